What follows belongs to an exercise in optimizing a design on an open flow for small area, a short achievable clock period and few clock cycles; a production flow would make more cautious choices. RTL that was checked went through simulation tests only; none was proved equivalent to the original. Order is by start time. A run may have started before the one above it ended, and the first run may already hold edits. Not every run is shown, and edits may drop behaviour that the tests do not exercise. No functional check of the RTL was part of runs 1 to 9, 12 to 14 and 31.

<file path="design/flow/design.v">
module mctp_rx (
    input  wire        clk,
    input  wire        rst,             
    input  wire        start_valid,
    output wire        start_ready,
    input  wire [7:0]  cfg_mtu,         
    input  wire        cfg_pec_check,   
    input  wire        in_valid,        
    output wire        in_ready,
    input  wire [7:0]  in_data,
    output reg         out_valid,       
    input  wire        out_ready,
    output reg  [7:0]  out_data,
    output wire        done_valid,      
    input  wire        done_ready,
    output reg  [1:0]  done_status,     
    output reg  [9:0]  done_pkts,       
    output reg  [12:0] done_rx_len,     
    output reg  [12:0] done_raw_len,    
    output wire        done_mic_ok      
);
    localparam [12:0] REPLY_CAP = 13'd5120;
    localparam [2:0] S_IDLE = 3'd0, S_HDR = 3'd1, S_BODY = 3'd2, S_PEC = 3'd3, S_DONE = 3'd4;
    localparam [1:0] ST_OK = 2'd0, ST_BADBC = 2'd1, ST_OVF = 2'd2, ST_PEC = 2'd3;
    function [7:0] crc8_byte(input [7:0] c, input [7:0] b);
        integer i;
        reg [7:0] x;
        begin
            x = c ^ b;
            for (i = 0; i < 8; i = i + 1)
                x = x[7] ? ((x << 1) ^ 8'h07) : (x << 1);
            crc8_byte = x;
        end
    endfunction
    function [31:0] crc32_byte(input [31:0] c, input [7:0] b);
        integer i;
        reg [31:0] x;
        begin
            x = c ^ {24'd0, b};
            for (i = 0; i < 8; i = i + 1)
                x = x[0] ? ((x >> 1) ^ 32'h82F63B78) : (x >> 1);
            crc32_byte = x;
        end
    endfunction
    reg [2:0]  state;
    reg [2:0]  hidx;
    reg [7:0]  mtu;
    reg        pec_check;
    reg [7:0]  bc;
    reg        eom;
    reg [7:0]  pay_left;
    reg [7:0]  crc8;
    reg [31:0] crc32;       
    reg [31:0] win;         
    reg [2:0]  wcount;
    wire        adv       = !out_valid || out_ready;
    wire        hdr_ovf   = ({1'b0, done_raw_len} + 14'd8) > {1'b0, REPLY_CAP};
    wire        take      = in_valid && in_ready;
    wire [7:0]  crc8_next = crc8_byte(crc8, in_data);
    wire        bc_bad    = (bc < 8'd5) || ({1'b0, bc} > ({1'b0, mtu} + 9'd5));
    wire        body_ovf  = ({1'b0, done_raw_len} + {6'd0, bc} + 14'd4) > {1'b0, REPLY_CAP};
    assign start_ready = (state == S_IDLE);
    assign in_ready    = (state == S_HDR && !hdr_ovf) ||
                         (state == S_BODY && hidx != 3'd0 && adv) ||
                         (state == S_PEC);
    assign done_valid  = (state == S_DONE) && !out_valid;
    assign done_mic_ok = (done_status == ST_OK) && (wcount == 3'd4) && (~crc32 == win);
    always @(posedge clk) begin
        if (rst) begin
            state     <= S_IDLE;
            out_valid <= 1'b0;
            out_data  <= 8'd0;
        end else begin
            if (out_valid && out_ready)
                out_valid <= 1'b0;
            case (state)
            S_IDLE: begin
                if (start_valid) begin
                    mtu          <= cfg_mtu;
                    pec_check    <= cfg_pec_check;
                    done_status  <= ST_OK;
                    done_pkts    <= 10'd0;
                    done_rx_len  <= 13'd0;
                    done_raw_len <= 13'd0;
                    crc32        <= 32'hFFFFFFFF;
                    win          <= 32'd0;
                    wcount       <= 3'd0;
                    hidx         <= 3'd0;
                    state        <= S_HDR;
                end
            end
            S_HDR: begin
                if (hdr_ovf) begin
                    done_status <= ST_OVF;
                    state       <= S_DONE;
                end else if (take) begin
                    hidx <= hidx + 3'd1;
                    if (hidx == 3'd2)
                        bc <= in_data;
                    if (hidx == 3'd4)
                        crc8 <= crc8_byte(8'd0, in_data);
                    else if (hidx > 3'd4)
                        crc8 <= crc8_next;
                    if (hidx == 3'd7) begin
                        eom <= in_data[6];
                        state <= S_BODY;    
                    end
                end
            end
            S_BODY: begin
                if (hidx == 3'd0) begin
                    if (bc_bad) begin
                        done_status <= ST_BADBC;
                        state       <= S_DONE;
                    end else if (body_ovf) begin
                        done_status <= ST_OVF;
                        state       <= S_DONE;
                    end else begin
                        pay_left <= bc - 8'd5;
                        hidx     <= 3'd1;
                        if (bc == 8'd5)
                            state <= S_PEC;
                    end
                end else if (take) begin
                    out_valid <= 1'b1;
                    out_data  <= in_data;
                    crc8      <= crc8_next;
                    win       <= {in_data, win[31:8]};
                    if (wcount == 3'd4)
                        crc32 <= crc32_byte(crc32, win[7:0]);
                    else
                        wcount <= wcount + 3'd1;
                    pay_left <= pay_left - 8'd1;
                    if (pay_left == 8'd1)
                        state <= S_PEC;
                end
            end
            S_PEC: begin
                if (take) begin
                    if (pec_check && in_data != crc8) begin
                        done_status <= ST_PEC;
                        state       <= S_DONE;
                    end else begin
                        done_pkts    <= done_pkts + 10'd1;
                        done_rx_len  <= done_rx_len + {5'd0, bc} - 13'd5;
                        done_raw_len <= done_raw_len + {5'd0, bc} + 13'd4;
                        hidx         <= 3'd0;
                        state        <= eom ? S_DONE : S_HDR;
                    end
                end
            end
            default: begin  
                if (done_valid && done_ready)
                    state <= S_IDLE;
            end
            endcase
        end
    end
endmodule
</file>
<file path="design/flow/run.sh">
#!/bin/bash
# synth_recipe.tcl (not shown) runs the flow's synth.tcl, then flattens the netlist and writes it again
# the make line also repeats each setting of config.mk as NAME=value (left out here)
make -C /OpenROAD-flow-scripts/flow DESIGN_CONFIG=/design/flow/config.mk WORK_HOME=/design/flow/orfs CLKGATE_MAP_FILE= SYNTH_SCRIPT=/design/flow/synth_recipe.tcl finish
</file>
<file path="design/flow/config.mk">
export PLATFORM = sky130hd
export DESIGN_NAME = mctp_rx
export DESIGN_NICKNAME = mctp_rx
export VERILOG_FILES = /design/flow/design.v
export SDC_FILE = /design/flow/constraint.sdc
export NUM_CORES = 4
export LEC_CHECK = 0
export CAP_MARGIN = 20
export CORE_MARGIN = 2
export CORE_UTILIZATION = 40
export SLEW_MARGIN = 20
</file>
<file path="design/flow/constraint.sdc">
create_clock -name core_clock -period 5.0 [get_ports {clk}]
set_input_delay 1.0000 -clock core_clock [delete_from_list [all_inputs] [get_ports {clk}]]
set_output_delay 1.0000 -clock core_clock [all_outputs]
set_load 0.01 [all_outputs]
</file>
==> parameters.txt, run 1 <==
Parameter                              Value

Worst hold path
  Number of instances on the worst hold path ... 2
  Worst hold endpoint ... out_data[3]
  Worst hold path type ... flop to flop
  Launch instance of the worst min-delay path ... out_data[3]

Worst setup path
  Kind of cell adding the most delay to the critical path ... simple AND/OR/NAND/NOR gates
  Start of the worst register-to-register path ... bc[2]
  Slowest-stage cell, CP ... sky130_fd_sc_hd__clkdlybuf4s50_1
  WS Path Type ... flop to output port
  Critical path capture point type ... output port
  R2R Path End ... pay_left[3]
  Worst reg-to-reg setup slack ... ~1100 ps
  Worst r2r path cells ... 14
  Arrival time at the worst endpoint ... between 3000 and 4000 ps
  CP Data Required Time ... 4000 ps
  Crit path max fanout ... 10
  Buffers and inverters on the worst path ... 1
  Critical path, cell by cell ... ha_1 -> nor4bb_1 -> and4_1 -> a211oi_1 -> o31ai_2 -> and2_2 -> nor2_2 -> o31ai_1 -> clkdlybuf4s50_1
  CP max stage delay ... approximately 670 ps
  CP Launch Type ... flop

Synth
  Post-Syn Area per Cell ... 10.8 um^2
  Cell variety after synth ... 64
  Count of mapped cells out of synthesis ... 887
  Most common cell in the netlist ... sky130_fd_sc_hd__edfxtp_1
  Total of flip-flops plus latches after synthesis ... 154
  Sequential share of the synthesized area ... between 40% and 50%
  Ys async rst share ... 0%
  Library cell with the largest summed area after synthesis ... sky130_fd_sc_hd__edfxtp_1
  Number of enable-type register cells in the synthesized netlist ... 142
  Synth Cell Area ... 9610 um^2
  Top-area cell type share of the netlist area ... between 40 and 50%
  Warnings from Yosys ... 1
  Ranking of synthesized cells by instance count ... sky130_fd_sc_hd__edfxtp_1, sky130_fd_sc_hd__xnor2_1, sky130_fd_sc_hd__nor2_1
  Syn Nets ... slightly below 1,000
  Top flip-flop cell by instance count after synthesis ... sky130_fd_sc_hd__edfxtp_1
  Cell types with the largest area share after synthesis ... sky130_fd_sc_hd__edfxtp_1, sky130_fd_sc_hd__xnor2_1, sky130_fd_sc_hd__ha_1, sky130_fd_sc_hd__xor2_1, sky130_fd_sc_hd__and3_1

Global route
  Met2 track utilization from global routing ... 28.2%
  Number of antenna violations at the first check in global routing ... 0
  Busiest grt layer ... met2
  Fraction of met1 tracks used by global routing ... 26.2%
  Maximum number of pins on one net before global-route repair ... between 40 and 50
  First-pass GRT wire length ... between 30,000 and 40,000 um
  Met3 Use GR ... between 3 and 4%
  Number of global-route vias before repair ... roughly 6,700
  Sum of overflow across all layers after global routing ... 0
  Global-route usage over all layers ... around 18%

Cells and area
  Area added between synthesis and finish ... 18.4%
  Number of filler instances in the final layout ... 2,218
  Ant diodes ... 0
  Number of nets at the end of the flow ... roughly 1,100
  Share of post-route cells with drive strength above 1 ... 7.87%

Clocking
  CTS resizes ... 0
  H-tree lvl count ... 4
  Clock slew at the register clock pins of the worst setup and hold paths ... ~70 ps
  Clock tree from TritonCTS ... done
  Clock latency of the later-clocked register in the worst-skew pair ... between 400 and 500 ps
  Clock Tree Root ... sky130_fd_sc_hd__clkbuf_16
  Clock Tree Buf Depth ... 2
  Setup Buffers After CTS ... 0
  Number of clock sinks ... 154
  Number of buffers created by CTS ... 17
  Hold-fix buffers at CTS ... 0

STA
  Hold violation total from the final report ... 0
  Max Clock Freq ... approximately 230 MHz
  Transition time at the pin with the least slew margin ... ~800 ps
  Final period demand of the worst path ... 4420 ps
  Slew Viols, Final ... 0
  Setup TNS after final layout ... 0 ps
  Number of setup violations in the final report ... 0
  Max-Slew Margin vs Limit ... a little under half
  Setup repair after global routing missed its margin ... false
  Fin Clk Skew ... 16.5 ps
  Final clock period utilization by the worst path ... approximately nine tenths

Drt
  Wire length reported by the detailed router ... between 20,000 and 25,000 um
  Total number of vias ... just under 7,000
  DR pass1 iterations ... 4
  Number of routed nets with antenna violations ... 0
  DRT iter0 DRCs ... ~480
  Drt wl/cell ... around 17 um
  DRC ... 0
  Drt via density ... 5.18

Placement
  Final weighted congestion in routability-driven placement ... between 0.8 and 0.9
  Detail Placement HPWL ... ~16,000 um
  Buffers added on ports ... 73

Die
  Row count ... between 50 and 60
  Die span in y ... 159 um
  Starting density of the core ... ~41%
  Number of top-level pins ... between 70 and 80
  Placeable core area ... around 24,000 um^2
  Die Span X ... ~160 um
  Area of the die ... ~25,000 um^2

Outcome
  Result of the run ... timing/DRC/antenna clean

Run
  Number of max-cap violations ... 0
-- flip-flops by register name, summed over array words and instances (netlist names), 8 cells and up --
register	cells
bc	8
pay_left	8
crc32	32
crc8	8
done_pkts	10
done_rx_len	13
mtu	8
win	32
done_raw_len	13
out_data	8
-- through the flow --
step	utilization (%)	cells	worst slack (ps)	hold WS [ps]	cell area, um^2
floorplan	-	887	891	531	9610
global placement	45.8	1267	1170	478	10800
detailed placement	45.8	1267	1080	486	10800
CTS	48.3	1298	588	507	11400
global route	48.3	1298	416	530	11400
finish	48.3	1298	579	499	11400
-- how the worst max path moves through the flow --
| stage | startpoint | end | depth (start not counted) |
|---|---|---|---|
| after floorplan | in_data[6] | done_pkts[0] | 8 |
| after global placement | done_raw_len[3] | in_ready | 9 |
| after detailed placement | done_raw_len[3] | in_ready | 9 |
| after CTS | done_raw_len[3] | in_ready | 9 |
| after global routing | done_raw_len[3] | in_ready | 9 |
| final | done_raw_len[3] | in_ready | 9 |
-- per-layer routing --
layer,up-vias,routed length [um]
met4,0,408
met5,-,0
li1,3308,-
met3,33,993
met2,174,10100
met1,3208,11000
-- cell families (layout without fill, tap and decap cells) --
group           Yosys count  in the layout  share of synthesized area (%)
compound gates          107            107                           7.41
fa+ha+maj                61             61                           8.10
xor+xnor                184            184                           17.8
flops                   154            154                           46.9
mux                      10             10                           1.09
simple gates            287            287                           15.2
buf+inv                  84            176                           3.46
-- worst register-to-register path, delay by kind of cell, from the launching register on --
| family | cells | cell delay (ps) |
|---|---|---|
| multiplexers | 1 | 340 |
| AND/OR/NAND/NOR | 2 | 400 |
| adder cells (fa/ha/maj) | 2 | 750 |
| buffers and inverters | 3 | 400 |
| flip-flops | 1 | 510 |
| AO/OA/AOI/OAI | 6 | 1180 |
-- cells in the final DEF, fill, tap and decap left out, drive strengths merged, types with 3 or more instances in the layout --
master,synthesis,routed
edfxtp,142,142
and3,44,44
nand3,20,20
inv,53,60
dfxtp,12,12
ha,59,59
a211oi,8,8
a31oi,9,9
nor4b,3,3
nor4,11,11
o21ai,27,27
nor2b,11,11
nor3,19,19
a211o,4,4
clkinvlp,0,4
xor2,53,53
nand2b,4,4
clkdlybuf4s50,0,73
nand4,11,11
and4,3,3
xnor2,131,131
a21o,5,5
buf,8,19
or4,3,3
and2,9,9
o21a,5,5
or3,6,6
o31a,3,3
nor2,69,69
mux2i,9,9
nand2,66,66
a21oi,29,29
clkbuf,23,17
o31ai,3,3
-- cell type report --
class                   instances  area (um^2)  share of cell area, %
multi-input cells             649         4800                   42.2
flip-flops and latches        154         4500                   39.6
inverters                      53          199                   1.75
clock buffers                  17          425                   3.74
well taps                     319          399                   3.51
repair buffers                 92          873                   7.68
clock inverters                14          180                   1.58
Power of run 1 is not shown: the default activity estimate is doubtful for this run.
==> inputs of run 2 (changes only) <==
==> design/flow/design.v (replaced) <==
module mctp_rx (
    input  wire        clk,
    input  wire        rst,             
    input  wire        start_valid,
    output wire        start_ready,
    input  wire [7:0]  cfg_mtu,         
    input  wire        cfg_pec_check,   
    input  wire        in_valid,        
    output wire        in_ready,
    input  wire [7:0]  in_data,
    output reg         out_valid,       
    input  wire        out_ready,
    output reg  [7:0]  out_data,
    output wire        done_valid,      
    input  wire        done_ready,
    output reg  [1:0]  done_status,     
    output reg  [9:0]  done_pkts,       
    output reg  [12:0] done_rx_len,     
    output reg  [12:0] done_raw_len,    
    output wire        done_mic_ok      
);
    localparam [12:0] REPLY_CAP = 13'd5120;
    localparam [31:0] MIC_RESIDUE = 32'hB798B438;
    localparam [1:0] ST_OK = 2'd0, ST_BADBC = 2'd1, ST_OVF = 2'd2, ST_PEC = 2'd3;
    function [7:0] crc8_byte(input [7:0] c, input [7:0] b);
        integer i;
        reg [7:0] x;
        begin
            x = c ^ b;
            for (i = 0; i < 8; i = i + 1)
                x = x[7] ? ((x << 1) ^ 8'h07) : (x << 1);
            crc8_byte = x;
        end
    endfunction
    function [31:0] crc32_byte(input [31:0] c, input [7:0] b);
        integer i;
        reg [31:0] x;
        begin
            x = c ^ {24'd0, b};
            for (i = 0; i < 8; i = i + 1)
                x = x[0] ? ((x >> 1) ^ 32'h82F63B78) : (x >> 1);
            crc32_byte = x;
        end
    endfunction
    reg        s_idle, s_hdr, s_body, s_pec, s_done;
    reg [7:0]  mtu;
    reg        pec_check;
    reg [7:0]  bc;
    reg [7:0]  cnt;         
    reg        eom;
    reg [7:0]  crc8;
    reg [31:0] crc32;       
    reg        sk_valid;    
    reg [7:0]  sk_data;
    reg        bc_bad_r;    
    reg        body_ovf_r;  
    reg        next_ovf_r;  
    wire [12:0] raw_sum  = done_raw_len + {5'd0, bc} + 13'd4;
    wire [12:0] rx_sum   = done_rx_len + {5'd0, bc} - 13'd5;
    wire take      = in_valid && in_ready;
    wire out_fire  = out_valid && out_ready;
    wire [7:0] crc8_next = crc8_byte(crc8, in_data);
    wire pec_bad   = pec_check && (in_data != crc8);
    assign start_ready = s_idle;
    assign in_ready    = s_hdr || (s_body && !sk_valid) || s_pec;
    assign done_valid  = s_done && !out_valid;
    assign done_mic_ok = (done_status == ST_OK) && (done_rx_len[12:2] != 11'd0) &&
                         (crc32 == MIC_RESIDUE);
    always @(posedge clk) begin
        bc_bad_r   <= (bc < 8'd5) || ({1'b0, bc} > ({1'b0, mtu} + 9'd5));
        body_ovf_r <= raw_sum > REPLY_CAP;
        next_ovf_r <= raw_sum > (REPLY_CAP - 13'd8);
        if (rst) begin
            out_valid <= 1'b0;
            sk_valid  <= 1'b0;
        end else if (!out_valid || out_ready) begin
            if (sk_valid) begin
                out_data <= sk_data;
                sk_valid <= 1'b0;
            end else if (take && s_body) begin
                out_data <= in_data;
            end
            out_valid <= sk_valid || (take && s_body);
        end else if (take && s_body) begin
            sk_data  <= in_data;
            sk_valid <= 1'b1;
        end
        if (out_fire)
            crc32 <= crc32_byte(crc32, out_data);
        if (rst) begin
            s_idle <= 1'b1;
            s_hdr  <= 1'b0;
            s_body <= 1'b0;
            s_pec  <= 1'b0;
            s_done <= 1'b0;
        end else begin
            if (s_idle && start_valid) begin
                mtu          <= cfg_mtu;
                pec_check    <= cfg_pec_check;
                done_status  <= ST_OK;
                done_pkts    <= 10'd0;
                done_rx_len  <= 13'd0;
                done_raw_len <= 13'd0;
                crc32        <= 32'hFFFFFFFF;
                crc8         <= 8'd0;
                cnt          <= 8'd0;
                s_idle       <= 1'b0;
                s_hdr        <= 1'b1;
            end
            if (s_hdr && take) begin
                cnt <= cnt + 8'd1;
                if (cnt[2:0] == 3'd2)
                    bc <= in_data;
                if (cnt[2])
                    crc8 <= crc8_next;
                if (cnt[2:0] == 3'd7) begin
                    eom   <= in_data[6];
                    s_hdr <= 1'b0;
                    if (bc_bad_r) begin
                        done_status <= ST_BADBC;
                        s_done      <= 1'b1;
                    end else if (body_ovf_r) begin
                        done_status <= ST_OVF;
                        s_done      <= 1'b1;
                    end else if (bc == 8'd5) begin
                        s_pec <= 1'b1;
                    end else begin
                        cnt    <= bc;
                        s_body <= 1'b1;
                    end
                end
            end
            if (s_body && take) begin
                crc8 <= crc8_next;
                cnt  <= cnt - 8'd1;
                if (cnt == 8'd6) begin
                    s_body <= 1'b0;
                    s_pec  <= 1'b1;
                end
            end
            if (s_pec && take) begin
                s_pec <= 1'b0;
                if (pec_bad) begin
                    done_status <= ST_PEC;
                    s_done      <= 1'b1;
                end else begin
                    done_pkts    <= done_pkts + 10'd1;
                    done_rx_len  <= rx_sum;
                    done_raw_len <= raw_sum;
                    crc8         <= 8'd0;
                    cnt          <= 8'd0;
                    if (eom) begin
                        s_done <= 1'b1;
                    end else if (next_ovf_r) begin
                        done_status <= ST_OVF;
                        s_done      <= 1'b1;
                    end else begin
                        s_hdr <= 1'b1;
                    end
                end
            end
            if (done_valid && done_ready) begin
                s_done <= 1'b0;
                s_idle <= 1'b1;
            end
        end
    end
endmodule
==> parameters.txt, run 2 <==
Parameter                              Value

Outcome
  Result of the run ... timing/DRC/antenna clean

STA
  Setup repair after global routing missed its margin ... false
  Slew Viols, Final ... 0
  Hold violation total from the final report ... 0
  Final period demand of the worst path ... 3540 ps
  Transition time at the pin with the least slew margin ... 1070 ps
  Final clock period utilization by the worst path ... a little over two thirds
  Max-Slew Margin vs Limit ... between 20% and 30%
  Setup TNS after final layout ... 0 ps
  Worst hold slack across all endpoints ... 471 ps
  Fin Clk Skew ... a little under 8 ps
  Number of setup violations in the final report ... 0
  Max Clock Freq ... 282 MHz

Clocking
  Number of clock sinks ... 130
  Clock latency of the later-clocked register in the worst-skew pair ... between 400 and 500 ps
  Clock slew at the register clock pins of the worst setup and hold paths ... approximately 60 ps
  Clock tree from TritonCTS ... done
  H-tree lvl count ... 4
  Clock Tree Buf Depth ... 2
  Hold-fix buffers at CTS ... 0
  Clock Tree Root ... sky130_fd_sc_hd__clkbuf_16
  CTS resizes ... 0
  Number of buffers created by CTS ... 17
  Setup Buffers After CTS ... 0

Worst setup path
  Slowest-stage cell, CP ... sky130_fd_sc_hd__o31ai_1
  CP Data Required Time ... 5170 ps
  Critical path capture point type ... flop
  Critical path, cell by cell ... clkdlybuf4s50_1 -> xnor2_1 -> ha_1 -> nand3_1 -> o31ai_1 -> nand3_2 -> buf_4 -> and3_1 -> a211o_1
  CP Launch Type ... primary input
  WS Path Type ... primary input to flop
  CP max stage delay ... approximately 670 ps
  Arrival time at the worst endpoint ... around 3700 ps
  Crit path max fanout ... 52

Cells and area
  Area occupied by registers ... 3480 um^2
  Area of combinational cells with multiple inputs ... 4480 um^2
  Largest reg by FF count ... crc32
  Final Core Density ... between 40 and 50%
  Number of nets at the end of the flow ... a little under 1,000
  Most frequent cells in the layout ... sky130_fd_sc_hd__edfxtp_1, sky130_fd_sc_hd__nand2_1, sky130_fd_sc_hd__xnor2_1, sky130_fd_sc_hd__clkdlybuf4s50_1, sky130_fd_sc_hd__inv_1
  Most common library cell in the layout ignoring fill and taps ... sky130_fd_sc_hd__edfxtp_1
  Regs by FF count ... crc32 x32, done_raw_len x13, done_rx_len x13
  Number of filler instances in the final layout ... around 1,900
  Share of post-route cells with drive strength above 1 ... under 10%
  Layout Cells excl Fill ... between 1,000 and 1,500
  Area added between synthesis and finish ... 19.2%
  Number of flip-flops under the largest register name ... 32
  Ant diodes ... 0

Die
  Placeable core area ... 20,300 um^2
  Die span in y ... 148 um
  Area of the die ... 21,900 um^2
  Row count ... between 50 and 60
  Starting density of the core ... 40.9%
  Number of top-level pins ... 74
  Die Span X ... between 100 and 150 um

Synth
  Cell types with the largest area share after synthesis ... sky130_fd_sc_hd__edfxtp_1, sky130_fd_sc_hd__dfxtp_1, sky130_fd_sc_hd__ha_1, sky130_fd_sc_hd__xnor2_1, sky130_fd_sc_hd__xor2_1
  Ranking of synthesized cells by instance count ... sky130_fd_sc_hd__edfxtp_1, sky130_fd_sc_hd__nand2_1, sky130_fd_sc_hd__xnor2_1
  Count of mapped cells out of synthesis ... approximately 840
  Top flip-flop cell by instance count after synthesis ... sky130_fd_sc_hd__edfxtp_1
  Most common cell in the netlist ... sky130_fd_sc_hd__edfxtp_1
  Ys async rst share ... 0%
  Syn Nets ... 916
  Warnings from Yosys ... 1
  Total of flip-flops plus latches after synthesis ... 130
  Synth Cell Area ... approximately 8300 um^2
  Cell variety after synth ... 61
  Top-area cell type share of the netlist area ... about a third
  Number of enable-type register cells in the synthesized netlist ... just under 90
  Library cell with the largest summed area after synthesis ... sky130_fd_sc_hd__edfxtp_1
  Sequential share of the synthesized area ... between 40% and 50%
  Post-Syn Area per Cell ... between 9 and 10 um^2

Drt
  Number of routed nets with antenna violations ... 0
  DRT iter0 DRCs ... about 430
  Drt via density ... roughly 5.3
  Wire length reported by the detailed router ... 20,400 um
  Total number of vias ... ~6,300
  Drt wl/cell ... roughly 17 um
  DRC ... 0
  DR pass1 iterations ... 5

Global route
  Maximum number of pins on one net before global-route repair ... 64
  Met2 track utilization from global routing ... a little under a third
  Fraction of met1 tracks used by global routing ... between 20% and 30%
  Busiest grt layer ... met2
  Sum of overflow across all layers after global routing ... 0
  First-pass GRT wire length ... approximately 33,000 um
  Number of antenna violations at the first check in global routing ... 0
  Number of global-route vias before repair ... about 6,000
  Global-route usage over all layers ... 19.1%
  Met3 Use GR ... roughly 2.9%

Placement
  Final weighted congestion in routability-driven placement ... between 0.8 and 0.9
  Detail Placement HPWL ... around 15,000 um
  Total placed cells including tap cells ... 1,160
  Buffers added on ports ... 73

Worst hold path
  Worst hold path type ... flop to flop

Run
  Number of max-cap violations ... 0
==> run 2: cell types whose count changed in the layout (fill, tap and decap cells not counted), sizes merged, moves of 26 or more <==
cell and delta:
xnor2 -42, o211ai +28, o21ai +26, dfxtp +30, and3 -39, edfxtp -54
==> run 2: cell families (layout without fill, tap and decap cells) <==
logic type                 Yosys count  in the layout  synth area share [%]
and+or+nand+nor                    232            232                  13.4
AOI/OAI and AO/OA                  188            188                  14.6
xor gates and xnor gates           132            132                  16.2
DFF                                130            130                  42.0
buffers and inverters               91            176                  4.12
adders and majority gates           56             56                  8.63
muxes                                8              8                  1.09
==> run 2: routing by layer <==
layer / vias up / share of wire, %
met5: - / 0
met4: 0 / 1.9
met3: 22 / 2.9
met2: 114 / 47
met1: 2970 / 48
li1: 3170 / -
==> run 2: worst paths after layout <==
kind,startpoint,depth (start not counted),slack [ps],end
worst min register to register,s_done,1,470,s_done
worst max-delay path,in_data[7],9,1460,done_rx_len[12]
worst min-delay path,s_done,1,470,s_done
worst max register to register,bc[1],13,1810,done_rx_len[11]
==> run 2: worst max-delay path: cells and delay by family <==
family / cells / cell delay (ps)
AO/OA/AOI/OAI: 2 / 890
buffers and inverters: 2 / 790
AND/OR/NAND/NOR: 3 / 440
XOR/XNOR: 1 / 360
adder cells (fa/ha/maj): 1 / 220
==> run 2: area by class of cell <==
type | instances | share of cell area (%)
multi-input combinational | 616 | 45.3
sequential | 130 | 35.2
timing repair buffer | 85 | 8.30
clock buffer | 19 | 4.38
tap | 270 | 3.42
inverter | 59 | 2.24
clock inverter | 13 | 1.14
==> run 2: stage by stage <==
step                setup WS, ps  cell area (um^2)
global route                1200              9890
global placement            1110              9340
CTS                         1480              9890
finish                      1460              9890
detailed placement          1040              9340
floorplan                   1520              8300
Power of run 2 is not shown: the default activity estimate is doubtful for this run.
==> inputs of run 3 (changes only) <==
--- a/design/flow/config.mk
+++ b/design/flow/config.mk
@@ -9,3 +9,4 @@
 export CORE_MARGIN = 2
 export CORE_UTILIZATION = 40
+export SETUP_SLACK_MARGIN = 2.5
 export SLEW_MARGIN = 20
==> parameters.txt, run 3 <==
Parameter                              Value

Outcome
  Result of the run ... timing/DRC/antenna clean

Placement
  Detail Placement HPWL ... about 15,000 um
  Final weighted congestion in routability-driven placement ... around 0.83
  Buffers added on ports ... between 70 and 80
  Pre-CTS setup slack ... ~960 ps

Drt
  Total number of vias ... between 7,000 and 8,000
  Drt via density ... around 5.4
  DR pass1 iterations ... 5
  Total length of routed met3 wires ... 1020 um
  Number of routed nets with antenna violations ... 0
  Routed length on met2 ... 12,100 um
  Wire length the detailed router placed on met1 ... 11,100 um
  Drt wl/cell ... around 19 um
  Highest layer used for signal routing ... met4
  DRT iter0 DRCs ... roughly 490
  DRC ... 0
  Wire length reported by the detailed router ... 24,700 um

Worst setup path
  Arrival time at the worst endpoint ... between 1500 and 2000 ps
  Critical path capture point type ... output port
  Crit path max fanout ... 2
  Worst reg-to-reg setup slack ... 2200 ps
  Worst r2r path cells ... 12
  R2R Path End ... body_ovf_r
  CP Data Required Time ... roughly 4000 ps
  WS Path Type ... flop to output port
  Start of the worst register-to-register path ... bc[1]
  CP Launch Type ... flop

STA
  Final clock period utilization by the worst path ... around three fifths
  Transition time at the pin with the least slew margin ... between 700 and 800 ps
  Setup repair after global routing missed its margin ... true
  Final period demand of the worst path ... 2990 ps
  Max Clock Freq ... ~330 MHz
  Fin Clk Skew ... about 13 ps
  Max-Slew Margin vs Limit ... 51.0%
  Slew Viols, Final ... 0
  Hold violation total from the final report ... 0
  Worst hold slack across all endpoints ... between 500 and 600 ps
  Setup slack after layout ... 2010 ps
  Setup TNS after final layout ... 0 ps
  Number of setup violations in the final report ... 0

Cells and area
  Most common library cell in the layout ignoring fill and taps ... sky130_fd_sc_hd__edfxtp_1
  Number of nets at the end of the flow ... 1,090
  Area added between synthesis and finish ... 44.2%
  Ant diodes ... 0
  Regs by FF count ... crc32 x32, done_raw_len x13, done_rx_len x13
  Share of post-route cells with drive strength above 1 ... around 33%
  Number of filler instances in the final layout ... about 1,700
  Most frequent cells in the layout ... sky130_fd_sc_hd__edfxtp_1, sky130_fd_sc_hd__buf_4, sky130_fd_sc_hd__nand2_1, sky130_fd_sc_hd__xnor2_1, sky130_fd_sc_hd__clkdlybuf4s50_1
  Number of flip-flops under the largest register name ... 32
  Largest reg by FF count ... crc32

Clocking
  Number of clock sinks ... 130
  H-tree lvl count ... 4
  Clock Tree Root ... sky130_fd_sc_hd__clkbuf_16
  Clock slew at the register clock pins of the worst setup and hold paths ... 60 ps
  Hold-fix buffers at CTS ... 0
  Clock tree from TritonCTS ... done
  Clock Tree Buf Depth ... 2
  Number of buffers created by CTS ... 17
  Clock latency of the later-clocked register in the worst-skew pair ... between 400 and 500 ps

Die
  Starting density of the core ... ~41%
  Number of top-level pins ... 74
  Die Span X ... 148 um
  Die span in y ... around 150 um
  Row count ... 52
  Area of the die ... between 20,000 and 25,000 um^2
  Placeable core area ... 20,300 um^2

Worst hold path
  Worst hold endpoint ... crc32[26]
  Launch instance of the worst min-delay path ... crc32[26]
  Worst hold path type ... flop to flop
  Number of instances on the worst hold path ... 2

Synth
  Synth Cell Area ... roughly 8300 um^2
  Top-area cell type share of the netlist area ... a little under a third
  Post-Syn Area per Cell ... 9.91 um^2
  Sequential share of the synthesized area ... between 40% and 50%
  Library cell with the largest summed area after synthesis ... sky130_fd_sc_hd__edfxtp_1
  Cell variety after synth ... between 60 and 70
  Warnings from Yosys ... 1
  Syn Nets ... 916
  Number of enable-type register cells in the synthesized netlist ... 88
  Count of mapped cells out of synthesis ... about 840
  Ys async rst share ... 0%
  Cell types with the largest area share after synthesis ... sky130_fd_sc_hd__edfxtp_1, sky130_fd_sc_hd__dfxtp_1, sky130_fd_sc_hd__ha_1, sky130_fd_sc_hd__xnor2_1, sky130_fd_sc_hd__xor2_1
  Most common cell in the netlist ... sky130_fd_sc_hd__edfxtp_1
  Top flip-flop cell by instance count after synthesis ... sky130_fd_sc_hd__edfxtp_1
  Ranking of synthesized cells by instance count ... sky130_fd_sc_hd__edfxtp_1, sky130_fd_sc_hd__nand2_1, sky130_fd_sc_hd__xnor2_1
  Total of flip-flops plus latches after synthesis ... 130

Global route
  Sum of overflow across all layers after global routing ... 0
  Maximum number of pins on one net before global-route repair ... 64
  First-pass GRT wire length ... roughly 37,000 um
  Number of antenna violations at the first check in global routing ... 0
  Number of global-route vias before repair ... approximately 6,700
  Global-route usage over all layers ... between 20 and 25%

Run
  Number of max-cap violations ... 0
run 3: cell counts after synthesis:
Identical to the previous run, type by type.
run 3: worst max-delay path by stage:
| stage | to | slack, ps | from | cells after the start |
|---|---|---|---|---|
| after floorplan | crc32[12] | 2190 | rst | 6 |
| after global placement | done_pkts[9] | 1010 | in_data[6] | 10 |
| after detailed placement | done_pkts[9] | 960 | in_data[6] | 10 |
| after CTS | done_mic_ok | 2000 | done_rx_len[3] | 5 |
| after global routing | done_mic_ok | 1930 | done_rx_len[4] | 5 |
| final | done_mic_ok | 2010 | done_rx_len[4] | 5 |
run 3: area by class of cell:
type | instances | area, um^2 | area share [%]
Clock buffer | 18 | 429 | 3.59
Clock inverter | 14 | 165 | 1.38
Inverter | 59 | 236 | 1.98
Multi-Input combinational cell | 619 | 5580 | 46.6
Sequential cell | 130 | 3500 | 29.2
Tap cell | 270 | 338 | 2.82
Timing Repair Buffer | 184 | 1720 | 14.4
run 3: logic make-up after synthesis:
kind of cell	count (synthesis)	synth area share (%)
mux	8	1.09
compound gates	188	14.6
xor+xnor	132	16.2
buf+inv	91	4.12
simple gates	232	13.4
flops	130	42.0
fa+ha+maj	56	8.63
run 3: what timing repair did:
| action | 4_1_cts | 5_1_grt |
|---|---|---|
| resized for setup | 143 | 119 |
| pin swaps | 46 | 76 |
| setup buffers | 66 | 36 |
| endpoints found under the setup margin | 97 | 82 |
| gates cloned | 4 | 0 |
run 3: critical path: stages, from the launching register on:
cell                       delay, ps
sky130_fd_sc_hd__edfxtp_1        440
sky130_fd_sc_hd__or4_4           550
sky130_fd_sc_hd__nor3_2          120
sky130_fd_sc_hd__a41o_1          250
sky130_fd_sc_hd__nor4_2           70
sky130_fd_sc_hd__buf_2           140
run 3: stage by stage:
step,utilization [%],instance area [um^2],std cells
3_5_place_dp,47.3,9590,1156
5_1_grt,58.9,12000,1294
6_report,58.9,12000,1294
3_3_place_gp,47.3,9590,1156
2_1_floorplan,-,8710,837
4_1_cts,55.4,11200,1258
run 3: layer usage:
layer  track usage (%)  up-vias
met4              6.67        0
met2              35.3      178
li1                  -     3364
met3              4.23       33
met5                 0        -
met1              29.2     3443
Power of run 3 is not shown: the default activity estimate is doubtful for this run.
==> inputs of run 4 (changes only) <==
--- a/design/flow/config.mk
+++ b/design/flow/config.mk
@@ -9,4 +9,4 @@
 export CORE_MARGIN = 2
 export CORE_UTILIZATION = 40
-export SETUP_SLACK_MARGIN = 2.5
+export SETUP_SLACK_MARGIN = 3.2
 export SLEW_MARGIN = 20
==> parameters.txt, run 4 <==
Parameter                              Value

Outcome
  Result of the run ... timing/DRC/antenna clean

Synth
  Post-Syn Area per Cell ... roughly 10 um^2
  Sequential share of the synthesized area ... between 40% and 50%
  Cell types with the largest area share after synthesis ... sky130_fd_sc_hd__edfxtp_1, sky130_fd_sc_hd__dfxtp_1, sky130_fd_sc_hd__ha_1, sky130_fd_sc_hd__xnor2_1, sky130_fd_sc_hd__xor2_1
  Warnings from Yosys ... 1
  Most common cell in the netlist ... sky130_fd_sc_hd__edfxtp_1
  Syn Nets ... 916
  Ys async rst share ... 0%
  Number of enable-type register cells in the synthesized netlist ... roughly 90
  Top flip-flop cell by instance count after synthesis ... sky130_fd_sc_hd__edfxtp_1
  Synth Cell Area ... around 8300 um^2
  Top-area cell type share of the netlist area ... a little under a third
  Ranking of synthesized cells by instance count ... sky130_fd_sc_hd__edfxtp_1, sky130_fd_sc_hd__nand2_1, sky130_fd_sc_hd__xnor2_1
  Cell variety after synth ... 61
  Library cell with the largest summed area after synthesis ... sky130_fd_sc_hd__edfxtp_1
  Count of mapped cells out of synthesis ... 837
  Total of flip-flops plus latches after synthesis ... between 100 and 150

Drt
  DRT iter0 DRCs ... between 600 and 700
  Total number of vias ... about 7,700
  Wire length reported by the detailed router ... roughly 28,000 um
  Drt via density ... about 5.4
  DRC ... 0
  Drt wl/cell ... between 20 and 25 um
  Number of routed nets with antenna violations ... 0
  DR pass1 iterations ... 5

Die
  Area of the die ... about 22,000 um^2
  Row count ... 52
  Number of top-level pins ... 74
  Placeable core area ... around 20,000 um^2
  Die Span X ... between 100 and 150 um
  Starting density of the core ... 40.9%
  Die span in y ... ~150 um

Run
  Number of max-cap violations ... 0

Worst setup path
  CP max stage delay ... approximately 370 ps
  R2R Path End ... body_ovf_r
  Start of the worst register-to-register path ... bc[7]
  Critical path, cell by cell ... nor4bb_2 -> nand3_1 -> a41o_1 -> nor4_2 -> buf_2
  Destination of the critical timing path ... done_mic_ok
  CP Data Required Time ... roughly 4000 ps
  Arrival time at the worst endpoint ... about 1900 ps
  CP Launch Type ... flop
  WS Path Type ... flop to output port
  Worst r2r path cells ... 9
  Worst reg-to-reg setup slack ... about 2200 ps
  Slowest-stage cell, CP ... sky130_fd_sc_hd__dfxtp_1
  Critical path capture point type ... output port
  Critical Path Source ... crc32[19]
  Crit path max fanout ... 3

Clocking
  Clock tree from TritonCTS ... done
  Clock Tree Root ... sky130_fd_sc_hd__clkbuf_16
  Clock latency of the later-clocked register in the worst-skew pair ... ~440 ps
  Number of buffers created by CTS ... 17
  Clock Tree Buf Depth ... 2
  Clock slew at the register clock pins of the worst setup and hold paths ... 60 ps
  H-tree lvl count ... 4
  Number of clock sinks ... 130

Cells and area
  Ant diodes ... 0
  Area added between synthesis and finish ... 62.3%
  Regs by FF count ... crc32 x32, done_raw_len x13, done_rx_len x13
  Number of nets at the end of the flow ... 1,203
  Most common library cell in the layout ignoring fill and taps ... sky130_fd_sc_hd__buf_4
  Largest reg by FF count ... crc32
  Number of flip-flops under the largest register name ... 32
  Number of filler instances in the final layout ... 1,470
  Non-Filler Cell Area, Final ... roughly 13,000 um^2
  Share of post-route cells with drive strength above 1 ... 49.8%
  Most frequent cells in the layout ... sky130_fd_sc_hd__buf_4, sky130_fd_sc_hd__buf_6, sky130_fd_sc_hd__edfxtp_1, sky130_fd_sc_hd__nand2_1, sky130_fd_sc_hd__xnor2_1

Global route
  Global-route usage over all layers ... roughly a quarter
  Number of global-route vias before repair ... 7,616
  Maximum number of pins on one net before global-route repair ... 64
  Sum of overflow across all layers after global routing ... 0
  Number of antenna violations at the first check in global routing ... 0
  First-pass GRT wire length ... between 40,000 and 50,000 um

Worst hold path
  Worst hold path type ... flop to flop
  Number of instances on the worst hold path ... 2

STA
  Setup repair after global routing missed its margin ... true
  Number of setup violations in the final report ... 0
  Fin Clk Skew ... between 15 and 20 ps
  Hold violation total from the final report ... 0
  Setup TNS after final layout ... 0 ps
  Final clock period utilization by the worst path ... 58.8%
  Max-Slew Margin vs Limit ... between 40% and 50%
  Transition time at the pin with the least slew margin ... just under 900 ps
  Slew Viols, Final ... 0
  Max Clock Freq ... between 300 and 400 MHz
  Final period demand of the worst path ... around 3000 ps

Placement
  Post-place instance area ... 9720 um^2
  Final weighted congestion in routability-driven placement ... about 0.84
  Buffers added on ports ... between 70 and 80
  Detail Placement HPWL ... between 10,000 and 15,000 um
==> run 4: kinds of logic after synthesis <==
| group | after synthesis | synth area share (%) |
|---|---|---|
| multiplexers | 8 | 1.09 |
| XOR/XNOR | 132 | 16.2 |
| adder cells (fa/ha/maj) | 56 | 8.63 |
| buffers and inverters | 91 | 4.12 |
| AND/OR/NAND/NOR | 232 | 13.4 |
| flip-flops | 130 | 42.0 |
| AO/OA/AOI/OAI | 188 | 14.6 |
==> run 4: per-stage QoR <==
step / worst slack (ps) / instances / hold WS [ps] / utilization, %
after floorplan: 2190 / 837 / 445 / -
after global placement: 1060 / 1157 / 501 / 47.9
after detailed placement: 1020 / 1157 / 510 / 47.9
after CTS: 2050 / 1371 / 503 / 62.6
after global routing: 2020 / 1407 / 543 / 66.3
final: 2060 / 1407 / 514 / 66.3
==> run 4: worst max-delay path: cells and delay by family, from the launching register on <==
family,cells,cell delay [ps]
DFF,1,370
AOI/OAI and AO/OA,1,280
buffers and inverters,1,190
and+or+nand+nor,3,660
==> run 4: routing by layer <==
layer	up-vias	wire [um]	share of wire, %	track usage (%)
li1	3606	-	-	-
met1	3725	11800	42	31.2
met2	251	14100	50	42.1
met3	68	1480	5.2	4.63
met4	0	821	2.9	7.38
met5	-	0	0	0
==> run 4: worst min-delay path by stage <==
stage                     startpoint        end  slack (ps)
after global placement        s_body     s_body         500
after detailed placement   crc32[28]  crc32[28]         510
final                      crc32[25]  crc32[25]         510
after global routing       crc32[28]  crc32[28]         540
after floorplan               s_done     s_done         440
after CTS                     s_done     s_done         500
==> run 4: area by class of cell <==
type | instances | area [um^2] | area share (%)
clock buffers | 20 | 478 | 3.55
clock inverters | 12 | 78.8 | 0.586
inverters | 59 | 234 | 1.74
multi-input cells | 622 | 5980 | 44.4
flip-flops and latches | 130 | 3510 | 26.0
well taps | 270 | 338 | 2.51
repair buffers | 294 | 2850 | 21.2
==> run 4: repair_timing <==
| item | in CTS | in global routing |
|---|---|---|
| hold buffers | 0 | 0 |
| gates resized for setup | 500 | 111 |
| gates cloned | 8 | 1 |
| pin swaps | 98 | 84 |
| setup buffers | 174 | 35 |
| setup endpoints to repair | 235 | 174 |
Power of run 4 is not shown: the default activity estimate is doubtful for this run.
==> inputs of run 5 (changes only) <==
==> design/flow/design.v (replaced) <==
module mctp_rx (
    input  wire        clk,
    input  wire        rst,             
    input  wire        start_valid,
    output wire        start_ready,
    input  wire [7:0]  cfg_mtu,         
    input  wire        cfg_pec_check,   
    input  wire        in_valid,        
    output wire        in_ready,
    input  wire [7:0]  in_data,
    output reg         out_valid,       
    input  wire        out_ready,
    output reg  [7:0]  out_data,
    output wire        done_valid,      
    input  wire        done_ready,
    output reg  [1:0]  done_status,     
    output reg  [9:0]  done_pkts,       
    output reg  [12:0] done_rx_len,     
    output reg  [12:0] done_raw_len,    
    output reg         done_mic_ok      
);
    localparam [1:0] ST_OK = 2'd0, ST_BADBC = 2'd1, ST_OVF = 2'd2, ST_PEC = 2'd3;
    localparam [7:0]  MIC_X0 = 8'h85;
    localparam [23:0] MIC_HI = 24'h9F9B5C;
    function [7:0] crc8_byte(input [7:0] c, input [7:0] b);
        integer i;
        reg [7:0] x;
        begin
            x = c ^ b;
            for (i = 0; i < 8; i = i + 1)
                x = x[7] ? ((x << 1) ^ 8'h07) : (x << 1);
            crc8_byte = x;
        end
    endfunction
    function [31:0] crc32_byte(input [31:0] c, input [7:0] b);
        integer i;
        reg [31:0] x;
        begin
            x = c ^ {24'd0, b};
            for (i = 0; i < 8; i = i + 1)
                x = x[0] ? ((x >> 1) ^ 32'h82F63B78) : (x >> 1);
            crc32_byte = x;
        end
    endfunction
    reg        s_idle, s_hdr, s_body, s_pec, s_done;
    reg        ir;          
    reg        dv;          
    reg [7:0]  mtu;
    reg        pec_check;
    reg [8:0]  bcm5;        
    reg [7:0]  cnt;         
    reg        eom;
    reg [7:0]  crc8;
    reg [31:0] crc32;
    reg        sk_valid;    
    reg [7:0]  sk_data;
    reg        bc_bad_r;    
    reg        body_ovf_r;  
    reg        next_ovf_r;  
    assign start_ready = s_idle;
    assign in_ready    = ir;
    assign done_valid  = dv;
    wire take      = in_valid && ir;
    wire take_hdr  = take && s_hdr;
    wire take_body = take && s_body;
    wire take_pec  = take && s_pec;
    wire hdr_last  = take_hdr && (cnt[2:0] == 3'd0);
    wire hdr_fail  = bc_bad_r || body_ovf_r;
    wire bc_zero   = (bcm5[7:0] == 8'd0);
    wire body_last = take_body && (cnt == 8'd1);
    wire pec_bad   = pec_check && (in_data != crc8);
    wire commit    = take_pec && !pec_bad;
    wire done_fire = dv && done_ready;
    wire start     = s_idle && start_valid;
    wire out_free  = !out_valid || out_ready;
    wire out_fire  = out_valid && out_ready;
    wire s_idle_n = rst || (s_idle && !start_valid) || done_fire;
    wire s_hdr_n  = !rst && (start || (s_hdr && !hdr_last) ||
                             (commit && !eom && !next_ovf_r));
    wire s_body_n = !rst && ((hdr_last && !hdr_fail && !bc_zero) ||
                             (s_body && !body_last));
    wire s_pec_n  = !rst && ((hdr_last && !hdr_fail && bc_zero) || body_last ||
                             (s_pec && !take));
    wire s_done_n = !rst && ((hdr_last && hdr_fail) ||
                             (take_pec && (pec_bad || eom || next_ovf_r)) ||
                             (s_done && !done_fire));
    wire ov_n     = !rst && (out_free ? (sk_valid || take_body) : 1'b1);
    wire sk_n     = !rst && !out_free && (sk_valid || take_body);
    wire [7:0] crc8_next = crc8_byte(crc8, in_data);
    wire       mic_match = ((crc32[7:0] ^ out_data) == MIC_X0) && (crc32[31:8] == MIC_HI);
    always @(posedge clk) begin
        s_idle    <= s_idle_n;
        s_hdr     <= s_hdr_n;
        s_body    <= s_body_n;
        s_pec     <= s_pec_n;
        s_done    <= s_done_n;
        ir        <= s_hdr_n || (s_body_n && !sk_n) || s_pec_n;
        dv        <= s_done_n && !ov_n;
        out_valid <= ov_n;
        sk_valid  <= sk_n;
        bc_bad_r   <= bcm5[8] || (bcm5[7:0] > mtu);
        body_ovf_r <= ({1'b0, done_raw_len} + {6'd0, bcm5[7:0]}) > 14'd5111;
        next_ovf_r <= ({1'b0, done_raw_len} + {6'd0, bcm5[7:0]}) > 14'd5103;
        if (out_free) begin
            if (sk_valid)
                out_data <= sk_data;
            else if (take_body)
                out_data <= in_data;
        end else if (take_body) begin
            sk_data <= in_data;
        end
        if (out_fire) begin
            crc32 <= crc32_byte(crc32, out_data);
            if (done_status == ST_OK)
                done_mic_ok <= mic_match;
        end
        if (start) begin
            mtu          <= cfg_mtu;
            pec_check    <= cfg_pec_check;
            done_status  <= ST_OK;
            done_pkts    <= 10'd0;
            done_rx_len  <= 13'd0;
            done_raw_len <= 13'd0;
            done_mic_ok  <= 1'b0;
            crc32        <= 32'hFFFFFFFF;
            crc8         <= 8'd0;
            cnt          <= 8'd7;
        end
        if (take_hdr) begin
            cnt <= cnt - 8'd1;
            if (cnt[2:0] == 3'd5)
                bcm5 <= {1'b0, in_data} - 9'd5;
            if (!cnt[2])
                crc8 <= crc8_next;
            if (cnt[2:0] == 3'd0) begin
                eom <= in_data[6];
                if (hdr_fail) begin
                    done_status <= bc_bad_r ? ST_BADBC : ST_OVF;
                    done_mic_ok <= 1'b0;
                end else begin
                    cnt <= bcm5[7:0];
                end
            end
        end
        if (take_body) begin
            crc8 <= crc8_next;
            cnt  <= cnt - 8'd1;
        end
        if (take_pec) begin
            if (pec_bad) begin
                done_status <= ST_PEC;
                done_mic_ok <= 1'b0;
            end else begin
                done_pkts    <= done_pkts + 10'd1;
                done_rx_len  <= done_rx_len + {5'd0, bcm5[7:0]};
                done_raw_len <= done_raw_len + {5'd0, bcm5[7:0]} + 13'd9;
                crc8         <= 8'd0;
                cnt          <= 8'd7;
                if (!eom && next_ovf_r) begin
                    done_status <= ST_OVF;
                    done_mic_ok <= 1'b0;
                end
            end
        end
    end
endmodule
--- a/design/flow/config.mk
+++ b/design/flow/config.mk
@@ -9,4 +9,3 @@
 export CORE_MARGIN = 2
 export CORE_UTILIZATION = 40
-export SETUP_SLACK_MARGIN = 3.2
 export SLEW_MARGIN = 20
==> parameters.txt, run 5 <==
Parameter                              Value

Outcome
  Result of the run ... timing/DRC/antenna clean

Worst setup path
  WS Path Type ... primary input to flop
  CP Launch Type ... primary input
  Arrival time at the worst endpoint ... approximately 3800 ps
  Worst reg-to-reg setup slack ... around 2100 ps
  Start of the worst register-to-register path ... bcm5[1]
  Critical path capture point type ... flop
  CP Data Required Time ... between 5000 and 6000 ps
  Worst r2r path cells ... 8
  Crit path max fanout ... 7
  R2R Path End ... body_ovf_r

STA
  Setup repair after global routing missed its margin ... false
  Max-Slew Margin vs Limit ... 36.4%
  Transition time at the pin with the least slew margin ... 950 ps
  Hold violation total from the final report ... 0
  Max Clock Freq ... around 280 MHz
  Setup slack after layout ... approximately 1500 ps
  Fin Clk Skew ... approximately 11 ps
  Final period demand of the worst path ... 3530 ps
  Number of setup violations in the final report ... 0
  Setup TNS after final layout ... 0 ps
  Slew Viols, Final ... 0
  Final clock period utilization by the worst path ... 70.6%

Clocking
  H-tree lvl count ... 4
  Number of buffers created by CTS ... 17
  Clock slew at the register clock pins of the worst setup and hold paths ... around 60 ps
  Clock Tree Buf Depth ... 2
  Setup Buffers After CTS ... 0
  Number of clock sinks ... approximately 130
  Clock latency of the later-clocked register in the worst-skew pair ... approximately 420 ps
  Clock Tree Root ... sky130_fd_sc_hd__clkbuf_16
  Clock tree from TritonCTS ... done
  Hold-fix buffers at CTS ... 0
  CTS resizes ... 0

Synth
  Number of enable-type register cells in the synthesized netlist ... 35
  Ranking of synthesized cells by instance count ... sky130_fd_sc_hd__dfxtp_1, sky130_fd_sc_hd__xnor2_1, sky130_fd_sc_hd__o21ai_0
  Top flip-flop cell by instance count after synthesis ... sky130_fd_sc_hd__dfxtp_1
  Ys async rst share ... 0%
  Syn Nets ... 905
  Sequential share of the synthesized area ... between 30 and 40%
  Synth Cell Area ... roughly 7700 um^2
  Cell types with the largest area share after synthesis ... sky130_fd_sc_hd__dfxtp_1, sky130_fd_sc_hd__edfxtp_1, sky130_fd_sc_hd__xnor2_1, sky130_fd_sc_hd__ha_1, sky130_fd_sc_hd__o21ai_0
  Warnings from Yosys ... 1
  Synthesized-area fraction occupied by ao, oa, aoi and oai cells ... about 16%
  Count of mapped cells out of synthesis ... between 800 and 900
  Total of flip-flops plus latches after synthesis ... approximately 130
  Share of synthesized area spent on multiplexers ... less than 1%
  Top-area cell type share of the netlist area ... 25.7%
  Cell variety after synth ... between 50 and 60
  Most common cell in the netlist ... sky130_fd_sc_hd__dfxtp_1
  Area share of xor/xnor cells in the synthesized design ... 16.8%
  Arithmetic-cell share of the synthesized area counting full adders, half adders and majority gates ... between 8 and 9%
  Post-Syn Area per Cell ... 9.27 um^2
  Combinational family with the most area after synthesis ... XOR/XNOR gates
  Library cell with the largest summed area after synthesis ... sky130_fd_sc_hd__dfxtp_1
  Synthesized-area fraction occupied by and/or/nand/nor cells ... about 14%

Cells and area
  Ant diodes ... 0
  Number of filler instances in the final layout ... roughly 1,800
  Non-Filler Cell Area, Final ... a little over 9000 um^2
  Regs by FF count ... crc32 x32, done_raw_len x13, done_rx_len x13
  Most common library cell in the layout ignoring fill and taps ... sky130_fd_sc_hd__dfxtp_1
  Largest reg by FF count ... crc32
  Share of post-route cells with drive strength above 1 ... 7.03%
  Number of flip-flops under the largest register name ... 32
  Most frequent cells in the layout ... sky130_fd_sc_hd__dfxtp_1, sky130_fd_sc_hd__xnor2_1, sky130_fd_sc_hd__clkdlybuf4s50_1, sky130_fd_sc_hd__o21ai_0, sky130_fd_sc_hd__nand2_1
  Number of nets at the end of the flow ... 970
  Area added between synthesis and finish ... 20.5%

Global route
  Number of antenna violations at the first check in global routing ... 0
  Sum of overflow across all layers after global routing ... 0
  Number of global-route vias before repair ... roughly 5,800
  Global-route usage over all layers ... around a fifth
  Maximum number of pins on one net before global-route repair ... 62
  First-pass GRT wire length ... approximately 31,000 um

Drt
  Total number of vias ... a little over 6,000
  DRT iter0 DRCs ... 469
  DR pass1 iterations ... 5
  DRC ... 0
  Wire length reported by the detailed router ... 19,500 um
  Drt via density ... ~5.2
  Drt wl/cell ... 16.6 um
  Number of routed nets with antenna violations ... 0

Die
  Starting density of the core ... 41.0%
  Die span in y ... approximately 140 um
  Number of top-level pins ... 74
  Placeable core area ... between 15,000 and 20,000 um^2
  Die Span X ... approximately 140 um
  Area of the die ... between 20,000 and 25,000 um^2
  Row count ... 50

Worst hold path
  Worst hold path type ... flop to flop
  Launch instance of the worst min-delay path ... bcm5[8]
  Worst hold endpoint ... bc_bad_r
  Number of instances on the worst hold path ... 1

Placement
  Post-place instance area ... between 8000 and 9000 um^2
  Buffers added on ports ... 73
  Final weighted congestion in routability-driven placement ... 0.869
  Pre-CTS setup slack ... roughly 1000 ps
  Detail Placement HPWL ... about 14,000 um

Run
  Number of max-cap violations ... 0
run 5: worst max path at each step:
stage / start / to / slack, ps / cells past startpoint
after floorplan: in_data[3] / done_rx_len[12] / 1910 / 10
after global placement: in_data[6] / done_rx_len[10] / 1150 / 10
after detailed placement: in_data[5] / done_rx_len[12] / 1020 / 10
after CTS: in_data[5] / done_rx_len[10] / 1440 / 10
after global routing: in_data[6] / done_rx_len[12] / 1170 / 10
final: in_data[6] / done_rx_len[10] / 1470 / 10
run 5: cells by family after synthesis:
| family | after synthesis |
|---|---|
| AO/OA/AOI/OAI | 203 |
| XOR/XNOR | 129 |
| adder cells (fa/ha/maj) | 49 |
| buffers and inverters | 85 |
| flip-flops | 134 |
| multiplexers | 6 |
| AND/OR/NAND/NOR | 227 |
run 5: final cells by class:
class | instances | area (um^2) | area share, %
clock buffer | 19 | 433 | 4.65
sequential | 134 | 3030 | 32.6
multi-input combinational | 614 | 4370 | 47.0
timing repair buffer | 80 | 783 | 8.42
clock inverter | 13 | 168 | 1.80
tap | 260 | 325 | 3.50
inverter | 51 | 191 | 2.06
run 5: layer usage:
metal  up-vias  wire length, um  GRT usage, %
met4         0              329          6.36
li1       3055                -             -
met3        22              865          3.92
met1      2858             9460          27.5
met2       137             8840          30.5
met5         -                0             0
run 5: through the flow:
stage,util [%],hold WS (ps),instances
after global routing,49.4,506,1171
after global placement,46.2,451,1138
after floorplan,-,398,833
after detailed placement,46.2,468,1138
final,49.4,484,1171
after CTS,49.4,490,1170
run 5: worst max-delay path, stage by stage:
cell and delay [ps]:
sky130_fd_sc_hd__clkdlybuf4s50_1 590, sky130_fd_sc_hd__xnor2_1 410, sky130_fd_sc_hd__ha_1 210, sky130_fd_sc_hd__nand3_1 80
sky130_fd_sc_hd__o31ai_2 530, sky130_fd_sc_hd__and3_1 240, sky130_fd_sc_hd__o211ai_1 120, sky130_fd_sc_hd__or2_2 330
sky130_fd_sc_hd__a221oi_1 260, sky130_fd_sc_hd__a21oi_1 60
Power of run 5 is not shown: the default activity estimate is doubtful for this run.
==> inputs of run 6 (changes only) <==
--- a/design/flow/design.v
+++ b/design/flow/design.v
@@ -58,4 +58,5 @@
     reg        body_ovf_r;  
     reg        next_ovf_r;  
+    reg        commit_r;    
     assign start_ready = s_idle;
     assign in_ready    = ir;
@@ -85,4 +86,5 @@
                              (take_pec && (pec_bad || eom || next_ovf_r)) ||
                              (s_done && !done_fire));
+    wire dv_n     = s_done_n && !ov_n && !commit;
     wire ov_n     = !rst && (out_free ? (sk_valid || take_body) : 1'b1);
     wire sk_n     = !rst && !out_free && (sk_valid || take_body);
@@ -96,5 +98,6 @@
         s_done    <= s_done_n;
         ir        <= s_hdr_n || (s_body_n && !sk_n) || s_pec_n;
-        dv        <= s_done_n && !ov_n;
+        dv        <= dv_n;
+        commit_r  <= commit && !rst;
         out_valid <= ov_n;
         sk_valid  <= sk_n;
@@ -148,18 +151,18 @@
         end
         if (take_pec) begin
+            crc8 <= 8'd0;
+            cnt  <= 8'd7;
             if (pec_bad) begin
                 done_status <= ST_PEC;
                 done_mic_ok <= 1'b0;
-            end else begin
-                done_pkts    <= done_pkts + 10'd1;
-                done_rx_len  <= done_rx_len + {5'd0, bcm5[7:0]};
-                done_raw_len <= done_raw_len + {5'd0, bcm5[7:0]} + 13'd9;
-                crc8         <= 8'd0;
-                cnt          <= 8'd7;
-                if (!eom && next_ovf_r) begin
-                    done_status <= ST_OVF;
-                    done_mic_ok <= 1'b0;
-                end
+            end else if (!eom && next_ovf_r) begin
+                done_status <= ST_OVF;
+                done_mic_ok <= 1'b0;
             end
+        end
+        if (commit_r) begin
+            done_pkts    <= done_pkts + 10'd1;
+            done_rx_len  <= done_rx_len + {5'd0, bcm5[7:0]};
+            done_raw_len <= done_raw_len + {5'd0, bcm5[7:0]} + 13'd9;
         end
     end
--- a/design/flow/config.mk
+++ b/design/flow/config.mk
@@ -9,3 +9,4 @@
 export CORE_MARGIN = 2
 export CORE_UTILIZATION = 40
+export SETUP_SLACK_MARGIN = 2.8
 export SLEW_MARGIN = 20
==> parameters.txt, run 6 <==
Parameter                              Value

Cells and area
  Non-Filler Cell Area, Final ... approximately 11,000 um^2
  Number of flip-flops under the largest register name ... 32
  Share of post-route cells with drive strength above 1 ... 25.4%
  Most frequent cells in the layout ... sky130_fd_sc_hd__buf_4, sky130_fd_sc_hd__edfxtp_1, sky130_fd_sc_hd__xnor2_1, sky130_fd_sc_hd__dfxtp_1, sky130_fd_sc_hd__nand2_1
  Area added between synthesis and finish ... 34.0%
  Number of nets at the end of the flow ... roughly 1,000
  Ant diodes ... 0
  Most common library cell in the layout ignoring fill and taps ... sky130_fd_sc_hd__buf_4
  Regs by FF count ... crc32 x32, done_raw_len x13, done_rx_len x13
  Number of filler instances in the final layout ... roughly 1,800
  Largest reg by FF count ... crc32

Placement
  Pre-CTS setup slack ... 1620 ps
  Detail Placement HPWL ... 13,900 um
  Buffers added on ports ... 73
  Post-place instance area ... 9320 um^2
  Final weighted congestion in routability-driven placement ... between 0.8 and 0.9

Synth
  Top flip-flop cell by instance count after synthesis ... sky130_fd_sc_hd__edfxtp_1
  Synth Cell Area ... ~8100 um^2
  Cell variety after synth ... 63
  Number of enable-type register cells in the synthesized netlist ... between 70 and 80
  Share of synthesized area spent on multiplexers ... under 10%
  Combinational family with the most area after synthesis ... XOR/XNOR gates
  Ys async rst share ... 0%
  Sequential share of the synthesized area ... between 40 and 50%
  Area share of xor/xnor cells in the synthesized design ... 17.3%
  Synthesized-area fraction occupied by ao, oa, aoi and oai cells ... 12.0%
  Top-area cell type share of the netlist area ... a little over a quarter
  Arithmetic-cell share of the synthesized area counting full adders, half adders and majority gates ... 8.45%
  Post-Syn Area per Cell ... around 10 um^2
  Synthesized-area fraction occupied by and/or/nand/nor cells ... between 10% and 20%
  Library cell with the largest summed area after synthesis ... sky130_fd_sc_hd__edfxtp_1
  Most common cell in the netlist ... sky130_fd_sc_hd__xnor2_1
  Cell types with the largest area share after synthesis ... sky130_fd_sc_hd__edfxtp_1, sky130_fd_sc_hd__dfxtp_1, sky130_fd_sc_hd__xnor2_1, sky130_fd_sc_hd__ha_1, sky130_fd_sc_hd__xor2_1
  Count of mapped cells out of synthesis ... just under 800
  Syn Nets ... 868
  Ranking of synthesized cells by instance count ... sky130_fd_sc_hd__xnor2_1, sky130_fd_sc_hd__edfxtp_1, sky130_fd_sc_hd__dfxtp_1, sky130_fd_sc_hd__nand2_1, sky130_fd_sc_hd__inv_1
  Warnings from Yosys ... 1
  Total of flip-flops plus latches after synthesis ... approximately 140

STA
  Max Clock Freq ... 384 MHz
  Transition time at the pin with the least slew margin ... 767 ps
  Hold violation total from the final report ... 0
  Fin Clk Skew ... around 12 ps
  Max-Slew Margin vs Limit ... between 40% and 50%
  Setup repair after global routing missed its margin ... true
  Setup TNS after final layout ... 0 ps
  Number of setup violations in the final report ... 0
  Slew Viols, Final ... 0
  Final clock period utilization by the worst path ... ~52%
  Setup slack after layout ... 2400 ps
  Final period demand of the worst path ... around 2600 ps

Worst hold path
  Number of instances on the worst hold path ... 1
  Launch instance of the worst min-delay path ... bcm5[8]
  Worst hold path type ... flop to flop
  Worst hold endpoint ... bc_bad_r

Worst setup path
  CP max stage delay ... between 500 and 600 ps
  R2R Path End ... done_rx_len[12]
  Worst reg-to-reg setup slack ... 2400 ps
  Kind of cell adding the most delay to the critical path ... compound AO/OA/AOI/OAI gates
  CP dominant cell by count ... sky130_fd_sc_hd__o21ai_2
  Critical path capture point type ... flop
  Slowest-stage cell, CP ... sky130_fd_sc_hd__edfxtp_1
  Crit path max fanout ... 5
  CP Launch Type ... flop
  Critical path, cell by cell ... buf_6 -> ha_4 -> inv_2 -> fa_2 -> nor2b_4 -> o21ai_2 -> a21oi_2 -> o21ai_2 -> a211oi_2 -> nand3_1 -> mux2i_1
  WS Path Type ... flop to flop
  Start of the worst register-to-register path ... bcm5[0]
  Worst r2r path cells ... 11
  Buffers and inverters on the worst path ... 2
  CP Data Required Time ... 5180 ps
  Arrival time at the worst endpoint ... between 2000 and 3000 ps

Global route
  Number of global-route vias before repair ... roughly 6,000
  Number of antenna violations at the first check in global routing ... 0
  First-pass GRT wire length ... 33,100 um
  Maximum number of pins on one net before global-route repair ... between 60 and 70
  Sum of overflow across all layers after global routing ... 0
  Global-route usage over all layers ... 19.7%

Clocking
  Clock Tree Root ... sky130_fd_sc_hd__clkbuf_16
  H-tree lvl count ... 4
  Number of clock sinks ... around 140
  Clock tree from TritonCTS ... done
  Clock Tree Buf Depth ... 2
  Number of buffers created by CTS ... 17
  Clock latency of the later-clocked register in the worst-skew pair ... ~430 ps
  Clock slew at the register clock pins of the worst setup and hold paths ... approximately 70 ps

Drt
  Wire length reported by the detailed router ... 21,800 um
  Total number of vias ... around 6,300
  DR pass1 iterations ... 5
  Drt wl/cell ... 17.6 um
  Drt via density ... 5.11
  Number of routed nets with antenna violations ... 0
  DRT iter0 DRCs ... ~470
  DRC ... 0

Die
  Die span in y ... ~150 um
  Number of top-level pins ... 74
  Placeable core area ... between 20,000 and 25,000 um^2
  Row count ... between 50 and 60
  Starting density of the core ... roughly two fifths
  Die Span X ... 146 um
  Area of the die ... between 20,000 and 25,000 um^2

Run
  Number of max-cap violations ... 0

Outcome
  Result of the run ... timing/DRC/antenna clean
run 6: cell types whose count changed after synthesis, moves of 8 or more:
| cell | previous run | this run |
|---|---|---|
| sky130_fd_sc_hd__and2_1 | 3 | 24 |
| sky130_fd_sc_hd__clkbuf_1 | 30 | 20 |
| sky130_fd_sc_hd__dfxtp_1 | 99 | 64 |
| sky130_fd_sc_hd__edfxtp_1 | 35 | 71 |
| sky130_fd_sc_hd__nand3_1 | 32 | 15 |
| sky130_fd_sc_hd__nor2_1 | 52 | 44 |
| sky130_fd_sc_hd__o21ai_0 | 67 | 26 |
run 6: how the worst max path moves through the flow:
| stage | slack (ps) | start | cells after the start | to |
|---|---|---|---|---|
| global route | 2270 | bcm5[1] | 10 | done_raw_len[10] |
| global placement | 1620 | start_valid | 6 | crc8[2] |
| finish | 2400 | bcm5[0] | 11 | done_rx_len[12] |
| CTS | 2420 | bcm5[0] | 11 | body_ovf_r |
| detailed placement | 1620 | start_valid | 6 | crc8[2] |
| floorplan | 2690 | done_raw_len[1] | 10 | done_raw_len[10] |
run 6: cells by family (layout without fill, tap and decap cells):
logic type               after synthesis  count (layout)
AND/OR/NAND/NOR                      234             236
flip-flops                           135             135
adder cells (fa/ha/maj)               50              50
buffers and inverters                 79             251
XOR/XNOR                             132             132
multiplexers                          11              11
AO/OA/AOI/OAI                        154             154
run 6: per-stage QoR:
stage / utilization (%) / hold slack, ps / cells
2_1_floorplan: - / 398 / 795
3_3_place_gp: 46.3 / 478 / 1115
3_5_place_dp: 46.3 / 484 / 1115
4_1_cts: 51.8 / 496 / 1203
5_1_grt: 54.1 / 517 / 1239
6_report: 54.1 / 494 / 1239
run 6: repair_timing:
action                     in CTS  in global routing
setup buffers                  54                 35
hold buffers                    0                  0
pin swaps                      30                 36
cloned                          2                  1
gates resized for setup       134                 63
setup endpoints to repair     189                 55
run 6: final cells by class:
class / count / area [um^2] / share of cell area (%)
Tap cell: 270 / 338 / 3.11
Multi-Input combinational cell: 583 / 5010 / 46.0
Clock buffer: 17 / 425 / 3.91
Timing Repair Buffer: 164 / 1360 / 12.5
Clock inverter: 15 / 113 / 1.04
Sequential cell: 135 / 3420 / 31.4
Timing Repair inverter: 1 / 7.51 / 0.0690
Inverter: 54 / 209 / 1.92
run 6: layer usage:
layer | up-vias | global-route usage [%] | part of all wire, %
met5 | - | 0 | 0
met2 | 152 | 31.2 | 47
met3 | 28 | 3.47 | 3.7
met1 | 3049 | 27.7 | 47
li1 | 3102 | - | -
met4 | 0 | 5.83 | 1.8
run 6: worst register-to-register path: cells and delay by family, from the launching register on:
kind	cells	cell delay, ps
AO/OA/AOI/OAI	4	680
AND/OR/NAND/NOR	2	320
flip-flops	1	530
adder cells (fa/ha/maj)	2	490
buffers and inverters	2	200
multiplexers	1	140
Power of run 6 is not shown: the default activity estimate is doubtful for this run.
==> inputs of run 7 (changes only) <==
--- a/design/flow/design.v
+++ b/design/flow/design.v
@@ -58,5 +58,4 @@
     reg        body_ovf_r;  
     reg        next_ovf_r;  
-    reg        commit_r;    
     assign start_ready = s_idle;
     assign in_ready    = ir;
@@ -86,5 +85,4 @@
                              (take_pec && (pec_bad || eom || next_ovf_r)) ||
                              (s_done && !done_fire));
-    wire dv_n     = s_done_n && !ov_n && !commit;
     wire ov_n     = !rst && (out_free ? (sk_valid || take_body) : 1'b1);
     wire sk_n     = !rst && !out_free && (sk_valid || take_body);
@@ -98,6 +96,5 @@
         s_done    <= s_done_n;
         ir        <= s_hdr_n || (s_body_n && !sk_n) || s_pec_n;
-        dv        <= dv_n;
-        commit_r  <= commit && !rst;
+        dv        <= s_done_n && !ov_n;
         out_valid <= ov_n;
         sk_valid  <= sk_n;
@@ -156,13 +153,13 @@
                 done_status <= ST_PEC;
                 done_mic_ok <= 1'b0;
-            end else if (!eom && next_ovf_r) begin
-                done_status <= ST_OVF;
-                done_mic_ok <= 1'b0;
+            end else begin
+                done_pkts    <= done_pkts + 10'd1;
+                done_rx_len  <= done_rx_len + {5'd0, bcm5[7:0]};
+                done_raw_len <= done_raw_len + {5'd0, bcm5[7:0]} + 13'd9;
+                if (!eom && next_ovf_r) begin
+                    done_status <= ST_OVF;
+                    done_mic_ok <= 1'b0;
+                end
             end
-        end
-        if (commit_r) begin
-            done_pkts    <= done_pkts + 10'd1;
-            done_rx_len  <= done_rx_len + {5'd0, bcm5[7:0]};
-            done_raw_len <= done_raw_len + {5'd0, bcm5[7:0]} + 13'd9;
         end
     end
==> parameters.txt, run 7 <==
Parameter                              Value

Worst hold path
  Worst hold endpoint ... done_pkts[9]
  Number of instances on the worst hold path ... 1
  Worst hold path type ... flop to flop
  Launch instance of the worst min-delay path ... done_pkts[9]

Synth
  Cell types with the largest area share after synthesis ... sky130_fd_sc_hd__dfxtp_1, sky130_fd_sc_hd__edfxtp_1, sky130_fd_sc_hd__xnor2_1, sky130_fd_sc_hd__ha_1, sky130_fd_sc_hd__xor2_1
  Ranking of synthesized cells by instance count ... sky130_fd_sc_hd__dfxtp_1, sky130_fd_sc_hd__nand2_1, sky130_fd_sc_hd__xnor2_1
  Library cell with the largest summed area after synthesis ... sky130_fd_sc_hd__dfxtp_1
  Post-Syn Area per Cell ... roughly 9.4 um^2
  Most common cell in the netlist ... sky130_fd_sc_hd__dfxtp_1
  Count of mapped cells out of synthesis ... 839
  Warnings from Yosys ... 1
  Syn Nets ... between 900 and 1,000
  Cell variety after synth ... 66
  Ys async rst share ... 0%
  Sequential share of the synthesized area ... between 30% and 40%
  Total of flip-flops plus latches after synthesis ... 134
  Top-area cell type share of the netlist area ... 25.2%
  Top flip-flop cell by instance count after synthesis ... sky130_fd_sc_hd__dfxtp_1
  Number of enable-type register cells in the synthesized netlist ... 35
  Synth Cell Area ... between 7000 and 8000 um^2

Drt
  Wire length reported by the detailed router ... 23,300 um
  DR pass1 iterations ... 5
  DRC ... 0
  DRT iter0 DRCs ... approximately 460
  Number of routed nets with antenna violations ... 0
  Drt via density ... 5.35
  Drt wl/cell ... about 18 um
  Total number of vias ... slightly below 7,000

Cells and area
  Non-Filler Cell Area, Final ... 11,600 um^2
  Area added between synthesis and finish ... 47.1%
  Number of flip-flops under the largest register name ... 32
  Regs by FF count ... crc32 x32, done_raw_len x13, done_rx_len x13
  Number of nets at the end of the flow ... 1,094
  Share of post-route cells with drive strength above 1 ... between 30% and 40%
  Area occupied by registers ... 3060 um^2
  Most frequent cells in the layout ... sky130_fd_sc_hd__buf_4, sky130_fd_sc_hd__dfxtp_1, sky130_fd_sc_hd__nand2_1, sky130_fd_sc_hd__xnor2_1, sky130_fd_sc_hd__dlygate4sd2_1
  Number of filler instances in the final layout ... 1,628
  Area of combinational cells with multiple inputs ... around 5500 um^2
  Most common library cell in the layout ignoring fill and taps ... sky130_fd_sc_hd__buf_4
  Largest reg by FF count ... crc32
  Ant diodes ... 0
  Final Core Density ... about three fifths

STA
  Max Clock Freq ... about 380 MHz
  Transition time at the pin with the least slew margin ... slightly above 600 ps
  Fin Clk Skew ... approximately 9.0 ps
  Hold violation total from the final report ... 0
  Setup TNS after final layout ... 0 ps
  Slew Viols, Final ... 0
  Setup repair after global routing missed its margin ... true
  Number of setup violations in the final report ... 0
  Max-Slew Margin vs Limit ... roughly 59%
  Final clock period utilization by the worst path ... between 50% and 60%
  Setup slack after layout ... 2350 ps
  Final period demand of the worst path ... 2650 ps

Placement
  Pre-CTS setup slack ... 1110 ps
  Post-place instance area ... 8930 um^2
  Detail Placement HPWL ... approximately 14,000 um
  Final weighted congestion in routability-driven placement ... just under 0.9
  Buffers added on ports ... 73

Global route
  Sum of overflow across all layers after global routing ... 0
  Number of global-route vias before repair ... 6,350
  Global-route usage over all layers ... between 20% and 30%
  First-pass GRT wire length ... roughly 35,000 um
  Number of antenna violations at the first check in global routing ... 1
  Maximum number of pins on one net before global-route repair ... between 60 and 70

Run
  Number of max-cap violations ... 0

Worst setup path
  Worst r2r path cells ... 11
  Critical path capture point type ... flop
  Arrival time at the worst endpoint ... about 3000 ps
  WS Path Type ... flop to flop
  Worst reg-to-reg setup slack ... ~2400 ps
  Crit path max fanout ... 3
  Start of the worst register-to-register path ... bcm5[1]
  CP Data Required Time ... 5320 ps
  CP Launch Type ... flop
  R2R Path End ... done_raw_len[9]

Clocking
  Clock Tree Buf Depth ... 2
  Clock slew at the register clock pins of the worst setup and hold paths ... ~60 ps
  Clock latency of the later-clocked register in the worst-skew pair ... 430 ps
  Clock Tree Root ... sky130_fd_sc_hd__clkbuf_16
  Clock tree from TritonCTS ... done
  Number of buffers created by CTS ... 17
  Number of clock sinks ... roughly 130
  H-tree lvl count ... 4

Die
  Placeable core area ... 19,400 um^2
  Starting density of the core ... about two fifths
  Number of top-level pins ... 74
  Die Span X ... around 140 um
  Row count ... 51
  Die span in y ... 144 um
  Area of the die ... 20,800 um^2

Outcome
  Result of the run ... timing/DRC/antenna clean
==> run 7: changes by cell type in the layout (fill, tap and decap cells not counted), sizes merged, moves of 8 or more <==
cell	change
edfxtp	-36
dfxtp	+35
buf	+33
o21ai	+26
and2	-21
nand3	+19
nand2	+14
a31oi	+9
inv	-8
==> run 7: cell families (layout without fill, tap and decap cells) <==
logic type	count (synthesis)	count (layout)	synth area share [%]
AND/OR/NAND/NOR	251	252	15.8
AO/OA/AOI/OAI	195	195	15.1
flip-flops	134	134	38.6
XOR/XNOR	124	124	17.0
buffers and inverters	77	272	3.69
adder cells (fa/ha/maj)	49	49	8.56
multiplexers	9	9	1.24
==> run 7: critical path, cell delays in order, from the launching register on <==
cell	delay [ps]
sky130_fd_sc_hd__edfxtp_1	480
sky130_fd_sc_hd__ha_4	270
sky130_fd_sc_hd__ha_4	170
sky130_fd_sc_hd__fa_2	360
sky130_fd_sc_hd__nor2b_4	140
sky130_fd_sc_hd__nor3_2	210
sky130_fd_sc_hd__or3_4	180
sky130_fd_sc_hd__a21oi_4	60
sky130_fd_sc_hd__o41ai_4	310
sky130_fd_sc_hd__buf_4	190
sky130_fd_sc_hd__nor3_1	40
sky130_fd_sc_hd__a21o_1	150
==> run 7: layer usage <==
metal,global-route usage (%),vias to the layer above,part of all wire (%)
li1,-,3346,-
met1,30.3,3391,44
met2,35.5,172,49
met3,4.40,40,4.7
met4,8.02,2,2.3
met5,0,-,0.056
==> run 7: final cells by class <==
cell class / count / area share, %
clock buffers: 17 / 3.68
clock inverters: 15 / 1.27
inverters: 43 / 1.47
multi-input cells: 629 / 47.5
flip-flops and latches: 134 / 26.5
well taps: 265 / 2.87
repair buffers: 197 / 16.7
==> run 7: per-stage QoR <==
stage / hold slack [ps] / instances
5_1_grt: 477 / 1300
4_1_cts: 467 / 1268
3_3_place_gp: 454 / 1148
6_report: 469 / 1300
2_1_floorplan: 398 / 839
3_5_place_dp: 447 / 1148
==> run 7: worst max-delay path by stage <==
| stage | cells past startpoint | endpoint | startpoint |
|---|---|---|---|
| 2_1_floorplan | 11 | done_raw_len[10] | in_data[3] |
| 3_3_place_gp | 10 | done_raw_len[10] | in_data[4] |
| 3_5_place_dp | 10 | done_raw_len[10] | in_data[4] |
| 4_1_cts | 11 | done_raw_len[9] | bcm5[1] |
| 5_1_grt | 9 | done_raw_len[10] | bcm5[2] |
| 6_report | 11 | done_raw_len[9] | bcm5[1] |
==> run 7: timing repair <==
action / in CTS / in global routing
setup endpoints to repair: 174 / 86
pin swaps: 59 / 62
hold buffers: 0 / 0
resized for setup: 273 / 98
setup buffers: 78 / 32
gates cloned: 10 / 0
Power of run 7 is not shown: the default activity estimate is doubtful for this run.
==> inputs of run 8 (changes only) <==
--- a/design/flow/design.v
+++ b/design/flow/design.v
@@ -44,4 +44,5 @@
     endfunction
     reg        s_idle, s_hdr, s_body, s_pec, s_done;
+    reg        s_inv1, s_loop, s_fin, s_inv2;
     reg        ir;          
     reg        dv;          
@@ -67,8 +68,9 @@
     wire hdr_last  = take_hdr && (cnt[2:0] == 3'd0);
     wire hdr_fail  = bc_bad_r || body_ovf_r;
+    wire hdr_ok    = hdr_last && !hdr_fail;
     wire bc_zero   = (bcm5[7:0] == 8'd0);
     wire body_last = take_body && (cnt == 8'd1);
+    wire cnt_zero  = (cnt == 8'd0);
     wire pec_bad   = pec_check && (in_data != crc8);
-    wire commit    = take_pec && !pec_bad;
     wire done_fire = dv && done_ready;
     wire start     = s_idle && start_valid;
@@ -77,14 +79,28 @@
     wire s_idle_n = rst || (s_idle && !start_valid) || done_fire;
     wire s_hdr_n  = !rst && (start || (s_hdr && !hdr_last) ||
-                             (commit && !eom && !next_ovf_r));
-    wire s_body_n = !rst && ((hdr_last && !hdr_fail && !bc_zero) ||
-                             (s_body && !body_last));
-    wire s_pec_n  = !rst && ((hdr_last && !hdr_fail && bc_zero) || body_last ||
-                             (s_pec && !take));
+                             (take_pec && !pec_bad && !eom && !next_ovf_r));
+    wire s_body_n = !rst && ((hdr_ok && !bc_zero) || (s_body && !body_last));
+    wire s_pec_n  = !rst && ((hdr_ok && bc_zero) || body_last || (s_pec && !take));
+    wire s_inv1_n = !rst && take_pec && pec_bad;
+    wire s_loop_n = !rst && (s_inv1 || (s_loop && !cnt_zero));
+    wire s_fin_n  = !rst && s_loop && cnt_zero;
+    wire s_inv2_n = !rst && s_fin;
     wire s_done_n = !rst && ((hdr_last && hdr_fail) ||
-                             (take_pec && (pec_bad || eom || next_ovf_r)) ||
-                             (s_done && !done_fire));
+                             (take_pec && !pec_bad && (eom || next_ovf_r)) ||
+                             s_inv2 || (s_done && !done_fire));
     wire ov_n     = !rst && (out_free ? (sk_valid || take_body) : 1'b1);
     wire sk_n     = !rst && !out_free && (sk_valid || take_body);
+    wire        raw_inc1 = take_body || take_pec || s_loop;
+    wire        raw_inc8 = hdr_ok || s_fin;
+    wire [3:0]  raw_lo   = {1'b0, done_raw_len[2:0]} + {3'd0, raw_inc1};
+    wire [9:0]  raw_hi   = done_raw_len[12:3] + {9'd0, raw_lo[3] || raw_inc8};
+    wire        rx_inc   = take_body || (s_loop && !cnt_zero);
+    wire        pkts_inc = take_pec || s_fin;
+    wire        inv      = s_inv1 || s_inv2;
+    wire [8:0]  cap_s  = {1'b0, done_raw_len[7:0]} + {1'b0, bcm5[7:0]};
+    wire [4:0]  cap_hi = done_raw_len[12:8];
+    wire        cap_19 = (cap_hi == 5'd19);
+    wire        cap_18 = (cap_hi == 5'd18);
+    wire        cap_20 = (cap_hi >= 5'd20);
     wire [7:0] crc8_next = crc8_byte(crc8, in_data);
     wire       mic_match = ((crc32[7:0] ^ out_data) == MIC_X0) && (crc32[31:8] == MIC_HI);
@@ -94,4 +110,8 @@
         s_body    <= s_body_n;
         s_pec     <= s_pec_n;
+        s_inv1    <= s_inv1_n;
+        s_loop    <= s_loop_n;
+        s_fin     <= s_fin_n;
+        s_inv2    <= s_inv2_n;
         s_done    <= s_done_n;
         ir        <= s_hdr_n || (s_body_n && !sk_n) || s_pec_n;
@@ -100,6 +120,8 @@
         sk_valid  <= sk_n;
         bc_bad_r   <= bcm5[8] || (bcm5[7:0] > mtu);
-        body_ovf_r <= ({1'b0, done_raw_len} + {6'd0, bcm5[7:0]}) > 14'd5111;
-        next_ovf_r <= ({1'b0, done_raw_len} + {6'd0, bcm5[7:0]}) > 14'd5103;
+        if (s_hdr) begin
+            body_ovf_r <= cap_20 || (cap_19 && cap_s > 9'd247) || (cap_18 && cap_s > 9'd503);
+            next_ovf_r <= cap_20 || (cap_19 && cap_s > 9'd239) || (cap_18 && cap_s > 9'd495);
+        end
         if (out_free) begin
             if (sk_valid)
@@ -114,4 +136,16 @@
             if (done_status == ST_OK)
                 done_mic_ok <= mic_match;
+        end
+        if (inv) begin
+            done_raw_len <= ~done_raw_len;
+            done_rx_len  <= ~done_rx_len;
+            done_pkts    <= ~done_pkts;
+        end else begin
+            if (raw_inc1 || raw_inc8)
+                done_raw_len <= {raw_hi, raw_lo[2:0]};
+            if (rx_inc)
+                done_rx_len <= done_rx_len + 13'd1;
+            if (pkts_inc)
+                done_pkts <= done_pkts + 10'd1;
         end
         if (start) begin
@@ -153,14 +187,13 @@
                 done_status <= ST_PEC;
                 done_mic_ok <= 1'b0;
-            end else begin
-                done_pkts    <= done_pkts + 10'd1;
-                done_rx_len  <= done_rx_len + {5'd0, bcm5[7:0]};
-                done_raw_len <= done_raw_len + {5'd0, bcm5[7:0]} + 13'd9;
-                if (!eom && next_ovf_r) begin
-                    done_status <= ST_OVF;
-                    done_mic_ok <= 1'b0;
-                end
+            end else if (!eom && next_ovf_r) begin
+                done_status <= ST_OVF;
+                done_mic_ok <= 1'b0;
             end
         end
+        if (s_inv1)
+            cnt <= bcm5[7:0];
+        if (s_loop && !cnt_zero)
+            cnt <= cnt - 8'd1;
     end
 endmodule
==> parameters.txt, run 8 <==
Parameter                              Value

Outcome
  Result of the run ... timing/DRC/antenna clean

Clocking
  Clock latency of the later-clocked register in the worst-skew pair ... around 420 ps
  Clock slew at the register clock pins of the worst setup and hold paths ... ~60 ps
  Clock tree from TritonCTS ... done
  Number of buffers created by CTS ... 17
  Clock Tree Root ... sky130_fd_sc_hd__clkbuf_16
  Hold-fix buffers at CTS ... 0
  Number of clock sinks ... around 140
  H-tree lvl count ... 4
  Clock Tree Buf Depth ... 2

Cells and area
  Most common library cell in the layout ignoring fill and taps ... sky130_fd_sc_hd__dfxtp_1
  Number of flip-flops under the largest register name ... 32
  Number of filler instances in the final layout ... between 1,000 and 1,500
  Non-Filler Cell Area, Final ... approximately 10,000 um^2
  Area added between synthesis and finish ... 39.3%
  Share of post-route cells with drive strength above 1 ... between 20% and 30%
  Largest reg by FF count ... crc32
  Ant diodes ... 0
  Regs by FF count ... crc32 x32, done_raw_len x13, done_rx_len x13
  Number of nets at the end of the flow ... about 940
  Most frequent cells in the layout ... sky130_fd_sc_hd__dfxtp_1, sky130_fd_sc_hd__xnor2_1, sky130_fd_sc_hd__nor2_1, sky130_fd_sc_hd__buf_4, sky130_fd_sc_hd__nand2_1

Die
  Die span in y ... around 140 um
  Row count ... between 40 and 50
  Starting density of the core ... 40.4%
  Number of top-level pins ... 74
  Placeable core area ... approximately 18,000 um^2
  Area of the die ... 19,100 um^2
  Die Span X ... about 140 um

Drt
  DRT iter0 DRCs ... approximately 480
  Drt wl/cell ... 17.4 um
  Wire length reported by the detailed router ... about 20,000 um
  Total number of vias ... ~6,000
  Number of routed nets with antenna violations ... 0
  DRC ... 0
  Drt via density ... 5.33
  DR pass1 iterations ... 5

Synth
  Top-area cell type share of the netlist area ... between 20% and 30%
  Ys async rst share ... 0%
  Cell variety after synth ... 53
  Synthesized-area fraction occupied by ao, oa, aoi and oai cells ... between 10 and 15%
  Synthesized-area fraction occupied by and/or/nand/nor cells ... a little over an eighth
  Cell types with the largest area share after synthesis ... sky130_fd_sc_hd__dfxtp_1, sky130_fd_sc_hd__edfxtp_1, sky130_fd_sc_hd__xnor2_1, sky130_fd_sc_hd__xor2_1, sky130_fd_sc_hd__ha_1
  Total of flip-flops plus latches after synthesis ... between 100 and 150
  Warnings from Yosys ... 1
  Number of enable-type register cells in the synthesized netlist ... 45
  Ranking of synthesized cells by instance count ... sky130_fd_sc_hd__dfxtp_1, sky130_fd_sc_hd__xnor2_1, sky130_fd_sc_hd__nor2_1
  Sequential share of the synthesized area ... between 40% and 50%
  Syn Nets ... between 700 and 800
  Share of synthesized area spent on multiplexers ... less than 1%
  Post-Syn Area per Cell ... approximately 9.7 um^2
  Most common cell in the netlist ... sky130_fd_sc_hd__dfxtp_1
  Count of mapped cells out of synthesis ... between 700 and 800
  Area share of xor/xnor cells in the synthesized design ... 18.9%
  Top flip-flop cell by instance count after synthesis ... sky130_fd_sc_hd__dfxtp_1
  Combinational family with the most area after synthesis ... XOR/XNOR gates
  Synth Cell Area ... about 7000 um^2
  Arithmetic-cell share of the synthesized area counting full adders, half adders and majority gates ... between 5 and 6%
  Library cell with the largest summed area after synthesis ... sky130_fd_sc_hd__dfxtp_1

STA
  Setup repair after global routing missed its margin ... true
  Transition time at the pin with the least slew margin ... between 700 and 800 ps
  Max Clock Freq ... around 420 MHz
  Hold violation total from the final report ... 0
  Fin Clk Skew ... roughly 9 ps
  Number of setup violations in the final report ... 0
  Slew Viols, Final ... 0
  Final clock period utilization by the worst path ... 48.0%
  Worst hold slack across all endpoints ... just under 500 ps
  Max-Slew Margin vs Limit ... between 40% and 50%
  Setup TNS after final layout ... 0 ps
  Final period demand of the worst path ... roughly 2400 ps

Worst setup path
  Critical path capture point type ... flop
  WS Path Type ... primary input to flop
  Critical path, cell by cell ... buf_12 -> and2_4 -> nand3_4 -> nor3_4 -> a311o_1 -> ha_2 -> and3_4 -> and4_4 -> a31oi_4 -> xor2_1 -> nor2_1
  CP Data Required Time ... ~5300 ps
  CP max stage delay ... ~340 ps
  Worst reg-to-reg setup slack ... about 2600 ps
  Crit path max fanout ... 3
  Start of the worst register-to-register path ... bcm5[2]
  R2R Path End ... next_ovf_r
  Slowest-stage cell, CP ... sky130_fd_sc_hd__a311o_1
  Worst r2r path cells ... 10
  Arrival time at the worst endpoint ... 2710 ps
  CP Launch Type ... primary input

Global route
  Global-route usage over all layers ... between 10% and 20%
  Maximum number of pins on one net before global-route repair ... 37
  Sum of overflow across all layers after global routing ... 0
  Number of global-route vias before repair ... 5,810
  First-pass GRT wire length ... approximately 30,000 um
  Number of antenna violations at the first check in global routing ... 0

Worst hold path
  Number of instances on the worst hold path ... 1
  Worst hold endpoint ... bc_bad_r
  Worst hold path type ... flop to flop
  Launch instance of the worst min-delay path ... bcm5[8]

Placement
  Detail Placement HPWL ... 13,200 um
  Final weighted congestion in routability-driven placement ... about 0.86
  Post-place instance area ... about 8300 um^2
  Buffers added on ports ... 73

Run
  Number of max-cap violations ... 0
[run 8: cell count changes in the layout (fill, tap and decap cells not counted), sizes merged, moves of 7 or more]
cell | before | now
a211oi | 2 | 12
a21oi | 45 | 32
buf | 130 | 80
clkbuf | 19 | 27
edfxtp | 35 | 45
fa | 8 | 1
ha | 41 | 29
inv | 46 | 33
nand2 | 79 | 63
nand3 | 34 | 10
nor2 | 51 | 74
o21ai | 63 | 45
xnor2 | 87 | 94
xor2 | 36 | 51
[run 8: stage by stage]
step / utilization, % / setup WS (ps) / instances
finish: 56.2 / 2600 / 1126
global route: 56.2 / 2510 / 1126
CTS: 52.6 / 2540 / 1085
detailed placement: 46.6 / 1510 / 1026
global placement: 46.6 / 1560 / 1026
floorplan: - / 2350 / 745
[run 8: worst max path at each step]
| stage | from | endpoint | slack [ps] | cells after the start |
|---|---|---|---|---|
| final | in_valid | done_raw_len[12] | 2600 | 11 |
| after global routing | bcm5[0] | body_ovf_r | 2510 | 10 |
| after CTS | bcm5[0] | body_ovf_r | 2540 | 10 |
| after detailed placement | in_valid | done_raw_len[12] | 1510 | 11 |
| after global placement | in_valid | done_raw_len[12] | 1560 | 11 |
| after floorplan | in_valid | done_raw_len[12] | 2350 | 10 |
[run 8: repair_timing]
action,CTS,global route
endpoints found under the setup margin,170,50
pin swaps,32,47
resized for setup,174,57
setup buffers,27,41
[run 8: worst max-delay path: cells and delay by family]
family,cells,cell delay (ps)
adders and majority gates,1,210
xor gates and xnor gates,1,160
and+or+nand+nor,6,750
buffers and inverters,1,110
AOI/OAI and AO/OA,2,470
[run 8: cells by family after synthesis]
family | count (synthesis)
buffers and inverters | 58
muxes | 6
and+or+nand+nor | 211
DFF | 138
AOI/OAI and AO/OA | 157
xor gates and xnor gates | 145
adders and majority gates | 30
[run 8: routing by layer]
| layer | GRT usage, % | vias up | share of wire, % |
|---|---|---|---|
| met3 | 3.67 | 26 | 4.5 |
| li1 | - | 2895 | - |
| met2 | 32.8 | 170 | 49 |
| met4 | 5.85 | 0 | 1.6 |
| met1 | 26.2 | 2909 | 45 |
| met5 | 0 | - | 0 |
[run 8: cell type report]
| cell class | instances | area [um^2] | area share (%) |
|---|---|---|---|
| Clock inverter | 5 | 78.8 | 0.786 |
| Inverter | 33 | 126 | 1.26 |
| Sequential cell | 138 | 3240 | 32.3 |
| Clock buffer | 27 | 526 | 5.24 |
| Tap cell | 229 | 287 | 2.86 |
| Multi-Input combinational cell | 549 | 4490 | 44.8 |
| Timing Repair Buffer | 145 | 1280 | 12.7 |
Power of run 8 is not shown: the default activity estimate is doubtful for this run.
==> inputs of run 9 (changes only) <==
--- a/design/flow/config.mk
+++ b/design/flow/config.mk
@@ -9,4 +9,4 @@
 export CORE_MARGIN = 2
 export CORE_UTILIZATION = 40
-export SETUP_SLACK_MARGIN = 2.8
+export SETUP_SLACK_MARGIN = 3.1
 export SLEW_MARGIN = 20
==> parameters.txt, run 9 <==
Parameter                              Value

Placement
  Final weighted congestion in routability-driven placement ... 0.854
  Buffers added on ports ... 73
  Pre-CTS setup slack ... roughly 1500 ps
  Detail Placement HPWL ... 12,900 um

Global route
  Number of global-route vias before repair ... a little over 6,000
  Sum of overflow across all layers after global routing ... 0
  First-pass GRT wire length ... between 30,000 and 40,000 um
  Maximum number of pins on one net before global-route repair ... 41
  Global-route usage over all layers ... 20.7%
  Number of antenna violations at the first check in global routing ... 0

Die
  Die span in y ... 138 um
  Starting density of the core ... roughly two fifths
  Number of top-level pins ... 74
  Die Span X ... between 100 and 150 um
  Row count ... just under 50
  Area of the die ... about 19,000 um^2
  Placeable core area ... between 15,000 and 20,000 um^2

Worst setup path
  Arrival time at the worst endpoint ... 2720 ps
  Slowest-stage cell, CP ... sky130_fd_sc_hd__edfxtp_1
  Critical path, cell by cell ... inv_1 -> fa_2 -> nor2b_2 -> o2111ai_2 -> o21ai_1 -> a311oi_2 -> a2111oi_2 -> and4_1 -> a21o_1
  Start of the worst register-to-register path ... bcm5[1]
  CP max stage delay ... between 400 and 500 ps
  Crit path max fanout ... 4
  CP Data Required Time ... 5290 ps
  Buffers and inverters on the worst path ... 1
  WS Path Type ... flop to flop
  CP Launch Type ... flop
  Critical path capture point type ... flop
  Critical Path Source ... bcm5[1]
  Worst reg-to-reg setup slack ... 2570 ps
  Kind of cell adding the most delay to the critical path ... compound AO/OA/AOI/OAI gates

STA
  Transition time at the pin with the least slew margin ... between 700 and 800 ps
  Setup slack after layout ... between 2000 and 3000 ps
  Slew Viols, Final ... 0
  Hold violation total from the final report ... 0
  Number of setup violations in the final report ... 0
  Max-Slew Margin vs Limit ... around 49%
  Max Clock Freq ... roughly 410 MHz
  Setup TNS after final layout ... 0 ps
  Fin Clk Skew ... ~7.6 ps
  Final period demand of the worst path ... about 2400 ps
  Setup repair after global routing missed its margin ... true
  Final clock period utilization by the worst path ... about half
  Worst hold slack across all endpoints ... between 400 and 500 ps

Synth
  Post-Syn Area per Cell ... 9.67 um^2
  Ranking of synthesized cells by instance count ... sky130_fd_sc_hd__dfxtp_1, sky130_fd_sc_hd__xnor2_1, sky130_fd_sc_hd__nor2_1
  Syn Nets ... around 800
  Synth Cell Area ... approximately 7000 um^2
  Total of flip-flops plus latches after synthesis ... between 100 and 150
  Most common cell in the netlist ... sky130_fd_sc_hd__dfxtp_1
  Count of mapped cells out of synthesis ... between 700 and 800
  Cell variety after synth ... 53
  Cell types with the largest area share after synthesis ... sky130_fd_sc_hd__dfxtp_1, sky130_fd_sc_hd__edfxtp_1, sky130_fd_sc_hd__xnor2_1, sky130_fd_sc_hd__xor2_1, sky130_fd_sc_hd__ha_1
  Top-area cell type share of the netlist area ... between 20% and 30%
  Number of enable-type register cells in the synthesized netlist ... 45
  Ys async rst share ... 0%
  Library cell with the largest summed area after synthesis ... sky130_fd_sc_hd__dfxtp_1
  Sequential share of the synthesized area ... around 45%
  Warnings from Yosys ... 1
  Top flip-flop cell by instance count after synthesis ... sky130_fd_sc_hd__dfxtp_1

Drt
  Wire length reported by the detailed router ... ~22,000 um
  Drt via density ... between 5 and 6
  DRC ... 0
  DRT iter0 DRCs ... 416
  Drt wl/cell ... between 15 and 20 um
  Number of routed nets with antenna violations ... 0
  DR pass1 iterations ... 5
  Total number of vias ... 6,400

Clocking
  H-tree lvl count ... 4
  Clock Tree Buf Depth ... 2
  Hold-fix buffers at CTS ... 0
  Clock tree from TritonCTS ... done
  Clock latency of the later-clocked register in the worst-skew pair ... approximately 430 ps
  Clock slew at the register clock pins of the worst setup and hold paths ... about 60 ps
  Number of buffers created by CTS ... 17
  Clock Tree Root ... sky130_fd_sc_hd__clkbuf_16
  Number of clock sinks ... approximately 140

Cells and area
  Ant diodes ... 0
  Most frequent cells in the layout ... sky130_fd_sc_hd__buf_4, sky130_fd_sc_hd__buf_6, sky130_fd_sc_hd__nor2_1, sky130_fd_sc_hd__xnor2_1, sky130_fd_sc_hd__nand2_1
  Share of post-route cells with drive strength above 1 ... between 40% and 50%
  Number of nets at the end of the flow ... 1,016
  Number of filler instances in the final layout ... 1,290
  Largest reg by FF count ... crc32
  Area occupied by registers ... about 3300 um^2
  Area of combinational cells with multiple inputs ... ~5100 um^2
  Number of flip-flops under the largest register name ... 32
  Regs by FF count ... crc32 x32, done_raw_len x13, done_rx_len x13
  Most common library cell in the layout ignoring fill and taps ... sky130_fd_sc_hd__buf_4
  Area added between synthesis and finish ... 60.7%

Worst hold path
  Worst hold path type ... flop to flop
  Launch instance of the worst min-delay path ... bcm5[8]

Run
  Number of max-cap violations ... 0

Outcome
  Result of the run ... timing/DRC/antenna clean
[run 9: cells by family after synthesis]
family          Yosys count  share of synthesized area, %
compound gates          157                          13.8
xor+xnor                145                          18.9
fa+ha+maj                30                          5.32
buf+inv                  58                          3.02
flops                   138                          44.6
mux                       6                         0.921
simple gates            211                          13.4
[run 9: layout make-up]
| type | count | share of cell area, % |
|---|---|---|
| Inverter | 33 | 1.21 |
| Timing Repair Buffer | 222 | 18.0 |
| Multi-Input combinational cell | 550 | 44.3 |
| Tap cell | 229 | 2.48 |
| Timing Repair inverter | 1 | 0.0757 |
| Clock inverter | 10 | 0.995 |
| Sequential cell | 138 | 28.8 |
| Clock buffer | 22 | 4.11 |
[run 9: metrics by stage]
step | cells | cell area, um^2 | utilization, %
6_report | 1205 | 11600 | 64.9
4_1_cts | 1135 | 10300 | 58.0
5_1_grt | 1205 | 11600 | 64.9
2_1_floorplan | 745 | 7730 | -
3_3_place_gp | 1023 | 8580 | 48.1
3_5_place_dp | 1023 | 8580 | 48.1
[run 9: timing repair]
item / in CTS / in global routing
cloned: 1 / 1
pin swaps: 40 / 94
setup endpoints to repair: 198 / 160
setup buffers: 79 / 69
resized for setup: 423 / 156
[run 9: worst paths after layout]
kind,depth (start not counted),endpoint
worst min register to register,1,bc_bad_r
worst max register to register,9,body_ovf_r
worst max-delay path,9,body_ovf_r
worst min-delay path,1,bc_bad_r
[run 9: worst reg2reg max path, delay by kind of cell, from the launching register on]
kind | cells | cell delay, ps
AOI/OAI and AO/OA | 5 | 900
DFF | 1 | 470
and+or+nand+nor | 2 | 400
adders and majority gates | 1 | 370
buffers and inverters | 1 | 140
[run 9: routing by layer]
| metal | routed length, um | GRT usage, % |
|---|---|---|
| met5 | 0 | 0 |
| met4 | 481 | 8.27 |
| met3 | 1120 | 4.26 |
| met2 | 11100 | 33.5 |
| met1 | 9290 | 27.3 |
Power of run 9 is not shown: the default activity estimate is doubtful for this run.
==> inputs of run 10 (changes only) <==
--- a/design/flow/design.v
+++ b/design/flow/design.v
@@ -58,5 +58,4 @@
     reg        bc_bad_r;    
     reg        body_ovf_r;  
-    reg        next_ovf_r;  
     assign start_ready = s_idle;
     assign in_ready    = ir;
@@ -72,4 +71,5 @@
     wire body_last = take_body && (cnt == 8'd1);
     wire cnt_zero  = (cnt == 8'd0);
+    wire next_ovf  = (done_raw_len >= 13'd5112);
     wire pec_bad   = pec_check && (in_data != crc8);
     wire done_fire = dv && done_ready;
@@ -79,5 +79,5 @@
     wire s_idle_n = rst || (s_idle && !start_valid) || done_fire;
     wire s_hdr_n  = !rst && (start || (s_hdr && !hdr_last) ||
-                             (take_pec && !pec_bad && !eom && !next_ovf_r));
+                             (take_pec && !pec_bad && !eom && !next_ovf));
     wire s_body_n = !rst && ((hdr_ok && !bc_zero) || (s_body && !body_last));
     wire s_pec_n  = !rst && ((hdr_ok && bc_zero) || body_last || (s_pec && !take));
@@ -87,12 +87,12 @@
     wire s_inv2_n = !rst && s_fin;
     wire s_done_n = !rst && ((hdr_last && hdr_fail) ||
-                             (take_pec && !pec_bad && (eom || next_ovf_r)) ||
+                             (take_pec && !pec_bad && (eom || next_ovf)) ||
                              s_inv2 || (s_done && !done_fire));
     wire ov_n     = !rst && (out_free ? (sk_valid || take_body) : 1'b1);
     wire sk_n     = !rst && !out_free && (sk_valid || take_body);
-    wire        raw_inc1 = take_body || take_pec || s_loop;
-    wire        raw_inc8 = hdr_ok || s_fin;
-    wire [3:0]  raw_lo   = {1'b0, done_raw_len[2:0]} + {3'd0, raw_inc1};
-    wire [9:0]  raw_hi   = done_raw_len[12:3] + {9'd0, raw_lo[3] || raw_inc8};
+    wire        raw_inc  = take_body || take_pec || s_loop || hdr_ok || s_fin;
+    wire        raw_by8  = s_hdr || s_fin;
+    wire [12:0] raw_p1   = done_raw_len + 13'd1;
+    wire [12:0] raw_p8   = {done_raw_len[12:3] + 10'd1, done_raw_len[2:0]};
     wire        rx_inc   = take_body || (s_loop && !cnt_zero);
     wire        pkts_inc = take_pec || s_fin;
@@ -120,14 +120,11 @@
         sk_valid  <= sk_n;
         bc_bad_r   <= bcm5[8] || (bcm5[7:0] > mtu);
-        if (s_hdr) begin
-            body_ovf_r <= cap_20 || (cap_19 && cap_s > 9'd247) || (cap_18 && cap_s > 9'd503);
-            next_ovf_r <= cap_20 || (cap_19 && cap_s > 9'd239) || (cap_18 && cap_s > 9'd495);
-        end
+        body_ovf_r <= cap_20 || (cap_19 && cap_s > 9'd247) || (cap_18 && cap_s > 9'd503);
         if (out_free) begin
             if (sk_valid)
                 out_data <= sk_data;
-            else if (take_body)
+            else if (s_body)
                 out_data <= in_data;
-        end else if (take_body) begin
+        end else if (!sk_valid) begin
             sk_data <= in_data;
         end
@@ -142,6 +139,6 @@
             done_pkts    <= ~done_pkts;
         end else begin
-            if (raw_inc1 || raw_inc8)
-                done_raw_len <= {raw_hi, raw_lo[2:0]};
+            if (raw_inc)
+                done_raw_len <= raw_by8 ? raw_p8 : raw_p1;
             if (rx_inc)
                 done_rx_len <= done_rx_len + 13'd1;
@@ -161,12 +158,13 @@
             cnt          <= 8'd7;
         end
+        if (s_hdr && cnt[2:0] == 3'd5)
+            bcm5 <= {1'b0, in_data} - 9'd5;
+        if (s_hdr && cnt[2:0] == 3'd0)
+            eom <= in_data[6];
         if (take_hdr) begin
             cnt <= cnt - 8'd1;
-            if (cnt[2:0] == 3'd5)
-                bcm5 <= {1'b0, in_data} - 9'd5;
             if (!cnt[2])
                 crc8 <= crc8_next;
             if (cnt[2:0] == 3'd0) begin
-                eom <= in_data[6];
                 if (hdr_fail) begin
                     done_status <= bc_bad_r ? ST_BADBC : ST_OVF;
@@ -187,5 +185,5 @@
                 done_status <= ST_PEC;
                 done_mic_ok <= 1'b0;
-            end else if (!eom && next_ovf_r) begin
+            end else if (!eom && next_ovf) begin
                 done_status <= ST_OVF;
                 done_mic_ok <= 1'b0;
--- a/design/flow/config.mk
+++ b/design/flow/config.mk
@@ -9,4 +9,4 @@
 export CORE_MARGIN = 2
 export CORE_UTILIZATION = 40
-export SETUP_SLACK_MARGIN = 3.1
+export SETUP_SLACK_MARGIN = 2.8
 export SLEW_MARGIN = 20
==> parameters.txt, run 10 <==
Parameter                              Value

Worst setup path
  Critical path, cell by cell ... or4_4 -> o41a_4 -> or2_4 -> nor3b_4 -> a31oi_1 -> xor2_1 -> nor2_1
  CP Launch Type ... flop
  Kind of cell adding the most delay to the critical path ... simple AND/OR/NAND/NOR gates
  Worst reg-to-reg setup slack ... roughly 2700 ps
  Crit path max fanout ... 4
  Arrival time at the worst endpoint ... ~2600 ps
  WS Path Type ... flop to flop
  Buffers and inverters on the worst path ... 0
  Worst r2r path cells ... 7
  Start of the worst register-to-register path ... cnt[2]
  CP Data Required Time ... 5290 ps
  CP max stage delay ... between 500 and 600 ps
  R2R Path End ... done_rx_len[9]
  Slowest-stage cell, CP ... sky130_fd_sc_hd__or4_4
  Critical path capture point type ... flop

Clocking
  Clock Tree Buf Depth ... 2
  H-tree lvl count ... 4
  Number of buffers created by CTS ... 17
  Clock slew at the register clock pins of the worst setup and hold paths ... approximately 60 ps
  Hold-fix buffers at CTS ... 0
  Clock Tree Root ... sky130_fd_sc_hd__clkbuf_16
  Clock tree from TritonCTS ... done
  Clock latency of the later-clocked register in the worst-skew pair ... roughly 420 ps
  Number of clock sinks ... 137

STA
  Setup TNS after final layout ... 0 ps
  Final clock period utilization by the worst path ... a little under half
  Setup repair after global routing missed its margin ... true
  Number of setup violations in the final report ... 0
  Final period demand of the worst path ... approximately 2300 ps
  Setup slack after layout ... approximately 2700 ps
  Hold violation total from the final report ... 0
  Fin Clk Skew ... ~15 ps
  Transition time at the pin with the least slew margin ... between 700 and 800 ps
  Max Clock Freq ... roughly 430 MHz
  Slew Viols, Final ... 0
  Max-Slew Margin vs Limit ... between 50 and 60%

Cells and area
  Number of nets at the end of the flow ... 911
  Final Core Density ... 54.2%
  Area added between synthesis and finish ... 34.0%
  Largest reg by FF count ... crc32
  Regs by FF count ... crc32 x32, done_raw_len x13, done_rx_len x13
  Number of flip-flops under the largest register name ... 32
  Ant diodes ... 0
  Most frequent cells in the layout ... sky130_fd_sc_hd__dfxtp_1, sky130_fd_sc_hd__xnor2_1, sky130_fd_sc_hd__nor2_1, sky130_fd_sc_hd__nand2_1, sky130_fd_sc_hd__dlygate4sd2_1
  Share of post-route cells with drive strength above 1 ... 23.6%
  Most common library cell in the layout ignoring fill and taps ... sky130_fd_sc_hd__dfxtp_1
  Non-Filler Cell Area, Final ... slightly below 10,000 um^2

Die
  Placeable core area ... between 15,000 and 20,000 um^2
  Row count ... slightly below 50
  Starting density of the core ... 40.4%
  Die span in y ... ~140 um
  Die Span X ... ~140 um
  Number of top-level pins ... between 70 and 80
  Area of the die ... 19,100 um^2

Drt
  Drt via density ... between 5 and 6
  DRC ... 0
  Number of routed nets with antenna violations ... 0
  DR pass1 iterations ... 5
  Total number of vias ... 5,872
  Drt wl/cell ... 17.1 um
  DRT iter0 DRCs ... about 340
  Wire length reported by the detailed router ... between 15,000 and 20,000 um

Outcome
  Result of the run ... timing/DRC/antenna clean

Synth
  Top flip-flop cell by instance count after synthesis ... sky130_fd_sc_hd__dfxtp_1
  Post-Syn Area per Cell ... 9.74 um^2
  Ranking of synthesized cells by instance count ... sky130_fd_sc_hd__dfxtp_1, sky130_fd_sc_hd__xnor2_1, sky130_fd_sc_hd__nor2_1
  Most common cell in the netlist ... sky130_fd_sc_hd__dfxtp_1
  Count of mapped cells out of synthesis ... 741
  Cell types with the largest area share after synthesis ... sky130_fd_sc_hd__dfxtp_1, sky130_fd_sc_hd__edfxtp_1, sky130_fd_sc_hd__xnor2_1, sky130_fd_sc_hd__xor2_1, sky130_fd_sc_hd__ha_1
  Synth Cell Area ... approximately 7200 um^2
  Cell variety after synth ... 54
  Total of flip-flops plus latches after synthesis ... ~140
  Number of enable-type register cells in the synthesized netlist ... 43
  Sequential share of the synthesized area ... a little over two fifths
  Syn Nets ... ~790
  Ys async rst share ... 0%
  Warnings from Yosys ... 1
  Top-area cell type share of the netlist area ... a little over a quarter
  Library cell with the largest summed area after synthesis ... sky130_fd_sc_hd__dfxtp_1

Global route
  Maximum number of pins on one net before global-route repair ... 40
  First-pass GRT wire length ... 29,600 um
  Global-route usage over all layers ... roughly a fifth
  Number of antenna violations at the first check in global routing ... 1
  Sum of overflow across all layers after global routing ... 0
  Number of global-route vias before repair ... 5,653

Placement
  Pre-CTS setup slack ... just under 2000 ps
  Post-place instance area ... roughly 8300 um^2
  Buffers added on ports ... 73
  Final weighted congestion in routability-driven placement ... between 0.8 and 0.9
  Detail Placement HPWL ... about 13,000 um

Worst hold path
  Number of instances on the worst hold path ... 1
  Worst hold path type ... flop to flop
  Worst hold endpoint ... bc_bad_r
  Launch instance of the worst min-delay path ... bcm5[8]

Run
  Number of max-cap violations ... 0
==> run 10: cell types whose count changed in the layout (fill, tap and decap cells not counted), sizes merged, moves of 4 or more <==
| cell | delta |
|---|---|
| a211oi | -4 |
| buf | -154 |
| dlygate4sd2 | +51 |
| nand2 | -10 |
| or2 | +4 |
| nand3 | +4 |
| nand4 | -4 |
| o21ai | -7 |
| inv | -5 |
| xnor2 | +6 |
==> run 10: per-stage QoR <==
stage / hold slack [ps] / cells
2_1_floorplan: 398 / 741
3_3_place_gp: 426 / 1020
3_5_place_dp: 423 / 1020
4_1_cts: 440 / 1071
5_1_grt: 458 / 1101
6_report: 448 / 1101
==> run 10: cell families after synthesis <==
logic type / share of synthesized area, %
adders and majority gates: 5.13
buffers and inverters: 3.02
and+or+nand+nor: 14.8
muxes: 0.936
DFF: 44.0
AOI/OAI and AO/OA: 12.4
xor gates and xnor gates: 19.7
==> run 10: cell type report <==
type                    instances  area [um^2]
clock buffers                  19          433
clock inverters                13          170
fillers                      1528         8170
inverters                      29          114
multi-input cells             548         4430
flip-flops and latches        137         3200
well taps                     229          287
repair buffers                126         1030
==> run 10: how the worst max path moves through the flow <==
stage	from	endpoint	slack (ps)	depth (start not counted)
3_5_place_dp	in_data[4]	dv	1930	8
6_report	cnt[2]	done_rx_len[9]	2680	7
5_1_grt	cnt[5]	done_rx_len[9]	2640	7
4_1_cts	out_data[1]	crc32[5]	2620	6
3_3_place_gp	in_data[4]	dv	1980	8
2_1_floorplan	cnt[2]	done_rx_len[9]	2680	8
==> run 10: repair_timing <==
action | CTS | global route
setup buffers | 19 | 30
endpoints found under the hold margin | 0 | 0
gates resized for setup | 120 | 75
setup endpoints to repair | 158 | 78
pin swaps | 18 | 33
==> run 10: routing by layer <==
layer | wire length (um) | up-vias | track usage [%] | part of all wire, %
met2 | 9400 | 165 | 32.2 | 50
met3 | 837 | 24 | 3.53 | 4.4
met1 | 8320 | 2856 | 25.1 | 44
met4 | 253 | 2 | 6.23 | 1.3
met5 | 16 | - | 0 | 0.085
li1 | - | 2825 | - | -
Testbench counts for the RTL of run 10, summed over its fixed seeds: cycles 37,863.
Power of run 10 is not shown: the default activity estimate is doubtful for this run.
==> inputs of run 11 (changes only) <==
--- a/design/flow/config.mk
+++ b/design/flow/config.mk
@@ -9,4 +9,5 @@
 export CORE_MARGIN = 2
 export CORE_UTILIZATION = 40
+export CTS_BUF_LIST = sky130_fd_sc_hd__clkbuf_4 sky130_fd_sc_hd__clkbuf_8
 export SETUP_SLACK_MARGIN = 2.8
 export SLEW_MARGIN = 20
==> parameters.txt, run 11 <==
Parameter                              Value

Placement
  Final weighted congestion in routability-driven placement ... around 0.87
  Total placed cells including tap cells ... 1,020
  Buffers added on ports ... 73
  Detail Placement HPWL ... roughly 13,000 um

Synth
  Synthesized-area fraction occupied by and/or/nand/nor cells ... approximately 15%
  Warnings from Yosys ... 1
  Total of flip-flops plus latches after synthesis ... 137
  Post-Syn Area per Cell ... ~9.7 um^2
  Ys async rst share ... 0%
  Ranking of synthesized cells by instance count ... sky130_fd_sc_hd__dfxtp_1, sky130_fd_sc_hd__xnor2_1, sky130_fd_sc_hd__nor2_1
  Area share of xor/xnor cells in the synthesized design ... 19.7%
  Library cell with the largest summed area after synthesis ... sky130_fd_sc_hd__dfxtp_1
  Cell types with the largest area share after synthesis ... sky130_fd_sc_hd__dfxtp_1, sky130_fd_sc_hd__edfxtp_1, sky130_fd_sc_hd__xnor2_1, sky130_fd_sc_hd__xor2_1, sky130_fd_sc_hd__ha_1
  Syn Nets ... 793
  Sequential share of the synthesized area ... between 40 and 50%
  Arithmetic-cell share of the synthesized area counting full adders, half adders and majority gates ... under 10%
  Top-area cell type share of the netlist area ... approximately a quarter
  Top flip-flop cell by instance count after synthesis ... sky130_fd_sc_hd__dfxtp_1
  Cell variety after synth ... 54
  Synthesized-area fraction occupied by ao, oa, aoi and oai cells ... ~12%
  Combinational family with the most area after synthesis ... XOR/XNOR gates
  Count of mapped cells out of synthesis ... around 740
  Synth Cell Area ... approximately 7200 um^2
  Number of enable-type register cells in the synthesized netlist ... 43
  Share of synthesized area spent on multiplexers ... less than 1%
  Most common cell in the netlist ... sky130_fd_sc_hd__dfxtp_1

STA
  Fin Clk Skew ... about 12 ps
  Setup TNS after final layout ... 0 ps
  Setup repair after global routing missed its margin ... true
  Final period demand of the worst path ... 2310 ps
  Transition time at the pin with the least slew margin ... approximately 730 ps
  Number of setup violations in the final report ... 0
  Max Clock Freq ... between 400 and 500 MHz
  Slew Viols, Final ... 0
  Final clock period utilization by the worst path ... 46.2%
  Max-Slew Margin vs Limit ... between 50% and 60%
  Hold violation total from the final report ... 0

Drt
  DRC ... 0
  Wire length reported by the detailed router ... roughly 19,000 um
  Drt wl/cell ... 17.2 um
  Drt via density ... 5.30
  DRT iter0 DRCs ... approximately 360
  DR pass1 iterations ... 6
  Number of routed nets with antenna violations ... 0
  Total number of vias ... 5,870

Cells and area
  Share of post-route cells with drive strength above 1 ... 26.3%
  Number of filler instances in the final layout ... 1,547
  Number of flip-flops under the largest register name ... 32
  Number of nets at the end of the flow ... roughly 920
  Most common library cell in the layout ignoring fill and taps ... sky130_fd_sc_hd__xnor2_1
  Ant diodes ... 0
  Final Core Density ... approximately 54%
  Largest reg by FF count ... crc32
  Area added between synthesis and finish ... 32.8%
  Regs by FF count ... crc32 x32, done_raw_len x13, done_rx_len x13
  Most frequent cells in the layout ... sky130_fd_sc_hd__xnor2_1, sky130_fd_sc_hd__nor2_1, sky130_fd_sc_hd__dfxtp_1, sky130_fd_sc_hd__buf_4, sky130_fd_sc_hd__nand2_1
  Layout Cells excl Fill ... roughly 1,100

Global route
  Busiest grt layer ... met2
  Number of global-route vias before repair ... 5,719
  Sum of overflow across all layers after global routing ... 0
  Met2 track utilization from global routing ... 33.1%
  Global-route usage over all layers ... about a fifth
  Met3 Use GR ... under 10%
  Fraction of met1 tracks used by global routing ... approximately 26%
  Number of antenna violations at the first check in global routing ... 0
  First-pass GRT wire length ... 30,200 um
  Maximum number of pins on one net before global-route repair ... 40

Worst setup path
  Critical path capture point type ... flop
  Kind of cell adding the most delay to the critical path ... simple AND/OR/NAND/NOR gates
  Start of the worst register-to-register path ... cnt[4]
  Crit path max fanout ... 4
  Worst reg-to-reg setup slack ... ~2700 ps
  WS Path Type ... flop to flop
  CP Launch Type ... flop
  CP max stage delay ... about 520 ps
  Worst r2r path cells ... 7
  Count of cell instances traversed by the critical path ... 7
  Slowest-stage cell, CP ... sky130_fd_sc_hd__or4_4
  CP Data Required Time ... between 5000 and 6000 ps
  Destination of the critical timing path ... done_rx_len[9]
  R2R Path End ... done_rx_len[9]
  Arrival time at the worst endpoint ... approximately 2700 ps
  Critical Path Source ... cnt[4]
  Buffers and inverters on the worst path ... 0
  Critical path, cell by cell ... or4_4 -> o41a_4 -> or2_4 -> nor3b_4 -> a31oi_2 -> xor2_1 -> nor2_1

Die
  Placeable core area ... between 15,000 and 20,000 um^2
  Starting density of the core ... roughly two fifths
  Die span in y ... roughly 140 um
  Area of the die ... 19,100 um^2
  Row count ... 49
  Die Span X ... 138 um
  Number of top-level pins ... 74

Clocking
  Clock Tree Root ... sky130_fd_sc_hd__clkbuf_8
  Hold-fix buffers at CTS ... 0
  Clock tree from TritonCTS ... done
  H-tree lvl count ... 4
  Number of clock sinks ... approximately 140
  Clock slew at the register clock pins of the worst setup and hold paths ... approximately 80 ps
  Number of buffers created by CTS ... 17
  Clock latency of the later-clocked register in the worst-skew pair ... 460 ps
  Clock Tree Buf Depth ... 2

Outcome
  Result of the run ... timing/DRC/antenna clean

Worst hold path
  Worst hold path type ... flop to flop

Run
  Number of max-cap violations ... 0
## run 11: timing repair
action,CTS,global route
pin swaps,34,35
gates resized for setup,157,76
setup endpoints to repair,148,77
setup buffers,29,26
## run 11: cell type report
cell class                      count  area [um^2]  area share (%)
Clock inverter                     13          170            1.78
Sequential cell                   137         3220            33.6
Tap cell                          229          287            2.99
Multi-Input combinational cell    548         4460            46.6
Clock buffer                       19          249            2.60
Inverter                           29          111            1.16
Timing Repair Buffer              132         1080            11.3
## run 11: per-layer routing
| layer | up-vias | wire (um) |
|---|---|---|
| li1 | 2838 | - |
| met1 | 2864 | 8400 |
| met2 | 144 | 9630 |
| met3 | 24 | 643 |
| met4 | 0 | 321 |
| met5 | - | 0 |
## run 11: kinds of logic after synthesis
logic type               count (synthesis)
flip-flops                             137
XOR/XNOR                               153
buffers and inverters                   56
AO/OA/AOI/OAI                          141
adder cells (fa/ha/maj)                 29
multiplexers                             6
AND/OR/NAND/NOR                        219
## run 11: through the flow
| stage | cell area, um^2 | hold WS [ps] | setup slack [ps] |
|---|---|---|---|
| finish | 9580 | 448 | 2690 |
| global placement | 8270 | 426 | 1980 |
| CTS | 9080 | 439 | 2600 |
| floorplan | 7360 | 398 | 2680 |
| global route | 9580 | 459 | 2650 |
| detailed placement | 8270 | 423 | 1930 |
## run 11: worst reg2reg max path: stages, from the launching register on
cell	delay, ps
sky130_fd_sc_hd__edfxtp_1	460
sky130_fd_sc_hd__or4_4	520
sky130_fd_sc_hd__o41a_4	400
sky130_fd_sc_hd__or2_4	270
sky130_fd_sc_hd__nor3b_4	170
sky130_fd_sc_hd__a31oi_2	180
sky130_fd_sc_hd__xor2_1	160
sky130_fd_sc_hd__nor2_1	50
## run 11: worst min path at each step
| stage | from | cells after the start | to |
|---|---|---|---|
| after floorplan | bcm5[8] | 1 | bc_bad_r |
| after global placement | bcm5[8] | 1 | bc_bad_r |
| after detailed placement | bcm5[8] | 1 | bc_bad_r |
| after CTS | bcm5[8] | 1 | bc_bad_r |
| after global routing | bcm5[8] | 1 | bc_bad_r |
| final | bcm5[8] | 1 | bc_bad_r |
Power of run 11 is not shown: the default activity estimate is doubtful for this run.
==> inputs of run 12 (changes only) <==
--- a/design/flow/design.v
+++ b/design/flow/design.v
@@ -51,4 +51,6 @@
     reg [8:0]  bcm5;        
     reg [7:0]  cnt;         
+    reg        cnt1_r;      
+    reg        cnt0_r;      
     reg        eom;
     reg [7:0]  crc8;
@@ -69,6 +71,6 @@
     wire hdr_ok    = hdr_last && !hdr_fail;
     wire bc_zero   = (bcm5[7:0] == 8'd0);
-    wire body_last = take_body && (cnt == 8'd1);
-    wire cnt_zero  = (cnt == 8'd0);
+    wire body_last = take_body && cnt1_r;
+    wire cnt_zero  = cnt0_r;
     wire next_ovf  = (done_raw_len >= 13'd5112);
     wire pec_bad   = pec_check && (in_data != crc8);
@@ -156,5 +158,4 @@
             crc32        <= 32'hFFFFFFFF;
             crc8         <= 8'd0;
-            cnt          <= 8'd7;
         end
         if (s_hdr && cnt[2:0] == 3'd5)
@@ -163,5 +164,4 @@
             eom <= in_data[6];
         if (take_hdr) begin
-            cnt <= cnt - 8'd1;
             if (!cnt[2])
                 crc8 <= crc8_next;
@@ -170,6 +170,4 @@
                     done_status <= bc_bad_r ? ST_BADBC : ST_OVF;
                     done_mic_ok <= 1'b0;
-                end else begin
-                    cnt <= bcm5[7:0];
                 end
             end
@@ -177,9 +175,7 @@
         if (take_body) begin
             crc8 <= crc8_next;
-            cnt  <= cnt - 8'd1;
         end
         if (take_pec) begin
             crc8 <= 8'd0;
-            cnt  <= 8'd7;
             if (pec_bad) begin
                 done_status <= ST_PEC;
@@ -190,8 +186,17 @@
             end
         end
-        if (s_inv1)
-            cnt <= bcm5[7:0];
-        if (s_loop && !cnt_zero)
-            cnt <= cnt - 8'd1;
+        if (start || take_pec) begin
+            cnt    <= 8'd7;
+            cnt1_r <= 1'b0;
+            cnt0_r <= 1'b0;
+        end else if ((hdr_last && !hdr_fail) || s_inv1) begin
+            cnt    <= bcm5[7:0];
+            cnt1_r <= (bcm5[7:0] == 8'd1);
+            cnt0_r <= bc_zero;
+        end else if (take_hdr || take_body || (s_loop && !cnt_zero)) begin
+            cnt    <= cnt - 8'd1;
+            cnt1_r <= (cnt == 8'd2);
+            cnt0_r <= cnt1_r;
+        end
     end
 endmodule
==> parameters.txt, run 12 <==
Parameter                              Value

Synth
  Combinational family with the most area after synthesis ... XOR/XNOR gates
  Number of enable-type register cells in the synthesized netlist ... 35
  Most common cell in the netlist ... sky130_fd_sc_hd__dfxtp_1
  Synthesized-area fraction occupied by and/or/nand/nor cells ... approximately 14%
  Synthesized-area fraction occupied by ao, oa, aoi and oai cells ... 12.9%
  Arithmetic-cell share of the synthesized area counting full adders, half adders and majority gates ... around 5.2%
  Syn Nets ... between 800 and 900
  Warnings from Yosys ... 1
  Post-Syn Area per Cell ... roughly 9.6 um^2
  Count of mapped cells out of synthesis ... ~760
  Library cell with the largest summed area after synthesis ... sky130_fd_sc_hd__dfxtp_1
  Top flip-flop cell by instance count after synthesis ... sky130_fd_sc_hd__dfxtp_1
  Cell variety after synth ... between 50 and 60
  Area share of xor/xnor cells in the synthesized design ... 20.4%
  Synth Cell Area ... 7320 um^2
  Cell types with the largest area share after synthesis ... sky130_fd_sc_hd__dfxtp_1, sky130_fd_sc_hd__edfxtp_1, sky130_fd_sc_hd__xnor2_1, sky130_fd_sc_hd__ha_1, sky130_fd_sc_hd__xor2_1
  Total of flip-flops plus latches after synthesis ... roughly 140
  Ranking of synthesized cells by instance count ... sky130_fd_sc_hd__dfxtp_1, sky130_fd_sc_hd__xnor2_1, sky130_fd_sc_hd__nor2_1
  Top-area cell type share of the netlist area ... 28.4%
  Sequential share of the synthesized area ... 42.8%
  Share of synthesized area spent on multiplexers ... 1.20%
  Ys async rst share ... 0%

Drt
  Wire length reported by the detailed router ... 19,200 um
  Drt via density ... approximately 5.3
  Drt wl/cell ... 17.2 um
  Total number of vias ... slightly below 6,000
  DRC ... 0
  DR pass1 iterations ... 4
  DRT iter0 DRCs ... between 300 and 400
  Number of routed nets with antenna violations ... 0

Outcome
  Result of the run ... timing/DRC/antenna clean

Placement
  Detail Placement HPWL ... around 13,000 um
  Buffers added on ports ... 73
  Pre-CTS setup slack ... ~1800 ps
  Final weighted congestion in routability-driven placement ... 0.883

Clocking
  Number of clock sinks ... between 100 and 150
  Clock Tree Root ... sky130_fd_sc_hd__clkbuf_8
  H-tree lvl count ... 4
  Clock slew at the register clock pins of the worst setup and hold paths ... about 80 ps
  Clock Tree Buf Depth ... 2
  Clock latency of the later-clocked register in the worst-skew pair ... approximately 450 ps
  Number of buffers created by CTS ... 17
  Hold-fix buffers at CTS ... 0
  Clock tree from TritonCTS ... done

STA
  Setup slack after layout ... between 2000 and 3000 ps
  Final clock period utilization by the worst path ... a little under half
  Hold violation total from the final report ... 0
  Max Clock Freq ... about 440 MHz
  Final period demand of the worst path ... 2290 ps
  Setup repair after global routing missed its margin ... true
  Number of setup violations in the final report ... 0
  Fin Clk Skew ... 12.8 ps
  Setup TNS after final layout ... 0 ps
  Max-Slew Margin vs Limit ... 51.2%
  Slew Viols, Final ... 0
  Transition time at the pin with the least slew margin ... around 730 ps

Cells and area
  Largest reg by FF count ... crc32
  Share of post-route cells with drive strength above 1 ... between 20% and 30%
  Regs by FF count ... crc32 x32, done_raw_len x13, done_rx_len x13
  Number of flip-flops under the largest register name ... 32
  Number of filler instances in the final layout ... about 1,600
  Number of nets at the end of the flow ... between 900 and 1,000
  Area added between synthesis and finish ... 29.2%
  Ant diodes ... 0
  Most common library cell in the layout ignoring fill and taps ... sky130_fd_sc_hd__xnor2_1
  Most frequent cells in the layout ... sky130_fd_sc_hd__xnor2_1, sky130_fd_sc_hd__dfxtp_1, sky130_fd_sc_hd__nor2_1, sky130_fd_sc_hd__nand2_1, sky130_fd_sc_hd__dlygate4sd2_1

Worst setup path
  Arrival time at the worst endpoint ... around 2600 ps
  CP Data Required Time ... between 5000 and 6000 ps
  Buffers and inverters on the worst path ... 0
  CP Launch Type ... flop
  Kind of cell adding the most delay to the critical path ... simple AND/OR/NAND/NOR gates
  CP max stage delay ... around 530 ps
  Critical path, cell by cell ... or4_1 -> or4_4 -> o21ai_2 -> a21oi_2 -> nor2b_1 -> or3_1
  Critical path capture point type ... flop
  Slowest-stage cell, CP ... sky130_fd_sc_hd__or4_1
  WS Path Type ... flop to flop
  Crit path max fanout ... 3

Die
  Row count ... just under 50
  Die span in y ... roughly 140 um
  Starting density of the core ... around two fifths
  Area of the die ... 19,400 um^2
  Die Span X ... about 140 um
  Placeable core area ... between 15,000 and 20,000 um^2
  Number of top-level pins ... between 70 and 80

Global route
  Global-route usage over all layers ... around 19%
  Maximum number of pins on one net before global-route repair ... between 60 and 70
  Sum of overflow across all layers after global routing ... 0
  Number of global-route vias before repair ... approximately 5,700
  Number of antenna violations at the first check in global routing ... 0
  First-pass GRT wire length ... between 20,000 and 30,000 um

Run
  Number of max-cap violations ... 0

Worst hold path
  Worst hold path type ... flop to flop
run 12: per-layer routing:
| layer | vias up | GRT usage [%] | part of all wire, % |
|---|---|---|---|
| li1 | 2875 | - | - |
| met1 | 2873 | 25.5 | 45 |
| met2 | 112 | 32.1 | 49 |
| met3 | 25 | 4.40 | 4.0 |
| met4 | 0 | 6.01 | 1.8 |
| met5 | - | 0 | 0 |
run 12: cell families (layout without fill, tap and decap cells):
kind of cell | after synthesis | after routing
simple gates | 225 | 225
compound gates | 151 | 151
xor+xnor | 147 | 147
flops | 139 | 139
buf+inv | 62 | 188
fa+ha+maj | 30 | 30
mux | 8 | 8
run 12: final cells by class:
cell class                 instances  area [um^2]  area share (%)
clock buffer                      19          262            2.77
sequential                       139         3180            33.6
clock inverter                    13          189            2.00
inverter                          36          136            1.44
multi-input combinational        561         4370            46.2
tap                              229          287            3.03
timing repair buffer             120         1030            10.9
run 12: repair_timing:
| item | in CTS | in global routing |
|---|---|---|
| endpoints found under the setup margin | 139 | 58 |
| setup buffers | 27 | 15 |
| cloned | 0 | 1 |
| pin swaps | 12 | 23 |
| gates resized for setup | 137 | 59 |
run 12: final timing paths:
| path | startpoint | end | slack [ps] | cells past startpoint |
|---|---|---|---|---|
| worst min register to register | s_loop | s_fin | 470 | 2 |
| worst max register to register | bcm5[5] | ir | 2710 | 6 |
| worst max-delay path | bcm5[5] | ir | 2710 | 6 |
| worst min-delay path | s_loop | s_fin | 470 | 2 |
run 12: per-stage QoR:
| step | cell area, um^2 | instances | util, % | hold WS, ps |
|---|---|---|---|---|
| finish | 9460 | 1117 | 52.6 | 469 |
| global route | 9460 | 1117 | 52.6 | 504 |
| CTS | 9170 | 1101 | 51.1 | 472 |
| detailed placement | 8350 | 1042 | 46.5 | 457 |
| global placement | 8350 | 1042 | 46.5 | 460 |
| floorplan | 7420 | 762 | - | 398 |
run 12: tightest hold or removal path: stages, from the launching register on:
cell	delay (ps)
sky130_fd_sc_hd__dfxtp_1	330
sky130_fd_sc_hd__nand2_1	70
sky130_fd_sc_hd__nor2_1	30
Power of run 12 is not shown: the default activity estimate is doubtful for this run.
==> inputs of run 13 (changes only) <==
==> design/flow/flow/run.sh (new file) <==
#!/bin/bash
# The standard layout (standard.sh: standard synthesis, then ORFS to
# finish), with plain sky130 buffers on the ports instead of the delay cells
# that buffer_ports picks by default.
export BUFFER_PORTS_ARGS="-buffer_cell sky130_fd_sc_hd__buf_2"
bash standard.sh > standard.log 2>&1
==> design/flow/standard.sh (new file) <==
#!/bin/bash
# synth_recipe.tcl (not shown) runs the flow's synth.tcl, then flattens the netlist and writes it again
# the make line also repeats each setting of config.mk as NAME=value (left out here)
make -C /OpenROAD-flow-scripts/flow DESIGN_CONFIG=/design/flow/config.mk WORK_HOME=/design/flow/orfs CLKGATE_MAP_FILE= SYNTH_SCRIPT=/design/flow/synth_recipe.tcl "${@:-finish}"
removed: design/flow/run.sh
==> parameters.txt, run 13 <==
Parameter                              Value

Synth
  Ys async rst share ... 0%
  Most common cell in the netlist ... sky130_fd_sc_hd__dfxtp_1
  Cell types with the largest area share after synthesis ... sky130_fd_sc_hd__dfxtp_1, sky130_fd_sc_hd__edfxtp_1, sky130_fd_sc_hd__xnor2_1, sky130_fd_sc_hd__ha_1, sky130_fd_sc_hd__xor2_1
  Sequential share of the synthesized area ... between 40% and 50%
  Syn Nets ... between 800 and 900
  Top-area cell type share of the netlist area ... 28.4%
  Top flip-flop cell by instance count after synthesis ... sky130_fd_sc_hd__dfxtp_1
  Post-Syn Area per Cell ... 9.61 um^2
  Total of flip-flops plus latches after synthesis ... about 140
  Ranking of synthesized cells by instance count ... sky130_fd_sc_hd__dfxtp_1, sky130_fd_sc_hd__xnor2_1, sky130_fd_sc_hd__nor2_1
  Library cell with the largest summed area after synthesis ... sky130_fd_sc_hd__dfxtp_1
  Warnings from Yosys ... 1
  Count of mapped cells out of synthesis ... roughly 760
  Number of enable-type register cells in the synthesized netlist ... 35
  Synth Cell Area ... 7320 um^2
  Cell variety after synth ... 55

Worst hold path
  Worst hold endpoint ... s_fin
  Launch instance of the worst min-delay path ... cnt0_r
  Worst hold path type ... flop to flop
  Number of instances on the worst hold path ... 2

Clocking
  Clock tree from TritonCTS ... done
  Clock Tree Root ... sky130_fd_sc_hd__clkbuf_8
  H-tree lvl count ... 4
  Clock Tree Buf Depth ... 2
  Clock slew at the register clock pins of the worst setup and hold paths ... ~90 ps
  Clock latency of the later-clocked register in the worst-skew pair ... approximately 460 ps
  Number of buffers created by CTS ... 17
  Number of clock sinks ... 139

STA
  Max Clock Freq ... ~440 MHz
  Max-Slew Margin vs Limit ... between 50% and 60%
  Setup repair after global routing missed its margin ... true
  Transition time at the pin with the least slew margin ... a little over 700 ps
  Fin Clk Skew ... 11.7 ps
  Final period demand of the worst path ... 2250 ps
  Number of setup violations in the final report ... 0
  Setup TNS after final layout ... 0 ps
  Hold violation total from the final report ... 0
  Slew Viols, Final ... 0
  Final clock period utilization by the worst path ... 45.0%

Worst setup path
  WS Path Type ... flop to flop
  CP Launch Type ... flop
  Critical path capture point type ... flop
  CP Data Required Time ... between 5000 and 6000 ps
  Start of the worst register-to-register path ... out_data[2]
  Crit path max fanout ... 6
  Arrival time at the worst endpoint ... 2600 ps
  Worst r2r path cells ... 6
  R2R Path End ... crc32[2]
  Worst reg-to-reg setup slack ... 2750 ps

Global route
  Met2 track utilization from global routing ... between 20% and 30%
  Busiest grt layer ... met2
  Number of antenna violations at the first check in global routing ... 1
  Sum of overflow across all layers after global routing ... 0
  Global-route usage over all layers ... roughly 19%
  Maximum number of pins on one net before global-route repair ... 52
  Number of global-route vias before repair ... 5,273
  Fraction of met1 tracks used by global routing ... between 20% and 30%
  Met3 Use GR ... under 10%
  First-pass GRT wire length ... approximately 28,000 um

Cells and area
  Most frequent cells in the layout ... sky130_fd_sc_hd__dfxtp_1, sky130_fd_sc_hd__xnor2_1, sky130_fd_sc_hd__nor2_1, sky130_fd_sc_hd__buf_2, sky130_fd_sc_hd__nand2_1
  Share of post-route cells with drive strength above 1 ... 23.2%
  Regs by FF count ... crc32 x32, done_raw_len x13, done_rx_len x13
  Area added between synthesis and finish ... 20.3%
  Most common library cell in the layout ignoring fill and taps ... sky130_fd_sc_hd__dfxtp_1
  Number of nets at the end of the flow ... slightly above 900
  Number of flip-flops under the largest register name ... 32
  Number of filler instances in the final layout ... around 1,700
  Largest reg by FF count ... crc32

Die
  Starting density of the core ... approximately two fifths
  Die Span X ... between 100 and 150 um
  Number of top-level pins ... 74
  Area of the die ... 19,400 um^2
  Die span in y ... 139 um
  Placeable core area ... 18,000 um^2
  Row count ... 49

Drt
  Drt via density ... 5.13
  DR pass1 iterations ... 6
  Drt wl/cell ... approximately 16 um
  Total number of vias ... approximately 5,600
  Wire length reported by the detailed router ... between 15,000 and 20,000 um
  DRC ... 0
  DRT iter0 DRCs ... 320
  Number of routed nets with antenna violations ... 0

Placement
  Buffers added on ports ... 73
  Final weighted congestion in routability-driven placement ... 0.839
  Detail Placement HPWL ... 12,600 um

Run
  Number of max-cap violations ... 0

Outcome
  Result of the run ... timing/DRC/antenna clean
-- run 13: kinds of logic (layout without fill, tap and decap cells) --
kind of cell,count (synthesis),after routing,synth area share [%]
AND/OR/NAND/NOR,225,225,14.3
AO/OA/AOI/OAI,151,151,12.9
XOR/XNOR,147,147,20.4
flip-flops,139,139,42.8
buffers and inverters,62,166,3.18
adder cells (fa/ha/maj),30,30,5.23
multiplexers,8,8,1.20
other,0,1,0
-- run 13: what timing repair did --
item,in CTS,in global routing
pin swaps,6,9
hold buffers,0,0
gates resized for setup,19,33
endpoints found under the setup margin,31,45
setup buffers,15,7
-- run 13: layout make-up --
class	count	area [um^2]	area share, %
Timing Repair Buffer	98	571	6.48
Antenna cell	1	2.50	0.0284
Clock buffer	18	248	2.81
Multi-Input combinational cell	561	4290	48.7
Tap cell	229	287	3.25
Clock inverter	14	135	1.53
Inverter	36	138	1.56
Sequential cell	139	3140	35.7
-- run 13: worst max path at each step --
stage	start	end	slack [ps]	depth (start not counted)
3_5_place_dp	in_data[4]	dv	2230	9
6_report	out_data[2]	crc32[2]	2750	6
3_3_place_gp	start_valid	cnt[0]	2250	6
4_1_cts	bcm5[5]	ir	2750	6
2_1_floorplan	in_data[3]	dv	2570	10
5_1_grt	out_data[3]	crc32[1]	2650	6
-- run 13: critical path, cell delays in order, from the launching register on --
cell,delay [ps]
sky130_fd_sc_hd__edfxtp_1,470
sky130_fd_sc_hd__xnor2_4,280
sky130_fd_sc_hd__xnor3_2,540
sky130_fd_sc_hd__xor2_2,240
sky130_fd_sc_hd__xor2_1,300
sky130_fd_sc_hd__xnor2_1,220
sky130_fd_sc_hd__o21ai_1,90
-- run 13: through the flow --
stage	worst slack (ps)	utilization, %	hold WS, ps	area, um^2	std cells
floorplan	2570	-	398	7420	762
global placement	2250	44.4	453	7980	1041
detailed placement	2230	44.4	452	7980	1041
CTS	2750	47.9	476	8600	1088
global route	2650	49.0	486	8810	1096
finish	2750	49.0	473	8810	1096
-- run 13: layer usage --
metal  share of wire [%]  up-vias
met2                  46      110
met5                   0        -
met4                 1.6        0
met1                  48     2661
li1                    -     2828
met3                 4.2       20
Power of run 13 is not shown: the default activity estimate is doubtful for this run.
==> inputs of run 14 (changes only) <==
==> design/flow/run.sh (new file) <==
#!/bin/bash
# synth_recipe.tcl (not shown) runs the flow's synth.tcl, then flattens the netlist and writes it again
# the make line also repeats each setting of config.mk as NAME=value (left out here)
make -C /OpenROAD-flow-scripts/flow DESIGN_CONFIG=/design/flow/config.mk WORK_HOME=/design/flow/orfs CLKGATE_MAP_FILE= SYNTH_SCRIPT=/design/flow/synth_recipe.tcl finish
--- a/design/flow/config.mk
+++ b/design/flow/config.mk
@@ -12,2 +12,3 @@
 export SETUP_SLACK_MARGIN = 2.8
 export SLEW_MARGIN = 20
+export TNS_END_PERCENT = 10
removed: design/flow/flow/run.sh
removed: design/flow/standard.sh
==> parameters.txt, run 14 <==
Parameter                              Value

Die
  Die Span X ... 139 um
  Number of top-level pins ... 74
  Starting density of the core ... just over 40%
  Placeable core area ... around 18,000 um^2
  Area of the die ... approximately 19,000 um^2
  Row count ... 49
  Die span in y ... between 100 and 150 um

Drt
  DRT iter0 DRCs ... ~290
  Drt wl/cell ... approximately 16 um
  DRC ... 0
  Total number of vias ... approximately 5,600
  Number of routed nets with antenna violations ... 0
  DR pass1 iterations ... 4
  Drt via density ... between 5 and 6
  Wire length reported by the detailed router ... 17,600 um

Global route
  First-pass GRT wire length ... approximately 29,000 um
  Maximum number of pins on one net before global-route repair ... 65
  Fraction of met1 tracks used by global routing ... 25.6%
  Met2 track utilization from global routing ... between 20% and 30%
  Busiest grt layer ... met2
  Global-route usage over all layers ... roughly 18%
  Sum of overflow across all layers after global routing ... 0
  Number of global-route vias before repair ... ~5,400
  Number of antenna violations at the first check in global routing ... 0
  Met3 Use GR ... about 4%

STA
  Setup repair after global routing missed its margin ... true
  Fin Clk Skew ... between 9 and 10 ps
  Transition time at the pin with the least slew margin ... 696 ps
  Hold violation total from the final report ... 0
  Max Clock Freq ... 414 MHz
  Number of setup violations in the final report ... 0
  Setup TNS after final layout ... 0 ps
  Final clock period utilization by the worst path ... 48.3%
  Max-Slew Margin vs Limit ... approximately 53%
  Worst hold slack across all endpoints ... roughly 480 ps
  Slew Viols, Final ... 0
  Final period demand of the worst path ... around 2400 ps

Clocking
  Clock tree from TritonCTS ... done
  H-tree lvl count ... 4
  Clock slew at the register clock pins of the worst setup and hold paths ... about 80 ps
  Clock Tree Buf Depth ... 2
  Number of buffers created by CTS ... 17
  Clock latency of the later-clocked register in the worst-skew pair ... 440 ps
  Clock Tree Root ... sky130_fd_sc_hd__clkbuf_8
  Hold-fix buffers at CTS ... 0
  Number of clock sinks ... approximately 140

Outcome
  Result of the run ... timing/DRC/antenna clean

Cells and area
  Most frequent cells in the layout ... sky130_fd_sc_hd__xnor2_1, sky130_fd_sc_hd__dfxtp_1, sky130_fd_sc_hd__nor2_1, sky130_fd_sc_hd__nand2_1, sky130_fd_sc_hd__clkdlybuf4s50_1
  Share of post-route cells with drive strength above 1 ... about 17%
  Layout Cells excl Fill ... 1,101
  Regs by FF count ... crc32 x32, done_raw_len x13, done_rx_len x13
  Largest reg by FF count ... crc32
  Number of nets at the end of the flow ... 912
  Most common library cell in the layout ignoring fill and taps ... sky130_fd_sc_hd__xnor2_1
  Number of flip-flops under the largest register name ... 32
  Ant diodes ... 0
  Area added between synthesis and finish ... 25.9%

Synth
  Number of enable-type register cells in the synthesized netlist ... 35
  Top-area cell type share of the netlist area ... between 20% and 30%
  Post-Syn Area per Cell ... 9.61 um^2
  Top flip-flop cell by instance count after synthesis ... sky130_fd_sc_hd__dfxtp_1
  Sequential share of the synthesized area ... a little over two fifths
  Ranking of synthesized cells by instance count ... sky130_fd_sc_hd__dfxtp_1, sky130_fd_sc_hd__xnor2_1, sky130_fd_sc_hd__nor2_1
  Most common cell in the netlist ... sky130_fd_sc_hd__dfxtp_1
  Cell variety after synth ... 55
  Count of mapped cells out of synthesis ... 762
  Warnings from Yosys ... 1
  Cell types with the largest area share after synthesis ... sky130_fd_sc_hd__dfxtp_1, sky130_fd_sc_hd__edfxtp_1, sky130_fd_sc_hd__xnor2_1, sky130_fd_sc_hd__ha_1, sky130_fd_sc_hd__xor2_1
  Ys async rst share ... 0%
  Total of flip-flops plus latches after synthesis ... 139
  Synth Cell Area ... roughly 7300 um^2
  Syn Nets ... 815
  Library cell with the largest summed area after synthesis ... sky130_fd_sc_hd__dfxtp_1

Worst setup path
  Critical path, cell by cell ... clkdlybuf4s50_1
  CP Data Required Time ... approximately 4000 ps
  Arrival time at the worst endpoint ... about 1400 ps
  CP Launch Type ... flop
  Slowest-stage cell, CP ... sky130_fd_sc_hd__clkdlybuf4s50_1
  Kind of cell adding the most delay to the critical path ... buffers and inverters
  CP max stage delay ... between 500 and 600 ps
  Crit path max fanout ... 7
  Critical path capture point type ... output port
  Buffers and inverters on the worst path ... 1
  WS Path Type ... flop to output port

Placement
  Final weighted congestion in routability-driven placement ... 0.824
  Detail Placement HPWL ... 12,800 um
  Total placed cells including tap cells ... 1,043
  Buffers added on ports ... 73

Worst hold path
  Worst hold path type ... flop to flop

Run
  Number of max-cap violations ... 0
==> run 14: metrics by stage <==
| stage | area, um^2 | worst slack [ps] | util (%) |
|---|---|---|---|
| after floorplan | 7370 | 2570 | - |
| after global placement | 8300 | 1760 | 46.2 |
| after detailed placement | 8310 | 1720 | 46.3 |
| after CTS | 9060 | 2560 | 50.4 |
| after global routing | 9220 | 2530 | 51.3 |
| final | 9220 | 2580 | 51.3 |
==> run 14: area by class of cell <==
cell class | count | area (um^2)
Clock buffer | 25 | 313
Clock inverter | 7 | 160
Fill cell | 1654 | 8750
Inverter | 36 | 136
Multi-Input combinational cell | 561 | 4190
Sequential cell | 139 | 3170
Tap cell | 229 | 287
Timing Repair Buffer | 104 | 957
==> run 14: logic make-up after synthesis <==
family / after synthesis / synth area share [%]
buffers and inverters: 62 / 3.18
AO/OA/AOI/OAI: 151 / 12.9
adder cells (fa/ha/maj): 30 / 5.23
XOR/XNOR: 147 / 20.4
flip-flops: 139 / 42.8
multiplexers: 8 / 1.20
AND/OR/NAND/NOR: 225 / 14.3
==> run 14: timing repair <==
| action | in CTS | in global routing |
|---|---|---|
| setup buffers | 16 | 10 |
| gates resized for setup | 89 | 19 |
| pin swaps | 9 | 4 |
| setup endpoints to repair | 133 | 109 |
| cloned | 0 | 0 |
==> run 14: final timing paths <==
path	startpoint	cells past startpoint	slack, ps	end
worst max register to register	bcm5[0]	9	2640	body_ovf_r
worst min register to register	s_loop	2	480	s_fin
worst max-delay path	done_raw_len[2]	1	2580	done_raw_len[2]
worst min-delay path	s_loop	2	480	s_fin
==> run 14: routing by layer <==
metal	wire (um)	up-vias
met1	8510	2669
met5	0	-
li1	-	2842
met3	551	18
met4	272	0
met2	8300	85
Power of run 14 is not shown: the default activity estimate is doubtful for this run.
==> inputs of run 15 (changes only) <==
--- a/design/flow/design.v
+++ b/design/flow/design.v
@@ -50,4 +50,6 @@
     reg        pec_check;
     reg [8:0]  bcm5;        
+    reg        bc5_r;       
+    reg        bc6_r;       
     reg [7:0]  cnt;         
     reg        cnt1_r;      
@@ -70,5 +72,5 @@
     wire hdr_fail  = bc_bad_r || body_ovf_r;
     wire hdr_ok    = hdr_last && !hdr_fail;
-    wire bc_zero   = (bcm5[7:0] == 8'd0);
+    wire bc_zero   = bc5_r;
     wire body_last = take_body && cnt1_r;
     wire cnt_zero  = cnt0_r;
@@ -159,6 +161,9 @@
             crc8         <= 8'd0;
         end
-        if (s_hdr && cnt[2:0] == 3'd5)
-            bcm5 <= {1'b0, in_data} - 9'd5;
+        if (s_hdr && cnt[2:0] == 3'd5) begin
+            bcm5  <= {1'b0, in_data} - 9'd5;
+            bc5_r <= (in_data == 8'd5);
+            bc6_r <= (in_data == 8'd6);
+        end
         if (s_hdr && cnt[2:0] == 3'd0)
             eom <= in_data[6];
@@ -192,5 +197,5 @@
         end else if ((hdr_last && !hdr_fail) || s_inv1) begin
             cnt    <= bcm5[7:0];
-            cnt1_r <= (bcm5[7:0] == 8'd1);
+            cnt1_r <= bc6_r;
             cnt0_r <= bc_zero;
         end else if (take_hdr || take_body || (s_loop && !cnt_zero)) begin
==> design/flow/flow/run.sh (new file) <==
#!/bin/bash
# The standard layout (standard.sh: standard synthesis, then ORFS to
# finish), with plain sky130 buffers on the ports instead of the delay cells
# that buffer_ports picks by default.
export BUFFER_PORTS_ARGS="-buffer_cell sky130_fd_sc_hd__buf_2"
bash standard.sh > standard.log 2>&1
==> design/flow/standard.sh (new file) <==
#!/bin/bash
# synth_recipe.tcl (not shown) runs the flow's synth.tcl, then flattens the netlist and writes it again
# the make line also repeats each setting of config.mk as NAME=value (left out here)
make -C /OpenROAD-flow-scripts/flow DESIGN_CONFIG=/design/flow/config.mk WORK_HOME=/design/flow/orfs CLKGATE_MAP_FILE= SYNTH_SCRIPT=/design/flow/synth_recipe.tcl "${@:-finish}"
--- a/design/flow/config.mk
+++ b/design/flow/config.mk
@@ -12,3 +12,2 @@
 export SETUP_SLACK_MARGIN = 2.8
 export SLEW_MARGIN = 20
-export TNS_END_PERCENT = 10
removed: design/flow/run.sh
==> parameters.txt, run 15 <==
Parameter                              Value

Synth
  Library cell with the largest summed area after synthesis ... sky130_fd_sc_hd__dfxtp_1
  Top-area cell type share of the netlist area ... between 20 and 30%
  Top flip-flop cell by instance count after synthesis ... sky130_fd_sc_hd__dfxtp_1
  Total of flip-flops plus latches after synthesis ... 141
  Post-Syn Area per Cell ... 9.87 um^2
  Count of mapped cells out of synthesis ... ~770
  Ranking of synthesized cells by instance count ... sky130_fd_sc_hd__dfxtp_1, sky130_fd_sc_hd__xnor2_1, sky130_fd_sc_hd__nor2_1
  Number of enable-type register cells in the synthesized netlist ... 37
  Cell variety after synth ... 53
  Most common cell in the netlist ... sky130_fd_sc_hd__dfxtp_1
  Sequential share of the synthesized area ... a little over two fifths
  Syn Nets ... 821
  Synth Cell Area ... 7560 um^2
  Warnings from Yosys ... 1
  Cell types with the largest area share after synthesis ... sky130_fd_sc_hd__dfxtp_1, sky130_fd_sc_hd__edfxtp_1, sky130_fd_sc_hd__xnor2_1, sky130_fd_sc_hd__xor2_1, sky130_fd_sc_hd__ha_1
  Ys async rst share ... 0%

Global route
  Maximum number of pins on one net before global-route repair ... 46
  Number of global-route vias before repair ... around 5,400
  First-pass GRT wire length ... ~29,000 um
  Global-route usage over all layers ... a little under a fifth
  Number of antenna violations at the first check in global routing ... 0
  Sum of overflow across all layers after global routing ... 0

Drt
  Total number of vias ... about 5,600
  Drt wl/cell ... between 15 and 20 um
  Number of routed nets with antenna violations ... 0
  Drt via density ... just over 5
  DRC ... 0
  Wire length reported by the detailed router ... 18,000 um
  DR pass1 iterations ... 5
  DRT iter0 DRCs ... roughly 380

Outcome
  Result of the run ... timing/DRC/antenna clean

Worst setup path
  CP max stage delay ... ~500 ps
  Slowest-stage cell, CP ... sky130_fd_sc_hd__edfxtp_1
  Critical path, cell by cell ... buf_6 -> xor2_4 -> xor2_4 -> xnor2_4 -> buf_6 -> xor2_4 -> xnor2_1 -> o211ai_1
  Arrival time at the worst endpoint ... 2480 ps
  Kind of cell adding the most delay to the critical path ... XOR/XNOR gates
  CP Data Required Time ... approximately 5300 ps
  Buffers and inverters on the worst path ... 2
  CP dominant cell by count ... sky130_fd_sc_hd__xor2_4
  WS Path Type ... flop to flop
  CP Launch Type ... flop
  Crit path max fanout ... 7
  Critical path capture point type ... flop

Cells and area
  Regs by FF count ... crc32 x32, done_raw_len x13, done_rx_len x13
  Largest reg by FF count ... crc32
  Number of nets at the end of the flow ... ~900
  Share of post-route cells with drive strength above 1 ... about a quarter
  Ant diodes ... 0
  Number of flip-flops under the largest register name ... 32
  Most frequent cells in the layout ... sky130_fd_sc_hd__dfxtp_1, sky130_fd_sc_hd__nor2_1, sky130_fd_sc_hd__xnor2_1, sky130_fd_sc_hd__buf_2, sky130_fd_sc_hd__nand2_1
  Most common library cell in the layout ignoring fill and taps ... sky130_fd_sc_hd__dfxtp_1
  Layout Cells excl Fill ... ~1,100
  Area added between synthesis and finish ... 21.4%

STA
  Hold violation total from the final report ... 0
  Worst hold slack across all endpoints ... roughly 470 ps
  Number of setup violations in the final report ... 0
  Final period demand of the worst path ... about 2200 ps
  Max-Slew Margin vs Limit ... a little under a third
  Transition time at the pin with the least slew margin ... 1040 ps
  Slew Viols, Final ... 0
  Setup TNS after final layout ... 0 ps
  Max Clock Freq ... around 460 MHz
  Final clock period utilization by the worst path ... roughly 43%
  Setup repair after global routing missed its margin ... true
  Fin Clk Skew ... 14.1 ps

Run
  Number of max-cap violations ... 0

Clocking
  Clock Tree Root ... sky130_fd_sc_hd__clkbuf_8
  Number of buffers created by CTS ... 17
  Clock slew at the register clock pins of the worst setup and hold paths ... approximately 80 ps
  Number of clock sinks ... 141
  Hold-fix buffers at CTS ... 0
  Clock latency of the later-clocked register in the worst-skew pair ... about 460 ps
  Clock tree from TritonCTS ... done
  H-tree lvl count ... 4
  Clock Tree Buf Depth ... 2

Placement
  Detail Placement HPWL ... approximately 13,000 um
  Buffers added on ports ... 73
  Final weighted congestion in routability-driven placement ... ~0.86
  Total placed cells including tap cells ... ~1,000

Worst hold path
  Worst hold path type ... flop to flop

Die
  Area of the die ... ~20,000 um^2
  Row count ... 50
  Placeable core area ... between 15,000 and 20,000 um^2
  Starting density of the core ... 40.5%
  Die span in y ... roughly 140 um
  Number of top-level pins ... 74
  Die Span X ... 141 um
-- run 15: kinds of logic after synthesis --
family	after synthesis	synth area share [%]
AO/OA/AOI/OAI	146	12.2
buffers and inverters	61	3.03
AND/OR/NAND/NOR	225	14.2
multiplexers	9	1.31
flip-flops	141	42.2
adder cells (fa/ha/maj)	32	5.40
XOR/XNOR	152	21.7
-- run 15: cell type report --
class	instances	area [um^2]
Tap cell	234	293
Clock inverter	15	176
Fill cell	1758	9470
Timing Repair Buffer	114	716
Clock buffer	17	234
Inverter	29	109
Sequential cell	141	3210
Multi-Input combinational cell	564	4440
-- run 15: final timing paths --
check / start / to / slack (ps) / cells past startpoint
setup / recovery: out_data[1] / crc32[17] / 2830 / 8
hold / removal: cnt0_r / s_fin / 470 / 2
setup reg to reg: out_data[1] / crc32[17] / 2830 / 8
hold reg to reg: cnt0_r / s_fin / 470 / 2
-- run 15: what timing repair did --
item | CTS | global route
setup buffers | 16 | 21
pin swaps | 14 | 19
gates resized for setup | 8 | 34
endpoints found under the setup margin | 46 | 34
-- run 15: layer usage --
| layer | vias up | share of wire (%) | track usage, % |
|---|---|---|---|
| met5 | - | 0 | 0 |
| met4 | 0 | 0.72 | 4.42 |
| met3 | 12 | 3.3 | 4.02 |
| met2 | 104 | 46 | 29.4 |
| met1 | 2668 | 50 | 26.4 |
| li1 | 2864 | - | - |
-- run 15: worst register-to-register path, stage by stage, from the launching register on --
cell                       delay [ps]
sky130_fd_sc_hd__edfxtp_1         500
sky130_fd_sc_hd__buf_6            190
sky130_fd_sc_hd__xor2_4           220
sky130_fd_sc_hd__xor2_4           290
sky130_fd_sc_hd__xnor2_4          160
sky130_fd_sc_hd__buf_6            140
sky130_fd_sc_hd__xor2_4           290
sky130_fd_sc_hd__xnor2_1          160
sky130_fd_sc_hd__o211ai_1          90
-- run 15: stage by stage --
step                      utilization (%)  instance area (um^2)  worst slack (ps)
final                                49.2                  9180              2830
after detailed placement             44.4                  8280              2190
after global placement               44.4                  8280              2270
after CTS                            47.6                  8870              2790
after floorplan                         -                  7740              2550
after global routing                 49.2                  9180              2760
Testbench counts for the RTL of run 15, summed over its fixed seeds: cycles 37,863.
Power of run 15 is not shown: the default activity estimate is doubtful for this run.
==> inputs of run 16 (changes only) <==
--- a/design/flow/config.mk
+++ b/design/flow/config.mk
@@ -10,4 +10,4 @@
 export CORE_UTILIZATION = 40
 export CTS_BUF_LIST = sky130_fd_sc_hd__clkbuf_4 sky130_fd_sc_hd__clkbuf_8
-export SETUP_SLACK_MARGIN = 2.8
+export SETUP_SLACK_MARGIN = 3.0
 export SLEW_MARGIN = 20
==> parameters.txt, run 16 <==
Parameter                              Value

Die
  Row count ... 50
  Die span in y ... between 100 and 150 um
  Placeable core area ... 18,600 um^2
  Die Span X ... ~140 um
  Number of top-level pins ... 74
  Starting density of the core ... between 40% and 50%
  Area of the die ... approximately 20,000 um^2

STA
  Hold violation total from the final report ... 0
  Max Clock Freq ... approximately 470 MHz
  Number of setup violations in the final report ... 0
  Transition time at the pin with the least slew margin ... roughly 740 ps
  Max-Slew Margin vs Limit ... between 50% and 60%
  Fin Clk Skew ... ~14 ps
  Setup TNS after final layout ... 0 ps
  Final period demand of the worst path ... ~2100 ps
  Final clock period utilization by the worst path ... between 40% and 50%
  Slew Viols, Final ... 0
  Setup repair after global routing missed its margin ... true
  Setup slack after layout ... around 2900 ps

Placement
  Detail Placement HPWL ... 12,400 um
  Final weighted congestion in routability-driven placement ... approximately 0.8
  Pre-CTS setup slack ... between 2000 and 2500 ps
  Post-place instance area ... about 8400 um^2
  Buffers added on ports ... 73
  Total placed cells including tap cells ... about 1,000

Cells and area
  Largest reg by FF count ... crc32
  Number of nets at the end of the flow ... just under 1,000
  Regs by FF count ... crc32 x32, done_raw_len x13, done_rx_len x13
  Number of flip-flops under the largest register name ... 32
  Number of filler instances in the final layout ... around 1,600
  Most frequent cells in the layout ... sky130_fd_sc_hd__nor2_1, sky130_fd_sc_hd__buf_4, sky130_fd_sc_hd__dfxtp_1, sky130_fd_sc_hd__buf_2, sky130_fd_sc_hd__xnor2_1
  Share of post-route cells with drive strength above 1 ... a little under 40%
  Most common library cell in the layout ignoring fill and taps ... sky130_fd_sc_hd__nor2_1
  Area added between synthesis and finish ... 38.0%
  Non-Filler Cell Area, Final ... ~10,000 um^2
  Layout Cells excl Fill ... ~1,200

Drt
  Number of routed nets with antenna violations ... 0
  Drt wl/cell ... 16.5 um
  DR pass1 iterations ... 6
  DRT iter0 DRCs ... about 320
  DRC ... 0
  Wire length reported by the detailed router ... 19,200 um
  Drt via density ... 5.11
  Total number of vias ... 5,963

Worst setup path
  Critical path, cell by cell ... buf_6 -> xor2_4 -> xor2_4 -> xnor2_4 -> buf_12 -> xor2_4 -> buf_6 -> or3_1 -> nand3_1
  CP max stage delay ... 470 ps
  R2R Path End ... crc32[11]
  Worst reg-to-reg setup slack ... ~2900 ps
  Crit path max fanout ... 6
  CP dominant cell by count ... sky130_fd_sc_hd__xor2_4
  Arrival time at the worst endpoint ... between 2000 and 3000 ps
  CP Data Required Time ... 5400 ps
  Start of the worst register-to-register path ... out_data[1]
  Worst r2r path cells ... 9
  Kind of cell adding the most delay to the critical path ... XOR/XNOR gates
  Critical path capture point type ... flop
  Slowest-stage cell, CP ... sky130_fd_sc_hd__edfxtp_1
  CP Launch Type ... flop
  WS Path Type ... flop to flop
  Count of cell instances traversed by the critical path ... 9
  Destination of the critical timing path ... crc32[11]
  Buffers and inverters on the worst path ... 3
  Critical Path Source ... out_data[1]

Synth
  Synth Cell Area ... roughly 7600 um^2
  Ranking of synthesized cells by instance count ... sky130_fd_sc_hd__dfxtp_1, sky130_fd_sc_hd__xnor2_1, sky130_fd_sc_hd__nor2_1
  Sequential share of the synthesized area ... between 40 and 50%
  Top-area cell type share of the netlist area ... 27.5%
  Post-Syn Area per Cell ... ~9.9 um^2
  Count of mapped cells out of synthesis ... 766
  Number of enable-type register cells in the synthesized netlist ... 37
  Warnings from Yosys ... 1
  Library cell with the largest summed area after synthesis ... sky130_fd_sc_hd__dfxtp_1
  Cell types with the largest area share after synthesis ... sky130_fd_sc_hd__dfxtp_1, sky130_fd_sc_hd__edfxtp_1, sky130_fd_sc_hd__xnor2_1, sky130_fd_sc_hd__xor2_1, sky130_fd_sc_hd__ha_1
  Ys async rst share ... 0%
  Most common cell in the netlist ... sky130_fd_sc_hd__dfxtp_1
  Total of flip-flops plus latches after synthesis ... between 100 and 150
  Cell variety after synth ... 53
  Top flip-flop cell by instance count after synthesis ... sky130_fd_sc_hd__dfxtp_1
  Syn Nets ... between 800 and 900

Clocking
  H-tree lvl count ... 4
  Clock Tree Buf Depth ... 2
  Clock latency of the later-clocked register in the worst-skew pair ... 460 ps
  Number of clock sinks ... 141
  Number of buffers created by CTS ... 17
  Hold-fix buffers at CTS ... 0
  Clock tree from TritonCTS ... done
  Clock slew at the register clock pins of the worst setup and hold paths ... about 90 ps
  Clock Tree Root ... sky130_fd_sc_hd__clkbuf_8

Global route
  Sum of overflow across all layers after global routing ... 0
  First-pass GRT wire length ... between 30,000 and 40,000 um
  Number of global-route vias before repair ... between 5,000 and 6,000
  Number of antenna violations at the first check in global routing ... 1
  Global-route usage over all layers ... a little under a fifth
  Maximum number of pins on one net before global-route repair ... 57

Worst hold path
  Number of instances on the worst hold path ... 1
  Worst hold path type ... flop to flop

Run
  Number of max-cap violations ... 0

Outcome
  Result of the run ... timing/DRC/antenna clean
-- run 16: routing by layer --
| metal | track usage (%) | vias to the layer above | wire [um] |
|---|---|---|---|
| met5 | 0 | - | 0 |
| met4 | 5.79 | 0 | 239 |
| li1 | - | 2973 | - |
| met1 | 26.3 | 2848 | 9180 |
| met3 | 3.71 | 18 | 705 |
| met2 | 30.6 | 124 | 9120 |
-- run 16: timing repair --
item / 4_1_cts / 5_1_grt
pin swaps: 39 / 41
setup buffers: 60 / 31
setup endpoints to repair: 131 / 85
gates resized for setup: 108 / 89
-- run 16: logic make-up after synthesis --
family | count (synthesis) | share of synthesized area [%]
xor gates and xnor gates | 152 | 21.7
DFF | 141 | 42.2
AOI/OAI and AO/OA | 146 | 12.2
adders and majority gates | 32 | 5.40
buffers and inverters | 61 | 3.03
muxes | 9 | 1.31
and+or+nand+nor | 225 | 14.2
-- run 16: worst min-delay path by stage --
stage | slack [ps] | to | start
floorplan | 400 | bc_bad_r | bcm5[8]
global placement | 420 | bc_bad_r | bcm5[8]
detailed placement | 420 | bc_bad_r | bcm5[8]
CTS | 440 | bc_bad_r | bcm5[8]
global route | 450 | bc_bad_r | bcm5[8]
finish | 430 | bc_bad_r | bcm5[8]
-- run 16: area by class of cell --
| cell class | count | area (um^2) | area share [%] |
|---|---|---|---|
| sequential | 141 | 3320 | 31.9 |
| clock inverter | 12 | 193 | 1.85 |
| tap | 234 | 293 | 2.81 |
| timing repair buffer | 166 | 1290 | 12.3 |
| multi-input combinational | 564 | 4950 | 47.4 |
| antenna | 1 | 2.50 | 0.0240 |
| clock buffer | 20 | 263 | 2.52 |
| inverter | 29 | 119 | 1.14 |
-- run 16: stage by stage --
stage	util, %	hold WS [ps]
3_3_place_gp	45.3	421
2_1_floorplan	-	398
5_1_grt	55.9	452
3_5_place_dp	45.3	421
6_report	55.9	431
4_1_cts	52.2	444
Power of run 16 is not shown: the default activity estimate is doubtful for this run.
==> inputs of run 17 (changes only) <==
--- a/design/flow/config.mk
+++ b/design/flow/config.mk
@@ -8,6 +8,7 @@
 export CAP_MARGIN = 20
 export CORE_MARGIN = 2
-export CORE_UTILIZATION = 40
+export CORE_UTILIZATION = 65
 export CTS_BUF_LIST = sky130_fd_sc_hd__clkbuf_4 sky130_fd_sc_hd__clkbuf_8
-export SETUP_SLACK_MARGIN = 3.0
+export PLACE_DENSITY = 0.75
+export SETUP_SLACK_MARGIN = 2.8
 export SLEW_MARGIN = 20
==> parameters.txt, run 17 <==
Parameter                              Value

Placement
  Final weighted congestion in routability-driven placement ... a little over 0.9
  Buffers added on ports ... 73
  Detail Placement HPWL ... ~12,000 um

Global route
  First-pass GRT wire length ... 28,700 um
  Global-route usage over all layers ... 29.1%
  Sum of overflow across all layers after global routing ... 0
  Maximum number of pins on one net before global-route repair ... 38
  Number of antenna violations at the first check in global routing ... 1
  Number of global-route vias before repair ... between 5,000 and 6,000

Run
  Number of max-cap violations ... 0

STA
  Max-Slew Margin vs Limit ... between 40% and 50%
  Setup TNS after final layout ... 0 ps
  Hold violation total from the final report ... 0
  Setup repair after global routing missed its margin ... true
  Final clock period utilization by the worst path ... between 40% and 50%
  Final period demand of the worst path ... roughly 2200 ps
  Number of setup violations in the final report ... 0
  Transition time at the pin with the least slew margin ... about 760 ps
  Fin Clk Skew ... 8.30 ps
  Max Clock Freq ... 446 MHz
  Slew Viols, Final ... 0

Worst hold path
  Worst hold path type ... flop to flop

Cells and area
  Regs by FF count ... crc32 x32, done_raw_len x13, done_rx_len x13
  Number of filler instances in the final layout ... approximately 730
  Share of post-route cells with drive strength above 1 ... between 20% and 30%
  Most frequent cells in the layout ... sky130_fd_sc_hd__dfxtp_1, sky130_fd_sc_hd__nor2_1, sky130_fd_sc_hd__xnor2_1, sky130_fd_sc_hd__buf_2, sky130_fd_sc_hd__nand2_1
  Number of flip-flops under the largest register name ... 32
  Area added between synthesis and finish ... 20.4%
  Number of nets at the end of the flow ... approximately 900
  Largest reg by FF count ... crc32
  Ant diodes ... 0
  Most common library cell in the layout ignoring fill and taps ... sky130_fd_sc_hd__dfxtp_1

Drt
  DRC ... 0
  Wire length reported by the detailed router ... approximately 18,000 um
  Number of routed nets with antenna violations ... 0
  DR pass1 iterations ... 5
  DRT iter0 DRCs ... 448
  Drt via density ... roughly 5.8
  Total number of vias ... 5,888
  Drt wl/cell ... roughly 17 um

Clocking
  Clock latency of the later-clocked register in the worst-skew pair ... about 460 ps
  Number of buffers created by CTS ... 17
  Number of clock sinks ... 141
  Clock tree from TritonCTS ... done
  Clock Tree Buf Depth ... 2
  Clock Tree Root ... sky130_fd_sc_hd__clkbuf_8
  H-tree lvl count ... 4
  Hold-fix buffers at CTS ... 0
  Clock slew at the register clock pins of the worst setup and hold paths ... about 80 ps

Die
  Placeable core area ... about 11,000 um^2
  Starting density of the core ... ~66%
  Die span in y ... about 110 um
  Row count ... 39
  Area of the die ... 12,500 um^2
  Die Span X ... about 110 um
  Number of top-level pins ... 74

Synth
  Cell types with the largest area share after synthesis ... sky130_fd_sc_hd__dfxtp_1, sky130_fd_sc_hd__edfxtp_1, sky130_fd_sc_hd__xnor2_1, sky130_fd_sc_hd__xor2_1, sky130_fd_sc_hd__ha_1
  Ranking of synthesized cells by instance count ... sky130_fd_sc_hd__dfxtp_1, sky130_fd_sc_hd__xnor2_1, sky130_fd_sc_hd__nor2_1
  Ys async rst share ... 0%
  Count of mapped cells out of synthesis ... ~770
  Most common cell in the netlist ... sky130_fd_sc_hd__dfxtp_1
  Synth Cell Area ... between 7000 and 8000 um^2
  Library cell with the largest summed area after synthesis ... sky130_fd_sc_hd__dfxtp_1
  Number of enable-type register cells in the synthesized netlist ... 37
  Sequential share of the synthesized area ... 42.2%
  Top-area cell type share of the netlist area ... 27.5%
  Post-Syn Area per Cell ... around 9.9 um^2
  Warnings from Yosys ... 1
  Syn Nets ... approximately 820
  Total of flip-flops plus latches after synthesis ... approximately 140
  Top flip-flop cell by instance count after synthesis ... sky130_fd_sc_hd__dfxtp_1
  Cell variety after synth ... 53

Worst setup path
  Arrival time at the worst endpoint ... between 2000 and 3000 ps
  CP Launch Type ... flop
  Crit path max fanout ... 6
  CP Data Required Time ... about 5400 ps
  Critical path capture point type ... flop
  WS Path Type ... flop to flop

Outcome
  Result of the run ... timing/DRC/antenna clean
run 17: cell counts after synthesis:
No cell type changed its count.
run 17: routing by layer:
layer  vias to the layer above  global-route usage, %  share of wire, %
li1                       2862                      -                 -
met1                      2801                   38.6                43
met2                       188                   46.9                49
met3                        35                   7.08               5.7
met4                         2                   9.79               2.1
met5                         -                      0             0.039
run 17: cell type report:
| class | count | area [um^2] | share of cell area (%) |
|---|---|---|---|
| clock buffers | 18 | 241 | 2.65 |
| clock inverters | 14 | 199 | 2.19 |
| inverters | 29 | 116 | 1.28 |
| multi-input cells | 564 | 4440 | 48.8 |
| flip-flops and latches | 141 | 3210 | 35.2 |
| well taps | 143 | 179 | 1.97 |
| repair buffers | 114 | 718 | 7.89 |
run 17: worst paths after layout:
check               from  cells after the start  slack, ps         endpoint
setup / recovery  cnt[1]                      8       2760  done_raw_len[8]
hold / removal    cnt0_r                      2        470            s_fin
setup reg to reg  cnt[1]                      8       2760  done_raw_len[8]
hold reg to reg   cnt0_r                      2        470            s_fin
run 17: cell families (layout without fill, tap and decap cells):
group	after synthesis	after routing	synth area share [%]
simple gates	225	225	14.2
xor+xnor	152	152	21.7
compound gates	146	146	12.2
flops	141	141	42.2
buf+inv	61	175	3.03
fa+ha+maj	32	32	5.40
mux	9	9	1.31
run 17: repair_timing:
action	CTS	global route
resized for setup	13	29
setup buffers	10	26
pin swaps	8	20
endpoints found under the setup margin	41	56
run 17: critical path, cell delays in order (launching register included):
cell and delay [ps]:
sky130_fd_sc_hd__dfxtp_4 360, sky130_fd_sc_hd__inv_4 60, sky130_fd_sc_hd__ha_4 120, sky130_fd_sc_hd__nand3b_1 180
sky130_fd_sc_hd__nor4_4 400, sky130_fd_sc_hd__nor4_4 130, sky130_fd_sc_hd__o31a_1 400, sky130_fd_sc_hd__or3_4 390
sky130_fd_sc_hd__a21oi_2 130
run 17: per-stage QoR:
step	std cells	utilization (%)	worst slack [ps]	hold WS (ps)	cell area, um^2
floorplan	766	-	2550	398	7740
global placement	955	71.9	2240	442	8180
detailed placement	955	71.9	2170	462	8180
CTS	997	77.5	2800	470	8810
global route	1023	80.0	2680	512	9100
finish	1023	80.0	2760	471	9100
Power of run 17 is not shown: the default activity estimate is doubtful for this run.
==> inputs of run 18 (changes only) <==
==> design/flow/flow/run.sh (replaced) <==
#!/bin/bash
# The standard layout (standard.sh: standard synthesis, then ORFS to
# finish), with plain sky130 buffers on the ports instead of the delay cells
# that buffer_ports picks by default, and a clock tree without dummy loads.
export BUFFER_PORTS_ARGS="-buffer_cell sky130_fd_sc_hd__buf_2"
export CTS_ARGS="-sink_clustering_enable -repair_clock_nets -buf_list {sky130_fd_sc_hd__clkbuf_4 sky130_fd_sc_hd__clkbuf_8} -dont_use_dummy_load"
bash standard.sh > standard.log 2>&1
--- a/design/flow/config.mk
+++ b/design/flow/config.mk
@@ -8,7 +8,6 @@
 export CAP_MARGIN = 20
 export CORE_MARGIN = 2
-export CORE_UTILIZATION = 65
+export CORE_UTILIZATION = 40
 export CTS_BUF_LIST = sky130_fd_sc_hd__clkbuf_4 sky130_fd_sc_hd__clkbuf_8
-export PLACE_DENSITY = 0.75
 export SETUP_SLACK_MARGIN = 2.8
 export SLEW_MARGIN = 20
==> parameters.txt, run 18 <==
Parameter                              Value

Run
  Number of max-cap violations ... 0

Global route
  Maximum number of pins on one net before global-route repair ... 46
  Number of antenna violations at the first check in global routing ... 0
  Number of global-route vias before repair ... 5,388
  Sum of overflow across all layers after global routing ... 0
  First-pass GRT wire length ... between 20,000 and 30,000 um
  Global-route usage over all layers ... between 15 and 20%

Worst setup path
  Critical Path Source ... in_data[6]
  Critical path, cell by cell ... buf_4 -> xnor2_4 -> buf_4 -> xor2_2 -> xor2_1 -> xor2_1 -> or3_1 -> a21oi_1
  WS Path Type ... primary input to flop
  Arrival time at the worst endpoint ... between 2000 and 3000 ps
  Crit path max fanout ... 6
  Worst r2r path cells ... 8
  Worst reg-to-reg setup slack ... around 2900 ps
  Buffers and inverters on the worst path ... 2
  Kind of cell adding the most delay to the critical path ... XOR/XNOR gates
  R2R Path End ... crc32[7]
  Start of the worst register-to-register path ... out_data[0]
  Destination of the critical timing path ... crc8[2]
  CP Data Required Time ... about 5400 ps
  Critical path capture point type ... flop
  CP Launch Type ... primary input
  CP max stage delay ... 320 ps
  Slowest-stage cell, CP ... sky130_fd_sc_hd__or3_1
  Count of cell instances traversed by the critical path ... 8

Cells and area
  Regs by FF count ... crc32 x32, done_raw_len x13, done_rx_len x13
  Largest reg by FF count ... crc32
  Number of flip-flops under the largest register name ... 32
  Area added between synthesis and finish ... 18.1%
  Layout Cells excl Fill ... between 1,000 and 1,500
  Ant diodes ... 0
  Most frequent cells in the layout ... sky130_fd_sc_hd__dfxtp_1, sky130_fd_sc_hd__nor2_1, sky130_fd_sc_hd__xnor2_1, sky130_fd_sc_hd__buf_2, sky130_fd_sc_hd__nand2_1
  Number of nets at the end of the flow ... ~900
  Share of post-route cells with drive strength above 1 ... between 20% and 30%
  Number of filler instances in the final layout ... roughly 1,800
  Most common library cell in the layout ignoring fill and taps ... sky130_fd_sc_hd__dfxtp_1

Worst hold path
  Number of instances on the worst hold path ... 2
  Worst hold path type ... flop to flop

Die
  Placeable core area ... 18,600 um^2
  Starting density of the core ... 40.5%
  Number of top-level pins ... 74
  Die Span X ... around 140 um
  Row count ... 50
  Die span in y ... between 100 and 150 um
  Area of the die ... 20,000 um^2

STA
  Hold violation total from the final report ... 0
  Slew Viols, Final ... 0
  Max-Slew Margin vs Limit ... about a third
  Max Clock Freq ... around 460 MHz
  Setup slack after layout ... between 2000 and 3000 ps
  Number of setup violations in the final report ... 0
  Transition time at the pin with the least slew margin ... about 1000 ps
  Final period demand of the worst path ... around 2200 ps
  Setup repair after global routing missed its margin ... true
  Final clock period utilization by the worst path ... between 40% and 50%
  Fin Clk Skew ... 33.2 ps
  Setup TNS after final layout ... 0 ps

Drt
  DR pass1 iterations ... 5
  Drt via density ... a little over 5
  Drt wl/cell ... 16.3 um
  DRT iter0 DRCs ... approximately 350
  Number of routed nets with antenna violations ... 0
  Wire length reported by the detailed router ... 17,800 um
  Total number of vias ... 5,620
  DRC ... 0

Placement
  Total placed cells including tap cells ... approximately 1,000
  Final weighted congestion in routability-driven placement ... 0.860
  Detail Placement HPWL ... about 13,000 um
  Pre-CTS setup slack ... approximately 2200 ps
  Buffers added on ports ... 73

Clocking
  H-tree lvl count ... 4
  Clock Tree Buf Depth ... 2
  Number of buffers created by CTS ... 17
  Clock latency of the later-clocked register in the worst-skew pair ... 450 ps
  Clock slew at the register clock pins of the worst setup and hold paths ... 70 ps
  Clock Tree Root ... sky130_fd_sc_hd__clkbuf_8
  Clock tree from TritonCTS ... done
  Number of clock sinks ... around 140

Synth
  Cell variety after synth ... 53
  Post-Syn Area per Cell ... about 9.9 um^2
  Ranking of synthesized cells by instance count ... sky130_fd_sc_hd__dfxtp_1, sky130_fd_sc_hd__xnor2_1, sky130_fd_sc_hd__nor2_1
  Cell types with the largest area share after synthesis ... sky130_fd_sc_hd__dfxtp_1, sky130_fd_sc_hd__edfxtp_1, sky130_fd_sc_hd__xnor2_1, sky130_fd_sc_hd__xor2_1, sky130_fd_sc_hd__ha_1
  Most common cell in the netlist ... sky130_fd_sc_hd__dfxtp_1
  Total of flip-flops plus latches after synthesis ... between 100 and 150
  Library cell with the largest summed area after synthesis ... sky130_fd_sc_hd__dfxtp_1
  Count of mapped cells out of synthesis ... 766
  Sequential share of the synthesized area ... a little over two fifths
  Number of enable-type register cells in the synthesized netlist ... 37
  Warnings from Yosys ... 1
  Top flip-flop cell by instance count after synthesis ... sky130_fd_sc_hd__dfxtp_1
  Ys async rst share ... 0%
  Synth Cell Area ... approximately 7600 um^2
  Top-area cell type share of the netlist area ... around 28%
  Syn Nets ... 821

Outcome
  Result of the run ... timing/DRC/antenna clean
## run 18: changes by cell type in the layout (fill, tap and decap cells not counted), sizes merged
cell	previous run	this run
clkinv	9	0
clkbuf	19	18
bufinv	5	0
buf	113	108
## run 18: final cells by class
class,count,area [um^2],share of cell area [%]
Timing Repair Buffer,109,671,7.51
Sequential cell,141,3200,35.9
Multi-Input combinational cell,564,4420,49.5
Clock buffer,17,234,2.62
Inverter,29,109,1.22
Tap cell,234,293,3.28
## run 18: worst min-delay path by stage
stage               endpoint  slack (ps)  startpoint
finish                 s_fin         460      cnt0_r
CTS                    s_fin         460      cnt0_r
floorplan           bc_bad_r         400     bcm5[8]
global route           s_fin         490      cnt0_r
detailed placement     s_fin         450      cnt0_r
global placement       s_fin         460      cnt0_r
## run 18: what timing repair did
item / CTS / global route
hold buffers: 0 / 0
setup buffers: 15 / 17
gates resized for setup: 11 / 23
pin swaps: 14 / 15
setup endpoints to repair: 45 / 29
## run 18: cells by family after synthesis
kind of cell / after synthesis / synth area share (%)
AOI/OAI and AO/OA: 146 / 12.2
adders and majority gates: 32 / 5.40
and+or+nand+nor: 225 / 14.2
DFF: 141 / 42.2
xor gates and xnor gates: 152 / 21.7
muxes: 9 / 1.31
buffers and inverters: 61 / 3.03
## run 18: through the flow
| stage | util, % | hold slack [ps] | cell area [um^2] |
|---|---|---|---|
| 2_1_floorplan | - | 398 | 7740 |
| 3_3_place_gp | 44.4 | 457 | 8280 |
| 3_5_place_dp | 44.4 | 446 | 8280 |
| 4_1_cts | 46.8 | 461 | 8720 |
| 5_1_grt | 47.9 | 493 | 8920 |
| 6_report | 47.9 | 458 | 8920 |
## run 18: worst min-delay path, cell delays in order (launching register included)
cell and delay (ps):
sky130_fd_sc_hd__dfxtp_1 330, sky130_fd_sc_hd__nand2_1 60, sky130_fd_sc_hd__nor2_1 30
## run 18: layer usage
metal / up-vias / wire length [um] / track usage (%)
met3: 19 / 579 / 3.61
met5: - / 0 / 0
met4: 0 / 333 / 6.00
met2: 105 / 7940 / 28.7
met1: 2660 / 8950 / 26.3
li1: 2836 / - / -
Power of run 18 is not shown: the default activity estimate is doubtful for this run.
==> inputs of run 19 (changes only) <==
==> design/flow/flow/run.sh (replaced) <==
#!/bin/bash
# The standard layout (standard.sh: standard synthesis, then ORFS to
# finish), with plain sky130 buffers on the ports instead of the delay cells
# that buffer_ports picks by default, and a clock tree without dummy loads.
export BUFFER_PORTS_ARGS="-buffer_cell sky130_fd_sc_hd__buf_1"
export CTS_ARGS="-sink_clustering_enable -repair_clock_nets -buf_list {sky130_fd_sc_hd__clkbuf_4 sky130_fd_sc_hd__clkbuf_8} -dont_use_dummy_load"
bash standard.sh > standard.log 2>&1
==> parameters.txt, run 19 <==
Parameter                              Value

Synth
  Top flip-flop cell by instance count after synthesis ... sky130_fd_sc_hd__dfxtp_1
  Cell types with the largest area share after synthesis ... sky130_fd_sc_hd__dfxtp_1, sky130_fd_sc_hd__edfxtp_1, sky130_fd_sc_hd__xnor2_1, sky130_fd_sc_hd__xor2_1, sky130_fd_sc_hd__ha_1
  Ranking of synthesized cells by instance count ... sky130_fd_sc_hd__dfxtp_1, sky130_fd_sc_hd__xnor2_1, sky130_fd_sc_hd__nor2_1
  Ys async rst share ... 0%
  Post-Syn Area per Cell ... 9.87 um^2
  Synth Cell Area ... 7560 um^2
  Warnings from Yosys ... 1
  Most common cell in the netlist ... sky130_fd_sc_hd__dfxtp_1
  Library cell with the largest summed area after synthesis ... sky130_fd_sc_hd__dfxtp_1
  Sequential share of the synthesized area ... 42.2%
  Syn Nets ... 821
  Cell variety after synth ... 53
  Count of mapped cells out of synthesis ... 766
  Total of flip-flops plus latches after synthesis ... 141
  Number of enable-type register cells in the synthesized netlist ... 37
  Top-area cell type share of the netlist area ... between 20% and 30%

Clocking
  Number of clock sinks ... around 140
  Clock latency of the later-clocked register in the worst-skew pair ... roughly 450 ps
  Clock Tree Root ... sky130_fd_sc_hd__clkbuf_8
  H-tree lvl count ... 4
  Clock Tree Buf Depth ... 2
  Clock tree from TritonCTS ... done
  Hold-fix buffers at CTS ... 0
  Number of buffers created by CTS ... 17
  Clock slew at the register clock pins of the worst setup and hold paths ... ~60 ps

Worst hold path
  Number of instances on the worst hold path ... 2
  Launch instance of the worst min-delay path ... cnt0_r
  Worst hold endpoint ... s_fin
  Worst hold path type ... flop to flop

Worst setup path
  Arrival time at the worst endpoint ... 2460 ps
  Start of the worst register-to-register path ... out_data[0]
  R2R Path End ... crc32[2]
  Worst reg-to-reg setup slack ... between 2000 and 3000 ps
  Crit path max fanout ... 3
  Critical path, cell by cell ... xnor2_4 -> buf_12 -> xor2_4 -> xnor2_4 -> buf_4 -> buf_4 -> xor2_1 -> xnor2_1 -> o21ai_1
  Worst r2r path cells ... 9
  Kind of cell adding the most delay to the critical path ... XOR/XNOR gates
  CP Launch Type ... flop
  Buffers and inverters on the worst path ... 3
  Critical path capture point type ... flop
  CP max stage delay ... 520 ps
  CP Data Required Time ... 5310 ps
  Slowest-stage cell, CP ... sky130_fd_sc_hd__edfxtp_1
  WS Path Type ... flop to flop

Global route
  Number of antenna violations at the first check in global routing ... 0
  Met2 track utilization from global routing ... roughly 28%
  Fraction of met1 tracks used by global routing ... a little over a quarter
  Maximum number of pins on one net before global-route repair ... 38
  Met3 Use GR ... 3.58%
  Global-route usage over all layers ... 18.3%
  Number of global-route vias before repair ... approximately 5,200
  First-pass GRT wire length ... 28,500 um
  Sum of overflow across all layers after global routing ... 0
  Busiest grt layer ... met2

STA
  Setup repair after global routing missed its margin ... true
  Slew Viols, Final ... 0
  Fin Clk Skew ... approximately 28 ps
  Max-Slew Margin vs Limit ... between 40% and 50%
  Final period demand of the worst path ... 2160 ps
  Setup TNS after final layout ... 0 ps
  Transition time at the pin with the least slew margin ... slightly below 800 ps
  Hold violation total from the final report ... 0
  Final clock period utilization by the worst path ... between 40% and 50%
  Number of setup violations in the final report ... 0
  Max Clock Freq ... around 460 MHz

Placement
  Buffers added on ports ... between 70 and 80
  Final weighted congestion in routability-driven placement ... between 0.8 and 0.9
  Detail Placement HPWL ... about 13,000 um

Cells and area
  Number of flip-flops under the largest register name ... 32
  Number of filler instances in the final layout ... ~1,700
  Regs by FF count ... crc32 x32, done_raw_len x13, done_rx_len x13
  Most common library cell in the layout ignoring fill and taps ... sky130_fd_sc_hd__dfxtp_1
  Ant diodes ... 0
  Area of combinational cells with multiple inputs ... 4480 um^2
  Share of post-route cells with drive strength above 1 ... approximately 16%
  Area occupied by registers ... between 3000 and 4000 um^2
  Largest reg by FF count ... crc32
  Number of nets at the end of the flow ... between 900 and 1,000
  Area added between synthesis and finish ... 19.3%
  Most frequent cells in the layout ... sky130_fd_sc_hd__dfxtp_1, sky130_fd_sc_hd__nor2_1, sky130_fd_sc_hd__xnor2_1, sky130_fd_sc_hd__buf_1, sky130_fd_sc_hd__nand2_1

Drt
  Wire length reported by the detailed router ... between 15,000 and 20,000 um
  DRT iter0 DRCs ... approximately 430
  Drt wl/cell ... 16.4 um
  Number of routed nets with antenna violations ... 0
  Total number of vias ... approximately 5,700
  Drt via density ... 5.16
  DRC ... 0
  DR pass1 iterations ... 5

Die
  Starting density of the core ... between 40% and 50%
  Die Span X ... 141 um
  Placeable core area ... around 19,000 um^2
  Number of top-level pins ... between 70 and 80
  Area of the die ... around 20,000 um^2
  Row count ... 50
  Die span in y ... 141 um

Run
  Number of max-cap violations ... 0

Outcome
  Result of the run ... timing/DRC/antenna clean
run 19: cell families (layout without fill, tap and decap cells):
kind of cell,count (synthesis),count (layout),share of synthesized area [%]
AND/OR/NAND/NOR,225,225,14.2
XOR/XNOR,152,152,21.7
multiplexers,9,9,1.31
adder cells (fa/ha/maj),32,32,5.40
flip-flops,141,141,42.2
AO/OA/AOI/OAI,146,146,12.2
buffers and inverters,61,163,3.03
run 19: metrics by stage:
stage	setup WS [ps]	cells	util, %	hold WS (ps)	area, um^2
2_1_floorplan	2550	766	-	398	7740
3_3_place_gp	2210	1045	43.9	459	8190
3_5_place_dp	2130	1045	44.0	454	8190
4_1_cts	2800	1073	46.0	471	8580
5_1_grt	2760	1102	48.4	532	9020
6_report	2840	1102	48.4	481	9020
run 19: final cells by class:
type / instances / area share [%]
Multi-Input combinational cell: 564 / 49.7
Sequential cell: 141 / 35.5
Timing Repair Buffer: 117 / 7.60
Tap cell: 234 / 3.25
Clock buffer: 17 / 2.59
Inverter: 29 / 1.29
run 19: worst max path at each step:
| stage | slack [ps] | start | cells after the start | end |
|---|---|---|---|---|
| floorplan | 2550 | in_data[3] | 10 | dv |
| global placement | 2210 | in_valid | 8 | done_pkts[7] |
| detailed placement | 2130 | in_data[4] | 9 | dv |
| CTS | 2800 | in_data[6] | 9 | dv |
| global route | 2760 | out_data[0] | 8 | crc32[24] |
| finish | 2840 | out_data[0] | 9 | crc32[2] |
run 19: worst min-delay path, cell delays in order (launching register included):
cell,delay (ps)
sky130_fd_sc_hd__dfxtp_1,330
sky130_fd_sc_hd__nand2_1,70
sky130_fd_sc_hd__nor2_1,40
run 19: what timing repair did:
action                     in CTS  in global routing
setup endpoints to repair      46                 46
pin swaps                       4                 22
gates resized for setup        15                 53
setup buffers                  11                 29
run 19: metal layers:
metal  wire length, um  part of all wire [%]
met1              9020                    50
met2              8300                    46
met3               591                   3.3
met4               191                   1.1
met5                 0                     0
Power of run 19 is not shown: the default activity estimate is doubtful for this run.
==> inputs of run 20 (changes only) <==
==> design/flow/flow/run.sh (replaced) <==
#!/bin/bash
# The standard layout (standard.sh: standard synthesis, then ORFS to
# finish), with plain sky130 buffers on the ports instead of the delay cells
# that buffer_ports picks by default, and a clock tree without dummy loads.
export BUFFER_PORTS_ARGS="-buffer_cell sky130_fd_sc_hd__buf_2"
export CTS_ARGS="-sink_clustering_enable -repair_clock_nets -buf_list {sky130_fd_sc_hd__clkbuf_4 sky130_fd_sc_hd__clkbuf_8} -dont_use_dummy_load -sink_clustering_size 40 -sink_clustering_max_diameter 120"
bash standard.sh > standard.log 2>&1
==> parameters.txt, run 20 <==
Parameter                              Value

Global route
  Global-route usage over all layers ... 18.6%
  First-pass GRT wire length ... just under 30,000 um
  Maximum number of pins on one net before global-route repair ... 46
  Sum of overflow across all layers after global routing ... 0
  Number of global-route vias before repair ... approximately 5,400
  Number of antenna violations at the first check in global routing ... 0

Cells and area
  Number of nets at the end of the flow ... 917
  Area added between synthesis and finish ... 18.1%
  Non-Filler Cell Area, Final ... around 9000 um^2
  Ant diodes ... 0
  Largest reg by FF count ... crc32
  Number of flip-flops under the largest register name ... 32
  Number of filler instances in the final layout ... 1,770
  Most common library cell in the layout ignoring fill and taps ... sky130_fd_sc_hd__dfxtp_1
  Most frequent cells in the layout ... sky130_fd_sc_hd__dfxtp_1, sky130_fd_sc_hd__nor2_1, sky130_fd_sc_hd__xnor2_1, sky130_fd_sc_hd__buf_2, sky130_fd_sc_hd__nand2_1
  Regs by FF count ... crc32 x32, done_raw_len x13, done_rx_len x13
  Share of post-route cells with drive strength above 1 ... ~22%

Worst setup path
  Slowest-stage cell, CP ... sky130_fd_sc_hd__or3_1
  CP max stage delay ... around 320 ps
  Arrival time at the worst endpoint ... ~2500 ps
  Count of cell instances traversed by the critical path ... 8
  CP Launch Type ... primary input
  Buffers and inverters on the worst path ... 2
  Worst r2r path cells ... 8
  WS Path Type ... primary input to flop
  Crit path max fanout ... 6
  Kind of cell adding the most delay to the critical path ... XOR/XNOR gates
  Critical path, cell by cell ... buf_4 -> xnor2_4 -> buf_4 -> xor2_2 -> xor2_1 -> xor2_1 -> or3_1 -> a21oi_1
  CP Data Required Time ... between 5000 and 6000 ps
  Critical path capture point type ... flop

STA
  Hold violation total from the final report ... 0
  Transition time at the pin with the least slew margin ... 1020 ps
  Setup TNS after final layout ... 0 ps
  Max-Slew Margin vs Limit ... 31.7%
  Setup repair after global routing missed its margin ... true
  Slew Viols, Final ... 0
  Max Clock Freq ... approximately 460 MHz
  Fin Clk Skew ... around 33 ps
  Final period demand of the worst path ... about 2200 ps
  Number of setup violations in the final report ... 0
  Final clock period utilization by the worst path ... between 40% and 50%

Synth
  Most common cell in the netlist ... sky130_fd_sc_hd__dfxtp_1
  Area share of xor/xnor cells in the synthesized design ... a little over a fifth
  Cell variety after synth ... 53
  Synthesized-area fraction occupied by and/or/nand/nor cells ... between 10 and 15%
  Syn Nets ... 821
  Library cell with the largest summed area after synthesis ... sky130_fd_sc_hd__dfxtp_1
  Ys async rst share ... 0%
  Number of enable-type register cells in the synthesized netlist ... 37
  Total of flip-flops plus latches after synthesis ... between 100 and 150
  Ranking of synthesized cells by instance count ... sky130_fd_sc_hd__dfxtp_1, sky130_fd_sc_hd__xnor2_1, sky130_fd_sc_hd__nor2_1
  Sequential share of the synthesized area ... a little over two fifths
  Top flip-flop cell by instance count after synthesis ... sky130_fd_sc_hd__dfxtp_1
  Synth Cell Area ... between 7000 and 8000 um^2
  Arithmetic-cell share of the synthesized area counting full adders, half adders and majority gates ... under 10%
  Share of synthesized area spent on multiplexers ... 1.31%
  Cell types with the largest area share after synthesis ... sky130_fd_sc_hd__dfxtp_1, sky130_fd_sc_hd__edfxtp_1, sky130_fd_sc_hd__xnor2_1, sky130_fd_sc_hd__xor2_1, sky130_fd_sc_hd__ha_1
  Synthesized-area fraction occupied by ao, oa, aoi and oai cells ... about an eighth
  Post-Syn Area per Cell ... 9.87 um^2
  Count of mapped cells out of synthesis ... ~770
  Top-area cell type share of the netlist area ... about 28%
  Warnings from Yosys ... 1
  Combinational family with the most area after synthesis ... XOR/XNOR gates

Die
  Row count ... 50
  Placeable core area ... 18,600 um^2
  Starting density of the core ... between 40% and 50%
  Die Span X ... between 100 and 150 um
  Area of the die ... ~20,000 um^2
  Die span in y ... approximately 140 um
  Number of top-level pins ... 74

Drt
  Drt wl/cell ... between 15 and 20 um
  DR pass1 iterations ... 5
  DRC ... 0
  Wire length reported by the detailed router ... about 18,000 um
  DRT iter0 DRCs ... 345
  Number of routed nets with antenna violations ... 0
  Total number of vias ... ~5,600
  Drt via density ... between 5 and 6

Worst hold path
  Worst hold path type ... flop to flop
  Number of instances on the worst hold path ... 2

Clocking
  Clock Tree Buf Depth ... 2
  H-tree lvl count ... 4
  Clock Tree Root ... sky130_fd_sc_hd__clkbuf_8
  Number of clock sinks ... ~140
  Clock slew at the register clock pins of the worst setup and hold paths ... ~70 ps
  Number of buffers created by CTS ... 17
  Clock tree from TritonCTS ... done
  Clock latency of the later-clocked register in the worst-skew pair ... approximately 450 ps

Placement
  Detail Placement HPWL ... roughly 13,000 um
  Buffers added on ports ... 73
  Final weighted congestion in routability-driven placement ... 0.860
  Post-place instance area ... 8280 um^2

Run
  Number of max-cap violations ... 0

Outcome
  Result of the run ... timing/DRC/antenna clean
## run 20: cell counts after synthesis
Identical to the previous run, type by type.
## run 20: final timing paths
kind                                 end   startpoint  slack (ps)
worst max-delay path             crc8[2]   in_data[6]        2830
worst min-delay path               s_fin       cnt0_r         460
worst max register to register  crc32[7]  out_data[0]        2880
worst min register to register     s_fin       cnt0_r         460
## run 20: tightest hold or removal path, cell delays in order (launching register included)
cell and delay, ps:
sky130_fd_sc_hd__dfxtp_1 330, sky130_fd_sc_hd__nand2_1 60, sky130_fd_sc_hd__nor2_1 30
## run 20: routing by layer
layer | global-route usage [%] | share of wire (%) | up-vias
li1 | - | - | 2836
met1 | 26.3 | 50 | 2660
met2 | 28.7 | 45 | 105
met3 | 3.61 | 3.3 | 19
met4 | 6.00 | 1.9 | 0
met5 | 0 | 0 | -
## run 20: area by class of cell
| cell class | instances | area [um^2] | share of cell area, % |
|---|---|---|---|
| flip-flops and latches | 141 | 3200 | 35.9 |
| well taps | 234 | 293 | 3.28 |
| clock buffers | 17 | 234 | 2.62 |
| multi-input cells | 564 | 4420 | 49.5 |
| repair buffers | 109 | 671 | 7.51 |
| inverters | 29 | 109 | 1.22 |
## run 20: timing repair
action	CTS	global route
gates cloned	0	0
hold buffers	0	0
gates resized for setup	11	23
setup buffers	15	17
pin swaps	14	15
endpoints found under the setup margin	45	29
## run 20: through the flow
step / utilization (%) / hold slack [ps] / setup slack, ps / cells
after floorplan: - / 398 / 2550 / 766
after global routing: 47.9 / 493 / 2730 / 1094
final: 47.9 / 458 / 2830 / 1094
after global placement: 44.4 / 457 / 2270 / 1044
after detailed placement: 44.4 / 446 / 2190 / 1045
after CTS: 46.8 / 461 / 2780 / 1077
## run 20: cell families (layout without fill, tap and decap cells)
group / Yosys count / count (layout)
mux: 9 / 9
buf+inv: 61 / 155
flops: 141 / 141
xor+xnor: 152 / 152
simple gates: 225 / 225
fa+ha+maj: 32 / 32
compound gates: 146 / 146
Power of run 20 is not shown: the default activity estimate is doubtful for this run.
==> inputs of run 21 (changes only) <==
==> design/flow/flow/run.sh (replaced) <==
#!/bin/bash
# The standard layout (standard.sh: standard synthesis, then ORFS to
# finish), with plain sky130 buffers on the ports instead of the delay cells
# that buffer_ports picks by default, and a clock tree without dummy loads.
export BUFFER_PORTS_ARGS="-buffer_cell sky130_fd_sc_hd__buf_2"
export CTS_ARGS="-sink_clustering_enable -repair_clock_nets -buf_list {sky130_fd_sc_hd__clkbuf_4 sky130_fd_sc_hd__clkbuf_8} -dont_use_dummy_load"
bash standard.sh > standard.log 2>&1
--- a/design/flow/config.mk
+++ b/design/flow/config.mk
@@ -10,4 +10,4 @@
 export CORE_UTILIZATION = 40
 export CTS_BUF_LIST = sky130_fd_sc_hd__clkbuf_4 sky130_fd_sc_hd__clkbuf_8
-export SETUP_SLACK_MARGIN = 2.8
+export SETUP_SLACK_MARGIN = 2.7
 export SLEW_MARGIN = 20
==> parameters.txt, run 21 <==
Parameter                              Value

Worst setup path
  Critical path capture point type ... flop
  Worst r2r path cells ... 6
  Arrival time at the worst endpoint ... 2610 ps
  Worst reg-to-reg setup slack ... 2830 ps
  Start of the worst register-to-register path ... out_data[1]
  CP Launch Type ... primary input
  WS Path Type ... primary input to flop
  Crit path max fanout ... 7
  R2R Path End ... crc32[11]
  CP Data Required Time ... 5370 ps

Synth
  Cell variety after synth ... 53
  Ranking of synthesized cells by instance count ... sky130_fd_sc_hd__dfxtp_1, sky130_fd_sc_hd__xnor2_1, sky130_fd_sc_hd__nor2_1
  Synth Cell Area ... between 7000 and 8000 um^2
  Cell types with the largest area share after synthesis ... sky130_fd_sc_hd__dfxtp_1, sky130_fd_sc_hd__edfxtp_1, sky130_fd_sc_hd__xnor2_1, sky130_fd_sc_hd__xor2_1, sky130_fd_sc_hd__ha_1
  Number of enable-type register cells in the synthesized netlist ... 37
  Ys async rst share ... 0%
  Count of mapped cells out of synthesis ... ~770
  Top flip-flop cell by instance count after synthesis ... sky130_fd_sc_hd__dfxtp_1
  Warnings from Yosys ... 1
  Total of flip-flops plus latches after synthesis ... approximately 140
  Sequential share of the synthesized area ... a little over two fifths
  Top-area cell type share of the netlist area ... between 20% and 30%
  Post-Syn Area per Cell ... about 10 um^2
  Library cell with the largest summed area after synthesis ... sky130_fd_sc_hd__dfxtp_1
  Syn Nets ... between 800 and 900
  Most common cell in the netlist ... sky130_fd_sc_hd__dfxtp_1

Drt
  Total number of vias ... between 5,000 and 6,000
  Drt wl/cell ... 16.5 um
  Wire length reported by the detailed router ... 17,700 um
  Drt via density ... ~5.2
  DR pass1 iterations ... 4
  DRT iter0 DRCs ... between 300 and 400
  Number of routed nets with antenna violations ... 0
  DRC ... 0

Clocking
  Clock slew at the register clock pins of the worst setup and hold paths ... 70 ps
  Clock Tree Root ... sky130_fd_sc_hd__clkbuf_8
  Clock Tree Buf Depth ... 2
  Clock tree from TritonCTS ... done
  Clock latency of the later-clocked register in the worst-skew pair ... around 440 ps
  H-tree lvl count ... 4
  Hold-fix buffers at CTS ... 0
  Number of clock sinks ... 141
  Number of buffers created by CTS ... 17

Global route
  Maximum number of pins on one net before global-route repair ... 60
  Sum of overflow across all layers after global routing ... 0
  Number of global-route vias before repair ... between 5,000 and 6,000
  Global-route usage over all layers ... between 10% and 20%
  First-pass GRT wire length ... 28,300 um
  Number of antenna violations at the first check in global routing ... 0

Worst hold path
  Worst hold path type ... flop to flop
  Worst hold endpoint ... s_fin
  Number of instances on the worst hold path ... 2
  Launch instance of the worst min-delay path ... cnt0_r

Cells and area
  Share of post-route cells with drive strength above 1 ... roughly a fifth
  Number of nets at the end of the flow ... about 900
  Final Core Density ... 46.4%
  Area added between synthesis and finish ... 14.5%
  Regs by FF count ... crc32 x32, done_raw_len x13, done_rx_len x13
  Number of flip-flops under the largest register name ... 32
  Area occupied by registers ... 3200 um^2
  Number of filler instances in the final layout ... ~1,800
  Largest reg by FF count ... crc32
  Most common library cell in the layout ignoring fill and taps ... sky130_fd_sc_hd__dfxtp_1
  Most frequent cells in the layout ... sky130_fd_sc_hd__dfxtp_1, sky130_fd_sc_hd__nor2_1, sky130_fd_sc_hd__xnor2_1, sky130_fd_sc_hd__buf_2, sky130_fd_sc_hd__nand2_1
  Ant diodes ... 0
  Area of combinational cells with multiple inputs ... about 4300 um^2

Die
  Row count ... 50
  Placeable core area ... ~19,000 um^2
  Starting density of the core ... around 40%
  Die span in y ... between 100 and 150 um
  Die Span X ... about 140 um
  Number of top-level pins ... 74
  Area of the die ... 20,000 um^2

STA
  Hold violation total from the final report ... 0
  Setup repair after global routing missed its margin ... true
  Setup TNS after final layout ... 0 ps
  Max Clock Freq ... roughly 450 MHz
  Number of setup violations in the final report ... 0
  Final period demand of the worst path ... roughly 2200 ps
  Fin Clk Skew ... 24.3 ps
  Transition time at the pin with the least slew margin ... between 900 and 1000 ps
  Max-Slew Margin vs Limit ... roughly a third
  Final clock period utilization by the worst path ... about 45%
  Slew Viols, Final ... 0

Placement
  Final weighted congestion in routability-driven placement ... roughly 0.84
  Buffers added on ports ... 73
  Detail Placement HPWL ... approximately 13,000 um

Outcome
  Result of the run ... timing/DRC/antenna clean

Run
  Number of max-cap violations ... 0
==> run 21: cells by family after synthesis <==
family / synth area share [%]
fa+ha+maj: 5.40
compound gates: 12.2
mux: 1.31
flops: 42.2
buf+inv: 3.03
xor+xnor: 21.7
simple gates: 14.2
==> run 21: worst max-delay path by stage <==
stage / start / endpoint / slack, ps
5_1_grt: in_valid / done_raw_len[8] / 2690
2_1_floorplan: in_data[3] / dv / 2550
3_5_place_dp: in_data[4] / dv / 2210
4_1_cts: done_raw_len[0] / ir / 2700
6_report: in_valid / done_raw_len[8] / 2760
3_3_place_gp: in_data[4] / dv / 2270
==> run 21: critical path, cell delays in order <==
cell and delay [ps]:
sky130_fd_sc_hd__buf_2 120, sky130_fd_sc_hd__nand2_2 140, sky130_fd_sc_hd__nor4_4 320, sky130_fd_sc_hd__nor4_4 120
sky130_fd_sc_hd__o31a_1 400, sky130_fd_sc_hd__or3_1 370, sky130_fd_sc_hd__a21oi_1 130
==> run 21: per-layer routing <==
layer / vias to the layer above / global-route usage (%) / wire length, um
li1: 2793 / - / -
met1: 2640 / 26.6 / 8590
met2: 136 / 27.8 / 8070
met3: 17 / 3.61 / 813
met4: 0 / 5.05 / 192
met5: - / 0 / 0
==> run 21: cell type report <==
type | instances | area share [%]
Clock buffer | 17 | 2.70
Inverter | 29 | 1.26
Multi-Input combinational cell | 564 | 50.1
Sequential cell | 141 | 36.9
Tap cell | 234 | 3.38
Timing Repair Buffer | 89 | 5.61
==> run 21: stage by stage <==
step           hold slack, ps  instances  worst slack [ps]  cell area [um^2]
2_1_floorplan             398        766              2550              7670
3_3_place_gp              462       1045              2270              8210
3_5_place_dp              460       1045              2210              8210
4_1_cts                   473       1070              2700              8510
5_1_grt                   492       1074              2690              8650
6_report                  477       1074              2760              8650
==> run 21: repair_timing <==
item | in CTS | in global routing
setup buffers | 8 | 4
pin swaps | 7 | 4
endpoints found under the setup margin | 26 | 25
gates resized for setup | 1 | 14
Power of run 21 is not shown: the default activity estimate is doubtful for this run.
==> inputs of run 22 (changes only) <==
--- a/design/flow/config.mk
+++ b/design/flow/config.mk
@@ -10,4 +10,4 @@
 export CORE_UTILIZATION = 40
 export CTS_BUF_LIST = sky130_fd_sc_hd__clkbuf_4 sky130_fd_sc_hd__clkbuf_8
-export SETUP_SLACK_MARGIN = 2.7
+export SETUP_SLACK_MARGIN = 2.9
 export SLEW_MARGIN = 20
==> parameters.txt, run 22 <==
Parameter                              Value

Outcome
  Result of the run ... timing/DRC/antenna clean

Worst setup path
  Critical path capture point type ... output port
  CP max stage delay ... between 500 and 600 ps
  Arrival time at the worst endpoint ... about 1200 ps
  Buffers and inverters on the worst path ... 1
  Crit path max fanout ... 3
  Kind of cell adding the most delay to the critical path ... flip-flops
  CP Launch Type ... flop
  Critical path, cell by cell ... buf_2
  WS Path Type ... flop to output port
  Slowest-stage cell, CP ... sky130_fd_sc_hd__edfxtp_1
  CP Data Required Time ... about 4000 ps

STA
  Fin Clk Skew ... roughly 26 ps
  Setup repair after global routing missed its margin ... true
  Transition time at the pin with the least slew margin ... 837 ps
  Setup TNS after final layout ... 0 ps
  Max-Slew Margin vs Limit ... a little over two fifths
  Final clock period utilization by the worst path ... a little over two fifths
  Max Clock Freq ... ~460 MHz
  Slew Viols, Final ... 0
  Number of setup violations in the final report ... 0
  Hold violation total from the final report ... 0
  Final period demand of the worst path ... 2170 ps

Clocking
  Clock Tree Root ... sky130_fd_sc_hd__clkbuf_8
  Number of clock sinks ... 141
  H-tree lvl count ... 4
  Clock latency of the later-clocked register in the worst-skew pair ... between 400 and 500 ps
  Number of buffers created by CTS ... 17
  Clock tree from TritonCTS ... done
  Clock slew at the register clock pins of the worst setup and hold paths ... ~70 ps
  Clock Tree Buf Depth ... 2

Drt
  Wire length reported by the detailed router ... 18,500 um
  DRC ... 0
  Drt wl/cell ... ~17 um
  DR pass1 iterations ... 4
  Number of routed nets with antenna violations ... 0
  DRT iter0 DRCs ... 322
  Total number of vias ... approximately 5,700
  Drt via density ... 5.12

Synth
  Ys async rst share ... 0%
  Share of synthesized area spent on multiplexers ... 1.31%
  Top-area cell type share of the netlist area ... between 20% and 30%
  Count of mapped cells out of synthesis ... around 770
  Combinational family with the most area after synthesis ... XOR/XNOR gates
  Arithmetic-cell share of the synthesized area counting full adders, half adders and majority gates ... under 10%
  Cell types with the largest area share after synthesis ... sky130_fd_sc_hd__dfxtp_1, sky130_fd_sc_hd__edfxtp_1, sky130_fd_sc_hd__xnor2_1, sky130_fd_sc_hd__xor2_1, sky130_fd_sc_hd__ha_1
  Synthesized-area fraction occupied by ao, oa, aoi and oai cells ... about an eighth
  Total of flip-flops plus latches after synthesis ... around 140
  Number of enable-type register cells in the synthesized netlist ... 37
  Post-Syn Area per Cell ... 9.87 um^2
  Sequential share of the synthesized area ... roughly 42%
  Warnings from Yosys ... 1
  Most common cell in the netlist ... sky130_fd_sc_hd__dfxtp_1
  Ranking of synthesized cells by instance count ... sky130_fd_sc_hd__dfxtp_1, sky130_fd_sc_hd__xnor2_1, sky130_fd_sc_hd__nor2_1
  Synth Cell Area ... between 7000 and 8000 um^2
  Library cell with the largest summed area after synthesis ... sky130_fd_sc_hd__dfxtp_1
  Synthesized-area fraction occupied by and/or/nand/nor cells ... between 10 and 15%
  Area share of xor/xnor cells in the synthesized design ... between 20% and 30%
  Cell variety after synth ... 53
  Syn Nets ... roughly 820
  Top flip-flop cell by instance count after synthesis ... sky130_fd_sc_hd__dfxtp_1

Placement
  Buffers added on ports ... 73
  Final weighted congestion in routability-driven placement ... around 0.87
  Detail Placement HPWL ... between 10,000 and 15,000 um

Global route
  Global-route usage over all layers ... a little under a fifth
  Sum of overflow across all layers after global routing ... 0
  First-pass GRT wire length ... about 29,000 um
  Number of global-route vias before repair ... between 5,000 and 6,000
  Maximum number of pins on one net before global-route repair ... 60
  Number of antenna violations at the first check in global routing ... 0

Die
  Die span in y ... 141 um
  Number of top-level pins ... between 70 and 80
  Starting density of the core ... 40.5%
  Row count ... 50
  Area of the die ... 20,000 um^2
  Die Span X ... 141 um
  Placeable core area ... approximately 19,000 um^2

Cells and area
  Most common library cell in the layout ignoring fill and taps ... sky130_fd_sc_hd__dfxtp_1
  Number of nets at the end of the flow ... 942
  Final Core Density ... a little over 50%
  Number of flip-flops under the largest register name ... 32
  Area added between synthesis and finish ... 25.0%
  Number of filler instances in the final layout ... roughly 1,700
  Most frequent cells in the layout ... sky130_fd_sc_hd__dfxtp_1, sky130_fd_sc_hd__nor2_1, sky130_fd_sc_hd__xnor2_1, sky130_fd_sc_hd__buf_2, sky130_fd_sc_hd__nand2_1
  Regs by FF count ... crc32 x32, done_raw_len x13, done_rx_len x13
  Ant diodes ... 0
  Share of post-route cells with drive strength above 1 ... around 29%
  Largest reg by FF count ... crc32

Run
  Number of max-cap violations ... 0

Worst hold path
  Worst hold path type ... flop to flop
-- run 22: cell types whose count changed in the layout (fill, tap and decap cells not counted), moves of 5 or more --
cell	change
sky130_fd_sc_hd__dfxtp_2	+17
sky130_fd_sc_hd__xnor2_2	+7
sky130_fd_sc_hd__xor2_4	+5
sky130_fd_sc_hd__dfxtp_1	-19
sky130_fd_sc_hd__xnor2_1	-8
sky130_fd_sc_hd__buf_4	+34
sky130_fd_sc_hd__buf_6	+11
sky130_fd_sc_hd__buf_2	-7
-- run 22: metrics by stage --
stage                     instance area, um^2  instances  hold slack [ps]  worst slack, ps
after global routing                     9450       1119              473             2760
after CTS                                9020       1095              441             2770
after detailed placement                 8350       1045              446             2230
after floorplan                          7820        766              398             2550
final                                    9450       1119              453             2830
after global placement                   8350       1045              458             2280
-- run 22: worst paths after layout --
path,start,to,slack [ps],cells after the start
hold reg to reg,cnt0_r,s_fin,450,2
hold / removal,cnt0_r,s_fin,450,2
setup / recovery,out_data[1],out_data[1],2830,1
setup reg to reg,out_data[0],crc32[8],2840,9
-- run 22: final cells by class --
| class | count | area, um^2 | area share (%) |
|---|---|---|---|
| clock buffer | 17 | 234 | 2.48 |
| inverter | 29 | 109 | 1.15 |
| multi-input combinational | 564 | 4640 | 49.1 |
| sequential | 141 | 3220 | 34.1 |
| tap | 234 | 293 | 3.10 |
| timing repair buffer | 134 | 955 | 10.1 |
-- run 22: timing repair --
item | CTS | global route
hold endpoints to repair | 0 | 0
pin swaps | 19 | 35
gates resized for setup | 39 | 51
setup endpoints to repair | 78 | 60
setup buffers | 33 | 24
hold buffers | 0 | 0
-- run 22: metal layers --
metal / wire (um) / GRT usage, %
met1: 9030 / 27.4
met2: 8350 / 27.6
met3: 860 / 4.32
met4: 240 / 4.74
met5: 0 / 0
-- run 22: cells by family (layout without fill, tap and decap cells) --
kind of cell | after synthesis | after routing
adder cells (fa/ha/maj) | 32 | 32
multiplexers | 9 | 9
XOR/XNOR | 152 | 152
AO/OA/AOI/OAI | 146 | 146
flip-flops | 141 | 141
buffers and inverters | 61 | 180
AND/OR/NAND/NOR | 225 | 225
Power of run 22 is not shown: the default activity estimate is doubtful for this run.
==> inputs of run 23 (changes only) <==
--- a/design/flow/config.mk
+++ b/design/flow/config.mk
@@ -10,4 +10,5 @@
 export CORE_UTILIZATION = 40
 export CTS_BUF_LIST = sky130_fd_sc_hd__clkbuf_4 sky130_fd_sc_hd__clkbuf_8
-export SETUP_SLACK_MARGIN = 2.9
+export GPL_TIMING_DRIVEN = 0
+export SETUP_SLACK_MARGIN = 2.8
 export SLEW_MARGIN = 20
==> parameters.txt, run 23 <==
Parameter                              Value

Clocking
  Clock tree from TritonCTS ... done
  Number of clock sinks ... around 140
  Clock latency of the later-clocked register in the worst-skew pair ... approximately 450 ps
  Clock Tree Buf Depth ... 2
  Clock slew at the register clock pins of the worst setup and hold paths ... about 60 ps
  Number of buffers created by CTS ... 17
  Hold-fix buffers at CTS ... 0
  Clock Tree Root ... sky130_fd_sc_hd__clkbuf_8
  H-tree lvl count ... 4

Synth
  Top flip-flop cell by instance count after synthesis ... sky130_fd_sc_hd__dfxtp_1
  Synth Cell Area ... about 7600 um^2
  Cell variety after synth ... 53
  Sequential share of the synthesized area ... between 40% and 50%
  Syn Nets ... just over 800
  Most common cell in the netlist ... sky130_fd_sc_hd__dfxtp_1
  Top-area cell type share of the netlist area ... between 20% and 30%
  Total of flip-flops plus latches after synthesis ... ~140
  Cell types with the largest area share after synthesis ... sky130_fd_sc_hd__dfxtp_1, sky130_fd_sc_hd__edfxtp_1, sky130_fd_sc_hd__xnor2_1, sky130_fd_sc_hd__xor2_1, sky130_fd_sc_hd__ha_1
  Number of enable-type register cells in the synthesized netlist ... 37
  Ranking of synthesized cells by instance count ... sky130_fd_sc_hd__dfxtp_1, sky130_fd_sc_hd__xnor2_1, sky130_fd_sc_hd__nor2_1
  Library cell with the largest summed area after synthesis ... sky130_fd_sc_hd__dfxtp_1
  Warnings from Yosys ... 1
  Count of mapped cells out of synthesis ... between 700 and 800
  Post-Syn Area per Cell ... roughly 10 um^2
  Ys async rst share ... 0%

Global route
  Number of global-route vias before repair ... between 5,000 and 6,000
  Maximum number of pins on one net before global-route repair ... 19
  Sum of overflow across all layers after global routing ... 0
  Global-route usage over all layers ... around a fifth
  First-pass GRT wire length ... ~30,000 um
  Number of antenna violations at the first check in global routing ... 0

Drt
  Wire length reported by the detailed router ... approximately 19,000 um
  Total number of vias ... a little under 6,000
  DR pass1 iterations ... 7
  Drt wl/cell ... around 17 um
  DRT iter0 DRCs ... 476
  Number of routed nets with antenna violations ... 0
  DRC ... 0
  Drt via density ... approximately 5.2

Die
  Die Span X ... roughly 140 um
  Area of the die ... 20,000 um^2
  Die span in y ... 141 um
  Starting density of the core ... between 40% and 50%
  Number of top-level pins ... 74
  Placeable core area ... ~19,000 um^2
  Row count ... 50

Cells and area
  Most frequent cells in the layout ... sky130_fd_sc_hd__dfxtp_1, sky130_fd_sc_hd__nor2_1, sky130_fd_sc_hd__xnor2_1, sky130_fd_sc_hd__buf_2, sky130_fd_sc_hd__nand2_1
  Share of post-route cells with drive strength above 1 ... between 20 and 25%
  Area added between synthesis and finish ... 23.7%
  Largest reg by FF count ... crc32
  Most common library cell in the layout ignoring fill and taps ... sky130_fd_sc_hd__dfxtp_1
  Area of combinational cells with multiple inputs ... 4550 um^2
  Number of filler instances in the final layout ... ~1,800
  Area occupied by registers ... ~3200 um^2
  Number of flip-flops under the largest register name ... 32
  Regs by FF count ... crc32 x32, done_raw_len x13, done_rx_len x13
  Ant diodes ... 0
  Number of nets at the end of the flow ... between 900 and 1,000

Worst setup path
  Critical path capture point type ... flop
  Slowest-stage cell, CP ... sky130_fd_sc_hd__o31a_1
  Crit path max fanout ... 7
  Critical path, cell by cell ... buf_2 -> nand2_4 -> nor4_4 -> nor4_4 -> buf_6 -> o31a_1 -> a211oi_2 -> xnor2_1 -> nor2_1
  CP max stage delay ... roughly 380 ps
  Kind of cell adding the most delay to the critical path ... compound AO/OA/AOI/OAI gates
  WS Path Type ... primary input to flop
  CP Launch Type ... primary input
  CP dominant cell by count ... sky130_fd_sc_hd__nor4_4
  Arrival time at the worst endpoint ... approximately 2500 ps
  CP Data Required Time ... approximately 5300 ps
  Buffers and inverters on the worst path ... 2

STA
  Number of setup violations in the final report ... 0
  Slew Viols, Final ... 0
  Final period demand of the worst path ... approximately 2200 ps
  Setup TNS after final layout ... 0 ps
  Transition time at the pin with the least slew margin ... 760 ps
  Max Clock Freq ... 453 MHz
  Setup repair after global routing missed its margin ... true
  Hold violation total from the final report ... 0
  Max-Slew Margin vs Limit ... around 50%
  Fin Clk Skew ... 21.0 ps
  Final clock period utilization by the worst path ... around 44%

Outcome
  Result of the run ... timing/DRC/antenna clean

Placement
  Detail Placement HPWL ... between 10,000 and 15,000 um
  Buffers added on ports ... 73
  Final weighted congestion in routability-driven placement ... 0.885

Run
  Number of max-cap violations ... 0

Worst hold path
  Worst hold path type ... flop to flop
==> run 23: changes by cell type in the layout (fill, tap and decap cells not counted), sizes merged <==
cell	change
buf	-11
clkbuf	+30
==> run 23: cell type report <==
type,instances,area share (%)
flip-flops and latches,141,34.3
clock buffers,17,2.50
multi-input cells,564,48.6
plain buffers,32,1.77
inverters,29,1.22
well taps,234,3.13
repair buffers,121,8.48
==> run 23: kinds of logic (layout without fill, tap and decap cells) <==
family                   after synthesis  count (layout)  synth area share, %
AND/OR/NAND/NOR                      225             225                 14.2
XOR/XNOR                             152             152                 21.7
AO/OA/AOI/OAI                        146             146                 12.2
flip-flops                           141             141                 42.2
buffers and inverters                 61             199                 3.03
adder cells (fa/ha/maj)               32              32                 5.40
multiplexers                           9               9                 1.31
==> run 23: per-stage QoR <==
stage | area [um^2] | setup WS (ps) | std cells | utilization, % | hold WS, ps
final | 9350 | 2790 | 1138 | 50.2 | 430
after global routing | 9350 | 2730 | 1138 | 50.2 | 457
after CTS | 9020 | 2760 | 1118 | 48.4 | 432
after global placement | 8400 | 1920 | 1073 | 45.0 | 452
after detailed placement | 8400 | 1910 | 1073 | 45.0 | 425
after floorplan | 7740 | 2550 | 766 | - | 398
==> run 23: worst reg2reg max path, cell delays in order (launching register included) <==
cell	delay, ps
sky130_fd_sc_hd__dfxtp_4	360
sky130_fd_sc_hd__inv_4	80
sky130_fd_sc_hd__ha_4	120
sky130_fd_sc_hd__nand3b_1	130
sky130_fd_sc_hd__nor4_4	330
sky130_fd_sc_hd__nor4_4	90
sky130_fd_sc_hd__buf_6	160
sky130_fd_sc_hd__o31a_1	380
sky130_fd_sc_hd__a211oi_2	240
sky130_fd_sc_hd__xnor2_1	140
sky130_fd_sc_hd__nor2_1	60
==> run 23: worst paths after layout <==
| check | from | to | slack, ps | cells past startpoint |
|---|---|---|---|---|
| max reg2reg | cnt[0] | done_raw_len[12] | 2800 | 10 |
| max | in_valid | done_raw_len[12] | 2790 | 9 |
| min reg2reg | bcm5[8] | bc_bad_r | 430 | 1 |
| min | bcm5[8] | bc_bad_r | 430 | 1 |
==> run 23: what timing repair did <==
item,4_1_cts,5_1_grt
cloned,0,0
gates resized for setup,29,47
setup buffers,28,20
pin swaps,16,28
hold endpoints to repair,0,0
endpoints found under the setup margin,70,84
==> run 23: routing by layer <==
metal  global-route usage, %  up-vias  wire length [um]
li1                        -     2937                 -
met1                    28.1     2821              9460
met2                    30.6      150              8760
met3                    3.98       17               897
met4                    3.95        0               191
met5                       0        -                 0
Power of run 23 is not shown: the default activity estimate is doubtful for this run.
==> inputs of run 24 (changes only) <==
--- a/design/flow/flow/run.sh
+++ b/design/flow/flow/run.sh
@@ -5,3 +5,3 @@
 export BUFFER_PORTS_ARGS="-buffer_cell sky130_fd_sc_hd__buf_2"
 export CTS_ARGS="-sink_clustering_enable -repair_clock_nets -buf_list {sky130_fd_sc_hd__clkbuf_4 sky130_fd_sc_hd__clkbuf_8} -dont_use_dummy_load"
-bash standard.sh > standard.log 2>&1
+bash standard.sh SKIP_GATE_CLONING=1 finish > standard.log 2>&1
--- a/design/flow/config.mk
+++ b/design/flow/config.mk
@@ -10,5 +10,4 @@
 export CORE_UTILIZATION = 40
 export CTS_BUF_LIST = sky130_fd_sc_hd__clkbuf_4 sky130_fd_sc_hd__clkbuf_8
-export GPL_TIMING_DRIVEN = 0
 export SETUP_SLACK_MARGIN = 2.8
 export SLEW_MARGIN = 20
==> parameters.txt, run 24 <==
Parameter                              Value

Outcome
  Result of the run ... timing/DRC/antenna clean

Synth
  Synth Cell Area ... approximately 7600 um^2
  Sequential share of the synthesized area ... 42.2%
  Area share of xor/xnor cells in the synthesized design ... roughly 22%
  Ys async rst share ... 0%
  Library cell with the largest summed area after synthesis ... sky130_fd_sc_hd__dfxtp_1
  Synthesized-area fraction occupied by ao, oa, aoi and oai cells ... approximately 12%
  Share of synthesized area spent on multiplexers ... ~1.3%
  Combinational family with the most area after synthesis ... XOR/XNOR gates
  Cell types with the largest area share after synthesis ... sky130_fd_sc_hd__dfxtp_1, sky130_fd_sc_hd__edfxtp_1, sky130_fd_sc_hd__xnor2_1, sky130_fd_sc_hd__xor2_1, sky130_fd_sc_hd__ha_1
  Warnings from Yosys ... 1
  Count of mapped cells out of synthesis ... 766
  Number of enable-type register cells in the synthesized netlist ... 37
  Synthesized-area fraction occupied by and/or/nand/nor cells ... between 10 and 15%
  Total of flip-flops plus latches after synthesis ... 141
  Post-Syn Area per Cell ... 9.87 um^2
  Syn Nets ... just over 800
  Cell variety after synth ... 53
  Arithmetic-cell share of the synthesized area counting full adders, half adders and majority gates ... roughly 5.4%
  Top flip-flop cell by instance count after synthesis ... sky130_fd_sc_hd__dfxtp_1
  Most common cell in the netlist ... sky130_fd_sc_hd__dfxtp_1
  Ranking of synthesized cells by instance count ... sky130_fd_sc_hd__dfxtp_1, sky130_fd_sc_hd__xnor2_1, sky130_fd_sc_hd__nor2_1
  Top-area cell type share of the netlist area ... around 28%

Cells and area
  Non-Filler Cell Area, Final ... 8920 um^2
  Most frequent cells in the layout ... sky130_fd_sc_hd__dfxtp_1, sky130_fd_sc_hd__nor2_1, sky130_fd_sc_hd__xnor2_1, sky130_fd_sc_hd__buf_2, sky130_fd_sc_hd__nand2_1
  Final Core Density ... between 40% and 50%
  Share of post-route cells with drive strength above 1 ... 22.2%
  Number of nets at the end of the flow ... around 920
  Regs by FF count ... crc32 x32, done_raw_len x13, done_rx_len x13
  Number of filler instances in the final layout ... about 1,800
  Number of flip-flops under the largest register name ... 32
  Largest reg by FF count ... crc32
  Ant diodes ... 0
  Area added between synthesis and finish ... 18.1%
  Most common library cell in the layout ignoring fill and taps ... sky130_fd_sc_hd__dfxtp_1

Placement
  Final weighted congestion in routability-driven placement ... 0.860
  Post-place instance area ... between 8000 and 9000 um^2
  Buffers added on ports ... 73
  Detail Placement HPWL ... 12,700 um

Die
  Number of top-level pins ... 74
  Row count ... 50
  Die Span X ... between 100 and 150 um
  Area of the die ... 20,000 um^2
  Starting density of the core ... approximately 41%
  Placeable core area ... ~19,000 um^2
  Die span in y ... around 140 um

Worst setup path
  Worst reg-to-reg setup slack ... 2880 ps
  Worst r2r path cells ... 8
  Crit path max fanout ... 6
  Slowest-stage cell, CP ... sky130_fd_sc_hd__or3_1
  Start of the worst register-to-register path ... out_data[0]
  Critical path, cell by cell ... buf_4 -> xnor2_4 -> buf_4 -> xor2_2 -> xor2_1 -> xor2_1 -> or3_1 -> a21oi_1
  Critical path capture point type ... flop
  WS Path Type ... primary input to flop
  R2R Path End ... crc32[7]
  CP Data Required Time ... 5370 ps
  Destination of the critical timing path ... crc8[2]
  CP max stage delay ... around 320 ps
  Critical Path Source ... in_data[6]
  CP Launch Type ... primary input
  Arrival time at the worst endpoint ... 2540 ps

STA
  Max-Slew Margin vs Limit ... a little under a third
  Number of setup violations in the final report ... 0
  Final clock period utilization by the worst path ... ~43%
  Worst hold slack across all endpoints ... approximately 460 ps
  Transition time at the pin with the least slew margin ... about 1000 ps
  Final period demand of the worst path ... 2170 ps
  Slew Viols, Final ... 0
  Setup TNS after final layout ... 0 ps
  Hold violation total from the final report ... 0
  Setup repair after global routing missed its margin ... true
  Max Clock Freq ... 461 MHz
  Fin Clk Skew ... around 33 ps

Drt
  Number of routed nets with antenna violations ... 0
  Drt via density ... ~5
  DRC ... 0
  DR pass1 iterations ... 5
  DRT iter0 DRCs ... 345
  Wire length reported by the detailed router ... ~18,000 um
  Drt wl/cell ... ~16 um
  Total number of vias ... ~5,600

Clocking
  Clock latency of the later-clocked register in the worst-skew pair ... approximately 450 ps
  Clock slew at the register clock pins of the worst setup and hold paths ... 70 ps
  Clock Tree Buf Depth ... 2
  Clock tree from TritonCTS ... done
  Number of buffers created by CTS ... 17
  Hold-fix buffers at CTS ... 0
  H-tree lvl count ... 4
  Clock Tree Root ... sky130_fd_sc_hd__clkbuf_8
  Number of clock sinks ... between 100 and 150

Run
  Number of max-cap violations ... 0

Global route
  Global-route usage over all layers ... a little under a fifth
  First-pass GRT wire length ... between 20,000 and 30,000 um
  Maximum number of pins on one net before global-route repair ... 46
  Number of antenna violations at the first check in global routing ... 0
  Sum of overflow across all layers after global routing ... 0
  Number of global-route vias before repair ... roughly 5,400

Worst hold path
  Number of instances on the worst hold path ... 2
  Worst hold path type ... flop to flop
==> run 24: cell counts after synthesis <==
Identical to the previous run, type by type.
==> run 24: metal layers <==
| metal | GRT usage [%] | share of wire (%) | vias up | wire, um |
|---|---|---|---|---|
| li1 | - | - | 2836 | - |
| met1 | 26.3 | 50 | 2660 | 8950 |
| met2 | 28.7 | 45 | 105 | 7940 |
| met3 | 3.61 | 3.3 | 19 | 579 |
| met4 | 6.00 | 1.9 | 0 | 333 |
| met5 | 0 | 0 | - | 0 |
==> run 24: kinds of logic (layout without fill, tap and decap cells) <==
family | count (synthesis) | after routing
and+or+nand+nor | 225 | 225
xor gates and xnor gates | 152 | 152
AOI/OAI and AO/OA | 146 | 146
DFF | 141 | 141
buffers and inverters | 61 | 155
adders and majority gates | 32 | 32
muxes | 9 | 9
==> run 24: metrics by stage <==
stage	instances	worst slack, ps
after floorplan	766	2550
after global placement	1044	2270
after CTS	1077	2780
after detailed placement	1045	2190
final	1094	2830
after global routing	1094	2730
==> run 24: worst min-delay path by stage <==
stage	start	end
finish	cnt0_r	s_fin
global route	cnt0_r	s_fin
CTS	cnt0_r	s_fin
detailed placement	cnt0_r	s_fin
global placement	cnt0_r	s_fin
floorplan	bcm5[8]	bc_bad_r
==> run 24: layout make-up <==
cell class | count | area [um^2] | area share [%]
Sequential cell | 141 | 3200 | 35.9
Clock buffer | 17 | 234 | 2.62
Tap cell | 234 | 293 | 3.28
Multi-Input combinational cell | 564 | 4420 | 49.5
Inverter | 29 | 109 | 1.22
Timing Repair Buffer | 109 | 671 | 7.51
==> run 24: repair_timing <==
item                                    CTS  global route
pin swaps                                14            15
resized for setup                        11            23
endpoints found under the setup margin   45            29
setup buffers                            15            17
==> run 24: critical path, delay by kind of cell <==
| kind | cells | cell delay [ps] |
|---|---|---|
| AO/OA/AOI/OAI | 1 | 140 |
| XOR/XNOR | 4 | 760 |
| buffers and inverters | 2 | 300 |
| AND/OR/NAND/NOR | 1 | 320 |
Power of run 24 is not shown: the default activity estimate is doubtful for this run.
==> inputs of run 25 (changes only) <==
--- a/design/flow/design.v
+++ b/design/flow/design.v
@@ -47,10 +47,11 @@
     reg        ir;          
     reg        dv;          
-    reg [7:0]  mtu;
+    reg [8:0]  mtu7;        
     reg        pec_check;
-    reg [8:0]  bcm5;        
+    reg [8:0]  bc2;         
+    reg        bclt5_r;     
     reg        bc5_r;       
     reg        bc6_r;       
-    reg [7:0]  cnt;         
+    reg [8:0]  cnt;         
     reg        cnt1_r;      
     reg        cnt0_r;      
@@ -102,9 +103,9 @@
     wire        pkts_inc = take_pec || s_fin;
     wire        inv      = s_inv1 || s_inv2;
-    wire [8:0]  cap_s  = {1'b0, done_raw_len[7:0]} + {1'b0, bcm5[7:0]};
     wire [4:0]  cap_hi = done_raw_len[12:8];
     wire        cap_19 = (cap_hi == 5'd19);
     wire        cap_18 = (cap_hi == 5'd18);
     wire        cap_20 = (cap_hi >= 5'd20);
+    wire        cap_ge = (bc2[7:0] >= ~done_raw_len[7:0]);
     wire [7:0] crc8_next = crc8_byte(crc8, in_data);
     wire       mic_match = ((crc32[7:0] ^ out_data) == MIC_X0) && (crc32[31:8] == MIC_HI);
@@ -123,6 +124,6 @@
         out_valid <= ov_n;
         sk_valid  <= sk_n;
-        bc_bad_r   <= bcm5[8] || (bcm5[7:0] > mtu);
-        body_ovf_r <= cap_20 || (cap_19 && cap_s > 9'd247) || (cap_18 && cap_s > 9'd503);
+        bc_bad_r   <= bclt5_r || (bc2 > mtu7);
+        body_ovf_r <= cap_20 || (cap_19 && (bc2[8] || cap_ge)) || (cap_18 && bc2[8] && cap_ge);
         if (out_free) begin
             if (sk_valid)
@@ -151,5 +152,5 @@
         end
         if (start) begin
-            mtu          <= cfg_mtu;
+            mtu7         <= {1'b0, cfg_mtu} + 9'd7;
             pec_check    <= cfg_pec_check;
             done_status  <= ST_OK;
@@ -162,5 +163,6 @@
         end
         if (s_hdr && cnt[2:0] == 3'd5) begin
-            bcm5  <= {1'b0, in_data} - 9'd5;
+            bc2     <= {1'b0, in_data} + 9'd2;
+            bclt5_r <= (in_data < 8'd5);
             bc5_r <= (in_data == 8'd5);
             bc6_r <= (in_data == 8'd6);
@@ -192,14 +194,14 @@
         end
         if (start || take_pec) begin
-            cnt    <= 8'd7;
+            cnt    <= 9'd7;
             cnt1_r <= 1'b0;
             cnt0_r <= 1'b0;
         end else if ((hdr_last && !hdr_fail) || s_inv1) begin
-            cnt    <= bcm5[7:0];
+            cnt    <= bc2;
             cnt1_r <= bc6_r;
             cnt0_r <= bc_zero;
         end else if (take_hdr || take_body || (s_loop && !cnt_zero)) begin
-            cnt    <= cnt - 8'd1;
-            cnt1_r <= (cnt == 8'd2);
+            cnt    <= cnt - 9'd1;
+            cnt1_r <= (cnt == 9'd9);
             cnt0_r <= cnt1_r;
         end
--- a/design/flow/flow/run.sh
+++ b/design/flow/flow/run.sh
@@ -5,3 +5,3 @@
 export BUFFER_PORTS_ARGS="-buffer_cell sky130_fd_sc_hd__buf_2"
 export CTS_ARGS="-sink_clustering_enable -repair_clock_nets -buf_list {sky130_fd_sc_hd__clkbuf_4 sky130_fd_sc_hd__clkbuf_8} -dont_use_dummy_load"
-bash standard.sh SKIP_GATE_CLONING=1 finish > standard.log 2>&1
+bash standard.sh > standard.log 2>&1
==> parameters.txt, run 25 <==
Parameter                              Value

Die
  Die span in y ... about 140 um
  Number of top-level pins ... 74
  Row count ... 50
  Placeable core area ... roughly 19,000 um^2
  Starting density of the core ... about two fifths
  Die Span X ... ~140 um
  Area of the die ... approximately 20,000 um^2

Synth
  Top flip-flop cell by instance count after synthesis ... sky130_fd_sc_hd__dfxtp_1
  Total of flip-flops plus latches after synthesis ... 144
  Post-Syn Area per Cell ... just under 10 um^2
  Cell variety after synth ... 60
  Syn Nets ... 826
  Ys async rst share ... 0%
  Warnings from Yosys ... 1
  Count of mapped cells out of synthesis ... 773
  Cell types with the largest area share after synthesis ... sky130_fd_sc_hd__dfxtp_1, sky130_fd_sc_hd__edfxtp_1, sky130_fd_sc_hd__xnor2_1, sky130_fd_sc_hd__xor2_1, sky130_fd_sc_hd__ha_1
  Library cell with the largest summed area after synthesis ... sky130_fd_sc_hd__dfxtp_1
  Most common cell in the netlist ... sky130_fd_sc_hd__dfxtp_1
  Number of enable-type register cells in the synthesized netlist ... 39
  Synth Cell Area ... around 7500 um^2
  Ranking of synthesized cells by instance count ... sky130_fd_sc_hd__dfxtp_1, sky130_fd_sc_hd__xnor2_1, sky130_fd_sc_hd__nor2_1
  Top-area cell type share of the netlist area ... between 20% and 30%
  Sequential share of the synthesized area ... approximately 43%

STA
  Max-Slew Margin vs Limit ... between 40% and 50%
  Transition time at the pin with the least slew margin ... approximately 780 ps
  Setup TNS after final layout ... 0 ps
  Slew Viols, Final ... 0
  Hold violation total from the final report ... 0
  Number of setup violations in the final report ... 0
  Fin Clk Skew ... between 20 and 25 ps
  Setup slack after layout ... about 2800 ps
  Final period demand of the worst path ... between 2000 and 2500 ps
  Max Clock Freq ... 456 MHz
  Setup repair after global routing missed its margin ... true
  Final clock period utilization by the worst path ... 43.8%

Clocking
  Clock tree from TritonCTS ... done
  Hold-fix buffers at CTS ... 0
  Number of buffers created by CTS ... 17
  Clock latency of the later-clocked register in the worst-skew pair ... approximately 440 ps
  Clock Tree Buf Depth ... 2
  Number of clock sinks ... between 100 and 150
  H-tree lvl count ... 4
  Clock Tree Root ... sky130_fd_sc_hd__clkbuf_8
  Clock slew at the register clock pins of the worst setup and hold paths ... 70 ps

Cells and area
  Most frequent cells in the layout ... sky130_fd_sc_hd__dfxtp_1, sky130_fd_sc_hd__xnor2_1, sky130_fd_sc_hd__nor2_1, sky130_fd_sc_hd__buf_2, sky130_fd_sc_hd__nand2_1
  Area added between synthesis and finish ... 17.3%
  Largest reg by FF count ... crc32
  Most common library cell in the layout ignoring fill and taps ... sky130_fd_sc_hd__dfxtp_1
  Share of post-route cells with drive strength above 1 ... 20.3%
  Regs by FF count ... crc32 x32, done_raw_len x13, done_rx_len x13
  Number of filler instances in the final layout ... ~1,800
  Number of nets at the end of the flow ... just over 900
  Final Core Density ... 47.5%
  Layout Cells excl Fill ... about 1,100
  Number of flip-flops under the largest register name ... 32

Drt
  Number of routed nets with antenna violations ... 0
  DRC ... 0
  Drt via density ... around 5.2
  Drt wl/cell ... approximately 16 um
  Total number of vias ... ~5,700
  Wire length reported by the detailed router ... approximately 18,000 um
  DRT iter0 DRCs ... slightly above 400
  DR pass1 iterations ... 4

Global route
  Maximum number of pins on one net before global-route repair ... 64
  First-pass GRT wire length ... ~28,000 um
  Sum of overflow across all layers after global routing ... 0
  Global-route usage over all layers ... between 10% and 20%
  Number of global-route vias before repair ... approximately 5,200
  Number of antenna violations at the first check in global routing ... 0

Worst setup path
  WS Path Type ... primary input to flop
  Critical path capture point type ... flop
  CP max stage delay ... around 300 ps
  Buffers and inverters on the worst path ... 1
  Crit path max fanout ... 8
  Critical path, cell by cell ... buf_4 -> xnor2_4 -> ha_2 -> nand3_2 -> o31ai_4 -> nand2_1 -> a21o_1 -> a31oi_2 -> and3_1
  CP Launch Type ... primary input
  CP Data Required Time ... roughly 5400 ps
  Arrival time at the worst endpoint ... around 2600 ps
  Kind of cell adding the most delay to the critical path ... compound AO/OA/AOI/OAI gates
  Slowest-stage cell, CP ... sky130_fd_sc_hd__o31ai_4

Outcome
  Result of the run ... timing/DRC/antenna clean

Placement
  Pre-CTS setup slack ... between 2000 and 2500 ps
  Buffers added on ports ... between 70 and 80
  Final weighted congestion in routability-driven placement ... 0.817
  Total placed cells including tap cells ... about 1,100
  Detail Placement HPWL ... 12,300 um

Worst hold path
  Worst hold path type ... flop to flop

Run
  Number of max-cap violations ... 0
-- run 25: per-layer routing --
layer  GRT usage [%]  part of all wire [%]  up-vias
li1                -                     -     2865
met1            24.2                    47     2658
met2            27.7                    47      123
met3            4.82                   5.4       16
met4            4.37                   1.2        0
met5               0                     0        -
-- run 25: through the flow --
stage | instance area, um^2 | hold WS, ps
floorplan | 7710 | 417
global placement | 8270 | 449
detailed placement | 8270 | 451
CTS | 8560 | 473
global route | 8830 | 509
finish | 8830 | 468
-- run 25: cells by family (layout without fill, tap and decap cells) --
| group | Yosys count | in the layout | share of synthesized area, % |
|---|---|---|---|
| other cells | 0 | 1 | 0 |
| flops | 144 | 144 | 43.5 |
| mux | 8 | 8 | 1.18 |
| buf+inv | 57 | 144 | 2.86 |
| simple gates | 230 | 230 | 14.6 |
| fa+ha+maj | 30 | 30 | 4.99 |
| xor+xnor | 150 | 150 | 20.2 |
| compound gates | 154 | 154 | 12.7 |
-- run 25: path summary, 6_finish.rpt --
check	start	to	slack, ps	depth (start not counted)
setup reg to reg	out_data[3]	crc32[8]	2870	7
hold / removal	cnt0_r	s_fin	470	2
hold reg to reg	cnt0_r	s_fin	470	2
setup / recovery	in_data[3]	dv	2810	9
-- run 25: final cells by class --
type                            count  area, um^2  share of cell area [%]
Sequential cell                   144        3280                    37.1
Inverter                           30         113                    1.28
Clock buffer                       17         234                    2.65
Tap cell                          234         293                    3.32
Multi-Input combinational cell    572        4360                    49.4
Timing Repair Buffer               97         551                    6.24
Antenna cell                        1        2.50                  0.0283
-- run 25: repair_timing --
action | in CTS | in global routing
pin swaps | 0 | 12
setup buffers | 0 | 19
endpoints found under the setup margin | 12 | 33
resized for setup | 5 | 21
-- run 25: worst min-delay path: stages (launching register included) --
cell and delay (ps):
sky130_fd_sc_hd__dfxtp_1 330, sky130_fd_sc_hd__nand2_1 60, sky130_fd_sc_hd__nor2_1 30
Testbench counts for the RTL of run 25, summed over its fixed seeds: cycles 37,863.
Power of run 25 is not shown: the default activity estimate is doubtful for this run.
==> inputs of run 26 (changes only) <==
--- a/design/flow/design.v
+++ b/design/flow/design.v
@@ -77,5 +77,6 @@
     wire cnt_zero  = cnt0_r;
     wire next_ovf  = (done_raw_len >= 13'd5112);
-    wire pec_bad   = pec_check && (in_data != crc8);
+    wire pec_ok    = !pec_check || (in_data == crc8);
+    wire pec_bad   = !pec_ok;
     wire done_fire = dv && done_ready;
     wire start     = s_idle && start_valid;
@@ -83,6 +84,8 @@
     wire out_fire  = out_valid && out_ready;
     wire s_idle_n = rst || (s_idle && !start_valid) || done_fire;
-    wire s_hdr_n  = !rst && (start || (s_hdr && !hdr_last) ||
-                             (take_pec && !pec_bad && !eom && !next_ovf));
+    wire pec_next = !rst && take_pec && !eom && !next_ovf;    
+    wire pec_end  = !rst && take_pec && (eom || next_ovf);    
+    wire s_hdr_p  = !rst && (start || (s_hdr && !hdr_last));
+    wire s_hdr_n  = s_hdr_p || (pec_next && pec_ok);
     wire s_body_n = !rst && ((hdr_ok && !bc_zero) || (s_body && !body_last));
     wire s_pec_n  = !rst && ((hdr_ok && bc_zero) || body_last || (s_pec && !take));
@@ -91,7 +94,6 @@
     wire s_fin_n  = !rst && s_loop && cnt_zero;
     wire s_inv2_n = !rst && s_fin;
-    wire s_done_n = !rst && ((hdr_last && hdr_fail) ||
-                             (take_pec && !pec_bad && (eom || next_ovf)) ||
-                             s_inv2 || (s_done && !done_fire));
+    wire s_done_p = !rst && ((hdr_last && hdr_fail) || s_inv2 || (s_done && !done_fire));
+    wire s_done_n = s_done_p || (pec_end && pec_ok);
     wire ov_n     = !rst && (out_free ? (sk_valid || take_body) : 1'b1);
     wire sk_n     = !rst && !out_free && (sk_valid || take_body);
@@ -120,6 +122,6 @@
         s_inv2    <= s_inv2_n;
         s_done    <= s_done_n;
-        ir        <= s_hdr_n || (s_body_n && !sk_n) || s_pec_n;
-        dv        <= s_done_n && !ov_n;
+        ir        <= s_hdr_p || (s_body_n && !sk_n) || s_pec_n || (pec_next && pec_ok);
+        dv        <= (s_done_p && !ov_n) || (pec_end && !ov_n && pec_ok);
         out_valid <= ov_n;
         sk_valid  <= sk_n;
==> parameters.txt, run 26 <==
Parameter                              Value

Synth
  Count of mapped cells out of synthesis ... between 700 and 800
  Most common cell in the netlist ... sky130_fd_sc_hd__dfxtp_1
  Top flip-flop cell by instance count after synthesis ... sky130_fd_sc_hd__dfxtp_1
  Library cell with the largest summed area after synthesis ... sky130_fd_sc_hd__dfxtp_1
  Syn Nets ... roughly 840
  Number of enable-type register cells in the synthesized netlist ... 39
  Cell types with the largest area share after synthesis ... sky130_fd_sc_hd__dfxtp_1, sky130_fd_sc_hd__edfxtp_1, sky130_fd_sc_hd__xnor2_1, sky130_fd_sc_hd__xor2_1, sky130_fd_sc_hd__ha_1
  Arithmetic-cell share of the synthesized area counting full adders, half adders and majority gates ... a little under 5%
  Ranking of synthesized cells by instance count ... sky130_fd_sc_hd__dfxtp_1, sky130_fd_sc_hd__xnor2_1, sky130_fd_sc_hd__nor2_1
  Synthesized-area fraction occupied by ao, oa, aoi and oai cells ... between 10% and 20%
  Area share of xor/xnor cells in the synthesized design ... 18.5%
  Warnings from Yosys ... 1
  Cell variety after synth ... approximately 60
  Post-Syn Area per Cell ... 9.58 um^2
  Share of synthesized area spent on multiplexers ... 1.44%
  Total of flip-flops plus latches after synthesis ... about 140
  Top-area cell type share of the netlist area ... ~28%
  Synth Cell Area ... between 7000 and 8000 um^2
  Combinational family with the most area after synthesis ... XOR/XNOR gates
  Synthesized-area fraction occupied by and/or/nand/nor cells ... 13.9%
  Sequential share of the synthesized area ... between 40% and 50%
  Ys async rst share ... 0%

Worst hold path
  Launch instance of the worst min-delay path ... cnt0_r
  Number of instances on the worst hold path ... 2
  Worst hold path type ... flop to flop
  Worst hold endpoint ... s_fin

Cells and area
  Largest reg by FF count ... crc32
  Regs by FF count ... crc32 x32, done_raw_len x13, done_rx_len x13
  Number of flip-flops under the largest register name ... 32
  Share of post-route cells with drive strength above 1 ... about a fifth
  Area occupied by registers ... around 3300 um^2
  Most common library cell in the layout ignoring fill and taps ... sky130_fd_sc_hd__dfxtp_1
  Number of nets at the end of the flow ... a little over 900
  Final Core Density ... a little under half
  Area added between synthesis and finish ... 16.8%
  Area of combinational cells with multiple inputs ... around 4400 um^2
  Number of filler instances in the final layout ... ~1,800
  Ant diodes ... 0
  Most frequent cells in the layout ... sky130_fd_sc_hd__dfxtp_1, sky130_fd_sc_hd__xnor2_1, sky130_fd_sc_hd__nor2_1, sky130_fd_sc_hd__buf_2, sky130_fd_sc_hd__nand2_1

Global route
  Number of antenna violations at the first check in global routing ... 0
  First-pass GRT wire length ... roughly 29,000 um
  Number of global-route vias before repair ... between 5,000 and 6,000
  Maximum number of pins on one net before global-route repair ... 66
  Sum of overflow across all layers after global routing ... 0
  Global-route usage over all layers ... between 10% and 20%

Drt
  Drt via density ... around 5.3
  DRT iter0 DRCs ... 395
  DR pass1 iterations ... 5
  Number of routed nets with antenna violations ... 0
  Wire length reported by the detailed router ... 18,000 um
  Total number of vias ... roughly 5,800
  Drt wl/cell ... 16.4 um
  DRC ... 0

Clocking
  Clock Tree Buf Depth ... 2
  Hold-fix buffers at CTS ... 0
  Clock tree from TritonCTS ... done
  H-tree lvl count ... 4
  Number of clock sinks ... approximately 140
  Clock Tree Root ... sky130_fd_sc_hd__clkbuf_8
  Clock latency of the later-clocked register in the worst-skew pair ... 450 ps
  Clock slew at the register clock pins of the worst setup and hold paths ... around 80 ps
  Number of buffers created by CTS ... 17

STA
  Max Clock Freq ... around 460 MHz
  Final clock period utilization by the worst path ... 43.3%
  Slew Viols, Final ... 0
  Max-Slew Margin vs Limit ... about half
  Final period demand of the worst path ... between 2000 and 2500 ps
  Transition time at the pin with the least slew margin ... between 700 and 800 ps
  Number of setup violations in the final report ... 0
  Setup repair after global routing missed its margin ... true
  Setup TNS after final layout ... 0 ps
  Fin Clk Skew ... 23.3 ps
  Hold violation total from the final report ... 0

Worst setup path
  Arrival time at the worst endpoint ... between 2000 and 3000 ps
  CP Launch Type ... primary input
  Start of the worst register-to-register path ... out_data[7]
  Crit path max fanout ... 7
  WS Path Type ... primary input to flop
  R2R Path End ... done_mic_ok
  CP Data Required Time ... ~5400 ps
  Worst reg-to-reg setup slack ... 2850 ps
  Worst r2r path cells ... 6
  Critical path capture point type ... flop

Die
  Die Span X ... 141 um
  Row count ... 50
  Starting density of the core ... between 40% and 50%
  Placeable core area ... around 19,000 um^2
  Area of the die ... between 15,000 and 20,000 um^2
  Die span in y ... 141 um
  Number of top-level pins ... 74

Placement
  Final weighted congestion in routability-driven placement ... 0.826
  Detail Placement HPWL ... about 13,000 um
  Buffers added on ports ... 73

Outcome
  Result of the run ... timing/DRC/antenna clean

Run
  Number of max-cap violations ... 0
==> run 26: cell types whose count changed after synthesis, moves of 5 or more <==
cell	delta
sky130_fd_sc_hd__a21oi_1	+7
sky130_fd_sc_hd__nand2_1	-6
sky130_fd_sc_hd__o21ai_0	+11
sky130_fd_sc_hd__xor2_1	-5
==> run 26: timing repair <==
item | 4_1_cts | 5_1_grt
resized for setup | 7 | 28
pin swaps | 5 | 12
setup endpoints to repair | 5 | 31
setup buffers | 7 | 11
==> run 26: per-layer routing <==
| layer | wire length (um) | vias to the layer above | global-route usage (%) | part of all wire [%] |
|---|---|---|---|---|
| met1 | 8890 | 2753 | 25.4 | 49 |
| met4 | 236 | 0 | 5.37 | 1.3 |
| met5 | 0 | - | 0 | 0 |
| met2 | 8300 | 99 | 29.5 | 46 |
| li1 | - | 2916 | - | - |
| met3 | 590 | 20 | 3.95 | 3.3 |
==> run 26: kinds of logic after synthesis <==
family / count (synthesis)
AO/OA/AOI/OAI: 177
XOR/XNOR: 141
adder cells (fa/ha/maj): 30
buffers and inverters: 64
multiplexers: 10
AND/OR/NAND/NOR: 222
flip-flops: 144
==> run 26: critical path, cell delays in order <==
cell and delay, ps:
sky130_fd_sc_hd__buf_4 150, sky130_fd_sc_hd__xnor2_4 180, sky130_fd_sc_hd__ha_2 210, sky130_fd_sc_hd__nand3_2 100
sky130_fd_sc_hd__o31ai_4 340, sky130_fd_sc_hd__nand2_1 90, sky130_fd_sc_hd__a21o_1 180, sky130_fd_sc_hd__a21oi_2 120
sky130_fd_sc_hd__and3_1 160
==> run 26: metrics by stage <==
step / instances / area (um^2) / hold WS (ps) / setup slack, ps
CTS: 1091 / 8580 / 450 / 2770
floorplan: 788 / 7730 / 423 / 2600
global placement: 1067 / 8230 / 441 / 2310
detailed placement: 1067 / 8230 / 438 / 2290
finish: 1102 / 8810 / 448 / 2840
global route: 1102 / 8810 / 483 / 2690
==> run 26: worst max-delay path by stage <==
stage | startpoint | cells after the start | slack [ps] | endpoint
3_3_place_gp | in_valid | 7 | 2310 | cnt[4]
3_5_place_dp | in_valid | 7 | 2290 | cnt[4]
4_1_cts | out_ready | 5 | 2770 | done_mic_ok
2_1_floorplan | in_data[3] | 9 | 2600 | dv
5_1_grt | out_data[1] | 6 | 2690 | crc32[16]
6_report | in_data[4] | 9 | 2840 | dv
==> run 26: area by class of cell <==
| type | instances | area share (%) |
|---|---|---|
| clock buffer | 17 | 2.66 |
| sequential | 144 | 37.2 |
| tap | 234 | 3.32 |
| timing repair buffer | 94 | 6.05 |
| multi-input combinational | 580 | 49.4 |
| inverter | 33 | 1.41 |
Testbench counts for the RTL of run 26, summed over its fixed seeds: cycles 37,863.
Power of run 26 is not shown: the default activity estimate is doubtful for this run.
==> inputs of run 27 (changes only) <==
--- a/design/flow/config.mk
+++ b/design/flow/config.mk
@@ -10,4 +10,4 @@
 export CORE_UTILIZATION = 40
 export CTS_BUF_LIST = sky130_fd_sc_hd__clkbuf_4 sky130_fd_sc_hd__clkbuf_8
-export SETUP_SLACK_MARGIN = 2.8
+export SETUP_SLACK_MARGIN = 2.86
 export SLEW_MARGIN = 20
==> parameters.txt, run 27 <==
Parameter                              Value

Outcome
  Result of the run ... timing/DRC/antenna clean

Synth
  Total of flip-flops plus latches after synthesis ... between 100 and 150
  Ys async rst share ... 0%
  Count of mapped cells out of synthesis ... between 700 and 800
  Synthesized-area fraction occupied by ao, oa, aoi and oai cells ... between 10% and 20%
  Syn Nets ... roughly 840
  Post-Syn Area per Cell ... between 9 and 10 um^2
  Synth Cell Area ... 7550 um^2
  Combinational family with the most area after synthesis ... XOR/XNOR gates
  Share of synthesized area spent on multiplexers ... approximately 1.4%
  Most common cell in the netlist ... sky130_fd_sc_hd__dfxtp_1
  Synthesized-area fraction occupied by and/or/nand/nor cells ... roughly 14%
  Number of enable-type register cells in the synthesized netlist ... 39
  Area share of xor/xnor cells in the synthesized design ... between 10% and 20%
  Top-area cell type share of the netlist area ... 27.9%
  Arithmetic-cell share of the synthesized area counting full adders, half adders and majority gates ... 4.97%
  Warnings from Yosys ... 1
  Library cell with the largest summed area after synthesis ... sky130_fd_sc_hd__dfxtp_1
  Ranking of synthesized cells by instance count ... sky130_fd_sc_hd__dfxtp_1, sky130_fd_sc_hd__xnor2_1, sky130_fd_sc_hd__nor2_1
  Cell types with the largest area share after synthesis ... sky130_fd_sc_hd__dfxtp_1, sky130_fd_sc_hd__edfxtp_1, sky130_fd_sc_hd__xnor2_1, sky130_fd_sc_hd__xor2_1, sky130_fd_sc_hd__ha_1
  Top flip-flop cell by instance count after synthesis ... sky130_fd_sc_hd__dfxtp_1
  Sequential share of the synthesized area ... 43.4%
  Cell variety after synth ... just under 60

Cells and area
  Area added between synthesis and finish ... 18.4%
  Regs by FF count ... crc32 x32, done_raw_len x13, done_rx_len x13
  Most common library cell in the layout ignoring fill and taps ... sky130_fd_sc_hd__dfxtp_1
  Ant diodes ... 0
  Share of post-route cells with drive strength above 1 ... a little over a fifth
  Number of filler instances in the final layout ... between 1,500 and 2,000
  Number of nets at the end of the flow ... 926
  Number of flip-flops under the largest register name ... 32
  Largest reg by FF count ... crc32
  Most frequent cells in the layout ... sky130_fd_sc_hd__dfxtp_1, sky130_fd_sc_hd__xnor2_1, sky130_fd_sc_hd__nor2_1, sky130_fd_sc_hd__buf_2, sky130_fd_sc_hd__nand2_1

Drt
  DRC ... 0
  DR pass1 iterations ... 5
  Number of routed nets with antenna violations ... 0
  DRT iter0 DRCs ... ~360
  Drt wl/cell ... around 16 um
  Drt via density ... approximately 5.2
  Total number of vias ... around 5,800
  Wire length reported by the detailed router ... approximately 18,000 um

STA
  Transition time at the pin with the least slew margin ... about 710 ps
  Final clock period utilization by the worst path ... between 40% and 50%
  Hold violation total from the final report ... 0
  Number of setup violations in the final report ... 0
  Max-Slew Margin vs Limit ... a little over half
  Max Clock Freq ... roughly 430 MHz
  Setup repair after global routing missed its margin ... true
  Final period demand of the worst path ... approximately 2300 ps
  Slew Viols, Final ... 0
  Fin Clk Skew ... approximately 24 ps
  Setup TNS after final layout ... 0 ps

Worst setup path
  Crit path max fanout ... 5
  Kind of cell adding the most delay to the critical path ... simple AND/OR/NAND/NOR gates
  CP Launch Type ... flop
  Arrival time at the worst endpoint ... 2690 ps
  Buffers and inverters on the worst path ... 0
  Slowest-stage cell, CP ... sky130_fd_sc_hd__edfxtp_1
  CP Data Required Time ... 5350 ps
  WS Path Type ... flop to flop
  CP max stage delay ... around 500 ps
  Critical path, cell by cell ... xnor2_4 -> nand4_1 -> or4_1 -> nor4_4 -> mux2i_1 -> a2111oi_2
  Critical path capture point type ... flop

Global route
  Number of antenna violations at the first check in global routing ... 0
  Maximum number of pins on one net before global-route repair ... between 60 and 70
  Sum of overflow across all layers after global routing ... 0
  Global-route usage over all layers ... roughly 18%
  First-pass GRT wire length ... 28,700 um
  Number of global-route vias before repair ... between 5,000 and 6,000

Clocking
  Number of clock sinks ... 144
  Clock tree from TritonCTS ... done
  Number of buffers created by CTS ... 17
  Clock Tree Buf Depth ... 2
  Clock latency of the later-clocked register in the worst-skew pair ... about 460 ps
  H-tree lvl count ... 4
  Clock Tree Root ... sky130_fd_sc_hd__clkbuf_8
  Hold-fix buffers at CTS ... 0
  Clock slew at the register clock pins of the worst setup and hold paths ... about 70 ps

Placement
  Buffers added on ports ... 73
  Final weighted congestion in routability-driven placement ... between 0.8 and 0.9
  Detail Placement HPWL ... between 10,000 and 15,000 um

Die
  Die span in y ... around 140 um
  Area of the die ... about 20,000 um^2
  Placeable core area ... ~19,000 um^2
  Row count ... 50
  Number of top-level pins ... 74
  Starting density of the core ... between 40% and 50%
  Die Span X ... about 140 um

Run
  Number of max-cap violations ... 0

Worst hold path
  Worst hold path type ... flop to flop
-- run 27: changes by cell type in the layout (fill, tap and decap cells not counted), sizes merged --
cell	delta
clkbuf	-1
buf	+4
-- run 27: worst reg2reg max path, cell delays in order, from the launching register on --
cell	delay, ps
sky130_fd_sc_hd__edfxtp_1	500
sky130_fd_sc_hd__xnor2_4	360
sky130_fd_sc_hd__nand4_1	170
sky130_fd_sc_hd__or4_1	480
sky130_fd_sc_hd__nor4_4	270
sky130_fd_sc_hd__mux2i_1	150
sky130_fd_sc_hd__a2111oi_2	330
-- run 27: final timing paths --
| kind | start | endpoint | slack, ps | cells after the start |
|---|---|---|---|---|
| max | out_data[6] | done_mic_ok | 2660 | 6 |
| min | s_loop | s_fin | 470 | 2 |
| max reg2reg | out_data[6] | done_mic_ok | 2660 | 6 |
| min reg2reg | s_loop | s_fin | 470 | 2 |
-- run 27: cells by family (layout without fill, tap and decap cells) --
kind of cell               after synthesis  in the layout
buffers and inverters                   64            147
DFF                                    144            144
adders and majority gates               30             30
AOI/OAI and AO/OA                      177            177
and+or+nand+nor                        222            222
xor gates and xnor gates               141            141
muxes                                   10             10
-- run 27: through the flow --
stage	instances	hold slack (ps)	util [%]	setup WS, ps	instance area [um^2]
2_1_floorplan	788	423	-	2600	7790
3_3_place_gp	1067	453	44.6	2260	8280
3_5_place_dp	1067	452	44.6	2200	8280
4_1_cts	1089	461	46.6	2710	8660
5_1_grt	1105	498	48.1	2550	8930
6_report	1105	467	48.1	2660	8930
-- run 27: final cells by class --
| type | instances | area, um^2 | share of cell area [%] |
|---|---|---|---|
| multi-input combinational | 580 | 4400 | 49.3 |
| inverter | 33 | 124 | 1.39 |
| sequential | 144 | 3280 | 36.8 |
| tap | 234 | 293 | 3.28 |
| clock buffer | 17 | 234 | 2.62 |
| timing repair buffer | 97 | 596 | 6.67 |
-- run 27: repair_timing --
action	4_1_cts	5_1_grt
pin swaps	4	17
endpoints found under the setup margin	26	46
setup buffers	5	16
resized for setup	15	36
hold endpoints to repair	0	0
-- run 27: routing by layer --
metal | part of all wire, % | wire length [um] | global-route usage, % | vias up
li1 | - | - | - | 2931
met1 | 48 | 8610 | 26.0 | 2705
met2 | 47 | 8320 | 28.5 | 105
met3 | 4.3 | 774 | 4.29 | 17
met4 | 1.0 | 180 | 4.63 | 0
met5 | 0 | 0 | 0 | -
Power of run 27 is not shown: the default activity estimate is doubtful for this run.
==> inputs of run 28 (changes only) <==
==> design/flow/flow/run.sh (replaced) <==
#!/bin/bash
# The standard layout (standard.sh: standard synthesis, then ORFS to
# finish), with plain sky130 buffers on the ports instead of the delay cells
# that buffer_ports picks by default, and a clock tree without dummy loads.
export BUFFER_PORTS_ARGS="-buffer_cell sky130_fd_sc_hd__buf_2"
export CTS_ARGS="-sink_clustering_enable -repair_clock_nets -buf_list {sky130_fd_sc_hd__clkbuf_4} -root_buf sky130_fd_sc_hd__clkbuf_8 -dont_use_dummy_load"
bash standard.sh > standard.log 2>&1
--- a/design/flow/config.mk
+++ b/design/flow/config.mk
@@ -10,4 +10,4 @@
 export CORE_UTILIZATION = 40
 export CTS_BUF_LIST = sky130_fd_sc_hd__clkbuf_4 sky130_fd_sc_hd__clkbuf_8
-export SETUP_SLACK_MARGIN = 2.86
+export SETUP_SLACK_MARGIN = 2.8
 export SLEW_MARGIN = 20
==> parameters.txt, run 28 <==
Parameter                              Value

Clocking
  Clock Tree Buf Depth ... 2
  Clock Tree Root ... sky130_fd_sc_hd__clkbuf_8
  Clock latency of the later-clocked register in the worst-skew pair ... 430 ps
  Hold-fix buffers at CTS ... 0
  Clock tree from TritonCTS ... done
  H-tree lvl count ... 4
  Clock slew at the register clock pins of the worst setup and hold paths ... between 100 and 150 ps
  Number of buffers created by CTS ... 17
  Number of clock sinks ... 144

Cells and area
  Number of nets at the end of the flow ... around 900
  Ant diodes ... 0
  Most frequent cells in the layout ... sky130_fd_sc_hd__dfxtp_1, sky130_fd_sc_hd__xnor2_1, sky130_fd_sc_hd__nor2_1, sky130_fd_sc_hd__buf_2, sky130_fd_sc_hd__nand2_1
  Regs by FF count ... crc32 x32, done_raw_len x13, done_rx_len x13
  Share of post-route cells with drive strength above 1 ... approximately a fifth
  Number of flip-flops under the largest register name ... 32
  Area added between synthesis and finish ... 16.4%
  Largest reg by FF count ... crc32
  Most common library cell in the layout ignoring fill and taps ... sky130_fd_sc_hd__dfxtp_1

Die
  Starting density of the core ... between 40% and 50%
  Die Span X ... 141 um
  Row count ... 50
  Die span in y ... about 140 um
  Placeable core area ... 18,600 um^2
  Area of the die ... 20,000 um^2
  Number of top-level pins ... 74

STA
  Final period demand of the worst path ... between 2000 and 2500 ps
  Worst hold slack across all endpoints ... around 450 ps
  Max-Slew Margin vs Limit ... between 40% and 50%
  Transition time at the pin with the least slew margin ... about 780 ps
  Setup TNS after final layout ... 0 ps
  Fin Clk Skew ... about 36 ps
  Max Clock Freq ... roughly 470 MHz
  Setup repair after global routing missed its margin ... true
  Number of setup violations in the final report ... 0
  Final clock period utilization by the worst path ... 42.9%
  Hold violation total from the final report ... 0
  Slew Viols, Final ... 0

Worst setup path
  CP Data Required Time ... around 5300 ps
  WS Path Type ... primary input to flop
  CP Launch Type ... primary input
  Critical path capture point type ... flop
  Worst r2r path cells ... 6
  Slowest-stage cell, CP ... sky130_fd_sc_hd__o31ai_4
  Crit path max fanout ... 8
  Critical path, cell by cell ... buf_4 -> xnor2_4 -> ha_4 -> nand3_4 -> o31ai_4 -> nand2_1 -> a21o_1 -> a21oi_2 -> and3_1
  Arrival time at the worst endpoint ... ~2500 ps
  CP max stage delay ... between 300 and 400 ps

Synth
  Ranking of synthesized cells by instance count ... sky130_fd_sc_hd__dfxtp_1, sky130_fd_sc_hd__xnor2_1, sky130_fd_sc_hd__nor2_1
  Cell variety after synth ... about 60
  Library cell with the largest summed area after synthesis ... sky130_fd_sc_hd__dfxtp_1
  Top-area cell type share of the netlist area ... between 20% and 30%
  Ys async rst share ... 0%
  Total of flip-flops plus latches after synthesis ... between 100 and 150
  Syn Nets ... roughly 840
  Warnings from Yosys ... 1
  Number of enable-type register cells in the synthesized netlist ... 39
  Most common cell in the netlist ... sky130_fd_sc_hd__dfxtp_1
  Post-Syn Area per Cell ... about 9.6 um^2
  Cell types with the largest area share after synthesis ... sky130_fd_sc_hd__dfxtp_1, sky130_fd_sc_hd__edfxtp_1, sky130_fd_sc_hd__xnor2_1, sky130_fd_sc_hd__xor2_1, sky130_fd_sc_hd__ha_1
  Sequential share of the synthesized area ... a little over two fifths
  Top flip-flop cell by instance count after synthesis ... sky130_fd_sc_hd__dfxtp_1
  Count of mapped cells out of synthesis ... roughly 800
  Synth Cell Area ... around 7500 um^2

Drt
  Total number of vias ... roughly 5,800
  Drt via density ... about 5.3
  DRT iter0 DRCs ... 418
  Number of routed nets with antenna violations ... 0
  DRC ... 0
  DR pass1 iterations ... 5
  Wire length reported by the detailed router ... roughly 18,000 um
  Drt wl/cell ... 16.2 um

Placement
  Final weighted congestion in routability-driven placement ... approximately 0.83
  Detail Placement HPWL ... 12,800 um
  Buffers added on ports ... 73

Global route
  Global-route usage over all layers ... a little under a fifth
  Sum of overflow across all layers after global routing ... 0
  Number of global-route vias before repair ... between 5,000 and 6,000
  Maximum number of pins on one net before global-route repair ... 66
  Number of antenna violations at the first check in global routing ... 0
  First-pass GRT wire length ... 28,600 um

Outcome
  Result of the run ... timing/DRC/antenna clean

Run
  Number of max-cap violations ... 0

Worst hold path
  Number of instances on the worst hold path ... 2
  Worst hold path type ... flop to flop
## run 28: cell counts after synthesis
No cell type changed its count.
## run 28: area by class of cell
cell class                 instances  area, um^2
timing repair buffer              95         547
inverter                          33         124
clock buffer                      17         134
fill                            1765        9790
sequential                       144        3280
tap                              234         293
multi-input combinational        580        4410
## run 28: final timing paths
kind	end	slack (ps)	start
hold reg to reg	s_fin	450	cnt0_r
setup reg to reg	crc32[16]	2890	out_data[0]
hold / removal	s_fin	450	cnt0_r
setup / recovery	dv	2850	in_data[6]
## run 28: stage by stage
| stage | util [%] | instances | setup WS, ps | cell area (um^2) |
|---|---|---|---|---|
| 3_3_place_gp | 44.3 | 1067 | 2310 | 8230 |
| 4_1_cts | 45.6 | 1091 | 2760 | 8480 |
| 5_1_grt | 47.3 | 1103 | 2690 | 8790 |
| 2_1_floorplan | - | 788 | 2600 | 7730 |
| 6_report | 47.3 | 1103 | 2850 | 8790 |
| 3_5_place_dp | 44.3 | 1067 | 2290 | 8230 |
## run 28: layer usage
layer	part of all wire, %	vias up	track usage, %
met5	0	-	0
met4	1.4	0	4.89
met3	4.6	20	4.05
met1	48	2754	25.4
li1	-	2929	-
met2	46	105	29.3
## run 28: worst max-delay path, delay by kind of cell
| family | cells | cell delay [ps] |
|---|---|---|
| simple gates | 3 | 320 |
| buf+inv | 1 | 160 |
| xor+xnor | 1 | 200 |
| compound gates | 3 | 640 |
| fa+ha+maj | 1 | 170 |
## run 28: logic make-up after synthesis
group                    Yosys count  synth area share [%]
AO/OA/AOI/OAI                    177                  14.7
XOR/XNOR                         141                  18.5
adder cells (fa/ha/maj)           30                  4.97
buffers and inverters             64                  3.18
flip-flops                       144                  43.4
multiplexers                      10                  1.44
AND/OR/NAND/NOR                  222                  13.9
## run 28: timing repair
item / 4_1_cts / 5_1_grt
setup buffers: 7 / 12
endpoints found under the hold margin: 0 / 0
gates resized for setup: 7 / 38
endpoints found under the setup margin: 5 / 31
pin swaps: 5 / 19
Power of run 28 is not shown: the default activity estimate is doubtful for this run.
==> inputs of run 29 (changes only) <==
==> design/flow/flow/run.sh (replaced) <==
#!/bin/bash
# The standard layout (standard.sh: standard synthesis, then ORFS to
# finish), with plain sky130 buffers on the ports instead of the delay cells
# that buffer_ports picks by default, and a clock tree without dummy loads.
export BUFFER_PORTS_ARGS="-buffer_cell sky130_fd_sc_hd__buf_2"
export CTS_ARGS="-sink_clustering_enable -repair_clock_nets -buf_list {sky130_fd_sc_hd__clkbuf_4 sky130_fd_sc_hd__clkbuf_8} -dont_use_dummy_load"
bash standard.sh > standard.log 2>&1
--- a/design/flow/config.mk
+++ b/design/flow/config.mk
@@ -10,4 +10,5 @@
 export CORE_UTILIZATION = 40
 export CTS_BUF_LIST = sky130_fd_sc_hd__clkbuf_4 sky130_fd_sc_hd__clkbuf_8
+export PLACE_DENSITY = 0.4
 export SETUP_SLACK_MARGIN = 2.8
 export SLEW_MARGIN = 20
==> parameters.txt, run 29 <==
Parameter                              Value

Synth
  Top-area cell type share of the netlist area ... about 28%
  Synth Cell Area ... about 7500 um^2
  Cell types with the largest area share after synthesis ... sky130_fd_sc_hd__dfxtp_1, sky130_fd_sc_hd__edfxtp_1, sky130_fd_sc_hd__xnor2_1, sky130_fd_sc_hd__xor2_1, sky130_fd_sc_hd__ha_1
  Post-Syn Area per Cell ... ~9.6 um^2
  Library cell with the largest summed area after synthesis ... sky130_fd_sc_hd__dfxtp_1
  Warnings from Yosys ... 1
  Number of enable-type register cells in the synthesized netlist ... 39
  Ranking of synthesized cells by instance count ... sky130_fd_sc_hd__dfxtp_1, sky130_fd_sc_hd__xnor2_1, sky130_fd_sc_hd__nor2_1
  Top flip-flop cell by instance count after synthesis ... sky130_fd_sc_hd__dfxtp_1
  Cell variety after synth ... 59
  Count of mapped cells out of synthesis ... 788
  Sequential share of the synthesized area ... between 40 and 50%
  Most common cell in the netlist ... sky130_fd_sc_hd__dfxtp_1
  Syn Nets ... 841
  Ys async rst share ... 0%
  Total of flip-flops plus latches after synthesis ... around 140

Cells and area
  Most frequent cells in the layout ... sky130_fd_sc_hd__dfxtp_1, sky130_fd_sc_hd__xnor2_1, sky130_fd_sc_hd__nor2_1, sky130_fd_sc_hd__buf_2, sky130_fd_sc_hd__nand2_1
  Ant diodes ... 0
  Regs by FF count ... crc32 x32, done_raw_len x13, done_rx_len x13
  Layout Cells excl Fill ... 1,104
  Number of flip-flops under the largest register name ... 32
  Area added between synthesis and finish ... 18.4%
  Number of nets at the end of the flow ... slightly above 900
  Largest reg by FF count ... crc32
  Most common library cell in the layout ignoring fill and taps ... sky130_fd_sc_hd__dfxtp_1
  Share of post-route cells with drive strength above 1 ... between 20% and 30%

Die
  Row count ... 50
  Area of the die ... 20,000 um^2
  Die Span X ... 141 um
  Placeable core area ... 18,600 um^2
  Number of top-level pins ... 74
  Die span in y ... about 140 um
  Starting density of the core ... between 40 and 50%

Clocking
  Clock Tree Root ... sky130_fd_sc_hd__clkbuf_8
  Clock tree from TritonCTS ... done
  Clock Tree Buf Depth ... 2
  Clock latency of the later-clocked register in the worst-skew pair ... approximately 460 ps
  Number of buffers created by CTS ... 17
  H-tree lvl count ... 4
  Clock slew at the register clock pins of the worst setup and hold paths ... 60 ps
  Number of clock sinks ... 144

STA
  Hold violation total from the final report ... 0
  Setup repair after global routing missed its margin ... true
  Max-Slew Margin vs Limit ... around half
  Setup TNS after final layout ... 0 ps
  Max Clock Freq ... approximately 460 MHz
  Transition time at the pin with the least slew margin ... between 700 and 800 ps
  Fin Clk Skew ... 36.2 ps
  Worst hold slack across all endpoints ... approximately 460 ps
  Slew Viols, Final ... 0
  Final period demand of the worst path ... roughly 2200 ps
  Final clock period utilization by the worst path ... 43.7%
  Number of setup violations in the final report ... 0

Global route
  Sum of overflow across all layers after global routing ... 0
  First-pass GRT wire length ... approximately 31,000 um
  Number of antenna violations at the first check in global routing ... 1
  Global-route usage over all layers ... between 15 and 20%
  Maximum number of pins on one net before global-route repair ... 57
  Number of global-route vias before repair ... between 5,000 and 6,000

Worst setup path
  Critical path capture point type ... flop
  WS Path Type ... primary input to flop
  Critical path, cell by cell ... buf_4 -> xnor2_4 -> ha_4 -> nand3_4 -> o31ai_4 -> buf_4 -> o21ai_2 -> a2111oi_2
  CP dominant cell by count ... sky130_fd_sc_hd__buf_4
  Arrival time at the worst endpoint ... approximately 2500 ps
  CP Launch Type ... primary input
  CP max stage delay ... 350 ps
  Slowest-stage cell, CP ... sky130_fd_sc_hd__o31ai_4
  CP Data Required Time ... 5330 ps
  Crit path max fanout ... 6

Drt
  Total number of vias ... 5,892
  DRT iter0 DRCs ... between 300 and 400
  Drt via density ... between 5 and 6
  Drt wl/cell ... about 17 um
  Number of routed nets with antenna violations ... 0
  Wire length reported by the detailed router ... ~19,000 um
  DRC ... 0
  DR pass1 iterations ... 5

Run
  Number of max-cap violations ... 0

Placement
  Buffers added on ports ... 73
  Final weighted congestion in routability-driven placement ... ~0.84
  Total placed cells including tap cells ... 1,068
  Detail Placement HPWL ... ~14,000 um

Outcome
  Result of the run ... timing/DRC/antenna clean

Worst hold path
  Worst hold path type ... flop to flop
-- run 29: cell counts after synthesis --
No cell type changed its count.
-- run 29: cell type report --
class                           instances  area, um^2
Clock buffer                           17         234
Fill cell                            1788        9650
Inverter                               33         124
Multi-Input combinational cell        580        4410
Sequential cell                       144        3280
Tap cell                              234         293
Timing Repair Buffer                   96         589
-- run 29: final timing paths --
kind,endpoint,from,slack (ps),cells after the start
hold / removal,s_fin,s_loop,460,2
setup reg to reg,done_mic_ok,out_data[4],2830,6
hold reg to reg,s_fin,s_loop,460,2
setup / recovery,done_mic_ok,in_data[5],2810,8
-- run 29: layer usage --
layer / track usage, % / wire [um] / vias to the layer above
li1: - / - / 2928
met1: 27.2 / 9340 / 2836
met2: 30.9 / 8900 / 100
met3: 3.91 / 613 / 26
met4: 6.58 / 312 / 2
met5: 0 / 13 / -
-- run 29: through the flow --
stage	setup WS (ps)	area [um^2]	utilization, %
6_report	2810	8930	48.1
5_1_grt	2730	8930	48.1
4_1_cts	2710	8580	46.2
3_5_place_dp	2250	8240	44.3
3_3_place_gp	2270	8240	44.3
2_1_floorplan	2600	7730	-
-- run 29: cell families after synthesis --
group | share of synthesized area (%)
compound gates | 14.7
xor+xnor | 18.5
fa+ha+maj | 4.97
buf+inv | 3.18
flops | 43.4
mux | 1.44
simple gates | 13.9
-- run 29: critical path: cells and delay by family --
kind,cells,cell delay (ps)
AOI/OAI and AO/OA,3,710
xor gates and xnor gates,1,200
adders and majority gates,1,180
buffers and inverters,2,330
and+or+nand+nor,1,90
-- run 29: timing repair --
item | 4_1_cts | 5_1_grt
gates resized for setup | 9 | 46
hold buffers | 0 | 0
hold endpoints to repair | 0 | 0
endpoints found under the setup margin | 13 | 35
pin swaps | 3 | 14
setup buffers | 4 | 15
Power of run 29 is not shown: the default activity estimate is doubtful for this run.
==> inputs of run 30 (changes only) <==
--- a/design/flow/config.mk
+++ b/design/flow/config.mk
@@ -10,5 +10,5 @@
 export CORE_UTILIZATION = 40
 export CTS_BUF_LIST = sky130_fd_sc_hd__clkbuf_4 sky130_fd_sc_hd__clkbuf_8
-export PLACE_DENSITY = 0.4
+export PLACE_DENSITY = 0.8
 export SETUP_SLACK_MARGIN = 2.8
 export SLEW_MARGIN = 20
==> parameters.txt, run 30 <==
Parameter                              Value

Worst setup path
  CP Data Required Time ... 5330 ps
  Buffers and inverters on the worst path ... 0
  Kind of cell adding the most delay to the critical path ... simple AND/OR/NAND/NOR gates
  Critical path, cell by cell ... xor2_4 -> nand2_1 -> or4_1 -> nor4_4 -> mux2i_1 -> a2111oi_2
  Slowest-stage cell, CP ... sky130_fd_sc_hd__or4_1
  Crit path max fanout ... 5
  CP max stage delay ... approximately 580 ps
  Arrival time at the worst endpoint ... 2570 ps
  Critical path capture point type ... flop
  WS Path Type ... flop to flop
  CP Launch Type ... flop

Synth
  Count of mapped cells out of synthesis ... around 790
  Cell variety after synth ... between 50 and 60
  Synth Cell Area ... roughly 7500 um^2
  Ranking of synthesized cells by instance count ... sky130_fd_sc_hd__dfxtp_1, sky130_fd_sc_hd__xnor2_1, sky130_fd_sc_hd__nor2_1
  Library cell with the largest summed area after synthesis ... sky130_fd_sc_hd__dfxtp_1
  Synthesized-area fraction occupied by ao, oa, aoi and oai cells ... roughly 15%
  Syn Nets ... 841
  Combinational family with the most area after synthesis ... XOR/XNOR gates
  Total of flip-flops plus latches after synthesis ... 144
  Ys async rst share ... 0%
  Arithmetic-cell share of the synthesized area counting full adders, half adders and majority gates ... 4.97%
  Warnings from Yosys ... 1
  Area share of xor/xnor cells in the synthesized design ... between 10% and 20%
  Cell types with the largest area share after synthesis ... sky130_fd_sc_hd__dfxtp_1, sky130_fd_sc_hd__edfxtp_1, sky130_fd_sc_hd__xnor2_1, sky130_fd_sc_hd__xor2_1, sky130_fd_sc_hd__ha_1
  Top-area cell type share of the netlist area ... between 20% and 30%
  Number of enable-type register cells in the synthesized netlist ... 39
  Top flip-flop cell by instance count after synthesis ... sky130_fd_sc_hd__dfxtp_1
  Share of synthesized area spent on multiplexers ... between 1 and 1.5%
  Post-Syn Area per Cell ... 9.58 um^2
  Sequential share of the synthesized area ... 43.4%
  Synthesized-area fraction occupied by and/or/nand/nor cells ... 13.9%
  Most common cell in the netlist ... sky130_fd_sc_hd__dfxtp_1

Drt
  Wire length reported by the detailed router ... around 18,000 um
  DRT iter0 DRCs ... between 500 and 600
  DR pass1 iterations ... 5
  Drt via density ... 5.45
  Drt wl/cell ... about 16 um
  Number of routed nets with antenna violations ... 0
  Total number of vias ... 5,936
  DRC ... 0

Global route
  Met2 track utilization from global routing ... between 20% and 30%
  Sum of overflow across all layers after global routing ... 0
  Fraction of met1 tracks used by global routing ... ~22%
  First-pass GRT wire length ... 27,700 um
  Busiest grt layer ... met2
  Number of global-route vias before repair ... between 5,000 and 6,000
  Maximum number of pins on one net before global-route repair ... 66
  Global-route usage over all layers ... between 15 and 20%
  Number of antenna violations at the first check in global routing ... 0
  Met3 Use GR ... between 3 and 4%

Cells and area
  Area occupied by registers ... approximately 3300 um^2
  Non-Filler Cell Area, Final ... 8660 um^2
  Number of flip-flops under the largest register name ... 32
  Share of post-route cells with drive strength above 1 ... approximately 18%
  Area added between synthesis and finish ... 14.7%
  Most frequent cells in the layout ... sky130_fd_sc_hd__dfxtp_1, sky130_fd_sc_hd__xnor2_1, sky130_fd_sc_hd__buf_2, sky130_fd_sc_hd__nor2_1, sky130_fd_sc_hd__nand2_1
  Regs by FF count ... crc32 x32, done_raw_len x13, done_rx_len x13
  Largest reg by FF count ... crc32
  Most common library cell in the layout ignoring fill and taps ... sky130_fd_sc_hd__dfxtp_1
  Ant diodes ... 0
  Number of nets at the end of the flow ... 911
  Area of combinational cells with multiple inputs ... roughly 4300 um^2
  Number of filler instances in the final layout ... between 1,500 and 2,000

Clocking
  Clock slew at the register clock pins of the worst setup and hold paths ... around 70 ps
  Number of clock sinks ... around 140
  Clock tree from TritonCTS ... done
  H-tree lvl count ... 4
  Clock Tree Root ... sky130_fd_sc_hd__clkbuf_8
  Clock latency of the later-clocked register in the worst-skew pair ... roughly 460 ps
  Clock Tree Buf Depth ... 2
  Number of buffers created by CTS ... 17

Die
  Placeable core area ... 18,600 um^2
  Die Span X ... 141 um
  Area of the die ... roughly 20,000 um^2
  Die span in y ... between 100 and 150 um
  Starting density of the core ... 40.6%
  Row count ... 50
  Number of top-level pins ... 74

STA
  Hold violation total from the final report ... 0
  Number of setup violations in the final report ... 0
  Fin Clk Skew ... between 20 and 25 ps
  Setup TNS after final layout ... 0 ps
  Slew Viols, Final ... 0
  Setup repair after global routing missed its margin ... true
  Final period demand of the worst path ... roughly 2200 ps
  Transition time at the pin with the least slew margin ... 712 ps
  Max-Slew Margin vs Limit ... between 50% and 60%
  Final clock period utilization by the worst path ... about 45%
  Max Clock Freq ... 447 MHz

Worst hold path
  Worst hold path type ... flop to flop

Placement
  Buffers added on ports ... 73
  Final weighted congestion in routability-driven placement ... between 0.8 and 0.9
  Detail Placement HPWL ... ~13,000 um
  Post-place instance area ... slightly above 8000 um^2

Run
  Number of max-cap violations ... 0

Outcome
  Result of the run ... timing/DRC/antenna clean
==> run 30: cell counts after synthesis <==
Identical to the previous run, type by type.
==> run 30: worst register-to-register path: cells and delay by family (launching register included) <==
kind	cells	cell delay, ps
xor+xnor	1	280
simple gates	3	950
mux	1	150
compound gates	1	240
flops	1	510
==> run 30: repair_timing <==
item                                    in CTS  in global routing
gates resized for setup                      8                 16
endpoints found under the setup margin      12                 25
pin swaps                                    2                  7
hold endpoints to repair                     0                  0
setup buffers                                3                  3
hold buffers                                 0                  0
==> run 30: layout make-up <==
cell class              count  area share [%]
clock buffers              17            2.70
multi-input cells         580            49.5
well taps                 234            3.38
repair buffers             82            5.10
inverters                  33            1.46
flip-flops and latches    144            37.8
==> run 30: per-layer routing <==
layer,vias up,wire length [um]
met2,169,8560
met4,0,325
met5,-,0
met1,2833,7940
li1,2904,-
met3,30,887
==> run 30: per-stage QoR <==
stage	util [%]	std cells	worst slack, ps	hold slack [ps]
5_1_grt	46.6	1090	2670	487
3_3_place_gp	44.3	1067	2300	457
2_1_floorplan	-	788	2600	423
4_1_cts	46.0	1087	2730	466
3_5_place_dp	44.3	1067	2250	455
6_report	46.6	1090	2760	465
==> run 30: worst paths after layout <==
kind | startpoint | endpoint | slack, ps | depth (start not counted)
hold / removal | s_loop | s_fin | 460 | 2
setup reg to reg | out_data[7] | done_mic_ok | 2760 | 6
hold reg to reg | s_loop | s_fin | 460 | 2
setup / recovery | out_data[7] | done_mic_ok | 2760 | 6
==> run 30: cell families (layout without fill, tap and decap cells) <==
group | count (synthesis) | in the layout
AOI/OAI and AO/OA | 177 | 177
xor gates and xnor gates | 141 | 141
adders and majority gates | 30 | 30
buffers and inverters | 64 | 132
DFF | 144 | 144
muxes | 10 | 10
and+or+nand+nor | 222 | 222
Power of run 30 is not shown: the default activity estimate is doubtful for this run.
==> inputs of run 31 (changes only) <==
--- a/design/flow/design.v
+++ b/design/flow/design.v
@@ -156,4 +156,6 @@
             mtu7         <= {1'b0, cfg_mtu} + 9'd7;
             pec_check    <= cfg_pec_check;
+        end
+        if (s_idle) begin
             done_status  <= ST_OK;
             done_pkts    <= 10'd0;
@@ -195,5 +197,5 @@
             end
         end
-        if (start || take_pec) begin
+        if (s_idle || take_pec) begin
             cnt    <= 9'd7;
             cnt1_r <= 1'b0;
--- a/design/flow/config.mk
+++ b/design/flow/config.mk
@@ -10,5 +10,4 @@
 export CORE_UTILIZATION = 40
 export CTS_BUF_LIST = sky130_fd_sc_hd__clkbuf_4 sky130_fd_sc_hd__clkbuf_8
-export PLACE_DENSITY = 0.8
 export SETUP_SLACK_MARGIN = 2.8
 export SLEW_MARGIN = 20
==> parameters.txt, run 31 <==
Parameter                              Value

Clocking
  Clock tree from TritonCTS ... done
  Clock Tree Root ... sky130_fd_sc_hd__clkbuf_8
  Clock latency of the later-clocked register in the worst-skew pair ... about 440 ps
  Clock Tree Buf Depth ... 2
  H-tree lvl count ... 4
  Hold-fix buffers at CTS ... 0
  Clock slew at the register clock pins of the worst setup and hold paths ... 70 ps
  Number of buffers created by CTS ... 17
  Number of clock sinks ... around 140

Synth
  Warnings from Yosys ... 1
  Syn Nets ... 851
  Cell types with the largest area share after synthesis ... sky130_fd_sc_hd__dfxtp_1, sky130_fd_sc_hd__edfxtp_1, sky130_fd_sc_hd__xnor2_1, sky130_fd_sc_hd__ha_1, sky130_fd_sc_hd__xor2_1
  Top-area cell type share of the netlist area ... 27.5%
  Most common cell in the netlist ... sky130_fd_sc_hd__dfxtp_1
  Ys async rst share ... 0%
  Synth Cell Area ... between 7000 and 8000 um^2
  Count of mapped cells out of synthesis ... between 700 and 800
  Post-Syn Area per Cell ... 9.56 um^2
  Cell variety after synth ... 56
  Library cell with the largest summed area after synthesis ... sky130_fd_sc_hd__dfxtp_1
  Total of flip-flops plus latches after synthesis ... 144
  Top flip-flop cell by instance count after synthesis ... sky130_fd_sc_hd__dfxtp_1
  Sequential share of the synthesized area ... between 40 and 50%
  Number of enable-type register cells in the synthesized netlist ... 39
  Ranking of synthesized cells by instance count ... sky130_fd_sc_hd__dfxtp_1, sky130_fd_sc_hd__xnor2_1, sky130_fd_sc_hd__nand2_1

Drt
  DRT iter0 DRCs ... around 380
  DR pass1 iterations ... 5
  Total number of vias ... between 5,000 and 6,000
  Number of routed nets with antenna violations ... 0
  Drt via density ... 5.23
  Drt wl/cell ... 15.7 um
  DRC ... 0
  Wire length reported by the detailed router ... 17,600 um

Cells and area
  Area of combinational cells with multiple inputs ... about 4500 um^2
  Share of post-route cells with drive strength above 1 ... between 20% and 30%
  Area added between synthesis and finish ... 17.9%
  Number of flip-flops under the largest register name ... 32
  Most frequent cells in the layout ... sky130_fd_sc_hd__dfxtp_1, sky130_fd_sc_hd__xnor2_1, sky130_fd_sc_hd__nand2_1, sky130_fd_sc_hd__buf_2, sky130_fd_sc_hd__nor2_1
  Most common library cell in the layout ignoring fill and taps ... sky130_fd_sc_hd__dfxtp_1
  Largest reg by FF count ... crc32
  Number of filler instances in the final layout ... 1,762
  Area occupied by registers ... between 3000 and 4000 um^2
  Number of nets at the end of the flow ... 940
  Regs by FF count ... crc32 x32, done_raw_len x13, done_rx_len x13
  Ant diodes ... 0

Die
  Die Span X ... between 100 and 150 um
  Die span in y ... about 140 um
  Starting density of the core ... 40.8%
  Area of the die ... 20,200 um^2
  Number of top-level pins ... 74
  Row count ... 50
  Placeable core area ... around 19,000 um^2

Global route
  First-pass GRT wire length ... about 28,000 um
  Global-route usage over all layers ... between 15 and 20%
  Maximum number of pins on one net before global-route repair ... 37
  Number of antenna violations at the first check in global routing ... 0
  Number of global-route vias before repair ... 5,328
  Sum of overflow across all layers after global routing ... 0

Placement
  Detail Placement HPWL ... between 10,000 and 15,000 um
  Final weighted congestion in routability-driven placement ... between 0.8 and 0.9
  Buffers added on ports ... 73

STA
  Slew Viols, Final ... 0
  Transition time at the pin with the least slew margin ... about 1100 ps
  Fin Clk Skew ... between 20 and 25 ps
  Setup repair after global routing missed its margin ... true
  Hold violation total from the final report ... 0
  Number of setup violations in the final report ... 0
  Max Clock Freq ... roughly 450 MHz
  Max-Slew Margin vs Limit ... 26.7%
  Final period demand of the worst path ... roughly 2200 ps
  Setup TNS after final layout ... 0 ps
  Final clock period utilization by the worst path ... between 40 and 50%

Worst hold path
  Worst hold path type ... flop to flop

Worst setup path
  WS Path Type ... flop to output port
  CP Data Required Time ... 4000 ps
  CP Launch Type ... flop
  Arrival time at the worst endpoint ... about 1200 ps
  Critical path capture point type ... output port
  Worst reg-to-reg setup slack ... about 2900 ps
  Crit path max fanout ... 2

Run
  Number of max-cap violations ... 0

Outcome
  Result of the run ... timing/DRC/antenna clean
run 31: area by class of cell:
| cell class | count | share of cell area (%) |
|---|---|---|
| sequential | 144 | 36.5 |
| clock buffer | 17 | 2.60 |
| multi-input combinational | 598 | 49.5 |
| inverter | 24 | 1.00 |
| tap | 234 | 3.25 |
| timing repair buffer | 102 | 7.16 |
run 31: cells by family (layout without fill, tap and decap cells):
kind of cell / Yosys count / after routing / synth area share, %
XOR/XNOR: 144 / 144 / 19.3
buffers and inverters: 56 / 143 / 2.77
adder cells (fa/ha/maj): 30 / 30 / 4.92
AO/OA/AOI/OAI: 172 / 172 / 13.6
multiplexers: 8 / 8 / 1.16
flip-flops: 144 / 144 / 42.9
AND/OR/NAND/NOR: 244 / 244 / 15.3
run 31: critical path: stages (launching register included):
cell and delay, ps:
sky130_fd_sc_hd__edfxtp_1 470, sky130_fd_sc_hd__buf_4 180, sky130_fd_sc_hd__buf_2 130
run 31: path summary, 6_finish.rpt:
path	from	end	cells past startpoint
max	out_data[2]	out_data[2]	2
min	cnt0_r	s_fin	1
max reg2reg	out_data[0]	crc32[6]	5
min reg2reg	cnt0_r	s_fin	1
run 31: routing by layer:
| layer | global-route usage, % | vias up | share of wire (%) | routed length [um] |
|---|---|---|---|---|
| met5 | 0 | - | 0 | 0 |
| met4 | 5.95 | 0 | 1.6 | 278 |
| met3 | 3.16 | 21 | 4.0 | 704 |
| met2 | 27.0 | 125 | 44 | 7780 |
| met1 | 26.1 | 2738 | 50 | 8790 |
| li1 | - | 2966 | - | - |
run 31: through the flow:
step	std cells	setup slack, ps	cell area (um^2)	hold WS (ps)	util (%)
2_1_floorplan	798	2710	7810	412	-
3_3_place_gp	1076	2340	8320	487	44.5
3_5_place_dp	1076	2300	8320	494	44.5
4_1_cts	1100	2810	8690	504	46.4
5_1_grt	1119	2730	9000	520	48.1
6_report	1119	2790	9000	506	48.1
run 31: repair_timing:
item	CTS	global route
pin swaps	2	11
gates resized for setup	6	24
setup buffers	7	19
gates cloned	0	0
setup endpoints to repair	11	26
Power of run 31 is not shown: the default activity estimate is doubtful for this run.
==> inputs of run 32 (changes only) <==
--- a/design/flow/design.v
+++ b/design/flow/design.v
@@ -156,6 +156,4 @@
             mtu7         <= {1'b0, cfg_mtu} + 9'd7;
             pec_check    <= cfg_pec_check;
-        end
-        if (s_idle) begin
             done_status  <= ST_OK;
             done_pkts    <= 10'd0;
@@ -197,5 +195,5 @@
             end
         end
-        if (s_idle || take_pec) begin
+        if (start || take_pec) begin
             cnt    <= 9'd7;
             cnt1_r <= 1'b0;
--- a/design/flow/config.mk
+++ b/design/flow/config.mk
@@ -6,8 +6,8 @@
 export NUM_CORES = 4
 export LEC_CHECK = 0
-export CAP_MARGIN = 20
+export CAP_MARGIN = 5
 export CORE_MARGIN = 2
 export CORE_UTILIZATION = 40
 export CTS_BUF_LIST = sky130_fd_sc_hd__clkbuf_4 sky130_fd_sc_hd__clkbuf_8
 export SETUP_SLACK_MARGIN = 2.8
-export SLEW_MARGIN = 20
+export SLEW_MARGIN = 5
==> parameters.txt, run 32 <==
Parameter                              Value

Clocking
  Number of clock sinks ... around 140
  Clock Tree Buf Depth ... 2
  Clock tree from TritonCTS ... done
  Clock latency of the later-clocked register in the worst-skew pair ... about 450 ps
  H-tree lvl count ... 4
  Clock slew at the register clock pins of the worst setup and hold paths ... 80 ps
  Number of buffers created by CTS ... 17
  Clock Tree Root ... sky130_fd_sc_hd__clkbuf_8

Synth
  Cell types with the largest area share after synthesis ... sky130_fd_sc_hd__dfxtp_1, sky130_fd_sc_hd__edfxtp_1, sky130_fd_sc_hd__xnor2_1, sky130_fd_sc_hd__xor2_1, sky130_fd_sc_hd__ha_1
  Top-area cell type share of the netlist area ... between 20% and 30%
  Synth Cell Area ... 7550 um^2
  Library cell with the largest summed area after synthesis ... sky130_fd_sc_hd__dfxtp_1
  Combinational family with the most area after synthesis ... XOR/XNOR gates
  Cell variety after synth ... ~60
  Synthesized-area fraction occupied by and/or/nand/nor cells ... 13.9%
  Most common cell in the netlist ... sky130_fd_sc_hd__dfxtp_1
  Synthesized-area fraction occupied by ao, oa, aoi and oai cells ... between 10 and 15%
  Number of enable-type register cells in the synthesized netlist ... 39
  Sequential share of the synthesized area ... between 40% and 50%
  Post-Syn Area per Cell ... 9.58 um^2
  Syn Nets ... ~840
  Area share of xor/xnor cells in the synthesized design ... a little under a fifth
  Count of mapped cells out of synthesis ... 788
  Total of flip-flops plus latches after synthesis ... about 140
  Ranking of synthesized cells by instance count ... sky130_fd_sc_hd__dfxtp_1, sky130_fd_sc_hd__xnor2_1, sky130_fd_sc_hd__nor2_1
  Share of synthesized area spent on multiplexers ... 1.44%
  Warnings from Yosys ... 1
  Ys async rst share ... 0%
  Arithmetic-cell share of the synthesized area counting full adders, half adders and majority gates ... 4.97%
  Top flip-flop cell by instance count after synthesis ... sky130_fd_sc_hd__dfxtp_1

Cells and area
  Number of filler instances in the final layout ... 1,763
  Regs by FF count ... crc32 x32, done_raw_len x13, done_rx_len x13
  Most frequent cells in the layout ... sky130_fd_sc_hd__dfxtp_1, sky130_fd_sc_hd__xnor2_1, sky130_fd_sc_hd__nor2_1, sky130_fd_sc_hd__buf_2, sky130_fd_sc_hd__nand2_1
  Number of nets at the end of the flow ... around 920
  Area added between synthesis and finish ... 16.0%
  Most common library cell in the layout ignoring fill and taps ... sky130_fd_sc_hd__dfxtp_1
  Number of flip-flops under the largest register name ... 32
  Largest reg by FF count ... crc32
  Ant diodes ... 0
  Share of post-route cells with drive strength above 1 ... between 10% and 20%

STA
  Number of setup violations in the final report ... 0
  Max-Slew Margin vs Limit ... 48.1%
  Fin Clk Skew ... 24.5 ps
  Setup repair after global routing missed its margin ... true
  Transition time at the pin with the least slew margin ... 772 ps
  Final clock period utilization by the worst path ... about 45%
  Setup TNS after final layout ... 0 ps
  Hold violation total from the final report ... 0
  Slew Viols, Final ... 0
  Max Clock Freq ... 449 MHz
  Final period demand of the worst path ... between 2000 and 2500 ps

Die
  Starting density of the core ... approximately two fifths
  Area of the die ... approximately 20,000 um^2
  Number of top-level pins ... between 70 and 80
  Die span in y ... approximately 140 um
  Die Span X ... approximately 140 um
  Placeable core area ... 18,600 um^2
  Row count ... 50

Worst setup path
  Crit path max fanout ... 5
  Worst r2r path cells ... 6
  WS Path Type ... flop to flop
  CP Data Required Time ... 5330 ps
  Critical path capture point type ... flop
  Arrival time at the worst endpoint ... between 2000 and 3000 ps
  Worst reg-to-reg setup slack ... 2770 ps
  CP Launch Type ... flop

Outcome
  Result of the run ... timing/DRC/antenna clean

Global route
  Maximum number of pins on one net before global-route repair ... 66
  Global-route usage over all layers ... 18.5%
  Number of antenna violations at the first check in global routing ... 0
  First-pass GRT wire length ... ~29,000 um
  Sum of overflow across all layers after global routing ... 0
  Number of global-route vias before repair ... roughly 5,400

Drt
  Drt via density ... 5.26
  DRC ... 0
  Total number of vias ... around 5,800
  Wire length reported by the detailed router ... 17,900 um
  DRT iter0 DRCs ... 369
  Number of routed nets with antenna violations ... 0
  DR pass1 iterations ... 5
  Drt wl/cell ... ~16 um

Worst hold path
  Worst hold path type ... flop to flop
  Number of instances on the worst hold path ... 2

Placement
  Final weighted congestion in routability-driven placement ... around 0.83
  Detail Placement HPWL ... approximately 13,000 um
  Buffers added on ports ... between 70 and 80

Run
  Number of max-cap violations ... 0
[run 32: cell count changes in the layout (fill, tap and decap cells not counted), moves of 5 or more]
| cell | change |
|---|---|
| sky130_fd_sc_hd__inv_1 | +11 |
| sky130_fd_sc_hd__o21ai_0 | +9 |
| sky130_fd_sc_hd__dfxtp_1 | +5 |
| sky130_fd_sc_hd__buf_4 | -6 |
| sky130_fd_sc_hd__nand2_1 | -13 |
| sky130_fd_sc_hd__a21oi_1 | -11 |
[run 32: final timing paths]
path               start     endpoint
max reg2reg  out_data[6]  done_mic_ok
min               cnt0_r        s_fin
max          out_data[6]  done_mic_ok
min reg2reg       cnt0_r        s_fin
[run 32: cells by family after synthesis]
group | Yosys count
simple gates | 222
compound gates | 177
flops | 144
xor+xnor | 141
buf+inv | 64
fa+ha+maj | 30
mux | 10
[run 32: timing repair]
item,CTS,global route
hold buffers,0,0
gates resized for setup,7,27
setup endpoints to repair,5,34
setup buffers,7,5
cloned,0,0
pin swaps,5,7
[run 32: area by class of cell]
| cell class | instances | area (um^2) | share of cell area (%) |
|---|---|---|---|
| Multi-Input combinational cell | 580 | 4340 | 49.6 |
| Tap cell | 234 | 293 | 3.35 |
| Sequential cell | 144 | 3280 | 37.4 |
| Clock buffer | 17 | 234 | 2.67 |
| Timing Repair Buffer | 88 | 488 | 5.58 |
| Inverter | 33 | 124 | 1.42 |
[run 32: layer usage]
layer | global-route usage, % | wire [um] | vias to the layer above
met5 | 0 | 0 | -
met4 | 5.37 | 216 | 0
met3 | 3.95 | 672 | 20
met2 | 29.5 | 8280 | 114
met1 | 25.4 | 8730 | 2719
li1 | - | - | 2907
[run 32: worst max-delay path: stages (launching register included)]
cell and delay [ps]:
sky130_fd_sc_hd__edfxtp_1 490, sky130_fd_sc_hd__xnor2_4 320, sky130_fd_sc_hd__nand4_1 130, sky130_fd_sc_hd__or4_1 470, sky130_fd_sc_hd__nor4_4 220, sky130_fd_sc_hd__mux2i_1 150, sky130_fd_sc_hd__a2111oi_2 330
[run 32: per-stage QoR]
step | utilization (%) | worst slack, ps | cell area [um^2] | std cells | hold slack, ps
CTS | 46.2 | 2770 | 8580 | 1091 | 450
finish | 47.1 | 2770 | 8750 | 1096 | 448
detailed placement | 44.3 | 2290 | 8230 | 1067 | 438
global placement | 44.3 | 2310 | 8230 | 1067 | 441
global route | 47.1 | 2620 | 8750 | 1096 | 483
floorplan | - | 2600 | 7730 | 788 | 423
Testbench counts for the RTL of run 32, summed over its fixed seeds: cycles 37,863.
Power of run 32 is not shown: the default activity estimate is doubtful for this run.

-- port drivers added, routing unchanged --
The results above use ideal ports. As a check the final layouts listed here were re-extracted and re-timed, cells and wires unchanged.
Step 1 sets driving cells, clkbuf_16 on the clock port and buf_2 on the other inputs (assumed; they add their load-dependent delay and slew).
Step 2 adds t to the input delays and takes it off the output delays; t is the mean of the earliest and latest rising clock arrival at the registers after step 1. Input paths then give back, and output paths get back, about the clock's delay inside the block.
a / b / c = no drivers / after step 1 / after step 2; a / b = the first two.
run	shift t [ns]	setup WS [ns]	clock arrival spread, ns
run 1	0.473	0.579 / 0.532 / 1.005	0.017 / 0.017
run 2	0.466	1.460 / 1.481 / 1.016	0.009 / 0.009
run 3	0.472	2.012 / 1.965 / 2.026	0.013 / 0.013
run 4	0.478	2.058 / 2.007 / 2.034	0.018 / 0.018
run 5	0.464	1.469 / 1.494 / 1.031	0.015 / 0.015
run 6	0.465	2.396 / 2.396 / 2.396	0.013 / 0.012
run 7	0.471	2.352 / 2.352 / 1.992	0.012 / 0.012
run 8	0.464	2.598 / 2.593 / 2.129	0.009 / 0.009
run 9	0.473	2.569 / 2.569 / 2.140	0.007 / 0.008
run 10	0.453	2.684 / 2.684 / 2.394	0.015 / 0.015
run 11	0.487	2.688 / 2.688 / 2.281	0.012 / 0.012
run 12	0.482	2.712 / 2.712 / 2.296	0.013 / 0.013
run 13	0.487	2.748 / 2.748 / 2.362	0.012 / 0.012
run 14	0.475	2.585 / 2.546 / 2.213	0.011 / 0.011
run 15	0.488	2.826 / 2.791 / 2.368	0.014 / 0.014
run 16	0.487	2.869 / 2.838 / 2.471	0.015 / 0.015
run 17	0.497	2.758 / 2.758 / 2.336	0.009 / 0.010
run 18	0.472	2.830 / 2.800 / 2.366	0.038 / 0.038
run 19	0.473	2.844 / 2.808 / 2.367	0.028 / 0.028
run 20	0.472	2.830 / 2.800 / 2.366	0.038 / 0.038
run 21	0.471	2.757 / 2.738 / 2.268	0.025 / 0.025
run 22	0.470	2.828 / 2.792 / 2.489	0.026 / 0.026
run 23	0.483	2.792 / 2.763 / 2.310	0.021 / 0.021
run 24	0.472	2.830 / 2.800 / 2.366	0.038 / 0.038
run 25	0.470	2.809 / 2.813 / 2.355	0.025 / 0.026
run 26	0.476	2.837 / 2.803 / 2.378	0.023 / 0.024
run 27	0.483	2.657 / 2.657 / 2.399	0.028 / 0.028
run 28	0.449	2.855 / 2.828 / 2.409	0.036 / 0.036
run 29	0.484	2.814 / 2.804 / 2.350	0.037 / 0.036
run 30	0.485	2.764 / 2.764 / 2.317	0.028 / 0.029
run 31	0.468	2.787 / 2.749 / 2.358	0.025 / 0.024
run 32	0.475	2.775 / 2.775 / 2.375	0.025 / 0.024
After both steps setup and hold are still met in every run listed. For run 21, which loses most, drivers alone change the setup slack by -0.019 ns; drivers and shift together by -0.489 ns.
